Context: an optimization exercise on an open-source flow, tuned for small area, a short achievable clock period and few clock cycles. The choices shown serve that exercise and are no tape-out recipe. At most, simulation tests tie the RTL to the original design; equivalence was not proved. Runs are listed by start time; runs that overlapped did not see each other's results, and the first one shown may already differ from the original design. The series may have gaps, and a smaller design here may also do less where the tests do not look. For runs 2, 3, 5, 6 and 15, only the layout was checked, not whether the RTL still works.

### flow/config.mk
export PLATFORM = sky130hd
export DESIGN_NAME = pfpp_engine
export DESIGN_NICKNAME = pfpp_engine
export VERILOG_FILES = /design/flow/design.v
export SDC_FILE = /design/flow/constraint.sdc
export NUM_CORES = 4
export LEC_CHECK = 0
export CAP_MARGIN = 20
export CORE_MARGIN = 2
export CORE_UTILIZATION = 40
export SLEW_MARGIN = 20
### flow/constraint.sdc
create_clock -name core_clock -period 10.0 [get_ports {clk}]
set_input_delay 2.0000 -clock core_clock [delete_from_list [all_inputs] [get_ports {clk}]]
set_output_delay 2.0000 -clock core_clock [all_outputs]
set_load 0.01 [all_outputs]
### flow/design.v
module pfpp_engine (
    input  wire         clk,
    input  wire         rst,
    input  wire         cmd_valid,
    input  wire [63:0]  cmd_word,
    output wire         busy,
    output reg  [3:0]   err,
    output reg  [31:0]  result,
    output reg  [127:0] dirty,
    input  wire         cfg_coalesce,
    input  wire [31:0]  cfg_opc,        
    input  wire [15:0]  cfg_nopb,       
    input  wire [2:0]   cfg_rowlen,
    input  wire [2:0]   cfg_endlen,
    input  wire [12:0]  cfg_src_len,    
    input  wire [8:0]   cfg_pal_len,    
    output reg  [6:0]   fb_addr,
    output reg          fb_we,
    output reg  [127:0] fb_wdata,
    input  wire [127:0] fb_rdata,
    output reg  [11:0]  src_addr,
    input  wire [7:0]   src_rdata,
    output reg  [7:0]   pal_addr,
    input  wire [23:0]  pal_rdata,
    output reg          bus_req,
    output reg  [1:0]   bus_kind,
    output reg  [7:0]   bus_byte,
    input  wire         bus_done,
    input  wire         bus_err
);
    localparam [3:0] OP_NOP = 4'h0, OP_CLEAR = 4'h1, OP_FLUSH = 4'h2,
                     OP_POINT = 4'h3, OP_HLINE = 4'h4, OP_VLINE = 4'h5,
                     OP_FILL = 4'h6, OP_BLIT = 4'h7, OP_QUANT = 4'h8,
                     OP_GLA = 4'h9, OP_XFORM = 4'hA;
    localparam [3:0] E_OK = 4'd0, E_ILLEGAL = 4'd1, E_RSVD = 4'd2,
                     E_BOUNDS = 4'd3, E_ALIGN = 4'd4, E_SRCRANGE = 4'd5,
                     E_PALRANGE = 4'd6, E_BUS = 4'd7;
    localparam [1:0] K_ASSERT = 2'd0, K_BYTE = 2'd1, K_DEASSERT = 2'd2;
    localparam [4:0] S_IDLE    = 5'd0,
                     S_DEC     = 5'd1,
                     S_ROW_RD  = 5'd2,
                     S_ROW_WR  = 5'd3,
                     S_B_RD    = 5'd4,
                     S_B_CAP   = 5'd5,
                     S_B_SRC   = 5'd6,
                     S_B_PAL   = 5'd7,
                     S_B_COL   = 5'd8,
                     S_B_WR    = 5'd9,
                     S_CLR_WR  = 5'd10,
                     S_F_SCAN  = 5'd11,
                     S_F_RD    = 5'd12,
                     S_F_CAP   = 5'd13,
                     S_BUS     = 5'd14,
                     S_DONE    = 5'd15;
    localparam [1:0] T_CLR = 2'd0, T_UPD = 2'd1, T_NOP = 2'd2;
    localparam [2:0] P_ASSERT = 3'd0, P_CMD = 3'd1, P_SECOND = 3'd2,
                     P_ADDR = 3'd3, P_DATA = 3'd4, P_TRAIL = 3'd5,
                     P_DEASSERT = 3'd6;
    function [7:0] rev8;
        input [7:0] b;
        integer i;
        begin
            for (i = 0; i < 8; i = i + 1)
                rev8[i] = b[7-i];
        end
    endfunction
    function [23:0] luma_sum;
        input [23:0] rgb;
        begin
            luma_sum = rgb[23:16] * 24'd19661 + rgb[15:8] * 24'd38666
                     + rgb[7:0] * 24'd7209;
        end
    endfunction
    reg [4:0]   state;
    reg [63:0]  w;             
    reg [3:0]   code;          
    reg [6:0]   xl, xr;        
    reg [6:0]   row;           
    reg [6:0]   row_end;       
    reg         color;
    reg [127:0] rowbuf;
    reg [7:0]   pix;           
    reg [15:0]  sbit;          
    reg [1:0]   ttype;
    reg [2:0]   tphase;
    reg [3:0]   tk;            
    reg [2:0]   tcnt;          
    reg         tmore;         
    reg         tfail;         
    reg [7:0]   scan;          
    reg [6:0]   burst_start;
    wire [3:0]  op    = w[3:0];
    wire        col   = w[4];
    wire        bpp8  = w[5];
    wire        srclsb= w[6];
    wire        palq  = w[7];
    wire [7:0]  fa    = w[15:8];
    wire [7:0]  fb    = w[23:16];
    wire [7:0]  fc    = w[31:24];
    wire [7:0]  fd    = w[39:32];
    wire [23:0] fe    = w[63:40];
    reg [63:0] rmask;
    always @(*) begin
        case (op)
            OP_NOP, OP_CLEAR, OP_FLUSH: rmask = 64'hFFFFFFFF_FFFFFFF0;
            OP_POINT:                   rmask = 64'hFFFFFFFF_FF0000E0;
            OP_HLINE, OP_VLINE:         rmask = 64'hFFFFFFFF_000000E0;
            OP_FILL:                    rmask = 64'hFFFFFF00_000000E0;
            OP_BLIT:                    rmask = 64'h000000FF_00000010;
            OP_QUANT:                   rmask = 64'h000000FF_FFFFFFF0;
            default:                    rmask = 64'hFFFFFFFF_FFFF00F0;
        endcase
    end
    wire rsvd_bad = ((w & rmask) != 64'd0) || (op == OP_BLIT && bpp8 && srclsb);
    reg bounds_bad;
    always @(*) begin
        case (op)
            OP_POINT: bounds_bad = fa >= 8'd128 || fb >= 8'd128;
            OP_HLINE: bounds_bad = fa > fb || fb >= 8'd128 || fc >= 8'd128;
            OP_VLINE: bounds_bad = fa >= 8'd128 || fb > fc || fc >= 8'd128;
            OP_FILL:  bounds_bad = fa > fc || fc >= 8'd128 || fb > fd || fd >= 8'd128;
            OP_BLIT:  bounds_bad = fa >= 8'd128 || fb >= 8'd128
                                   || ({1'b0, fa} + {1'b0, fc}) > 9'd128;
            OP_GLA:   bounds_bad = fa >= 8'd128;
            default:  bounds_bad = 1'b0;
        endcase
    end
    wire        align_bad = bpp8 && (fe[2:0] != 3'd0);
    wire [25:0] blit_end  = {2'b0, fe} + (bpp8 ? {15'd0, fc, 3'd0} : {18'd0, fc});
    wire        range_bad = blit_end > {10'd0, cfg_src_len, 3'd0};
    wire [23:0] q_sum = luma_sum(fe);
    wire [2:0]  sb_sel = srclsb ? sbit[2:0] : (3'd7 - sbit[2:0]);
    wire [7:0]  pidx   = bpp8 ? src_rdata : {7'd0, src_rdata[sb_sel]};
    wire        pidx_bad = {1'b0, pidx} >= cfg_pal_len;
    wire [23:0] p_sum  = luma_sum(pal_rdata);
    wire        pcolor = palq ? (pal_rdata[7:0] != 8'd0) : p_sum[23];
    wire [6:0]  pcol   = xl + pix[6:0];
    reg [127:0] mask;
    integer c;
    always @(*) begin
        for (c = 0; c < 128; c = c + 1)
            mask[c] = (c >= xl) && (c <= xr);
    end
    reg [127:0] burst_mask;
    integer r;
    always @(*) begin
        for (r = 0; r < 128; r = r + 1)
            burst_mask[r] = (r >= burst_start) && (r <= row);
    end
    wire [7:0] row_byte = rowbuf[tk*8 +: 8];
    wire       next_dirty = (row != 7'd127) && dirty[row + 7'd1];
    assign busy = (state != S_IDLE);
    always @(*) begin
        fb_addr  = row;
        fb_we    = 1'b0;
        fb_wdata = 128'd0;
        src_addr = sbit[14:3];
        pal_addr = pidx;
        bus_req  = 1'b0;
        bus_kind = K_ASSERT;
        bus_byte = 8'd0;
        case (state)
            S_ROW_WR: begin
                fb_we    = 1'b1;
                fb_wdata = color ? (fb_rdata | mask) : (fb_rdata & ~mask);
            end
            S_B_WR: begin
                fb_we    = 1'b1;
                fb_wdata = rowbuf;
            end
            S_CLR_WR: begin
                fb_we    = 1'b1;
                fb_wdata = 128'd0;
            end
            S_BUS: begin
                bus_req = 1'b1;
                case (tphase)
                    P_ASSERT:   bus_kind = K_ASSERT;
                    P_DEASSERT: bus_kind = K_DEASSERT;
                    default:    bus_kind = K_BYTE;
                endcase
                case (tphase)
                    P_CMD: begin
                        case (ttype)
                            T_CLR:   bus_byte = cfg_opc[15:8];
                            T_UPD:   bus_byte = cfg_opc[7:0];
                            default: bus_byte = cfg_nopb[7:0];
                        endcase
                    end
                    P_SECOND: bus_byte = (ttype == T_CLR) ? cfg_opc[23:16] : cfg_nopb[15:8];
                    P_ADDR:   bus_byte = rev8({1'b0, row} + 8'd1);
                    P_DATA:   bus_byte = ~rev8(row_byte);
                    P_TRAIL:  bus_byte = cfg_opc[31:24];
                    default:  bus_byte = 8'd0;
                endcase
            end
            default: ;
        endcase
    end
    always @(posedge clk) begin
        if (rst) begin
            state  <= S_IDLE;
            err    <= E_OK;
            result <= 32'd0;
            dirty  <= 128'd0;
            w      <= 64'd0;
            code   <= E_OK;
            xl <= 7'd0; xr <= 7'd0; row <= 7'd0; row_end <= 7'd0; color <= 1'b0;
            rowbuf <= 128'd0;
            pix <= 8'd0; sbit <= 16'd0;
            ttype <= T_CLR; tphase <= P_ASSERT; tk <= 4'd0; tcnt <= 3'd0;
            tmore <= 1'b0; tfail <= 1'b0; scan <= 8'd0; burst_start <= 7'd0;
        end else begin
            case (state)
                S_IDLE: begin
                    if (cmd_valid) begin
                        w     <= cmd_word;
                        err   <= E_OK;
                        state <= S_DEC;
                    end
                end
                S_DEC: begin
                    if (op > OP_XFORM) begin
                        code <= E_ILLEGAL; state <= S_DONE;
                    end else if (rsvd_bad) begin
                        code <= E_RSVD; state <= S_DONE;
                    end else if (bounds_bad) begin
                        code <= E_BOUNDS; state <= S_DONE;
                    end else if (op == OP_BLIT && align_bad) begin
                        code <= E_ALIGN; state <= S_DONE;
                    end else if (op == OP_BLIT && range_bad) begin
                        code <= E_SRCRANGE; state <= S_DONE;
                    end else begin
                        code <= E_OK;
                        case (op)
                            OP_CLEAR: begin
                                ttype <= T_CLR; tphase <= P_ASSERT; tfail <= 1'b0;
                                state <= S_BUS;
                            end
                            OP_FLUSH: begin
                                scan  <= 8'd0;
                                state <= S_F_SCAN;
                            end
                            OP_POINT: begin
                                xl <= fa[6:0]; xr <= fa[6:0];
                                row <= fb[6:0]; row_end <= fb[6:0];
                                color <= col; state <= S_ROW_RD;
                            end
                            OP_HLINE: begin
                                xl <= fa[6:0]; xr <= fb[6:0];
                                row <= fc[6:0]; row_end <= fc[6:0];
                                color <= col; state <= S_ROW_RD;
                            end
                            OP_VLINE: begin
                                xl <= fa[6:0]; xr <= fa[6:0];
                                row <= fb[6:0]; row_end <= fc[6:0];
                                color <= col; state <= S_ROW_RD;
                            end
                            OP_FILL: begin
                                xl <= fa[6:0]; xr <= fc[6:0];
                                row <= fb[6:0]; row_end <= fd[6:0];
                                color <= col; state <= S_ROW_RD;
                            end
                            OP_BLIT: begin
                                if (fc == 8'd0) begin
                                    state <= S_DONE;
                                end else begin
                                    xl <= fa[6:0]; row <= fb[6:0];
                                    pix <= 8'd0; sbit <= fe[15:0];
                                    state <= S_B_RD;
                                end
                            end
                            OP_QUANT: begin
                                result <= {16'd0, q_sum[23:16], 7'd0, q_sum[23]};
                                state  <= S_DONE;
                            end
                            OP_GLA: begin
                                result <= {24'd0, rev8(fa + 8'd1)};
                                state  <= S_DONE;
                            end
                            OP_XFORM: begin
                                result <= {24'd0, ~rev8(fa)};
                                state  <= S_DONE;
                            end
                            default: state <= S_DONE;    
                        endcase
                    end
                end
                S_ROW_RD: state <= S_ROW_WR;
                S_ROW_WR: begin
                    dirty[row] <= 1'b1;
                    if (row == row_end) begin
                        state <= S_DONE;
                    end else begin
                        row   <= row + 7'd1;
                        state <= S_ROW_RD;
                    end
                end
                S_B_RD:  state <= S_B_CAP;
                S_B_CAP: begin
                    rowbuf <= fb_rdata;
                    state  <= S_B_SRC;
                end
                S_B_SRC: state <= S_B_PAL;
                S_B_PAL: begin
                    if (pidx_bad) begin
                        code  <= E_PALRANGE;
                        state <= S_DONE;
                    end else begin
                        state <= S_B_COL;
                    end
                end
                S_B_COL: begin
                    rowbuf[pcol] <= pcolor;
                    pix  <= pix + 8'd1;
                    sbit <= sbit + (bpp8 ? 16'd8 : 16'd1);
                    if (pix + 8'd1 == fc)
                        state <= S_B_WR;
                    else
                        state <= S_B_SRC;
                end
                S_B_WR: begin
                    dirty[row] <= 1'b1;
                    state <= S_DONE;
                end
                S_CLR_WR: begin
                    if (row == 7'd127) begin
                        dirty <= tfail ? {128{1'b1}} : 128'd0;
                        code  <= tfail ? E_BUS : E_OK;
                        state <= S_DONE;
                    end else begin
                        row <= row + 7'd1;
                    end
                end
                S_F_SCAN: begin
                    if (scan == 8'd128) begin
                        ttype <= T_NOP; tphase <= P_ASSERT; tfail <= 1'b0;
                        state <= S_BUS;
                    end else if (dirty[scan[6:0]]) begin
                        burst_start <= scan[6:0];
                        row   <= scan[6:0];
                        ttype <= T_UPD; tphase <= P_ASSERT; tfail <= 1'b0;
                        state <= S_BUS;
                    end else begin
                        scan <= scan + 8'd1;
                    end
                end
                S_F_RD:  state <= S_F_CAP;
                S_F_CAP: begin
                    rowbuf <= fb_rdata;
                    tphase <= P_ADDR;
                    state  <= S_BUS;
                end
                S_BUS: begin
                    if (bus_done) begin
                        if (tphase == P_DEASSERT) begin
                            case (ttype)
                                T_CLR: begin
                                    tfail <= tfail | bus_err;
                                    row   <= 7'd0;
                                    state <= S_CLR_WR;
                                end
                                T_NOP: begin
                                    code  <= (tfail | bus_err) ? E_BUS : E_OK;
                                    state <= S_DONE;
                                end
                                default: begin
                                    if (tfail | bus_err) begin
                                        code  <= E_BUS;
                                        state <= S_DONE;
                                    end else begin
                                        dirty <= dirty & ~burst_mask;
                                        scan  <= {1'b0, row} + 8'd1;
                                        state <= S_F_SCAN;
                                    end
                                end
                            endcase
                        end else if (bus_err) begin
                            tfail  <= 1'b1;
                            tphase <= P_DEASSERT;
                        end else begin
                            case (tphase)
                                P_ASSERT: tphase <= P_CMD;
                                P_CMD: begin
                                    if (ttype == T_UPD)
                                        state <= S_F_RD;
                                    else
                                        tphase <= P_SECOND;
                                end
                                P_SECOND: tphase <= P_DEASSERT;
                                P_ADDR: begin
                                    tk     <= 4'd0;
                                    tphase <= P_DATA;
                                end
                                P_DATA: begin
                                    if (tk != 4'd15) begin
                                        tk <= tk + 4'd1;
                                    end else begin
                                        tmore <= cfg_coalesce && next_dirty;
                                        if (cfg_coalesce && next_dirty) begin
                                            if (cfg_rowlen == 3'd0) begin
                                                row   <= row + 7'd1;
                                                state <= S_F_RD;
                                            end else begin
                                                tcnt   <= cfg_rowlen;
                                                tphase <= P_TRAIL;
                                            end
                                        end else begin
                                            if (cfg_endlen == 3'd0) begin
                                                tphase <= P_DEASSERT;
                                            end else begin
                                                tcnt   <= cfg_endlen;
                                                tphase <= P_TRAIL;
                                            end
                                        end
                                    end
                                end
                                P_TRAIL: begin
                                    if (tcnt != 3'd1) begin
                                        tcnt <= tcnt - 3'd1;
                                    end else if (tmore) begin
                                        row   <= row + 7'd1;
                                        state <= S_F_RD;
                                    end else begin
                                        tphase <= P_DEASSERT;
                                    end
                                end
                                default: ;
                            endcase
                        end
                    end
                end
                S_DONE: begin
                    err   <= code;
                    state <= S_IDLE;
                end
                default: state <= S_IDLE;
            endcase
        end
    end
endmodule
### flow/run.sh
#!/bin/bash
# synth_recipe.tcl (not shown) runs the flow's synth.tcl, then flattens the netlist and writes it again
# the make line also repeats each setting of config.mk as NAME=value (left out here)
make -C /OpenROAD-flow-scripts/flow DESIGN_CONFIG=/design/flow/config.mk WORK_HOME=/design/flow/orfs CLKGATE_MAP_FILE= SYNTH_SCRIPT=/design/flow/synth_recipe.tcl finish
==> summary.txt, run 1 <==
# TYPE chip_impl_metric gauge
chip_impl_metric{name="finalNetCount",unit=""} 7424
chip_impl_info{name="worst_hold_path.endpoint",value="err[0]"} 1
chip_impl_info{name="unrepaired_setup_endpoints_after_global_routing",value="false"} 1
chip_impl_metric{name="synth_cell_type_count",unit=""} 99
chip_impl_info{name="criticalPathCategory",value="input pin to flop"} 1
chip_impl_metric{name="cts_inserted_buffers",unit=""} 54
chip_impl_metric{name="gp_routability_congestion",unit=""} 1.04
chip_impl_metric{name="fin_skew",unit="ps"} 66.0
chip_impl_metric{name="die_y",unit="µm"} 349
chip_impl_info{name="cp-start-kind",value="input pin"} 1
chip_impl_info{name="worstHoldStart",value="code[0]"} 1
chip_impl_metric{name="synth.yosys.warnings",unit=""} 1
chip_impl_info{name="dominant_combinational_cell_family_by_area_after_synthesis",value="compound AO/OA/AOI/OAI gates"} 1
chip_impl_info{name="endpoint_kind",value="flop"} 1
chip_impl_metric{name="die_x",unit="µm"} 349
chip_impl_metric{name="synth.ff_latch_count",unit=""} 434
chip_impl_metric{name="worst_r2r_path_depth",unit=""} 29
chip_impl_metric{name="maximum_number_of_pins_on_one_net_before_global_route_repair",unit=""} 212
chip_impl_metric{name="clk_transition_reported_paths",unit="ps"} 70
chip_impl_info{name="highest_count_cells_in_the_layout_ignoring_fill_and_taps",value="793 x nand2_1, 619 x clkdlybuf4s50_1, 602 x o21ai_0, 496 x inv_1, 460 x nor2_1"} 1
chip_impl_info{name="crit_path_frequent_cell",value="fa_1"} 1
chip_impl_metric{name="vias_per_cell",unit=""} 6.29
chip_impl_metric{name="critPathArrivalTime",unit="ps"} 10050
chip_impl_metric{name="synthArstFlopShare",unit="%"} 0
chip_impl_metric{name="clkLatencyLatePin",unit="ps"} 710
chip_impl_metric{name="boundaryPins",unit=""} 638
chip_impl_metric{name="synth_area_per_cell",unit="µm²"} 7.69
chip_impl_metric{name="crit_required",unit="ps"} 10620
chip_impl_metric{name="drive_above_1_share",unit="%"} 6.76
chip_impl_info{name="cts-root-buf",value="clkbuf_16"} 1
chip_impl_metric{name="cts_num_sinks",unit=""} 434
chip_impl_metric{name="detailedRoute.firstPassIterationCount",unit=""} 9
chip_impl_metric{name="antenna_left",unit=""} 0
chip_impl_metric{name="grt_use_total",unit="%"} 34.5
chip_impl_metric{name="maxSlewViolCount",unit=""} 0
chip_impl_metric{name="number_of_antenna_violations_at_the_first_check_in_global_routing",unit=""} 20
chip_impl_info{name="clock_tree_from_tritoncts",value="done"} 1
chip_impl_metric{name="routed_wirelength",unit="µm"} 217000
chip_impl_metric{name="synth_compound_gate_area_share",unit="%"} 25.7
chip_impl_info{name="worstReg2RegStart",value="w[55]"} 1
chip_impl_metric{name="setup.reg_to_reg.worst_slack",unit="ps"} 1490
chip_impl_metric{name="synthDominantCellAreaShare",unit="%"} 18.2
chip_impl_metric{name="cp_max_stage_delay",unit="ps"} 690
chip_impl_metric{name="initial_core_util",unit="%"} 40.3
chip_impl_metric{name="clock_path_buffers",unit=""} 3
chip_impl_metric{name="first_global_vias",unit=""} 48500
chip_impl_metric{name="hold_crit_depth",unit=""} 2
chip_impl_metric{name="dpl.hpwl",unit="µm"} 161000
chip_impl_metric{name="cts_htree_levels",unit=""} 2
chip_impl_info{name="status",value="complete, no violations"} 1
chip_impl_info{name="synth_top_flop_cell",value="dfxtp_1"} 1
chip_impl_metric{name="vias",unit=""} 50800
chip_impl_metric{name="max_freq",unit="MHz"} 106
chip_impl_info{name="path_class_of_the_lowest_slack_min_delay_path",value="flop to flop"} 1
chip_impl_metric{name="place.port_buffers",unit=""} 620
chip_impl_metric{name="max-cap-violations",unit=""} 0
chip_impl_metric{name="post-route-min-period",unit="ps"} 9440
chip_impl_info{name="regToRegEndpoint",value="result[15]"} 1
chip_impl_metric{name="period_share",unit="%"} 94.4
chip_impl_metric{name="muxShareOfSynthArea",unit="%"} 9.03
chip_impl_metric{name="post_synth_inst_count",unit=""} 6189
chip_impl_info{name="post_synth_main_area_contributors",value="dfxtp_1 18%, ha_1 11%, fa_1 8.9%"} 1
chip_impl_metric{name="wl_per_cell",unit="µm"} 26.9
chip_impl_metric{name="critPathMaxFanout",unit=""} 27
chip_impl_metric{name="synth_edf_count",unit=""} 0
chip_impl_metric{name="grt_overflow",unit=""} 0
chip_impl_info{name="cp_slowest_cell",value="clkdlybuf4s50_1"} 1
chip_impl_metric{name="area_growth",unit="%"} 19.1
chip_impl_metric{name="wire_length_of_the_first_global_routing_pass",unit="µm"} 321000
chip_impl_metric{name="core-area",unit="µm²"} 118000
chip_impl_metric{name="mappedNetlistArea",unit="µm²"} 47600
chip_impl_metric{name="maxSlewHeadroom",unit="%"} 18.1
chip_impl_metric{name="final-setup-viol-count",unit=""} 0
chip_impl_metric{name="synth_simple_gate_area_share",unit="%"} 16.8
chip_impl_metric{name="whs",unit="ps"} 445
chip_impl_metric{name="synth_xor_area_share",unit="%"} 2.10
chip_impl_metric{name="placementRows",unit=""} 126
chip_impl_metric{name="floorplan.die_area",unit="µm²"} 122000
chip_impl_metric{name="synth-adder-area-share",unit="%"} 19.8
chip_impl_metric{name="cts_hold_buffers",unit=""} 0
chip_impl_metric{name="postCtsSetupRepairBufs",unit=""} 0
chip_impl_metric{name="synth.yosys.seq_area_share",unit="%"} 18.2
chip_impl_metric{name="first_iter_violations",unit=""} 6600
chip_impl_info{name="synthDominantAreaCellType",value="dfxtp_1"} 1
chip_impl_metric{name="report.final.hold_viol_count",unit=""} 0
chip_impl_info{name="most_common_cell_after_layout_fill_and_taps_aside",value="nand2_1"} 1
chip_impl_metric{name="cts.repair.resized",unit=""} 0
chip_impl_metric{name="drc",unit=""} 0
chip_impl_metric{name="worst_pin_slew",unit="ps"} 1220
==> logic make-up (layout without fill, tap and decap cells) <==
logic type,count (synthesis),after routing
mux,296,296
simple gates,1815,1815
compound gates,1911,1911
flops,434,434
other cells,1,28
buf+inv,995,1327
fa+ha+maj,627,627
xor+xnor,110,110
==> worst max path at each step <==
stage | start | endpoint | slack (ps) | cells past startpoint
6_report | pal_rdata[14] | rowbuf[26] | 560 | 29
5_1_grt | pal_rdata[14] | rowbuf[26] | 110 | 28
4_1_cts | pal_rdata[14] | rowbuf[54] | 580 | 29
3_5_place_dp | pal_rdata[14] | rowbuf[122] | -120 | 29
3_3_place_gp | pal_rdata[14] | rowbuf[50] | -30 | 28
2_1_floorplan | pal_rdata[10] | rowbuf[10] | 1170 | 30
==> through the flow <==
step / setup WS (ps) / TNS, ps / utilization, % / instances / cell area, µm²
2_1_floorplan: 1170 / 0 / - / 6205 / 47700
3_3_place_gp: -25.3 / -371 / 46.3 / 7971 / 54700
3_5_place_dp: -118 / -2760 / 46.3 / 7971 / 54700
4_1_cts: 580 / 0 / 48.0 / 8073 / 56700
5_1_grt: 106 / 0 / 48.0 / 8082 / 56700
6_report: 565 / 0 / 48.0 / 8084 / 56700
==> cells in the mapped netlist, drive strengths merged, types with 73 or more instances <==
cell type,number
a21oi,428
inv,499
xnor2,79
nand2,796
mux2i,180
nand3,112
buf,94
o21ai,615
ha,416
a22oi,139
mux4,106
dfxtp,434
a31oi,73
clkbuf,393
o211ai,112
nor3,125
nor2,468
fa,211
==> sequential cells by signal, indices dropped and copies added (netlist names), 8 cells and up <==
register / flops
dirty: 128
rowbuf: 128
w: 64
result: 16
sbit: 15
pix: 8
scan: 8
==> area by class of cell <==
class | instances | area [µm²]
antenna | 11 | 27.5
clock buffer | 69 | 1530
clock inverter | 33 | 460
fill | 11700 | 61400
inverter | 508 | 1910
multi-input combinational | 4776 | 35200
sequential | 434 | 8700
tap | 1536 | 1920
timing repair buffer | 717 | 6980
==> layer usage <==
layer | wire (µm) | global-route usage [%] | up-vias
li1 | - | - | 22700
met1 | 87600 | 45.5 | 24500
met2 | 97200 | 54.0 | 3019
met3 | 21500 | 6.89 | 577
met4 | 11000 | 15.8 | 16
met5 | 101 | 0 | -
==> worst max-delay path: cells and delay by family <==
family / cells / cell delay, ps
buf+inv: 3 / 840
xor+xnor: 3 / 770
compound gates: 11 / 2340
simple gates: 3 / 800
fa+ha+maj: 9 / 3300
Testbench counts, summed over its fixed seeds: cycles 535,759.
Power of run 1 is not shown: the default activity estimate is doubtful for this run.
==> run 2: changes to the inputs <==
==> flow/design.v (replaced) <==
module pfpp_engine (
    input  wire         clk,
    input  wire         rst,
    input  wire         cmd_valid,
    input  wire [63:0]  cmd_word,
    output wire         busy,
    output reg  [3:0]   err,
    output wire [31:0]  result,
    output reg  [127:0] dirty,
    input  wire         cfg_coalesce,
    input  wire [31:0]  cfg_opc,        
    input  wire [15:0]  cfg_nopb,       
    input  wire [2:0]   cfg_rowlen,
    input  wire [2:0]   cfg_endlen,
    input  wire [12:0]  cfg_src_len,    
    input  wire [8:0]   cfg_pal_len,    
    output wire [6:0]   fb_addr,
    output wire         fb_we,
    output wire [127:0] fb_wdata,
    input  wire [127:0] fb_rdata,
    output wire [11:0]  src_addr,
    input  wire [7:0]   src_rdata,
    output wire [7:0]   pal_addr,
    input  wire [23:0]  pal_rdata,
    output reg          bus_req,
    output reg  [1:0]   bus_kind,
    output reg  [7:0]   bus_byte,
    input  wire         bus_done,
    input  wire         bus_err
);
    localparam [3:0] OP_NOP = 4'h0, OP_CLEAR = 4'h1, OP_FLUSH = 4'h2,
                     OP_POINT = 4'h3, OP_HLINE = 4'h4, OP_VLINE = 4'h5,
                     OP_FILL = 4'h6, OP_BLIT = 4'h7, OP_QUANT = 4'h8,
                     OP_GLA = 4'h9, OP_XFORM = 4'hA;
    localparam [3:0] E_OK = 4'd0, E_ILLEGAL = 4'd1, E_RSVD = 4'd2,
                     E_BOUNDS = 4'd3, E_ALIGN = 4'd4, E_SRCRANGE = 4'd5,
                     E_PALRANGE = 4'd6, E_BUS = 4'd7;
    localparam [1:0] K_ASSERT = 2'd0, K_BYTE = 2'd1, K_DEASSERT = 2'd2;
    localparam [2:0] S_IDLE = 3'd0, S_CHK = 3'd1, S_RAST = 3'd2, S_BLIT = 3'd3,
                     S_BUS = 3'd4, S_CLRW = 3'd5, S_REST = 3'd6, S_QNT = 3'd7;
    localparam [1:0] T_CLR = 2'd0, T_UPD = 2'd1, T_NOP = 2'd2;
    localparam [2:0] P_ASSERT = 3'd0, P_CMD = 3'd1, P_SECOND = 3'd2,
                     P_ADDR = 3'd3, P_DATA = 3'd4, P_TRAIL = 3'd5,
                     P_DEASSERT = 3'd6;
    function [7:0] rev8;
        input [7:0] b;
        integer i;
        begin
            for (i = 0; i < 8; i = i + 1)
                rev8[i] = b[7-i];
        end
    endfunction
    reg [2:0]   state;
    reg         busy_r;
    reg [3:0]   code;
    reg [3:0]   op;
    reg         col;
    reg [2:0]   fl;            
    reg [7:0]   xl, xr;        
    reg [7:0]   rrow;          
    reg [7:0]   rend;          
    reg [23:0]  fe;            
    reg         gA, gB, gC, gD;
    reg [6:0]   fa_r;
    reg         we_r;
    reg [127:0] rb;
    reg         isrd, rdv, full, zap;
    reg [6:0]   wrow;
    reg         v1, v2, v3, v4, v5;
    reg [2:0]   boff_d;
    reg [7:0]   pa_r;
    reg [23:0]  palreg;
    reg [23:0]  ma, mb;
    reg         mnz;
    reg [15:0]  res;
    reg [2:0]   ph;
    reg [1:0]   tt;
    reg [3:0]   tk;
    reg [2:0]   tcnt;
    reg         tfail, tmore;
    reg [6:0]   bs;
    assign busy     = busy_r;
    assign result   = {16'd0, res};
    assign fb_addr  = fa_r;
    assign fb_we    = we_r;
    assign fb_wdata = rb;
    assign src_addr = fe[14:3];
    assign pal_addr = pa_r;
    wire bpp8   = fl[0];
    wire srclsb = fl[1];
    wire palq   = fl[2];
    wire lt1 = palreg[17] ^ palreg[8] ^ palreg[1];
    wire lt2 = (palreg[17] & palreg[8]) | (palreg[17] & palreg[1]) | (palreg[8] & palreg[1]);
    wire lt3 = palreg[18] ^ palreg[16] ^ palreg[9];
    wire lt4 = (palreg[18] & palreg[16]) | (palreg[18] & palreg[9]) | (palreg[16] & palreg[9]);
    wire lt5 = palreg[19] ^ palreg[17] ^ palreg[16];
    wire lt6 = (palreg[19] & palreg[17]) | (palreg[19] & palreg[16]) | (palreg[17] & palreg[16]);
    wire lt7 = palreg[10] ^ palreg[8] ^ palreg[3];
    wire lt8 = (palreg[10] & palreg[8]) | (palreg[10] & palreg[3]) | (palreg[8] & palreg[3]);
    wire lt9 = palreg[20] ^ palreg[18] ^ palreg[17];
    wire lt10 = (palreg[20] & palreg[18]) | (palreg[20] & palreg[17]) | (palreg[18] & palreg[17]);
    wire lt11 = palreg[11] ^ palreg[9] ^ palreg[4];
    wire lt12 = (palreg[11] & palreg[9]) | (palreg[11] & palreg[4]) | (palreg[9] & palreg[4]);
    wire lt13 = palreg[21] ^ palreg[19] ^ palreg[18];
    wire lt14 = (palreg[21] & palreg[19]) | (palreg[21] & palreg[18]) | (palreg[19] & palreg[18]);
    wire lt15 = palreg[12] ^ palreg[10] ^ palreg[5];
    wire lt16 = (palreg[12] & palreg[10]) | (palreg[12] & palreg[5]) | (palreg[10] & palreg[5]);
    wire lt17 = palreg[22] ^ palreg[20] ^ palreg[19];
    wire lt18 = (palreg[22] & palreg[20]) | (palreg[22] & palreg[19]) | (palreg[20] & palreg[19]);
    wire lt19 = palreg[16] ^ palreg[13] ^ palreg[11];
    wire lt20 = (palreg[16] & palreg[13]) | (palreg[16] & palreg[11]) | (palreg[13] & palreg[11]);
    wire lt21 = palreg[6] ^ palreg[3] ^ palreg[1];
    wire lt22 = (palreg[6] & palreg[3]) | (palreg[6] & palreg[1]) | (palreg[3] & palreg[1]);
    wire lt23 = palreg[23] ^ palreg[21] ^ palreg[20];
    wire lt24 = (palreg[23] & palreg[21]) | (palreg[23] & palreg[20]) | (palreg[21] & palreg[20]);
    wire lt25 = palreg[17] ^ palreg[16] ^ palreg[14];
    wire lt26 = (palreg[17] & palreg[16]) | (palreg[17] & palreg[14]) | (palreg[16] & palreg[14]);
    wire lt27 = palreg[12] ^ palreg[7] ^ palreg[4];
    wire lt28 = (palreg[12] & palreg[7]) | (palreg[12] & palreg[4]) | (palreg[7] & palreg[4]);
    wire lt29 = palreg[22] ^ palreg[21] ^ palreg[18];
    wire lt30 = (palreg[22] & palreg[21]) | (palreg[22] & palreg[18]) | (palreg[21] & palreg[18]);
    wire lt31 = palreg[17] ^ palreg[15] ^ palreg[13];
    wire lt32 = (palreg[17] & palreg[15]) | (palreg[17] & palreg[13]) | (palreg[15] & palreg[13]);
    wire lt33 = palreg[8] ^ palreg[5] ^ palreg[3];
    wire lt34 = (palreg[8] & palreg[5]) | (palreg[8] & palreg[3]) | (palreg[5] & palreg[3]);
    wire lt35 = palreg[23] ^ palreg[22] ^ palreg[19];
    wire lt36 = (palreg[23] & palreg[22]) | (palreg[23] & palreg[19]) | (palreg[22] & palreg[19]);
    wire lt37 = palreg[18] ^ palreg[14] ^ palreg[9];
    wire lt38 = (palreg[18] & palreg[14]) | (palreg[18] & palreg[9]) | (palreg[14] & palreg[9]);
    wire lt39 = palreg[8] ^ palreg[6] ^ palreg[4];
    wire lt40 = (palreg[8] & palreg[6]) | (palreg[8] & palreg[4]) | (palreg[6] & palreg[4]);
    wire lt41 = palreg[23] ^ palreg[20] ^ palreg[19];
    wire lt42 = (palreg[23] & palreg[20]) | (palreg[23] & palreg[19]) | (palreg[20] & palreg[19]);
    wire lt43 = palreg[16] ^ palreg[15] ^ palreg[10];
    wire lt44 = (palreg[16] & palreg[15]) | (palreg[16] & palreg[10]) | (palreg[15] & palreg[10]);
    wire lt45 = palreg[9] ^ palreg[8] ^ palreg[7];
    wire lt46 = (palreg[9] & palreg[8]) | (palreg[9] & palreg[7]) | (palreg[8] & palreg[7]);
    wire lt47 = palreg[21] ^ palreg[20] ^ palreg[17];
    wire lt48 = (palreg[21] & palreg[20]) | (palreg[21] & palreg[17]) | (palreg[20] & palreg[17]);
    wire lt49 = palreg[16] ^ palreg[11] ^ palreg[10];
    wire lt50 = (palreg[16] & palreg[11]) | (palreg[16] & palreg[10]) | (palreg[11] & palreg[10]);
    wire lt51 = palreg[9] ^ palreg[6] ^ palreg[1];
    wire lt52 = (palreg[9] & palreg[6]) | (palreg[9] & palreg[1]) | (palreg[6] & palreg[1]);
    wire lt53 = palreg[22] ^ palreg[21] ^ palreg[18];
    wire lt54 = (palreg[22] & palreg[21]) | (palreg[22] & palreg[18]) | (palreg[21] & palreg[18]);
    wire lt55 = palreg[17] ^ palreg[12] ^ palreg[11];
    wire lt56 = (palreg[17] & palreg[12]) | (palreg[17] & palreg[11]) | (palreg[12] & palreg[11]);
    wire lt57 = palreg[10] ^ palreg[8] ^ palreg[7];
    wire lt58 = (palreg[10] & palreg[8]) | (palreg[10] & palreg[7]) | (palreg[8] & palreg[7]);
    wire lt59 = palreg[2] ^ palreg[1] ^ palreg[0];
    wire lt60 = (palreg[2] & palreg[1]) | (palreg[2] & palreg[0]) | (palreg[1] & palreg[0]);
    wire lt61 = palreg[23] ^ palreg[22] ^ palreg[19];
    wire lt62 = (palreg[23] & palreg[22]) | (palreg[23] & palreg[19]) | (palreg[22] & palreg[19]);
    wire lt63 = palreg[18] ^ palreg[13] ^ palreg[12];
    wire lt64 = (palreg[18] & palreg[13]) | (palreg[18] & palreg[12]) | (palreg[13] & palreg[12]);
    wire lt65 = palreg[11] ^ palreg[9] ^ palreg[3];
    wire lt66 = (palreg[11] & palreg[9]) | (palreg[11] & palreg[3]) | (palreg[9] & palreg[3]);
    wire lt67 = palreg[23] ^ palreg[20] ^ palreg[19];
    wire lt68 = (palreg[23] & palreg[20]) | (palreg[23] & palreg[19]) | (palreg[20] & palreg[19]);
    wire lt69 = palreg[16] ^ palreg[14] ^ palreg[13];
    wire lt70 = (palreg[16] & palreg[14]) | (palreg[16] & palreg[13]) | (palreg[14] & palreg[13]);
    wire lt71 = palreg[12] ^ palreg[10] ^ palreg[4];
    wire lt72 = (palreg[12] & palreg[10]) | (palreg[12] & palreg[4]) | (palreg[10] & palreg[4]);
    wire lt73 = palreg[21] ^ palreg[20] ^ palreg[17];
    wire lt74 = (palreg[21] & palreg[20]) | (palreg[21] & palreg[17]) | (palreg[20] & palreg[17]);
    wire lt75 = palreg[15] ^ palreg[14] ^ palreg[13];
    wire lt76 = (palreg[15] & palreg[14]) | (palreg[15] & palreg[13]) | (palreg[14] & palreg[13]);
    wire lt77 = palreg[11] ^ palreg[8] ^ palreg[5];
    wire lt78 = (palreg[11] & palreg[8]) | (palreg[11] & palreg[5]) | (palreg[8] & palreg[5]);
    wire lt79 = palreg[22] ^ palreg[21] ^ palreg[18];
    wire lt80 = (palreg[22] & palreg[21]) | (palreg[22] & palreg[18]) | (palreg[21] & palreg[18]);
    wire lt81 = palreg[15] ^ palreg[14] ^ palreg[12];
    wire lt82 = (palreg[15] & palreg[14]) | (palreg[15] & palreg[12]) | (palreg[14] & palreg[12]);
    wire lt83 = palreg[9] ^ palreg[6] ^ palreg[5];
    wire lt84 = (palreg[9] & palreg[6]) | (palreg[9] & palreg[5]) | (palreg[6] & palreg[5]);
    wire lt85 = palreg[23] ^ palreg[22] ^ palreg[19];
    wire lt86 = (palreg[23] & palreg[22]) | (palreg[23] & palreg[19]) | (palreg[22] & palreg[19]);
    wire lt87 = palreg[15] ^ palreg[13] ^ palreg[10];
    wire lt88 = (palreg[15] & palreg[13]) | (palreg[15] & palreg[10]) | (palreg[13] & palreg[10]);
    wire lt89 = palreg[7] ^ palreg[6] ^ palreg[5];
    wire lt90 = (palreg[7] & palreg[6]) | (palreg[7] & palreg[5]) | (palreg[6] & palreg[5]);
    wire lt91 = palreg[23] ^ palreg[20] ^ palreg[14];
    wire lt92 = (palreg[23] & palreg[20]) | (palreg[23] & palreg[14]) | (palreg[20] & palreg[14]);
    wire lt93 = palreg[11] ^ palreg[7] ^ palreg[6];
    wire lt94 = (palreg[11] & palreg[7]) | (palreg[11] & palreg[6]) | (palreg[7] & palreg[6]);
    wire lt95 = palreg[21] ^ palreg[15] ^ palreg[12];
    wire lt96 = (palreg[21] & palreg[15]) | (palreg[21] & palreg[12]) | (palreg[15] & palreg[12]);
    wire lt97 = lt2 ^ lt3 ^ palreg[2];
    wire lt98 = (lt2 & lt3) | (lt2 & palreg[2]) | (lt3 & palreg[2]);
    wire lt99 = lt4 ^ lt5 ^ lt7;
    wire lt100 = (lt4 & lt5) | (lt4 & lt7) | (lt5 & lt7);
    wire lt101 = lt6 ^ lt8 ^ lt9;
    wire lt102 = (lt6 & lt8) | (lt6 & lt9) | (lt8 & lt9);
    wire lt103 = lt10 ^ lt12 ^ lt13;
    wire lt104 = (lt10 & lt12) | (lt10 & lt13) | (lt12 & lt13);
    wire lt105 = lt15 ^ palreg[2] ^ palreg[0];
    wire lt106 = (lt15 & palreg[2]) | (lt15 & palreg[0]) | (palreg[2] & palreg[0]);
    wire lt107 = lt14 ^ lt16 ^ lt17;
    wire lt108 = (lt14 & lt16) | (lt14 & lt17) | (lt16 & lt17);
    wire lt109 = lt18 ^ lt20 ^ lt22;
    wire lt110 = (lt18 & lt20) | (lt18 & lt22) | (lt20 & lt22);
    wire lt111 = lt23 ^ lt25 ^ lt27;
    wire lt112 = (lt23 & lt25) | (lt23 & lt27) | (lt25 & lt27);
    wire lt113 = lt24 ^ lt26 ^ lt28;
    wire lt114 = (lt24 & lt26) | (lt24 & lt28) | (lt26 & lt28);
    wire lt115 = lt29 ^ lt31 ^ lt33;
    wire lt116 = (lt29 & lt31) | (lt29 & lt33) | (lt31 & lt33);
    wire lt117 = lt30 ^ lt32 ^ lt34;
    wire lt118 = (lt30 & lt32) | (lt30 & lt34) | (lt32 & lt34);
    wire lt119 = lt35 ^ lt37 ^ lt39;
    wire lt120 = (lt35 & lt37) | (lt35 & lt39) | (lt37 & lt39);
    wire lt121 = lt36 ^ lt38 ^ lt40;
    wire lt122 = (lt36 & lt38) | (lt36 & lt40) | (lt38 & lt40);
    wire lt123 = lt41 ^ lt43 ^ lt45;
    wire lt124 = (lt41 & lt43) | (lt41 & lt45) | (lt43 & lt45);
    wire lt125 = lt42 ^ lt44 ^ lt46;
    wire lt126 = (lt42 & lt44) | (lt42 & lt46) | (lt44 & lt46);
    wire lt127 = lt47 ^ lt49 ^ lt51;
    wire lt128 = (lt47 & lt49) | (lt47 & lt51) | (lt49 & lt51);
    wire lt129 = lt48 ^ lt50 ^ lt52;
    wire lt130 = (lt48 & lt50) | (lt48 & lt52) | (lt50 & lt52);
    wire lt131 = lt53 ^ lt55 ^ lt57;
    wire lt132 = (lt53 & lt55) | (lt53 & lt57) | (lt55 & lt57);
    wire lt133 = lt54 ^ lt56 ^ lt58;
    wire lt134 = (lt54 & lt56) | (lt54 & lt58) | (lt56 & lt58);
    wire lt135 = lt60 ^ lt61 ^ lt63;
    wire lt136 = (lt60 & lt61) | (lt60 & lt63) | (lt61 & lt63);
    wire lt137 = lt65 ^ palreg[2] ^ palreg[1];
    wire lt138 = (lt65 & palreg[2]) | (lt65 & palreg[1]) | (palreg[2] & palreg[1]);
    wire lt139 = lt62 ^ lt64 ^ lt66;
    wire lt140 = (lt62 & lt64) | (lt62 & lt66) | (lt64 & lt66);
    wire lt141 = lt67 ^ lt69 ^ lt71;
    wire lt142 = (lt67 & lt69) | (lt67 & lt71) | (lt69 & lt71);
    wire lt143 = lt68 ^ lt70 ^ lt72;
    wire lt144 = (lt68 & lt70) | (lt68 & lt72) | (lt70 & lt72);
    wire lt145 = lt73 ^ lt75 ^ lt77;
    wire lt146 = (lt73 & lt75) | (lt73 & lt77) | (lt75 & lt77);
    wire lt147 = lt74 ^ lt76 ^ lt78;
    wire lt148 = (lt74 & lt76) | (lt74 & lt78) | (lt76 & lt78);
    wire lt149 = lt79 ^ lt81 ^ lt83;
    wire lt150 = (lt79 & lt81) | (lt79 & lt83) | (lt81 & lt83);
    wire lt151 = lt80 ^ lt82 ^ lt84;
    wire lt152 = (lt80 & lt82) | (lt80 & lt84) | (lt82 & lt84);
    wire lt153 = lt85 ^ lt87 ^ lt89;
    wire lt154 = (lt85 & lt87) | (lt85 & lt89) | (lt87 & lt89);
    wire lt155 = lt86 ^ lt88 ^ lt90;
    wire lt156 = (lt86 & lt88) | (lt86 & lt90) | (lt88 & lt90);
    wire lt157 = lt92 ^ lt94 ^ lt95;
    wire lt158 = (lt92 & lt94) | (lt92 & lt95) | (lt94 & lt95);
    wire lt159 = lt96 ^ palreg[22] ^ palreg[13];
    wire lt160 = (lt96 & palreg[22]) | (lt96 & palreg[13]) | (palreg[22] & palreg[13]);
    wire lt161 = lt98 ^ lt99 ^ palreg[0];
    wire lt162 = (lt98 & lt99) | (lt98 & palreg[0]) | (lt99 & palreg[0]);
    wire lt163 = lt100 ^ lt101 ^ lt11;
    wire lt164 = (lt100 & lt101) | (lt100 & lt11) | (lt101 & lt11);
    wire lt165 = lt102 ^ lt103 ^ lt105;
    wire lt166 = (lt102 & lt103) | (lt102 & lt105) | (lt103 & lt105);
    wire lt167 = lt104 ^ lt106 ^ lt107;
    wire lt168 = (lt104 & lt106) | (lt104 & lt107) | (lt106 & lt107);
    wire lt169 = lt108 ^ lt109 ^ lt111;
    wire lt170 = (lt108 & lt109) | (lt108 & lt111) | (lt109 & lt111);
    wire lt171 = lt110 ^ lt112 ^ lt113;
    wire lt172 = (lt110 & lt112) | (lt110 & lt113) | (lt112 & lt113);
    wire lt173 = lt114 ^ lt116 ^ lt117;
    wire lt174 = (lt114 & lt116) | (lt114 & lt117) | (lt116 & lt117);
    wire lt175 = lt118 ^ lt120 ^ lt121;
    wire lt176 = (lt118 & lt120) | (lt118 & lt121) | (lt120 & lt121);
    wire lt177 = lt123 ^ palreg[5] ^ palreg[0];
    wire lt178 = (lt123 & palreg[5]) | (lt123 & palreg[0]) | (palreg[5] & palreg[0]);
    wire lt179 = lt122 ^ lt124 ^ lt125;
    wire lt180 = (lt122 & lt124) | (lt122 & lt125) | (lt124 & lt125);
    wire lt181 = lt126 ^ lt128 ^ lt129;
    wire lt182 = (lt126 & lt128) | (lt126 & lt129) | (lt128 & lt129);
    wire lt183 = lt130 ^ lt132 ^ lt133;
    wire lt184 = (lt130 & lt132) | (lt130 & lt133) | (lt132 & lt133);
    wire lt185 = lt134 ^ lt136 ^ lt138;
    wire lt186 = (lt134 & lt136) | (lt134 & lt138) | (lt136 & lt138);
    wire lt187 = lt139 ^ lt141 ^ palreg[3];
    wire lt188 = (lt139 & lt141) | (lt139 & palreg[3]) | (lt141 & palreg[3]);
    wire lt189 = lt140 ^ lt142 ^ lt143;
    wire lt190 = (lt140 & lt142) | (lt140 & lt143) | (lt142 & lt143);
    wire lt191 = lt145 ^ palreg[4] ^ palreg[3];
    wire lt192 = (lt145 & palreg[4]) | (lt145 & palreg[3]) | (palreg[4] & palreg[3]);
    wire lt193 = lt144 ^ lt146 ^ lt147;
    wire lt194 = (lt144 & lt146) | (lt144 & lt147) | (lt146 & lt147);
    wire lt195 = lt148 ^ lt150 ^ lt151;
    wire lt196 = (lt148 & lt150) | (lt148 & lt151) | (lt150 & lt151);
    wire lt197 = lt152 ^ lt154 ^ lt155;
    wire lt198 = (lt152 & lt154) | (lt152 & lt155) | (lt154 & lt155);
    wire lt199 = lt156 ^ lt157 ^ palreg[7];
    wire lt200 = (lt156 & lt157) | (lt156 & palreg[7]) | (lt157 & palreg[7]);
    wire lt201 = lt160 ^ palreg[23] ^ palreg[14];
    wire lt202 = (lt160 & palreg[23]) | (lt160 & palreg[14]) | (palreg[23] & palreg[14]);
    wire lt203 = lt162 ^ lt163 ^ palreg[1];
    wire lt204 = (lt162 & lt163) | (lt162 & palreg[1]) | (lt163 & palreg[1]);
    wire lt205 = lt166 ^ lt167 ^ lt19;
    wire lt206 = (lt166 & lt167) | (lt166 & lt19) | (lt167 & lt19);
    wire lt207 = lt168 ^ lt169 ^ palreg[2];
    wire lt208 = (lt168 & lt169) | (lt168 & palreg[2]) | (lt169 & palreg[2]);
    wire lt209 = lt170 ^ lt171 ^ lt115;
    wire lt210 = (lt170 & lt171) | (lt170 & lt115) | (lt171 & lt115);
    wire lt211 = lt172 ^ lt173 ^ lt119;
    wire lt212 = (lt172 & lt173) | (lt172 & lt119) | (lt173 & lt119);
    wire lt213 = lt174 ^ lt175 ^ lt177;
    wire lt214 = (lt174 & lt175) | (lt174 & lt177) | (lt175 & lt177);
    wire lt215 = lt176 ^ lt178 ^ lt179;
    wire lt216 = (lt176 & lt178) | (lt176 & lt179) | (lt178 & lt179);
    wire lt217 = lt180 ^ lt181 ^ lt131;
    wire lt218 = (lt180 & lt181) | (lt180 & lt131) | (lt181 & lt131);
    wire lt219 = lt182 ^ lt183 ^ lt135;
    wire lt220 = (lt182 & lt183) | (lt182 & lt135) | (lt183 & lt135);
    wire lt221 = lt184 ^ lt185 ^ lt187;
    wire lt222 = (lt184 & lt185) | (lt184 & lt187) | (lt185 & lt187);
    wire lt223 = lt186 ^ lt188 ^ lt189;
    wire lt224 = (lt186 & lt188) | (lt186 & lt189) | (lt188 & lt189);
    wire lt225 = lt190 ^ lt192 ^ lt193;
    wire lt226 = (lt190 & lt192) | (lt190 & lt193) | (lt192 & lt193);
    wire lt227 = lt194 ^ lt195 ^ lt153;
    wire lt228 = (lt194 & lt195) | (lt194 & lt153) | (lt195 & lt153);
    wire lt229 = lt196 ^ lt197 ^ lt91;
    wire lt230 = (lt196 & lt197) | (lt196 & lt91) | (lt197 & lt91);
    wire lt231 = lt200 ^ lt158 ^ lt159;
    wire lt232 = (lt200 & lt158) | (lt200 & lt159) | (lt158 & lt159);
    wire lt233 = lt204 ^ lt164 ^ lt165;
    wire lt234 = (lt204 & lt164) | (lt204 & lt165) | (lt164 & lt165);
    wire lt235 = lt214 ^ lt215 ^ lt127;
    wire lt236 = (lt214 & lt215) | (lt214 & lt127) | (lt215 & lt127);
    wire lt237 = lt216 ^ lt217 ^ lt59;
    wire lt238 = (lt216 & lt217) | (lt216 & lt59) | (lt217 & lt59);
    wire lt239 = lt218 ^ lt219 ^ lt137;
    wire lt240 = (lt218 & lt219) | (lt218 & lt137) | (lt219 & lt137);
    wire lt241 = lt220 ^ lt221 ^ palreg[2];
    wire lt242 = (lt220 & lt221) | (lt220 & palreg[2]) | (lt221 & palreg[2]);
    wire lt243 = lt222 ^ lt223 ^ lt191;
    wire lt244 = (lt222 & lt223) | (lt222 & lt191) | (lt223 & lt191);
    wire lt245 = lt224 ^ lt225 ^ lt149;
    wire lt246 = (lt224 & lt225) | (lt224 & lt149) | (lt225 & lt149);
    wire lt247 = lt228 ^ lt229 ^ lt93;
    wire lt248 = (lt228 & lt229) | (lt228 & lt93) | (lt229 & lt93);
    wire lt249 = lt230 ^ lt198 ^ lt199;
    wire lt250 = (lt230 & lt198) | (lt230 & lt199) | (lt198 & lt199);
    wire lt251 = lt234 ^ lt205 ^ lt21;
    wire lt252 = (lt234 & lt205) | (lt234 & lt21) | (lt205 & lt21);
    wire lt253 = lt244 ^ lt245 ^ palreg[4];
    wire lt254 = (lt244 & lt245) | (lt244 & palreg[4]) | (lt245 & palreg[4]);
    wire lt255 = lt246 ^ lt226 ^ lt227;
    wire lt256 = (lt246 & lt226) | (lt246 & lt227) | (lt226 & lt227);
    wire lt257 = lt252 ^ lt206 ^ lt207;
    wire lt258 = (lt252 & lt206) | (lt252 & lt207) | (lt206 & lt207);
    wire lt259 = lt258 ^ lt208 ^ lt209;
    wire lt260 = (lt258 & lt208) | (lt258 & lt209) | (lt208 & lt209);
    wire lt261 = lt260 ^ lt210 ^ lt211;
    wire lt262 = (lt260 & lt210) | (lt260 & lt211) | (lt210 & lt211);
    wire lt263 = lt262 ^ lt212 ^ lt213;
    wire lt264 = (lt262 & lt212) | (lt262 & lt213) | (lt212 & lt213);
    wire lt265 = lt264 ^ lt235 ^ palreg[0];
    wire lt266 = (lt264 & lt235) | (lt264 & palreg[0]) | (lt235 & palreg[0]);
    wire lt267 = lt266 ^ lt236 ^ lt237;
    wire lt268 = (lt266 & lt236) | (lt266 & lt237) | (lt236 & lt237);
    wire lt269 = lt268 ^ lt238 ^ lt239;
    wire lt270 = (lt268 & lt238) | (lt268 & lt239) | (lt238 & lt239);
    wire lt271 = lt270 ^ lt240 ^ lt241;
    wire lt272 = (lt270 & lt240) | (lt270 & lt241) | (lt240 & lt241);
    wire lt273 = lt272 ^ lt242 ^ lt243;
    wire lt274 = (lt272 & lt242) | (lt272 & lt243) | (lt242 & lt243);
    wire [23:0] la = {1'b0, lt202, lt232, lt250, lt248, lt256, lt254, lt274, lt273, lt271, lt269, lt267, lt265, lt263, lt261, lt259, lt257, lt251, lt233, lt203, lt161, lt97, lt1, palreg[16]};
    wire [23:0] lb = {1'b0, palreg[15], lt201, lt231, lt249, lt247, lt255, lt253, 1'b0, 1'b0, 1'b0, 1'b0, 1'b0, 1'b0, 1'b0, 1'b0, 1'b0, 1'b0, 1'b0, 1'b0, 1'b0, 1'b0, 1'b0, palreg[0]};
    wire [23:0] lsum   = ma + mb;
    wire        pixcol = palq ? mnz : lsum[23];
    wire [3:0] xlh = xl[6:3], xrh = xr[6:3];
    wire [2:0] xll = xl[2:0], xrl = xr[2:0];
    reg  [127:0] m;
    integer c;
    always @(*) begin
        for (c = 0; c < 128; c = c + 1)
            m[c] = ((c[6:3] > xlh) || ((c[6:3] == xlh) && (c[2:0] >= xll))) &&
                   ((c[6:3] < xrh) || ((c[6:3] == xrh) && (c[2:0] <= xrl)));
    end
    reg [127:0] pa0;
    reg [63:0]  pa1;  reg [63:0]  pi1;
    reg [31:0]  pa2;  reg [63:0]  pi2;
    reg [15:0]  pa3;  reg [47:0]  pi3;
    reg [7:0]   pa4;  reg [31:0]  pi4;
    reg [3:0]   pa5;  reg [19:0]  pi5;
    reg [1:0]   pa6;  reg [11:0]  pi6;
    reg         pany; reg [6:0]   pe;
    integer k;
    always @(*) begin
        pa0 = dirty;
        for (k = 0; k < 64; k = k + 1) begin
            pa1[k] = pa0[2*k] | pa0[2*k+1];
            pi1[k] = ~pa0[2*k];
        end
        for (k = 0; k < 32; k = k + 1) begin
            pa2[k] = pa1[2*k] | pa1[2*k+1];
            pi2[2*k +: 2] = pa1[2*k] ? {1'b0, pi1[2*k]} : {1'b1, pi1[2*k+1]};
        end
        for (k = 0; k < 16; k = k + 1) begin
            pa3[k] = pa2[2*k] | pa2[2*k+1];
            pi3[3*k +: 3] = pa2[2*k] ? {1'b0, pi2[4*k +: 2]} : {1'b1, pi2[4*k+2 +: 2]};
        end
        for (k = 0; k < 8; k = k + 1) begin
            pa4[k] = pa3[2*k] | pa3[2*k+1];
            pi4[4*k +: 4] = pa3[2*k] ? {1'b0, pi3[6*k +: 3]} : {1'b1, pi3[6*k+3 +: 3]};
        end
        for (k = 0; k < 4; k = k + 1) begin
            pa5[k] = pa4[2*k] | pa4[2*k+1];
            pi5[5*k +: 5] = pa4[2*k] ? {1'b0, pi4[8*k +: 4]} : {1'b1, pi4[8*k+4 +: 4]};
        end
        for (k = 0; k < 2; k = k + 1) begin
            pa6[k] = pa5[2*k] | pa5[2*k+1];
            pi6[6*k +: 6] = pa5[2*k] ? {1'b0, pi5[10*k +: 5]} : {1'b1, pi5[10*k+5 +: 5]};
        end
        pany = pa6[0] | pa6[1];
        pe   = pa6[0] ? {1'b0, pi6[5:0]} : {1'b1, pi6[11:6]};
    end
    wire isblit  = (op == OP_BLIT);
    wire israst  = (op == OP_POINT) || (op == OP_HLINE) || (op == OP_VLINE) || (op == OP_FILL);
    wire gE      = |fe;
    wire gfl     = |fl;
    reg  rsvd_bad;
    always @(*) begin
        case (op)
            OP_NOP, OP_CLEAR, OP_FLUSH: rsvd_bad = gE | gD | gC | gB | gA | gfl | col;
            OP_POINT:                   rsvd_bad = gE | gD | gC | gfl;
            OP_HLINE, OP_VLINE:         rsvd_bad = gE | gD | gfl;
            OP_FILL:                    rsvd_bad = gE | gfl;
            OP_BLIT:                    rsvd_bad = gD | col | (fl[0] & fl[1]);
            OP_QUANT:                   rsvd_bad = gD | gC | gB | gA | gfl | col;
            default:                    rsvd_bad = gE | gD | gC | gB | gfl | col;
        endcase
    end
    wire rast_bad  = (xl > xr) || xr[7] || xl[7] || (rrow > rend) || rend[7] || rrow[7];
    wire blit_bad  = xl[7] || rrow[7] || (({1'b0, xl} + {1'b0, rend}) > 9'd128);
    wire bounds_bad = (israst && rast_bad) || (isblit && blit_bad) || ((op == OP_GLA) && xl[7]);
    wire align_bad = isblit && bpp8 && (fe[2:0] != 3'd0);
    wire [24:0] blit_end = {1'b0, fe} + (bpp8 ? {14'd0, rend, 3'd0} : {17'd0, rend});
    wire range_bad = isblit && (blit_end > {9'd0, cfg_src_len, 3'd0});
    wire [3:0] ccode = (op > OP_XFORM) ? E_ILLEGAL :
                       rsvd_bad        ? E_RSVD :
                       bounds_bad      ? E_BOUNDS :
                       align_bad       ? E_ALIGN :
                       range_bad       ? E_SRCRANGE : E_OK;
    wire [2:0] bsel = srclsb ? boff_d : ~boff_d;
    wire [7:0] idx  = bpp8 ? src_rdata : {7'd0, src_rdata[bsel]};
    wire       pal_bad = {1'b0, pa_r} >= cfg_pal_len;
    wire men  = zap | (rdv && state == S_RAST) | (v5 && state == S_BLIT);
    wire colv = (state == S_BLIT) ? pixcol : col;
    always @(posedge clk) begin
        for (c = 0; c < 128; c = c + 1)
            rb[c] <= (men && m[c]) ? colv : (rdv ? fb_rdata[c] : rb[c]);
    end
    always @(posedge clk) begin
        palreg <= (state == S_IDLE) ? cmd_word[63:40] : pal_rdata;
        ma     <= la;
        mb     <= lb;
        mnz    <= |palreg[7:0];
        pa_r   <= idx;
        boff_d <= fe[2:0];
    end
    wire       rdone  = (rrow[6:0] == rend[6:0]);
    wire       full_n = rdv | (full & ~we_r);
    wire       lastw  = we_r && (wrow == rend[6:0]);
    wire [6:0] wrow_n = we_r ? wrow + 7'd1 : wrow;
    wire [7:0] rrow_i = rrow + 8'd1;
    wire [7:0] fbyte   = fb_rdata[tk*8 +: 8];
    wire [7:0] fbyte0  = fb_rdata[7:0];
    wire [7:0] gla_row = rev8({1'b0, rrow[6:0]} + 8'd1);
    wire       more    = cfg_coalesce && pany && (pe == rrow_i[6:0]) && (rrow[6:0] != 7'd127);
    reg        dwe, dval, dbulk, dbv;
    always @(*) begin
        dwe = 1'b0; dval = 1'b1; dbulk = 1'b0; dbv = 1'b0;
        case (state)
            S_CHK:  dwe = israst && (ccode == E_OK);
            S_RAST: dwe = isrd;
            S_BLIT: dwe = we_r;
            S_BUS:  begin dwe = (tt == T_UPD) && (ph == P_DATA); dval = 1'b0; end
            S_REST: dwe = 1'b1;
            S_CLRW: begin dbulk = (fa_r == 7'd127); dbv = tfail; end
            default: ;
        endcase
    end
    integer r;
    always @(posedge clk) begin
        if (rst)
            dirty <= 128'd0;
        else if (dbulk)
            dirty <= {128{dbv}};
        else
            for (r = 0; r < 128; r = r + 1)
                if (dwe && rrow[6:0] == r) dirty[r] <= dval;
    end
    always @(posedge clk) begin
        if (rst) begin
            state   <= S_IDLE;
            busy_r  <= 1'b0;
            err     <= E_OK;
            res     <= 16'd0;
            bus_req <= 1'b0;
            we_r    <= 1'b0;
            zap     <= 1'b0;
            rdv     <= 1'b0;
            v1 <= 1'b0; v2 <= 1'b0; v3 <= 1'b0; v4 <= 1'b0; v5 <= 1'b0;
        end else begin
            zap <= 1'b0;
            rdv <= isrd;
            v2 <= v1; v3 <= v2; v4 <= v3; v5 <= v4;
            case (state)
                S_IDLE: begin
                    op   <= cmd_word[3:0];
                    col  <= cmd_word[4];
                    fl   <= cmd_word[7:5];
                    xl   <= cmd_word[15:8];
                    case (cmd_word[3:0])
                        OP_POINT, OP_VLINE, OP_BLIT: xr <= cmd_word[15:8];
                        OP_HLINE:                    xr <= cmd_word[23:16];
                        default:                     xr <= cmd_word[31:24];
                    endcase
                    if (cmd_word[3:0] == OP_HLINE) begin
                        rrow <= cmd_word[31:24];
                        fa_r <= cmd_word[30:24];
                    end else begin
                        rrow <= cmd_word[23:16];
                        fa_r <= cmd_word[22:16];
                    end
                    case (cmd_word[3:0])
                        OP_POINT: rend <= cmd_word[23:16];
                        OP_FILL:  rend <= cmd_word[39:32];
                        default:  rend <= cmd_word[31:24];
                    endcase
                    fe   <= cmd_word[63:40];
                    gA   <= |cmd_word[15:8];
                    gB   <= |cmd_word[23:16];
                    gC   <= |cmd_word[31:24];
                    gD   <= |cmd_word[39:32];
                    isrd <= 1'b1;
                    rdv  <= 1'b0;
                    full <= 1'b0;
                    we_r <= 1'b0;
                    v1   <= 1'b0;
                    tfail <= 1'b0;
                    if (cmd_valid) begin
                        state  <= S_CHK;
                        busy_r <= 1'b1;
                        err    <= E_OK;
                    end
                end
                S_CHK: begin
                    isrd <= 1'b0;
                    code <= ccode;
                    if (ccode != E_OK) begin
                        err <= ccode; state <= S_IDLE; busy_r <= 1'b0;
                    end else begin
                        case (op)
                            OP_CLEAR: begin
                                xr <= 8'd127; zap <= 1'b1;
                                tt <= T_CLR; ph <= P_ASSERT;
                                bus_req <= 1'b1; bus_kind <= K_ASSERT;
                                state <= S_BUS;
                            end
                            OP_FLUSH: begin
                                tt <= pany ? T_UPD : T_NOP; ph <= P_ASSERT;
                                rrow <= {1'b0, pe}; fa_r <= pe; bs <= pe;
                                bus_req <= 1'b1; bus_kind <= K_ASSERT;
                                state <= S_BUS;
                            end
                            OP_POINT, OP_HLINE, OP_VLINE, OP_FILL: begin
                                wrow <= rrow[6:0];
                                if (!rdone) begin
                                    rrow <= rrow_i; fa_r <= rrow_i[6:0]; isrd <= 1'b1;
                                end
                                state <= S_RAST;
                            end
                            OP_BLIT: begin
                                if (rend == 8'd0) begin
                                    err <= E_OK; state <= S_IDLE; busy_r <= 1'b0;
                                end else begin
                                    v1   <= 1'b1;
                                    fe   <= fe + (bpp8 ? 24'd8 : 24'd1);
                                    rend <= rend - 8'd1;
                                    state <= S_BLIT;
                                end
                            end
                            OP_QUANT: state <= S_QNT;
                            OP_GLA: begin
                                res <= {8'd0, rev8(xl + 8'd1)};
                                err <= E_OK; state <= S_IDLE; busy_r <= 1'b0;
                            end
                            OP_XFORM: begin
                                res <= {8'd0, ~rev8(xl)};
                                err <= E_OK; state <= S_IDLE; busy_r <= 1'b0;
                            end
                            default: begin
                                err <= E_OK; state <= S_IDLE; busy_r <= 1'b0;
                            end
                        endcase
                    end
                end
                S_QNT: begin
                    res <= {lsum[23:16], 7'd0, lsum[23]};
                    err <= E_OK; state <= S_IDLE; busy_r <= 1'b0;
                end
                S_RAST: begin
                    full <= full_n;
                    wrow <= wrow_n;
                    if (lastw) begin
                        we_r <= 1'b0; isrd <= 1'b0;
                        err <= E_OK; state <= S_IDLE; busy_r <= 1'b0;
                    end else if ((we_r || !full_n) && !rdone) begin
                        rrow <= rrow_i; fa_r <= rrow_i[6:0];
                        isrd <= 1'b1; we_r <= 1'b0;
                    end else if (full_n) begin
                        fa_r <= wrow_n; we_r <= 1'b1; isrd <= 1'b0;
                    end else begin
                        we_r <= 1'b0; isrd <= 1'b0;
                    end
                end
                S_BLIT: begin
                    if (rend != 8'd0) begin
                        v1   <= 1'b1;
                        fe   <= fe + (bpp8 ? 24'd8 : 24'd1);
                        rend <= rend - 8'd1;
                    end else begin
                        v1 <= 1'b0;
                    end
                    if (v5) begin
                        xl <= xl + 8'd1;
                        xr <= xl + 8'd1;
                    end
                    if (we_r) begin
                        we_r <= 1'b0;
                        err <= E_OK; state <= S_IDLE; busy_r <= 1'b0;
                    end else if (v2 && pal_bad) begin
                        v1 <= 1'b0; v2 <= 1'b0; v3 <= 1'b0; v4 <= 1'b0; v5 <= 1'b0;
                        err <= E_PALRANGE; state <= S_IDLE; busy_r <= 1'b0;
                    end else if (v5 && !v4) begin
                        we_r <= 1'b1;
                    end
                end
                S_CLRW: begin
                    fa_r <= fa_r + 7'd1;
                    if (fa_r == 7'd127) begin
                        we_r <= 1'b0;
                        err <= code; state <= S_IDLE; busy_r <= 1'b0;
                    end
                end
                S_REST: begin
                    rrow <= rrow - 8'd1;
                    if (rrow[6:0] == bs) begin
                        err <= E_BUS; state <= S_IDLE; busy_r <= 1'b0;
                    end
                end
                S_BUS: begin
                    if (bus_done) begin
                        if (ph == P_DEASSERT) begin
                            case (tt)
                                T_CLR: begin
                                    bus_req <= 1'b0;
                                    tfail <= tfail | bus_err;
                                    code  <= (tfail | bus_err) ? E_BUS : E_OK;
                                    fa_r  <= 7'd0; we_r <= 1'b1;
                                    state <= S_CLRW;
                                end
                                T_NOP: begin
                                    bus_req <= 1'b0;
                                    err <= (tfail | bus_err) ? E_BUS : E_OK;
                                    state <= S_IDLE; busy_r <= 1'b0;
                                end
                                default: begin
                                    if (tfail | bus_err) begin
                                        bus_req <= 1'b0;
                                        state <= S_REST;
                                    end else begin
                                        tt <= pany ? T_UPD : T_NOP;
                                        rrow <= {1'b0, pe}; fa_r <= pe; bs <= pe;
                                        tfail <= 1'b0;
                                        ph <= P_ASSERT; bus_kind <= K_ASSERT;
                                    end
                                end
                            endcase
                        end else if (bus_err) begin
                            tfail <= 1'b1;
                            ph <= P_DEASSERT; bus_kind <= K_DEASSERT;
                        end else begin
                            case (ph)
                                P_ASSERT: begin
                                    ph <= P_CMD; bus_kind <= K_BYTE;
                                    bus_byte <= (tt == T_CLR) ? cfg_opc[15:8] :
                                                (tt == T_UPD) ? cfg_opc[7:0] : cfg_nopb[7:0];
                                end
                                P_CMD: begin
                                    if (tt == T_UPD) begin
                                        ph <= P_ADDR; bus_byte <= gla_row;
                                    end else begin
                                        ph <= P_SECOND;
                                        bus_byte <= (tt == T_CLR) ? cfg_opc[23:16] : cfg_nopb[15:8];
                                    end
                                end
                                P_SECOND: begin
                                    ph <= P_DEASSERT; bus_kind <= K_DEASSERT;
                                end
                                P_ADDR: begin
                                    ph <= P_DATA; tk <= 4'd0;
                                    bus_byte <= ~rev8(fbyte0);
                                end
                                P_DATA: begin
                                    if (tk != 4'd15) begin
                                        tk <= tk + 4'd1;
                                        bus_byte <= ~rev8(fb_rdata[(tk + 4'd1)*8 +: 8]);
                                        if (tk == 4'd14) begin
                                            tmore <= more;
                                            if (more) begin
                                                rrow <= rrow_i; fa_r <= rrow_i[6:0];
                                            end
                                        end
                                    end else if (tmore) begin
                                        if (cfg_rowlen == 3'd0) begin
                                            ph <= P_ADDR; bus_byte <= gla_row;
                                        end else begin
                                            ph <= P_TRAIL; tcnt <= cfg_rowlen;
                                            bus_byte <= cfg_opc[31:24];
                                        end
                                    end else begin
                                        if (cfg_endlen == 3'd0) begin
                                            ph <= P_DEASSERT; bus_kind <= K_DEASSERT;
                                        end else begin
                                            ph <= P_TRAIL; tcnt <= cfg_endlen;
                                            bus_byte <= cfg_opc[31:24];
                                        end
                                    end
                                end
                                P_TRAIL: begin
                                    if (tcnt != 3'd1) begin
                                        tcnt <= tcnt - 3'd1;
                                    end else if (tmore) begin
                                        ph <= P_ADDR; bus_kind <= K_BYTE; bus_byte <= gla_row;
                                    end else begin
                                        ph <= P_DEASSERT; bus_kind <= K_DEASSERT;
                                    end
                                end
                                default: ;
                            endcase
                        end
                    end
                end
                default: begin
                    state <= S_IDLE; busy_r <= 1'b0;
                end
            endcase
        end
    end
endmodule
==> summary.txt, run 2 <==
# TYPE chip_impl_metric gauge
chip_impl_metric{name="critical_path_buf_inv_count",unit=""} 4
chip_impl_metric{name="multiInputGateArea",unit="µm²"} 20700
chip_impl_info{name="unrepaired_setup_endpoints_after_global_routing",value="false"} 1
chip_impl_metric{name="fin_setup_tns",unit="ps"} 0
chip_impl_metric{name="synth_cell_type_count",unit=""} 108
chip_impl_metric{name="core-area",unit="µm²"} 85500
chip_impl_metric{name="period_share",unit="%"} 75.4
chip_impl_metric{name="cts_htree_levels",unit=""} 2
chip_impl_metric{name="worst_r2r_path_depth",unit=""} 19
chip_impl_metric{name="cts_hold_buffers",unit=""} 0
chip_impl_metric{name="clock_path_buffers",unit=""} 3
chip_impl_metric{name="wire_length_of_the_first_global_routing_pass",unit="µm"} 214000
chip_impl_metric{name="synth_edf_count",unit=""} 246
chip_impl_info{name="synth_top_flop_cell",value="edfxtp_1"} 1
chip_impl_metric{name="synth.ff_latch_count",unit=""} 473
chip_impl_metric{name="final-setup-viol-count",unit=""} 0
chip_impl_metric{name="crit_required",unit="ps"} 10510
chip_impl_metric{name="maximum_number_of_pins_on_one_net_before_global_route_repair",unit=""} 129
chip_impl_info{name="criticalPathCategory",value="flop to flop"} 1
chip_impl_info{name="post_synth_main_area_contributors",value="edfxtp_1 21%, dfxtp_1 13%, fa_1 7.7%"} 1
chip_impl_metric{name="dpl.hpwl",unit="µm"} 113000
chip_impl_info{name="crit_path_frequent_cell",value="fa_1"} 1
chip_impl_metric{name="critPathMaxFanout",unit=""} 4
chip_impl_metric{name="floorplan.die_area",unit="µm²"} 89000
chip_impl_metric{name="hold_crit_depth",unit=""} 1
chip_impl_metric{name="cts.repair.resized",unit=""} 0
chip_impl_info{name="most_common_cell_after_layout_fill_and_taps_aside",value="clkdlybuf4s50_1"} 1
chip_impl_metric{name="die_x",unit="µm"} 298
chip_impl_metric{name="worst_pin_slew",unit="ps"} 1270
chip_impl_info{name="timing.critical_path.cells",value="inv_1 -> fa_1 -> fa_1 -> fa_1 -> fa_1 -> inv_1 -> fa_1 -> fa_1 -> fa_1 -> fa_1 -> fa_1 -> fa_1 -> inv_1 -> fa_1 -> inv_1 -> fa_1 -> fa_1 -> fa_1 -> fa_1"} 1
chip_impl_metric{name="first_global_vias",unit=""} 31000
chip_impl_metric{name="vias",unit=""} 32200
chip_impl_metric{name="n_fill_cell",unit=""} 8075
chip_impl_metric{name="mappedNetlistArea",unit="µm²"} 34700
chip_impl_metric{name="grt_use_total",unit="%"} 31.9
chip_impl_metric{name="placementRows",unit=""} 107
chip_impl_metric{name="place.port_buffers",unit=""} 620
chip_impl_metric{name="area.sequential",unit="µm²"} 11900
chip_impl_metric{name="drive_above_1_share",unit="%"} 9.64
chip_impl_info{name="worstHoldStart",value="v3"} 1
chip_impl_metric{name="cts_num_sinks",unit=""} 473
chip_impl_info{name="status",value="complete, no violations"} 1
chip_impl_info{name="reg_top3",value="dirty (128), rb (128)"} 1
chip_impl_metric{name="maxSlewViolCount",unit=""} 0
chip_impl_info{name="path_class_of_the_lowest_slack_min_delay_path",value="flop to flop"} 1
chip_impl_metric{name="max-cap-violations",unit=""} 0
chip_impl_metric{name="post_synth_inst_count",unit=""} 3794
chip_impl_metric{name="synth_area_per_cell",unit="µm²"} 9.14
chip_impl_metric{name="boundaryPins",unit=""} 638
chip_impl_metric{name="antenna_left",unit=""} 0
chip_impl_metric{name="cp_max_stage_delay",unit="ps"} 600
chip_impl_metric{name="fin_skew",unit="ps"} 30.7
chip_impl_info{name="cts-root-buf",value="clkbuf_16"} 1
chip_impl_metric{name="wl_per_cell",unit="µm"} 26.8
chip_impl_info{name="yosys.cell_count.top_type",value="nand2_1"} 1
chip_impl_info{name="crit_family",value="adder cells"} 1
chip_impl_metric{name="post-route-min-period",unit="ps"} 7540
chip_impl_metric{name="grt_overflow",unit=""} 0
chip_impl_metric{name="clk_transition_reported_paths",unit="ps"} 60
chip_impl_metric{name="detailedRoute.firstPassIterationCount",unit=""} 6
chip_impl_metric{name="synth.yosys.seq_area_share",unit="%"} 34.4
chip_impl_metric{name="max_freq",unit="MHz"} 133
chip_impl_info{name="cp-start-kind",value="flop"} 1
chip_impl_metric{name="clkLatencyLatePin",unit="ps"} 660
chip_impl_metric{name="vias_per_cell",unit=""} 5.87
chip_impl_metric{name="gp_routability_congestion",unit=""} 1.02
chip_impl_metric{name="critPathArrivalTime",unit="ps"} 8050
chip_impl_metric{name="postCtsSetupRepairBufs",unit=""} 0
chip_impl_info{name="highest_count_cells_in_the_layout_ignoring_fill_and_taps",value="619 x clkdlybuf4s50_1, 345 x nand2_1, 259 x inv_1, 246 x edfxtp_1, 241 x nor2_1"} 1
chip_impl_metric{name="finalNetCount",unit=""} 4807
chip_impl_metric{name="stdcell_area",unit="µm²"} 43700
chip_impl_metric{name="number_of_antenna_violations_at_the_first_check_in_global_routing",unit=""} 9
chip_impl_metric{name="drc",unit=""} 0
chip_impl_metric{name="synthDominantCellAreaShare",unit="%"} 21.3
chip_impl_info{name="post_synth_most_frequent_cells",value="346 x nand2_1, 259 x inv_1, 246 x edfxtp_1, 245 x nor2_1, 227 x dfxtp_1"} 1
chip_impl_metric{name="die_y",unit="µm"} 298
chip_impl_metric{name="report.final.hold_viol_count",unit=""} 0
chip_impl_info{name="regToRegEndpoint",value="ma[15]"} 1
chip_impl_metric{name="routed_wirelength",unit="µm"} 147000
chip_impl_metric{name="maxSlewHeadroom",unit="%"} 14.2
chip_impl_metric{name="first_iter_violations",unit=""} 3619
chip_impl_metric{name="setup.reg_to_reg.worst_slack",unit="ps"} 2460
chip_impl_metric{name="cts_inserted_buffers",unit=""} 57
chip_impl_metric{name="synthArstFlopShare",unit="%"} 0
chip_impl_info{name="worstReg2RegStart",value="palreg[17]"} 1
chip_impl_info{name="endpoint_kind",value="flop"} 1
chip_impl_metric{name="finish.utilization",unit="%"} 51.1
chip_impl_info{name="worst_hold_path.endpoint",value="v4"} 1
chip_impl_metric{name="synth.yosys.warnings",unit=""} 1
chip_impl_info{name="cp_slowest_cell",value="fa_1"} 1
chip_impl_info{name="clock_tree_from_tritoncts",value="done"} 1
chip_impl_metric{name="area_growth",unit="%"} 26.0
chip_impl_metric{name="initial_core_util",unit="%"} 40.5
chip_impl_info{name="synthDominantAreaCellType",value="edfxtp_1"} 1
chip_impl_metric{name="dpl_cell_area",unit="µm²"} 41700
## run 2: metrics by stage
| stage | instances | hold slack [ps] | worst slack [ps] |
|---|---|---|---|
| after floorplan | 3810 | 405 | 2840 |
| after global placement | 5368 | 409 | 2530 |
| after detailed placement | 5369 | 421 | 2440 |
| after CTS | 5477 | 435 | 2420 |
| after global routing | 5482 | 475 | 2170 |
| final | 5485 | 437 | 2460 |
## run 2: area by class of cell
class | instances | share of cell area (%)
diodes | 6 | 0.0344
repair buffers | 679 | 15.3
flip-flops and latches | 473 | 27.3
inverters | 262 | 2.25
clock inverters | 20 | 0.390
clock buffers | 88 | 3.98
well taps | 1144 | 3.28
multi-input cells | 2813 | 47.4
## run 2: cells by family (layout without fill, tap and decap cells)
group,count (synthesis),after routing,share of synthesized area [%]
AO/OA/AOI/OAI,912,912,17.1
XOR/XNOR,112,112,2.83
adder cells (fa/ha/maj),216,216,10.7
buffers and inverters,524,1049,6.25
flip-flops,473,473,34.4
multiplexers,306,306,10.2
other,1,23,0.0108
AND/OR/NAND/NOR,1250,1250,18.6
## run 2: worst max-delay path by stage
| stage | endpoint | depth (start not counted) | startpoint | slack [ps] |
|---|---|---|---|---|
| after floorplan | ma[15] | 19 | palreg[17] | 2840 |
| after global placement | ma[15] | 19 | palreg[17] | 2530 |
| after detailed placement | ma[15] | 19 | palreg[17] | 2440 |
| after CTS | ma[15] | 19 | palreg[17] | 2420 |
| after global routing | ma[15] | 19 | palreg[17] | 2170 |
| final | ma[15] | 19 | palreg[17] | 2460 |
## run 2: layer usage
layer  routed length, µm  track usage [%]  vias to the layer above  part of all wire, %
li1                    -                -                    14500                    -
met1               59900             42.1                    15700                   41
met2               68700             51.7                     1670                   47
met3               12500             6.40                      301                  8.5
met4                6090             11.9                        4                  4.1
met5                  26                0                        -                0.018
## run 2: worst register-to-register path: stages, from the launching register on
cell,delay (ps)
dfxtp_1,460
inv_1,220
fa_1,600
fa_1,440
fa_1,540
fa_1,170
inv_1,50
fa_1,440
fa_1,460
fa_1,460
fa_1,490
fa_1,470
fa_1,430
inv_1,80
fa_1,170
inv_1,60
fa_1,450
fa_1,460
fa_1,460
fa_1,490
Power of run 2 is not shown: the default activity estimate is doubtful for this run.
==> run 3: changes to the inputs <==
--- a/flow/config.mk
+++ b/flow/config.mk
@@ -8,4 +8,5 @@
 export CAP_MARGIN = 20
 export CORE_MARGIN = 2
 export CORE_UTILIZATION = 40
+export SETUP_SLACK_MARGIN = 5
 export SLEW_MARGIN = 20
==> summary.txt, run 3 <==
# TYPE chip_impl_metric gauge
chip_impl_metric{name="worst_pin_slew",unit="ps"} 1190
chip_impl_metric{name="fin_setup_tns",unit="ps"} 0
chip_impl_info{name="most_common_cell_after_layout_fill_and_taps_aside",value="clkdlybuf4s50_1"} 1
chip_impl_metric{name="vias",unit=""} 32700
chip_impl_metric{name="initial_core_util",unit="%"} 40.5
chip_impl_metric{name="number_of_antenna_violations_at_the_first_check_in_global_routing",unit=""} 12
chip_impl_metric{name="cts_inserted_buffers",unit=""} 59
chip_impl_info{name="cts-root-buf",value="clkbuf_16"} 1
chip_impl_metric{name="placementRows",unit=""} 107
chip_impl_info{name="path_class_of_the_lowest_slack_min_delay_path",value="flop to flop"} 1
chip_impl_metric{name="synthDominantCellAreaShare",unit="%"} 21.3
chip_impl_info{name="post_synth_main_area_contributors",value="edfxtp_1 21%, dfxtp_1 13%, fa_1 7.7%"} 1
chip_impl_info{name="criticalPathCategory",value="flop to flop"} 1
chip_impl_metric{name="synthArstFlopShare",unit="%"} 0
chip_impl_metric{name="final-setup-viol-count",unit=""} 0
chip_impl_metric{name="mappedNetlistArea",unit="µm²"} 34700
chip_impl_metric{name="floorplan.die_area",unit="µm²"} 89000
chip_impl_metric{name="wire_length_of_the_first_global_routing_pass",unit="µm"} 219000
chip_impl_metric{name="clkLatencyLatePin",unit="ps"} 650
chip_impl_info{name="reg_top3",value="dirty (128), rb (128)"} 1
chip_impl_metric{name="cts_htree_levels",unit=""} 2
chip_impl_metric{name="antenna_left",unit=""} 0
chip_impl_metric{name="cts_hold_buffers",unit=""} 0
chip_impl_metric{name="multiInputGateArea",unit="µm²"} 21000
chip_impl_metric{name="fin_skew",unit="ps"} 24.6
chip_impl_info{name="regToRegEndpoint",value="ma[15]"} 1
chip_impl_metric{name="max_freq",unit="MHz"} 163
chip_impl_metric{name="period_share",unit="%"} 61.4
chip_impl_metric{name="wl_per_cell",unit="µm"} 27.2
chip_impl_metric{name="dpl.hpwl",unit="µm"} 115000
chip_impl_metric{name="die_x",unit="µm"} 298
chip_impl_metric{name="routed_wirelength",unit="µm"} 151000
chip_impl_metric{name="maxSlewViolCount",unit=""} 0
chip_impl_info{name="cp-start-kind",value="flop"} 1
chip_impl_metric{name="crit_required",unit="ps"} 10520
chip_impl_info{name="synth_top_flop_cell",value="edfxtp_1"} 1
chip_impl_metric{name="dpl_cell_area",unit="µm²"} 41800
chip_impl_metric{name="synth.yosys.warnings",unit=""} 1
chip_impl_metric{name="synth_edf_count",unit=""} 246
chip_impl_metric{name="max-cap-violations",unit=""} 0
chip_impl_metric{name="drive_above_1_share",unit="%"} 12.4
chip_impl_metric{name="area.sequential",unit="µm²"} 12000
chip_impl_info{name="worstHoldStart",value="v3"} 1
chip_impl_info{name="highest_count_cells_in_the_layout_ignoring_fill_and_taps",value="619 x clkdlybuf4s50_1, 343 x nand2_1, 250 x inv_1, 246 x edfxtp_1, 240 x nor2_1"} 1
chip_impl_metric{name="grt_overflow",unit=""} 0
chip_impl_metric{name="post-route-min-period",unit="ps"} 6140
chip_impl_metric{name="critPathArrivalTime",unit="ps"} 6660
chip_impl_info{name="setup.worst_path.end",value="ma[15]"} 1
chip_impl_info{name="status",value="complete, no violations"} 1
chip_impl_metric{name="vias_per_cell",unit=""} 5.90
chip_impl_metric{name="gp_routability_congestion",unit=""} 0.990
chip_impl_info{name="worstReg2RegStart",value="palreg[18]"} 1
chip_impl_metric{name="synth_cell_type_count",unit=""} 108
chip_impl_info{name="synthDominantAreaCellType",value="edfxtp_1"} 1
chip_impl_info{name="yosys.cell_count.top_type",value="nand2_1"} 1
chip_impl_info{name="post_synth_most_frequent_cells",value="346 x nand2_1, 259 x inv_1, 246 x edfxtp_1, 245 x nor2_1, 227 x dfxtp_1"} 1
chip_impl_metric{name="stdcell_area",unit="µm²"} 44800
chip_impl_metric{name="critPathMaxFanout",unit=""} 2
chip_impl_metric{name="maximum_number_of_pins_on_one_net_before_global_route_repair",unit=""} 129
chip_impl_metric{name="drc",unit=""} 0
chip_impl_metric{name="place.port_buffers",unit=""} 620
chip_impl_metric{name="first_global_vias",unit=""} 31800
chip_impl_metric{name="clk_transition_reported_paths",unit="ps"} 70
chip_impl_metric{name="detailedRoute.firstPassIterationCount",unit=""} 6
chip_impl_metric{name="report.final.hold_viol_count",unit=""} 0
chip_impl_metric{name="die_y",unit="µm"} 298
chip_impl_info{name="unrepaired_setup_endpoints_after_global_routing",value="true"} 1
chip_impl_metric{name="boundaryPins",unit=""} 638
chip_impl_metric{name="synth_area_per_cell",unit="µm²"} 9.14
chip_impl_metric{name="grt_use_total",unit="%"} 32.8
chip_impl_metric{name="area_growth",unit="%"} 29.1
chip_impl_info{name="clock_tree_from_tritoncts",value="done"} 1
chip_impl_metric{name="synth.yosys.seq_area_share",unit="%"} 34.4
chip_impl_metric{name="synth.ff_latch_count",unit=""} 473
chip_impl_metric{name="post_synth_inst_count",unit=""} 3794
chip_impl_metric{name="maxSlewHeadroom",unit="%"} 20.4
chip_impl_metric{name="worst_r2r_path_depth",unit=""} 19
chip_impl_metric{name="cts_num_sinks",unit=""} 473
chip_impl_metric{name="clock_path_buffers",unit=""} 3
chip_impl_info{name="crit_start",value="palreg[18]"} 1
chip_impl_metric{name="first_iter_violations",unit=""} 3637
chip_impl_info{name="endpoint_kind",value="flop"} 1
chip_impl_metric{name="setup.reg_to_reg.worst_slack",unit="ps"} 3860
chip_impl_metric{name="n_fill_cell",unit=""} 7889
chip_impl_metric{name="finalNetCount",unit=""} 4865
chip_impl_metric{name="core-area",unit="µm²"} 85500
run 3: cell types whose count changed in the layout (fill, tap and decap cells not counted), sizes merged, moves of 4 or more:
| cell | delta |
|---|---|
| clkinvlp | +5 |
| bufinv | +7 |
| buf | +56 |
| clkbuf | -11 |
| diode | +5 |
| inv | +4 |
run 3: worst min-delay path by stage:
stage	end	slack (ps)	depth (start not counted)
final	v4	440	1
after global placement	v4	410	1
after CTS	v4	430	1
after global routing	v4	470	1
after floorplan	boff_d[0]	410	0
after detailed placement	v4	420	1
run 3: final cells by class:
cell class,count,share of cell area (%)
Clock inverter,35,0.883
Inverter,262,2.22
Antenna cell,11,0.0615
Timing Repair Buffer,735,16.3
Multi-Input combinational cell,2813,46.8
Clock buffer,77,3.84
Sequential cell,473,26.7
Tap cell,1144,3.20
run 3: cells by family after synthesis:
| kind of cell | Yosys count | synth area share (%) |
|---|---|---|
| other | 1 | 0.0108 |
| muxes | 306 | 10.2 |
| xor gates and xnor gates | 112 | 2.83 |
| adders and majority gates | 216 | 10.7 |
| DFF | 473 | 34.4 |
| AOI/OAI and AO/OA | 912 | 17.1 |
| buffers and inverters | 524 | 6.25 |
| and+or+nand+nor | 1250 | 18.6 |
run 3: layer usage:
metal | up-vias | share of wire [%] | GRT usage, %
met5 | - | 0.023 | 0
li1 | 14700 | - | -
met4 | 6 | 4.5 | 13.4
met1 | 16000 | 40 | 43.1
met3 | 303 | 9.1 | 6.48
met2 | 1786 | 46 | 52.8
run 3: worst max-delay path, stage by stage (launching register included):
cell and delay, ps:
dfxtp_4 360, inv_2 40, fa_1 570, fa_1 440, fa_1 540, fa_2 210, inv_2 40, fa_2 330
fa_2 340, fa_2 350, fa_2 380, fa_2 360, fa_2 340, inv_2 70, fa_2 190, inv_2 40
fa_2 330, fa_2 340, fa_2 340, fa_1 420
run 3: metrics by stage:
| stage | utilization [%] | cells | hold WS, ps | worst slack (ps) |
|---|---|---|---|---|
| floorplan | - | 3810 | 405 | 4030 |
| global placement | 48.8 | 5367 | 411 | 3620 |
| detailed placement | 48.8 | 5367 | 419 | 3530 |
| CTS | 52.0 | 5524 | 434 | 3890 |
| global route | 52.3 | 5545 | 467 | 3720 |
| finish | 52.3 | 5550 | 436 | 3860 |
run 3: timing repair:
action,CTS,global route
pin swaps,36,25
gates cloned,3,0
gates resized for setup,57,26
setup endpoints to repair,93,130
setup buffers,42,14
Power of run 3 is not shown: the default activity estimate is doubtful for this run.
==> run 4: changes to the inputs <==
==> flow/design.v (replaced) <==
module pfpp_engine (
    input  wire         clk,
    input  wire         rst,
    input  wire         cmd_valid,
    input  wire [63:0]  cmd_word,
    output wire         busy,
    output reg  [3:0]   err,
    output wire [31:0]  result,
    output reg  [127:0] dirty,
    input  wire         cfg_coalesce,
    input  wire [31:0]  cfg_opc,        
    input  wire [15:0]  cfg_nopb,       
    input  wire [2:0]   cfg_rowlen,
    input  wire [2:0]   cfg_endlen,
    input  wire [12:0]  cfg_src_len,    
    input  wire [8:0]   cfg_pal_len,    
    output wire [6:0]   fb_addr,
    output wire         fb_we,
    output wire [127:0] fb_wdata,
    input  wire [127:0] fb_rdata,
    output wire [11:0]  src_addr,
    input  wire [7:0]   src_rdata,
    output wire [7:0]   pal_addr,
    input  wire [23:0]  pal_rdata,
    output reg          bus_req,
    output reg  [1:0]   bus_kind,
    output reg  [7:0]   bus_byte,
    input  wire         bus_done,
    input  wire         bus_err
);
    localparam [3:0] OP_NOP = 4'h0, OP_CLEAR = 4'h1, OP_FLUSH = 4'h2,
                     OP_POINT = 4'h3, OP_HLINE = 4'h4, OP_VLINE = 4'h5,
                     OP_FILL = 4'h6, OP_BLIT = 4'h7, OP_QUANT = 4'h8,
                     OP_GLA = 4'h9, OP_XFORM = 4'hA;
    localparam [3:0] E_OK = 4'd0, E_ILLEGAL = 4'd1, E_RSVD = 4'd2,
                     E_BOUNDS = 4'd3, E_ALIGN = 4'd4, E_SRCRANGE = 4'd5,
                     E_PALRANGE = 4'd6, E_BUS = 4'd7;
    localparam [1:0] K_ASSERT = 2'd0, K_BYTE = 2'd1, K_DEASSERT = 2'd2;
    localparam [2:0] S_IDLE = 3'd0, S_CHK = 3'd1, S_RAST = 3'd2, S_BLIT = 3'd3,
                     S_BUS = 3'd4, S_CLRW = 3'd5, S_REST = 3'd6, S_QNT = 3'd7;
    localparam [1:0] T_CLR = 2'd0, T_UPD = 2'd1, T_NOP = 2'd2;
    localparam [2:0] P_ASSERT = 3'd0, P_CMD = 3'd1, P_SECOND = 3'd2,
                     P_ADDR = 3'd3, P_DATA = 3'd4, P_TRAIL = 3'd5,
                     P_DEASSERT = 3'd6;
    function [7:0] rev8;
        input [7:0] b;
        integer i;
        begin
            for (i = 0; i < 8; i = i + 1)
                rev8[i] = b[7-i];
        end
    endfunction
    reg [2:0]   state;
    reg         busy_r;
    reg [3:0]   code;          
    reg         fst, bz;       
    reg [3:0]   op;
    reg         col;
    reg [2:0]   fl;            
    reg [7:0]   xl, xr;        
    reg [7:0]   rrow;          
    reg [7:0]   rend;          
    reg [23:0]  fe;            
    reg         gA, gB, gC, gD;
    reg [6:0]   fa_r;
    reg         we_r;
    reg [127:0] rb;
    reg         isrd, rdv, full, zap;
    reg [6:0]   wrow;
    reg         v1, v2, v3, v4, v5;
    reg [2:0]   boff_d;
    reg [7:0]   pa_r;
    reg [23:0]  palreg;
    reg [23:0]  ma, mb;
    reg         mnz;
    reg [15:0]  res;
    reg [2:0]   ph;
    reg [1:0]   tt;
    reg [3:0]   tk;
    reg [2:0]   tcnt;
    reg         tfail, tmore;
    reg [6:0]   bs;
    assign busy     = busy_r;
    assign result   = {16'd0, res};
    assign fb_addr  = fa_r;
    assign fb_we    = we_r;
    assign fb_wdata = rb;
    assign src_addr = fe[14:3];
    assign pal_addr = pa_r;
    wire bpp8   = fl[0];
    wire srclsb = fl[1];
    wire palq   = fl[2];
    wire lt1 = palreg[23] ^ palreg[21];
    wire lt2 = palreg[23] & palreg[21];
    wire lt3 = palreg[22] ^ palreg[21];
    wire lt4 = palreg[22] & palreg[21];
    wire lt5 = palreg[23] ^ palreg[22];
    wire lt6 = palreg[23] & palreg[22];
    wire lt7 = palreg[23] ^ palreg[20] ^ palreg[19];
    wire lt8 = (palreg[23] & palreg[20]) | (palreg[23] & palreg[19]) | (palreg[20] & palreg[19]);
    wire lt9 = palreg[16] ^ palreg[15];
    wire lt10 = palreg[16] & palreg[15];
    wire lt11 = palreg[21] ^ palreg[20] ^ palreg[17];
    wire lt12 = (palreg[21] & palreg[20]) | (palreg[21] & palreg[17]) | (palreg[20] & palreg[17]);
    wire lt13 = palreg[16] ^ palreg[11];
    wire lt14 = palreg[16] & palreg[11];
    wire lt15 = palreg[22] ^ palreg[21] ^ palreg[18];
    wire lt16 = (palreg[22] & palreg[21]) | (palreg[22] & palreg[18]) | (palreg[21] & palreg[18]);
    wire lt17 = palreg[17] ^ palreg[12] ^ palreg[11];
    wire lt18 = (palreg[17] & palreg[12]) | (palreg[17] & palreg[11]) | (palreg[12] & palreg[11]);
    wire lt19 = palreg[10] ^ palreg[8];
    wire lt20 = palreg[10] & palreg[8];
    wire lt21 = palreg[23] ^ palreg[22] ^ palreg[19];
    wire lt22 = (palreg[23] & palreg[22]) | (palreg[23] & palreg[19]) | (palreg[22] & palreg[19]);
    wire lt23 = palreg[18] ^ palreg[13] ^ palreg[12];
    wire lt24 = (palreg[18] & palreg[13]) | (palreg[18] & palreg[12]) | (palreg[13] & palreg[12]);
    wire lt25 = palreg[11] ^ palreg[9];
    wire lt26 = palreg[11] & palreg[9];
    wire lt27 = palreg[23] ^ palreg[20] ^ palreg[19];
    wire lt28 = (palreg[23] & palreg[20]) | (palreg[23] & palreg[19]) | (palreg[20] & palreg[19]);
    wire lt29 = palreg[16] ^ palreg[14] ^ palreg[13];
    wire lt30 = (palreg[16] & palreg[14]) | (palreg[16] & palreg[13]) | (palreg[14] & palreg[13]);
    wire lt31 = palreg[12] ^ palreg[10];
    wire lt32 = palreg[12] & palreg[10];
    wire lt33 = palreg[21] ^ palreg[20] ^ palreg[17];
    wire lt34 = (palreg[21] & palreg[20]) | (palreg[21] & palreg[17]) | (palreg[20] & palreg[17]);
    wire lt35 = palreg[15] ^ palreg[14] ^ palreg[13];
    wire lt36 = (palreg[15] & palreg[14]) | (palreg[15] & palreg[13]) | (palreg[14] & palreg[13]);
    wire lt37 = palreg[11] ^ palreg[8];
    wire lt38 = palreg[11] & palreg[8];
    wire lt39 = palreg[22] ^ palreg[21] ^ palreg[18];
    wire lt40 = (palreg[22] & palreg[21]) | (palreg[22] & palreg[18]) | (palreg[21] & palreg[18]);
    wire lt41 = palreg[15] ^ palreg[14] ^ palreg[12];
    wire lt42 = (palreg[15] & palreg[14]) | (palreg[15] & palreg[12]) | (palreg[14] & palreg[12]);
    wire lt43 = palreg[23] ^ palreg[22] ^ palreg[19];
    wire lt44 = (palreg[23] & palreg[22]) | (palreg[23] & palreg[19]) | (palreg[22] & palreg[19]);
    wire lt45 = palreg[19] ^ palreg[17];
    wire lt46 = palreg[19] & palreg[17];
    wire lt47 = palreg[20] ^ palreg[18] ^ palreg[17];
    wire lt48 = (palreg[20] & palreg[18]) | (palreg[20] & palreg[17]) | (palreg[18] & palreg[17]);
    wire lt49 = palreg[21] ^ palreg[19] ^ palreg[18];
    wire lt50 = (palreg[21] & palreg[19]) | (palreg[21] & palreg[18]) | (palreg[19] & palreg[18]);
    wire lt51 = palreg[12] ^ palreg[10];
    wire lt52 = palreg[12] & palreg[10];
    wire lt53 = palreg[22] ^ palreg[20] ^ palreg[19];
    wire lt54 = (palreg[22] & palreg[20]) | (palreg[22] & palreg[19]) | (palreg[20] & palreg[19]);
    wire lt55 = palreg[16] ^ palreg[13] ^ palreg[11];
    wire lt56 = (palreg[16] & palreg[13]) | (palreg[16] & palreg[11]) | (palreg[13] & palreg[11]);
    wire lt57 = palreg[6] ^ palreg[3];
    wire lt58 = palreg[6] & palreg[3];
    wire lt59 = lt1 ^ palreg[20] ^ palreg[17];
    wire lt60 = (lt1 & palreg[20]) | (lt1 & palreg[17]) | (palreg[20] & palreg[17]);
    wire lt61 = palreg[16] ^ palreg[14] ^ palreg[12];
    wire lt62 = (palreg[16] & palreg[14]) | (palreg[16] & palreg[12]) | (palreg[14] & palreg[12]);
    wire lt63 = palreg[7] ^ palreg[4] ^ palreg[2];
    wire lt64 = (palreg[7] & palreg[4]) | (palreg[7] & palreg[2]) | (palreg[4] & palreg[2]);
    wire lt65 = lt3 ^ palreg[18] ^ palreg[17];
    wire lt66 = (lt3 & palreg[18]) | (lt3 & palreg[17]) | (palreg[18] & palreg[17]);
    wire lt67 = palreg[15] ^ palreg[13] ^ palreg[8];
    wire lt68 = (palreg[15] & palreg[13]) | (palreg[15] & palreg[8]) | (palreg[13] & palreg[8]);
    wire lt69 = palreg[5] ^ palreg[3] ^ lt2;
    wire lt70 = (palreg[5] & palreg[3]) | (palreg[5] & lt2) | (palreg[3] & lt2);
    wire lt71 = lt5 ^ palreg[19] ^ palreg[18];
    wire lt72 = (lt5 & palreg[19]) | (lt5 & palreg[18]) | (palreg[19] & palreg[18]);
    wire lt73 = palreg[14] ^ palreg[9] ^ palreg[8];
    wire lt74 = (palreg[14] & palreg[9]) | (palreg[14] & palreg[8]) | (palreg[9] & palreg[8]);
    wire lt75 = palreg[6] ^ palreg[4] ^ lt4;
    wire lt76 = (palreg[6] & palreg[4]) | (palreg[6] & lt4) | (palreg[4] & lt4);
    wire lt77 = lt7 ^ lt9 ^ palreg[10];
    wire lt78 = (lt7 & lt9) | (lt7 & palreg[10]) | (lt9 & palreg[10]);
    wire lt79 = palreg[9] ^ palreg[8] ^ palreg[7];
    wire lt80 = (palreg[9] & palreg[8]) | (palreg[9] & palreg[7]) | (palreg[8] & palreg[7]);
    wire lt81 = palreg[5] ^ palreg[0] ^ lt6;
    wire lt82 = (palreg[5] & palreg[0]) | (palreg[5] & lt6) | (palreg[0] & lt6);
    wire lt83 = lt11 ^ lt13 ^ palreg[10];
    wire lt84 = (lt11 & lt13) | (lt11 & palreg[10]) | (lt13 & palreg[10]);
    wire lt85 = palreg[9] ^ palreg[6] ^ palreg[1];
    wire lt86 = (palreg[9] & palreg[6]) | (palreg[9] & palreg[1]) | (palreg[6] & palreg[1]);
    wire lt87 = palreg[0] ^ lt8 ^ lt10;
    wire lt88 = (palreg[0] & lt8) | (palreg[0] & lt10) | (lt8 & lt10);
    wire lt89 = lt15 ^ lt17 ^ lt19;
    wire lt90 = (lt15 & lt17) | (lt15 & lt19) | (lt17 & lt19);
    wire lt91 = palreg[7] ^ palreg[2] ^ palreg[1];
    wire lt92 = (palreg[7] & palreg[2]) | (palreg[7] & palreg[1]) | (palreg[2] & palreg[1]);
    wire lt93 = palreg[0] ^ lt12 ^ lt14;
    wire lt94 = (palreg[0] & lt12) | (palreg[0] & lt14) | (lt12 & lt14);
    wire lt95 = lt21 ^ lt23 ^ lt25;
    wire lt96 = (lt21 & lt23) | (lt21 & lt25) | (lt23 & lt25);
    wire lt97 = palreg[3] ^ palreg[2] ^ palreg[1];
    wire lt98 = (palreg[3] & palreg[2]) | (palreg[3] & palreg[1]) | (palreg[2] & palreg[1]);
    wire lt99 = lt16 ^ lt18 ^ lt20;
    wire lt100 = (lt16 & lt18) | (lt16 & lt20) | (lt18 & lt20);
    wire lt101 = lt27 ^ lt29 ^ lt31;
    wire lt102 = (lt27 & lt29) | (lt27 & lt31) | (lt29 & lt31);
    wire lt103 = palreg[4] ^ palreg[3] ^ palreg[2];
    wire lt104 = (palreg[4] & palreg[3]) | (palreg[4] & palreg[2]) | (palreg[3] & palreg[2]);
    wire lt105 = lt22 ^ lt24 ^ lt26;
    wire lt106 = (lt22 & lt24) | (lt22 & lt26) | (lt24 & lt26);
    wire lt107 = lt33 ^ lt35 ^ lt37;
    wire lt108 = (lt33 & lt35) | (lt33 & lt37) | (lt35 & lt37);
    wire lt109 = palreg[5] ^ palreg[4] ^ palreg[3];
    wire lt110 = (palreg[5] & palreg[4]) | (palreg[5] & palreg[3]) | (palreg[4] & palreg[3]);
    wire lt111 = lt28 ^ lt30 ^ lt32;
    wire lt112 = (lt28 & lt30) | (lt28 & lt32) | (lt30 & lt32);
    wire lt113 = lt39 ^ lt41 ^ palreg[9];
    wire lt114 = (lt39 & lt41) | (lt39 & palreg[9]) | (lt41 & palreg[9]);
    wire lt115 = palreg[6] ^ palreg[5] ^ palreg[4];
    wire lt116 = (palreg[6] & palreg[5]) | (palreg[6] & palreg[4]) | (palreg[5] & palreg[4]);
    wire lt117 = lt34 ^ lt36 ^ lt38;
    wire lt118 = (lt34 & lt36) | (lt34 & lt38) | (lt36 & lt38);
    wire lt119 = lt43 ^ palreg[15] ^ palreg[13];
    wire lt120 = (lt43 & palreg[15]) | (lt43 & palreg[13]) | (palreg[15] & palreg[13]);
    wire lt121 = palreg[10] ^ palreg[7] ^ palreg[6];
    wire lt122 = (palreg[10] & palreg[7]) | (palreg[10] & palreg[6]) | (palreg[7] & palreg[6]);
    wire lt123 = palreg[5] ^ lt40 ^ lt42;
    wire lt124 = (palreg[5] & lt40) | (palreg[5] & lt42) | (lt40 & lt42);
    wire lt125 = palreg[23] ^ palreg[20] ^ palreg[14];
    wire lt126 = (palreg[23] & palreg[20]) | (palreg[23] & palreg[14]) | (palreg[20] & palreg[14]);
    wire lt127 = palreg[11] ^ palreg[7] ^ palreg[6];
    wire lt128 = (palreg[11] & palreg[7]) | (palreg[11] & palreg[6]) | (palreg[7] & palreg[6]);
    wire lt129 = lt45 ^ palreg[16] ^ palreg[10];
    wire lt130 = (lt45 & palreg[16]) | (lt45 & palreg[10]) | (palreg[16] & palreg[10]);
    wire lt131 = lt47 ^ palreg[11] ^ palreg[9];
    wire lt132 = (lt47 & palreg[11]) | (lt47 & palreg[9]) | (palreg[11] & palreg[9]);
    wire lt133 = palreg[4] ^ palreg[1];
    wire lt134 = palreg[4] & palreg[1];
    wire lt135 = lt49 ^ lt51 ^ palreg[5];
    wire lt136 = (lt49 & lt51) | (lt49 & palreg[5]) | (lt51 & palreg[5]);
    wire lt137 = palreg[2] ^ palreg[0] ^ lt48;
    wire lt138 = (palreg[2] & palreg[0]) | (palreg[2] & lt48) | (palreg[0] & lt48);
    wire lt139 = lt53 ^ lt55 ^ lt57;
    wire lt140 = (lt53 & lt55) | (lt53 & lt57) | (lt55 & lt57);
    wire lt141 = palreg[1] ^ lt50 ^ lt52;
    wire lt142 = (palreg[1] & lt50) | (palreg[1] & lt52) | (lt50 & lt52);
    wire lt143 = lt59 ^ lt61 ^ lt63;
    wire lt144 = (lt59 & lt61) | (lt59 & lt63) | (lt61 & lt63);
    wire lt145 = lt54 ^ lt56 ^ lt58;
    wire lt146 = (lt54 & lt56) | (lt54 & lt58) | (lt56 & lt58);
    wire lt147 = lt65 ^ lt67 ^ lt69;
    wire lt148 = (lt65 & lt67) | (lt65 & lt69) | (lt67 & lt69);
    wire lt149 = lt60 ^ lt62 ^ lt64;
    wire lt150 = (lt60 & lt62) | (lt60 & lt64) | (lt62 & lt64);
    wire lt151 = lt71 ^ lt73 ^ lt75;
    wire lt152 = (lt71 & lt73) | (lt71 & lt75) | (lt73 & lt75);
    wire lt153 = lt66 ^ lt68 ^ lt70;
    wire lt154 = (lt66 & lt68) | (lt66 & lt70) | (lt68 & lt70);
    wire lt155 = lt77 ^ lt79 ^ lt81;
    wire lt156 = (lt77 & lt79) | (lt77 & lt81) | (lt79 & lt81);
    wire lt157 = lt72 ^ lt74 ^ lt76;
    wire lt158 = (lt72 & lt74) | (lt72 & lt76) | (lt74 & lt76);
    wire lt159 = lt83 ^ lt85 ^ lt87;
    wire lt160 = (lt83 & lt85) | (lt83 & lt87) | (lt85 & lt87);
    wire lt161 = lt78 ^ lt80 ^ lt82;
    wire lt162 = (lt78 & lt80) | (lt78 & lt82) | (lt80 & lt82);
    wire lt163 = lt89 ^ lt91 ^ lt93;
    wire lt164 = (lt89 & lt91) | (lt89 & lt93) | (lt91 & lt93);
    wire lt165 = lt84 ^ lt86 ^ lt88;
    wire lt166 = (lt84 & lt86) | (lt84 & lt88) | (lt86 & lt88);
    wire lt167 = lt95 ^ lt97 ^ lt99;
    wire lt168 = (lt95 & lt97) | (lt95 & lt99) | (lt97 & lt99);
    wire lt169 = lt90 ^ lt92 ^ lt94;
    wire lt170 = (lt90 & lt92) | (lt90 & lt94) | (lt92 & lt94);
    wire lt171 = lt101 ^ lt103 ^ lt105;
    wire lt172 = (lt101 & lt103) | (lt101 & lt105) | (lt103 & lt105);
    wire lt173 = lt96 ^ lt98 ^ lt100;
    wire lt174 = (lt96 & lt98) | (lt96 & lt100) | (lt98 & lt100);
    wire lt175 = lt107 ^ lt109 ^ lt111;
    wire lt176 = (lt107 & lt109) | (lt107 & lt111) | (lt109 & lt111);
    wire lt177 = lt102 ^ lt104 ^ lt106;
    wire lt178 = (lt102 & lt104) | (lt102 & lt106) | (lt104 & lt106);
    wire lt179 = lt113 ^ lt115 ^ lt117;
    wire lt180 = (lt113 & lt115) | (lt113 & lt117) | (lt115 & lt117);
    wire lt181 = lt108 ^ lt110 ^ lt112;
    wire lt182 = (lt108 & lt110) | (lt108 & lt112) | (lt110 & lt112);
    wire lt183 = lt119 ^ lt121 ^ lt123;
    wire lt184 = (lt119 & lt121) | (lt119 & lt123) | (lt121 & lt123);
    wire lt185 = lt114 ^ lt116 ^ lt118;
    wire lt186 = (lt114 & lt116) | (lt114 & lt118) | (lt116 & lt118);
    wire lt187 = lt125 ^ lt127 ^ lt44;
    wire lt188 = (lt125 & lt127) | (lt125 & lt44) | (lt127 & lt44);
    wire lt189 = lt120 ^ lt122 ^ lt124;
    wire lt190 = (lt120 & lt122) | (lt120 & lt124) | (lt122 & lt124);
    wire lt191 = palreg[21] ^ palreg[15] ^ palreg[12];
    wire lt192 = (palreg[21] & palreg[15]) | (palreg[21] & palreg[12]) | (palreg[15] & palreg[12]);
    wire lt193 = palreg[7] ^ lt126 ^ lt128;
    wire lt194 = (palreg[7] & lt126) | (palreg[7] & lt128) | (lt126 & lt128);
    wire lt195 = palreg[18] ^ palreg[16];
    wire lt196 = palreg[18] & palreg[16];
    wire lt197 = lt129 ^ palreg[8] ^ palreg[3];
    wire lt198 = (lt129 & palreg[8]) | (lt129 & palreg[3]) | (palreg[8] & palreg[3]);
    wire lt199 = lt131 ^ lt133 ^ lt46;
    wire lt200 = (lt131 & lt133) | (lt131 & lt46) | (lt133 & lt46);
    wire lt201 = lt135 ^ lt137 ^ lt132;
    wire lt202 = (lt135 & lt137) | (lt135 & lt132) | (lt137 & lt132);
    wire lt203 = lt139 ^ lt141 ^ lt136;
    wire lt204 = (lt139 & lt141) | (lt139 & lt136) | (lt141 & lt136);
    wire lt205 = lt143 ^ lt145 ^ lt140;
    wire lt206 = (lt143 & lt145) | (lt143 & lt140) | (lt145 & lt140);
    wire lt207 = lt147 ^ lt149 ^ lt144;
    wire lt208 = (lt147 & lt149) | (lt147 & lt144) | (lt149 & lt144);
    wire lt209 = lt151 ^ lt153 ^ lt148;
    wire lt210 = (lt151 & lt153) | (lt151 & lt148) | (lt153 & lt148);
    wire lt211 = lt155 ^ lt157 ^ lt152;
    wire lt212 = (lt155 & lt157) | (lt155 & lt152) | (lt157 & lt152);
    wire lt213 = lt159 ^ lt161 ^ lt156;
    wire lt214 = (lt159 & lt161) | (lt159 & lt156) | (lt161 & lt156);
    wire lt215 = lt163 ^ lt165 ^ lt160;
    wire lt216 = (lt163 & lt165) | (lt163 & lt160) | (lt165 & lt160);
    wire lt217 = lt167 ^ lt169 ^ lt164;
    wire lt218 = (lt167 & lt169) | (lt167 & lt164) | (lt169 & lt164);
    wire lt219 = lt171 ^ lt173 ^ lt168;
    wire lt220 = (lt171 & lt173) | (lt171 & lt168) | (lt173 & lt168);
    wire lt221 = lt175 ^ lt177 ^ lt172;
    wire lt222 = (lt175 & lt177) | (lt175 & lt172) | (lt177 & lt172);
    wire lt223 = lt179 ^ lt181 ^ lt176;
    wire lt224 = (lt179 & lt181) | (lt179 & lt176) | (lt181 & lt176);
    wire lt225 = lt183 ^ lt185 ^ lt180;
    wire lt226 = (lt183 & lt185) | (lt183 & lt180) | (lt185 & lt180);
    wire lt227 = lt187 ^ lt189 ^ lt184;
    wire lt228 = (lt187 & lt189) | (lt187 & lt184) | (lt189 & lt184);
    wire lt229 = lt191 ^ lt193 ^ lt188;
    wire lt230 = (lt191 & lt193) | (lt191 & lt188) | (lt193 & lt188);
    wire lt231 = palreg[22] ^ palreg[13] ^ lt192;
    wire lt232 = (palreg[22] & palreg[13]) | (palreg[22] & lt192) | (palreg[13] & lt192);
    wire lt233 = palreg[17] ^ palreg[8];
    wire lt234 = palreg[17] & palreg[8];
    wire lt235 = lt195 ^ palreg[9] ^ palreg[2];
    wire lt236 = (lt195 & palreg[9]) | (lt195 & palreg[2]) | (palreg[9] & palreg[2]);
    wire lt237 = lt197 ^ palreg[0] ^ lt196;
    wire lt238 = (lt197 & palreg[0]) | (lt197 & lt196) | (palreg[0] & lt196);
    wire lt239 = lt199 ^ lt130 ^ lt198;
    wire lt240 = (lt199 & lt130) | (lt199 & lt198) | (lt130 & lt198);
    wire lt241 = lt201 ^ lt134 ^ lt200;
    wire lt242 = (lt201 & lt134) | (lt201 & lt200) | (lt134 & lt200);
    wire lt243 = lt203 ^ lt138 ^ lt202;
    wire lt244 = (lt203 & lt138) | (lt203 & lt202) | (lt138 & lt202);
    wire lt245 = lt205 ^ lt142 ^ lt204;
    wire lt246 = (lt205 & lt142) | (lt205 & lt204) | (lt142 & lt204);
    wire lt247 = lt207 ^ lt146 ^ lt206;
    wire lt248 = (lt207 & lt146) | (lt207 & lt206) | (lt146 & lt206);
    wire lt249 = lt209 ^ lt150 ^ lt208;
    wire lt250 = (lt209 & lt150) | (lt209 & lt208) | (lt150 & lt208);
    wire lt251 = lt211 ^ lt154 ^ lt210;
    wire lt252 = (lt211 & lt154) | (lt211 & lt210) | (lt154 & lt210);
    wire lt253 = lt213 ^ lt158 ^ lt212;
    wire lt254 = (lt213 & lt158) | (lt213 & lt212) | (lt158 & lt212);
    wire lt255 = lt215 ^ lt162 ^ lt214;
    wire lt256 = (lt215 & lt162) | (lt215 & lt214) | (lt162 & lt214);
    wire lt257 = lt217 ^ lt166 ^ lt216;
    wire lt258 = (lt217 & lt166) | (lt217 & lt216) | (lt166 & lt216);
    wire lt259 = lt219 ^ lt170 ^ lt218;
    wire lt260 = (lt219 & lt170) | (lt219 & lt218) | (lt170 & lt218);
    wire lt261 = lt221 ^ lt174 ^ lt220;
    wire lt262 = (lt221 & lt174) | (lt221 & lt220) | (lt174 & lt220);
    wire lt263 = lt223 ^ lt178 ^ lt222;
    wire lt264 = (lt223 & lt178) | (lt223 & lt222) | (lt178 & lt222);
    wire lt265 = lt225 ^ lt182 ^ lt224;
    wire lt266 = (lt225 & lt182) | (lt225 & lt224) | (lt182 & lt224);
    wire lt267 = lt227 ^ lt186 ^ lt226;
    wire lt268 = (lt227 & lt186) | (lt227 & lt226) | (lt186 & lt226);
    wire lt269 = lt229 ^ lt190 ^ lt228;
    wire lt270 = (lt229 & lt190) | (lt229 & lt228) | (lt190 & lt228);
    wire lt271 = lt231 ^ lt194 ^ lt230;
    wire lt272 = (lt231 & lt194) | (lt231 & lt230) | (lt194 & lt230);
    wire lt273 = palreg[23] ^ palreg[14] ^ lt232;
    wire lt274 = (palreg[23] & palreg[14]) | (palreg[23] & lt232) | (palreg[14] & lt232);
    wire [23:0] la = {1'b0, palreg[15], lt273, lt271, lt269, lt267, lt265, lt263, lt261, lt259, lt257, lt255, lt253, lt251, lt249, lt247, lt245, lt243, lt241, lt239, lt237, lt235, lt233, palreg[16]};
    wire [23:0] lb = {1'b0, lt274, lt272, lt270, lt268, lt266, lt264, lt262, lt260, lt258, lt256, lt254, lt252, lt250, lt248, lt246, lt244, lt242, lt240, lt238, lt236, lt234, palreg[1], palreg[0]};
    wire [23:0] kp0 = ma ^ mb;
    wire [23:0] kg0 = ma & mb;
    wire [23:0] kg1, kp1;
    assign kg1[0] = kg0[0];
    assign kp1[0] = kp0[0];
    assign kg1[1] = kg0[1] | (kp0[1] & kg0[0]);
    assign kp1[1] = kp0[1] & kp0[0];
    assign kg1[2] = kg0[2] | (kp0[2] & kg0[1]);
    assign kp1[2] = kp0[2] & kp0[1];
    assign kg1[3] = kg0[3] | (kp0[3] & kg0[2]);
    assign kp1[3] = kp0[3] & kp0[2];
    assign kg1[4] = kg0[4] | (kp0[4] & kg0[3]);
    assign kp1[4] = kp0[4] & kp0[3];
    assign kg1[5] = kg0[5] | (kp0[5] & kg0[4]);
    assign kp1[5] = kp0[5] & kp0[4];
    assign kg1[6] = kg0[6] | (kp0[6] & kg0[5]);
    assign kp1[6] = kp0[6] & kp0[5];
    assign kg1[7] = kg0[7] | (kp0[7] & kg0[6]);
    assign kp1[7] = kp0[7] & kp0[6];
    assign kg1[8] = kg0[8] | (kp0[8] & kg0[7]);
    assign kp1[8] = kp0[8] & kp0[7];
    assign kg1[9] = kg0[9] | (kp0[9] & kg0[8]);
    assign kp1[9] = kp0[9] & kp0[8];
    assign kg1[10] = kg0[10] | (kp0[10] & kg0[9]);
    assign kp1[10] = kp0[10] & kp0[9];
    assign kg1[11] = kg0[11] | (kp0[11] & kg0[10]);
    assign kp1[11] = kp0[11] & kp0[10];
    assign kg1[12] = kg0[12] | (kp0[12] & kg0[11]);
    assign kp1[12] = kp0[12] & kp0[11];
    assign kg1[13] = kg0[13] | (kp0[13] & kg0[12]);
    assign kp1[13] = kp0[13] & kp0[12];
    assign kg1[14] = kg0[14] | (kp0[14] & kg0[13]);
    assign kp1[14] = kp0[14] & kp0[13];
    assign kg1[15] = kg0[15] | (kp0[15] & kg0[14]);
    assign kp1[15] = kp0[15] & kp0[14];
    assign kg1[16] = kg0[16] | (kp0[16] & kg0[15]);
    assign kp1[16] = kp0[16] & kp0[15];
    assign kg1[17] = kg0[17] | (kp0[17] & kg0[16]);
    assign kp1[17] = kp0[17] & kp0[16];
    assign kg1[18] = kg0[18] | (kp0[18] & kg0[17]);
    assign kp1[18] = kp0[18] & kp0[17];
    assign kg1[19] = kg0[19] | (kp0[19] & kg0[18]);
    assign kp1[19] = kp0[19] & kp0[18];
    assign kg1[20] = kg0[20] | (kp0[20] & kg0[19]);
    assign kp1[20] = kp0[20] & kp0[19];
    assign kg1[21] = kg0[21] | (kp0[21] & kg0[20]);
    assign kp1[21] = kp0[21] & kp0[20];
    assign kg1[22] = kg0[22] | (kp0[22] & kg0[21]);
    assign kp1[22] = kp0[22] & kp0[21];
    assign kg1[23] = kg0[23] | (kp0[23] & kg0[22]);
    assign kp1[23] = kp0[23] & kp0[22];
    wire [23:0] kg2, kp2;
    assign kg2[0] = kg1[0];
    assign kp2[0] = kp1[0];
    assign kg2[1] = kg1[1];
    assign kp2[1] = kp1[1];
    assign kg2[2] = kg1[2] | (kp1[2] & kg1[0]);
    assign kp2[2] = kp1[2] & kp1[0];
    assign kg2[3] = kg1[3] | (kp1[3] & kg1[1]);
    assign kp2[3] = kp1[3] & kp1[1];
    assign kg2[4] = kg1[4] | (kp1[4] & kg1[2]);
    assign kp2[4] = kp1[4] & kp1[2];
    assign kg2[5] = kg1[5] | (kp1[5] & kg1[3]);
    assign kp2[5] = kp1[5] & kp1[3];
    assign kg2[6] = kg1[6] | (kp1[6] & kg1[4]);
    assign kp2[6] = kp1[6] & kp1[4];
    assign kg2[7] = kg1[7] | (kp1[7] & kg1[5]);
    assign kp2[7] = kp1[7] & kp1[5];
    assign kg2[8] = kg1[8] | (kp1[8] & kg1[6]);
    assign kp2[8] = kp1[8] & kp1[6];
    assign kg2[9] = kg1[9] | (kp1[9] & kg1[7]);
    assign kp2[9] = kp1[9] & kp1[7];
    assign kg2[10] = kg1[10] | (kp1[10] & kg1[8]);
    assign kp2[10] = kp1[10] & kp1[8];
    assign kg2[11] = kg1[11] | (kp1[11] & kg1[9]);
    assign kp2[11] = kp1[11] & kp1[9];
    assign kg2[12] = kg1[12] | (kp1[12] & kg1[10]);
    assign kp2[12] = kp1[12] & kp1[10];
    assign kg2[13] = kg1[13] | (kp1[13] & kg1[11]);
    assign kp2[13] = kp1[13] & kp1[11];
    assign kg2[14] = kg1[14] | (kp1[14] & kg1[12]);
    assign kp2[14] = kp1[14] & kp1[12];
    assign kg2[15] = kg1[15] | (kp1[15] & kg1[13]);
    assign kp2[15] = kp1[15] & kp1[13];
    assign kg2[16] = kg1[16] | (kp1[16] & kg1[14]);
    assign kp2[16] = kp1[16] & kp1[14];
    assign kg2[17] = kg1[17] | (kp1[17] & kg1[15]);
    assign kp2[17] = kp1[17] & kp1[15];
    assign kg2[18] = kg1[18] | (kp1[18] & kg1[16]);
    assign kp2[18] = kp1[18] & kp1[16];
    assign kg2[19] = kg1[19] | (kp1[19] & kg1[17]);
    assign kp2[19] = kp1[19] & kp1[17];
    assign kg2[20] = kg1[20] | (kp1[20] & kg1[18]);
    assign kp2[20] = kp1[20] & kp1[18];
    assign kg2[21] = kg1[21] | (kp1[21] & kg1[19]);
    assign kp2[21] = kp1[21] & kp1[19];
    assign kg2[22] = kg1[22] | (kp1[22] & kg1[20]);
    assign kp2[22] = kp1[22] & kp1[20];
    assign kg2[23] = kg1[23] | (kp1[23] & kg1[21]);
    assign kp2[23] = kp1[23] & kp1[21];
    wire [23:0] kg3, kp3;
    assign kg3[0] = kg2[0];
    assign kp3[0] = kp2[0];
    assign kg3[1] = kg2[1];
    assign kp3[1] = kp2[1];
    assign kg3[2] = kg2[2];
    assign kp3[2] = kp2[2];
    assign kg3[3] = kg2[3];
    assign kp3[3] = kp2[3];
    assign kg3[4] = kg2[4] | (kp2[4] & kg2[0]);
    assign kp3[4] = kp2[4] & kp2[0];
    assign kg3[5] = kg2[5] | (kp2[5] & kg2[1]);
    assign kp3[5] = kp2[5] & kp2[1];
    assign kg3[6] = kg2[6] | (kp2[6] & kg2[2]);
    assign kp3[6] = kp2[6] & kp2[2];
    assign kg3[7] = kg2[7] | (kp2[7] & kg2[3]);
    assign kp3[7] = kp2[7] & kp2[3];
    assign kg3[8] = kg2[8] | (kp2[8] & kg2[4]);
    assign kp3[8] = kp2[8] & kp2[4];
    assign kg3[9] = kg2[9] | (kp2[9] & kg2[5]);
    assign kp3[9] = kp2[9] & kp2[5];
    assign kg3[10] = kg2[10] | (kp2[10] & kg2[6]);
    assign kp3[10] = kp2[10] & kp2[6];
    assign kg3[11] = kg2[11] | (kp2[11] & kg2[7]);
    assign kp3[11] = kp2[11] & kp2[7];
    assign kg3[12] = kg2[12] | (kp2[12] & kg2[8]);
    assign kp3[12] = kp2[12] & kp2[8];
    assign kg3[13] = kg2[13] | (kp2[13] & kg2[9]);
    assign kp3[13] = kp2[13] & kp2[9];
    assign kg3[14] = kg2[14] | (kp2[14] & kg2[10]);
    assign kp3[14] = kp2[14] & kp2[10];
    assign kg3[15] = kg2[15] | (kp2[15] & kg2[11]);
    assign kp3[15] = kp2[15] & kp2[11];
    assign kg3[16] = kg2[16] | (kp2[16] & kg2[12]);
    assign kp3[16] = kp2[16] & kp2[12];
    assign kg3[17] = kg2[17] | (kp2[17] & kg2[13]);
    assign kp3[17] = kp2[17] & kp2[13];
    assign kg3[18] = kg2[18] | (kp2[18] & kg2[14]);
    assign kp3[18] = kp2[18] & kp2[14];
    assign kg3[19] = kg2[19] | (kp2[19] & kg2[15]);
    assign kp3[19] = kp2[19] & kp2[15];
    assign kg3[20] = kg2[20] | (kp2[20] & kg2[16]);
    assign kp3[20] = kp2[20] & kp2[16];
    assign kg3[21] = kg2[21] | (kp2[21] & kg2[17]);
    assign kp3[21] = kp2[21] & kp2[17];
    assign kg3[22] = kg2[22] | (kp2[22] & kg2[18]);
    assign kp3[22] = kp2[22] & kp2[18];
    assign kg3[23] = kg2[23] | (kp2[23] & kg2[19]);
    assign kp3[23] = kp2[23] & kp2[19];
    wire [23:0] kg4, kp4;
    assign kg4[0] = kg3[0];
    assign kp4[0] = kp3[0];
    assign kg4[1] = kg3[1];
    assign kp4[1] = kp3[1];
    assign kg4[2] = kg3[2];
    assign kp4[2] = kp3[2];
    assign kg4[3] = kg3[3];
    assign kp4[3] = kp3[3];
    assign kg4[4] = kg3[4];
    assign kp4[4] = kp3[4];
    assign kg4[5] = kg3[5];
    assign kp4[5] = kp3[5];
    assign kg4[6] = kg3[6];
    assign kp4[6] = kp3[6];
    assign kg4[7] = kg3[7];
    assign kp4[7] = kp3[7];
    assign kg4[8] = kg3[8] | (kp3[8] & kg3[0]);
    assign kp4[8] = kp3[8] & kp3[0];
    assign kg4[9] = kg3[9] | (kp3[9] & kg3[1]);
    assign kp4[9] = kp3[9] & kp3[1];
    assign kg4[10] = kg3[10] | (kp3[10] & kg3[2]);
    assign kp4[10] = kp3[10] & kp3[2];
    assign kg4[11] = kg3[11] | (kp3[11] & kg3[3]);
    assign kp4[11] = kp3[11] & kp3[3];
    assign kg4[12] = kg3[12] | (kp3[12] & kg3[4]);
    assign kp4[12] = kp3[12] & kp3[4];
    assign kg4[13] = kg3[13] | (kp3[13] & kg3[5]);
    assign kp4[13] = kp3[13] & kp3[5];
    assign kg4[14] = kg3[14] | (kp3[14] & kg3[6]);
    assign kp4[14] = kp3[14] & kp3[6];
    assign kg4[15] = kg3[15] | (kp3[15] & kg3[7]);
    assign kp4[15] = kp3[15] & kp3[7];
    assign kg4[16] = kg3[16] | (kp3[16] & kg3[8]);
    assign kp4[16] = kp3[16] & kp3[8];
    assign kg4[17] = kg3[17] | (kp3[17] & kg3[9]);
    assign kp4[17] = kp3[17] & kp3[9];
    assign kg4[18] = kg3[18] | (kp3[18] & kg3[10]);
    assign kp4[18] = kp3[18] & kp3[10];
    assign kg4[19] = kg3[19] | (kp3[19] & kg3[11]);
    assign kp4[19] = kp3[19] & kp3[11];
    assign kg4[20] = kg3[20] | (kp3[20] & kg3[12]);
    assign kp4[20] = kp3[20] & kp3[12];
    assign kg4[21] = kg3[21] | (kp3[21] & kg3[13]);
    assign kp4[21] = kp3[21] & kp3[13];
    assign kg4[22] = kg3[22] | (kp3[22] & kg3[14]);
    assign kp4[22] = kp3[22] & kp3[14];
    assign kg4[23] = kg3[23] | (kp3[23] & kg3[15]);
    assign kp4[23] = kp3[23] & kp3[15];
    wire [23:0] kg5, kp5;
    assign kg5[0] = kg4[0];
    assign kp5[0] = kp4[0];
    assign kg5[1] = kg4[1];
    assign kp5[1] = kp4[1];
    assign kg5[2] = kg4[2];
    assign kp5[2] = kp4[2];
    assign kg5[3] = kg4[3];
    assign kp5[3] = kp4[3];
    assign kg5[4] = kg4[4];
    assign kp5[4] = kp4[4];
    assign kg5[5] = kg4[5];
    assign kp5[5] = kp4[5];
    assign kg5[6] = kg4[6];
    assign kp5[6] = kp4[6];
    assign kg5[7] = kg4[7];
    assign kp5[7] = kp4[7];
    assign kg5[8] = kg4[8];
    assign kp5[8] = kp4[8];
    assign kg5[9] = kg4[9];
    assign kp5[9] = kp4[9];
    assign kg5[10] = kg4[10];
    assign kp5[10] = kp4[10];
    assign kg5[11] = kg4[11];
    assign kp5[11] = kp4[11];
    assign kg5[12] = kg4[12];
    assign kp5[12] = kp4[12];
    assign kg5[13] = kg4[13];
    assign kp5[13] = kp4[13];
    assign kg5[14] = kg4[14];
    assign kp5[14] = kp4[14];
    assign kg5[15] = kg4[15];
    assign kp5[15] = kp4[15];
    assign kg5[16] = kg4[16] | (kp4[16] & kg4[0]);
    assign kp5[16] = kp4[16] & kp4[0];
    assign kg5[17] = kg4[17] | (kp4[17] & kg4[1]);
    assign kp5[17] = kp4[17] & kp4[1];
    assign kg5[18] = kg4[18] | (kp4[18] & kg4[2]);
    assign kp5[18] = kp4[18] & kp4[2];
    assign kg5[19] = kg4[19] | (kp4[19] & kg4[3]);
    assign kp5[19] = kp4[19] & kp4[3];
    assign kg5[20] = kg4[20] | (kp4[20] & kg4[4]);
    assign kp5[20] = kp4[20] & kp4[4];
    assign kg5[21] = kg4[21] | (kp4[21] & kg4[5]);
    assign kp5[21] = kp4[21] & kp4[5];
    assign kg5[22] = kg4[22] | (kp4[22] & kg4[6]);
    assign kp5[22] = kp4[22] & kp4[6];
    assign kg5[23] = kg4[23] | (kp4[23] & kg4[7]);
    assign kp5[23] = kp4[23] & kp4[7];
    wire [23:0] lsum = kp0 ^ {kg5[22:0], 1'b0};
    wire        pixcol = palq ? mnz : lsum[23];
    wire [3:0] xlh = xl[6:3], xrh = xr[6:3];
    wire [2:0] xll = xl[2:0], xrl = xr[2:0];
    reg  [127:0] m;
    integer c;
    always @(*) begin
        for (c = 0; c < 128; c = c + 1)
            m[c] = ((c[6:3] > xlh) || ((c[6:3] == xlh) && (c[2:0] >= xll))) &&
                   ((c[6:3] < xrh) || ((c[6:3] == xrh) && (c[2:0] <= xrl)));
    end
    reg [127:0] pa0;
    reg [63:0]  pa1;  reg [63:0]  pi1;
    reg [31:0]  pa2;  reg [63:0]  pi2;
    reg [15:0]  pa3;  reg [47:0]  pi3;
    reg [7:0]   pa4;  reg [31:0]  pi4;
    reg [3:0]   pa5;  reg [19:0]  pi5;
    reg [1:0]   pa6;  reg [11:0]  pi6;
    reg         pany; reg [6:0]   pe;
    integer k;
    always @(*) begin
        pa0 = dirty;
        for (k = 0; k < 64; k = k + 1) begin
            pa1[k] = pa0[2*k] | pa0[2*k+1];
            pi1[k] = ~pa0[2*k];
        end
        for (k = 0; k < 32; k = k + 1) begin
            pa2[k] = pa1[2*k] | pa1[2*k+1];
            pi2[2*k +: 2] = pa1[2*k] ? {1'b0, pi1[2*k]} : {1'b1, pi1[2*k+1]};
        end
        for (k = 0; k < 16; k = k + 1) begin
            pa3[k] = pa2[2*k] | pa2[2*k+1];
            pi3[3*k +: 3] = pa2[2*k] ? {1'b0, pi2[4*k +: 2]} : {1'b1, pi2[4*k+2 +: 2]};
        end
        for (k = 0; k < 8; k = k + 1) begin
            pa4[k] = pa3[2*k] | pa3[2*k+1];
            pi4[4*k +: 4] = pa3[2*k] ? {1'b0, pi3[6*k +: 3]} : {1'b1, pi3[6*k+3 +: 3]};
        end
        for (k = 0; k < 4; k = k + 1) begin
            pa5[k] = pa4[2*k] | pa4[2*k+1];
            pi5[5*k +: 5] = pa4[2*k] ? {1'b0, pi4[8*k +: 4]} : {1'b1, pi4[8*k+4 +: 4]};
        end
        for (k = 0; k < 2; k = k + 1) begin
            pa6[k] = pa5[2*k] | pa5[2*k+1];
            pi6[6*k +: 6] = pa5[2*k] ? {1'b0, pi5[10*k +: 5]} : {1'b1, pi5[10*k+5 +: 5]};
        end
        pany = pa6[0] | pa6[1];
        pe   = pa6[0] ? {1'b0, pi6[5:0]} : {1'b1, pi6[11:6]};
    end
    wire isblit  = (op == OP_BLIT);
    wire israst  = (op == OP_POINT) || (op == OP_HLINE) || (op == OP_VLINE) || (op == OP_FILL);
    wire gE      = |fe;
    wire gfl     = |fl;
    reg  rsvd_bad;
    always @(*) begin
        case (op)
            OP_NOP, OP_CLEAR, OP_FLUSH: rsvd_bad = gE | gD | gC | gB | gA | gfl | col;
            OP_POINT:                   rsvd_bad = gE | gD | gC | gfl;
            OP_HLINE, OP_VLINE:         rsvd_bad = gE | gD | gfl;
            OP_FILL:                    rsvd_bad = gE | gfl;
            OP_BLIT:                    rsvd_bad = gD | col | (fl[0] & fl[1]);
            OP_QUANT:                   rsvd_bad = gD | gC | gB | gA | gfl | col;
            default:                    rsvd_bad = gE | gD | gC | gB | gfl | col;
        endcase
    end
    wire rast_bad  = (xl > xr) || xr[7] || xl[7] || (rrow > rend) || rend[7] || rrow[7];
    wire blit_bad  = xl[7] || rrow[7] || (({1'b0, xl} + {1'b0, rend}) > 9'd128);
    wire bounds_bad = (israst && rast_bad) || (isblit && blit_bad) || ((op == OP_GLA) && xl[7]);
    wire align_bad = isblit && bpp8 && (fe[2:0] != 3'd0);
    wire [24:0] blit_end = {1'b0, fe} + (bpp8 ? {14'd0, rend, 3'd0} : {17'd0, rend});
    wire range_bad = isblit && (blit_end > {9'd0, cfg_src_len, 3'd0});
    wire [3:0] ccode = (op > OP_XFORM) ? E_ILLEGAL :
                       rsvd_bad        ? E_RSVD :
                       bounds_bad      ? E_BOUNDS :
                       align_bad       ? E_ALIGN :
                       range_bad       ? E_SRCRANGE : E_OK;
    wire [2:0] bsel = srclsb ? boff_d : ~boff_d;
    wire [7:0] idx  = bpp8 ? src_rdata : {7'd0, src_rdata[bsel]};
    wire       pal_bad = {1'b0, pa_r} >= cfg_pal_len;
    wire men  = zap | (rdv && state == S_RAST) | (v5 && state == S_BLIT);
    wire colv = (state == S_BLIT) ? pixcol : col;
    always @(posedge clk) begin
        for (c = 0; c < 128; c = c + 1)
            rb[c] <= (men && m[c]) ? colv : (rdv ? fb_rdata[c] : rb[c]);
    end
    always @(posedge clk) begin
        palreg <= (state == S_IDLE) ? cmd_word[63:40] : pal_rdata;
        ma     <= la;
        mb     <= lb;
        mnz    <= |palreg[7:0];
        pa_r   <= idx;
        boff_d <= fe[2:0];
    end
    wire       rdone  = (rrow[6:0] == rend[6:0]);
    wire       full_n = rdv | (full & ~we_r);
    wire       lastw  = we_r && (wrow == rend[6:0]);
    wire [6:0] wrow_n = we_r ? wrow + 7'd1 : wrow;
    wire [7:0] rrow_i = rrow + 8'd1;
    wire [7:0] fbyte   = fb_rdata[tk*8 +: 8];
    wire [7:0] fbyte0  = fb_rdata[7:0];
    wire [7:0] gla_row = rev8({1'b0, rrow[6:0]} + 8'd1);
    wire       more    = cfg_coalesce && pany && (pe == rrow_i[6:0]) && (rrow[6:0] != 7'd127);
    reg        dwe, dval, dbulk, dbv;
    always @(*) begin
        dwe = 1'b0; dval = 1'b1; dbulk = 1'b0; dbv = 1'b0;
        case (state)
            S_RAST: dwe = we_r;
            S_BLIT: dwe = we_r;
            S_BUS:  begin dwe = (tt == T_UPD) && (ph == P_DATA); dval = 1'b0; end
            S_REST: dwe = 1'b1;
            S_CLRW: begin dbulk = (fa_r == 7'd127); dbv = tfail; end
            default: ;
        endcase
    end
    wire [6:0] daddr = (state == S_RAST) ? wrow : rrow[6:0];
    integer r;
    always @(posedge clk) begin
        if (rst)
            dirty <= 128'd0;
        else if (dbulk)
            dirty <= {128{dbv}};
        else
            for (r = 0; r < 128; r = r + 1)
                if (dwe && daddr == r) dirty[r] <= dval;
    end
    always @(posedge clk) begin
        if (rst) begin
            state   <= S_IDLE;
            busy_r  <= 1'b0;
            err     <= E_OK;
            res     <= 16'd0;
            bus_req <= 1'b0;
            we_r    <= 1'b0;
            zap     <= 1'b0;
            rdv     <= 1'b0;
            v1 <= 1'b0; v2 <= 1'b0; v3 <= 1'b0; v4 <= 1'b0; v5 <= 1'b0;
        end else begin
            zap <= 1'b0;
            rdv <= isrd;
            v2 <= v1; v3 <= v2; v4 <= v3; v5 <= v4;
            case (state)
                S_IDLE: begin
                    op   <= cmd_word[3:0];
                    col  <= cmd_word[4];
                    fl   <= cmd_word[7:5];
                    xl   <= cmd_word[15:8];
                    case (cmd_word[3:0])
                        OP_POINT, OP_VLINE, OP_BLIT: xr <= cmd_word[15:8];
                        OP_HLINE:                    xr <= cmd_word[23:16];
                        default:                     xr <= cmd_word[31:24];
                    endcase
                    if (cmd_word[3:0] == OP_HLINE) begin
                        rrow <= cmd_word[31:24];
                        fa_r <= cmd_word[30:24];
                    end else begin
                        rrow <= cmd_word[23:16];
                        fa_r <= cmd_word[22:16];
                    end
                    case (cmd_word[3:0])
                        OP_POINT: rend <= cmd_word[23:16];
                        OP_FILL:  rend <= cmd_word[39:32];
                        default:  rend <= cmd_word[31:24];
                    endcase
                    fe   <= cmd_word[63:40];
                    gA   <= |cmd_word[15:8];
                    gB   <= |cmd_word[23:16];
                    gC   <= |cmd_word[31:24];
                    gD   <= |cmd_word[39:32];
                    isrd <= 1'b1;
                    rdv  <= 1'b0;
                    full <= 1'b0;
                    we_r <= 1'b0;
                    v1   <= 1'b0;
                    tfail <= 1'b0;
                    if (cmd_valid) begin
                        state  <= S_CHK;
                        busy_r <= 1'b1;
                        err    <= E_OK;
                    end
                end
                S_CHK: begin
                    isrd <= 1'b0;
                    code <= ccode;
                    fst  <= 1'b1;
                    bz   <= (rend == 8'd0);
                    if (op > OP_XFORM) begin
                        err <= E_ILLEGAL; state <= S_IDLE; busy_r <= 1'b0;
                    end else if (rsvd_bad) begin
                        err <= E_RSVD; state <= S_IDLE; busy_r <= 1'b0;
                    end else begin
                        case (op)
                            OP_CLEAR: begin
                                xr <= 8'd127; zap <= 1'b1;
                                tt <= T_CLR; ph <= P_ASSERT;
                                bus_req <= 1'b1; bus_kind <= K_ASSERT;
                                state <= S_BUS;
                            end
                            OP_FLUSH: begin
                                tt <= pany ? T_UPD : T_NOP; ph <= P_ASSERT;
                                rrow <= {1'b0, pe}; fa_r <= pe; bs <= pe;
                                bus_req <= 1'b1; bus_kind <= K_ASSERT;
                                state <= S_BUS;
                            end
                            OP_POINT, OP_HLINE, OP_VLINE, OP_FILL: begin
                                wrow <= rrow[6:0];
                                if (!rdone) begin
                                    rrow <= rrow_i; fa_r <= rrow_i[6:0]; isrd <= 1'b1;
                                end
                                state <= S_RAST;
                            end
                            OP_BLIT: begin
                                v1   <= 1'b1;
                                fe   <= fe + (bpp8 ? 24'd8 : 24'd1);
                                rend <= rend - 8'd1;
                                state <= S_BLIT;
                            end
                            OP_QUANT: state <= S_QNT;
                            OP_GLA: begin
                                if (xl[7]) begin
                                    err <= E_BOUNDS;
                                end else begin
                                    res <= {8'd0, rev8(xl + 8'd1)};
                                    err <= E_OK;
                                end
                                state <= S_IDLE; busy_r <= 1'b0;
                            end
                            OP_XFORM: begin
                                res <= {8'd0, ~rev8(xl)};
                                err <= E_OK; state <= S_IDLE; busy_r <= 1'b0;
                            end
                            default: begin
                                err <= E_OK; state <= S_IDLE; busy_r <= 1'b0;
                            end
                        endcase
                    end
                end
                S_QNT: begin
                    if (code == E_OK)
                        res <= {lsum[23:16], 7'd0, lsum[23]};
                    err <= code; state <= S_IDLE; busy_r <= 1'b0;
                end
                S_RAST: begin
                    fst  <= 1'b0;
                    full <= full_n;
                    wrow <= wrow_n;
                    if (fst && code != E_OK) begin
                        we_r <= 1'b0; isrd <= 1'b0;
                        err <= code; state <= S_IDLE; busy_r <= 1'b0;
                    end else if (lastw) begin
                        we_r <= 1'b0; isrd <= 1'b0;
                        err <= E_OK; state <= S_IDLE; busy_r <= 1'b0;
                    end else if ((we_r || !full_n) && !rdone) begin
                        rrow <= rrow_i; fa_r <= rrow_i[6:0];
                        isrd <= 1'b1; we_r <= 1'b0;
                    end else if (full_n) begin
                        fa_r <= wrow_n; we_r <= 1'b1; isrd <= 1'b0;
                    end else begin
                        we_r <= 1'b0; isrd <= 1'b0;
                    end
                end
                S_BLIT: begin
                    fst <= 1'b0;
                    if (rend != 8'd0) begin
                        v1   <= 1'b1;
                        fe   <= fe + (bpp8 ? 24'd8 : 24'd1);
                        rend <= rend - 8'd1;
                    end else begin
                        v1 <= 1'b0;
                    end
                    if (v5) begin
                        xl <= xl + 8'd1;
                        xr <= xl + 8'd1;
                    end
                    if (fst && (code != E_OK || bz)) begin
                        v1 <= 1'b0; v2 <= 1'b0; v3 <= 1'b0; v4 <= 1'b0; v5 <= 1'b0;
                        err <= code; state <= S_IDLE; busy_r <= 1'b0;
                    end else if (we_r) begin
                        we_r <= 1'b0;
                        err <= E_OK; state <= S_IDLE; busy_r <= 1'b0;
                    end else if (v2 && pal_bad) begin
                        v1 <= 1'b0; v2 <= 1'b0; v3 <= 1'b0; v4 <= 1'b0; v5 <= 1'b0;
                        err <= E_PALRANGE; state <= S_IDLE; busy_r <= 1'b0;
                    end else if (v5 && !v4) begin
                        we_r <= 1'b1;
                    end
                end
                S_CLRW: begin
                    fa_r <= fa_r + 7'd1;
                    if (fa_r == 7'd127) begin
                        we_r <= 1'b0;
                        err <= code; state <= S_IDLE; busy_r <= 1'b0;
                    end
                end
                S_REST: begin
                    rrow <= rrow - 8'd1;
                    if (rrow[6:0] == bs) begin
                        err <= E_BUS; state <= S_IDLE; busy_r <= 1'b0;
                    end
                end
                S_BUS: begin
                    if (bus_done) begin
                        if (ph == P_DEASSERT) begin
                            case (tt)
                                T_CLR: begin
                                    bus_req <= 1'b0;
                                    tfail <= tfail | bus_err;
                                    code  <= (tfail | bus_err) ? E_BUS : E_OK;
                                    fa_r  <= 7'd0; we_r <= 1'b1;
                                    state <= S_CLRW;
                                end
                                T_NOP: begin
                                    bus_req <= 1'b0;
                                    err <= (tfail | bus_err) ? E_BUS : E_OK;
                                    state <= S_IDLE; busy_r <= 1'b0;
                                end
                                default: begin
                                    if (tfail | bus_err) begin
                                        bus_req <= 1'b0;
                                        state <= S_REST;
                                    end else begin
                                        tt <= pany ? T_UPD : T_NOP;
                                        rrow <= {1'b0, pe}; fa_r <= pe; bs <= pe;
                                        tfail <= 1'b0;
                                        ph <= P_ASSERT; bus_kind <= K_ASSERT;
                                    end
                                end
                            endcase
                        end else if (bus_err) begin
                            tfail <= 1'b1;
                            ph <= P_DEASSERT; bus_kind <= K_DEASSERT;
                        end else begin
                            case (ph)
                                P_ASSERT: begin
                                    ph <= P_CMD; bus_kind <= K_BYTE;
                                    bus_byte <= (tt == T_CLR) ? cfg_opc[15:8] :
                                                (tt == T_UPD) ? cfg_opc[7:0] : cfg_nopb[7:0];
                                end
                                P_CMD: begin
                                    if (tt == T_UPD) begin
                                        ph <= P_ADDR; bus_byte <= gla_row;
                                    end else begin
                                        ph <= P_SECOND;
                                        bus_byte <= (tt == T_CLR) ? cfg_opc[23:16] : cfg_nopb[15:8];
                                    end
                                end
                                P_SECOND: begin
                                    ph <= P_DEASSERT; bus_kind <= K_DEASSERT;
                                end
                                P_ADDR: begin
                                    ph <= P_DATA; tk <= 4'd0;
                                    bus_byte <= ~rev8(fbyte0);
                                end
                                P_DATA: begin
                                    if (tk != 4'd15) begin
                                        tk <= tk + 4'd1;
                                        bus_byte <= ~rev8(fb_rdata[(tk + 4'd1)*8 +: 8]);
                                        if (tk == 4'd14) begin
                                            tmore <= more;
                                            if (more) begin
                                                rrow <= rrow_i; fa_r <= rrow_i[6:0];
                                            end
                                        end
                                    end else if (tmore) begin
                                        if (cfg_rowlen == 3'd0) begin
                                            ph <= P_ADDR; bus_byte <= gla_row;
                                        end else begin
                                            ph <= P_TRAIL; tcnt <= cfg_rowlen;
                                            bus_byte <= cfg_opc[31:24];
                                        end
                                    end else begin
                                        if (cfg_endlen == 3'd0) begin
                                            ph <= P_DEASSERT; bus_kind <= K_DEASSERT;
                                        end else begin
                                            ph <= P_TRAIL; tcnt <= cfg_endlen;
                                            bus_byte <= cfg_opc[31:24];
                                        end
                                    end
                                end
                                P_TRAIL: begin
                                    if (tcnt != 3'd1) begin
                                        tcnt <= tcnt - 3'd1;
                                    end else if (tmore) begin
                                        ph <= P_ADDR; bus_kind <= K_BYTE; bus_byte <= gla_row;
                                    end else begin
                                        ph <= P_DEASSERT; bus_kind <= K_DEASSERT;
                                    end
                                end
                                default: ;
                            endcase
                        end
                    end
                end
                default: begin
                    state <= S_IDLE; busy_r <= 1'b0;
                end
            endcase
        end
    end
endmodule
==> summary.txt, run 4 <==
# TYPE chip_impl_metric gauge
chip_impl_info{name="status",value="complete, no violations"} 1
chip_impl_metric{name="fin_cells",unit=""} 5470
chip_impl_metric{name="synthArstFlopShare",unit="%"} 0
chip_impl_metric{name="grt_use_total",unit="%"} 31.5
chip_impl_info{name="cp_slowest_cell",value="edfxtp_1"} 1
chip_impl_metric{name="antenna_left",unit=""} 0
chip_impl_info{name="endpoint_kind",value="flop"} 1
chip_impl_info{name="unrepaired_setup_endpoints_after_global_routing",value="false"} 1
chip_impl_metric{name="synth_edf_count",unit=""} 248
chip_impl_metric{name="maxSlewHeadroom",unit="%"} 25.0
chip_impl_metric{name="gp_routability_congestion",unit=""} 1.04
chip_impl_metric{name="post_synth_inst_count",unit=""} 3764
chip_impl_metric{name="critPathArrivalTime",unit="ps"} 5130
chip_impl_info{name="timing.critical_path.cells",value="buf_4 -> nand2_1 -> o21ai_0 -> ha_1 -> or3_1 -> o21bai_1 -> a41oi_2 -> nor2b_1 -> nor2_1 -> nor2b_1 -> o21ai_0 -> xnor2_1 -> ha_1 -> a21o_1 -> a221oi_1 -> a21boi_0 -> a31oi_1 -> or4_1 -> o21ai_0 -> a22oi_1"} 1
chip_impl_info{name="reg_top3",value="dirty (128), rb (128)"} 1
chip_impl_info{name="crit_family",value="compound AO/OA/AOI/OAI gates"} 1
chip_impl_info{name="cts-root-buf",value="clkbuf_16"} 1
chip_impl_metric{name="synth_area_per_cell",unit="µm²"} 9.19
chip_impl_metric{name="worst_r2r_path_depth",unit=""} 20
chip_impl_metric{name="wire_length_of_the_first_global_routing_pass",unit="µm"} 211000
chip_impl_metric{name="initial_core_util",unit="%"} 40.5
chip_impl_metric{name="final-setup-viol-count",unit=""} 0
chip_impl_metric{name="maximum_number_of_pins_on_one_net_before_global_route_repair",unit=""} 105
chip_impl_metric{name="synth_cell_type_count",unit=""} 93
chip_impl_metric{name="floorplan.die_area",unit="µm²"} 88800
chip_impl_info{name="crit_path_frequent_cell",value="o21ai_0"} 1
chip_impl_metric{name="vias",unit=""} 32100
chip_impl_metric{name="synthDominantCellAreaShare",unit="%"} 21.5
chip_impl_metric{name="mappedNetlistArea",unit="µm²"} 34600
chip_impl_metric{name="critical_path_buf_inv_count",unit=""} 1
chip_impl_metric{name="first_iter_violations",unit=""} 3163
chip_impl_info{name="criticalPathCategory",value="flop to flop"} 1
chip_impl_metric{name="hold_crit_depth",unit=""} 1
chip_impl_metric{name="detailedRoute.firstPassIterationCount",unit=""} 6
chip_impl_metric{name="cts_num_sinks",unit=""} 490
chip_impl_info{name="path_class_of_the_lowest_slack_min_delay_path",value="flop to flop"} 1
chip_impl_metric{name="core-area",unit="µm²"} 85400
chip_impl_metric{name="area_growth",unit="%"} 26.5
chip_impl_metric{name="first_global_vias",unit=""} 30800
chip_impl_metric{name="max-cap-violations",unit=""} 0
chip_impl_metric{name="worst-path-stages",unit=""} 20
chip_impl_metric{name="die_y",unit="µm"} 298
chip_impl_metric{name="critPathMaxFanout",unit=""} 8
chip_impl_metric{name="finish.utilization",unit="%"} 51.2
chip_impl_metric{name="placementRows",unit=""} 107
chip_impl_info{name="synthDominantAreaCellType",value="edfxtp_1"} 1
chip_impl_metric{name="boundaryPins",unit=""} 638
chip_impl_metric{name="synth.yosys.warnings",unit=""} 1
chip_impl_info{name="clock_tree_from_tritoncts",value="done"} 1
chip_impl_metric{name="grt_overflow",unit=""} 0
chip_impl_metric{name="cts_inserted_buffers",unit=""} 58
chip_impl_metric{name="clk_transition_reported_paths",unit="ps"} 70
chip_impl_metric{name="report.final.hold_viol_count",unit=""} 0
chip_impl_metric{name="dpl.hpwl",unit="µm"} 111000
chip_impl_metric{name="whs",unit="ps"} 430
chip_impl_info{name="synth_top_flop_cell",value="edfxtp_1"} 1
chip_impl_info{name="post_synth_most_frequent_cells",value="381 x nor2_1, 287 x nand2_1, 280 x a21oi_1, 248 x edfxtp_1, 242 x dfxtp_1"} 1
chip_impl_metric{name="clkLatencyLatePin",unit="ps"} 650
chip_impl_metric{name="drc",unit=""} 0
chip_impl_info{name="most_common_cell_after_layout_fill_and_taps_aside",value="clkdlybuf4s50_1"} 1
chip_impl_info{name="cp-start-kind",value="flop"} 1
chip_impl_metric{name="maxSlewViolCount",unit=""} 0
chip_impl_metric{name="fin_setup_tns",unit="ps"} 0
chip_impl_metric{name="fin_skew",unit="ps"} 27.3
chip_impl_metric{name="clock_path_buffers",unit=""} 3
chip_impl_metric{name="cp_max_stage_delay",unit="ps"} 530
chip_impl_metric{name="wl_per_cell",unit="µm"} 26.4
chip_impl_metric{name="post-route-min-period",unit="ps"} 4770
chip_impl_metric{name="number_of_antenna_violations_at_the_first_check_in_global_routing",unit=""} 14
chip_impl_metric{name="post-place-cells",unit=""} 5350
chip_impl_metric{name="cts_htree_levels",unit=""} 2
chip_impl_metric{name="routed_wirelength",unit="µm"} 145000
chip_impl_metric{name="worst_pin_slew",unit="ps"} 1120
chip_impl_metric{name="synth.ff_latch_count",unit=""} 490
chip_impl_info{name="post_synth_main_area_contributors",value="edfxtp_1 22%, dfxtp_1 14%, fa_1 6.9%"} 1
chip_impl_metric{name="drive_above_1_share",unit="%"} 10.3
chip_impl_metric{name="place.port_buffers",unit=""} 620
chip_impl_metric{name="period_share",unit="%"} 47.7
chip_impl_info{name="yosys.cell_count.top_type",value="nor2_1"} 1
chip_impl_metric{name="crit_required",unit="ps"} 10360
chip_impl_metric{name="synth.yosys.seq_area_share",unit="%"} 35.5
chip_impl_metric{name="max_freq",unit="MHz"} 210
chip_impl_info{name="highest_count_cells_in_the_layout_ignoring_fill_and_taps",value="619 x clkdlybuf4s50_1, 377 x nor2_1, 287 x nand2_1, 280 x a21oi_1, 248 x edfxtp_1"} 1
chip_impl_metric{name="die_x",unit="µm"} 298
chip_impl_metric{name="finalNetCount",unit=""} 4812
chip_impl_metric{name="n_fill_cell",unit=""} 8131
chip_impl_metric{name="vias_per_cell",unit=""} 5.87
run 4: final cells by class:
class	count	area, µm²	area share (%)
multi-input cells	2826	20600	47.1
flip-flops and latches	490	12300	28.1
repair buffers	686	6710	15.3
clock buffers	74	1590	3.64
well taps	1144	1430	3.27
inverters	212	796	1.82
clock inverters	33	314	0.718
diodes	5	12.5	0.0286
run 4: repair_timing:
item                                    4_1_cts  5_1_grt
resized for setup                             0        4
hold buffers                                  0        0
endpoints found under the setup margin        2        2
cloned                                        0        0
setup buffers                                 4        4
run 4: per-layer routing:
layer	vias to the layer above	part of all wire [%]	wire length, µm	global-route usage (%)
li1	14600	-	-	-
met1	15600	40	58100	40.2
met2	1533	48	69600	52.8
met3	316	7.4	10700	5.46
met4	12	4.3	6270	12.7
met5	-	0.053	76	0
run 4: metrics by stage:
stage / area (µm²) / setup WS (ps)
detailed placement: 41800 / 4660
floorplan: 34700 / 5390
finish: 43800 / 5230
global route: 43700 / 5000
global placement: 41700 / 4760
CTS: 43700 / 5020
run 4: logic make-up (layout without fill, tap and decap cells):
logic type	Yosys count	in the layout	share of synthesized area, %
xor+xnor	110	110	2.79
buf+inv	464	1005	5.39
mux	327	327	11.1
fa+ha+maj	232	232	11.0
flops	490	490	35.5
simple gates	1253	1253	17.6
other cells	1	22	0.0108
compound gates	887	887	16.6
run 4: path summary, 6_finish.rpt:
check        slack [ps]      end   from
max                5230  code[0]  fl[0]
min                 430       v4     v3
max reg2reg        5230  code[0]  fl[0]
min reg2reg         430       v4     v3
run 4: worst register-to-register path: cells and delay by family, from the launching register on:
kind	cells	cell delay [ps]
buffers and inverters	1	220
DFF	1	530
xor gates and xnor gates	1	150
adders and majority gates	2	480
AOI/OAI and AO/OA	10	1820
and+or+nand+nor	6	1280
Testbench counts for the RTL of run 4, summed over its fixed seeds: cycles 442,768.
Power of run 4 is not shown: the default activity estimate is doubtful for this run.
==> run 5: changes to the inputs <==
--- a/flow/design.v
+++ b/flow/design.v
@@ -36,8 +36,12 @@
                      E_BOUNDS = 4'd3, E_ALIGN = 4'd4, E_SRCRANGE = 4'd5,
                      E_PALRANGE = 4'd6, E_BUS = 4'd7;
     localparam [1:0] K_ASSERT = 2'd0, K_BYTE = 2'd1, K_DEASSERT = 2'd2;
-    localparam [2:0] S_IDLE = 3'd0, S_CHK = 3'd1, S_RAST = 3'd2, S_BLIT = 3'd3,
-                     S_BUS = 3'd4, S_CLRW = 3'd5, S_REST = 3'd6, S_QNT = 3'd7;
+    localparam integer I_IDLE = 0, I_CHK = 1, I_RAST = 2, I_BLIT = 3,
+                       I_BUS = 4, I_CLRW = 5, I_REST = 6, I_QNT = 7;
+    localparam [7:0] S_IDLE = 8'd1 << I_IDLE, S_CHK = 8'd1 << I_CHK,
+                     S_RAST = 8'd1 << I_RAST, S_BLIT = 8'd1 << I_BLIT,
+                     S_BUS = 8'd1 << I_BUS, S_CLRW = 8'd1 << I_CLRW,
+                     S_REST = 8'd1 << I_REST, S_QNT = 8'd1 << I_QNT;
     localparam [1:0] T_CLR = 2'd0, T_UPD = 2'd1, T_NOP = 2'd2;
     localparam [2:0] P_ASSERT = 3'd0, P_CMD = 3'd1, P_SECOND = 3'd2,
                      P_ADDR = 3'd3, P_DATA = 3'd4, P_TRAIL = 3'd5,
@@ -50,7 +54,7 @@
                 rev8[i] = b[7-i];
         end
     endfunction
-    reg [2:0]   state;
+    reg [7:0]   state;
     reg         busy_r;
     reg [3:0]   code;          
     reg         fst, bz;       
@@ -67,7 +71,8 @@
     reg [127:0] rb;
     reg         isrd, rdv, full, zap;
     reg [6:0]   wrow;
-    reg         v1, v2, v3, v4, v5;
+    reg         v1, v2, v3, v4, v5, v6;
+    reg         pcr, pbad;     
     reg [2:0]   boff_d;
     reg [7:0]   pa_r;
     reg [23:0]  palreg;
@@ -80,6 +85,8 @@
     reg [2:0]   tcnt;
     reg         tfail, tmore;
     reg [6:0]   bs;
+    reg [6:0]   pe_r;          
+    reg         pany_r, more_r;
     assign busy     = busy_r;
     assign result   = {16'd0, res};
     assign fb_addr  = fa_r;
@@ -615,14 +622,27 @@
     assign kp5[23] = kp4[23] & kp4[7];
     wire [23:0] lsum = kp0 ^ {kg5[22:0], 1'b0};
     wire        pixcol = palq ? mnz : lsum[23];
+    wire men  = zap | (rdv && state[I_RAST]) | (v6 && state[I_BLIT]);
+    wire colv = (state[I_BLIT]) ? pcr : col;
     wire [3:0] xlh = xl[6:3], xrh = xr[6:3];
     wire [2:0] xll = xl[2:0], xrl = xr[2:0];
+    wire       hsame = (xlh == xrh);
+    reg  [15:0] mgF, mgA, mgB;
+    reg  [7:0]  lA, lB;
     reg  [127:0] m;
     integer c;
     always @(*) begin
+        for (c = 0; c < 16; c = c + 1) begin
+            mgF[c] = men && (c[3:0] > xlh) && (c[3:0] < xrh);
+            mgA[c] = men && (c[3:0] == xlh);
+            mgB[c] = men && (c[3:0] == xrh) && !hsame;
+        end
+        for (c = 0; c < 8; c = c + 1) begin
+            lA[c] = (c[2:0] >= xll) && (!hsame || (c[2:0] <= xrl));
+            lB[c] = (c[2:0] <= xrl);
+        end
         for (c = 0; c < 128; c = c + 1)
-            m[c] = ((c[6:3] > xlh) || ((c[6:3] == xlh) && (c[2:0] >= xll))) &&
-                   ((c[6:3] < xrh) || ((c[6:3] == xrh) && (c[2:0] <= xrl)));
+            m[c] = mgF[c/8] | (mgA[c/8] & lA[c%8]) | (mgB[c/8] & lB[c%8]);
     end
     reg [127:0] pa0;
     reg [63:0]  pa1;  reg [63:0]  pi1;
@@ -682,8 +702,8 @@
     wire blit_bad  = xl[7] || rrow[7] || (({1'b0, xl} + {1'b0, rend}) > 9'd128);
     wire bounds_bad = (israst && rast_bad) || (isblit && blit_bad) || ((op == OP_GLA) && xl[7]);
     wire align_bad = isblit && bpp8 && (fe[2:0] != 3'd0);
-    wire [24:0] blit_end = {1'b0, fe} + (bpp8 ? {14'd0, rend, 3'd0} : {17'd0, rend});
-    wire range_bad = isblit && (blit_end > {9'd0, cfg_src_len, 3'd0});
+    wire [16:0] blit_end = {2'b0, fe[14:0]} + (bpp8 ? {6'd0, rend, 3'd0} : {9'd0, rend});
+    wire range_bad = isblit && ((|fe[23:15]) || (blit_end > {1'b0, cfg_src_len, 3'd0}));
     wire [3:0] ccode = (op > OP_XFORM) ? E_ILLEGAL :
                        rsvd_bad        ? E_RSVD :
                        bounds_bad      ? E_BOUNDS :
@@ -692,18 +712,17 @@
     wire [2:0] bsel = srclsb ? boff_d : ~boff_d;
     wire [7:0] idx  = bpp8 ? src_rdata : {7'd0, src_rdata[bsel]};
     wire       pal_bad = {1'b0, pa_r} >= cfg_pal_len;
-    wire men  = zap | (rdv && state == S_RAST) | (v5 && state == S_BLIT);
-    wire colv = (state == S_BLIT) ? pixcol : col;
     always @(posedge clk) begin
         for (c = 0; c < 128; c = c + 1)
-            rb[c] <= (men && m[c]) ? colv : (rdv ? fb_rdata[c] : rb[c]);
+            rb[c] <= m[c] ? colv : (rdv ? fb_rdata[c] : rb[c]);
     end
     always @(posedge clk) begin
-        palreg <= (state == S_IDLE) ? cmd_word[63:40] : pal_rdata;
+        palreg <= (state[I_IDLE]) ? cmd_word[63:40] : pal_rdata;
         ma     <= la;
         mb     <= lb;
         mnz    <= |palreg[7:0];
         pa_r   <= idx;
+        pcr    <= pixcol;
         boff_d <= fe[2:0];
     end
     wire       rdone  = (rrow[6:0] == rend[6:0]);
@@ -715,19 +734,24 @@
     wire [7:0] fbyte0  = fb_rdata[7:0];
     wire [7:0] gla_row = rev8({1'b0, rrow[6:0]} + 8'd1);
     wire       more    = cfg_coalesce && pany && (pe == rrow_i[6:0]) && (rrow[6:0] != 7'd127);
+    always @(posedge clk) begin
+        pe_r   <= pe;
+        pany_r <= pany;
+        more_r <= more;
+    end
     reg        dwe, dval, dbulk, dbv;
     always @(*) begin
         dwe = 1'b0; dval = 1'b1; dbulk = 1'b0; dbv = 1'b0;
-        case (state)
-            S_RAST: dwe = we_r;
-            S_BLIT: dwe = we_r;
-            S_BUS:  begin dwe = (tt == T_UPD) && (ph == P_DATA); dval = 1'b0; end
-            S_REST: dwe = 1'b1;
-            S_CLRW: begin dbulk = (fa_r == 7'd127); dbv = tfail; end
+        case (1'b1)
+            state[I_RAST]: dwe = we_r;
+            state[I_BLIT]: dwe = we_r;
+            state[I_BUS]:  begin dwe = (tt == T_UPD) && (ph == P_DATA); dval = 1'b0; end
+            state[I_REST]: dwe = 1'b1;
+            state[I_CLRW]: begin dbulk = (fa_r == 7'd127); dbv = tfail; end
             default: ;
         endcase
     end
-    wire [6:0] daddr = (state == S_RAST) ? wrow : rrow[6:0];
+    wire [6:0] daddr = (state[I_RAST]) ? wrow : rrow[6:0];
     integer r;
     always @(posedge clk) begin
         if (rst)
@@ -748,13 +772,15 @@
             we_r    <= 1'b0;
             zap     <= 1'b0;
             rdv     <= 1'b0;
-            v1 <= 1'b0; v2 <= 1'b0; v3 <= 1'b0; v4 <= 1'b0; v5 <= 1'b0;
+            v1 <= 1'b0; v2 <= 1'b0; v3 <= 1'b0; v4 <= 1'b0; v5 <= 1'b0; v6 <= 1'b0;
+            pbad <= 1'b0;
         end else begin
             zap <= 1'b0;
             rdv <= isrd;
-            v2 <= v1; v3 <= v2; v4 <= v3; v5 <= v4;
-            case (state)
-                S_IDLE: begin
+            v2 <= v1; v3 <= v2; v4 <= v3; v5 <= v4; v6 <= v5;
+            pbad <= v2 && pal_bad;
+            case (1'b1)
+                state[I_IDLE]: begin
                     op   <= cmd_word[3:0];
                     col  <= cmd_word[4];
                     fl   <= cmd_word[7:5];
@@ -793,7 +819,7 @@
                         err    <= E_OK;
                     end
                 end
-                S_CHK: begin
+                state[I_CHK]: begin
                     isrd <= 1'b0;
                     code <= ccode;
                     fst  <= 1'b1;
@@ -811,8 +837,8 @@
                                 state <= S_BUS;
                             end
                             OP_FLUSH: begin
-                                tt <= pany ? T_UPD : T_NOP; ph <= P_ASSERT;
-                                rrow <= {1'b0, pe}; fa_r <= pe; bs <= pe;
+                                tt <= pany_r ? T_UPD : T_NOP; ph <= P_ASSERT;
+                                rrow <= {1'b0, pe_r}; fa_r <= pe_r; bs <= pe_r;
                                 bus_req <= 1'b1; bus_kind <= K_ASSERT;
                                 state <= S_BUS;
                             end
@@ -849,12 +875,12 @@
                         endcase
                     end
                 end
-                S_QNT: begin
+                state[I_QNT]: begin
                     if (code == E_OK)
                         res <= {lsum[23:16], 7'd0, lsum[23]};
                     err <= code; state <= S_IDLE; busy_r <= 1'b0;
                 end
-                S_RAST: begin
+                state[I_RAST]: begin
                     fst  <= 1'b0;
                     full <= full_n;
                     wrow <= wrow_n;
@@ -873,7 +899,7 @@
                         we_r <= 1'b0; isrd <= 1'b0;
                     end
                 end
-                S_BLIT: begin
+                state[I_BLIT]: begin
                     fst <= 1'b0;
                     if (rend != 8'd0) begin
                         v1   <= 1'b1;
@@ -882,37 +908,37 @@
                     end else begin
                         v1 <= 1'b0;
                     end
-                    if (v5) begin
+                    if (v6) begin
                         xl <= xl + 8'd1;
                         xr <= xl + 8'd1;
                     end
                     if (fst && (code != E_OK || bz)) begin
-                        v1 <= 1'b0; v2 <= 1'b0; v3 <= 1'b0; v4 <= 1'b0; v5 <= 1'b0;
+                        v1 <= 1'b0; v2 <= 1'b0; v3 <= 1'b0; v4 <= 1'b0; v5 <= 1'b0; v6 <= 1'b0;
                         err <= code; state <= S_IDLE; busy_r <= 1'b0;
                     end else if (we_r) begin
                         we_r <= 1'b0;
                         err <= E_OK; state <= S_IDLE; busy_r <= 1'b0;
-                    end else if (v2 && pal_bad) begin
-                        v1 <= 1'b0; v2 <= 1'b0; v3 <= 1'b0; v4 <= 1'b0; v5 <= 1'b0;
+                    end else if (pbad) begin
+                        v1 <= 1'b0; v2 <= 1'b0; v3 <= 1'b0; v4 <= 1'b0; v5 <= 1'b0; v6 <= 1'b0;
                         err <= E_PALRANGE; state <= S_IDLE; busy_r <= 1'b0;
-                    end else if (v5 && !v4) begin
+                    end else if (v6 && !v5) begin
                         we_r <= 1'b1;
                     end
                 end
-                S_CLRW: begin
+                state[I_CLRW]: begin
                     fa_r <= fa_r + 7'd1;
                     if (fa_r == 7'd127) begin
                         we_r <= 1'b0;
                         err <= code; state <= S_IDLE; busy_r <= 1'b0;
                     end
                 end
-                S_REST: begin
+                state[I_REST]: begin
                     rrow <= rrow - 8'd1;
                     if (rrow[6:0] == bs) begin
                         err <= E_BUS; state <= S_IDLE; busy_r <= 1'b0;
                     end
                 end
-                S_BUS: begin
+                state[I_BUS]: begin
                     if (bus_done) begin
                         if (ph == P_DEASSERT) begin
                             case (tt)
@@ -933,8 +959,8 @@
                                         bus_req <= 1'b0;
                                         state <= S_REST;
                                     end else begin
-                                        tt <= pany ? T_UPD : T_NOP;
-                                        rrow <= {1'b0, pe}; fa_r <= pe; bs <= pe;
+                                        tt <= pany_r ? T_UPD : T_NOP;
+                                        rrow <= {1'b0, pe_r}; fa_r <= pe_r; bs <= pe_r;
                                         tfail <= 1'b0;
                                         ph <= P_ASSERT; bus_kind <= K_ASSERT;
                                     end
@@ -970,8 +996,8 @@
                                         tk <= tk + 4'd1;
                                         bus_byte <= ~rev8(fb_rdata[(tk + 4'd1)*8 +: 8]);
                                         if (tk == 4'd14) begin
-                                            tmore <= more;
-                                            if (more) begin
+                                            tmore <= more_r;
+                                            if (more_r) begin
                                                 rrow <= rrow_i; fa_r <= rrow_i[6:0];
                                             end
                                         end
==> summary.txt, run 5 <==
# TYPE chip_impl_metric gauge
chip_impl_info{name="worstReg2RegStart",value="rend[0]"} 1
chip_impl_info{name="status",value="complete, no violations"} 1
chip_impl_metric{name="initial_core_util",unit="%"} 40.2
chip_impl_metric{name="synthArstFlopShare",unit="%"} 0
chip_impl_metric{name="cts_htree_levels",unit=""} 2
chip_impl_metric{name="synth.yosys.seq_area_share",unit="%"} 36.2
chip_impl_metric{name="vias_per_cell",unit=""} 5.87
chip_impl_metric{name="crit_required",unit="ps"} 10400
chip_impl_metric{name="placementRows",unit=""} 108
chip_impl_metric{name="post-route-min-period",unit="ps"} 4600
chip_impl_metric{name="worst_r2r_path_depth",unit=""} 20
chip_impl_info{name="criticalPathCategory",value="flop to flop"} 1
chip_impl_metric{name="maxSlewHeadroom",unit="%"} 24.7
chip_impl_metric{name="max_freq",unit="MHz"} 217
chip_impl_metric{name="floorplan.die_area",unit="µm²"} 89500
chip_impl_metric{name="cts_num_sinks",unit=""} 507
chip_impl_info{name="path_class_of_the_lowest_slack_min_delay_path",value="flop to flop"} 1
chip_impl_info{name="unrepaired_setup_endpoints_after_global_routing",value="false"} 1
chip_impl_metric{name="vias",unit=""} 32100
chip_impl_metric{name="finalNetCount",unit=""} 4785
chip_impl_info{name="yosys.cell_count.top_type",value="nor2_1"} 1
chip_impl_metric{name="critPathArrivalTime",unit="ps"} 5000
chip_impl_info{name="reg_top3",value="dirty (128), rb (128)"} 1
chip_impl_metric{name="clk_transition_reported_paths",unit="ps"} 60
chip_impl_metric{name="maxSlewViolCount",unit=""} 0
chip_impl_metric{name="max-cap-violations",unit=""} 0
chip_impl_metric{name="first_global_vias",unit=""} 30500
chip_impl_info{name="crit_start",value="rend[0]"} 1
chip_impl_metric{name="fin_setup_tns",unit="ps"} 0
chip_impl_metric{name="worst_pin_slew",unit="ps"} 1130
chip_impl_info{name="regToRegEndpoint",value="code[0]"} 1
chip_impl_metric{name="number_of_antenna_violations_at_the_first_check_in_global_routing",unit=""} 22
chip_impl_metric{name="place.port_buffers",unit=""} 620
chip_impl_metric{name="critPathMaxFanout",unit=""} 7
chip_impl_metric{name="synthDominantCellAreaShare",unit="%"} 21.4
chip_impl_info{name="most_common_cell_after_layout_fill_and_taps_aside",value="clkdlybuf4s50_1"} 1
chip_impl_metric{name="clkLatencyLatePin",unit="ps"} 650
chip_impl_metric{name="drive_above_1_share",unit="%"} 9.77
chip_impl_metric{name="n_fill_cell",unit=""} 8187
chip_impl_info{name="setup.worst_path.end",value="code[0]"} 1
chip_impl_metric{name="setup.reg_to_reg.worst_slack",unit="ps"} 5400
chip_impl_metric{name="wire_length_of_the_first_global_routing_pass",unit="µm"} 204000
chip_impl_metric{name="first_iter_violations",unit=""} 3461
chip_impl_metric{name="die_y",unit="µm"} 299
chip_impl_metric{name="clock_path_buffers",unit=""} 3
chip_impl_metric{name="wl_per_cell",unit="µm"} 25.4
chip_impl_metric{name="die_x",unit="µm"} 299
chip_impl_info{name="post_synth_most_frequent_cells",value="399 x nor2_1, 287 x o21ai_0, 259 x dfxtp_1, 248 x edfxtp_1, 247 x nand2_1"} 1
chip_impl_metric{name="final-setup-viol-count",unit=""} 0
chip_impl_metric{name="routed_wirelength",unit="µm"} 139000
chip_impl_metric{name="area_growth",unit="%"} 26.0
chip_impl_info{name="synthDominantAreaCellType",value="edfxtp_1"} 1
chip_impl_metric{name="synth_cell_type_count",unit=""} 87
chip_impl_metric{name="cts_inserted_buffers",unit=""} 59
chip_impl_info{name="cp-start-kind",value="flop"} 1
chip_impl_metric{name="gp_routability_congestion",unit=""} 0.938
chip_impl_metric{name="boundaryPins",unit=""} 638
chip_impl_info{name="post_synth_main_area_contributors",value="edfxtp_1 21%, dfxtp_1 15%, fa_1 6.9%"} 1
chip_impl_info{name="clock_tree_from_tritoncts",value="done"} 1
chip_impl_metric{name="report.final.hold_viol_count",unit=""} 0
chip_impl_metric{name="dpl.hpwl",unit="µm"} 104000
chip_impl_metric{name="maximum_number_of_pins_on_one_net_before_global_route_repair",unit=""} 130
chip_impl_metric{name="synth.ff_latch_count",unit=""} 507
chip_impl_metric{name="detailedRoute.firstPassIterationCount",unit=""} 6
chip_impl_info{name="endpoint_kind",value="flop"} 1
chip_impl_metric{name="period_share",unit="%"} 46.0
chip_impl_info{name="synth_top_flop_cell",value="dfxtp_1"} 1
chip_impl_metric{name="synth_edf_count",unit=""} 248
chip_impl_metric{name="synth.yosys.warnings",unit=""} 1
chip_impl_metric{name="core-area",unit="µm²"} 86600
chip_impl_metric{name="post_synth_inst_count",unit=""} 3757
chip_impl_metric{name="whs",unit="ps"} 442
chip_impl_info{name="cts-root-buf",value="clkbuf_16"} 1
chip_impl_metric{name="grt_use_total",unit="%"} 29.9
chip_impl_metric{name="grt_overflow",unit=""} 0
chip_impl_metric{name="fin_skew",unit="ps"} 21.3
chip_impl_metric{name="multiInputGateArea",unit="µm²"} 20400
chip_impl_metric{name="antenna_left",unit=""} 0
chip_impl_metric{name="area.sequential",unit="µm²"} 12600
chip_impl_info{name="highest_count_cells_in_the_layout_ignoring_fill_and_taps",value="619 x clkdlybuf4s50_1, 398 x nor2_1, 287 x o21ai_0, 255 x dfxtp_1, 248 x edfxtp_1"} 1
chip_impl_metric{name="synth_area_per_cell",unit="µm²"} 9.28
chip_impl_metric{name="mappedNetlistArea",unit="µm²"} 34900
chip_impl_metric{name="drc",unit=""} 0
## run 5: cell count changes after synthesis, sizes merged, moves of 12 or more
cell / before / now
dfxtp: 242 / 259
a221oi: 41 / 94
nor4: 54 / 66
inv: 209 / 239
or2: 93 / 44
o31ai: 49 / 19
and3: 34 / 18
nor2: 382 / 399
mux2: 127 / 159
nand2: 287 / 247
nor3: 87 / 59
a21oi: 281 / 205
o21ai: 191 / 288
nand2b: 72 / 113
## run 5: logic make-up after synthesis
group                      share of synthesized area (%)
AOI/OAI and AO/OA                                   16.6
xor gates and xnor gates                            2.59
adders and majority gates                           10.9
buffers and inverters                               5.66
DFF                                                 36.2
muxes                                               11.6
other                                             0.0108
and+or+nand+nor                                     16.4
## run 5: repair_timing
action	4_1_cts	5_1_grt
resized for setup	0	1
cloned	0	0
endpoints found under the setup margin	1	1
setup buffers	1	2
hold buffers	0	0
## run 5: stage by stage
step	cells	util [%]	setup slack, ps	instance area (µm²)
final	5465	50.7	5400	43900
after floorplan	3773	-	5570	34900
after global placement	5340	48.4	5010	41900
after detailed placement	5340	48.4	4980	41900
after CTS	5452	50.6	5290	43900
after global routing	5463	50.7	5110	43900
## run 5: critical path, stage by stage (launching register included)
cell	delay [ps]
edfxtp_1	530
inv_1	160
nor2_1	60
ha_1	210
fa_1	400
a21o_1	190
a21oi_1	240
nor2b_1	80
o21a_1	200
o311ai_1	330
a31oi_1	190
o21ai_0	230
xnor2_1	160
ha_1	260
o21ai_0	160
a21oi_1	60
nor3_1	120
o21ai_0	110
a21o_1	220
a311o_1	320
a21o_1	150
## run 5: layout make-up
| class | count | share of cell area [%] |
|---|---|---|
| Antenna cell | 11 | 0.0627 |
| Tap cell | 1155 | 3.29 |
| Clock inverter | 27 | 0.419 |
| Multi-Input combinational cell | 2770 | 46.4 |
| Clock buffer | 84 | 4.01 |
| Sequential cell | 507 | 28.8 |
| Timing Repair Buffer | 669 | 15.0 |
| Inverter | 242 | 2.07 |
## run 5: worst min path at each step
| stage | slack [ps] | from | end | cells after the start |
|---|---|---|---|---|
| after global placement | 410 | v3 | v4 | 1 |
| after CTS | 440 | v4 | v5 | 1 |
| after global routing | 460 | res[3] | res[3] | 2 |
| final | 440 | v4 | v5 | 1 |
| after detailed placement | 420 | v4 | v5 | 1 |
| after floorplan | 400 | fe[0] | boff_d[0] | 0 |
## run 5: layer usage
metal  vias to the layer above  share of wire [%]  GRT usage [%]
met5                         -              0.097              0
met4                        22                3.5           9.44
met3                       268                8.0           5.38
met2                      1517                 47           48.5
met1                     15700                 42           40.5
li1                      14600                  -              -
Power of run 5 is not shown: the default activity estimate is doubtful for this run.
==> run 6: changes to the inputs <==
--- a/flow/design.v
+++ b/flow/design.v
@@ -64,7 +64,7 @@
     reg [7:0]   xl, xr;        
     reg [7:0]   rrow;          
     reg [7:0]   rend;          
-    reg [23:0]  fe;            
+    reg [24:0]  fe;            
     reg         gA, gB, gC, gD;
     reg [6:0]   fa_r;
     reg         we_r;
@@ -72,7 +72,7 @@
     reg         isrd, rdv, full, zap;
     reg [6:0]   wrow;
     reg         v1, v2, v3, v4, v5, v6;
-    reg         pcr, pbad;     
+    reg         pcr, pbad, palerr, rbad;     
     reg [2:0]   boff_d;
     reg [7:0]   pa_r;
     reg [23:0]  palreg;
@@ -684,7 +684,7 @@
     end
     wire isblit  = (op == OP_BLIT);
     wire israst  = (op == OP_POINT) || (op == OP_HLINE) || (op == OP_VLINE) || (op == OP_FILL);
-    wire gE      = |fe;
+    wire gE      = |fe[23:0];
     wire gfl     = |fl;
     reg  rsvd_bad;
     always @(*) begin
@@ -702,13 +702,11 @@
     wire blit_bad  = xl[7] || rrow[7] || (({1'b0, xl} + {1'b0, rend}) > 9'd128);
     wire bounds_bad = (israst && rast_bad) || (isblit && blit_bad) || ((op == OP_GLA) && xl[7]);
     wire align_bad = isblit && bpp8 && (fe[2:0] != 3'd0);
-    wire [16:0] blit_end = {2'b0, fe[14:0]} + (bpp8 ? {6'd0, rend, 3'd0} : {9'd0, rend});
-    wire range_bad = isblit && ((|fe[23:15]) || (blit_end > {1'b0, cfg_src_len, 3'd0}));
+    wire rng_bad = (fe > {9'd0, cfg_src_len, 3'd0});
     wire [3:0] ccode = (op > OP_XFORM) ? E_ILLEGAL :
                        rsvd_bad        ? E_RSVD :
                        bounds_bad      ? E_BOUNDS :
-                       align_bad       ? E_ALIGN :
-                       range_bad       ? E_SRCRANGE : E_OK;
+                       align_bad       ? E_ALIGN : E_OK;
     wire [2:0] bsel = srclsb ? boff_d : ~boff_d;
     wire [7:0] idx  = bpp8 ? src_rdata : {7'd0, src_rdata[bsel]};
     wire       pal_bad = {1'b0, pa_r} >= cfg_pal_len;
@@ -802,7 +800,7 @@
                         OP_FILL:  rend <= cmd_word[39:32];
                         default:  rend <= cmd_word[31:24];
                     endcase
-                    fe   <= cmd_word[63:40];
+                    fe   <= {1'b0, cmd_word[63:40]};
                     gA   <= |cmd_word[15:8];
                     gB   <= |cmd_word[23:16];
                     gC   <= |cmd_word[31:24];
@@ -850,9 +848,12 @@
                                 state <= S_RAST;
                             end
                             OP_BLIT: begin
-                                v1   <= 1'b1;
-                                fe   <= fe + (bpp8 ? 24'd8 : 24'd1);
-                                rend <= rend - 8'd1;
+                                palerr <= 1'b0;
+                                if (rend != 8'd0) begin
+                                    v1   <= 1'b1;
+                                    fe   <= fe + (bpp8 ? 25'd8 : 25'd1);
+                                    rend <= rend - 8'd1;
+                                end
                                 state <= S_BLIT;
                             end
                             OP_QUANT: state <= S_QNT;
@@ -903,7 +904,7 @@
                     fst <= 1'b0;
                     if (rend != 8'd0) begin
                         v1   <= 1'b1;
-                        fe   <= fe + (bpp8 ? 24'd8 : 24'd1);
+                        fe   <= fe + (bpp8 ? 25'd8 : 25'd1);
                         rend <= rend - 8'd1;
                     end else begin
                         v1 <= 1'b0;
@@ -912,15 +913,19 @@
                         xl <= xl + 8'd1;
                         xr <= xl + 8'd1;
                     end
+                    rbad   <= rng_bad;
+                    palerr <= palerr | pbad;
                     if (fst && (code != E_OK || bz)) begin
                         v1 <= 1'b0; v2 <= 1'b0; v3 <= 1'b0; v4 <= 1'b0; v5 <= 1'b0; v6 <= 1'b0;
-                        err <= code; state <= S_IDLE; busy_r <= 1'b0;
+                        err <= (code != E_OK) ? code : (rng_bad ? E_SRCRANGE : E_OK);
+                        state <= S_IDLE; busy_r <= 1'b0;
                     end else if (we_r) begin
                         we_r <= 1'b0;
                         err <= E_OK; state <= S_IDLE; busy_r <= 1'b0;
-                    end else if (pbad) begin
+                    end else if (v3 && !v2 && (rbad || palerr || pbad)) begin
                         v1 <= 1'b0; v2 <= 1'b0; v3 <= 1'b0; v4 <= 1'b0; v5 <= 1'b0; v6 <= 1'b0;
-                        err <= E_PALRANGE; state <= S_IDLE; busy_r <= 1'b0;
+                        err <= rbad ? E_SRCRANGE : E_PALRANGE;
+                        state <= S_IDLE; busy_r <= 1'b0;
                     end else if (v6 && !v5) begin
                         we_r <= 1'b1;
                     end
==> summary.txt, run 6 <==
# TYPE chip_impl_metric gauge
chip_impl_metric{name="die_y",unit="µm"} 299
chip_impl_metric{name="clock_path_buffers",unit=""} 3
chip_impl_metric{name="maxSlewViolCount",unit=""} 0
chip_impl_metric{name="synth_simple_gate_area_share",unit="%"} 16.6
chip_impl_metric{name="synth_cell_type_count",unit=""} 94
chip_impl_metric{name="dpl.hpwl",unit="µm"} 106000
chip_impl_metric{name="vias",unit=""} 31700
chip_impl_metric{name="fin_setup_tns",unit="ps"} 0
chip_impl_metric{name="mappedNetlistArea",unit="µm²"} 34700
chip_impl_metric{name="synth.yosys.warnings",unit=""} 1
chip_impl_metric{name="grt_use_total",unit="%"} 30.2
chip_impl_metric{name="area_growth",unit="%"} 26.1
chip_impl_metric{name="gp_routability_congestion",unit=""} 0.961
chip_impl_metric{name="post_synth_inst_count",unit=""} 3755
chip_impl_info{name="cp-start-kind",value="input pin"} 1
chip_impl_metric{name="number_of_antenna_violations_at_the_first_check_in_global_routing",unit=""} 7
chip_impl_info{name="post_synth_main_area_contributors",value="edfxtp_1 22%, dfxtp_1 15%, fa_1 6.9%"} 1
chip_impl_info{name="regToRegEndpoint",value="xr[2]"} 1
chip_impl_metric{name="setup.reg_to_reg.worst_slack",unit="ps"} 5910
chip_impl_metric{name="cts_inserted_buffers",unit=""} 61
chip_impl_metric{name="cts_htree_levels",unit=""} 2
chip_impl_metric{name="crit_required",unit="ps"} 10280
chip_impl_metric{name="finalNetCount",unit=""} 4767
chip_impl_info{name="reg_top3",value="dirty (128), rb (128), fe (25)"} 1
chip_impl_info{name="highest_count_cells_in_the_layout_ignoring_fill_and_taps",value="619 x clkdlybuf4s50_1, 422 x nor2_1, 282 x o21ai_0, 256 x nand2_1, 255 x dfxtp_1"} 1
chip_impl_metric{name="critPathArrivalTime",unit="ps"} 4520
chip_impl_metric{name="whs",unit="ps"} 429
chip_impl_metric{name="grt_overflow",unit=""} 0
chip_impl_metric{name="detailedRoute.firstPassIterationCount",unit=""} 5
chip_impl_metric{name="floorplan.die_area",unit="µm²"} 89100
chip_impl_metric{name="first_iter_violations",unit=""} 3008
chip_impl_metric{name="final-setup-viol-count",unit=""} 0
chip_impl_metric{name="synth-adder-area-share",unit="%"} 10.5
chip_impl_metric{name="synth.ff_latch_count",unit=""} 510
chip_impl_metric{name="synth_edf_count",unit=""} 251
chip_impl_metric{name="wire_length_of_the_first_global_routing_pass",unit="µm"} 204000
chip_impl_metric{name="fin_skew",unit="ps"} 22.9
chip_impl_metric{name="cts_hold_buffers",unit=""} 0
chip_impl_metric{name="boundaryPins",unit=""} 638
chip_impl_metric{name="place.port_buffers",unit=""} 620
chip_impl_info{name="path_class_of_the_lowest_slack_min_delay_path",value="flop to flop"} 1
chip_impl_metric{name="synth.yosys.seq_area_share",unit="%"} 36.7
chip_impl_metric{name="maxSlewHeadroom",unit="%"} 21.3
chip_impl_metric{name="routed_wirelength",unit="µm"} 139000
chip_impl_metric{name="die_x",unit="µm"} 299
chip_impl_metric{name="core-area",unit="µm²"} 86300
chip_impl_info{name="criticalPathCategory",value="input pin to flop"} 1
chip_impl_info{name="synth_top_flop_cell",value="dfxtp_1"} 1
chip_impl_metric{name="report.final.hold_viol_count",unit=""} 0
chip_impl_metric{name="post-place-cells",unit=""} 5334
chip_impl_info{name="worstReg2RegStart",value="fe[2]"} 1
chip_impl_metric{name="max-cap-violations",unit=""} 0
chip_impl_info{name="dominant_combinational_cell_family_by_area_after_synthesis",value="simple AND/OR/NAND/NOR gates"} 1
chip_impl_metric{name="synth_compound_gate_area_share",unit="%"} 16.4
chip_impl_metric{name="dpl_cell_area",unit="µm²"} 41700
chip_impl_metric{name="synth_area_per_cell",unit="µm²"} 9.24
chip_impl_metric{name="drc",unit=""} 0
chip_impl_info{name="cts-root-buf",value="clkbuf_16"} 1
chip_impl_info{name="worstHoldStart",value="v4"} 1
chip_impl_metric{name="cts_num_sinks",unit=""} 510
chip_impl_metric{name="synthArstFlopShare",unit="%"} 0
chip_impl_metric{name="first_global_vias",unit=""} 30600
chip_impl_info{name="post_synth_most_frequent_cells",value="424 x nor2_1, 284 x o21ai_0, 259 x dfxtp_1, 256 x nand2_1, 251 x edfxtp_1"} 1
chip_impl_metric{name="synth_xor_area_share",unit="%"} 2.55
chip_impl_metric{name="period_share",unit="%"} 42.4
chip_impl_info{name="unrepaired_setup_endpoints_after_global_routing",value="false"} 1
chip_impl_info{name="yosys.cell_count.top_type",value="nor2_1"} 1
chip_impl_metric{name="maximum_number_of_pins_on_one_net_before_global_route_repair",unit=""} 126
chip_impl_metric{name="post-route-min-period",unit="ps"} 4240
chip_impl_metric{name="wl_per_cell",unit="µm"} 25.5
chip_impl_info{name="synthDominantAreaCellType",value="edfxtp_1"} 1
chip_impl_info{name="most_common_cell_after_layout_fill_and_taps_aside",value="clkdlybuf4s50_1"} 1
chip_impl_metric{name="stdcell_area",unit="µm²"} 43800
chip_impl_metric{name="critPathMaxFanout",unit=""} 14
chip_impl_metric{name="worst_pin_slew",unit="ps"} 1170
chip_impl_metric{name="drive_above_1_share",unit="%"} 9.97
chip_impl_metric{name="vias_per_cell",unit=""} 5.82
chip_impl_metric{name="postCtsSetupRepairBufs",unit=""} 0
chip_impl_info{name="worst_hold_path.endpoint",value="v5"} 1
chip_impl_metric{name="muxShareOfSynthArea",unit="%"} 11.5
chip_impl_metric{name="max_freq",unit="MHz"} 236
chip_impl_metric{name="worst_r2r_path_depth",unit=""} 8
chip_impl_metric{name="hold_crit_depth",unit=""} 1
chip_impl_metric{name="clkLatencyLatePin",unit="ps"} 650
chip_impl_info{name="clock_tree_from_tritoncts",value="done"} 1
chip_impl_metric{name="fin_cells",unit=""} 5452
chip_impl_metric{name="cts.repair.resized",unit=""} 0
chip_impl_info{name="status",value="complete, no violations"} 1
chip_impl_info{name="endpoint_kind",value="flop"} 1
chip_impl_metric{name="clk_transition_reported_paths",unit="ps"} 60
chip_impl_metric{name="placementRows",unit=""} 108
chip_impl_metric{name="antenna_left",unit=""} 0
chip_impl_metric{name="synthDominantCellAreaShare",unit="%"} 21.7
chip_impl_metric{name="initial_core_util",unit="%"} 40.2
-- run 6: how the worst max path moves through the flow --
stage             start          end
6_report        bus_err      rrow[0]
5_1_grt         bus_err      rrow[7]
4_1_cts        state[2]    dirty[46]
3_5_place_dp    bus_err      rrow[3]
3_3_place_gp   bus_done  bus_byte[2]
2_1_floorplan       rst        fe[0]
-- run 6: cell type report --
type                    count  area (µm²)
clock inverters            28         224
flip-flops and latches    510       12700
inverters                 238         893
multi-input cells        2763       20100
well taps                1155        1450
clock buffers              87        1810
fillers                  8046       42600
repair buffers            669        6590
diodes                      2        5.00
-- run 6: cells by family after synthesis --
kind of cell | after synthesis
AND/OR/NAND/NOR | 1191
AO/OA/AOI/OAI | 890
flip-flops | 510
buffers and inverters | 498
multiplexers | 345
adder cells (fa/ha/maj) | 219
XOR/XNOR | 101
other | 1
-- run 6: metrics by stage --
step           setup WS, ps  util [%]
3_3_place_gp           5260      48.3
6_report               5760      50.7
4_1_cts                5650      50.6
3_5_place_dp           5170      48.3
2_1_floorplan          5640         -
5_1_grt                5550      50.7
-- run 6: layer usage --
metal	routed length, µm	GRT usage (%)
met2	64800	48.9
met4	5910	11.3
met5	64	0
met1	57900	40.4
met3	10400	5.32
-- run 6: critical path, cell delays in order --
cell and delay [ps]:
clkdlybuf4s50_1 700, nor2_1 490, a21oi_1 270, nor2_1 180
nor2_1 50, nor3_1 140, a21oi_1 60, a21oi_1 610
Power of run 6 is not shown: the default activity estimate is doubtful for this run.
==> run 7: changes to the inputs <==
--- a/flow/design.v
+++ b/flow/design.v
@@ -87,6 +87,8 @@
     reg [6:0]   bs;
     reg [6:0]   pe_r;          
     reg         pany_r, more_r;
+    reg         dq_we, dq_val, dq_bulk, rlast;
+    reg [6:0]   dq_addr;
     assign busy     = busy_r;
     assign result   = {16'd0, res};
     assign fb_addr  = fa_r;
@@ -737,28 +739,15 @@
         pany_r <= pany;
         more_r <= more;
     end
-    reg        dwe, dval, dbulk, dbv;
-    always @(*) begin
-        dwe = 1'b0; dval = 1'b1; dbulk = 1'b0; dbv = 1'b0;
-        case (1'b1)
-            state[I_RAST]: dwe = we_r;
-            state[I_BLIT]: dwe = we_r;
-            state[I_BUS]:  begin dwe = (tt == T_UPD) && (ph == P_DATA); dval = 1'b0; end
-            state[I_REST]: dwe = 1'b1;
-            state[I_CLRW]: begin dbulk = (fa_r == 7'd127); dbv = tfail; end
-            default: ;
-        endcase
-    end
-    wire [6:0] daddr = (state[I_RAST]) ? wrow : rrow[6:0];
     integer r;
     always @(posedge clk) begin
         if (rst)
             dirty <= 128'd0;
-        else if (dbulk)
-            dirty <= {128{dbv}};
+        else if (dq_bulk)
+            dirty <= {128{tfail}};
         else
             for (r = 0; r < 128; r = r + 1)
-                if (dwe && daddr == r) dirty[r] <= dval;
+                if (dq_we && dq_addr == r) dirty[r] <= dq_val;
     end
     always @(posedge clk) begin
         if (rst) begin
@@ -772,8 +761,10 @@
             rdv     <= 1'b0;
             v1 <= 1'b0; v2 <= 1'b0; v3 <= 1'b0; v4 <= 1'b0; v5 <= 1'b0; v6 <= 1'b0;
             pbad <= 1'b0;
+            dq_we <= 1'b0; dq_bulk <= 1'b0;
         end else begin
             zap <= 1'b0;
+            dq_we <= 1'b0; dq_bulk <= 1'b0;
             rdv <= isrd;
             v2 <= v1; v3 <= v2; v4 <= v3; v5 <= v4; v6 <= v5;
             pbad <= v2 && pal_bad;
@@ -896,6 +887,7 @@
                         isrd <= 1'b1; we_r <= 1'b0;
                     end else if (full_n) begin
                         fa_r <= wrow_n; we_r <= 1'b1; isrd <= 1'b0;
+                        dq_we <= 1'b1; dq_addr <= wrow_n; dq_val <= 1'b1;
                     end else begin
                         we_r <= 1'b0; isrd <= 1'b0;
                     end
@@ -928,19 +920,24 @@
                         state <= S_IDLE; busy_r <= 1'b0;
                     end else if (v6 && !v5) begin
                         we_r <= 1'b1;
+                        dq_we <= 1'b1; dq_addr <= rrow[6:0]; dq_val <= 1'b1;
                     end
                 end
                 state[I_CLRW]: begin
                     fa_r <= fa_r + 7'd1;
+                    dq_bulk <= (fa_r == 7'd126);
                     if (fa_r == 7'd127) begin
                         we_r <= 1'b0;
                         err <= code; state <= S_IDLE; busy_r <= 1'b0;
                     end
                 end
                 state[I_REST]: begin
-                    rrow <= rrow - 8'd1;
-                    if (rrow[6:0] == bs) begin
+                    if (rlast) begin
                         err <= E_BUS; state <= S_IDLE; busy_r <= 1'b0;
+                    end else begin
+                        dq_we <= 1'b1; dq_addr <= rrow[6:0]; dq_val <= 1'b1;
+                        rrow <= rrow - 8'd1;
+                        rlast <= (rrow[6:0] == bs);
                     end
                 end
                 state[I_BUS]: begin
@@ -962,6 +959,7 @@
                                 default: begin
                                     if (tfail | bus_err) begin
                                         bus_req <= 1'b0;
+                                        rlast <= 1'b0;
                                         state <= S_REST;
                                     end else begin
                                         tt <= pany_r ? T_UPD : T_NOP;
@@ -994,6 +992,7 @@
                                 end
                                 P_ADDR: begin
                                     ph <= P_DATA; tk <= 4'd0;
+                                    dq_we <= 1'b1; dq_addr <= rrow[6:0]; dq_val <= 1'b0;
                                     bus_byte <= ~rev8(fbyte0);
                                 end
                                 P_DATA: begin
==> summary.txt, run 7 <==
# TYPE chip_impl_metric gauge
chip_impl_info{name="status",value="complete, no violations"} 1
chip_impl_metric{name="dpl.hpwl",unit="µm"} 105000
chip_impl_metric{name="critical_path_buf_inv_count",unit=""} 2
chip_impl_metric{name="fin_setup_tns",unit="ps"} 0
chip_impl_metric{name="cts.repair.resized",unit=""} 0
chip_impl_metric{name="synthDominantCellAreaShare",unit="%"} 22.4
chip_impl_metric{name="die_x",unit="µm"} 300
chip_impl_metric{name="cts_htree_levels",unit=""} 2
chip_impl_info{name="worstHoldStart",value="fe[0]"} 1
chip_impl_metric{name="maxSlewHeadroom",unit="%"} 8.13
chip_impl_info{name="yosys.cell_count.top_type",value="nor2_1"} 1
chip_impl_info{name="path_class_of_the_lowest_slack_min_delay_path",value="flop to flop"} 1
chip_impl_metric{name="synth_area_per_cell",unit="µm²"} 9.21
chip_impl_metric{name="n_fill_cell",unit=""} 8173
chip_impl_metric{name="maxSlewViolCount",unit=""} 0
chip_impl_metric{name="post-route-min-period",unit="ps"} 4200
chip_impl_metric{name="crit_required",unit="ps"} 10310
chip_impl_metric{name="vias_per_cell",unit=""} 5.82
chip_impl_info{name="most_common_cell_after_layout_fill_and_taps_aside",value="clkdlybuf4s50_1"} 1
chip_impl_info{name="post_synth_main_area_contributors",value="edfxtp_1 22%, dfxtp_1 15%, fa_1 6.8%"} 1
chip_impl_metric{name="synthArstFlopShare",unit="%"} 0
chip_impl_info{name="synthDominantAreaCellType",value="edfxtp_1"} 1
chip_impl_metric{name="synth.yosys.warnings",unit=""} 1
chip_impl_info{name="cp_slowest_cell",value="o31ai_4"} 1
chip_impl_metric{name="cts_inserted_buffers",unit=""} 60
chip_impl_info{name="clock_tree_from_tritoncts",value="done"} 1
chip_impl_metric{name="synth_cell_type_count",unit=""} 92
chip_impl_metric{name="floorplan.die_area",unit="µm²"} 89700
chip_impl_metric{name="clk_transition_reported_paths",unit="ps"} 70
chip_impl_metric{name="worst_pin_slew",unit="ps"} 1370
chip_impl_metric{name="first_global_vias",unit=""} 30700
chip_impl_metric{name="finalNetCount",unit=""} 4795
chip_impl_info{name="highest_count_cells_in_the_layout_ignoring_fill_and_taps",value="619 x clkdlybuf4s50_1, 440 x nor2_1, 313 x a21oi_1, 260 x edfxtp_1, 257 x dfxtp_1"} 1
chip_impl_metric{name="wire_length_of_the_first_global_routing_pass",unit="µm"} 203000
chip_impl_info{name="crit_family",value="simple AND/OR/NAND/NOR gates"} 1
chip_impl_info{name="unrepaired_setup_endpoints_after_global_routing",value="false"} 1
chip_impl_metric{name="boundaryPins",unit=""} 638
chip_impl_metric{name="cts_hold_buffers",unit=""} 0
chip_impl_metric{name="vias",unit=""} 31900
chip_impl_info{name="criticalPathCategory",value="flop to flop"} 1
chip_impl_metric{name="clock_path_buffers",unit=""} 3
chip_impl_metric{name="number_of_antenna_violations_at_the_first_check_in_global_routing",unit=""} 8
chip_impl_info{name="cp-start-kind",value="flop"} 1
chip_impl_metric{name="setup.reg_to_reg.worst_slack",unit="ps"} 5800
chip_impl_info{name="reg_top3",value="dirty (128), rb (128), fe (25)"} 1
chip_impl_info{name="synth_top_flop_cell",value="dfxtp_1"} 1
chip_impl_metric{name="grt_use_total",unit="%"} 29.9
chip_impl_metric{name="period_share",unit="%"} 42.0
chip_impl_metric{name="core-area",unit="µm²"} 86600
chip_impl_metric{name="clkLatencyLatePin",unit="ps"} 660
chip_impl_metric{name="drc",unit=""} 0
chip_impl_metric{name="cts_num_sinks",unit=""} 521
chip_impl_metric{name="detailedRoute.firstPassIterationCount",unit=""} 6
chip_impl_metric{name="synth.ff_latch_count",unit=""} 521
chip_impl_info{name="endpoint_kind",value="flop"} 1
chip_impl_info{name="cts-root-buf",value="clkbuf_16"} 1
chip_impl_metric{name="post_synth_inst_count",unit=""} 3791
chip_impl_metric{name="maximum_number_of_pins_on_one_net_before_global_route_repair",unit=""} 113
chip_impl_metric{name="gp_routability_congestion",unit=""} 0.952
chip_impl_metric{name="synth_edf_count",unit=""} 260
chip_impl_metric{name="worst-path-stages",unit=""} 9
chip_impl_metric{name="report.final.hold_viol_count",unit=""} 0
chip_impl_metric{name="critPathArrivalTime",unit="ps"} 4510
chip_impl_metric{name="postCtsSetupRepairBufs",unit=""} 0
chip_impl_metric{name="drive_above_1_share",unit="%"} 9.74
chip_impl_metric{name="synth.yosys.seq_area_share",unit="%"} 37.3
chip_impl_info{name="post_synth_most_frequent_cells",value="441 x nor2_1, 314 x a21oi_1, 261 x dfxtp_1, 260 x edfxtp_1, 256 x nand2_1"} 1
chip_impl_metric{name="routed_wirelength",unit="µm"} 139000
chip_impl_metric{name="area_growth",unit="%"} 26.1
chip_impl_metric{name="die_y",unit="µm"} 300
chip_impl_metric{name="initial_core_util",unit="%"} 40.3
chip_impl_metric{name="place.port_buffers",unit=""} 620
chip_impl_metric{name="max-cap-violations",unit=""} 0
chip_impl_metric{name="fin_skew",unit="ps"} 57.8
chip_impl_info{name="worstReg2RegStart",value="fe[2]"} 1
chip_impl_metric{name="grt_overflow",unit=""} 0
chip_impl_metric{name="worst_r2r_path_depth",unit=""} 9
chip_impl_metric{name="final-setup-viol-count",unit=""} 0
chip_impl_metric{name="max_freq",unit="MHz"} 238
chip_impl_info{name="regToRegEndpoint",value="rend[6]"} 1
chip_impl_metric{name="critPathMaxFanout",unit=""} 19
chip_impl_metric{name="cp_max_stage_delay",unit="ps"} 760
chip_impl_metric{name="hold_crit_depth",unit=""} 0
chip_impl_metric{name="first_iter_violations",unit=""} 3376
chip_impl_metric{name="placementRows",unit=""} 108
chip_impl_info{name="timing.critical_path.cells",value="nor3_1 -> nand3_1 -> nor4_1 -> o22ai_1 -> nor4_1 -> buf_4 -> o21bai_1 -> o31ai_4 -> buf_4"} 1
chip_impl_metric{name="mappedNetlistArea",unit="µm²"} 34900
chip_impl_metric{name="wl_per_cell",unit="µm"} 25.3
chip_impl_metric{name="antenna_left",unit=""} 0
chip_impl_info{name="worst_hold_path.endpoint",value="boff_d[0]"} 1
run 7: layout make-up:
type	instances	area [µm²]	share of cell area, %
multi-input combinational	2783	20000	45.5
sequential	521	13000	29.6
timing repair buffer	665	6540	14.9
clock buffer	78	1720	3.90
tap	1155	1450	3.28
inverter	238	893	2.03
clock inverter	36	335	0.762
antenna	5	12.5	0.0284
run 7: routing by layer:
metal  global-route usage [%]  vias to the layer above  share of wire [%]
li1                         -                    14500                  -
met1                     39.8                    15600                 41
met2                     49.0                     1506                 47
met3                     6.68                      214                8.9
met4                     8.37                        8                2.8
met5                        0                        -              0.035
run 7: metrics by stage:
step / hold slack, ps / std cells / area, µm² / setup slack (ps) / util (%)
after floorplan: 377 / 3807 / 35000 / 5650 / -
after global placement: 414 / 5361 / 41900 / 5270 / 48.4
after detailed placement: 411 / 5361 / 41900 / 5250 / 48.4
after CTS: 427 / 5475 / 44000 / 5730 / 50.8
after global routing: 463 / 5481 / 44000 / 5470 / 50.8
final: 423 / 5481 / 44000 / 5800 / 50.8
run 7: how the worst max path moves through the flow:
stage / startpoint / to / slack [ps]
after global routing: fe[2] / rend[5] / 5470
after global placement: bus_err / bus_byte[6] / 5270
final: fe[2] / rend[6] / 5800
after CTS: fe[2] / fe[2] / 5730
after detailed placement: rst / bus_byte[4] / 5250
after floorplan: rst / fe[0] / 5650
run 7: cells by family (layout without fill, tap and decap cells):
family | after synthesis | count (layout) | synth area share (%)
AO/OA/AOI/OAI | 894 | 894 | 16.2
XOR/XNOR | 95 | 95 | 2.38
adder cells (fa/ha/maj) | 221 | 221 | 10.5
buffers and inverters | 503 | 1017 | 5.75
flip-flops | 521 | 521 | 37.3
multiplexers | 321 | 321 | 10.9
other | 1 | 22 | 0.0107
AND/OR/NAND/NOR | 1235 | 1235 | 17.0
Testbench counts for the RTL of run 7, summed over its fixed seeds: cycles 443,746.
Power of run 7 is not shown: the default activity estimate is doubtful for this run.
==> run 8: changes to the inputs <==
--- a/flow/design.v
+++ b/flow/design.v
@@ -64,7 +64,8 @@
     reg [7:0]   xl, xr;        
     reg [7:0]   rrow;          
     reg [7:0]   rend;          
-    reg [24:0]  fe;            
+    reg [15:0]  fe;            
+    reg         fhi;           
     reg         gA, gB, gC, gD;
     reg [6:0]   fa_r;
     reg         we_r;
@@ -686,7 +687,7 @@
     end
     wire isblit  = (op == OP_BLIT);
     wire israst  = (op == OP_POINT) || (op == OP_HLINE) || (op == OP_VLINE) || (op == OP_FILL);
-    wire gE      = |fe[23:0];
+    wire gE      = fhi | (|fe);
     wire gfl     = |fl;
     reg  rsvd_bad;
     always @(*) begin
@@ -704,7 +705,8 @@
     wire blit_bad  = xl[7] || rrow[7] || (({1'b0, xl} + {1'b0, rend}) > 9'd128);
     wire bounds_bad = (israst && rast_bad) || (isblit && blit_bad) || ((op == OP_GLA) && xl[7]);
     wire align_bad = isblit && bpp8 && (fe[2:0] != 3'd0);
-    wire rng_bad = (fe > {9'd0, cfg_src_len, 3'd0});
+    wire rng_bad = fhi || (fe > {cfg_src_len, 3'd0});
+    wire [16:0] fe_n = {1'b0, fe} + (bpp8 ? 17'd8 : 17'd1);
     wire [3:0] ccode = (op > OP_XFORM) ? E_ILLEGAL :
                        rsvd_bad        ? E_RSVD :
                        bounds_bad      ? E_BOUNDS :
@@ -791,7 +793,8 @@
                         OP_FILL:  rend <= cmd_word[39:32];
                         default:  rend <= cmd_word[31:24];
                     endcase
-                    fe   <= {1'b0, cmd_word[63:40]};
+                    fe   <= cmd_word[55:40];
+                    fhi  <= |cmd_word[63:56];
                     gA   <= |cmd_word[15:8];
                     gB   <= |cmd_word[23:16];
                     gC   <= |cmd_word[31:24];
@@ -842,7 +845,7 @@
                                 palerr <= 1'b0;
                                 if (rend != 8'd0) begin
                                     v1   <= 1'b1;
-                                    fe   <= fe + (bpp8 ? 25'd8 : 25'd1);
+                                    fe   <= fe_n[15:0]; fhi <= fhi | fe_n[16];
                                     rend <= rend - 8'd1;
                                 end
                                 state <= S_BLIT;
@@ -896,7 +899,7 @@
                     fst <= 1'b0;
                     if (rend != 8'd0) begin
                         v1   <= 1'b1;
-                        fe   <= fe + (bpp8 ? 25'd8 : 25'd1);
+                        fe   <= fe_n[15:0]; fhi <= fhi | fe_n[16];
                         rend <= rend - 8'd1;
                     end else begin
                         v1 <= 1'b0;
==> flow/flow/run.sh (new file) <==
#!/bin/bash
set -euo pipefail
MARGIN=$(cat flow/margin.txt)
bash standard.sh SETUP_SLACK_MARGIN=$MARGIN finish > layout_make.log 2>&1
==> flow/flow/margin.txt (new file) <==
6.5
==> flow/standard.sh (new file) <==
#!/bin/bash
# synth_recipe.tcl (not shown) runs the flow's synth.tcl, then flattens the netlist and writes it again
# the make line also repeats each setting of config.mk as NAME=value (left out here)
make -C /OpenROAD-flow-scripts/flow DESIGN_CONFIG=/design/flow/config.mk WORK_HOME=/design/flow/orfs CLKGATE_MAP_FILE= SYNTH_SCRIPT=/design/flow/synth_recipe.tcl "${@:-finish}"
removed: flow/run.sh
==> summary.txt, run 8 <==
# TYPE chip_impl_metric gauge
chip_impl_info{name="yosys.cell_count.top_type",value="nor2_1"} 1
chip_impl_info{name="endpoint_kind",value="flop"} 1
chip_impl_info{name="unrepaired_setup_endpoints_after_global_routing",value="true"} 1
chip_impl_info{name="criticalPathCategory",value="input pin to flop"} 1
chip_impl_metric{name="critPathArrivalTime",unit="ps"} 3770
chip_impl_metric{name="maxSlewHeadroom",unit="%"} 27.0
chip_impl_metric{name="cts_hold_buffers",unit=""} 0
chip_impl_info{name="synth_top_flop_cell",value="dfxtp_1"} 1
chip_impl_metric{name="critical_path_buf_inv_count",unit=""} 1
chip_impl_metric{name="max_freq",unit="MHz"} 284
chip_impl_metric{name="area.sequential",unit="µm²"} 12900
chip_impl_metric{name="initial_core_util",unit="%"} 40.4
chip_impl_info{name="setup.worst_path.end",value="tk[1]"} 1
chip_impl_metric{name="worst_r2r_path_depth",unit=""} 8
chip_impl_metric{name="first_iter_violations",unit=""} 3434
chip_impl_info{name="synthDominantAreaCellType",value="edfxtp_1"} 1
chip_impl_metric{name="synthArstFlopShare",unit="%"} 0
chip_impl_info{name="post_synth_most_frequent_cells",value="440 x nor2_1, 312 x a21oi_1, 261 x dfxtp_1, 252 x edfxtp_1, 226 x inv_1"} 1
chip_impl_metric{name="post_synth_inst_count",unit=""} 3694
chip_impl_metric{name="cts_htree_levels",unit=""} 3
chip_impl_metric{name="cts_num_sinks",unit=""} 513
chip_impl_metric{name="worst_pin_slew",unit="ps"} 1100
chip_impl_metric{name="max-cap-violations",unit=""} 0
chip_impl_info{name="regToRegEndpoint",value="rb[8]"} 1
chip_impl_metric{name="clk_transition_reported_paths",unit="ps"} 60
chip_impl_metric{name="crit_required",unit="ps"} 10250
chip_impl_metric{name="boundaryPins",unit=""} 638
chip_impl_info{name="clock_tree_from_tritoncts",value="done"} 1
chip_impl_metric{name="fin_setup_tns",unit="ps"} 0
chip_impl_metric{name="synth_edf_count",unit=""} 252
chip_impl_info{name="worstReg2RegStart",value="state[2]"} 1
chip_impl_metric{name="grt_use_total",unit="%"} 31.2
chip_impl_metric{name="setup.reg_to_reg.worst_slack",unit="ps"} 6550
chip_impl_metric{name="post-route-worst-setup-slack",unit="ps"} 6480
chip_impl_metric{name="synth.yosys.seq_area_share",unit="%"} 37.1
chip_impl_metric{name="routed_wirelength",unit="µm"} 143000
chip_impl_metric{name="clkLatencyLatePin",unit="ps"} 620
chip_impl_info{name="reg_top3",value="dirty (128), rb (128), palreg (24)"} 1
chip_impl_info{name="timing.critical_path.cells",value="buf_4 -> nor2_4 -> nand2_2 -> or4_4 -> a21oi_1"} 1
chip_impl_metric{name="synth_area_per_cell",unit="µm²"} 9.32
chip_impl_metric{name="area_growth",unit="%"} 29.1
chip_impl_metric{name="maximum_number_of_pins_on_one_net_before_global_route_repair",unit=""} 91
chip_impl_metric{name="placementRows",unit=""} 107
chip_impl_metric{name="grt_overflow",unit=""} 0
chip_impl_info{name="path_class_of_the_lowest_slack_min_delay_path",value="flop to flop"} 1
chip_impl_metric{name="detailedRoute.firstPassIterationCount",unit=""} 6
chip_impl_metric{name="worst-path-stages",unit=""} 5
chip_impl_metric{name="drive_above_1_share",unit="%"} 15.0
chip_impl_metric{name="die_y",unit="µm"} 297
chip_impl_metric{name="maxSlewViolCount",unit=""} 0
chip_impl_metric{name="mappedNetlistArea",unit="µm²"} 34400
chip_impl_metric{name="synthDominantCellAreaShare",unit="%"} 22.0
chip_impl_metric{name="post-place-ws",unit="ps"} 5290
chip_impl_metric{name="gp_routability_congestion",unit=""} 0.979
chip_impl_metric{name="core-area",unit="µm²"} 85300
chip_impl_metric{name="place.port_buffers",unit=""} 620
chip_impl_info{name="crit_start",value="rst"} 1
chip_impl_metric{name="drc",unit=""} 0
chip_impl_metric{name="antenna_left",unit=""} 0
chip_impl_info{name="cts-root-buf",value="clkbuf_16"} 1
chip_impl_info{name="status",value="complete, no violations"} 1
chip_impl_info{name="crit_family",value="simple AND/OR/NAND/NOR gates"} 1
chip_impl_info{name="cp_slowest_cell",value="or4_4"} 1
chip_impl_metric{name="first_global_vias",unit=""} 30900
chip_impl_metric{name="wl_per_cell",unit="µm"} 26.3
chip_impl_metric{name="synth_cell_type_count",unit=""} 87
chip_impl_metric{name="vias_per_cell",unit=""} 5.85
chip_impl_metric{name="finalNetCount",unit=""} 4759
chip_impl_info{name="post_synth_main_area_contributors",value="edfxtp_1 22%, dfxtp_1 15%, fa_1 6.9%"} 1
chip_impl_metric{name="die_x",unit="µm"} 297
chip_impl_metric{name="post-route-min-period",unit="ps"} 3520
chip_impl_metric{name="period_share",unit="%"} 35.2
chip_impl_metric{name="wire_length_of_the_first_global_routing_pass",unit="µm"} 208000
chip_impl_metric{name="fin_skew",unit="ps"} 24.9
chip_impl_metric{name="critPathMaxFanout",unit=""} 17
chip_impl_metric{name="n_fill_cell",unit=""} 8024
chip_impl_metric{name="floorplan.die_area",unit="µm²"} 88400
chip_impl_info{name="most_common_cell_after_layout_fill_and_taps_aside",value="nor2_1"} 1
chip_impl_metric{name="multiInputGateArea",unit="µm²"} 20500
chip_impl_info{name="highest_count_cells_in_the_layout_ignoring_fill_and_taps",value="419 x nor2_1, 303 x a21oi_1, 297 x dlygate4sd2_1, 285 x clkdlybuf4s50_1, 252 x edfxtp_1"} 1
chip_impl_metric{name="final-setup-viol-count",unit=""} 0
chip_impl_info{name="cp-start-kind",value="input pin"} 1
chip_impl_metric{name="number_of_antenna_violations_at_the_first_check_in_global_routing",unit=""} 12
chip_impl_metric{name="dpl.hpwl",unit="µm"} 107000
chip_impl_metric{name="cts_inserted_buffers",unit=""} 66
chip_impl_metric{name="cp_max_stage_delay",unit="ps"} 680
chip_impl_metric{name="synth.yosys.warnings",unit=""} 1
chip_impl_metric{name="report.final.hold_viol_count",unit=""} 0
chip_impl_metric{name="clock_path_buffers",unit=""} 3
chip_impl_metric{name="vias",unit=""} 31800
chip_impl_metric{name="synth.ff_latch_count",unit=""} 513
==> run 8: area by class of cell <==
class                           count  area share (%)
Antenna cell                        5          0.0281
Clock buffer                       93            4.15
Clock inverter                     26           0.613
Inverter                          227            1.94
Multi-Input combinational cell   2712            46.0
Sequential cell                   513            29.1
Tap cell                         1144            3.22
Timing Repair Buffer              714            15.0
==> run 8: logic make-up (layout without fill, tap and decap cells) <==
group                    Yosys count  count (layout)  share of synthesized area [%]
other                              1              22                         0.0109
multiplexers                     343             343                           11.7
buffers and inverters            485            1060                           5.60
AO/OA/AOI/OAI                    851             851                           15.8
flip-flops                       513             513                           37.1
XOR/XNOR                          85              85                           2.16
AND/OR/NAND/NOR                 1197            1197                           17.0
adder cells (fa/ha/maj)          219             219                           10.6
==> run 8: how the worst min path moves through the flow <==
stage                      from        end  slack (ps)  cells after the start
after floorplan           fe[0]  boff_d[0]         380                      0
after global placement    fe[0]  boff_d[0]         420                      0
after detailed placement  fe[0]  boff_d[0]         410                      0
after CTS                    v4         v5         430                      1
after global routing       isrd        rdv         460                      1
final                        v4         v5         430                      1
==> run 8: metal layers <==
metal | vias to the layer above | GRT usage, % | part of all wire (%)
li1 | 14400 | - | -
met1 | 15500 | 40.0 | 41
met2 | 1528 | 51.5 | 47
met3 | 340 | 6.16 | 7.5
met4 | 6 | 13.0 | 4.6
met5 | - | 0 | 0.031
==> run 8: what timing repair did <==
item / CTS / global route
gates resized for setup: 426 / 115
setup buffers: 33 / 15
hold endpoints to repair: 0 / 0
cloned: 0 / 1
pin swaps: 18 / 16
setup endpoints to repair: 486 / 217
==> run 8: per-stage QoR <==
stage / hold slack (ps) / utilization [%] / cells / area (µm²)
floorplan: 378 / - / 3710 / 34700
global placement: 421 / 48.8 / 5261 / 41600
detailed placement: 414 / 48.8 / 5261 / 41600
CTS: 431 / 51.5 / 5413 / 43900
global route: 457 / 52.1 / 5433 / 44500
finish: 432 / 52.1 / 5434 / 44500
Testbench counts for the RTL of run 8, summed over its fixed seeds: cycles 443,746.
Power of run 8 is not shown: the default activity estimate is doubtful for this run.
==> run 9: changes to the inputs <==
--- a/flow/config.mk
+++ b/flow/config.mk
@@ -5,6 +5,7 @@
 export SDC_FILE = /design/flow/constraint.sdc
 export NUM_CORES = 4
 export LEC_CHECK = 0
+export ABC_AREA = 1
 export CAP_MARGIN = 20
 export CORE_MARGIN = 2
 export CORE_UTILIZATION = 40
==> summary.txt, run 9 <==
# TYPE chip_impl_metric gauge
chip_impl_metric{name="max-cap-violations",unit=""} 0
chip_impl_metric{name="placementRows",unit=""} 107
chip_impl_metric{name="clkLatencyLatePin",unit="ps"} 660
chip_impl_metric{name="first_global_vias",unit=""} 33200
chip_impl_metric{name="n_fill_cell",unit=""} 8568
chip_impl_metric{name="core-area",unit="µm²"} 85400
chip_impl_metric{name="initial_core_util",unit="%"} 40.5
chip_impl_info{name="yosys.cell_count.top_type",value="nand2_1"} 1
chip_impl_metric{name="post_synth_inst_count",unit=""} 4570
chip_impl_metric{name="fin_skew",unit="ps"} 29.3
chip_impl_metric{name="boundaryPins",unit=""} 638
chip_impl_metric{name="max_freq",unit="MHz"} 284
chip_impl_info{name="regToRegEndpoint",value="rb[127]"} 1
chip_impl_metric{name="drive_above_1_share",unit="%"} 8.53
chip_impl_metric{name="maxSlewHeadroom",unit="%"} 29.1
chip_impl_info{name="criticalPathCategory",value="input pin to flop"} 1
chip_impl_info{name="worstHoldStart",value="fe[0]"} 1
chip_impl_metric{name="vias_per_cell",unit=""} 5.63
chip_impl_info{name="cp-start-kind",value="input pin"} 1
chip_impl_info{name="crit_start",value="fb_rdata[115]"} 1
chip_impl_metric{name="place.port_buffers",unit=""} 620
chip_impl_info{name="synthDominantAreaCellType",value="edfxtp_1"} 1
chip_impl_info{name="status",value="complete, no violations"} 1
chip_impl_metric{name="cts_num_sinks",unit=""} 513
chip_impl_metric{name="routed_wirelength",unit="µm"} 148000
chip_impl_info{name="highest_count_cells_in_the_layout_ignoring_fill_and_taps",value="684 x nand2_1, 614 x inv_1, 538 x a21oi_1, 535 x nor2_1, 425 x o21ai_0"} 1
chip_impl_metric{name="die_y",unit="µm"} 298
chip_impl_metric{name="synthArstFlopShare",unit="%"} 0
chip_impl_metric{name="grt_use_total",unit="%"} 31.9
chip_impl_metric{name="critPathArrivalTime",unit="ps"} 3870
chip_impl_metric{name="synth_xor_area_share",unit="%"} 0.759
chip_impl_metric{name="area_growth",unit="%"} 27.4
chip_impl_metric{name="wire_length_of_the_first_global_routing_pass",unit="µm"} 215000
chip_impl_metric{name="synth_area_per_cell",unit="µm²"} 7.58
chip_impl_info{name="post_synth_main_area_contributors",value="edfxtp_1 22%, dfxtp_1 15%, a21oi_1 7.8%"} 1
chip_impl_metric{name="synth.yosys.warnings",unit=""} 1
chip_impl_metric{name="post-route-min-period",unit="ps"} 3520
chip_impl_info{name="unrepaired_setup_endpoints_after_global_routing",value="true"} 1
chip_impl_info{name="most_common_cell_after_layout_fill_and_taps_aside",value="nand2_1"} 1
chip_impl_metric{name="critPathMaxFanout",unit=""} 2
chip_impl_metric{name="vias",unit=""} 35700
chip_impl_metric{name="worst_pin_slew",unit="ps"} 1060
chip_impl_metric{name="crit_required",unit="ps"} 10350
chip_impl_metric{name="wl_per_cell",unit="µm"} 23.4
chip_impl_metric{name="finish.utilization",unit="%"} 51.7
chip_impl_metric{name="synthDominantCellAreaShare",unit="%"} 21.9
chip_impl_info{name="post_synth_most_frequent_cells",value="696 x nand2_1, 625 x inv_1, 548 x nor2_1, 543 x a21oi_1, 429 x o21ai_0"} 1
chip_impl_metric{name="first_iter_violations",unit=""} 4196
chip_impl_info{name="clock_tree_from_tritoncts",value="done"} 1
chip_impl_info{name="path_class_of_the_lowest_slack_min_delay_path",value="flop to flop"} 1
chip_impl_info{name="worst_hold_path.endpoint",value="boff_d[0]"} 1
chip_impl_metric{name="dpl.hpwl",unit="µm"} 114000
chip_impl_info{name="endpoint_kind",value="flop"} 1
chip_impl_metric{name="clock_path_buffers",unit=""} 3
chip_impl_metric{name="setup.reg_to_reg.worst_slack",unit="ps"} 6590
chip_impl_metric{name="worst_r2r_path_depth",unit=""} 5
chip_impl_metric{name="detailedRoute.firstPassIterationCount",unit=""} 6
chip_impl_metric{name="synth.ff_latch_count",unit=""} 513
chip_impl_metric{name="grt_overflow",unit=""} 0
chip_impl_metric{name="fin_setup_tns",unit="ps"} 0
chip_impl_metric{name="gp_routability_congestion",unit=""} 0.971
chip_impl_metric{name="period_share",unit="%"} 35.2
chip_impl_metric{name="cts_htree_levels",unit=""} 2
chip_impl_metric{name="drc",unit=""} 0
chip_impl_metric{name="mappedNetlistArea",unit="µm²"} 34600
chip_impl_info{name="synth_top_flop_cell",value="dfxtp_1"} 1
chip_impl_metric{name="synth_simple_gate_area_share",unit="%"} 20.8
chip_impl_metric{name="finalNetCount",unit=""} 5656
chip_impl_info{name="worstReg2RegStart",value="xr[2]"} 1
chip_impl_metric{name="maxSlewViolCount",unit=""} 0
chip_impl_metric{name="cts_inserted_buffers",unit=""} 61
chip_impl_metric{name="hold_crit_depth",unit=""} 0
chip_impl_info{name="reg_top3",value="dirty (128), rb (128), palreg (24)"} 1
chip_impl_metric{name="synth-adder-area-share",unit="%"} 10.5
chip_impl_metric{name="die_x",unit="µm"} 298
chip_impl_metric{name="final-setup-viol-count",unit=""} 0
chip_impl_info{name="dominant_combinational_cell_family_by_area_after_synthesis",value="compound AO/OA/AOI/OAI gates"} 1
chip_impl_metric{name="number_of_antenna_violations_at_the_first_check_in_global_routing",unit=""} 12
chip_impl_metric{name="report.final.hold_viol_count",unit=""} 0
chip_impl_metric{name="maximum_number_of_pins_on_one_net_before_global_route_repair",unit=""} 124
chip_impl_metric{name="antenna_left",unit=""} 0
chip_impl_metric{name="synth_edf_count",unit=""} 252
chip_impl_metric{name="muxShareOfSynthArea",unit="%"} 0.0614
chip_impl_metric{name="clk_transition_reported_paths",unit="ps"} 60
chip_impl_metric{name="floorplan.die_area",unit="µm²"} 88900
chip_impl_metric{name="synth_compound_gate_area_share",unit="%"} 21.3
chip_impl_info{name="cts-root-buf",value="clkbuf_16"} 1
chip_impl_metric{name="synth.yosys.seq_area_share",unit="%"} 36.9
chip_impl_metric{name="synth_cell_type_count",unit=""} 73
chip_impl_metric{name="cts_hold_buffers",unit=""} 0
[run 9: cell types whose count changed after synthesis, moves of 50 or more]
cell / previous run / this run
a211oi_1: 59 / 9
a21oi_1: 312 / 543
clkbuf_1: 210 / 139
inv_1: 226 / 625
mux2_2: 162 / 1
mux2i_1: 149 / 1
nand2_1: 205 / 696
nand2b_1: 107 / 0
nand3_1: 56 / 147
nor2_1: 440 / 548
o21ai_0: 133 / 429
o221ai_1: 9 / 79
[run 9: worst max-delay path by stage]
stage | slack [ps] | endpoint | depth (start not counted)
final | 6480 | bus_byte[4] | 6
after global routing | 6440 | err[2] | 19
after CTS | 6460 | xr[1] | 7
after detailed placement | 5150 | xr[0] | 10
after global placement | 4980 | state[5] | 6
after floorplan | 6510 | dq_addr[0] | 7
[run 9: cells by family (layout without fill, tap and decap cells)]
group	after synthesis	count (layout)
flops	513	513
fa+ha+maj	219	219
compound gates	1286	1286
buf+inv	848	1444
simple gates	1671	1672
xor+xnor	30	30
other cells	1	25
mux	2	2
[run 9: cell type report]
| type | instances | area (µm²) | share of cell area (%) |
|---|---|---|---|
| flip-flops and latches | 513 | 12900 | 29.1 |
| repair buffers | 682 | 6340 | 14.4 |
| diodes | 8 | 20.0 | 0.0454 |
| inverters | 647 | 2450 | 5.55 |
| clock buffers | 83 | 1780 | 4.04 |
| multi-input cells | 3226 | 18900 | 42.9 |
| well taps | 1144 | 1430 | 3.24 |
| clock inverters | 32 | 313 | 0.709 |
[run 9: layer usage]
layer | GRT usage (%) | part of all wire (%) | wire length (µm) | vias to the layer above
li1 | - | - | - | 16600
met1 | 43.6 | 41 | 60800 | 16800
met2 | 49.6 | 45 | 66200 | 2004
met3 | 6.56 | 10 | 15200 | 283
met4 | 12.2 | 4.1 | 6030 | 2
met5 | 0 | 0.0094 | 14 | -
[run 9: what timing repair did]
| action | in CTS | in global routing |
|---|---|---|
| gates cloned | 1 | 0 |
| pin swaps | 7 | 16 |
| setup buffers | 25 | 10 |
| setup endpoints to repair | 575 | 315 |
| gates resized for setup | 387 | 71 |
[run 9: worst max-delay path, cell delays in order]
cell,delay [ps]
clkdlybuf4s50_1,500
nor2_1,50
o21ai_0,580
o21ai_0,160
o221ai_1,440
a22oi_1,130
[run 9: through the flow]
step                worst slack (ps)  hold WS (ps)  instance area (µm²)  instances
finish                          6480           408                44100       6335
global route                    6440           438                44100       6335
CTS                             6460           412                43800       6317
detailed placement              5150           398                41700       6176
global placement                4980           394                41700       6175
floorplan                       6510           378                34700       4586
Power of run 9 is not shown: the default activity estimate is doubtful for this run.
==> run 10: changes to the inputs <==
==> flow/design.v: back to that of run 7 <==
==> flow/flow/margin.txt (replaced) <==
6.0
--- a/flow/config.mk
+++ b/flow/config.mk
@@ -5,7 +5,6 @@
 export SDC_FILE = /design/flow/constraint.sdc
 export NUM_CORES = 4
 export LEC_CHECK = 0
-export ABC_AREA = 1
 export CAP_MARGIN = 20
 export CORE_MARGIN = 2
 export CORE_UTILIZATION = 40
==> summary.txt, run 10 <==
# TYPE chip_impl_metric gauge
chip_impl_metric{name="vias_per_cell",unit=""} 5.86
chip_impl_metric{name="critPathMaxFanout",unit=""} 5
chip_impl_info{name="unrepaired_setup_endpoints_after_global_routing",value="false"} 1
chip_impl_info{name="path_class_of_the_lowest_slack_min_delay_path",value="flop to flop"} 1
chip_impl_metric{name="grt_use_total",unit="%"} 29.7
chip_impl_info{name="crit_start",value="fa_r[4]"} 1
chip_impl_metric{name="floorplan.die_area",unit="µm²"} 89700
chip_impl_metric{name="wl_per_cell",unit="µm"} 25.2
chip_impl_metric{name="final-setup-viol-count",unit=""} 0
chip_impl_info{name="synth_top_flop_cell",value="dfxtp_1"} 1
chip_impl_metric{name="fin_setup_tns",unit="ps"} 0
chip_impl_info{name="dominant_combinational_cell_family_by_area_after_synthesis",value="simple AND/OR/NAND/NOR gates"} 1
chip_impl_info{name="setup.worst_path.end",value="fb_addr[4]"} 1
chip_impl_metric{name="wire_length_of_the_first_global_routing_pass",unit="µm"} 201000
chip_impl_metric{name="first_iter_violations",unit=""} 3552
chip_impl_metric{name="clkLatencyLatePin",unit="ps"} 650
chip_impl_metric{name="synthDominantCellAreaShare",unit="%"} 22.4
chip_impl_metric{name="max-cap-violations",unit=""} 0
chip_impl_metric{name="grt_overflow",unit=""} 0
chip_impl_info{name="timing.critical_path.cells",value="clkdlybuf4s50_1"} 1
chip_impl_metric{name="vias",unit=""} 32100
chip_impl_metric{name="finalNetCount",unit=""} 4791
chip_impl_info{name="highest_count_cells_in_the_layout_ignoring_fill_and_taps",value="619 x clkdlybuf4s50_1, 440 x nor2_1, 312 x a21oi_1, 260 x edfxtp_1, 256 x dfxtp_1"} 1
chip_impl_info{name="status",value="complete, no violations"} 1
chip_impl_metric{name="dpl.hpwl",unit="µm"} 105000
chip_impl_metric{name="placementRows",unit=""} 108
chip_impl_metric{name="boundaryPins",unit=""} 638
chip_impl_metric{name="mappedNetlistArea",unit="µm²"} 34900
chip_impl_metric{name="n_fill_cell",unit=""} 8077
chip_impl_metric{name="cts_hold_buffers",unit=""} 0
chip_impl_info{name="crit_family",value="buffers and inverters"} 1
chip_impl_metric{name="fin_skew",unit="ps"} 30.1
chip_impl_metric{name="critical_path_buf_inv_count",unit=""} 1
chip_impl_metric{name="maxSlewHeadroom",unit="%"} 23.1
chip_impl_metric{name="crit_required",unit="ps"} 8000
chip_impl_info{name="regToRegEndpoint",value="rb[58]"} 1
chip_impl_metric{name="worst_r2r_path_depth",unit=""} 8
chip_impl_metric{name="synth_xor_area_share",unit="%"} 2.38
chip_impl_metric{name="fin_cells",unit=""} 5477
chip_impl_metric{name="maxSlewViolCount",unit=""} 0
chip_impl_info{name="worstReg2RegStart",value="xr[5]"} 1
chip_impl_info{name="cts-root-buf",value="clkbuf_16"} 1
chip_impl_info{name="clock_tree_from_tritoncts",value="done"} 1
chip_impl_metric{name="clk_transition_reported_paths",unit="ps"} 70
chip_impl_metric{name="synth.ff_latch_count",unit=""} 521
chip_impl_metric{name="area_growth",unit="%"} 26.5
chip_impl_metric{name="drc",unit=""} 0
chip_impl_metric{name="worst_pin_slew",unit="ps"} 1150
chip_impl_metric{name="die_y",unit="µm"} 300
chip_impl_metric{name="post-route-min-period",unit="ps"} 3870
chip_impl_info{name="gr-max-usage-layer",value="met2"} 1
chip_impl_metric{name="synth_compound_gate_area_share",unit="%"} 16.2
chip_impl_metric{name="clock_path_buffers",unit=""} 3
chip_impl_metric{name="gp_routability_congestion",unit=""} 0.943
chip_impl_metric{name="muxShareOfSynthArea",unit="%"} 10.9
chip_impl_metric{name="place.port_buffers",unit=""} 620
chip_impl_metric{name="critPathArrivalTime",unit="ps"} 1870
chip_impl_metric{name="report.final.hold_viol_count",unit=""} 0
chip_impl_metric{name="drive_above_1_share",unit="%"} 9.85
chip_impl_metric{name="synth_cell_type_count",unit=""} 92
chip_impl_metric{name="grt_util_met3",unit="%"} 6.28
chip_impl_metric{name="synth.yosys.seq_area_share",unit="%"} 37.3
chip_impl_metric{name="synth.yosys.warnings",unit=""} 1
chip_impl_metric{name="synth_simple_gate_area_share",unit="%"} 17.0
chip_impl_metric{name="maximum_number_of_pins_on_one_net_before_global_route_repair",unit=""} 106
chip_impl_metric{name="routed_wirelength",unit="µm"} 138000
chip_impl_info{name="post_synth_most_frequent_cells",value="441 x nor2_1, 314 x a21oi_1, 261 x dfxtp_1, 260 x edfxtp_1, 256 x nand2_1"} 1
chip_impl_metric{name="met1_capacity_usage_during_global_routing",unit="%"} 39.2
chip_impl_metric{name="worst-path-stages",unit=""} 1
chip_impl_metric{name="post-place-cells",unit=""} 5354
chip_impl_info{name="cp_slowest_cell",value="clkdlybuf4s50_1"} 1
chip_impl_metric{name="synth_edf_count",unit=""} 260
chip_impl_info{name="worstHoldStart",value="fe[0]"} 1
chip_impl_metric{name="core-area",unit="µm²"} 86600
chip_impl_metric{name="cp_max_stage_delay",unit="ps"} 730
chip_impl_metric{name="first_global_vias",unit=""} 30700
chip_impl_metric{name="synthArstFlopShare",unit="%"} 0
chip_impl_metric{name="cts_inserted_buffers",unit=""} 61
chip_impl_metric{name="synth-adder-area-share",unit="%"} 10.5
chip_impl_metric{name="cts_num_sinks",unit=""} 521
chip_impl_metric{name="post_synth_inst_count",unit=""} 3791
chip_impl_metric{name="cts_htree_levels",unit=""} 2
chip_impl_info{name="synthDominantAreaCellType",value="edfxtp_1"} 1
chip_impl_info{name="criticalPathCategory",value="flop to primary output"} 1
chip_impl_info{name="yosys.cell_count.top_type",value="nor2_1"} 1
chip_impl_metric{name="max_freq",unit="MHz"} 259
chip_impl_metric{name="die_x",unit="µm"} 300
chip_impl_metric{name="setup.reg_to_reg.worst_slack",unit="ps"} 6230
chip_impl_info{name="endpoint_kind",value="primary output"} 1
chip_impl_metric{name="initial_core_util",unit="%"} 40.3
chip_impl_metric{name="period_share",unit="%"} 38.7
chip_impl_info{name="reg_top3",value="dirty (128), rb (128), fe (25)"} 1
chip_impl_metric{name="number_of_antenna_violations_at_the_first_check_in_global_routing",unit=""} 12
chip_impl_metric{name="synth_area_per_cell",unit="µm²"} 9.21
chip_impl_metric{name="detailedRoute.firstPassIterationCount",unit=""} 8
chip_impl_info{name="most_common_cell_after_layout_fill_and_taps_aside",value="clkdlybuf4s50_1"} 1
chip_impl_info{name="post_synth_main_area_contributors",value="edfxtp_1 22%, dfxtp_1 15%, fa_1 6.8%"} 1
chip_impl_metric{name="globalRouteMet2Util",unit="%"} 48.4
chip_impl_info{name="cp-start-kind",value="flop"} 1
chip_impl_metric{name="antenna_left",unit=""} 0
run 10: metal layers:
| metal | vias to the layer above | part of all wire [%] | wire [µm] |
|---|---|---|---|
| met4 | 8 | 3.6 | 4950 |
| met1 | 15600 | 40 | 56000 |
| met2 | 1684 | 47 | 64700 |
| li1 | 14600 | - | - |
| met5 | - | 0.040 | 55 |
| met3 | 274 | 9.1 | 12600 |
run 10: kinds of logic after synthesis:
logic type,count (synthesis)
AO/OA/AOI/OAI,894
XOR/XNOR,95
adder cells (fa/ha/maj),221
buffers and inverters,503
flip-flops,521
multiplexers,321
other,1
AND/OR/NAND/NOR,1235
run 10: layout make-up:
| type | count | area (µm²) | share of cell area, % |
|---|---|---|---|
| inverter | 238 | 893 | 2.02 |
| clock inverter | 27 | 313 | 0.708 |
| sequential | 521 | 13000 | 29.5 |
| antenna | 7 | 17.5 | 0.0397 |
| multi-input combinational | 2783 | 20100 | 45.5 |
| timing repair buffer | 660 | 6520 | 14.8 |
| tap | 1155 | 1450 | 3.27 |
| clock buffer | 86 | 1840 | 4.16 |
run 10: worst min path at each step:
stage / slack (ps) / to / cells after the start
after detailed placement: 400 / boff_d[0] / 0
after floorplan: 380 / boff_d[0] / 0
after global placement: 400 / boff_d[0] / 0
after global routing: 440 / boff_d[0] / 0
final: 410 / boff_d[0] / 0
after CTS: 420 / boff_d[0] / 0
run 10: through the flow:
stage          instance area [µm²]  utilization [%]  worst slack (ps)  hold WS [ps]
6_report                     44200             51.0              6130           410
4_1_cts                      44000             50.9              6000           417
3_3_place_gp                 41800             48.3              5260           403
5_1_grt                      44200             51.0              6020           445
2_1_floorplan                35000                -              6230           377
3_5_place_dp                 41900             48.4              5290           402
run 10: timing repair:
| item | in CTS | in global routing |
|---|---|---|
| pin swaps | 0 | 1 |
| gates cloned | 0 | 0 |
| endpoints found under the hold margin | 0 | 0 |
| resized for setup | 3 | 7 |
| endpoints found under the setup margin | 5 | 127 |
| setup buffers | 0 | 3 |
Testbench counts for the RTL of run 10, summed over its fixed seeds: cycles 443,746.
Power of run 10 is not shown: the default activity estimate is doubtful for this run.
==> run 11: changes to the inputs <==
==> flow/design.v: back to that of run 8 <==
==> flow/flow/run.sh (replaced) <==
#!/bin/bash
set -euo pipefail
MARGIN=$(cat flow/margin.txt)
PORTBUF=$(cat flow/portbuf.txt)
bash standard.sh SETUP_SLACK_MARGIN=$MARGIN "BUFFER_PORTS_ARGS=-buffer_cell $PORTBUF" finish > layout_make.log 2>&1
==> flow/flow/margin.txt (replaced) <==
7.0
==> flow/flow/portbuf.txt (new file) <==
sky130_fd_sc_hd__buf_1
==> summary.txt, run 11 <==
# TYPE chip_impl_metric gauge
chip_impl_info{name="status",value="complete, no violations"} 1
chip_impl_metric{name="synth-adder-area-share",unit="%"} 10.6
chip_impl_metric{name="die_y",unit="µm"} 297
chip_impl_metric{name="wl_per_cell",unit="µm"} 26.1
chip_impl_metric{name="drc",unit=""} 0
chip_impl_metric{name="max_freq",unit="MHz"} 296
chip_impl_info{name="highest_count_cells_in_the_layout_ignoring_fill_and_taps",value="393 x nor2_1, 298 x a21oi_1, 293 x buf_1, 293 x buf_4, 252 x edfxtp_1"} 1
chip_impl_info{name="path_class_of_the_lowest_slack_min_delay_path",value="flop to flop"} 1
chip_impl_metric{name="boundaryPins",unit=""} 638
chip_impl_metric{name="clkLatencyLatePin",unit="ps"} 660
chip_impl_metric{name="number_of_antenna_violations_at_the_first_check_in_global_routing",unit=""} 7
chip_impl_metric{name="crit_required",unit="ps"} 8000
chip_impl_info{name="timing.critical_path.cells",value="buf_1"} 1
chip_impl_metric{name="grt_overflow",unit=""} 0
chip_impl_metric{name="max-cap-violations",unit=""} 0
chip_impl_metric{name="finalNetCount",unit=""} 4975
chip_impl_metric{name="wire_length_of_the_first_global_routing_pass",unit="µm"} 215000
chip_impl_metric{name="first_global_vias",unit=""} 32400
chip_impl_metric{name="maxSlewViolCount",unit=""} 0
chip_impl_metric{name="die_x",unit="µm"} 297
chip_impl_metric{name="final-setup-viol-count",unit=""} 0
chip_impl_metric{name="setup.reg_to_reg.worst_slack",unit="ps"} 6790
chip_impl_metric{name="first_iter_violations",unit=""} 3311
chip_impl_metric{name="maximum_number_of_pins_on_one_net_before_global_route_repair",unit=""} 107
chip_impl_metric{name="floorplan.die_area",unit="µm²"} 88400
chip_impl_metric{name="mappedNetlistArea",unit="µm²"} 34400
chip_impl_metric{name="clk_transition_reported_paths",unit="ps"} 60
chip_impl_metric{name="synth_xor_area_share",unit="%"} 2.16
chip_impl_metric{name="detailedRoute.firstPassIterationCount",unit=""} 10
chip_impl_metric{name="critPathArrivalTime",unit="ps"} 1380
chip_impl_metric{name="muxShareOfSynthArea",unit="%"} 11.7
chip_impl_metric{name="placementRows",unit=""} 107
chip_impl_metric{name="synth_simple_gate_area_share",unit="%"} 17.0
chip_impl_metric{name="post_synth_inst_count",unit=""} 3694
chip_impl_info{name="post_synth_main_area_contributors",value="edfxtp_1 22%, dfxtp_1 15%, fa_1 6.9%"} 1
chip_impl_metric{name="vias",unit=""} 33500
chip_impl_metric{name="synthArstFlopShare",unit="%"} 0
chip_impl_info{name="unrepaired_setup_endpoints_after_global_routing",value="true"} 1
chip_impl_metric{name="synth_area_per_cell",unit="µm²"} 9.32
chip_impl_info{name="cp_slowest_cell",value="edfxtp_1"} 1
chip_impl_metric{name="synth.yosys.seq_area_share",unit="%"} 37.1
chip_impl_metric{name="period_share",unit="%"} 33.8
chip_impl_metric{name="initial_core_util",unit="%"} 40.4
chip_impl_info{name="crit_family",value="flip-flops"} 1
chip_impl_info{name="criticalPathCategory",value="flop to primary output"} 1
chip_impl_metric{name="vias_per_cell",unit=""} 5.92
chip_impl_info{name="synth_top_flop_cell",value="dfxtp_1"} 1
chip_impl_metric{name="worst_pin_slew",unit="ps"} 1190
chip_impl_info{name="clock_tree_from_tritoncts",value="done"} 1
chip_impl_metric{name="grt_use_total",unit="%"} 31.9
chip_impl_metric{name="core-area",unit="µm²"} 85300
chip_impl_metric{name="area_growth",unit="%"} 32.7
chip_impl_metric{name="report.final.hold_viol_count",unit=""} 0
chip_impl_metric{name="synth_cell_type_count",unit=""} 87
chip_impl_metric{name="cp_max_stage_delay",unit="ps"} 530
chip_impl_metric{name="post-route-min-period",unit="ps"} 3380
chip_impl_metric{name="antenna_left",unit=""} 0
chip_impl_metric{name="cts_inserted_buffers",unit=""} 60
chip_impl_info{name="endpoint_kind",value="primary output"} 1
chip_impl_info{name="dominant_combinational_cell_family_by_area_after_synthesis",value="simple AND/OR/NAND/NOR gates"} 1
chip_impl_metric{name="routed_wirelength",unit="µm"} 147000
chip_impl_metric{name="synth_compound_gate_area_share",unit="%"} 15.8
chip_impl_info{name="post_synth_most_frequent_cells",value="440 x nor2_1, 312 x a21oi_1, 261 x dfxtp_1, 252 x edfxtp_1, 226 x inv_1"} 1
chip_impl_metric{name="synth_edf_count",unit=""} 252
chip_impl_metric{name="critPathMaxFanout",unit=""} 2
chip_impl_metric{name="drive_above_1_share",unit="%"} 32.1
chip_impl_info{name="synthDominantAreaCellType",value="edfxtp_1"} 1
chip_impl_info{name="cts-root-buf",value="clkbuf_16"} 1
chip_impl_metric{name="maxSlewHeadroom",unit="%"} 20.6
chip_impl_metric{name="clock_path_buffers",unit=""} 3
chip_impl_metric{name="synth.yosys.warnings",unit=""} 1
chip_impl_metric{name="post-route-worst-setup-slack",unit="ps"} 6620
chip_impl_metric{name="fin_skew",unit="ps"} 36.3
chip_impl_metric{name="synth.ff_latch_count",unit=""} 513
chip_impl_metric{name="cts_num_sinks",unit=""} 513
chip_impl_metric{name="fin_setup_tns",unit="ps"} 0
chip_impl_info{name="cp-start-kind",value="flop"} 1
chip_impl_info{name="reg_top3",value="dirty (128), rb (128), palreg (24)"} 1
chip_impl_metric{name="gp_routability_congestion",unit=""} 0.968
chip_impl_metric{name="place.port_buffers",unit=""} 620
chip_impl_metric{name="n_fill_cell",unit=""} 7764
chip_impl_metric{name="post-place-ws",unit="ps"} 5810
chip_impl_info{name="most_common_cell_after_layout_fill_and_taps_aside",value="nor2_1"} 1
chip_impl_metric{name="cts_htree_levels",unit=""} 2
chip_impl_info{name="yosys.cell_count.top_type",value="nor2_1"} 1
chip_impl_metric{name="critical_path_buf_inv_count",unit=""} 1
chip_impl_metric{name="finish.utilization",unit="%"} 53.6
chip_impl_metric{name="synthDominantCellAreaShare",unit="%"} 22.0
chip_impl_metric{name="whs",unit="ps"} 429
chip_impl_metric{name="dpl.hpwl",unit="µm"} 105000
## run 11: changes by cell type in the layout (fill, tap and decap cells not counted), sizes merged, moves of 12 or more
| cell | delta |
|---|---|
| o21a | -15 |
| nand3 | -18 |
| clkbuf | +101 |
| o21ai | -23 |
| a221oi | +27 |
| inv | -12 |
| buf | +781 |
| mux2 | +17 |
| or3 | -16 |
| nand2b | +34 |
| a211oi | -12 |
| clkdlybuf4s50 | -619 |
| nand2 | -51 |
| o22ai | -19 |
## run 11: logic make-up after synthesis
| kind of cell | Yosys count |
|---|---|
| adder cells (fa/ha/maj) | 219 |
| multiplexers | 343 |
| buffers and inverters | 485 |
| flip-flops | 513 |
| AO/OA/AOI/OAI | 851 |
| other | 1 |
| AND/OR/NAND/NOR | 1197 |
| XOR/XNOR | 85 |
## run 11: worst paths after layout
check	start	endpoint	cells after the start
worst min-delay path	v4	v5	1
worst max register to register	palreg[21]	ma[11]	8
worst max-delay path	rb[7]	fb_wdata[7]	1
worst min register to register	v4	v5	1
## run 11: final cells by class
class,count,area (µm²),share of cell area [%]
Clock inverter,37,503,1.10
Antenna cell,7,17.5,0.0383
Multi-Input combinational cell,2714,21400,46.9
Inverter,227,865,1.89
Tap cell,1144,1430,3.13
Timing Repair Buffer,934,6570,14.4
Sequential cell,513,13300,29.0
Clock buffer,75,1610,3.52
## run 11: worst reg2reg max path: stages, from the launching register on
cell,delay (ps)
dfxtp_4,370
buf_6,120
fa_2,560
inv_2,50
fa_1,470
fa_1,510
inv_1,50
fa_2,540
fa_2,420
## run 11: metal layers
layer  vias to the layer above  track usage, %  routed length [µm]
met3                       463            6.03               12600
met4                         2            16.0                9090
met2                      1836            52.4               68900
met5                         -               0                   8
met1                     16300            40.2               56700
li1                      14900               -                   -
## run 11: metrics by stage
step                      instance area, µm²  cells
after floorplan                        35000   3710
after global placement                 37900   5250
after detailed placement               38000   5252
after CTS                              44400   5597
after global routing                   45700   5647
final                                  45700   5651
## run 11: what timing repair did
| action | 4_1_cts | 5_1_grt |
|---|---|---|
| endpoints found under the hold margin | 0 | 0 |
| resized for setup | 881 | 274 |
| setup endpoints to repair | 802 | 636 |
| pin swaps | 76 | 74 |
| hold buffers | 0 | 0 |
| setup buffers | 231 | 45 |
| gates cloned | 2 | 2 |
Testbench counts for the RTL of run 11, summed over its fixed seeds: cycles 443,746.
Power of run 11 is not shown: the default activity estimate is doubtful for this run.
==> run 12: changes to the inputs <==
==> flow/flow/margin.txt (replaced) <==
6.5
--- a/flow/config.mk
+++ b/flow/config.mk
@@ -8,5 +8,6 @@
 export CAP_MARGIN = 20
 export CORE_MARGIN = 2
 export CORE_UTILIZATION = 40
+export CTS_BUF_LIST = sky130_fd_sc_hd__clkbuf_8
 export SETUP_SLACK_MARGIN = 5
 export SLEW_MARGIN = 20
==> summary.txt, run 12 <==
# TYPE chip_impl_metric gauge
chip_impl_info{name="status",value="complete, no violations"} 1
chip_impl_metric{name="drc",unit=""} 0
chip_impl_info{name="worstHoldStart",value="fe[0]"} 1
chip_impl_metric{name="critPathMaxFanout",unit=""} 13
chip_impl_metric{name="fin_skew",unit="ps"} 43.0
chip_impl_metric{name="drive_above_1_share",unit="%"} 12.8
chip_impl_metric{name="synth.ff_latch_count",unit=""} 513
chip_impl_info{name="worstReg2RegStart",value="xr[4]"} 1
chip_impl_metric{name="grt_overflow",unit=""} 0
chip_impl_metric{name="wl_per_cell",unit="µm"} 25.3
chip_impl_metric{name="synth.yosys.warnings",unit=""} 1
chip_impl_metric{name="synth_xor_area_share",unit="%"} 2.16
chip_impl_info{name="synthDominantAreaCellType",value="edfxtp_1"} 1
chip_impl_metric{name="number_of_antenna_violations_at_the_first_check_in_global_routing",unit=""} 12
chip_impl_info{name="clock_tree_from_tritoncts",value="done"} 1
chip_impl_metric{name="boundaryPins",unit=""} 638
chip_impl_metric{name="synth.yosys.seq_area_share",unit="%"} 37.1
chip_impl_metric{name="first_global_vias",unit=""} 30400
chip_impl_info{name="criticalPathCategory",value="flop to flop"} 1
chip_impl_metric{name="synth_area_per_cell",unit="µm²"} 9.32
chip_impl_metric{name="wire_length_of_the_first_global_routing_pass",unit="µm"} 202000
chip_impl_metric{name="whs",unit="ps"} 417
chip_impl_info{name="synth_top_flop_cell",value="dfxtp_1"} 1
chip_impl_metric{name="initial_core_util",unit="%"} 40.4
chip_impl_metric{name="maxSlewViolCount",unit=""} 0
chip_impl_metric{name="vias",unit=""} 32000
chip_impl_metric{name="placementRows",unit=""} 107
chip_impl_metric{name="n_fill_cell",unit=""} 8420
chip_impl_info{name="dominant_combinational_cell_family_by_area_after_synthesis",value="simple AND/OR/NAND/NOR gates"} 1
chip_impl_info{name="post_synth_most_frequent_cells",value="440 x nor2_1, 312 x a21oi_1, 261 x dfxtp_1, 252 x edfxtp_1, 226 x inv_1"} 1
chip_impl_metric{name="dpl.hpwl",unit="µm"} 105000
chip_impl_info{name="timing.critical_path.cells",value="inv_1 -> ha_1 -> and4_2 -> nor2_1 -> nand2_1 -> nor2_1 -> nor2_1 -> o21bai_1 -> mux2_2"} 1
chip_impl_metric{name="post_synth_inst_count",unit=""} 3694
chip_impl_metric{name="crit_required",unit="ps"} 10460
chip_impl_metric{name="first_iter_violations",unit=""} 3376
chip_impl_info{name="yosys.cell_count.top_type",value="nor2_1"} 1
chip_impl_info{name="path_class_of_the_lowest_slack_min_delay_path",value="flop to flop"} 1
chip_impl_info{name="unrepaired_setup_endpoints_after_global_routing",value="true"} 1
chip_impl_metric{name="routed_wirelength",unit="µm"} 139000
chip_impl_info{name="reg_top3",value="dirty (128), rb (128), palreg (24)"} 1
chip_impl_metric{name="synth_edf_count",unit=""} 252
chip_impl_metric{name="vias_per_cell",unit=""} 5.84
chip_impl_metric{name="max-cap-violations",unit=""} 0
chip_impl_metric{name="clk_transition_reported_paths",unit="ps"} 60
chip_impl_metric{name="fin_setup_tns",unit="ps"} 0
chip_impl_metric{name="mappedNetlistArea",unit="µm²"} 34400
chip_impl_metric{name="synthArstFlopShare",unit="%"} 0
chip_impl_info{name="cts-root-buf",value="clkbuf_8"} 1
chip_impl_metric{name="muxShareOfSynthArea",unit="%"} 11.7
chip_impl_metric{name="cts_htree_levels",unit=""} 3
chip_impl_metric{name="area.sequential",unit="µm²"} 12800
chip_impl_metric{name="synth-adder-area-share",unit="%"} 10.6
chip_impl_metric{name="worst_pin_slew",unit="ps"} 1120
chip_impl_metric{name="die_x",unit="µm"} 297
chip_impl_metric{name="cts_num_sinks",unit=""} 513
chip_impl_metric{name="antenna_left",unit=""} 0
chip_impl_info{name="endpoint_kind",value="flop"} 1
chip_impl_info{name="post_synth_main_area_contributors",value="edfxtp_1 22%, dfxtp_1 15%, fa_1 6.9%"} 1
chip_impl_metric{name="multiInputGateArea",unit="µm²"} 20100
chip_impl_info{name="most_common_cell_after_layout_fill_and_taps_aside",value="buf_1"} 1
chip_impl_metric{name="floorplan.die_area",unit="µm²"} 88400
chip_impl_metric{name="area_growth",unit="%"} 16.7
chip_impl_metric{name="synth_compound_gate_area_share",unit="%"} 15.8
chip_impl_metric{name="finalNetCount",unit=""} 4772
chip_impl_info{name="crit_path_frequent_cell",value="nor2_1"} 1
chip_impl_metric{name="clkLatencyLatePin",unit="ps"} 740
chip_impl_metric{name="report.final.hold_viol_count",unit=""} 0
chip_impl_metric{name="synthDominantCellAreaShare",unit="%"} 22.0
chip_impl_metric{name="period_share",unit="%"} 35.3
chip_impl_metric{name="max_freq",unit="MHz"} 283
chip_impl_metric{name="post-route-min-period",unit="ps"} 3530
chip_impl_info{name="cp-start-kind",value="flop"} 1
chip_impl_metric{name="gp_routability_congestion",unit=""} 0.992
chip_impl_metric{name="synth_cell_type_count",unit=""} 87
chip_impl_info{name="crit_start",value="xr[4]"} 1
chip_impl_metric{name="place.port_buffers",unit=""} 620
chip_impl_metric{name="critPathArrivalTime",unit="ps"} 3990
chip_impl_metric{name="cts_hold_buffers",unit=""} 0
chip_impl_metric{name="detailedRoute.firstPassIterationCount",unit=""} 7
chip_impl_metric{name="grt_use_total",unit="%"} 30.3
chip_impl_metric{name="final-setup-viol-count",unit=""} 0
chip_impl_metric{name="core-area",unit="µm²"} 85300
chip_impl_metric{name="cts_inserted_buffers",unit=""} 99
chip_impl_info{name="cp_slowest_cell",value="edfxtp_1"} 1
chip_impl_metric{name="cp_max_stage_delay",unit="ps"} 610
chip_impl_metric{name="clock_path_buffers",unit=""} 3
chip_impl_metric{name="maximum_number_of_pins_on_one_net_before_global_route_repair",unit=""} 99
chip_impl_metric{name="die_y",unit="µm"} 297
chip_impl_metric{name="synth_simple_gate_area_share",unit="%"} 17.0
chip_impl_info{name="highest_count_cells_in_the_layout_ignoring_fill_and_taps",value="609 x buf_1, 431 x nor2_1, 307 x a21oi_1, 256 x inv_1, 252 x edfxtp_1"} 1
chip_impl_metric{name="maxSlewHeadroom",unit="%"} 25.2
[run 12: cell counts after synthesis]
Identical to the previous run, type by type.
[run 12: worst max-delay path, delay by kind of cell (launching register included)]
family | cells | cell delay, ps
buffers and inverters | 1 | 200
muxes | 1 | 370
and+or+nand+nor | 5 | 1450
adders and majority gates | 1 | 350
DFF | 1 | 610
AOI/OAI and AO/OA | 1 | 290
[run 12: final timing paths]
kind          endpoint  slack (ps)  cells past startpoint
max             rb[31]        6470                      9
min          boff_d[0]         420                      0
max reg2reg     rb[31]        6470                      9
min reg2reg  boff_d[0]         420                      0
[run 12: final cells by class]
class                   count  area share (%)
inverters                 227            2.15
clock buffers             117            4.01
flip-flops and latches    513            31.9
diodes                     10          0.0623
well taps                1144            3.56
repair buffers            694            7.31
multi-input cells        2712            50.1
clock inverters            66           0.912
[run 12: timing repair]
item	4_1_cts	5_1_grt
setup buffers	11	20
pin swaps	2	4
gates resized for setup	29	36
setup endpoints to repair	93	123
[run 12: cells by family after synthesis]
kind of cell / after synthesis
buffers and inverters: 485
AOI/OAI and AO/OA: 851
and+or+nand+nor: 1197
DFF: 513
muxes: 343
xor gates and xnor gates: 85
adders and majority gates: 219
other: 1
[run 12: per-layer routing]
metal | vias to the layer above | share of wire (%) | global-route usage [%] | wire length [µm]
met5 | - | 0.019 | 0 | 27
met4 | 4 | 4.9 | 12.8 | 6770
met3 | 332 | 7.9 | 5.69 | 10900
met2 | 1615 | 48 | 50.7 | 65900
met1 | 15600 | 40 | 38.2 | 55100
li1 | 14500 | - | - | -
[run 12: per-stage QoR]
stage / setup WS (ps) / cell area [µm²] / utilization, % / std cells
floorplan: 6300 / 34700 / - / 3710
global placement: 5400 / 37700 / 44.2 / 5259
detailed placement: 5350 / 37700 / 44.2 / 5259
CTS: 6500 / 39900 / 46.7 / 5453
global route: 6470 / 40200 / 47.1 / 5477
finish: 6470 / 40200 / 47.1 / 5483
Power of run 12 is not shown: the default activity estimate is doubtful for this run.
==> run 13: changes to the inputs <==
--- a/flow/config.mk
+++ b/flow/config.mk
@@ -8,6 +8,5 @@
 export CAP_MARGIN = 20
 export CORE_MARGIN = 2
 export CORE_UTILIZATION = 40
-export CTS_BUF_LIST = sky130_fd_sc_hd__clkbuf_8
 export SETUP_SLACK_MARGIN = 5
 export SLEW_MARGIN = 20
==> summary.txt, run 13 <==
# TYPE chip_impl_metric gauge
chip_impl_metric{name="drive_above_1_share",unit="%"} 11.6
chip_impl_metric{name="max-cap-violations",unit=""} 0
chip_impl_metric{name="vias",unit=""} 31800
chip_impl_metric{name="die_y",unit="µm"} 297
chip_impl_info{name="status",value="complete, no violations"} 1
chip_impl_info{name="gr-max-usage-layer",value="met2"} 1
chip_impl_metric{name="clk_transition_reported_paths",unit="ps"} 60
chip_impl_metric{name="floorplan.die_area",unit="µm²"} 88400
chip_impl_metric{name="report.final.hold_viol_count",unit=""} 0
chip_impl_metric{name="period_share",unit="%"} 35.5
chip_impl_metric{name="met1_capacity_usage_during_global_routing",unit="%"} 38.3
chip_impl_metric{name="vias_per_cell",unit=""} 5.88
chip_impl_metric{name="wire_length_of_the_first_global_routing_pass",unit="µm"} 201000
chip_impl_metric{name="wl_per_cell",unit="µm"} 25.6
chip_impl_metric{name="first_global_vias",unit=""} 30200
chip_impl_info{name="criticalPathCategory",value="flop to flop"} 1
chip_impl_metric{name="area_growth",unit="%"} 17.1
chip_impl_metric{name="place.port_buffers",unit=""} 620
chip_impl_metric{name="whs",unit="ps"} 422
chip_impl_info{name="crit_family",value="simple AND/OR/NAND/NOR gates"} 1
chip_impl_metric{name="synth.ff_latch_count",unit=""} 513
chip_impl_metric{name="placementRows",unit=""} 107
chip_impl_metric{name="initial_core_util",unit="%"} 40.4
chip_impl_info{name="cp-start-kind",value="flop"} 1
chip_impl_info{name="highest_count_cells_in_the_layout_ignoring_fill_and_taps",value="618 x buf_1, 431 x nor2_1, 306 x a21oi_1, 252 x edfxtp_1, 243 x dfxtp_1"} 1
chip_impl_metric{name="n_fill_cell",unit=""} 8379
chip_impl_metric{name="fin_setup_tns",unit="ps"} 0
chip_impl_info{name="most_common_cell_after_layout_fill_and_taps_aside",value="buf_1"} 1
chip_impl_metric{name="post_synth_inst_count",unit=""} 3694
chip_impl_metric{name="mappedNetlistArea",unit="µm²"} 34400
chip_impl_info{name="synth_top_flop_cell",value="dfxtp_1"} 1
chip_impl_metric{name="critical_path_buf_inv_count",unit=""} 1
chip_impl_metric{name="cts_htree_levels",unit=""} 3
chip_impl_metric{name="globalRouteMet2Util",unit="%"} 50.9
chip_impl_metric{name="grt_use_total",unit="%"} 30.2
chip_impl_metric{name="worst_pin_slew",unit="ps"} 1140
chip_impl_metric{name="synth.yosys.seq_area_share",unit="%"} 37.1
chip_impl_metric{name="post-route-min-period",unit="ps"} 3550
chip_impl_info{name="reg_top3",value="dirty (128), rb (128), palreg (24)"} 1
chip_impl_metric{name="synthDominantCellAreaShare",unit="%"} 22.0
chip_impl_metric{name="multiInputGateArea",unit="µm²"} 20100
chip_impl_metric{name="synthArstFlopShare",unit="%"} 0
chip_impl_metric{name="detailedRoute.firstPassIterationCount",unit=""} 6
chip_impl_metric{name="cts_hold_buffers",unit=""} 0
chip_impl_metric{name="drc",unit=""} 0
chip_impl_metric{name="maximum_number_of_pins_on_one_net_before_global_route_repair",unit=""} 99
chip_impl_info{name="path_class_of_the_lowest_slack_min_delay_path",value="flop to flop"} 1
chip_impl_info{name="yosys.cell_count.top_type",value="nor2_1"} 1
chip_impl_metric{name="grt_overflow",unit=""} 0
chip_impl_metric{name="cp_max_stage_delay",unit="ps"} 610
chip_impl_info{name="synthDominantAreaCellType",value="edfxtp_1"} 1
chip_impl_metric{name="number_of_antenna_violations_at_the_first_check_in_global_routing",unit=""} 12
chip_impl_metric{name="boundaryPins",unit=""} 638
chip_impl_metric{name="finalNetCount",unit=""} 4731
chip_impl_info{name="unrepaired_setup_endpoints_after_global_routing",value="true"} 1
chip_impl_info{name="cp_slowest_cell",value="edfxtp_1"} 1
chip_impl_metric{name="maxSlewViolCount",unit=""} 0
chip_impl_metric{name="clkLatencyLatePin",unit="ps"} 630
chip_impl_metric{name="grt_util_met3",unit="%"} 5.51
chip_impl_metric{name="crit_required",unit="ps"} 10370
chip_impl_metric{name="routed_wirelength",unit="µm"} 138000
chip_impl_info{name="clock_tree_from_tritoncts",value="done"} 1
chip_impl_metric{name="synth_cell_type_count",unit=""} 87
chip_impl_metric{name="synth_area_per_cell",unit="µm²"} 9.32
chip_impl_metric{name="final-setup-viol-count",unit=""} 0
chip_impl_info{name="post_synth_main_area_contributors",value="edfxtp_1 22%, dfxtp_1 15%, fa_1 6.9%"} 1
chip_impl_metric{name="clock_path_buffers",unit=""} 3
chip_impl_metric{name="cts_num_sinks",unit=""} 513
chip_impl_info{name="cts-root-buf",value="clkbuf_16"} 1
chip_impl_metric{name="critPathArrivalTime",unit="ps"} 3920
chip_impl_metric{name="area.sequential",unit="µm²"} 12800
chip_impl_metric{name="core-area",unit="µm²"} 85300
chip_impl_info{name="crit_path_frequent_cell",value="nor2_1"} 1
chip_impl_info{name="endpoint_kind",value="flop"} 1
chip_impl_metric{name="maxSlewHeadroom",unit="%"} 24.1
chip_impl_metric{name="critPathMaxFanout",unit=""} 13
chip_impl_metric{name="die_x",unit="µm"} 297
chip_impl_metric{name="fin_skew",unit="ps"} 25.5
chip_impl_metric{name="max_freq",unit="MHz"} 282
chip_impl_metric{name="antenna_left",unit=""} 0
chip_impl_metric{name="dpl.hpwl",unit="µm"} 105000
chip_impl_metric{name="synth.yosys.warnings",unit=""} 1
chip_impl_info{name="timing.critical_path.cells",value="inv_1 -> ha_1 -> and4_2 -> nor2_1 -> nand2_1 -> nor2_1 -> nor2_1 -> o21bai_1 -> mux2_2"} 1
chip_impl_info{name="post_synth_most_frequent_cells",value="440 x nor2_1, 312 x a21oi_1, 261 x dfxtp_1, 252 x edfxtp_1, 226 x inv_1"} 1
chip_impl_metric{name="gp_routability_congestion",unit=""} 0.992
chip_impl_metric{name="cts_inserted_buffers",unit=""} 66
chip_impl_metric{name="first_iter_violations",unit=""} 3446
chip_impl_metric{name="synth_edf_count",unit=""} 252
-- run 13: cell counts after synthesis --
No cell type changed its count.
-- run 13: stage by stage --
step	utilization [%]	instance area [µm²]	setup WS (ps)	cells
finish	47.3	40300	6450	5411
global route	47.3	40300	6460	5405
CTS	46.9	40000	6490	5387
detailed placement	44.2	37700	5350	5259
global placement	44.2	37700	5400	5259
floorplan	-	34700	6300	3710
-- run 13: final timing paths --
path                            startpoint   endpoint  slack, ps  depth (start not counted)
worst max-delay path                 xr[4]     rb[31]       6450                          9
worst min-delay path                 fe[0]  boff_d[0]        420                          0
worst max register to register       xr[4]     rb[31]       6450                          9
worst min register to register       fe[0]  boff_d[0]        420                          0
-- run 13: final cells by class --
class / instances / share of cell area, %
Inverter: 227 / 2.14
Multi-Input combinational cell: 2712 / 49.9
Sequential cell: 513 / 31.8
Timing Repair Buffer: 686 / 7.19
Clock inverter: 33 / 0.937
Antenna cell: 9 / 0.0558
Tap cell: 1144 / 3.55
Clock buffer: 87 / 4.39
-- run 13: layer usage --
| metal | routed length, µm | share of wire (%) | vias to the layer above |
|---|---|---|---|
| li1 | - | - | 14400 |
| met1 | 54600 | 39 | 15400 |
| met2 | 66300 | 48 | 1659 |
| met3 | 11300 | 8.2 | 312 |
| met4 | 6220 | 4.5 | 6 |
| met5 | 41 | 0.030 | - |
-- run 13: cell families (layout without fill, tap and decap cells) --
logic type / count (synthesis) / count (layout) / share of synthesized area, %
AOI/OAI and AO/OA: 851 / 851 / 15.8
other: 1 / 26 / 0.0109
xor gates and xnor gates: 85 / 85 / 2.16
and+or+nand+nor: 1197 / 1197 / 17.0
DFF: 513 / 513 / 37.1
adders and majority gates: 219 / 219 / 10.6
buffers and inverters: 485 / 1033 / 5.60
muxes: 343 / 343 / 11.7
-- run 13: timing repair --
item | CTS | global route
setup endpoints to repair | 111 | 110
pin swaps | 5 | 4
gates resized for setup | 26 | 30
gates cloned | 0 | 1
setup buffers | 8 | 14
Power of run 13 is not shown: the default activity estimate is doubtful for this run.
==> run 14: changes to the inputs <==
==> flow/flow/margin.txt (replaced) <==
6.75
--- a/flow/config.mk
+++ b/flow/config.mk
@@ -8,5 +8,6 @@
 export CAP_MARGIN = 20
 export CORE_MARGIN = 2
 export CORE_UTILIZATION = 40
+export CTS_BUF_LIST = sky130_fd_sc_hd__clkbuf_8
 export SETUP_SLACK_MARGIN = 5
 export SLEW_MARGIN = 20
==> summary.txt, run 14 <==
# TYPE chip_impl_metric gauge
chip_impl_info{name="status",value="complete, no violations"} 1
chip_impl_info{name="clock_tree_from_tritoncts",value="done"} 1
chip_impl_metric{name="post-route-min-period",unit="ps"} 3390
chip_impl_info{name="cts-root-buf",value="clkbuf_8"} 1
chip_impl_metric{name="mappedNetlistArea",unit="µm²"} 34400
chip_impl_metric{name="first_iter_violations",unit=""} 3254
chip_impl_metric{name="synth.yosys.seq_area_share",unit="%"} 37.1
chip_impl_metric{name="report.final.hold_viol_count",unit=""} 0
chip_impl_info{name="highest_count_cells_in_the_layout_ignoring_fill_and_taps",value="422 x nor2_1, 328 x buf_1, 304 x a21oi_1, 252 x edfxtp_1, 248 x inv_1"} 1
chip_impl_info{name="synth_top_flop_cell",value="dfxtp_1"} 1
chip_impl_metric{name="crit_required",unit="ps"} 8000
chip_impl_metric{name="floorplan.die_area",unit="µm²"} 88400
chip_impl_metric{name="fin_setup_tns",unit="ps"} 0
chip_impl_metric{name="post-route-worst-setup-slack",unit="ps"} 6610
chip_impl_metric{name="maximum_number_of_pins_on_one_net_before_global_route_repair",unit=""} 104
chip_impl_metric{name="clock_path_buffers",unit=""} 3
chip_impl_info{name="crit_start",value="rb[0]"} 1
chip_impl_metric{name="max_freq",unit="MHz"} 295
chip_impl_info{name="synthDominantAreaCellType",value="edfxtp_1"} 1
chip_impl_info{name="yosys.cell_count.top_type",value="nor2_1"} 1
chip_impl_info{name="cp-start-kind",value="flop"} 1
chip_impl_metric{name="post-place-ws",unit="ps"} 5790
chip_impl_metric{name="core-area",unit="µm²"} 85300
chip_impl_metric{name="first_global_vias",unit=""} 32000
chip_impl_info{name="worstHoldStart",value="v1"} 1
chip_impl_metric{name="cts_hold_buffers",unit=""} 0
chip_impl_metric{name="synth_edf_count",unit=""} 252
chip_impl_info{name="timing.critical_path.cells",value="buf_1"} 1
chip_impl_metric{name="cp_max_stage_delay",unit="ps"} 490
chip_impl_info{name="unrepaired_setup_endpoints_after_global_routing",value="true"} 1
chip_impl_metric{name="post_synth_inst_count",unit=""} 3694
chip_impl_metric{name="maxSlewViolCount",unit=""} 0
chip_impl_metric{name="clkLatencyLatePin",unit="ps"} 760
chip_impl_metric{name="dpl.hpwl",unit="µm"} 106000
chip_impl_metric{name="boundaryPins",unit=""} 638
chip_impl_metric{name="synth.ff_latch_count",unit=""} 513
chip_impl_info{name="crit_family",value="flip-flops"} 1
chip_impl_info{name="reg_top3",value="dirty (128), rb (128), palreg (24)"} 1
chip_impl_info{name="most_common_cell_after_layout_fill_and_taps_aside",value="nor2_1"} 1
chip_impl_metric{name="antenna_left",unit=""} 0
chip_impl_metric{name="area_growth",unit="%"} 26.3
chip_impl_metric{name="critPathArrivalTime",unit="ps"} 1390
chip_impl_metric{name="n_fill_cell",unit=""} 8005
chip_impl_metric{name="die_x",unit="µm"} 297
chip_impl_metric{name="routed_wirelength",unit="µm"} 144000
chip_impl_metric{name="maxSlewHeadroom",unit="%"} 25.0
chip_impl_metric{name="cts_inserted_buffers",unit=""} 94
chip_impl_info{name="cp_slowest_cell",value="edfxtp_1"} 1
chip_impl_metric{name="die_y",unit="µm"} 297
chip_impl_metric{name="max-cap-violations",unit=""} 0
chip_impl_metric{name="synth.yosys.warnings",unit=""} 1
chip_impl_metric{name="cts_htree_levels",unit=""} 3
chip_impl_metric{name="number_of_antenna_violations_at_the_first_check_in_global_routing",unit=""} 14
chip_impl_info{name="post_synth_main_area_contributors",value="edfxtp_1 22%, dfxtp_1 15%, fa_1 6.9%"} 1
chip_impl_info{name="endpoint_kind",value="primary output"} 1
chip_impl_metric{name="period_share",unit="%"} 33.9
chip_impl_metric{name="synth_area_per_cell",unit="µm²"} 9.32
chip_impl_metric{name="drive_above_1_share",unit="%"} 26.9
chip_impl_info{name="post_synth_most_frequent_cells",value="440 x nor2_1, 312 x a21oi_1, 261 x dfxtp_1, 252 x edfxtp_1, 226 x inv_1"} 1
chip_impl_metric{name="grt_overflow",unit=""} 0
chip_impl_metric{name="grt_use_total",unit="%"} 31.5
chip_impl_info{name="path_class_of_the_lowest_slack_min_delay_path",value="flop to flop"} 1
chip_impl_metric{name="initial_core_util",unit="%"} 40.4
chip_impl_metric{name="cts_num_sinks",unit=""} 513
chip_impl_metric{name="place.port_buffers",unit=""} 620
chip_impl_metric{name="critical_path_buf_inv_count",unit=""} 1
chip_impl_metric{name="detailedRoute.firstPassIterationCount",unit=""} 8
chip_impl_metric{name="vias",unit=""} 33100
chip_impl_info{name="criticalPathCategory",value="flop to primary output"} 1
chip_impl_info{name="worstReg2RegStart",value="dirty[35]"} 1
chip_impl_metric{name="synthArstFlopShare",unit="%"} 0
chip_impl_metric{name="gp_routability_congestion",unit=""} 0.998
chip_impl_metric{name="critPathMaxFanout",unit=""} 1
chip_impl_metric{name="synth_cell_type_count",unit=""} 87
chip_impl_metric{name="wire_length_of_the_first_global_routing_pass",unit="µm"} 211000
chip_impl_metric{name="finalNetCount",unit=""} 4934
chip_impl_metric{name="synthDominantCellAreaShare",unit="%"} 22.0
chip_impl_metric{name="placementRows",unit=""} 107
chip_impl_metric{name="fin_skew",unit="ps"} 87.7
chip_impl_metric{name="clk_transition_reported_paths",unit="ps"} 70
chip_impl_metric{name="final-setup-viol-count",unit=""} 0
chip_impl_metric{name="wl_per_cell",unit="µm"} 25.6
chip_impl_metric{name="vias_per_cell",unit=""} 5.87
chip_impl_metric{name="worst_pin_slew",unit="ps"} 1120
chip_impl_metric{name="drc",unit=""} 0
[run 14: cell counts after synthesis]
No cell type changed its count.
[run 14: worst paths after layout]
kind / endpoint / slack, ps / cells past startpoint
worst max-delay path: fb_wdata[0] / 6610 / 1
worst min-delay path: v2 / 430 / 1
worst max register to register: more_r / 6700 / 9
worst min register to register: v2 / 430 / 1
[run 14: routing by layer]
layer | track usage, % | up-vias | wire, µm | part of all wire, %
met3 | 6.47 | 407 | 12500 | 8.6
met2 | 52.0 | 1786 | 68200 | 47
met1 | 39.4 | 16100 | 56200 | 39
li1 | - | 14800 | - | -
met4 | 14.6 | 10 | 7560 | 5.2
met5 | 0 | - | 66 | 0.046
[run 14: area by class of cell]
cell class / instances / area (µm²) / area share [%]
Inverter: 227 / 865 / 1.99
Clock inverter: 64 / 358 / 0.823
Multi-Input combinational cell: 2713 / 20500 / 47.1
Tap cell: 1144 / 1430 / 3.29
Timing Repair Buffer: 860 / 5510 / 12.7
Antenna cell: 9 / 22.5 / 0.0518
Clock buffer: 111 / 1530 / 3.51
Sequential cell: 513 / 13300 / 30.5
[run 14: kinds of logic (layout without fill, tap and decap cells)]
| group | count (synthesis) | after routing | share of synthesized area (%) |
|---|---|---|---|
| and+or+nand+nor | 1197 | 1198 | 17.0 |
| AOI/OAI and AO/OA | 851 | 851 | 15.8 |
| DFF | 513 | 513 | 37.1 |
| buffers and inverters | 485 | 1262 | 5.60 |
| muxes | 343 | 343 | 11.7 |
| adders and majority gates | 219 | 219 | 10.6 |
| xor gates and xnor gates | 85 | 85 | 2.16 |
| other | 1 | 26 | 0.0109 |
[run 14: what timing repair did]
action | in CTS | in global routing
gates cloned | 1 | 0
setup endpoints to repair | 664 | 501
setup buffers | 169 | 29
resized for setup | 687 | 205
pin swaps | 27 | 39
[run 14: stage by stage]
step	cells	cell area, µm²	utilization [%]	hold WS, ps
floorplan	3710	34800	-	378
global placement	5256	37800	44.3	414
detailed placement	5257	37800	44.3	411
CTS	5602	42700	50.1	395
global route	5636	43500	51.0	420
finish	5641	43500	51.0	428
Power of run 14 is not shown: the default activity estimate is doubtful for this run.
==> run 15: changes to the inputs <==
--- a/flow/design.v
+++ b/flow/design.v
@@ -72,13 +72,11 @@
     reg [127:0] rb;
     reg         isrd, rdv, full, zap;
     reg [6:0]   wrow;
-    reg         v1, v2, v3, v4, v5, v6;
+    reg         v1, v2, v3, v4, v5;
     reg         pcr, pbad, palerr, rbad;     
     reg [2:0]   boff_d;
     reg [7:0]   pa_r;
     reg [23:0]  palreg;
-    reg [23:0]  ma, mb;
-    reg         mnz;
     reg [15:0]  res;
     reg [2:0]   ph;
     reg [1:0]   tt;
@@ -376,8 +374,8 @@
     wire lt274 = (palreg[23] & palreg[14]) | (palreg[23] & lt232) | (palreg[14] & lt232);
     wire [23:0] la = {1'b0, palreg[15], lt273, lt271, lt269, lt267, lt265, lt263, lt261, lt259, lt257, lt255, lt253, lt251, lt249, lt247, lt245, lt243, lt241, lt239, lt237, lt235, lt233, palreg[16]};
     wire [23:0] lb = {1'b0, lt274, lt272, lt270, lt268, lt266, lt264, lt262, lt260, lt258, lt256, lt254, lt252, lt250, lt248, lt246, lt244, lt242, lt240, lt238, lt236, lt234, palreg[1], palreg[0]};
-    wire [23:0] kp0 = ma ^ mb;
-    wire [23:0] kg0 = ma & mb;
+    wire [23:0] kp0 = la ^ lb;
+    wire [23:0] kg0 = la & lb;
     wire [23:0] kg1, kp1;
     assign kg1[0] = kg0[0];
     assign kp1[0] = kp0[0];
@@ -624,8 +622,8 @@
     assign kg5[23] = kg4[23] | (kp4[23] & kg4[7]);
     assign kp5[23] = kp4[23] & kp4[7];
     wire [23:0] lsum = kp0 ^ {kg5[22:0], 1'b0};
-    wire        pixcol = palq ? mnz : lsum[23];
-    wire men  = zap | (rdv && state[I_RAST]) | (v6 && state[I_BLIT]);
+    wire        pixcol = palq ? (|palreg[7:0]) : lsum[23];
+    wire men  = zap | (rdv && state[I_RAST]) | (v5 && state[I_BLIT]);
     wire colv = (state[I_BLIT]) ? pcr : col;
     wire [3:0] xlh = xl[6:3], xrh = xr[6:3];
     wire [2:0] xll = xl[2:0], xrl = xr[2:0];
@@ -720,9 +718,6 @@
     end
     always @(posedge clk) begin
         palreg <= (state[I_IDLE]) ? cmd_word[63:40] : pal_rdata;
-        ma     <= la;
-        mb     <= lb;
-        mnz    <= |palreg[7:0];
         pa_r   <= idx;
         pcr    <= pixcol;
         boff_d <= fe[2:0];
@@ -741,15 +736,12 @@
         pany_r <= pany;
         more_r <= more;
     end
+    wire dforce = rst | dq_bulk;
+    wire dd     = ~rst & (dq_bulk ? tfail : dq_val);
     integer r;
     always @(posedge clk) begin
-        if (rst)
-            dirty <= 128'd0;
-        else if (dq_bulk)
-            dirty <= {128{tfail}};
-        else
-            for (r = 0; r < 128; r = r + 1)
-                if (dq_we && dq_addr == r) dirty[r] <= dq_val;
+        for (r = 0; r < 128; r = r + 1)
+            if (dforce || (dq_we && dq_addr == r)) dirty[r] <= dd;
     end
     always @(posedge clk) begin
         if (rst) begin
@@ -761,14 +753,14 @@
             we_r    <= 1'b0;
             zap     <= 1'b0;
             rdv     <= 1'b0;
-            v1 <= 1'b0; v2 <= 1'b0; v3 <= 1'b0; v4 <= 1'b0; v5 <= 1'b0; v6 <= 1'b0;
+            v1 <= 1'b0; v2 <= 1'b0; v3 <= 1'b0; v4 <= 1'b0; v5 <= 1'b0;
             pbad <= 1'b0;
             dq_we <= 1'b0; dq_bulk <= 1'b0;
         end else begin
             zap <= 1'b0;
             dq_we <= 1'b0; dq_bulk <= 1'b0;
             rdv <= isrd;
-            v2 <= v1; v3 <= v2; v4 <= v3; v5 <= v4; v6 <= v5;
+            v2 <= v1; v3 <= v2; v4 <= v3; v5 <= v4;
             pbad <= v2 && pal_bad;
             case (1'b1)
                 state[I_IDLE]: begin
@@ -850,7 +842,10 @@
                                 end
                                 state <= S_BLIT;
                             end
-                            OP_QUANT: state <= S_QNT;
+                            OP_QUANT: begin
+                                res <= {lsum[23:16], 7'd0, lsum[23]};
+                                err <= E_OK; state <= S_IDLE; busy_r <= 1'b0;
+                            end
                             OP_GLA: begin
                                 if (xl[7]) begin
                                     err <= E_BOUNDS;
@@ -904,24 +899,24 @@
                     end else begin
                         v1 <= 1'b0;
                     end
-                    if (v6) begin
+                    if (v5) begin
                         xl <= xl + 8'd1;
                         xr <= xl + 8'd1;
                     end
                     rbad   <= rng_bad;
                     palerr <= palerr | pbad;
                     if (fst && (code != E_OK || bz)) begin
-                        v1 <= 1'b0; v2 <= 1'b0; v3 <= 1'b0; v4 <= 1'b0; v5 <= 1'b0; v6 <= 1'b0;
+                        v1 <= 1'b0; v2 <= 1'b0; v3 <= 1'b0; v4 <= 1'b0; v5 <= 1'b0;
                         err <= (code != E_OK) ? code : (rng_bad ? E_SRCRANGE : E_OK);
                         state <= S_IDLE; busy_r <= 1'b0;
                     end else if (we_r) begin
                         we_r <= 1'b0;
                         err <= E_OK; state <= S_IDLE; busy_r <= 1'b0;
                     end else if (v3 && !v2 && (rbad || palerr || pbad)) begin
-                        v1 <= 1'b0; v2 <= 1'b0; v3 <= 1'b0; v4 <= 1'b0; v5 <= 1'b0; v6 <= 1'b0;
+                        v1 <= 1'b0; v2 <= 1'b0; v3 <= 1'b0; v4 <= 1'b0; v5 <= 1'b0;
                         err <= rbad ? E_SRCRANGE : E_PALRANGE;
                         state <= S_IDLE; busy_r <= 1'b0;
-                    end else if (v6 && !v5) begin
+                    end else if (v5 && !v4) begin
                         we_r <= 1'b1;
                         dq_we <= 1'b1; dq_addr <= rrow[6:0]; dq_val <= 1'b1;
                     end
==> flow/flow/margin.txt (replaced) <==
6.5
==> summary.txt, run 15 <==
# TYPE chip_impl_metric gauge
chip_impl_info{name="status",value="complete, no violations"} 1
chip_impl_info{name="highest_count_cells_in_the_layout_ignoring_fill_and_taps",value="617 x buf_1, 380 x edfxtp_1, 287 x inv_1, 272 x o21ai_0, 266 x nor2_1"} 1
chip_impl_metric{name="initial_core_util",unit="%"} 40.2
chip_impl_metric{name="boundaryPins",unit=""} 638
chip_impl_metric{name="post_synth_inst_count",unit=""} 3367
chip_impl_metric{name="cts_hold_buffers",unit=""} 0
chip_impl_metric{name="maximum_number_of_pins_on_one_net_before_global_route_repair",unit=""} 117
chip_impl_metric{name="clock_path_buffers",unit=""} 3
chip_impl_info{name="most_common_cell_after_layout_fill_and_taps_aside",value="buf_1"} 1
chip_impl_metric{name="wl_per_cell",unit="µm"} 25.3
chip_impl_info{name="unrepaired_setup_endpoints_after_global_routing",value="true"} 1
chip_impl_metric{name="grt_overflow",unit=""} 0
chip_impl_metric{name="maxSlewViolCount",unit=""} 0
chip_impl_metric{name="synth.yosys.warnings",unit=""} 1
chip_impl_metric{name="critPathMaxFanout",unit=""} 5
chip_impl_info{name="post_synth_main_area_contributors",value="edfxtp_1 35%, fa_1 7.0%, mux2_2 5.2%"} 1
chip_impl_metric{name="detailedRoute.firstPassIterationCount",unit=""} 6
chip_impl_metric{name="maxSlewHeadroom",unit="%"} 18.4
chip_impl_info{name="post_synth_most_frequent_cells",value="380 x edfxtp_1, 285 x inv_1, 282 x nor2_1, 274 x o21ai_0, 230 x nand2_1"} 1
chip_impl_metric{name="cts_inserted_buffers",unit=""} 84
chip_impl_metric{name="core-area",unit="µm²"} 81700
chip_impl_metric{name="placementRows",unit=""} 105
chip_impl_metric{name="critPathArrivalTime",unit="ps"} 5800
chip_impl_metric{name="synth.ff_latch_count",unit=""} 464
chip_impl_metric{name="final-setup-viol-count",unit=""} 0
chip_impl_info{name="criticalPathCategory",value="flop to flop"} 1
chip_impl_metric{name="cts_htree_levels",unit=""} 3
chip_impl_metric{name="max-cap-violations",unit=""} 0
chip_impl_metric{name="fin_setup_tns",unit="ps"} 0
chip_impl_info{name="synthDominantAreaCellType",value="edfxtp_1"} 1
chip_impl_metric{name="vias",unit=""} 30200
chip_impl_metric{name="grt_use_total",unit="%"} 29.8
chip_impl_info{name="crit_path_frequent_cell",value="fa_1"} 1
chip_impl_info{name="synth_top_flop_cell",value="edfxtp_1"} 1
chip_impl_metric{name="vias_per_cell",unit=""} 5.88
chip_impl_metric{name="clk_transition_reported_paths",unit="ps"} 60
chip_impl_info{name="cp-start-kind",value="flop"} 1
chip_impl_metric{name="wire_length_of_the_first_global_routing_pass",unit="µm"} 190000
chip_impl_metric{name="period_share",unit="%"} 51.8
chip_impl_metric{name="finalNetCount",unit=""} 4512
chip_impl_metric{name="drc",unit=""} 0
chip_impl_metric{name="die_y",unit="µm"} 291
chip_impl_metric{name="worst_pin_slew",unit="ps"} 1210
chip_impl_metric{name="dpl.hpwl",unit="µm"} 98600
chip_impl_info{name="timing.critical_path.cells",value="inv_4 -> fa_2 -> inv_2 -> fa_2 -> inv_2 -> fa_1 -> fa_1 -> inv_1 -> fa_1 -> ha_4 -> nand2_1 -> o211ai_1 -> nand2_1 -> a311oi_4 -> buf_6 -> nor3_1 -> or4b_1 -> a21oi_1"} 1
chip_impl_metric{name="cp_max_stage_delay",unit="ps"} 600
chip_impl_metric{name="floorplan.die_area",unit="µm²"} 84500
chip_impl_metric{name="post-route-min-period",unit="ps"} 5180
chip_impl_metric{name="antenna_left",unit=""} 0
chip_impl_info{name="reg_top3",value="dirty (128), rb (128), palreg (24)"} 1
chip_impl_metric{name="max_freq",unit="MHz"} 193
chip_impl_metric{name="place.port_buffers",unit=""} 620
chip_impl_info{name="clock_tree_from_tritoncts",value="done"} 1
chip_impl_info{name="endpoint_kind",value="flop"} 1
chip_impl_metric{name="gp_routability_congestion",unit=""} 0.979
chip_impl_metric{name="synthDominantCellAreaShare",unit="%"} 34.7
chip_impl_metric{name="routed_wirelength",unit="µm"} 130000
chip_impl_info{name="cp_slowest_cell",value="fa_2"} 1
chip_impl_info{name="cts-root-buf",value="clkbuf_8"} 1
chip_impl_metric{name="area_growth",unit="%"} 18.9
chip_impl_metric{name="die_x",unit="µm"} 291
chip_impl_metric{name="fin_skew",unit="ps"} 53.7
chip_impl_metric{name="first_global_vias",unit=""} 28900
chip_impl_metric{name="clkLatencyLatePin",unit="ps"} 730
chip_impl_metric{name="synth_cell_type_count",unit=""} 86
chip_impl_metric{name="cts_num_sinks",unit=""} 464
chip_impl_metric{name="synth.yosys.seq_area_share",unit="%"} 39.8
chip_impl_metric{name="drive_above_1_share",unit="%"} 15.0
chip_impl_metric{name="crit_required",unit="ps"} 10610
chip_impl_info{name="yosys.cell_count.top_type",value="edfxtp_1"} 1
chip_impl_metric{name="number_of_antenna_violations_at_the_first_check_in_global_routing",unit=""} 15
chip_impl_metric{name="mappedNetlistArea",unit="µm²"} 32900
chip_impl_metric{name="report.final.hold_viol_count",unit=""} 0
chip_impl_info{name="path_class_of_the_lowest_slack_min_delay_path",value="flop to flop"} 1
chip_impl_metric{name="synth_edf_count",unit=""} 380
chip_impl_metric{name="synthArstFlopShare",unit="%"} 0
chip_impl_metric{name="first_iter_violations",unit=""} 3692
chip_impl_metric{name="synth_area_per_cell",unit="µm²"} 9.77
==> run 15: cell count changes in the layout (fill, tap and decap cells not counted), sizes merged, moves of 17 or more <==
cell,previous run,this run
a211oi,59,42
a21oi,312,172
buf,752,724
clkbuf,219,102
dfxtp,261,84
edfxtp,252,380
inv,263,310
mux2i,149,44
nand2,205,230
nor2,440,282
nor3,69,50
o21ai,134,276
==> run 15: worst max-delay path: cells and delay by family, from the launching register on <==
kind | cells | cell delay (ps)
adders and majority gates | 6 | 2900
AOI/OAI and AO/OA | 3 | 750
and+or+nand+nor | 4 | 750
DFF | 1 | 360
buffers and inverters | 5 | 350
==> run 15: layout make-up <==
class | count | area (µm²)
Inverter | 288 | 1100
Multi-Input combinational cell | 2422 | 18500
Fill cell | 8034 | 42600
Clock buffer | 97 | 1340
Antenna cell | 6 | 15.0
Sequential cell | 464 | 13100
Timing Repair Buffer | 729 | 3260
Tap cell | 1070 | 1340
Clock inverter | 52 | 420
==> run 15: cell families after synthesis <==
kind of cell    synth area share [%]
simple gates                    15.4
compound gates                  16.6
buf+inv                         6.07
flops                           39.8
mux                             8.77
fa+ha+maj                       11.0
xor+xnor                        2.37
other cells                   0.0114
==> run 15: stage by stage <==
stage	cells	hold slack (ps)	util (%)	cell area, µm²	worst slack, ps
floorplan	3383	388	-	33300	5220
global placement	4898	432	44.4	36300	4710
detailed placement	4899	429	44.4	36300	4670
CTS	5096	433	47.3	38600	4860
global route	5127	454	47.8	39100	4680
finish	5128	436	47.9	39100	4820
==> run 15: timing repair <==
item,CTS,global route
setup endpoints to repair,262,274
pin swaps,37,21
setup buffers,46,23
gates cloned,2,1
endpoints found under the hold margin,0,0
gates resized for setup,49,50
==> run 15: final timing paths <==
path / from / depth (start not counted) / to / slack, ps
setup reg to reg: palreg[23] / 18 / res[11] / 4820
setup / recovery: palreg[23] / 18 / res[11] / 4820
hold / removal: isrd / 1 / rdv / 440
hold reg to reg: isrd / 1 / rdv / 440
==> run 15: layer usage <==
metal / global-route usage [%] / part of all wire [%] / vias up
li1: - / - / 13500
met1: 39.2 / 40 / 14600
met2: 47.1 / 46 / 1665
met3: 7.22 / 9.7 / 353
met4: 12.3 / 4.6 / 14
met5: 0 / 0.059 / -
Power of run 15 is not shown: the default activity estimate is doubtful for this run.
==> run 16: changes to the inputs <==
--- a/flow/design.v
+++ b/flow/design.v
@@ -72,11 +72,13 @@
     reg [127:0] rb;
     reg         isrd, rdv, full, zap;
     reg [6:0]   wrow;
-    reg         v1, v2, v3, v4, v5;
+    reg         v1, v2, v3, v4, v5, v6;
     reg         pcr, pbad, palerr, rbad;     
     reg [2:0]   boff_d;
     reg [7:0]   pa_r;
     reg [23:0]  palreg;
+    reg [23:0]  ma, mb;
+    reg         mnz;
     reg [15:0]  res;
     reg [2:0]   ph;
     reg [1:0]   tt;
@@ -374,8 +376,8 @@
     wire lt274 = (palreg[23] & palreg[14]) | (palreg[23] & lt232) | (palreg[14] & lt232);
     wire [23:0] la = {1'b0, palreg[15], lt273, lt271, lt269, lt267, lt265, lt263, lt261, lt259, lt257, lt255, lt253, lt251, lt249, lt247, lt245, lt243, lt241, lt239, lt237, lt235, lt233, palreg[16]};
     wire [23:0] lb = {1'b0, lt274, lt272, lt270, lt268, lt266, lt264, lt262, lt260, lt258, lt256, lt254, lt252, lt250, lt248, lt246, lt244, lt242, lt240, lt238, lt236, lt234, palreg[1], palreg[0]};
-    wire [23:0] kp0 = la ^ lb;
-    wire [23:0] kg0 = la & lb;
+    wire [23:0] kp0 = ma ^ mb;
+    wire [23:0] kg0 = ma & mb;
     wire [23:0] kg1, kp1;
     assign kg1[0] = kg0[0];
     assign kp1[0] = kp0[0];
@@ -622,8 +624,8 @@
     assign kg5[23] = kg4[23] | (kp4[23] & kg4[7]);
     assign kp5[23] = kp4[23] & kp4[7];
     wire [23:0] lsum = kp0 ^ {kg5[22:0], 1'b0};
-    wire        pixcol = palq ? (|palreg[7:0]) : lsum[23];
-    wire men  = zap | (rdv && state[I_RAST]) | (v5 && state[I_BLIT]);
+    wire        pixcol = palq ? mnz : lsum[23];
+    wire men  = zap | (rdv && state[I_RAST]) | (v6 && state[I_BLIT]);
     wire colv = (state[I_BLIT]) ? pcr : col;
     wire [3:0] xlh = xl[6:3], xrh = xr[6:3];
     wire [2:0] xll = xl[2:0], xrl = xr[2:0];
@@ -718,6 +720,9 @@
     end
     always @(posedge clk) begin
         palreg <= (state[I_IDLE]) ? cmd_word[63:40] : pal_rdata;
+        ma     <= la;
+        mb     <= lb;
+        mnz    <= |palreg[7:0];
         pa_r   <= idx;
         pcr    <= pixcol;
         boff_d <= fe[2:0];
@@ -753,14 +758,14 @@
             we_r    <= 1'b0;
             zap     <= 1'b0;
             rdv     <= 1'b0;
-            v1 <= 1'b0; v2 <= 1'b0; v3 <= 1'b0; v4 <= 1'b0; v5 <= 1'b0;
+            v1 <= 1'b0; v2 <= 1'b0; v3 <= 1'b0; v4 <= 1'b0; v5 <= 1'b0; v6 <= 1'b0;
             pbad <= 1'b0;
             dq_we <= 1'b0; dq_bulk <= 1'b0;
         end else begin
             zap <= 1'b0;
             dq_we <= 1'b0; dq_bulk <= 1'b0;
             rdv <= isrd;
-            v2 <= v1; v3 <= v2; v4 <= v3; v5 <= v4;
+            v2 <= v1; v3 <= v2; v4 <= v3; v5 <= v4; v6 <= v5;
             pbad <= v2 && pal_bad;
             case (1'b1)
                 state[I_IDLE]: begin
@@ -842,10 +847,7 @@
                                 end
                                 state <= S_BLIT;
                             end
-                            OP_QUANT: begin
-                                res <= {lsum[23:16], 7'd0, lsum[23]};
-                                err <= E_OK; state <= S_IDLE; busy_r <= 1'b0;
-                            end
+                            OP_QUANT: state <= S_QNT;
                             OP_GLA: begin
                                 if (xl[7]) begin
                                     err <= E_BOUNDS;
@@ -899,24 +901,24 @@
                     end else begin
                         v1 <= 1'b0;
                     end
-                    if (v5) begin
+                    if (v6) begin
                         xl <= xl + 8'd1;
                         xr <= xl + 8'd1;
                     end
                     rbad   <= rng_bad;
                     palerr <= palerr | pbad;
                     if (fst && (code != E_OK || bz)) begin
-                        v1 <= 1'b0; v2 <= 1'b0; v3 <= 1'b0; v4 <= 1'b0; v5 <= 1'b0;
+                        v1 <= 1'b0; v2 <= 1'b0; v3 <= 1'b0; v4 <= 1'b0; v5 <= 1'b0; v6 <= 1'b0;
                         err <= (code != E_OK) ? code : (rng_bad ? E_SRCRANGE : E_OK);
                         state <= S_IDLE; busy_r <= 1'b0;
                     end else if (we_r) begin
                         we_r <= 1'b0;
                         err <= E_OK; state <= S_IDLE; busy_r <= 1'b0;
                     end else if (v3 && !v2 && (rbad || palerr || pbad)) begin
-                        v1 <= 1'b0; v2 <= 1'b0; v3 <= 1'b0; v4 <= 1'b0; v5 <= 1'b0;
+                        v1 <= 1'b0; v2 <= 1'b0; v3 <= 1'b0; v4 <= 1'b0; v5 <= 1'b0; v6 <= 1'b0;
                         err <= rbad ? E_SRCRANGE : E_PALRANGE;
                         state <= S_IDLE; busy_r <= 1'b0;
-                    end else if (v5 && !v4) begin
+                    end else if (v6 && !v5) begin
                         we_r <= 1'b1;
                         dq_we <= 1'b1; dq_addr <= rrow[6:0]; dq_val <= 1'b1;
                     end
==> summary.txt, run 16 <==
# TYPE chip_impl_metric gauge
chip_impl_metric{name="die_y",unit="µm"} 294
chip_impl_info{name="path_class_of_the_lowest_slack_min_delay_path",value="flop to flop"} 1
chip_impl_metric{name="report.final.hold_viol_count",unit=""} 0
chip_impl_metric{name="antenna_left",unit=""} 0
chip_impl_info{name="synth_top_flop_cell",value="edfxtp_1"} 1
chip_impl_info{name="status",value="complete, no violations"} 1
chip_impl_metric{name="period_share",unit="%"} 35.3
chip_impl_metric{name="synth-adder-area-share",unit="%"} 10.8
chip_impl_metric{name="wire_length_of_the_first_global_routing_pass",unit="µm"} 188000
chip_impl_info{name="cp_slowest_cell",value="nor2_1"} 1
chip_impl_metric{name="wl_per_cell",unit="µm"} 25.5
chip_impl_metric{name="crit_required",unit="ps"} 10410
chip_impl_metric{name="dpl_cell_area",unit="µm²"} 37100
chip_impl_metric{name="finish.utilization",unit="%"} 47.4
chip_impl_metric{name="max_freq",unit="MHz"} 283
chip_impl_metric{name="synth_cell_type_count",unit=""} 91
chip_impl_metric{name="fin_setup_tns",unit="ps"} 0
chip_impl_info{name="post_synth_main_area_contributors",value="edfxtp_1 34%, dfxtp_1 7.9%, fa_1 7.1%"} 1
chip_impl_info{name="post_synth_most_frequent_cells",value="380 x edfxtp_1, 275 x nor2_1, 269 x o21ai_0, 232 x inv_1, 198 x nand2_1"} 1
chip_impl_info{name="criticalPathCategory",value="input pin to flop"} 1
chip_impl_info{name="clock_tree_from_tritoncts",value="done"} 1
chip_impl_metric{name="synthDominantCellAreaShare",unit="%"} 33.8
chip_impl_info{name="gr-max-usage-layer",value="met2"} 1
chip_impl_metric{name="maximum_number_of_pins_on_one_net_before_global_route_repair",unit=""} 100
chip_impl_info{name="cp-start-kind",value="input pin"} 1
chip_impl_metric{name="gp_routability_congestion",unit=""} 0.947
chip_impl_metric{name="synth_area_per_cell",unit="µm²"} 10.1
chip_impl_metric{name="synth_xor_area_share",unit="%"} 2.23
chip_impl_metric{name="die_x",unit="µm"} 294
chip_impl_info{name="most_common_cell_after_layout_fill_and_taps_aside",value="buf_1"} 1
chip_impl_info{name="dominant_combinational_cell_family_by_area_after_synthesis",value="compound AO/OA/AOI/OAI gates"} 1
chip_impl_metric{name="worst_pin_slew",unit="ps"} 1160
chip_impl_metric{name="n_fill_cell",unit=""} 8168
chip_impl_metric{name="fin_cells",unit=""} 5109
chip_impl_metric{name="floorplan.die_area",unit="µm²"} 86700
chip_impl_metric{name="met1_capacity_usage_during_global_routing",unit="%"} 38.9
chip_impl_info{name="yosys.cell_count.top_type",value="edfxtp_1"} 1
chip_impl_metric{name="globalRouteMet2Util",unit="%"} 46.5
chip_impl_metric{name="muxShareOfSynthArea",unit="%"} 8.63
chip_impl_metric{name="area_growth",unit="%"} 17.4
chip_impl_metric{name="routed_wirelength",unit="µm"} 130000
chip_impl_metric{name="core-area",unit="µm²"} 83600
chip_impl_metric{name="stdcell_area",unit="µm²"} 39600
chip_impl_metric{name="post-route-min-period",unit="ps"} 3530
chip_impl_metric{name="boundaryPins",unit=""} 638
chip_impl_metric{name="dpl.hpwl",unit="µm"} 100000
chip_impl_metric{name="placementRows",unit=""} 106
chip_impl_metric{name="multiInputGateArea",unit="µm²"} 18300
chip_impl_metric{name="initial_core_util",unit="%"} 40.4
chip_impl_metric{name="grt_use_total",unit="%"} 29.1
chip_impl_metric{name="cts_inserted_buffers",unit=""} 98
chip_impl_metric{name="detailedRoute.firstPassIterationCount",unit=""} 6
chip_impl_metric{name="post-place-cells",unit=""} 4894
chip_impl_metric{name="area.sequential",unit="µm²"} 14100
chip_impl_metric{name="max-cap-violations",unit=""} 0
chip_impl_info{name="cts-root-buf",value="clkbuf_8"} 1
chip_impl_metric{name="critPathArrivalTime",unit="ps"} 3940
chip_impl_metric{name="mappedNetlistArea",unit="µm²"} 33700
chip_impl_info{name="highest_count_cells_in_the_layout_ignoring_fill_and_taps",value="615 x buf_1, 380 x edfxtp_1, 269 x nor2_1, 269 x o21ai_0, 248 x inv_1"} 1
chip_impl_metric{name="grt_overflow",unit=""} 0
chip_impl_metric{name="clkLatencyLatePin",unit="ps"} 750
chip_impl_metric{name="finalNetCount",unit=""} 4469
chip_impl_metric{name="vias",unit=""} 30100
chip_impl_metric{name="clk_transition_reported_paths",unit="ps"} 60
chip_impl_metric{name="maxSlewHeadroom",unit="%"} 22.4
chip_impl_metric{name="synthArstFlopShare",unit="%"} 0
chip_impl_metric{name="vias_per_cell",unit=""} 5.89
chip_impl_metric{name="cts_htree_levels",unit=""} 3
chip_impl_metric{name="cp_max_stage_delay",unit="ps"} 350
chip_impl_metric{name="maxSlewViolCount",unit=""} 0
chip_impl_info{name="timing.critical_path.cells",value="clkbuf_2 -> buf_4 -> clkinvlp_4 -> nand2_1 -> nor2_1 -> nand2_1 -> a211oi_4 -> buf_12"} 1
chip_impl_metric{name="synth_simple_gate_area_share",unit="%"} 15.0
chip_impl_metric{name="final-setup-viol-count",unit=""} 0
chip_impl_metric{name="critPathMaxFanout",unit=""} 31
chip_impl_metric{name="cts_hold_buffers",unit=""} 0
chip_impl_info{name="crit_path_frequent_cell",value="nand2_1"} 1
chip_impl_metric{name="place.port_buffers",unit=""} 620
chip_impl_metric{name="number_of_antenna_violations_at_the_first_check_in_global_routing",unit=""} 29
chip_impl_metric{name="synth_edf_count",unit=""} 380
chip_impl_metric{name="cts_num_sinks",unit=""} 513
chip_impl_metric{name="synth_compound_gate_area_share",unit="%"} 16.3
chip_impl_metric{name="grt_util_met3",unit="%"} 7.19
chip_impl_metric{name="synth.ff_latch_count",unit=""} 513
chip_impl_info{name="unrepaired_setup_endpoints_after_global_routing",value="true"} 1
chip_impl_metric{name="drive_above_1_share",unit="%"} 14.0
chip_impl_metric{name="synth.yosys.seq_area_share",unit="%"} 41.7
chip_impl_metric{name="synth.yosys.warnings",unit=""} 1
chip_impl_info{name="reg_top3",value="dirty (128), rb (128), palreg (24)"} 1
chip_impl_info{name="synthDominantAreaCellType",value="edfxtp_1"} 1
chip_impl_metric{name="post_synth_inst_count",unit=""} 3345
chip_impl_metric{name="clock_path_buffers",unit=""} 3
chip_impl_metric{name="fin_skew",unit="ps"} 51.5
chip_impl_metric{name="first_global_vias",unit=""} 28700
chip_impl_metric{name="drc",unit=""} 0
chip_impl_info{name="endpoint_kind",value="flop"} 1
chip_impl_metric{name="first_iter_violations",unit=""} 3304
==> run 16: cell count changes in the layout (fill, tap and decap cells not counted), moves of 14 or more <==
cell      before  now
dfxtp_1       66  116
buf_4         91   63
clkbuf_8      97  111
inv_1        287  248
a221oi_1      61   46
nand2_1      228  198
nor3_1        45   64
or3_1         21   35
==> run 16: logic make-up (layout without fill, tap and decap cells) <==
kind of cell / Yosys count / in the layout
fa+ha+maj: 219 / 219
other cells: 1 / 22
compound gates: 856 / 856
flops: 513 / 513
simple gates: 999 / 1000
xor+xnor: 86 / 86
buf+inv: 440 / 1102
mux: 231 / 231
==> run 16: metrics by stage <==
stage	setup WS, ps	hold WS (ps)
6_report	6470	399
5_1_grt	6440	417
4_1_cts	6490	403
3_5_place_dp	5270	394
3_3_place_gp	5370	400
2_1_floorplan	6240	368
==> run 16: final cells by class <==
type	count	share of cell area, %
clock inverters	69	1.29
flip-flops and latches	513	35.6
repair buffers	688	7.27
diodes	5	0.0316
well taps	1080	3.41
inverters	234	2.27
clock buffers	111	3.86
multi-input cells	2409	46.3
==> run 16: timing repair <==
action,in CTS,in global routing
pin swaps,3,3
gates cloned,0,1
resized for setup,29,30
setup buffers,11,17
setup endpoints to repair,199,341
==> run 16: layer usage <==
layer | up-vias | wire (µm)
met5 | - | 259
met4 | 38 | 4080
met3 | 285 | 12400
met2 | 1492 | 60500
met1 | 14800 | 53100
li1 | 13500 | -
==> run 16: worst paths after layout <==
| kind | startpoint | end | slack [ps] | cells past startpoint |
|---|---|---|---|---|
| min | fe[0] | boff_d[0] | 400 | 0 |
| max | rst | bus_byte[4] | 6470 | 8 |
| max reg2reg | xr[6] | rb[54] | 6530 | 6 |
| min reg2reg | fe[0] | boff_d[0] | 400 | 0 |
==> run 16: critical path, delay by kind of cell <==
kind                   cells  cell delay [ps]
and+or+nand+nor            3              840
buffers and inverters      4              760
AOI/OAI and AO/OA          1              310
Testbench counts for the RTL of run 16, summed over its fixed seeds: cycles 443,746.
Power of run 16 is not shown: the default activity estimate is doubtful for this run.
==> run 17: changes to the inputs <==
--- a/flow/config.mk
+++ b/flow/config.mk
@@ -7,7 +7,7 @@
 export LEC_CHECK = 0
 export CAP_MARGIN = 20
 export CORE_MARGIN = 2
-export CORE_UTILIZATION = 40
+export CORE_UTILIZATION = 65
 export CTS_BUF_LIST = sky130_fd_sc_hd__clkbuf_8
 export SETUP_SLACK_MARGIN = 5
 export SLEW_MARGIN = 20
==> summary.txt, run 17 <==
# TYPE chip_impl_metric gauge
chip_impl_metric{name="maxSlewViolCount",unit=""} 0
chip_impl_metric{name="die_x",unit="µm"} 232
chip_impl_info{name="post_synth_main_area_contributors",value="edfxtp_1 34%, dfxtp_1 7.9%, fa_1 7.1%"} 1
chip_impl_metric{name="synth.ff_latch_count",unit=""} 513
chip_impl_metric{name="placementRows",unit=""} 83
chip_impl_info{name="unrepaired_setup_endpoints_after_global_routing",value="false"} 1
chip_impl_info{name="post_synth_most_frequent_cells",value="380 x edfxtp_1, 275 x nor2_1, 269 x o21ai_0, 232 x inv_1, 198 x nand2_1"} 1
chip_impl_metric{name="floorplan.die_area",unit="µm²"} 53700
chip_impl_metric{name="number_of_antenna_violations_at_the_first_check_in_global_routing",unit=""} 26
chip_impl_metric{name="initial_core_util",unit="%"} 65.7
chip_impl_info{name="reg_top3",value="dirty (128), rb (128), palreg (24)"} 1
chip_impl_metric{name="cts_inserted_buffers",unit=""} 87
chip_impl_metric{name="final-setup-viol-count",unit=""} 0
chip_impl_info{name="worstHoldStart",value="v4"} 1
chip_impl_metric{name="vias_per_cell",unit=""} 6.80
chip_impl_metric{name="worst_pin_slew",unit="ps"} 1210
chip_impl_info{name="endpoint_kind",value="flop"} 1
chip_impl_metric{name="area_growth",unit="%"} 15.2
chip_impl_metric{name="wl_per_cell",unit="µm"} 27.1
chip_impl_metric{name="wire_length_of_the_first_global_routing_pass",unit="µm"} 187000
chip_impl_info{name="clock_tree_from_tritoncts",value="done"} 1
chip_impl_metric{name="cts_htree_levels",unit=""} 3
chip_impl_metric{name="vias",unit=""} 32000
chip_impl_metric{name="synth.yosys.seq_area_share",unit="%"} 41.7
chip_impl_metric{name="hold_crit_depth",unit=""} 1
chip_impl_metric{name="synth_edf_count",unit=""} 380
chip_impl_info{name="gr-max-usage-layer",value="met2"} 1
chip_impl_metric{name="first_global_vias",unit=""} 31000
chip_impl_metric{name="dpl_cell_area",unit="µm²"} 36400
chip_impl_metric{name="synth_area_per_cell",unit="µm²"} 10.1
chip_impl_info{name="cts-root-buf",value="clkbuf_8"} 1
chip_impl_metric{name="boundaryPins",unit=""} 638
chip_impl_metric{name="drive_above_1_share",unit="%"} 13.3
chip_impl_info{name="synthDominantAreaCellType",value="edfxtp_1"} 1
chip_impl_metric{name="die_y",unit="µm"} 232
chip_impl_metric{name="stdcell_area",unit="µm²"} 38900
chip_impl_metric{name="maximum_number_of_pins_on_one_net_before_global_route_repair",unit=""} 132
chip_impl_info{name="synth_top_flop_cell",value="edfxtp_1"} 1
chip_impl_metric{name="fin_skew",unit="ps"} 21.0
chip_impl_metric{name="max-cap-violations",unit=""} 0
chip_impl_info{name="regToRegEndpoint",value="ph[1]"} 1
chip_impl_metric{name="critPathArrivalTime",unit="ps"} 3930
chip_impl_info{name="worstReg2RegStart",value="tk[1]"} 1
chip_impl_metric{name="grt_use_total",unit="%"} 46.1
chip_impl_metric{name="globalRouteMet2Util",unit="%"} 75.7
chip_impl_metric{name="setup.reg_to_reg.worst_slack",unit="ps"} 6470
chip_impl_metric{name="period_share",unit="%"} 35.3
chip_impl_metric{name="fin_setup_tns",unit="ps"} 0
chip_impl_metric{name="worst_r2r_path_depth",unit=""} 7
chip_impl_metric{name="synthDominantCellAreaShare",unit="%"} 33.8
chip_impl_metric{name="critPathMaxFanout",unit=""} 36
chip_impl_metric{name="n_fill_cell",unit=""} 3497
chip_impl_metric{name="clock_path_buffers",unit=""} 3
chip_impl_metric{name="post-route-min-period",unit="ps"} 3530
chip_impl_metric{name="finalNetCount",unit=""} 4444
chip_impl_metric{name="place.port_buffers",unit=""} 620
chip_impl_metric{name="met1_capacity_usage_during_global_routing",unit="%"} 54.1
chip_impl_info{name="cp-start-kind",value="flop"} 1
chip_impl_metric{name="antenna_left",unit=""} 0
chip_impl_metric{name="detailedRoute.firstPassIterationCount",unit=""} 9
chip_impl_metric{name="report.final.hold_viol_count",unit=""} 0
chip_impl_metric{name="cts_num_sinks",unit=""} 513
chip_impl_metric{name="synth.yosys.warnings",unit=""} 1
chip_impl_metric{name="drc",unit=""} 0
chip_impl_info{name="most_common_cell_after_layout_fill_and_taps_aside",value="buf_1"} 1
chip_impl_metric{name="synth_cell_type_count",unit=""} 91
chip_impl_metric{name="maxSlewHeadroom",unit="%"} 19.6
chip_impl_metric{name="clkLatencyLatePin",unit="ps"} 710
chip_impl_metric{name="grt_util_met3",unit="%"} 13.2
chip_impl_metric{name="core-area",unit="µm²"} 51300
chip_impl_info{name="highest_count_cells_in_the_layout_ignoring_fill_and_taps",value="618 x buf_1, 380 x edfxtp_1, 269 x o21ai_0, 266 x nor2_1, 257 x inv_1"} 1
chip_impl_metric{name="mappedNetlistArea",unit="µm²"} 33700
chip_impl_metric{name="post_synth_inst_count",unit=""} 3345
chip_impl_metric{name="dpl.hpwl",unit="µm"} 93600
chip_impl_info{name="worst_hold_path.endpoint",value="v5"} 1
chip_impl_info{name="crit_start",value="tk[1]"} 1
chip_impl_metric{name="synthArstFlopShare",unit="%"} 0
chip_impl_metric{name="max_freq",unit="MHz"} 283
chip_impl_metric{name="routed_wirelength",unit="µm"} 128000
chip_impl_info{name="yosys.cell_count.top_type",value="edfxtp_1"} 1
chip_impl_metric{name="gp_routability_congestion",unit=""} 1.02
chip_impl_metric{name="crit_required",unit="ps"} 10400
chip_impl_info{name="criticalPathCategory",value="flop to flop"} 1
chip_impl_info{name="path_class_of_the_lowest_slack_min_delay_path",value="flop to flop"} 1
chip_impl_metric{name="clk_transition_reported_paths",unit="ps"} 60
chip_impl_metric{name="grt_overflow",unit=""} 0
chip_impl_info{name="status",value="complete, no violations"} 1
chip_impl_metric{name="first_iter_violations",unit=""} 4588
## run 17: cell count changes in the layout (fill, tap and decap cells not counted), moves of 4 or more
cell / delta
clkinv_2: -5
a21oi_1: -4
diode_2: +23
clkinv_1: -9
a21oi_2: +4
clkbuf_8: -7
inv_1: +9
buf_4: -14
## run 17: cell families after synthesis
group                      Yosys count  share of synthesized area, %
other                                1                        0.0111
adders and majority gates          219                          10.8
DFF                                513                          41.7
AOI/OAI and AO/OA                  856                          16.3
buffers and inverters              440                          5.30
xor gates and xnor gates            86                          2.23
and+or+nand+nor                    999                          15.0
muxes                              231                          8.63
## run 17: final cells by class
class | instances | area, µm² | area share (%)
antenna | 28 | 70.1 | 0.180
tap | 680 | 851 | 2.19
timing repair buffer | 675 | 2790 | 7.17
multi-input combinational | 2408 | 18300 | 47.2
inverter | 234 | 895 | 2.30
clock buffer | 104 | 1430 | 3.68
sequential | 513 | 14100 | 36.3
clock inverter | 60 | 404 | 1.04
## run 17: how the worst max path moves through the flow
stage / to / slack [ps] / depth (start not counted)
6_report: ph[1] / 6470 / 7
5_1_grt: bus_byte[0] / 6490 / 7
4_1_cts: ma[15] / 6500 / 7
3_5_place_dp: bus_byte[7] / 5030 / 6
3_3_place_gp: bus_byte[1] / 5130 / 6
2_1_floorplan: dirty[0] / 6240 / 3
## run 17: critical path, cell delays in order (launching register included)
cell,delay (ps)
edfxtp_1,330
buf_4,510
ha_1,340
nand3_1,170
nand3_1,500
o21ai_0,520
a2111oi_4,580
o31a_1,290
## run 17: timing repair
| item | CTS | global route |
|---|---|---|
| setup buffers | 8 | 22 |
| hold buffers | 0 | 0 |
| endpoints found under the setup margin | 180 | 216 |
| resized for setup | 30 | 41 |
| pin swaps | 3 | 2 |
## run 17: metrics by stage
stage | instances | util [%] | hold WS, ps | setup slack [ps]
global route | 4687 | 75.7 | 458 | 6490
global placement | 4480 | 71.0 | 406 | 5130
detailed placement | 4480 | 71.0 | 400 | 5030
finish | 4702 | 75.8 | 433 | 6470
floorplan | 3361 | - | 368 | 6240
CTS | 4652 | 75.0 | 433 | 6500
## run 17: layer usage
metal	share of wire, %	wire length (µm)	vias up
met3	13	16400	641
met1	33	42100	15100
met2	47	60300	2703
met5	0.075	96	-
met4	6.8	8680	14
li1	-	-	13500
Power of run 17 is not shown: the default activity estimate is doubtful for this run.
==> run 18: changes to the inputs <==
--- a/flow/config.mk
+++ b/flow/config.mk
@@ -7,7 +7,7 @@
 export LEC_CHECK = 0
 export CAP_MARGIN = 20
 export CORE_MARGIN = 2
-export CORE_UTILIZATION = 65
+export CORE_UTILIZATION = 55
 export CTS_BUF_LIST = sky130_fd_sc_hd__clkbuf_8
 export SETUP_SLACK_MARGIN = 5
 export SLEW_MARGIN = 20
==> summary.txt, run 18 <==
# TYPE chip_impl_metric gauge
chip_impl_metric{name="die_y",unit="µm"} 252
chip_impl_info{name="worstReg2RegStart",value="xr[5]"} 1
chip_impl_info{name="post_synth_main_area_contributors",value="edfxtp_1 34%, dfxtp_1 7.9%, fa_1 7.1%"} 1
chip_impl_metric{name="cts_num_sinks",unit=""} 513
chip_impl_metric{name="worst-path-stages",unit=""} 1
chip_impl_metric{name="grt_overflow",unit=""} 0
chip_impl_info{name="cp_slowest_cell",value="edfxtp_1"} 1
chip_impl_metric{name="post-route-min-period",unit="ps"} 3590
chip_impl_metric{name="mappedNetlistArea",unit="µm²"} 33700
chip_impl_info{name="synth_top_flop_cell",value="edfxtp_1"} 1
chip_impl_metric{name="synth.yosys.seq_area_share",unit="%"} 41.7
chip_impl_metric{name="antenna_left",unit=""} 0
chip_impl_metric{name="post_synth_inst_count",unit=""} 3345
chip_impl_metric{name="area_growth",unit="%"} 15.4
chip_impl_info{name="cts-root-buf",value="clkbuf_8"} 1
chip_impl_metric{name="detailedRoute.firstPassIterationCount",unit=""} 8
chip_impl_metric{name="fin_cells",unit=""} 4792
chip_impl_metric{name="first_iter_violations",unit=""} 4118
chip_impl_metric{name="synth_cell_type_count",unit=""} 91
chip_impl_info{name="endpoint_kind",value="primary output"} 1
chip_impl_info{name="crit_family",value="flip-flops"} 1
chip_impl_metric{name="initial_core_util",unit="%"} 55.8
chip_impl_info{name="reg_top3",value="dirty (128), rb (128), palreg (24)"} 1
chip_impl_info{name="most_common_cell_after_layout_fill_and_taps_aside",value="buf_1"} 1
chip_impl_metric{name="vias_per_cell",unit=""} 6.50
chip_impl_metric{name="number_of_antenna_violations_at_the_first_check_in_global_routing",unit=""} 11
chip_impl_metric{name="synth.ff_latch_count",unit=""} 513
chip_impl_metric{name="fin_skew",unit="ps"} 33.2
chip_impl_metric{name="vias",unit=""} 31100
chip_impl_metric{name="n_fill_cell",unit=""} 4993
chip_impl_metric{name="boundaryPins",unit=""} 638
chip_impl_metric{name="finalNetCount",unit=""} 4450
chip_impl_metric{name="die_x",unit="µm"} 252
chip_impl_metric{name="clk_transition_reported_paths",unit="ps"} 60
chip_impl_metric{name="critical_path_buf_inv_count",unit=""} 1
chip_impl_metric{name="place.port_buffers",unit=""} 620
chip_impl_metric{name="max-cap-violations",unit=""} 0
chip_impl_metric{name="post-place-cells",unit=""} 4583
chip_impl_info{name="cp-start-kind",value="flop"} 1
chip_impl_metric{name="worst_r2r_path_depth",unit=""} 8
chip_impl_metric{name="synth_area_per_cell",unit="µm²"} 10.1
chip_impl_metric{name="maxSlewViolCount",unit=""} 0
chip_impl_metric{name="drive_above_1_share",unit="%"} 13.4
chip_impl_metric{name="maximum_number_of_pins_on_one_net_before_global_route_repair",unit=""} 130
chip_impl_metric{name="synthDominantCellAreaShare",unit="%"} 33.8
chip_impl_metric{name="gp_routability_congestion",unit=""} 1.02
chip_impl_metric{name="cts_htree_levels",unit=""} 3
chip_impl_metric{name="floorplan.die_area",unit="µm²"} 63300
chip_impl_info{name="synthDominantAreaCellType",value="edfxtp_1"} 1
chip_impl_info{name="crit_start",value="bus_byte[0]"} 1
chip_impl_info{name="yosys.cell_count.top_type",value="edfxtp_1"} 1
chip_impl_metric{name="wl_per_cell",unit="µm"} 27.2
chip_impl_info{name="post_synth_most_frequent_cells",value="380 x edfxtp_1, 275 x nor2_1, 269 x o21ai_0, 232 x inv_1, 198 x nand2_1"} 1
chip_impl_metric{name="wire_length_of_the_first_global_routing_pass",unit="µm"} 191000
chip_impl_metric{name="fin_setup_tns",unit="ps"} 0
chip_impl_metric{name="critPathArrivalTime",unit="ps"} 1590
chip_impl_info{name="timing.critical_path.cells",value="buf_1"} 1
chip_impl_metric{name="final-setup-viol-count",unit=""} 0
chip_impl_metric{name="report.final.hold_viol_count",unit=""} 0
chip_impl_metric{name="synth_edf_count",unit=""} 380
chip_impl_metric{name="grt_use_total",unit="%"} 40.3
chip_impl_metric{name="hold_crit_depth",unit=""} 0
chip_impl_metric{name="area.sequential",unit="µm²"} 14100
chip_impl_metric{name="critPathMaxFanout",unit=""} 2
chip_impl_metric{name="cp_max_stage_delay",unit="ps"} 660
chip_impl_metric{name="routed_wirelength",unit="µm"} 130000
chip_impl_metric{name="multiInputGateArea",unit="µm²"} 18300
chip_impl_info{name="unrepaired_setup_endpoints_after_global_routing",value="true"} 1
chip_impl_metric{name="clock_path_buffers",unit=""} 3
chip_impl_metric{name="dpl.hpwl",unit="µm"} 98300
chip_impl_info{name="clock_tree_from_tritoncts",value="done"} 1
chip_impl_metric{name="clkLatencyLatePin",unit="ps"} 720
chip_impl_info{name="path_class_of_the_lowest_slack_min_delay_path",value="flop to flop"} 1
chip_impl_metric{name="max_freq",unit="MHz"} 278
chip_impl_metric{name="core-area",unit="µm²"} 60500
chip_impl_metric{name="period_share",unit="%"} 35.9
chip_impl_info{name="highest_count_cells_in_the_layout_ignoring_fill_and_taps",value="615 x buf_1, 380 x edfxtp_1, 268 x o21ai_0, 266 x nor2_1, 253 x inv_1"} 1
chip_impl_metric{name="maxSlewHeadroom",unit="%"} 19.9
chip_impl_metric{name="drc",unit=""} 0
chip_impl_metric{name="synthArstFlopShare",unit="%"} 0
chip_impl_metric{name="cts_hold_buffers",unit=""} 0
chip_impl_info{name="worstHoldStart",value="fe[0]"} 1
chip_impl_info{name="status",value="complete, no violations"} 1
chip_impl_info{name="criticalPathCategory",value="flop to primary output"} 1
chip_impl_metric{name="crit_required",unit="ps"} 8000
chip_impl_metric{name="placementRows",unit=""} 90
chip_impl_metric{name="cts_inserted_buffers",unit=""} 89
chip_impl_metric{name="synth.yosys.warnings",unit=""} 1
chip_impl_metric{name="worst_pin_slew",unit="ps"} 1200
chip_impl_metric{name="first_global_vias",unit=""} 30100
## run 18: logic make-up (layout without fill, tap and decap cells)
kind of cell    after synthesis  count (layout)  synth area share [%]
mux                         231             231                  8.63
xor+xnor                     86              86                  2.23
buf+inv                     440            1080                  5.30
simple gates                999             999                  15.0
compound gates              856             856                  16.3
other cells                   1              26                0.0111
flops                       513             513                  41.7
fa+ha+maj                   219             219                  10.8
## run 18: worst paths after layout
kind / to / slack [ps]
max: bus_byte[0] / 6410
min: boff_d[0] / 420
max reg2reg: rb[62] / 6520
min reg2reg: boff_d[0] / 420
## run 18: through the flow
step	hold slack [ps]	util [%]	setup slack [ps]	cell area (µm²)
5_1_grt	434	64.4	6400	38900
6_report	422	64.4	6410	38900
4_1_cts	424	63.9	6430	38600
3_5_place_dp	397	60.5	5400	36600
2_1_floorplan	368	-	6240	34000
3_3_place_gp	392	60.5	5530	36600
## run 18: timing repair
item                       CTS  global route
resized for setup           31            34
pin swaps                    2             2
setup buffers               15            15
setup endpoints to repair  179           215
## run 18: area by class of cell
type	instances	area share (%)
Inverter	234	2.30
Timing Repair Buffer	679	7.34
Antenna cell	9	0.0578
Clock buffer	99	3.50
Clock inverter	68	1.11
Tap cell	782	2.51
Multi-Input combinational cell	2408	47.0
Sequential cell	513	36.2
## run 18: routing by layer
layer / share of wire, % / GRT usage, % / vias up / wire length [µm]
li1: - / - / 13500 / -
met1: 37 / 52.4 / 15200 / 48700
met2: 45 / 62.4 / 2114 / 59100
met3: 12 / 10.9 / 411 / 15400
met4: 5.5 / 20.1 / 4 / 7120
met5: 0.019 / 0 / - / 25
Power of run 18 is not shown: the default activity estimate is doubtful for this run.
==> run 19: changes to the inputs <==
==> flow/flow/margin.txt (replaced) <==
6.6
==> summary.txt, run 19 <==
# TYPE chip_impl_metric gauge
chip_impl_info{name="synthDominantAreaCellType",value="edfxtp_1"} 1
chip_impl_metric{name="post-route-min-period",unit="ps"} 3430
chip_impl_metric{name="detailedRoute.firstPassIterationCount",unit=""} 6
chip_impl_metric{name="clock_path_buffers",unit=""} 3
chip_impl_metric{name="hold_crit_depth",unit=""} 0
chip_impl_metric{name="drc",unit=""} 0
chip_impl_info{name="reg_top3",value="dirty (128), rb (128), palreg (24)"} 1
chip_impl_metric{name="clk_transition_reported_paths",unit="ps"} 60
chip_impl_metric{name="fin_cells",unit=""} 4833
chip_impl_metric{name="boundaryPins",unit=""} 638
chip_impl_metric{name="gp_routability_congestion",unit=""} 1.01
chip_impl_info{name="criticalPathCategory",value="flop to flop"} 1
chip_impl_info{name="post_synth_main_area_contributors",value="edfxtp_1 34%, dfxtp_1 7.9%, fa_1 7.1%"} 1
chip_impl_metric{name="max_freq",unit="MHz"} 291
chip_impl_metric{name="synthArstFlopShare",unit="%"} 0
chip_impl_metric{name="core-area",unit="µm²"} 60500
chip_impl_info{name="highest_count_cells_in_the_layout_ignoring_fill_and_taps",value="612 x buf_1, 380 x edfxtp_1, 267 x o21ai_0, 262 x inv_1, 254 x nor2_1"} 1
chip_impl_metric{name="critPathMaxFanout",unit=""} 4
chip_impl_metric{name="initial_core_util",unit="%"} 55.8
chip_impl_metric{name="vias_per_cell",unit=""} 6.38
chip_impl_metric{name="antenna_left",unit=""} 0
chip_impl_info{name="endpoint_kind",value="flop"} 1
chip_impl_metric{name="die_y",unit="µm"} 252
chip_impl_info{name="path_class_of_the_lowest_slack_min_delay_path",value="flop to flop"} 1
chip_impl_metric{name="cts_htree_levels",unit=""} 3
chip_impl_metric{name="die_x",unit="µm"} 252
chip_impl_metric{name="fin_skew",unit="ps"} 31.0
chip_impl_info{name="post_synth_most_frequent_cells",value="380 x edfxtp_1, 275 x nor2_1, 269 x o21ai_0, 232 x inv_1, 198 x nand2_1"} 1
chip_impl_metric{name="finalNetCount",unit=""} 4492
chip_impl_metric{name="worst_pin_slew",unit="ps"} 1160
chip_impl_metric{name="mappedNetlistArea",unit="µm²"} 33700
chip_impl_metric{name="synthDominantCellAreaShare",unit="%"} 33.8
chip_impl_info{name="unrepaired_setup_endpoints_after_global_routing",value="true"} 1
chip_impl_info{name="most_common_cell_after_layout_fill_and_taps_aside",value="buf_1"} 1
chip_impl_metric{name="placementRows",unit=""} 90
chip_impl_metric{name="cts_inserted_buffers",unit=""} 90
chip_impl_metric{name="period_share",unit="%"} 34.3
chip_impl_metric{name="synth_cell_type_count",unit=""} 91
chip_impl_info{name="cts-root-buf",value="clkbuf_8"} 1
chip_impl_metric{name="wl_per_cell",unit="µm"} 26.2
chip_impl_info{name="cp-start-kind",value="flop"} 1
chip_impl_info{name="synth_top_flop_cell",value="edfxtp_1"} 1
chip_impl_metric{name="area_growth",unit="%"} 16.7
chip_impl_metric{name="worst_r2r_path_depth",unit=""} 8
chip_impl_metric{name="post-route-worst-setup-slack",unit="ps"} 6570
chip_impl_metric{name="place.port_buffers",unit=""} 620
chip_impl_metric{name="grt_use_total",unit="%"} 38.8
chip_impl_metric{name="post-place-ws",unit="ps"} 5430
chip_impl_metric{name="first_global_vias",unit=""} 29800
chip_impl_metric{name="crit_required",unit="ps"} 10620
chip_impl_metric{name="maxSlewViolCount",unit=""} 0
chip_impl_metric{name="cts_num_sinks",unit=""} 513
chip_impl_metric{name="first_iter_violations",unit=""} 3313
chip_impl_metric{name="synth_area_per_cell",unit="µm²"} 10.1
chip_impl_metric{name="final-setup-viol-count",unit=""} 0
chip_impl_metric{name="grt_overflow",unit=""} 0
chip_impl_metric{name="max-cap-violations",unit=""} 0
chip_impl_metric{name="synth.ff_latch_count",unit=""} 513
chip_impl_metric{name="report.final.hold_viol_count",unit=""} 0
chip_impl_metric{name="wire_length_of_the_first_global_routing_pass",unit="µm"} 184000
chip_impl_metric{name="critPathArrivalTime",unit="ps"} 4050
chip_impl_info{name="status",value="complete, no violations"} 1
chip_impl_metric{name="clkLatencyLatePin",unit="ps"} 710
chip_impl_metric{name="synth.yosys.warnings",unit=""} 1
chip_impl_metric{name="cts_hold_buffers",unit=""} 0
chip_impl_metric{name="drive_above_1_share",unit="%"} 15.0
chip_impl_metric{name="dpl.hpwl",unit="µm"} 95400
chip_impl_metric{name="post-place-cells",unit=""} 4585
chip_impl_metric{name="dpl_cell_area",unit="µm²"} 36700
chip_impl_metric{name="maximum_number_of_pins_on_one_net_before_global_route_repair",unit=""} 129
chip_impl_info{name="yosys.cell_count.top_type",value="edfxtp_1"} 1
chip_impl_metric{name="synth.yosys.seq_area_share",unit="%"} 41.7
chip_impl_metric{name="number_of_antenna_violations_at_the_first_check_in_global_routing",unit=""} 16
chip_impl_info{name="clock_tree_from_tritoncts",value="done"} 1
chip_impl_metric{name="maxSlewHeadroom",unit="%"} 21.6
chip_impl_metric{name="synth_edf_count",unit=""} 380
chip_impl_metric{name="fin_setup_tns",unit="ps"} 0
chip_impl_metric{name="vias",unit=""} 30900
chip_impl_metric{name="routed_wirelength",unit="µm"} 127000
chip_impl_metric{name="floorplan.die_area",unit="µm²"} 63300
chip_impl_metric{name="stdcell_area",unit="µm²"} 39400
chip_impl_metric{name="post_synth_inst_count",unit=""} 3345
[run 19: cell counts after synthesis]
No cell type changed its count.
[run 19: cells by family after synthesis]
group | Yosys count | share of synthesized area, %
AOI/OAI and AO/OA | 856 | 16.3
xor gates and xnor gates | 86 | 2.23
adders and majority gates | 219 | 10.8
buffers and inverters | 440 | 5.30
DFF | 513 | 41.7
muxes | 231 | 8.63
other | 1 | 0.0111
and+or+nand+nor | 999 | 15.0
[run 19: final timing paths]
check	start	to	slack (ps)
worst min-delay path	fe[0]	boff_d[0]	420
worst min register to register	fe[0]	boff_d[0]	420
worst max-delay path	dirty[101]	more_r	6570
worst max register to register	dirty[101]	more_r	6570
[run 19: layer usage]
metal | global-route usage [%] | wire (µm)
met1 | 47.5 | 45900
met2 | 63.9 | 60100
met4 | 18.1 | 6540
met3 | 10.9 | 13900
met5 | 0 | 121
[run 19: area by class of cell]
cell class / count / area, µm²
Sequential cell: 513 / 14100
Inverter: 234 / 902
Timing Repair Buffer: 719 / 3140
Fill cell: 5039 / 21100
Clock buffer: 98 / 1350
Clock inverter: 66 / 375
Multi-Input combinational cell: 2409 / 18500
Antenna cell: 12 / 30.0
Tap cell: 782 / 978
[run 19: metrics by stage]
step	hold slack, ps	util (%)
finish	415	65.1
CTS	415	64.1
global placement	408	60.5
floorplan	368	-
global route	431	65.0
detailed placement	396	60.6
[run 19: critical path, cell delays in order (launching register included)]
cell and delay, ps:
edfxtp_1 420, nor4_1 690, nand2_1 220, nor4b_1 380
o32ai_1 200, a211oi_1 810, o2111ai_1 190, o211a_1 190
nor4_2 260
[run 19: repair_timing]
action / CTS / global route
setup buffers: 22 / 49
gates cloned: 1 / 0
resized for setup: 69 / 45
pin swaps: 4 / 3
endpoints found under the setup margin: 371 / 207
Power of run 19 is not shown: the default activity estimate is doubtful for this run.

## re-timing with driven ports
Ports are ideal in the flow. The routed layouts listed here were re-timed in OpenROAD. Step 1, drivers: a clkbuf_16 drives clk and a buf_2 each remaining input, both assumed. Step 2 adds t to the input delays and takes it off the output delays; t is the mean of the earliest and latest rising clock arrival at the registers after step 1. Input paths then give back, and output paths get back, about the clock's delay inside the block. Slacks: no drivers / after step 1 / after step 2; pairs: no drivers / after step 1.
run	t, ns	setup slack, ns	hold slack, ns	worst data-port slew with drivers (ns)	pins driven straight from the clock port
run 1	0.758	0.565 / 0.615 / -0.143	0.445 / 0.445 / 0.445	0.18	1
run 2	0.712	2.461 / 2.461 / 2.461	0.437 / 0.437 / 0.437	0.14	1
run 3	0.708	3.855 / 3.855 / 3.855	0.436 / 0.436 / 0.436	0.14	1
run 4	0.699	5.230 / 5.230 / 5.113	0.430 / 0.430 / 0.430	0.14	1
run 5	0.706	5.401 / 5.401 / 5.068	0.442 / 0.442 / 0.442	0.12	1
run 6	0.709	5.763 / 5.808 / 5.099	0.429 / 0.429 / 0.429	0.11	1
run 7	0.700	5.798 / 5.798 / 5.176	0.423 / 0.423 / 0.423	0.11	1
run 8	0.680	6.478 / 6.460 / 5.834	0.432 / 0.432 / 0.432	0.11	1
run 9	0.710	6.483 / 6.459 / 5.810	0.408 / 0.408 / 0.408	0.10	1
run 10	0.703	6.133 / 6.063 / 5.439	0.410 / 0.410 / 0.410	0.11	1
run 11	0.707	6.623 / 6.561 / 6.037	0.429 / 0.429 / 0.429	0.23	1
run 12	0.778	6.468 / 6.468 / 5.826	0.417 / 0.417 / 0.417	0.14	1
run 13	0.688	6.452 / 6.452 / 5.846	0.422 / 0.422 / 0.422	0.15	1
run 14	0.772	6.608 / 6.547 / 6.010	0.428 / 0.428 / 0.428	0.13	1
run 15	0.774	4.816 / 4.816 / 4.816	0.436 / 0.436 / 0.436	0.11	1
run 16	0.786	6.469 / 6.515 / 5.729	0.399 / 0.399 / 0.399	0.15	1
run 17	0.766	6.469 / 6.469 / 5.825	0.433 / 0.433 / 0.433	0.16	1
run 18	0.770	6.409 / 6.344 / 5.815	0.422 / 0.422 / 0.422	0.14	1
run 19	0.754	6.566 / 6.532 / 5.861	0.415 / 0.415 / 0.415	0.17	1
Met with ideal ports but missed after step 2: setup timing in run 1. For run 16, which loses most, drivers alone change the setup slack by +0.046 ns; drivers and shift together by -0.740 ns.
